What follows belongs to an exercise in optimizing a design on an open flow for a short achievable clock period; a production flow would make more cautious choices. At most, simulation tests tie the RTL to the original design; equivalence was not proved. Order is by start time. A run may have started before the one above it ended, and the first run may already hold edits. Some runs may be left out. An edit can pass the tests and still lose a function that they never use. For runs 5 to 9, 12 to 15 and 17, only the layout was checked, not whether the RTL still works. In runs 8 to 23 the design's own scripts or RTL, not TritonCTS, make the clock network. The clock port is modelled as an ideal driver, which makes a skipped or thinned clock tree look cheaper than it is; a real chip needs a root buffer or a tree. Power is estimated from default activity; no workload was simulated.

==> flow/design.v <==
module midi4cx3_core (
    input  wire       clk,
    input  wire       rst,         
    input  wire       scan_clk,    
    input  wire       scan_data,   
    input  wire       scan_sync,   
    input  wire       pedal,       
    input  wire       tx_ready,    
    output reg  [7:0] tx_data,
    output reg        tx_wr
);
    localparam integer CAP_LOG2  = 6;               
    localparam integer CAP       = 1 << CAP_LOG2;
    localparam integer TRANSPOSE = 0;
    reg [6:0]          pos;           
    reg [2:0]          prev;          
    reg [7:0]          kt [0:8];      
    reg [7:0]          snap;          
    reg [7:0]          pedal_prev;    
    reg                event_f;       
    reg                idle_f;        
    reg [CAP_LOG2-1:0] wr, rd;        
    reg [7:0]          q [0:CAP-1];   
    wire [2:0] cur  = {scan_sync, scan_data, scan_clk};
    wire [2:0] chg  = cur ^ prev;
    wire [2:0] rise = cur & chg;
    wire [2:0] fall = prev & chg;
    wire pos_zero  = (pos == 7'd0);
    wire sync_exit = pos_zero & fall[2];
    wire service   = ~pos_zero & rise[0];
    wire [3:0] blk = pos[6:3];
    wire [2:0] bit_idx = pos[2:0];
    wire       do_snap  = service & ((bit_idx == 3'd0) | (pos == 7'd1));
    wire [7:0] snap_use = do_snap ? kt[blk] : snap;
    wire       old_bit  = snap_use[bit_idx];
    wire       d_bit    = cur[1];
    wire valid_key = ((pos >= 7'd1)  && (pos <= 7'd31)) ||
                     ((pos >= 7'd34) && (pos <= 7'd63));
    wire key_trans    = service & valid_key & (d_bit != old_bit);
    wire pedal_slot   = service & ~key_trans & (pos == 7'd64);
    wire pedal_change = pedal_slot & ({7'd0, pedal} != pedal_prev);
    wire idle_mark    = service & ~key_trans & (pos != 7'd64);
    wire signed [9:0] pos_s = {3'd0, pos};
    wire signed [9:0] note_full = (pos <= 7'd31) ? (TRANSPOSE + 98  - 2 * pos_s)
                                                 : (TRANSPOSE + 163 - 2 * pos_s);
    wire [6:0] note = note_full[6:0];
    reg [7:0] m0, m1, m2;
    always @(*) begin
        if (key_trans) begin
            if (d_bit) begin
                m0 = 8'h90; m1 = {1'b0, note}; m2 = 8'h40;
            end else begin
                m0 = 8'h80; m1 = {1'b0, note}; m2 = 8'h00;
            end
        end else begin
            m0 = 8'hB0; m1 = 8'h40; m2 = pedal ? 8'h7F : 8'h00;
        end
    end
    wire [CAP_LOG2-1:0] count   = wr - rd;
    wire [CAP_LOG2-1:0] free    = (CAP - 1) - count;
    wire                enq_req = key_trans | pedal_change;
    wire                enq     = enq_req & (free >= 3);
    wire [CAP_LOG2-1:0] wr1     = wr + 1'b1;
    wire [CAP_LOG2-1:0] wr2     = wr + 2'd2;
    wire [CAP_LOG2-1:0] wr_next = enq ? wr + 2'd3 : wr;
    reg [6:0] pos_next;
    always @(*) begin
        if (sync_exit)
            pos_next = 7'd1;
        else if (service)
            pos_next = (pos == 7'd64) ? 7'd0 : pos + 7'd1;
        else
            pos_next = pos;
    end
    wire event_mid = event_f | enq_req;
    wire idle_next = key_trans ? 1'b0 : (idle_mark ? 1'b1 : idle_f);
    wire gate     = event_mid & idle_next & (pos_next != 7'd0);
    wire q_empty  = (rd == wr_next);
    wire tx_byte  = gate & tx_ready & ~q_empty;
    wire ev_clear = gate & tx_ready & q_empty;
    integer k;
    always @(posedge clk) begin
        if (rst) begin
            pos        <= 7'd0;
            prev       <= 3'b000;
            for (k = 0; k < 9; k = k + 1)
                kt[k] <= 8'h00;
            snap       <= 8'h00;
            pedal_prev <= 8'hFF;
            event_f    <= 1'b0;
            idle_f     <= 1'b0;
            wr         <= {CAP_LOG2{1'b0}};
            rd         <= {CAP_LOG2{1'b0}};
            tx_wr      <= 1'b0;
            tx_data    <= 8'h00;
        end else begin
            pos  <= pos_next;
            prev <= cur;
            if (service) begin
                if (do_snap) begin
                    snap    <= kt[blk];
                    kt[blk] <= {7'd0, d_bit} << bit_idx;
                end else begin
                    kt[blk] <= kt[blk] | ({7'd0, d_bit} << bit_idx);
                end
            end
            if (pedal_slot)
                pedal_prev <= {7'd0, pedal};
            event_f <= ev_clear ? 1'b0 : event_mid;
            idle_f  <= idle_next;
            wr      <= wr_next;
            tx_wr <= tx_byte;
            if (tx_byte) begin
                tx_data <= q[rd];
                rd      <= rd + 1'b1;
            end
        end
    end
    always @(posedge clk) begin
        if (!rst && enq) begin
            for (k = 0; k < CAP; k = k + 1) begin
                if (k[CAP_LOG2-1:0] == wr)  q[k] <= m0;
                if (k[CAP_LOG2-1:0] == wr1) q[k] <= m1;
                if (k[CAP_LOG2-1:0] == wr2) q[k] <= m2;
            end
        end
    end
endmodule
==> flow/run.sh <==
#!/bin/bash
# synth_recipe.tcl (not shown) runs the flow's synth.tcl, then flattens the netlist and writes it again
# the make line also repeats each setting of config.mk as NAME=value (left out here)
make -C /OpenROAD-flow-scripts/flow DESIGN_CONFIG=/design/flow/config.mk WORK_HOME=/design/flow/orfs CLKGATE_MAP_FILE= SYNTH_SCRIPT=/design/flow/synth_recipe.tcl finish
==> flow/config.mk <==
export PLATFORM = sky130hd
export DESIGN_NAME = midi4cx3_core
export DESIGN_NICKNAME = midi4cx3_core
export VERILOG_FILES = /design/flow/design.v
export SDC_FILE = /design/flow/constraint.sdc
export NUM_CORES = 4
export LEC_CHECK = 0
export CAP_MARGIN = 20
export CORE_MARGIN = 2
export CORE_UTILIZATION = 30
export SLEW_MARGIN = 20
==> flow/constraint.sdc <==
create_clock -name core_clock -period 8.0 [get_ports {clk}]
set_input_delay 1.6000 -clock core_clock [delete_from_list [all_inputs] [get_ports {clk}]]
set_output_delay 1.6000 -clock core_clock [all_outputs]
set_load 0.01 [all_outputs]
==> results of run 1 <==
-- logic make-up (layout without fill, tap and decap cells) --
| kind of cell | count (synthesis) | after routing | share of synthesized area [%] |
|---|---|---|---|
| AO/OA/AOI/OAI | 1008 | 1008 | 19.10 |
| XOR/XNOR | 34 | 34 | 0.9074 |
| adder cells (fa/ha/maj) | 24 | 24 | 0.9148 |
| buffers and inverters | 202 | 296 | 2.391 |
| flip-flops | 682 | 682 | 59.62 |
| multiplexers | 69 | 69 | 3.384 |
| other | 0 | 9 | 0 |
| AND/OR/NAND/NOR | 1079 | 1079 | 13.68 |
-- per-layer routing --
metal	global-route usage (%)	up-vias	routed length, um
met5	0	-	213
met4	18.70	24	14370
met3	13.25	677	29380
met2	42.37	2947	71860
met1	40.20	14920	67710
li1	-	12080	-
-- final cells by class --
type	instances	area share (%)
flip-flops and latches	682	52.00
multi-input cells	2214	33.60
clock buffers	92	5.136
well taps	1488	4.825
repair buffers	130	2.675
clock inverters	49	1.469
inverters	25	0.2432
diodes	9	0.05837
-- cells in the mapped netlist, types with 25 or more instances --
cell                       number  area share, %
sky130_fd_sc_hd__a21oi_1      218            3.2
sky130_fd_sc_hd__a221oi_1      75            2.0
sky130_fd_sc_hd__a22o_1        75            2.0
sky130_fd_sc_hd__a22oi_1      101            2.3
sky130_fd_sc_hd__clkbuf_1     145            1.6
sky130_fd_sc_hd__dfxtp_1       42            2.5
sky130_fd_sc_hd__edfxtp_1     640             57
sky130_fd_sc_hd__mux2i_1       26           0.77
sky130_fd_sc_hd__mux4_2        35            2.3
sky130_fd_sc_hd__nand2_1      368            4.1
sky130_fd_sc_hd__nand3_1       74            1.1
sky130_fd_sc_hd__nand4_1       39           0.73
sky130_fd_sc_hd__nor2_1       466            5.2
sky130_fd_sc_hd__o21ai_0      273            4.1
sky130_fd_sc_hd__o21ai_1       25           0.37
sky130_fd_sc_hd__o22ai_1      118            2.2
sky130_fd_sc_hd__o31ai_1       37           0.83
sky130_fd_sc_hd__o41ai_1       25           0.65
-- metrics by stage --
stage / hold WS, ps / setup slack [ps] / instance area [um2]
3_3_place_gp: 436.9 / 1876 / 35990
6_report: 456.5 / 2037 / 38590
2_1_floorplan: 427.3 / 3277 / 33650
4_1_cts: 459.8 / 2075 / 38540
3_5_place_dp: 445.6 / 1658 / 36000
5_1_grt: 468.1 / 1650 / 38560
-- registers in the layout, indices dropped and copies added, names as in the netlist --
register	flops
idle_f	1
snap	8
pedal_prev	2
event_f	1
wr	6
kt	128
prev	2
tx_wr	1
q	512
rd	6
tx_data	8
pos	7
-- report_power, final --
group / internal, W / switching [W] / total, W
Combinational: 0.0000320 / 0.000114 / 0.000146
Clock: 0.00209 / 0.00161 / 0.00370
Sequential: 0.00387 / 0.00000707 / 0.00387
-- path summary, 6_finish.rpt --
check,slack [ps],endpoint,depth (start not counted),startpoint
worst max-delay path,2040,q[62][1],11,pos[3]
worst min-delay path,460,pedal_prev[6],1,pedal_prev[6]
worst max register to register,2040,q[62][1],11,pos[3]
worst min register to register,460,pedal_prev[6],1,pedal_prev[6]
==> impl_metrics.xml, run 1 <==
<?xml version="1.0" encoding="UTF-8"?>
<metrics>
  <group name="setup_path">
    <metric name="path_class" unit="">reg2reg</metric>
    <metric name="critical_path.endpoint_type" unit="">register</metric>
    <metric name="top_cell_family_by_delay_on_the_critical_path" unit="">multiplexers</metric>
    <metric name="kind_of_launch_point_of_the_worst_setup_path" unit="">register</metric>
    <metric name="worstPathBufferInverterCount" unit="">2</metric>
    <metric name="worstPathMaxFanout" unit="">38</metric>
    <metric name="worst-endpoint-arrival" unit="ps">6420</metric>
    <metric name="worst-endpoint-required" unit="ps">8450</metric>
    <metric name="critical_path.slowest_cell" unit="">sky130_fd_sc_hd__nand3_2</metric>
    <metric name="slowest_delay" unit="ps">950</metric>
    <metric name="crit_path_cell_trace" unit="">buf_4, mux4_2, mux2i_1, mux2i_1, mux2_2, a32oi_1, nand4_2, o21ai_4, buf_4, nand3_2, o41ai_1</metric>
  </group>
  <group name="clocking">
    <metric name="cts-buffers-inserted" unit="">76</metric>
    <metric name="cts_tree" unit="">done</metric>
    <metric name="cts_hold_buffers" unit="">0</metric>
    <metric name="clkTransAtPathRegs" unit="ps">60</metric>
    <metric name="ctsRootBufferMaster" unit="">sky130_fd_sc_hd__clkbuf_16</metric>
    <metric name="tritoncts_num_sinks" unit="">682</metric>
    <metric name="cts_htree_levels" unit="">3</metric>
    <metric name="cts_repair_resize_count" unit="">0</metric>
    <metric name="clk_path_buf_depth" unit="">3</metric>
    <metric name="postCtsSetupBuffers" unit="">0</metric>
    <metric name="latest_clock_arrival_within_the_worst_skew_pair" unit="ps">690</metric>
  </group>
  <group name="synthesis">
    <metric name="yosys_register_bits" unit="">682</metric>
    <metric name="synthesis.nets" unit="">3129</metric>
    <metric name="synth_flop_cell" unit="">sky130_fd_sc_hd__edfxtp_1</metric>
    <metric name="edff_count_synth" unit="">640</metric>
    <metric name="yosys_warnings" unit="">2</metric>
    <metric name="synthArstFlopShare" unit="%">0</metric>
    <metric name="synth_cells" unit="">3098</metric>
    <metric name="synth_cell_types" unit="">73</metric>
    <metric name="sequential_share_of_the_synthesized_area" unit="%">59.62</metric>
    <metric name="syn-cell-area" unit="um2">33650</metric>
    <metric name="post_synth.cell_area_avg" unit="um2">10.86</metric>
  </group>
  <group name="min_path">
    <metric name="min-delay-path-class" unit="">reg2reg</metric>
  </group>
  <group name="placement">
    <metric name="place_congestion" unit="">1.116</metric>
    <metric name="place_inst" unit="">4537</metric>
    <metric name="dpl.hpwl" unit="um">129400</metric>
    <metric name="buffer_ports.inserted" unit="">15</metric>
  </group>
  <group name="die">
    <metric name="core_area" unit="um2">111000</metric>
    <metric name="io-pin-count" unit="">16</metric>
    <metric name="chipWidth" unit="um">338.9</metric>
    <metric name="rows" unit="">122</metric>
    <metric name="start_util" unit="%">30.32</metric>
    <metric name="dieHeight" unit="um">338.9</metric>
    <metric name="die_area" unit="um2">114900</metric>
  </group>
  <group name="drt">
    <metric name="via_count" unit="">30640</metric>
    <metric name="vias_per_cell" unit="">6.535</metric>
    <metric name="postRouteWirelength" unit="um">183500</metric>
    <metric name="drt_pass1_iterations" unit="">7</metric>
    <metric name="remaining_drc_errors" unit="">0</metric>
    <metric name="wl_per_cell" unit="um">39.14</metric>
    <metric name="drt-initial-drc-count" unit="">6016</metric>
    <metric name="final_antenna_net_count" unit="">0</metric>
  </group>
  <group name="pwr">
    <metric name="power.static_leakage" unit="nW">11.97</metric>
    <metric name="p_per_area" unit="nW/um2">200.1</metric>
    <metric name="ir_drop" unit="mV">0.1954</metric>
    <metric name="fin_total_pwr" unit="W">0.007720</metric>
  </group>
  <group name="sta">
    <metric name="worst_pin_slew" unit="ps">1308</metric>
    <metric name="timing_hold_violations_final" unit="">0</metric>
    <metric name="finalMaxSlewViolations" unit="">0</metric>
    <metric name="timing.setup.tns" unit="ps">0</metric>
    <metric name="grt_setup_unrepaired" unit="">no</metric>
    <metric name="timing.slew.headroom" unit="%">12.49</metric>
    <metric name="fmax" unit="MHz">167.7</metric>
    <metric name="finalCritPeriodShare" unit="%">74.54</metric>
    <metric name="setup-violations-final" unit="">0</metric>
    <metric name="clock-skew-final" unit="ps">29.32</metric>
    <metric name="post-route-min-period" unit="ps">5963</metric>
  </group>
  <group name="global_routing">
    <metric name="global_route.overflow_total" unit="">0</metric>
    <metric name="antenna_violations_before_repair" unit="">19</metric>
    <metric name="grt_start_max_net_pins" unit="">65</metric>
    <metric name="global_route_wire_length_before_repair" unit="um">243200</metric>
    <metric name="grt_pass1_vias" unit="">27420</metric>
    <metric name="grt_use_total" unit="%">30.99</metric>
  </group>
  <group name="outcome">
    <metric name="status" unit="">no timing/DRC/antenna violations</metric>
  </group>
  <group name="final_layout">
    <metric name="layoutNonFillerInstCount" unit="">4689</metric>
    <metric name="post-route-util" unit="%">34.77</metric>
    <metric name="share_of_final_layout_standard_cells_stronger_than_drive_strength_1" unit="%">10.28</metric>
    <metric name="layout_commonest_cell" unit="">sky130_fd_sc_hd__edfxtp_1</metric>
    <metric name="multi_input_comb_area" unit="um2">12960</metric>
    <metric name="final-seq-area" unit="um2">20060</metric>
    <metric name="area_delta_synth_final" unit="%">14.68</metric>
    <metric name="layout_common_cells" unit="">sky130_fd_sc_hd__edfxtp_1 (640), sky130_fd_sc_hd__nor2_1 (453), sky130_fd_sc_hd__nand2_1 (362)</metric>
    <metric name="fillers" unit="">11010</metric>
    <metric name="finish.net_count" unit="">3160</metric>
  </group>
  <group name="run">
    <metric name="number_of_maximum_capacitance_violations" unit="">0</metric>
  </group>
</metrics>
==> run 2, diff against run 1 <==
==> flow/design.v (replaced) <==
module midi4cx3_core (
    input  wire       clk,
    input  wire       rst,         
    input  wire       scan_clk,    
    input  wire       scan_data,   
    input  wire       scan_sync,   
    input  wire       pedal,       
    input  wire       tx_ready,    
    output reg  [7:0] tx_data,
    output reg        tx_wr
);
    localparam integer NS = 22;       
    reg [6:0]    pos;           
    reg          prev_clk;      
    reg          prev_sync;     
    reg [63:0]   ring;          
    reg          first;         
    reg          rot;           
    reg          rot_bit;       
    reg          pk;            
    reg          pv;            
    reg          event_f;
    reg          idle_f;
    reg [NS-1:0] wr;            
    reg [NS-1:0] rd;            
    reg          wadv;          
    reg [2:0]    off;           
    reg          m_ped [0:NS-1];
    reg          m_v   [0:NS-1];
    reg [6:0]    m_note[0:NS-1];
    wire pz        = (pos == 7'd0);
    wire p64       = pos[6];
    wire valid_key = ~pos[6] & (pos[5:0] != 6'd0) & (pos[5:0] != 6'd32) &
                     (pos[5:0] != 6'd33);
    wire old       = ring[0] & ~first;
    wire svc_en    = ~pz & ~prev_clk;
    wire [NS-1:0] wr_eff = wadv ? {wr[NS-2:0], wr[NS-1]} : wr;
    wire q_empty   = |(wr_eff & rd);
    wire q_full    = |({wr[NS-2:0], wr[NS-1]} & rd);    
    wire [6:0] note = pos[5] ? (7'd35 - {pos[5:0], 1'b0})      
                             : (7'd98 - {pos[5:0], 1'b0});     
    wire service   = svc_en & scan_clk;
    wire sync_exit = pz & prev_sync & ~scan_sync;
    wire key_trans = service & valid_key & (scan_data ^ old);
    wire ped_slot  = service & p64;
    wire ped_chg   = ped_slot & (~pk | (pedal ^ pv));
    wire enq_req   = key_trans | ped_chg;
    wire enq       = enq_req & ~q_full;
    wire idle_next = key_trans ? 1'b0 : ((service & ~p64) ? 1'b1 : idle_f);
    wire pos_nz    = pz ? sync_exit : ~ped_slot;
    wire gate      = event_f & idle_next & pos_nz;
    wire tx_byte   = gate & tx_ready & ~q_empty;
    wire ev_clear  = gate & tx_ready & q_empty;
    reg [6:0] pos_next;
    always @(*) begin
        if (sync_exit)
            pos_next = 7'd1;
        else if (service)
            pos_next = p64 ? 7'd0 : pos + 7'd1;
        else
            pos_next = pos;
    end
    reg       h_ped, h_v;
    reg [6:0] h_note;
    integer i;
    always @(*) begin
        h_ped = 1'b0; h_v = 1'b0; h_note = 7'd0;
        for (i = 0; i < NS; i = i + 1) begin
            h_ped  = h_ped  | (rd[i] & m_ped[i]);
            h_v    = h_v    | (rd[i] & m_v[i]);
            h_note = h_note | ({7{rd[i]}} & m_note[i]);
        end
    end
    wire [7:0] b0 = {1'b1, 1'b0, h_ped, h_ped | h_v, 4'h0};
    wire [7:0] b1 = h_ped ? 8'h40 : {1'b0, h_note};
    wire [7:0] b2 = h_ped ? {1'b0, {7{h_v}}} : {1'b0, h_v, 6'd0};
    wire [7:0] hbyte = ({8{off[0]}} & b0) | ({8{off[1]}} & b1) | ({8{off[2]}} & b2);
    always @(posedge clk) begin
        if (rst) begin
            pos       <= 7'd0;
            prev_clk  <= 1'b0;
            prev_sync <= 1'b0;
            first     <= 1'b1;
            pk        <= 1'b0;
            event_f   <= 1'b0;
            idle_f    <= 1'b0;
            wr        <= {{(NS-1){1'b0}}, 1'b1};
            rd        <= {{(NS-1){1'b0}}, 1'b1};
            wadv      <= 1'b0;
            off       <= 3'b001;
            tx_wr     <= 1'b0;
        end else begin
            pos       <= pos_next;
            prev_clk  <= scan_clk;
            prev_sync <= scan_sync;
            if (ped_slot) begin
                first <= 1'b0;
                pk    <= 1'b1;
            end
            event_f   <= ev_clear ? 1'b0 : (event_f | enq_req);
            idle_f    <= idle_next;
            wr        <= wr_eff;
            wadv      <= enq;
            if (tx_byte) begin
                off <= {off[1:0], off[2]};
                if (off[2])
                    rd <= {rd[NS-2:0], rd[NS-1]};
            end
            tx_wr     <= tx_byte;
        end
    end
    always @(posedge clk) begin
        if (ped_slot)
            pv <= pedal;
        rot     <= service;
        rot_bit <= scan_data;
        if (rot)
            ring <= {rot_bit, ring[63:1]};
        tx_data <= hbyte;
    end
    always @(posedge clk) begin
        for (i = 0; i < NS; i = i + 1) begin
            if (wr[i] & ~wadv & ~q_full) begin
                m_ped[i]  <= p64;
                m_v[i]    <= p64 ? pedal : scan_data;
                m_note[i] <= note;
            end
        end
    end
endmodule
==> run 2 against run 1 <==
Compared with the run above:
- flip-flop and latch count decreased by 347
- die area shrank 63%
- wire length fell by 83%
- non-clock buffer count down 98
- via count down 78%
- still clean
- power decreased by 53%
- cell count fell by 71%
- synthesized cell count is 76% lower
- critical endpoint is now rd[0]
- clock-buffer cell count shrank 47
- utilization up 0.77 points
- clock skew fell by 8.6 ps
==> impl_metrics.xml, run 2 <==
<?xml version="1.0" encoding="UTF-8"?>
<metrics>
  <group name="synthesis">
    <metric name="synth_flop_cell" unit="">sky130_fd_sc_hd__edfxtp_1</metric>
    <metric name="edff_count_synth" unit="">263</metric>
    <metric name="synthesis.nets" unit="">769</metric>
    <metric name="ys_top_cells_by_count" unit="">sky130_fd_sc_hd__edfxtp_1 (263), sky130_fd_sc_hd__dfxtp_1 (72), sky130_fd_sc_hd__a22oi_1 (69)</metric>
    <metric name="synth_cells" unit="">757</metric>
    <metric name="post_synth.cell_area_avg" unit="um2">16.16</metric>
    <metric name="netlist_top_cells_area" unit="">sky130_fd_sc_hd__edfxtp_1 (65%), sky130_fd_sc_hd__dfxtp_1 (12%), sky130_fd_sc_hd__a22oi_1 (4.2%)</metric>
    <metric name="syn-cell-area" unit="um2">12230</metric>
    <metric name="synth.most_common_cell" unit="">sky130_fd_sc_hd__edfxtp_1</metric>
    <metric name="post-synth-top-area-fraction" unit="%">64.57</metric>
    <metric name="yosys_warnings" unit="">4</metric>
    <metric name="synthDominantAreaCellType" unit="">sky130_fd_sc_hd__edfxtp_1</metric>
    <metric name="synth_cell_types" unit="">43</metric>
    <metric name="yosys_register_bits" unit="">335</metric>
    <metric name="sequential_share_of_the_synthesized_area" unit="%">76.36</metric>
    <metric name="synthArstFlopShare" unit="%">0</metric>
  </group>
  <group name="drt">
    <metric name="remaining_drc_errors" unit="">0</metric>
    <metric name="final_antenna_net_count" unit="">0</metric>
    <metric name="via_count" unit="">6859</metric>
    <metric name="drt-initial-drc-count" unit="">798</metric>
    <metric name="vias_per_cell" unit="">5.103</metric>
    <metric name="postRouteWirelength" unit="um">30530</metric>
    <metric name="drt_pass1_iterations" unit="">5</metric>
    <metric name="wl_per_cell" unit="um">22.71</metric>
  </group>
  <group name="sta">
    <metric name="clock-skew-final" unit="ps">20.68</metric>
    <metric name="worst_pin_slew" unit="ps">1094</metric>
    <metric name="finalCritPeriodShare" unit="%">41.85</metric>
    <metric name="setup-violations-final" unit="">0</metric>
    <metric name="timing.slew.headroom" unit="%">26.80</metric>
    <metric name="fmax" unit="MHz">298.7</metric>
    <metric name="timing_hold_violations_final" unit="">0</metric>
    <metric name="finalMaxSlewViolations" unit="">0</metric>
    <metric name="post-route-min-period" unit="ps">3348</metric>
    <metric name="grt_setup_unrepaired" unit="">no</metric>
    <metric name="timing.setup.tns" unit="ps">0</metric>
  </group>
  <group name="setup_path">
    <metric name="worst-endpoint-required" unit="ps">8400</metric>
    <metric name="worstPathBufferInverterCount" unit="">2</metric>
    <metric name="slowest_delay" unit="ps">490</metric>
    <metric name="top_cell_family_by_delay_on_the_critical_path" unit="">simple AND/OR/NAND/NOR gates</metric>
    <metric name="worstPathMaxFanout" unit="">23</metric>
    <metric name="worst-endpoint-arrival" unit="ps">3740</metric>
    <metric name="kind_of_launch_point_of_the_worst_setup_path" unit="">primary input</metric>
    <metric name="crit_path_cell_trace" unit="">clkdlybuf4s50_1, nor2b_1, nand2b_1, or3_1, nand3_1, nor3_4, buf_4, a211o_1</metric>
    <metric name="timing.reg2reg.worst_path_depth" unit="">6</metric>
    <metric name="cp_num_cells" unit="">8</metric>
    <metric name="critical_path.endpoint_type" unit="">register</metric>
    <metric name="critical_path.slowest_cell" unit="">sky130_fd_sc_hd__clkdlybuf4s50_1</metric>
    <metric name="path_class" unit="">in2reg</metric>
  </group>
  <group name="final_layout">
    <metric name="largest_register_ff_count" unit="">154</metric>
    <metric name="finalInstanceArea" unit="um2">14220</metric>
    <metric name="share_of_final_layout_standard_cells_stronger_than_drive_strength_1" unit="%">10.64</metric>
    <metric name="registers.top_by_ff_count" unit="">m_note</metric>
    <metric name="layout_commonest_cell" unit="">sky130_fd_sc_hd__edfxtp_1</metric>
    <metric name="fillers" unit="">3755</metric>
    <metric name="layout_common_cells" unit="">sky130_fd_sc_hd__edfxtp_1 (263), sky130_fd_sc_hd__dfxtp_1 (71), sky130_fd_sc_hd__a22oi_1 (69)</metric>
    <metric name="finish.net_count" unit="">802</metric>
    <metric name="biggestRegsByFlops" unit="">m_note x154, ring x64</metric>
    <metric name="area_delta_synth_final" unit="%">16.27</metric>
  </group>
  <group name="die">
    <metric name="start_util" unit="%">30.57</metric>
    <metric name="rows" unit="">73</metric>
    <metric name="core_area" unit="um2">40010</metric>
    <metric name="die_area" unit="um2">42400</metric>
    <metric name="chipWidth" unit="um">205.9</metric>
    <metric name="dieHeight" unit="um">205.9</metric>
    <metric name="io-pin-count" unit="">16</metric>
  </group>
  <group name="clocking">
    <metric name="ctsRootBufferMaster" unit="">sky130_fd_sc_hd__clkbuf_16</metric>
    <metric name="tritoncts_num_sinks" unit="">335</metric>
    <metric name="cts_htree_levels" unit="">2</metric>
    <metric name="latest_clock_arrival_within_the_worst_skew_pair" unit="ps">530</metric>
    <metric name="cts_hold_buffers" unit="">0</metric>
    <metric name="postCtsSetupBuffers" unit="">0</metric>
    <metric name="cts_tree" unit="">done</metric>
    <metric name="clk_path_buf_depth" unit="">3</metric>
    <metric name="cts-buffers-inserted" unit="">36</metric>
    <metric name="clkTransAtPathRegs" unit="ps">60</metric>
    <metric name="cts_repair_resize_count" unit="">0</metric>
  </group>
  <group name="min_path">
    <metric name="min-delay-path-class" unit="">reg2reg</metric>
    <metric name="number_of_instances_on_the_worst_hold_path" unit="">0</metric>
  </group>
  <group name="global_routing">
    <metric name="grt_start_max_net_pins" unit="">65</metric>
    <metric name="grt_use_total" unit="%">14.43</metric>
    <metric name="grt_pass1_vias" unit="">6741</metric>
    <metric name="global_route_wire_length_before_repair" unit="um">44550</metric>
    <metric name="global_route.overflow_total" unit="">0</metric>
    <metric name="global_route.usage.met3" unit="%">3.343</metric>
    <metric name="groute.layer.met2.usage" unit="%">23.20</metric>
    <metric name="grtUsageMet1" unit="%">19.17</metric>
    <metric name="grt_busiest_layer" unit="">met2</metric>
    <metric name="antenna_violations_before_repair" unit="">1</metric>
  </group>
  <group name="pwr">
    <metric name="p_per_area" unit="nW/um2">255.9</metric>
    <metric name="ir_drop" unit="mV">0.1226</metric>
    <metric name="fin_total_pwr" unit="W">0.003639</metric>
    <metric name="power.static_leakage" unit="nW">4.598</metric>
  </group>
  <group name="outcome">
    <metric name="status" unit="">no timing/DRC/antenna violations</metric>
  </group>
  <group name="placement">
    <metric name="place_congestion" unit="">0.8488</metric>
    <metric name="dpl-instance-area" unit="um2">12990</metric>
    <metric name="dpl.hpwl" unit="um">18020</metric>
    <metric name="buffer_ports.inserted" unit="">15</metric>
  </group>
  <group name="run">
    <metric name="number_of_maximum_capacitance_violations" unit="">0</metric>
  </group>
</metrics>
-- run 2: cell types whose count changed after synthesis, sizes merged, moves of 35 or more --
cell    change
nor2      -450
edfxtp    -377
nand2     -359
o21ai     -285
a21oi     -203
o22ai     -117
clkbuf    -114
a22o       -51
nand3      -50
a221oi     -49
o31ai      -37
mux4       -35
-- run 2: power by group --
part | switching [W] | internal (W) | total, W | leakage, nW
combinational | 0.0000272 | 0.0000115 | 0.0000387 | 1.01
clock | 0.000677 | 0.00104 | 0.00172 | 0.600
sequential | 0.00000443 | 0.00187 | 0.00188 | 2.99
total | 0.000709 | 0.00293 | 0.00364 | 4.60
-- run 2: area by class of cell --
class | count | area (um2) | area share (%)
clock inverter | 21 | 287.8 | 2.024
sequential | 335 | 9340 | 65.68
tap | 525 | 656.9 | 4.619
clock buffer | 45 | 944.7 | 6.643
inverter | 12 | 45.04 | 0.3168
antenna | 1 | 2.502 | 0.01760
multi-input combinational | 373 | 2670 | 18.78
timing repair buffer | 32 | 272.8 | 1.918
-- run 2: cell families after synthesis --
kind of cell    synth area share (%)
fa+ha+maj                     0.5115
xor+xnor                      0.2865
flops                          76.36
simple gates                   7.315
mux                            3.806
buf+inv                        1.811
compound gates                 9.913
-- run 2: path summary, 6_finish.rpt --
check / start / end / slack (ps)
worst max-delay path: scan_clk / rd[0] / 4650
worst min-delay path: ring[56] / ring[55] / 420
worst max register to register: rd[2] / m_note[15][5] / 4690
worst min register to register: ring[56] / ring[55] / 420
-- run 2: worst register-to-register path, delay by kind of cell, from the launching register on --
kind	cells	cell delay, ps
DFF	1	540
and+or+nand+nor	5	2060
AOI/OAI and AO/OA	1	340
-- run 2: routing by layer --
metal | up-vias | share of wire [%]
met4 | 0 | 3.1
met1 | 3476 | 42
met2 | 277 | 47
li1 | 3047 | -
met3 | 59 | 7.9
met5 | - | 0
-- run 2: through the flow --
step | utilization (%) | hold slack (ps) | worst slack (ps) | std cells
2_1_floorplan | - | 377.0 | 5033 | 757
3_3_place_gp | 32.46 | 388.9 | 4178 | 1277
3_5_place_dp | 32.46 | 404.5 | 4121 | 1277
4_1_cts | 35.54 | 419.2 | 4662 | 1343
5_1_grt | 35.54 | 424.1 | 4524 | 1343
6_report | 35.54 | 417.2 | 4652 | 1344
==> run 3, diff against run 2 <==
--- a/flow/config.mk
+++ b/flow/config.mk
@@ -8,4 +8,5 @@
 export CAP_MARGIN = 20
 export CORE_MARGIN = 2
 export CORE_UTILIZATION = 30
+export SETUP_SLACK_MARGIN = 5
 export SLEW_MARGIN = 20
==> run 3 against run 2 <==
Compared with the run above:
- still clean
- sequential power about the same
- final area increased by 1.3%
- worst setup slack better by 400 ps
- synthesized cell count did not move
- non-clock buffer count increased by 6
- combinational power grew 11%
- maximum frequency rose by 14%
- area after synthesis unchanged
- largest power group unchanged
==> impl_metrics.xml, run 3 <==
<?xml version="1.0" encoding="UTF-8"?>
<metrics>
  <group name="synthesis">
    <metric name="synth_cells" unit="">757</metric>
    <metric name="syn-cell-area" unit="um2">12230</metric>
    <metric name="post_synth.cell_area_avg" unit="um2">16.16</metric>
    <metric name="synthesis.nets" unit="">769</metric>
    <metric name="netlist_top_cells_area" unit="">sky130_fd_sc_hd__edfxtp_1 (65%), sky130_fd_sc_hd__dfxtp_1 (12%), sky130_fd_sc_hd__a22oi_1 (4.2%)</metric>
    <metric name="synthArstFlopShare" unit="%">0</metric>
    <metric name="sequential_share_of_the_synthesized_area" unit="%">76.36</metric>
    <metric name="synthDominantAreaCellType" unit="">sky130_fd_sc_hd__edfxtp_1</metric>
    <metric name="edff_count_synth" unit="">263</metric>
    <metric name="synth_flop_cell" unit="">sky130_fd_sc_hd__edfxtp_1</metric>
    <metric name="yosys_register_bits" unit="">335</metric>
    <metric name="ys_top_cells_by_count" unit="">sky130_fd_sc_hd__edfxtp_1 (263), sky130_fd_sc_hd__dfxtp_1 (72), sky130_fd_sc_hd__a22oi_1 (69)</metric>
    <metric name="yosys_warnings" unit="">4</metric>
    <metric name="synth.most_common_cell" unit="">sky130_fd_sc_hd__edfxtp_1</metric>
    <metric name="post-synth-top-area-fraction" unit="%">64.57</metric>
    <metric name="synth_cell_types" unit="">43</metric>
  </group>
  <group name="drt">
    <metric name="drt_pass1_iterations" unit="">5</metric>
    <metric name="wl_per_cell" unit="um">22.95</metric>
    <metric name="remaining_drc_errors" unit="">0</metric>
    <metric name="drt-initial-drc-count" unit="">746</metric>
    <metric name="vias_per_cell" unit="">5.115</metric>
    <metric name="postRouteWirelength" unit="um">31010</metric>
    <metric name="final_antenna_net_count" unit="">0</metric>
    <metric name="via_count" unit="">6911</metric>
  </group>
  <group name="sta">
    <metric name="post-route-min-period" unit="ps">2949</metric>
    <metric name="timing.slew.headroom" unit="%">32.71</metric>
    <metric name="timing_hold_violations_final" unit="">0</metric>
    <metric name="worst_pin_slew" unit="ps">1008</metric>
    <metric name="timing.setup.tns" unit="ps">0</metric>
    <metric name="layout_setup_ws" unit="ps">5051</metric>
    <metric name="setup-violations-final" unit="">0</metric>
    <metric name="fin_hold_ws" unit="ps">417.8</metric>
    <metric name="fmax" unit="MHz">339.1</metric>
    <metric name="finalCritPeriodShare" unit="%">36.86</metric>
    <metric name="grt_setup_unrepaired" unit="">no</metric>
    <metric name="clock-skew-final" unit="ps">20.85</metric>
    <metric name="finalMaxSlewViolations" unit="">0</metric>
  </group>
  <group name="pwr">
    <metric name="combinationalPowerShare" unit="%">1.2</metric>
    <metric name="p_per_area" unit="nW/um2">253.0</metric>
    <metric name="power.static_leakage" unit="nW">4.760</metric>
    <metric name="power.share.clock" unit="%">47.3</metric>
    <metric name="switchingPower" unit="W">0.0007137</metric>
    <metric name="power_switching_share" unit="%">19.58</metric>
    <metric name="ir_drop" unit="mV">0.1226</metric>
    <metric name="power.share.sequential" unit="%">51.6</metric>
    <metric name="internal-power" unit="W">0.002932</metric>
  </group>
  <group name="setup_path">
    <metric name="worstPathBufferInverterCount" unit="">1</metric>
    <metric name="slowest_delay" unit="ps">540</metric>
    <metric name="crit_path_cell_trace" unit="">clkdlybuf4s50_1</metric>
    <metric name="path_class" unit="">reg2out</metric>
    <metric name="critical_path.slowest_cell" unit="">sky130_fd_sc_hd__clkdlybuf4s50_1</metric>
    <metric name="worst-endpoint-required" unit="ps">6400</metric>
    <metric name="worst-endpoint-arrival" unit="ps">1350</metric>
    <metric name="kind_of_launch_point_of_the_worst_setup_path" unit="">register</metric>
    <metric name="worstPathMaxFanout" unit="">1</metric>
    <metric name="top_cell_family_by_delay_on_the_critical_path" unit="">buffers and inverters</metric>
    <metric name="critical_path.endpoint_type" unit="">output pin</metric>
  </group>
  <group name="final_layout">
    <metric name="fillers" unit="">3763</metric>
    <metric name="largest_register_ff_count" unit="">154</metric>
    <metric name="area_delta_synth_final" unit="%">17.83</metric>
    <metric name="layout_commonest_cell" unit="">sky130_fd_sc_hd__edfxtp_1</metric>
    <metric name="finalInstanceArea" unit="um2">14410</metric>
    <metric name="multi_input_comb_area" unit="um2">2739</metric>
    <metric name="post-route-util" unit="%">36.02</metric>
    <metric name="layout_common_cells" unit="">sky130_fd_sc_hd__edfxtp_1 (263), sky130_fd_sc_hd__dfxtp_1 (70), sky130_fd_sc_hd__a22oi_1 (69)</metric>
    <metric name="registers.top_by_ff_count" unit="">m_note</metric>
    <metric name="finish.net_count" unit="">809</metric>
    <metric name="final-seq-area" unit="um2">9341</metric>
    <metric name="biggestRegsByFlops" unit="">m_note x154, ring x64</metric>
    <metric name="share_of_final_layout_standard_cells_stronger_than_drive_strength_1" unit="%">14.67</metric>
  </group>
  <group name="global_routing">
    <metric name="global_route.usage.met3" unit="%">3.374</metric>
    <metric name="grtUsageMet1" unit="%">19.11</metric>
    <metric name="grt_pass1_vias" unit="">6747</metric>
    <metric name="global_route_wire_length_before_repair" unit="um">44550</metric>
    <metric name="groute.layer.met2.usage" unit="%">23.29</metric>
    <metric name="grt_busiest_layer" unit="">met2</metric>
    <metric name="global_route.overflow_total" unit="">0</metric>
    <metric name="grt_start_max_net_pins" unit="">65</metric>
    <metric name="grt_use_total" unit="%">14.43</metric>
    <metric name="antenna_violations_before_repair" unit="">1</metric>
  </group>
  <group name="die">
    <metric name="core_area" unit="um2">40010</metric>
    <metric name="chipWidth" unit="um">205.9</metric>
    <metric name="die_area" unit="um2">42400</metric>
    <metric name="dieHeight" unit="um">205.9</metric>
    <metric name="io-pin-count" unit="">16</metric>
    <metric name="rows" unit="">73</metric>
    <metric name="start_util" unit="%">30.57</metric>
  </group>
  <group name="clocking">
    <metric name="clkTransAtPathRegs" unit="ps">60</metric>
    <metric name="clk_path_buf_depth" unit="">3</metric>
    <metric name="cts-buffers-inserted" unit="">36</metric>
    <metric name="cts_tree" unit="">done</metric>
    <metric name="latest_clock_arrival_within_the_worst_skew_pair" unit="ps">530</metric>
    <metric name="cts_htree_levels" unit="">2</metric>
    <metric name="ctsRootBufferMaster" unit="">sky130_fd_sc_hd__clkbuf_16</metric>
    <metric name="tritoncts_num_sinks" unit="">335</metric>
  </group>
  <group name="placement">
    <metric name="place_congestion" unit="">0.8488</metric>
    <metric name="pre_cts_slack" unit="ps">4121</metric>
    <metric name="dpl-instance-area" unit="um2">12990</metric>
    <metric name="buffer_ports.inserted" unit="">15</metric>
    <metric name="dpl.hpwl" unit="um">18020</metric>
  </group>
  <group name="run">
    <metric name="number_of_maximum_capacitance_violations" unit="">0</metric>
  </group>
  <group name="min_path">
    <metric name="min-delay-path-class" unit="">reg2reg</metric>
  </group>
  <group name="outcome">
    <metric name="status" unit="">no timing/DRC/antenna violations</metric>
  </group>
</metrics>
[run 3: final cells by class]
cell class	instances	area share (%)
Inverter	12	0.3386
Antenna cell	1	0.01736
Sequential cell	335	64.82
Multi-Input combinational cell	373	19.01
Timing Repair inverter	1	0.03473
Timing Repair Buffer	38	2.674
Clock buffer	45	6.555
Tap cell	525	4.558
Clock inverter	21	1.997
[run 3: metrics by stage]
stage / instances / total power, W
floorplan: 757 / 0.001938
detailed placement: 1277 / 0.001954
global placement: 1277 / 0.001953
global route: 1350 / 0.003745
finish: 1351 / 0.003646
CTS: 1344 / 0.003673
[run 3: kinds of logic (layout without fill, tap and decap cells)]
logic type / after synthesis / in the layout / synth area share [%]
other: 0 / 1 / 0
adders and majority gates: 5 / 5 / 0.5115
buffers and inverters: 49 / 117 / 1.811
AOI/OAI and AO/OA: 163 / 163 / 9.913
DFF: 335 / 335 / 76.36
muxes: 44 / 44 / 3.806
and+or+nand+nor: 157 / 157 / 7.315
xor gates and xnor gates: 4 / 4 / 0.2865
[run 3: what timing repair did]
| item | CTS | global route |
|---|---|---|
| gates cloned | 0 | 3 |
| endpoints found under the setup margin | 225 | 163 |
| pin swaps | 0 | 1 |
| gates resized for setup | 10 | 31 |
| hold buffers | 0 | 0 |
| setup buffers | 1 | 3 |
[run 3: power groups by stage]
stage	clock network (W)	logic, W	registers, W
2_1_floorplan	0	0.0000199	0.00192
3_3_place_gp	0	0.0000382	0.00192
3_5_place_dp	0	0.0000390	0.00192
4_1_cts	0.00175	0.0000397	0.00188
5_1_grt	0.00182	0.0000473	0.00188
6_report	0.00172	0.0000431	0.00188
[run 3: layer usage]
layer  wire length [um]  share of wire (%)  vias up
li1                   -                  -     3068
met1              13060                 42     3509
met2              14730                 48      275
met3               2246                7.2       59
met4                969                3.1        0
met5                  0                  0        -
[run 3: worst paths after layout]
check,startpoint,to,slack [ps],cells past startpoint
worst max-delay path,tx_wr,tx_wr,5050,1
worst min-delay path,ring[30],ring[29],420,0
worst max register to register,rd[2],m_note[13][0],5080,6
worst min register to register,ring[30],ring[29],420,0
==> run 4, diff against run 3 <==
--- a/flow/config.mk
+++ b/flow/config.mk
@@ -5,6 +5,7 @@
 export SDC_FILE = /design/flow/constraint.sdc
 export NUM_CORES = 4
 export LEC_CHECK = 0
+export ABC_CLOCK_PERIOD_IN_PS = 2000
 export CAP_MARGIN = 20
 export CORE_MARGIN = 2
 export CORE_UTILIZATION = 30
==> run 4 against run 3 <==
Compared with the run above:
- highest routed layer unchanged
- die area unchanged
- maximum frequency unchanged
- non-clock buffer count unchanged
- sequential share of layout area unchanged
- still clean
- wire length unchanged
- clock-buffer cell count unchanged
- area after synthesis unchanged
==> impl_metrics.xml, run 4 <==
<?xml version="1.0" encoding="UTF-8"?>
<metrics>
  <group name="outcome">
    <metric name="status" unit="">no timing/DRC/antenna violations</metric>
  </group>
  <group name="final_layout">
    <metric name="finalInstanceArea" unit="um2">14410</metric>
    <metric name="layout_common_cells" unit="">sky130_fd_sc_hd__edfxtp_1 (263), sky130_fd_sc_hd__dfxtp_1 (70), sky130_fd_sc_hd__a22oi_1 (69)</metric>
    <metric name="registers.top_by_ff_count" unit="">m_note</metric>
    <metric name="multi_input_comb_area" unit="um2">2739</metric>
    <metric name="biggestRegsByFlops" unit="">m_note x154, ring x64</metric>
    <metric name="fillers" unit="">3763</metric>
    <metric name="largest_register_ff_count" unit="">154</metric>
    <metric name="finish.net_count" unit="">809</metric>
    <metric name="share_of_final_layout_standard_cells_stronger_than_drive_strength_1" unit="%">14.67</metric>
    <metric name="layout_commonest_cell" unit="">sky130_fd_sc_hd__edfxtp_1</metric>
    <metric name="final-seq-area" unit="um2">9341</metric>
    <metric name="area_delta_synth_final" unit="%">17.83</metric>
  </group>
  <group name="sta">
    <metric name="finalMaxSlewViolations" unit="">0</metric>
    <metric name="grt_setup_unrepaired" unit="">no</metric>
    <metric name="timing.slew.headroom" unit="%">32.71</metric>
    <metric name="clock-skew-final" unit="ps">20.85</metric>
    <metric name="finalCritPeriodShare" unit="%">36.86</metric>
    <metric name="timing_hold_violations_final" unit="">0</metric>
    <metric name="layout_setup_ws" unit="ps">5051</metric>
    <metric name="setup-violations-final" unit="">0</metric>
    <metric name="timing.setup.tns" unit="ps">0</metric>
    <metric name="fin_hold_ws" unit="ps">417.8</metric>
    <metric name="worst_pin_slew" unit="ps">1008</metric>
    <metric name="fmax" unit="MHz">339.1</metric>
    <metric name="post-route-min-period" unit="ps">2949</metric>
  </group>
  <group name="die">
    <metric name="chipWidth" unit="um">205.9</metric>
    <metric name="start_util" unit="%">30.57</metric>
    <metric name="rows" unit="">73</metric>
    <metric name="dieHeight" unit="um">205.9</metric>
    <metric name="core_area" unit="um2">40010</metric>
    <metric name="io-pin-count" unit="">16</metric>
    <metric name="die_area" unit="um2">42400</metric>
  </group>
  <group name="drt">
    <metric name="wl_per_cell" unit="um">22.95</metric>
    <metric name="drt-initial-drc-count" unit="">746</metric>
    <metric name="postRouteWirelength" unit="um">31010</metric>
    <metric name="final_antenna_net_count" unit="">0</metric>
    <metric name="via_count" unit="">6911</metric>
    <metric name="drt_pass1_iterations" unit="">5</metric>
    <metric name="remaining_drc_errors" unit="">0</metric>
    <metric name="vias_per_cell" unit="">5.115</metric>
  </group>
  <group name="pwr">
    <metric name="p_per_area" unit="nW/um2">253.0</metric>
    <metric name="power.static_leakage" unit="nW">4.760</metric>
    <metric name="ir_drop" unit="mV">0.1226</metric>
  </group>
  <group name="global_routing">
    <metric name="grt_start_max_net_pins" unit="">65</metric>
    <metric name="global_route.overflow_total" unit="">0</metric>
    <metric name="antenna_violations_before_repair" unit="">1</metric>
    <metric name="grt_pass1_vias" unit="">6747</metric>
    <metric name="grt_use_total" unit="%">14.43</metric>
    <metric name="global_route_wire_length_before_repair" unit="um">44550</metric>
  </group>
  <group name="synthesis">
    <metric name="edff_count_synth" unit="">263</metric>
    <metric name="sequential_share_of_the_synthesized_area" unit="%">76.36</metric>
    <metric name="yosys_register_bits" unit="">335</metric>
    <metric name="post-synth-top-area-fraction" unit="%">64.57</metric>
    <metric name="post_synth.cell_area_avg" unit="um2">16.16</metric>
    <metric name="synth_cell_types" unit="">43</metric>
    <metric name="synth_flop_cell" unit="">sky130_fd_sc_hd__edfxtp_1</metric>
    <metric name="syn-cell-area" unit="um2">12230</metric>
    <metric name="ys_top_cells_by_count" unit="">sky130_fd_sc_hd__edfxtp_1 (263), sky130_fd_sc_hd__dfxtp_1 (72), sky130_fd_sc_hd__a22oi_1 (69)</metric>
    <metric name="synthDominantAreaCellType" unit="">sky130_fd_sc_hd__edfxtp_1</metric>
    <metric name="yosys_warnings" unit="">4</metric>
    <metric name="synth.most_common_cell" unit="">sky130_fd_sc_hd__edfxtp_1</metric>
    <metric name="synthArstFlopShare" unit="%">0</metric>
    <metric name="synth_cells" unit="">757</metric>
    <metric name="netlist_top_cells_area" unit="">sky130_fd_sc_hd__edfxtp_1 (65%), sky130_fd_sc_hd__dfxtp_1 (12%), sky130_fd_sc_hd__a22oi_1 (4.2%)</metric>
    <metric name="synthesis.nets" unit="">769</metric>
  </group>
  <group name="placement">
    <metric name="place_congestion" unit="">0.8488</metric>
    <metric name="buffer_ports.inserted" unit="">15</metric>
    <metric name="pre_cts_slack" unit="ps">4121</metric>
    <metric name="dpl-instance-area" unit="um2">12990</metric>
    <metric name="dpl.hpwl" unit="um">18020</metric>
  </group>
  <group name="setup_path">
    <metric name="worstPathBufferInverterCount" unit="">1</metric>
    <metric name="top_cell_family_by_delay_on_the_critical_path" unit="">buffers and inverters</metric>
    <metric name="kind_of_launch_point_of_the_worst_setup_path" unit="">register</metric>
    <metric name="slowest_delay" unit="ps">540</metric>
    <metric name="critical_path.endpoint_type" unit="">output pin</metric>
    <metric name="worst-endpoint-required" unit="ps">6400</metric>
    <metric name="path_class" unit="">reg2out</metric>
    <metric name="worstPathMaxFanout" unit="">1</metric>
    <metric name="critical_path.slowest_cell" unit="">sky130_fd_sc_hd__clkdlybuf4s50_1</metric>
    <metric name="crit_path_cell_trace" unit="">clkdlybuf4s50_1</metric>
    <metric name="worst-endpoint-arrival" unit="ps">1350</metric>
  </group>
  <group name="clocking">
    <metric name="clkTransAtPathRegs" unit="ps">60</metric>
    <metric name="cts-buffers-inserted" unit="">36</metric>
    <metric name="cts_tree" unit="">done</metric>
    <metric name="ctsRootBufferMaster" unit="">sky130_fd_sc_hd__clkbuf_16</metric>
    <metric name="latest_clock_arrival_within_the_worst_skew_pair" unit="ps">530</metric>
    <metric name="tritoncts_num_sinks" unit="">335</metric>
    <metric name="cts_htree_levels" unit="">2</metric>
    <metric name="clk_path_buf_depth" unit="">3</metric>
  </group>
  <group name="run">
    <metric name="number_of_maximum_capacitance_violations" unit="">0</metric>
  </group>
  <group name="min_path">
    <metric name="min-delay-path-class" unit="">reg2reg</metric>
  </group>
</metrics>
==> run 4: cell counts in the layout (fill, tap and decap cells not counted) <==
No cell type changed its count.
==> run 4: kinds of logic after synthesis <==
logic type / after synthesis / share of synthesized area [%]
muxes: 44 / 3.806
adders and majority gates: 5 / 0.5115
and+or+nand+nor: 157 / 7.315
AOI/OAI and AO/OA: 163 / 9.913
DFF: 335 / 76.36
xor gates and xnor gates: 4 / 0.2865
buffers and inverters: 49 / 1.811
==> run 4: through the flow <==
step	power [W]	instances	util, %
after floorplan	0.001938	757	-
after global placement	0.001953	1277	32.46
after detailed placement	0.001954	1277	32.46
after CTS	0.003673	1344	35.60
after global routing	0.003745	1350	36.02
final	0.003646	1351	36.02
==> run 4: worst paths after layout <==
kind / cells after the start / slack (ps) / startpoint / end
worst max-delay path: 1 / 5050 / tx_wr / tx_wr
worst min-delay path: 0 / 420 / ring[30] / ring[29]
worst max register to register: 6 / 5080 / rd[2] / m_note[13][0]
worst min register to register: 0 / 420 / ring[30] / ring[29]
==> run 4: what timing repair did <==
action                     4_1_cts  5_1_grt
pin swaps                        0        1
setup buffers                    1        3
setup endpoints to repair      225      163
hold buffers                     0        0
resized for setup               10       31
gates cloned                     0        3
==> run 4: layer usage <==
layer  GRT usage (%)  part of all wire (%)  vias to the layer above
met5               0                     0                        -
met1           19.11                    42                     3509
met2           23.29                    48                      275
met3           3.374                   7.2                       59
li1                -                     -                     3068
met4           4.974                   3.1                        0
==> run 4: area by class of cell <==
type                    count  share of cell area [%]
clock buffers              45                   6.555
repair buffers             38                   2.674
clock inverters            21                   1.997
inverters                  12                  0.3386
flip-flops and latches    335                   64.82
diodes                      1                 0.01736
well taps                 525                   4.558
repair inverters            1                 0.03473
multi-input cells         373                   19.01
==> run 4: where the power goes <==
part	internal, W	switching [W]	total (W)
sequential	0.00187	0.00000554	0.00188
clock	0.00104	0.000679	0.00172
combinational	0.0000139	0.0000292	0.0000431
==> run 5, diff against run 4 <==
==> flow/design.v (replaced) <==
module midi4cx3_core (
    input  wire       clk,
    input  wire       rst,         
    input  wire       scan_clk,    
    input  wire       scan_data,   
    input  wire       scan_sync,   
    input  wire       pedal,       
    input  wire       tx_ready,    
    output reg  [7:0] tx_data,
    output reg        tx_wr
);
    localparam integer NS = 22;       
    reg [6:0]    pos;           
    reg          prev_clk;      
    reg          prev_sync;     
    reg          rst_d;         
    reg [63:0]   ring;          
    reg          first;         
    reg          rot;           
    reg          rot_bit;       
    reg          pk;            
    reg          pv;            
    reg          event_f;
    reg          idle_f;
    reg [NS-1:0] wr;            
    reg          wadv;          
    reg [NS-1:0] rd;            
    reg          radv;          
    reg [2:0]    off;           
    reg          m_ped [0:NS-1];
    reg          m_v   [0:NS-1];
    reg [6:0]    m_b1  [0:NS-1];
    wire pz        = (pos == 7'd0);
    wire p64       = pos[6];
    wire valid_key = ~pos[6] & (pos[5:0] != 6'd0) & (pos[5:0] != 6'd32) &
                     (pos[5:0] != 6'd33);
    wire old       = ring[0] & ~first;
    wire [NS-1:0] wr_eff = wadv ? {wr[NS-2:0], wr[NS-1]} : wr;
    wire [NS-1:0] rd_eff = radv ? {rd[NS-2:0], rd[NS-1]} : rd;
    wire q_empty   = |(wr_eff & rd_eff);
    wire q_full    = |({wr[NS-2:0], wr[NS-1]} & rd_eff);
    wire [6:0] note = pos[5] ? (7'd35 - {pos[5:0], 1'b0})      
                             : (7'd98 - {pos[5:0], 1'b0});     
    wire [6:0] b1_new = p64 ? 7'h40 : note;
    wire service   = ~pz & ~prev_clk & scan_clk;
    wire sync_exit = pz & prev_sync & ~scan_sync;
    wire key_trans = service & valid_key & (scan_data ^ old);
    wire ped_slot  = service & p64;
    wire ped_chg   = ped_slot & (~pk | (pedal ^ pv));
    wire enq_req   = key_trans | ped_chg;
    wire enq       = enq_req & ~q_full;
    wire idle_next = key_trans ? 1'b0 : ((service & ~p64) ? 1'b1 : idle_f);
    wire pos_nz    = pz ? sync_exit : ~ped_slot;
    wire gate      = event_f & idle_next & pos_nz;
    wire tx_byte   = gate & tx_ready & ~q_empty;
    wire ev_clear  = gate & tx_ready & q_empty;
    reg [6:0] pos_next;
    always @(*) begin
        if (sync_exit)
            pos_next = 7'd1;
        else if (service)
            pos_next = p64 ? 7'd0 : pos + 7'd1;
        else
            pos_next = pos;
    end
    reg       h_ped, h_v;
    reg [6:0] h_b1;
    integer i;
    always @(*) begin
        h_ped = 1'b0; h_v = 1'b0; h_b1 = 7'd0;
        for (i = 0; i < NS; i = i + 1) begin
            h_ped = h_ped | (rd_eff[i] & m_ped[i]);
            h_v   = h_v   | (rd_eff[i] & m_v[i]);
            h_b1  = h_b1  | ({7{rd_eff[i]}} & m_b1[i]);
        end
    end
    wire [7:0] b0 = {1'b1, 1'b0, h_ped, h_ped | h_v, 4'h0};
    wire [7:0] b1 = {1'b0, h_b1};
    wire [7:0] b2 = h_ped ? {1'b0, {7{h_v}}} : {1'b0, h_v, 6'd0};
    wire [7:0] hbyte = ({8{off[0]}} & b0) | ({8{off[1]}} & b1) | ({8{off[2]}} & b2);
    always @(posedge clk) begin
        rst_d <= rst;
        if (rst) begin
            pos       <= 7'd0;
            prev_clk  <= 1'b0;
            prev_sync <= 1'b0;
            event_f   <= 1'b0;
            idle_f    <= 1'b0;
            tx_wr     <= 1'b0;
        end else begin
            pos       <= pos_next;
            prev_clk  <= scan_clk;
            prev_sync <= scan_sync;
            event_f   <= ev_clear ? 1'b0 : (event_f | enq_req);
            idle_f    <= idle_next;
            tx_wr     <= tx_byte;
        end
    end
    always @(posedge clk) begin
        if (rst_d) begin
            wr   <= {{(NS-1){1'b0}}, 1'b1};
            rd   <= {{(NS-1){1'b0}}, 1'b1};
            wadv <= 1'b0;
            radv <= 1'b0;
        end else begin
            wr   <= wr_eff;
            rd   <= rd_eff;
            wadv <= enq;
            radv <= tx_byte & off[2];
        end
        if (rst_d)
            off <= 3'b001;
        else if (tx_byte)
            off <= {off[1:0], off[2]};
        if (rst_d) begin
            first <= 1'b1;
            pk    <= 1'b0;
        end else if (ped_slot) begin
            first <= 1'b0;
            pk    <= 1'b1;
        end
        if (ped_slot)
            pv <= pedal;
        rot     <= service;
        rot_bit <= scan_data;
        if (rot)
            ring <= {rot_bit, ring[63:1]};
        tx_data <= hbyte;
    end
    always @(posedge clk) begin
        for (i = 0; i < NS; i = i + 1) begin
            if (wr_eff[i]) begin
                m_ped[i] <= p64;
                m_v[i]   <= p64 ? pedal : scan_data;
                m_b1[i]  <= b1_new;
            end
        end
    end
endmodule
--- a/flow/config.mk
+++ b/flow/config.mk
@@ -5,9 +5,8 @@
 export SDC_FILE = /design/flow/constraint.sdc
 export NUM_CORES = 4
 export LEC_CHECK = 0
-export ABC_CLOCK_PERIOD_IN_PS = 2000
 export CAP_MARGIN = 20
 export CORE_MARGIN = 2
-export CORE_UTILIZATION = 30
+export CORE_UTILIZATION = 60
 export SETUP_SLACK_MARGIN = 5
 export SLEW_MARGIN = 20
==> run 5 against run 4 <==
Compared with the run above:
- clock-buffer cell count fell by 1
- worst setup slack got worse by 11 ps
- area after synthesis up 7.1%
- register-to-register slack better by 50 ps
- first-iteration DRC count grew 20%
- clock skew decreased by 8.6 ps
- flip-flop and latch count grew 2
- largest cell class unchanged
- highest routed layer unchanged
- sequential share of layout area decreased by 0.93 points
- utilization rose by 32 points
- largest power group unchanged
- clock power down 3%
==> impl_metrics.xml, run 5 <==
<?xml version="1.0" encoding="UTF-8"?>
<metrics>
  <group name="outcome">
    <metric name="status" unit="">no timing/DRC/antenna violations</metric>
  </group>
  <group name="final_layout">
    <metric name="layoutNonFillerInstCount" unit="">1198</metric>
    <metric name="largest_register_ff_count" unit="">154</metric>
    <metric name="registers.top_by_ff_count" unit="">m_b1</metric>
    <metric name="layout_commonest_cell" unit="">sky130_fd_sc_hd__edfxtp_1</metric>
    <metric name="layout_common_cells" unit="">sky130_fd_sc_hd__edfxtp_1 (263), sky130_fd_sc_hd__a22oi_1 (88), sky130_fd_sc_hd__dfxtp_1 (71)</metric>
    <metric name="finish.net_count" unit="">906</metric>
    <metric name="antenna_cells_inserted" unit="">0</metric>
    <metric name="biggestRegsByFlops" unit="">m_b1 x154, ring x64</metric>
    <metric name="share_of_final_layout_standard_cells_stronger_than_drive_strength_1" unit="%">12.31</metric>
    <metric name="area_delta_synth_final" unit="%">12.11</metric>
  </group>
  <group name="clocking">
    <metric name="cts_tree" unit="">done</metric>
    <metric name="ctsRootBufferMaster" unit="">sky130_fd_sc_hd__clkbuf_16</metric>
    <metric name="clk_path_buf_depth" unit="">3</metric>
    <metric name="postCtsSetupBuffers" unit="">0</metric>
    <metric name="cts_hold_buffers" unit="">0</metric>
    <metric name="latest_clock_arrival_within_the_worst_skew_pair" unit="ps">510</metric>
    <metric name="tritoncts_num_sinks" unit="">337</metric>
    <metric name="clkTransAtPathRegs" unit="ps">60</metric>
    <metric name="cts-buffers-inserted" unit="">35</metric>
    <metric name="cts_htree_levels" unit="">2</metric>
  </group>
  <group name="die">
    <metric name="dieHeight" unit="um">151.8</metric>
    <metric name="die_area" unit="um2">23040</metric>
    <metric name="rows" unit="">54</metric>
    <metric name="start_util" unit="%">60.60</metric>
    <metric name="chipWidth" unit="um">151.8</metric>
    <metric name="core_area" unit="um2">21620</metric>
    <metric name="io-pin-count" unit="">16</metric>
  </group>
  <group name="synthesis">
    <metric name="syn-cell-area" unit="um2">13100</metric>
    <metric name="synth_cells" unit="">879</metric>
    <metric name="yosys_register_bits" unit="">337</metric>
    <metric name="synth_flop_cell" unit="">sky130_fd_sc_hd__edfxtp_1</metric>
    <metric name="synth_cell_types" unit="">59</metric>
    <metric name="synthDominantAreaCellType" unit="">sky130_fd_sc_hd__edfxtp_1</metric>
    <metric name="synthArstFlopShare" unit="%">0</metric>
    <metric name="synthesis.nets" unit="">891</metric>
    <metric name="yosys_warnings" unit="">4</metric>
    <metric name="post-synth-top-area-fraction" unit="%">60.28</metric>
    <metric name="netlist_top_cells_area" unit="">sky130_fd_sc_hd__edfxtp_1 (60%), sky130_fd_sc_hd__dfxtp_1 (11%), sky130_fd_sc_hd__a22oi_1 (5.0%)</metric>
    <metric name="post_synth.cell_area_avg" unit="um2">14.91</metric>
    <metric name="ys_top_cells_by_count" unit="">sky130_fd_sc_hd__edfxtp_1 (263), sky130_fd_sc_hd__a22oi_1 (88), sky130_fd_sc_hd__dfxtp_1 (74)</metric>
    <metric name="sequential_share_of_the_synthesized_area" unit="%">71.58</metric>
    <metric name="edff_count_synth" unit="">263</metric>
    <metric name="synth.most_common_cell" unit="">sky130_fd_sc_hd__edfxtp_1</metric>
  </group>
  <group name="sta">
    <metric name="timing.setup.tns" unit="ps">0</metric>
    <metric name="finalMaxSlewViolations" unit="">0</metric>
    <metric name="finalCritPeriodShare" unit="%">37.00</metric>
    <metric name="clock-skew-final" unit="ps">12.22</metric>
    <metric name="setup-violations-final" unit="">0</metric>
    <metric name="post-route-min-period" unit="ps">2960</metric>
    <metric name="layout_setup_ws" unit="ps">5040</metric>
    <metric name="timing_hold_violations_final" unit="">0</metric>
    <metric name="fmax" unit="MHz">337.8</metric>
    <metric name="timing.slew.headroom" unit="%">32.85</metric>
    <metric name="grt_setup_unrepaired" unit="">no</metric>
    <metric name="fin_hold_ws" unit="ps">416.9</metric>
    <metric name="worst_pin_slew" unit="ps">1004</metric>
  </group>
  <group name="drt">
    <metric name="remaining_drc_errors" unit="">0</metric>
    <metric name="via_count" unit="">8080</metric>
    <metric name="postRouteWirelength" unit="um">34430</metric>
    <metric name="drt_pass1_iterations" unit="">5</metric>
    <metric name="drt-initial-drc-count" unit="">897</metric>
    <metric name="wl_per_cell" unit="um">28.74</metric>
    <metric name="final_antenna_net_count" unit="">0</metric>
    <metric name="vias_per_cell" unit="">6.745</metric>
  </group>
  <group name="global_routing">
    <metric name="grt_pass1_vias" unit="">7822</metric>
    <metric name="global_route_wire_length_before_repair" unit="um">50000</metric>
    <metric name="grt_use_total" unit="%">30.86</metric>
    <metric name="antenna_violations_before_repair" unit="">0</metric>
    <metric name="grt_start_max_net_pins" unit="">65</metric>
    <metric name="global_route.overflow_total" unit="">0</metric>
  </group>
  <group name="setup_path">
    <metric name="timing.reg2reg.worst_path_depth" unit="">7</metric>
    <metric name="slowest_delay" unit="ps">530</metric>
    <metric name="worstPathMaxFanout" unit="">1</metric>
    <metric name="path_class" unit="">reg2out</metric>
    <metric name="critical_path.endpoint_type" unit="">output pin</metric>
    <metric name="top_cell_family_by_delay_on_the_critical_path" unit="">buffers and inverters</metric>
    <metric name="critical_path.slowest_cell" unit="">sky130_fd_sc_hd__clkdlybuf4s50_1</metric>
    <metric name="kind_of_launch_point_of_the_worst_setup_path" unit="">register</metric>
    <metric name="worst-endpoint-arrival" unit="ps">1360</metric>
    <metric name="r2r_end" unit="">tx_data[4]</metric>
    <metric name="worst-r2r-setup-slack" unit="ps">5130</metric>
    <metric name="worst-endpoint-required" unit="ps">6400</metric>
    <metric name="crit_path_cell_trace" unit="">clkdlybuf4s50_1</metric>
    <metric name="critical_path.reg2reg.startpoint" unit="">radv</metric>
    <metric name="worstPathBufferInverterCount" unit="">1</metric>
  </group>
  <group name="placement">
    <metric name="buffer_ports.inserted" unit="">15</metric>
    <metric name="dpl.hpwl" unit="um">22010</metric>
    <metric name="place_inst" unit="">1137</metric>
    <metric name="place_congestion" unit="">0.9656</metric>
    <metric name="pre_cts_slack" unit="ps">4304</metric>
  </group>
  <group name="min_path">
    <metric name="min-delay-path-class" unit="">reg2reg</metric>
    <metric name="hold-path-endpoint" unit="">ring[38]</metric>
    <metric name="min-delay-start" unit="">ring[39]</metric>
    <metric name="number_of_instances_on_the_worst_hold_path" unit="">0</metric>
  </group>
  <group name="pwr">
    <metric name="p_per_area" unit="nW/um2">245.3</metric>
    <metric name="fin_total_pwr" unit="W">0.003603</metric>
    <metric name="power.static_leakage" unit="nW">4.936</metric>
    <metric name="ir_drop" unit="mV">0.1759</metric>
  </group>
  <group name="run">
    <metric name="number_of_maximum_capacitance_violations" unit="">0</metric>
  </group>
</metrics>
run 5: cell count changes after synthesis, moves of 14 or more:
cell / before / now
sky130_fd_sc_hd__and2_1: 22 / 0
sky130_fd_sc_hd__a22oi_1: 69 / 88
sky130_fd_sc_hd__nor2b_1: 23 / 9
sky130_fd_sc_hd__nor2_1: 17 / 60
sky130_fd_sc_hd__mux2i_1: 27 / 44
sky130_fd_sc_hd__inv_1: 12 / 30
sky130_fd_sc_hd__nand2b_1: 30 / 4
run 5: timing repair:
action | CTS | global route
endpoints found under the setup margin | 16 | 7
pin swaps | 0 | 0
resized for setup | 6 | 4
run 5: how the worst max path moves through the flow:
stage	cells after the start	endpoint	from	slack, ps
after global placement	6	event_f	scan_clk	4380
final	1	tx_data[3]	tx_data[3]	5040
after detailed placement	6	event_f	scan_clk	4300
after CTS	1	tx_data[6]	tx_data[6]	5010
after global routing	1	tx_data[3]	tx_data[3]	5010
after floorplan	5	event_f	scan_clk	5010
run 5: power by group:
group          internal, W  total (W)  leakage, nW  switching, W
Combinational    0.0000112  0.0000353         1.32     0.0000241
Clock              0.00103    0.00167        0.588      0.000638
Sequential         0.00189    0.00190         3.03    0.00000978
Total              0.00293    0.00360         4.94      0.000671
run 5: cells by family after synthesis:
family | after synthesis | share of synthesized area, %
mux | 73 | 5.997
fa+ha+maj | 5 | 0.4775
buf+inv | 79 | 2.655
simple gates | 160 | 6.121
flops | 337 | 71.58
compound gates | 220 | 12.83
xor+xnor | 5 | 0.3343
run 5: area by class of cell:
cell class | count | area (um2)
sequential | 337 | 9385
fill | 1516 | 6932
multi-input combinational | 463 | 3395
clock buffer | 44 | 985.9
tap | 280 | 350.3
timing repair buffer | 27 | 250.2
clock inverter | 17 | 210.2
inverter | 30 | 112.6
run 5: worst reg2reg max path, delay by kind of cell, from the launching register on:
kind | cells | cell delay [ps]
compound gates | 3 | 1000
buf+inv | 1 | 420
flops | 1 | 620
mux | 1 | 420
simple gates | 2 | 300
run 5: per-stage QoR:
stage	instance area (um2)	utilization [%]
floorplan	13110	-
global placement	13480	62.33
detailed placement	13480	62.33
CTS	14680	67.89
global route	14690	67.94
finish	14690	67.94
run 5: routing by layer:
metal  track usage (%)  vias up  share of wire, %  routed length (um)
li1                  -     3530                 -                   -
met1             43.64     4056                41               14030
met2             47.64      423                46               15870
met3             7.934       71                10                3515
met4             9.630        0               3.0                1021
met5                 0        -                 0                   0
==> run 6, diff against run 5 <==
--- a/flow/config.mk
+++ b/flow/config.mk
@@ -7,6 +7,6 @@
 export LEC_CHECK = 0
 export CAP_MARGIN = 20
 export CORE_MARGIN = 2
-export CORE_UTILIZATION = 60
+export CORE_UTILIZATION = 30
 export SETUP_SLACK_MARGIN = 5
 export SLEW_MARGIN = 20
==> run 6 against run 5 <==
Compared with the run above:
- flip-flop and latch count unchanged
- via count up 0.58%
- area after synthesis is the same
- die area rose by 97%
- final area rose by 2.5%
- sequential power barely moved
- clock skew rose by 4.0 ps
- critical endpoint is now tx_data[5]
- cell count rose by 26%
- critical path depth increased by 6
- hold slack about the same
==> impl_metrics.xml, run 6 <==
<?xml version="1.0" encoding="UTF-8"?>
<metrics>
  <group name="outcome">
    <metric name="status" unit="">no timing/DRC/antenna violations</metric>
  </group>
  <group name="clocking">
    <metric name="latest_clock_arrival_within_the_worst_skew_pair" unit="ps">530</metric>
    <metric name="cts_tree" unit="">done</metric>
    <metric name="cts_htree_levels" unit="">2</metric>
    <metric name="clkTransAtPathRegs" unit="ps">60</metric>
    <metric name="cts_hold_buffers" unit="">0</metric>
    <metric name="clk_path_buf_depth" unit="">3</metric>
    <metric name="ctsRootBufferMaster" unit="">sky130_fd_sc_hd__clkbuf_16</metric>
    <metric name="cts-buffers-inserted" unit="">36</metric>
    <metric name="tritoncts_num_sinks" unit="">337</metric>
  </group>
  <group name="die">
    <metric name="dieHeight" unit="um">213.0</metric>
    <metric name="start_util" unit="%">30.42</metric>
    <metric name="io-pin-count" unit="">16</metric>
    <metric name="chipWidth" unit="um">213.0</metric>
    <metric name="rows" unit="">76</metric>
    <metric name="core_area" unit="um2">43080</metric>
    <metric name="die_area" unit="um2">45360</metric>
  </group>
  <group name="setup_path">
    <metric name="critical_path.reg2reg.startpoint" unit="">radv</metric>
    <metric name="worst-endpoint-required" unit="ps">8420</metric>
    <metric name="top_cell_family_by_delay_on_the_critical_path" unit="">compound AO/OA/AOI/OAI gates</metric>
    <metric name="slowest_delay" unit="ps">680</metric>
    <metric name="critical_path.endpoint_type" unit="">register</metric>
    <metric name="worstPathBufferInverterCount" unit="">1</metric>
    <metric name="worstPathMaxFanout" unit="">34</metric>
    <metric name="path_class" unit="">reg2reg</metric>
    <metric name="startpoint" unit="">radv</metric>
    <metric name="kind_of_launch_point_of_the_worst_setup_path" unit="">register</metric>
    <metric name="crit_path_cell_trace" unit="">buf_4, mux2_2, a22oi_1, nand4_1, a211o_1, a21o_1, a22o_1</metric>
    <metric name="worst-endpoint-arrival" unit="ps">3300</metric>
    <metric name="worst-r2r-setup-slack" unit="ps">5120</metric>
    <metric name="critical_path.slowest_cell" unit="">sky130_fd_sc_hd__dfxtp_4</metric>
  </group>
  <group name="sta">
    <metric name="finalMaxSlewViolations" unit="">0</metric>
    <metric name="post-route-min-period" unit="ps">2879</metric>
    <metric name="finalCritPeriodShare" unit="%">35.98</metric>
    <metric name="grt_setup_unrepaired" unit="">no</metric>
    <metric name="clock-skew-final" unit="ps">16.18</metric>
    <metric name="timing.setup.tns" unit="ps">0</metric>
    <metric name="timing_hold_violations_final" unit="">0</metric>
    <metric name="timing.slew.headroom" unit="%">41.00</metric>
    <metric name="fmax" unit="MHz">347.4</metric>
    <metric name="setup-violations-final" unit="">0</metric>
    <metric name="worst_pin_slew" unit="ps">883.8</metric>
  </group>
  <group name="global_routing">
    <metric name="antenna_violations_before_repair" unit="">0</metric>
    <metric name="global_route_wire_length_before_repair" unit="um">51740</metric>
    <metric name="global_route.overflow_total" unit="">0</metric>
    <metric name="grt_use_total" unit="%">15.64</metric>
    <metric name="grt_start_max_net_pins" unit="">65</metric>
    <metric name="grt_pass1_vias" unit="">7906</metric>
  </group>
  <group name="synthesis">
    <metric name="synth_cell_types" unit="">59</metric>
    <metric name="synthArstFlopShare" unit="%">0</metric>
    <metric name="synth_flop_cell" unit="">sky130_fd_sc_hd__edfxtp_1</metric>
    <metric name="synth.most_common_cell" unit="">sky130_fd_sc_hd__edfxtp_1</metric>
    <metric name="synthesis.nets" unit="">891</metric>
    <metric name="sequential_share_of_the_synthesized_area" unit="%">71.58</metric>
    <metric name="post_synth.cell_area_avg" unit="um2">14.91</metric>
    <metric name="synth_cells" unit="">879</metric>
    <metric name="synthDominantAreaCellType" unit="">sky130_fd_sc_hd__edfxtp_1</metric>
    <metric name="edff_count_synth" unit="">263</metric>
    <metric name="ys_top_cells_by_count" unit="">sky130_fd_sc_hd__edfxtp_1 (263), sky130_fd_sc_hd__a22oi_1 (88), sky130_fd_sc_hd__dfxtp_1 (74)</metric>
    <metric name="post-synth-top-area-fraction" unit="%">60.28</metric>
    <metric name="syn-cell-area" unit="um2">13100</metric>
    <metric name="yosys_warnings" unit="">4</metric>
    <metric name="yosys_register_bits" unit="">337</metric>
    <metric name="netlist_top_cells_area" unit="">sky130_fd_sc_hd__edfxtp_1 (60%), sky130_fd_sc_hd__dfxtp_1 (11%), sky130_fd_sc_hd__a22oi_1 (5.0%)</metric>
  </group>
  <group name="final_layout">
    <metric name="fillers" unit="">4066</metric>
    <metric name="registers.top_by_ff_count" unit="">m_b1</metric>
    <metric name="layoutNonFillerInstCount" unit="">1511</metric>
    <metric name="share_of_final_layout_standard_cells_stronger_than_drive_strength_1" unit="%">12.10</metric>
    <metric name="layout_commonest_cell" unit="">sky130_fd_sc_hd__edfxtp_1</metric>
    <metric name="multi_input_comb_area" unit="um2">3395</metric>
    <metric name="area_delta_synth_final" unit="%">14.93</metric>
    <metric name="biggestRegsByFlops" unit="">m_b1 x154, ring x64</metric>
    <metric name="layout_common_cells" unit="">sky130_fd_sc_hd__edfxtp_1 (263), sky130_fd_sc_hd__a22oi_1 (88), sky130_fd_sc_hd__dfxtp_1 (72)</metric>
    <metric name="largest_register_ff_count" unit="">154</metric>
    <metric name="finish.net_count" unit="">910</metric>
    <metric name="final-seq-area" unit="um2">9384</metric>
    <metric name="antenna_cells_inserted" unit="">0</metric>
  </group>
  <group name="placement">
    <metric name="place_inst" unit="">1444</metric>
    <metric name="buffer_ports.inserted" unit="">15</metric>
    <metric name="place_congestion" unit="">0.8511</metric>
    <metric name="dpl.hpwl" unit="um">22110</metric>
  </group>
  <group name="pwr">
    <metric name="p_per_area" unit="nW/um2">238.5</metric>
    <metric name="power.static_leakage" unit="nW">4.948</metric>
    <metric name="ir_drop" unit="mV">0.1280</metric>
  </group>
  <group name="drt">
    <metric name="vias_per_cell" unit="">5.379</metric>
    <metric name="final_antenna_net_count" unit="">0</metric>
    <metric name="remaining_drc_errors" unit="">0</metric>
    <metric name="wl_per_cell" unit="um">23.25</metric>
    <metric name="drt-initial-drc-count" unit="">1071</metric>
    <metric name="drt_pass1_iterations" unit="">5</metric>
    <metric name="postRouteWirelength" unit="um">35130</metric>
    <metric name="via_count" unit="">8127</metric>
  </group>
  <group name="min_path">
    <metric name="min-delay-path-class" unit="">reg2reg</metric>
    <metric name="min-delay-start" unit="">ring[40]</metric>
  </group>
  <group name="run">
    <metric name="number_of_maximum_capacitance_violations" unit="">0</metric>
  </group>
</metrics>
==> run 6: changes by cell type in the layout (fill, tap and decap cells not counted), sizes merged <==
cell,previous run,this run
clkdlybuf4s50,10,5
dlygate4sd2,4,9
buf,12,15
inv,31,34
clkbuf,44,46
clkinv,10,12
bufinv,5,4
clkinvlp,1,0
==> run 6: timing repair <==
action	4_1_cts	5_1_grt
pin swaps	0	1
endpoints found under the setup margin	16	5
gates resized for setup	10	2
setup buffers	1	0
==> run 6: kinds of logic after synthesis <==
family | count (synthesis) | synth area share [%]
flops | 337 | 71.58
compound gates | 220 | 12.83
simple gates | 160 | 6.121
buf+inv | 79 | 2.655
mux | 73 | 5.997
xor+xnor | 5 | 0.3343
fa+ha+maj | 5 | 0.4775
==> run 6: power breakdown <==
part / total, W / internal [W] / switching (W)
Sequential: 0.00189 / 0.00189 / 0.00000563
Combinational: 0.0000383 / 0.0000116 / 0.0000267
Clock: 0.00166 / 0.000985 / 0.000674
Total: 0.00359 / 0.00288 / 0.000707
==> run 6: metrics by stage <==
step	power, W	cell area (um2)	setup WS (ps)	util [%]	hold WS [ps]
final	0.003591	15060	5121	34.96	417.4
after CTS	0.003624	15060	5002	34.95	418.9
after floorplan	0.001952	13110	5006	-	371.7
after global placement	0.001968	13870	4414	32.20	404.5
after detailed placement	0.001969	13870	4381	32.20	404.5
after global routing	0.003689	15060	5004	34.96	425.3
==> run 6: per-layer routing <==
| layer | part of all wire [%] | up-vias | global-route usage (%) |
|---|---|---|---|
| met2 | 46 | 388 | 24.85 |
| met3 | 8.6 | 73 | 2.883 |
| li1 | - | 3535 | - |
| met1 | 42 | 4131 | 21.07 |
| met4 | 3.3 | 0 | 6.438 |
| met5 | 0 | - | 0 |
==> run 6: final timing paths <==
path              depth (start not counted)         end
setup / recovery                          7  tx_data[5]
hold / removal                            0    ring[39]
setup reg to reg                          7  tx_data[5]
hold reg to reg                           0    ring[39]
==> run 6: area by class of cell <==
| class | count | share of cell area (%) |
|---|---|---|
| clock inverters | 20 | 1.388 |
| well taps | 585 | 4.861 |
| inverters | 30 | 0.7478 |
| flip-flops and latches | 337 | 62.32 |
| repair buffers | 30 | 1.770 |
| multi-input cells | 463 | 22.54 |
| clock buffers | 46 | 6.373 |
==> run 7, diff against run 6 <==
==> flow/flow/run.sh (new file) <==
#!/bin/bash
set -euo pipefail
MARGIN=${MARGIN:-6}
bash standard.sh SETUP_SLACK_MARGIN=$MARGIN finish > standard_make.log 2>&1
==> flow/standard.sh (new file) <==
#!/bin/bash
# synth_recipe.tcl (not shown) runs the flow's synth.tcl, then flattens the netlist and writes it again
# the make line also repeats each setting of config.mk as NAME=value (left out here)
make -C /OpenROAD-flow-scripts/flow DESIGN_CONFIG=/design/flow/config.mk WORK_HOME=/design/flow/orfs CLKGATE_MAP_FILE= SYNTH_SCRIPT=/design/flow/synth_recipe.tcl "${@:-finish}"
--- a/flow/config.mk
+++ b/flow/config.mk
@@ -7,6 +7,5 @@
 export LEC_CHECK = 0
 export CAP_MARGIN = 20
 export CORE_MARGIN = 2
-export CORE_UTILIZATION = 30
-export SETUP_SLACK_MARGIN = 5
+export CORE_UTILIZATION = 40
 export SLEW_MARGIN = 20
removed: flow/run.sh
==> run 7 against run 6 <==
Compared with the run above:
- maximum frequency is 12% higher
- critical path type is now reg2out
- combinational power is 19% higher
- global-route usage is 6.4 points higher
- synthesized cell count stayed put
- critical path depth is 6 lower
- final area is 4.4% higher
- sequential power hardly changed
- sequential share of layout area is 2.5 points lower
- clock skew is 5.2 ps higher
==> impl_metrics.xml, run 7 <==
<?xml version="1.0" encoding="UTF-8"?>
<metrics>
  <group name="clocking">
    <metric name="clkTransAtPathRegs" unit="ps">60</metric>
    <metric name="cts-buffers-inserted" unit="">36</metric>
    <metric name="clk_path_buf_depth" unit="">3</metric>
    <metric name="cts_tree" unit="">done</metric>
    <metric name="ctsRootBufferMaster" unit="">sky130_fd_sc_hd__clkbuf_16</metric>
    <metric name="cts_hold_buffers" unit="">0</metric>
    <metric name="cts_htree_levels" unit="">2</metric>
    <metric name="latest_clock_arrival_within_the_worst_skew_pair" unit="ps">530</metric>
    <metric name="tritoncts_num_sinks" unit="">337</metric>
  </group>
  <group name="sta">
    <metric name="worst_pin_slew" unit="ps">994.0</metric>
    <metric name="timing.setup.tns" unit="ps">0</metric>
    <metric name="timing_hold_violations_final" unit="">0</metric>
    <metric name="finalCritPeriodShare" unit="%">32.07</metric>
    <metric name="grt_setup_unrepaired" unit="">yes</metric>
    <metric name="fmax" unit="MHz">389.8</metric>
    <metric name="finalMaxSlewViolations" unit="">0</metric>
    <metric name="clock-skew-final" unit="ps">21.43</metric>
    <metric name="post-route-min-period" unit="ps">2565</metric>
    <metric name="setup-violations-final" unit="">0</metric>
    <metric name="timing.slew.headroom" unit="%">33.73</metric>
  </group>
  <group name="setup_path">
    <metric name="cp_num_cells" unit="">1</metric>
    <metric name="worst-r2r-setup-slack" unit="ps">5720</metric>
    <metric name="worstPathBufferInverterCount" unit="">1</metric>
    <metric name="critical_path.endpoint_type" unit="">output pin</metric>
    <metric name="worstPathMaxFanout" unit="">1</metric>
    <metric name="cp_capture_point" unit="">tx_data[5]</metric>
    <metric name="startpoint" unit="">tx_data[5]</metric>
    <metric name="top_cell_family_by_delay_on_the_critical_path" unit="">flip-flops</metric>
    <metric name="worst-endpoint-required" unit="ps">6400</metric>
    <metric name="critical_path.reg2reg.startpoint" unit="">radv</metric>
    <metric name="path_class" unit="">reg2out</metric>
    <metric name="critical_path.slowest_cell" unit="">sky130_fd_sc_hd__dfxtp_2</metric>
    <metric name="crit_path_cell_trace" unit="">buf_6</metric>
    <metric name="worst-endpoint-arrival" unit="ps">970</metric>
    <metric name="timing.reg2reg.worst_path_depth" unit="">8</metric>
    <metric name="kind_of_launch_point_of_the_worst_setup_path" unit="">register</metric>
    <metric name="r2r_end" unit="">tx_data[5]</metric>
    <metric name="slowest_delay" unit="ps">330</metric>
  </group>
  <group name="drt">
    <metric name="drt_pass1_iterations" unit="">5</metric>
    <metric name="wl_per_cell" unit="um">26.89</metric>
    <metric name="remaining_drc_errors" unit="">0</metric>
    <metric name="via_count" unit="">8318</metric>
    <metric name="vias_per_cell" unit="">5.916</metric>
    <metric name="drt-initial-drc-count" unit="">1177</metric>
    <metric name="final_antenna_net_count" unit="">0</metric>
    <metric name="postRouteWirelength" unit="um">37800</metric>
  </group>
  <group name="synthesis">
    <metric name="synth_cell_types" unit="">59</metric>
    <metric name="synthDominantAreaCellType" unit="">sky130_fd_sc_hd__edfxtp_1</metric>
    <metric name="yosys_warnings" unit="">4</metric>
    <metric name="post-synth-top-area-fraction" unit="%">60.28</metric>
    <metric name="synthesis.nets" unit="">891</metric>
    <metric name="netlist_top_cells_area" unit="">sky130_fd_sc_hd__edfxtp_1 (60%), sky130_fd_sc_hd__dfxtp_1 (11%), sky130_fd_sc_hd__a22oi_1 (5.0%)</metric>
    <metric name="sequential_share_of_the_synthesized_area" unit="%">71.58</metric>
    <metric name="synth_flop_cell" unit="">sky130_fd_sc_hd__edfxtp_1</metric>
    <metric name="yosys_register_bits" unit="">337</metric>
    <metric name="ys_top_cells_by_count" unit="">sky130_fd_sc_hd__edfxtp_1 (263), sky130_fd_sc_hd__a22oi_1 (88), sky130_fd_sc_hd__dfxtp_1 (74)</metric>
    <metric name="synth_cells" unit="">879</metric>
    <metric name="post_synth.cell_area_avg" unit="um2">14.91</metric>
    <metric name="edff_count_synth" unit="">263</metric>
    <metric name="synthArstFlopShare" unit="%">0</metric>
    <metric name="synth.most_common_cell" unit="">sky130_fd_sc_hd__edfxtp_1</metric>
    <metric name="syn-cell-area" unit="um2">13100</metric>
  </group>
  <group name="pwr">
    <metric name="ir_drop" unit="mV">0.1973</metric>
    <metric name="fin_total_pwr" unit="W">0.003605</metric>
    <metric name="p_per_area" unit="nW/um2">229.4</metric>
    <metric name="power.static_leakage" unit="nW">5.284</metric>
  </group>
  <group name="die">
    <metric name="rows" unit="">66</metric>
    <metric name="die_area" unit="um2">34220</metric>
    <metric name="chipWidth" unit="um">185.0</metric>
    <metric name="io-pin-count" unit="">16</metric>
    <metric name="start_util" unit="%">40.48</metric>
    <metric name="dieHeight" unit="um">185.0</metric>
    <metric name="core_area" unit="um2">32370</metric>
  </group>
  <group name="global_routing">
    <metric name="antenna_violations_before_repair" unit="">0</metric>
    <metric name="grt_pass1_vias" unit="">8020</metric>
    <metric name="global_route_wire_length_before_repair" unit="um">53910</metric>
    <metric name="grt_start_max_net_pins" unit="">65</metric>
    <metric name="grt_use_total" unit="%">22.01</metric>
    <metric name="global_route.overflow_total" unit="">0</metric>
  </group>
  <group name="placement">
    <metric name="dpl.hpwl" unit="um">22040</metric>
    <metric name="place_congestion" unit="">0.8512</metric>
    <metric name="buffer_ports.inserted" unit="">15</metric>
  </group>
  <group name="final_layout">
    <metric name="finish.net_count" unit="">951</metric>
    <metric name="biggestRegsByFlops" unit="">m_b1 x154, ring x64</metric>
    <metric name="layout_commonest_cell" unit="">sky130_fd_sc_hd__edfxtp_1</metric>
    <metric name="layout_common_cells" unit="">sky130_fd_sc_hd__edfxtp_1 (263), sky130_fd_sc_hd__a22oi_1 (86), sky130_fd_sc_hd__dfxtp_1 (63)</metric>
    <metric name="antenna_cells_inserted" unit="">0</metric>
    <metric name="area_delta_synth_final" unit="%">19.95</metric>
    <metric name="registers.top_by_ff_count" unit="">m_b1</metric>
    <metric name="share_of_final_layout_standard_cells_stronger_than_drive_strength_1" unit="%">23.76</metric>
    <metric name="largest_register_ff_count" unit="">154</metric>
  </group>
  <group name="run">
    <metric name="number_of_maximum_capacitance_violations" unit="">0</metric>
  </group>
  <group name="outcome">
    <metric name="status" unit="">no timing/DRC/antenna violations</metric>
  </group>
  <group name="min_path">
    <metric name="min-delay-path-class" unit="">reg2reg</metric>
  </group>
</metrics>
==> run 7: area by class of cell <==
cell class              count  area [um2]
fillers                  2790       16650
multi-input cells         465        3741
clock buffers              49        1035
clock inverters            14       157.7
inverters                  30       116.4
flip-flops and latches    337        9395
repair buffers             69       718.2
well taps                 442       553.0
==> run 7: stage by stage <==
| stage | instances | utilization [%] | worst slack [ps] | hold WS, ps | cell area [um2] |
|---|---|---|---|---|---|
| 5_1_grt | 1406 | 48.55 | 5402 | 426.0 | 15720 |
| 3_5_place_dp | 1301 | 42.40 | 4470 | 389.7 | 13720 |
| 4_1_cts | 1384 | 47.36 | 5416 | 415.0 | 15330 |
| 3_3_place_gp | 1301 | 42.40 | 4492 | 401.9 | 13720 |
| 2_1_floorplan | 879 | - | 5111 | 371.7 | 13160 |
| 6_report | 1406 | 48.55 | 5435 | 413.0 | 15720 |
==> run 7: worst min-delay path by stage <==
stage,start,end,depth (start not counted)
final,ring[42],ring[41],0
after global placement,ring[63],ring[62],0
after global routing,ring[42],ring[41],0
after CTS,ring[42],ring[41],0
after detailed placement,rot_bit,ring[63],0
after floorplan,off[0],tx_data[7],0
==> run 7: where the power goes <==
part           internal (W)   total, W  switching [W]
logic             0.0000177  0.0000456      0.0000279
clock network      0.000980    0.00166       0.000681
registers           0.00189    0.00190     0.00000957
==> run 7: kinds of logic (layout without fill, tap and decap cells) <==
kind of cell	count (synthesis)	after routing	synth area share [%]
buffers and inverters	79	162	2.655
muxes	73	75	5.997
xor gates and xnor gates	5	5	0.3343
DFF	337	337	71.58
adders and majority gates	5	5	0.4775
and+or+nand+nor	160	160	6.121
AOI/OAI and AO/OA	220	220	12.83
==> run 7: timing repair <==
item | 4_1_cts | 5_1_grt
endpoints found under the setup margin | 79 | 30
gates cloned | 5 | 2
pin swaps | 23 | 25
setup buffers | 15 | 20
resized for setup | 118 | 43
==> run 7: per-layer routing <==
metal | share of wire [%] | track usage [%] | vias to the layer above | wire (um)
met5 | 0 | 0 | - | 0
met4 | 4.8 | 11.02 | 0 | 1802
met3 | 10 | 4.581 | 88 | 3817
met2 | 45 | 33.80 | 427 | 17170
met1 | 40 | 29.74 | 4177 | 15010
li1 | - | - | 3626 | -
==> run 8, diff against run 7 <==
==> flow/design.v (replaced) <==
module midi4cx3_core (
    input  wire       clk,
    input  wire       rst,         
    input  wire       scan_clk,    
    input  wire       scan_data,   
    input  wire       scan_sync,   
    input  wire       pedal,       
    input  wire       tx_ready,    
    output reg  [7:0] tx_data,
    output reg        tx_wr
);
    localparam integer NS = 22;       
    reg [6:0]    pos;           
    reg          pz;            
    reg          p64;           
    reg          vk;            
    reg          prev_clk;      
    reg          prev_sync;     
    reg          rst_d;         
    reg [63:0]   ring;          
    reg          first;         
    reg          rot;           
    reg          last_d;        
    reg          last_p;        
    reg          pk;            
    reg          pv;            
    reg          event_f;
    reg          idle_f;
    reg [NS-1:0] wr;            
    reg          wadv;          
    reg [NS-1:0] rd;            
    reg          radv;          
    reg [20:0]   th;            
    reg [2:0]    off;           
    reg          m_ped [0:NS-1];
    reg          m_v   [0:NS-1];
    reg [6:0]    m_b1  [0:NS-1];
    integer i;
    wire old     = ring[0] & ~first;
    wire svc_en  = ~pz & ~prev_clk;
    wire [NS-1:0] wr_n   = {wr[NS-2:0], wr[NS-1]};
    wire [NS-1:0] rd_n   = {rd[NS-2:0], rd[NS-1]};
    wire [NS-1:0] wr_eff = wadv ? wr_n : wr;
    wire [NS-1:0] rd_eff = radv ? rd_n : rd;
    wire q_empty = ~wadv & ~(radv ? th[1] : th[0]);
    wire q_full  = ~radv & th[20];
    wire [6:0] note = pos[5] ? (7'd35 - {pos[5:0], 1'b0})      
                             : (7'd98 - {pos[5:0], 1'b0});     
    wire [6:0] b1_new  = p64 ? 7'h40 : note;
    wire [6:0] pos_inc = p64 ? 7'd0 : pos + 7'd1;
    wire is63    = (pos == 7'd63);
    wire vk_inc  = (pos <= 7'd30) | ((pos >= 7'd33) & (pos <= 7'd62));
    wire ev_ne   = event_f & ~q_empty;             
    wire ks_any  = ev_ne & idle_f & ~pz;
    wire ks_s0   = ev_ne & idle_f & pz & prev_sync;
    wire kc_d0   = ev_ne & ~p64 & ~(vk & old);
    wire kc_d1   = ev_ne & ~p64 & ~(vk & ~old);
    wire n_s1    = event_f & ~(q_empty & idle_f & ~pz);
    wire n_s0    = event_f & ~(q_empty & idle_f & (~pz | prev_sync));
    wire ev_r    = event_f & ~q_empty;
    wire ok      = svc_en & ~q_full;
    wire enq_k   = ok & vk;
    wire enq_p   = ok & p64;
    wire [2:0] off_tx = rst_d ? 3'b001 : {off[1:0], off[2]};
    wire [2:0] off_no = rst_d ? 3'b001 : off;
    wire       enq, ped_slot, rot_n, radv_n, tx_n;
    wire       ev_n, idle_n, prev_clk_n, prev_sync_n, pz_n, p64_n, vk_n;
    wire [2:0] off_n;
    wire [6:0] pos_n;
    midi4cx3_late late (
        .rst(rst), .c(scan_clk), .d(scan_data), .s(scan_sync), .p(pedal), .r(tx_ready),
        .svc_en(svc_en), .pz(pz), .p64(p64), .vk(vk), .old(old),
        .ev(event_f), .idle(idle_f), .ev_r(ev_r), .n_s1(n_s1), .n_s0(n_s0),
        .ks_any(ks_any), .ks_s0(ks_s0), .kc_d0(kc_d0), .kc_d1(kc_d1),
        .ped_any(~pk), .pv(pv), .enq_k(enq_k), .enq_p(enq_p),
        .prev_sync(prev_sync), .pos(pos), .pos_inc(pos_inc),
        .is63(is63), .vk_inc(vk_inc),
        .off2_ok(off[2] & ~rst_d), .off_tx(off_tx), .off_no(off_no),
        .enq(enq), .ped_slot(ped_slot), .tx_n(tx_n), .radv_n(radv_n), .off_n(off_n),
        .ev_n(ev_n), .idle_n(idle_n), .pos_n(pos_n), .pz_n(pz_n), .p64_n(p64_n),
        .vk_n(vk_n), .prev_clk_n(prev_clk_n), .prev_sync_n(prev_sync_n), .rot_n(rot_n)
    );
    reg       ha_ped, ha_v, hb_ped, hb_v;
    reg [6:0] ha_b1, hb_b1;
    always @(*) begin
        ha_ped = 1'b0; ha_v = 1'b0; ha_b1 = 7'd0;
        hb_ped = 1'b0; hb_v = 1'b0; hb_b1 = 7'd0;
        for (i = 0; i < NS; i = i + 1) begin
            ha_ped = ha_ped | (rd[i] & m_ped[i]);
            ha_v   = ha_v   | (rd[i] & m_v[i]);
            ha_b1  = ha_b1  | ({7{rd[i]}} & m_b1[i]);
            hb_ped = hb_ped | (rd_n[i] & m_ped[i]);
            hb_v   = hb_v   | (rd_n[i] & m_v[i]);
            hb_b1  = hb_b1  | ({7{rd_n[i]}} & m_b1[i]);
        end
    end
    wire       h_ped = radv ? hb_ped : ha_ped;
    wire       h_v   = radv ? hb_v   : ha_v;
    wire [6:0] h_b1  = radv ? hb_b1  : ha_b1;
    wire [7:0] b0 = {1'b1, 1'b0, h_ped, h_ped | h_v, 4'h0};
    wire [7:0] b1 = {1'b0, h_b1};
    wire [7:0] b2 = h_ped ? {1'b0, {7{h_v}}} : {1'b0, h_v, 6'd0};
    wire [7:0] hbyte = ({8{off[0]}} & b0) | ({8{off[1]}} & b1) | ({8{off[2]}} & b2);
    always @(posedge clk) begin
        rst_d     <= rst;
        pos       <= pos_n;
        pz        <= pz_n;
        p64       <= p64_n;
        vk        <= vk_n;
        prev_clk  <= prev_clk_n;
        prev_sync <= prev_sync_n;
        event_f   <= ev_n;
        idle_f    <= idle_n;
        tx_wr     <= tx_n;
        off       <= off_n;
        radv      <= radv_n;
        if (rst_d) begin
            wr   <= {{(NS-1){1'b0}}, 1'b1};
            rd   <= {{(NS-1){1'b0}}, 1'b1};
            th   <= 21'd0;
            wadv <= 1'b0;
        end else begin
            wr   <= wr_eff;
            rd   <= rd_eff;
            if (wadv)
                th <= {th[19:0], 1'b1};
            else if (radv)
                th <= {1'b0, th[20:1]};
            wadv <= enq;
        end
        if (rst_d) begin
            first <= 1'b1;
            pk    <= 1'b0;
        end else if (ped_slot) begin
            first <= 1'b0;
            pk    <= 1'b1;
        end
        if (ped_slot)
            pv <= pedal;
        rot    <= rot_n;
        last_d <= scan_data;
        last_p <= pedal;
        if (rot)
            ring <= {last_d, ring[63:1]};
        tx_data <= hbyte;
    end
    always @(posedge clk) begin
        for (i = 0; i < NS; i = i + 1) begin
            if (wr_eff[i]) begin
                m_ped[i] <= p64;
                m_b1[i]  <= b1_new;
            end
            if (wr[i])
                m_v[i] <= m_ped[i] ? last_p : last_d;
        end
    end
endmodule
module midi4cx3_late (
    input  wire       rst, c, d, s, p, r,
    input  wire       svc_en, pz, p64, vk, old,
    input  wire       ev, idle, ev_r, n_s1, n_s0,
    input  wire       ks_any, ks_s0, kc_d0, kc_d1,
    input  wire       ped_any, pv, enq_k, enq_p,
    input  wire       prev_sync,
    input  wire [6:0] pos, pos_inc,
    input  wire       is63, vk_inc,
    input  wire       off2_ok,
    input  wire [2:0] off_tx, off_no,
    output wire       enq, ped_slot, tx_n, radv_n,
    output wire [2:0] off_n,
    output wire       ev_n, idle_n, pz_n, p64_n, vk_n,
    output wire       prev_clk_n, prev_sync_n, rot_n,
    output wire [6:0] pos_n
);
    wire service = c & svc_en;
    wire kt      = vk & (d ^ old);
    wire pchg    = ped_any | (p ^ pv);
    wire sexit   = prev_sync & ~s;       
    assign ped_slot = service & p64;
    wire   tx     = r & ~rst & (service ? (d ? kc_d1 : kc_d0)
                                        : (ks_any | (ks_s0 & ~s)));
    assign tx_n   = tx;
    assign radv_n = tx & off2_ok;
    assign off_n  = tx ? off_tx : off_no;
    assign enq    = service & ((enq_k & (d ^ old)) | (enq_p & pchg));
    wire ev_sv  = kt | (p64 & (ev | pchg)) | (~p64 & (r ? ev_r : ev));
    wire ev_nsv = r ? (s ? n_s1 : n_s0) : ev;
    assign ev_n   = ~rst & (service ? ev_sv : ev_nsv);
    assign idle_n = ~rst & (service ? (vk ? ~(d ^ old) : (~p64 | idle)) : idle);
    assign pos_n[0] = ~rst & (pz ? sexit : (service ? pos_inc[0] : pos[0]));
    genvar g;
    generate
        for (g = 1; g < 7; g = g + 1) begin : pb
            assign pos_n[g] = ~rst & ~pz & (service ? pos_inc[g] : pos[g]);
        end
    endgenerate
    assign pz_n  = rst | (pz ? ~sexit : (service & p64));
    assign p64_n = ~rst & ~pz & (service ? is63 : p64);
    assign vk_n  = ~rst & (pz ? sexit : (service ? vk_inc : vk));
    assign prev_clk_n  = ~rst & c;
    assign prev_sync_n = ~rst & s;
    assign rot_n       = service;
endmodule
==> flow/flow/run.sh (replaced) <==
#!/bin/bash
set -euo pipefail
export MARGIN=${MARGIN:-6}
export LEAF_CELL=sky130_fd_sc_hd__clkinv_8 LEAF_MAX=24 MID_CELL=sky130_fd_sc_hd__clkinv_16
export RES=$PWD/orfs/results/sky130hd/midi4cx3_core/base
export FLOWDIR=$PWD/flow
bash standard.sh SETUP_SLACK_MARGIN=$MARGIN place > make_place.log 2>&1
openroad -no_init -exit flow/cts.tcl > cts.log 2>&1
bash standard.sh SETUP_SLACK_MARGIN=$MARGIN finish > make_finish.log 2>&1
==> flow/flow/clock_tree.tcl (new file) <==
proc bisect {items maxn} {
  if {[llength $items] <= $maxn} { return [list $items] }
  set xs [lmap it $items {lindex $it 1}]
  set ys [lmap it $items {lindex $it 2}]
  set dx [expr {[tcl::mathfunc::max {*}$xs] - [tcl::mathfunc::min {*}$xs]}]
  set dy [expr {[tcl::mathfunc::max {*}$ys] - [tcl::mathfunc::min {*}$ys]}]
  set idx [expr {$dx >= $dy ? 1 : 2}]
  set s [lsort -integer -index $idx $items]
  set h [expr {[llength $s] / 2}]
  return [concat [bisect [lrange $s 0 [expr {$h - 1}]] $maxn] [bisect [lrange $s $h end] $maxn]]
}

proc centroid {items} {
  set sx 0; set sy 0
  foreach it $items { set sx [expr {$sx + [lindex $it 1]}]; set sy [expr {$sy + [lindex $it 2]}] }
  set n [llength $items]
  return [list [expr {$sx / $n}] [expr {$sy / $n}]]
}

proc build_clock_tree {clk_port leaf_cell leaf_max mid_cell n_mid} {
  set db [ord::get_db]
  set block [ord::get_db_block]
  set clknet [[$block findBTerm $clk_port] getNet]
  set sinks {}
  set i 0
  foreach it [$clknet getITerms] {
    set inst [$it getInst]
    set bb [$inst getBBox]
    lappend sinks [list $i [expr {([$bb xMin] + [$bb xMax]) / 2}] [expr {([$bb yMin] + [$bb yMax]) / 2}] $it]
    incr i
  }
  set leaves [bisect $sinks $leaf_max]
  puts "clock tree: [llength $sinks] sinks in [llength $leaves] leaf clusters"
  set lmaster [$db findMaster $leaf_cell]
  set mmaster [$db findMaster $mid_cell]
  set leafpts {}
  set li 0
  foreach cl $leaves {
    lassign [centroid $cl] cx cy
    set inst [odb::dbInst_create $block $lmaster "cts_leaf_$li"]
    $inst setLocation [expr {int($cx)}] [expr {int($cy)}]
    $inst setPlacementStatus PLACED
    set net [odb::dbNet_create $block "clknet_leaf_$li"]
    $net setSigType CLOCK
    [$inst findITerm [lindex [get_out_pin $leaf_cell] 0]] connect $net
    foreach s $cl {
      set it [lindex $s 3]
      $it disconnect
      $it connect $net
    }
    lappend leafpts [list $li $cx $cy $inst]
    incr li
  }
  # group the leaves into n_mid groups
  set per [expr {int(ceil(double([llength $leafpts]) / $n_mid))}]
  set groups [bisect $leafpts $per]
  set mi 0
  foreach g $groups {
    lassign [centroid $g] cx cy
    set inst [odb::dbInst_create $block $mmaster "cts_mid_$mi"]
    $inst setLocation [expr {int($cx)}] [expr {int($cy)}]
    $inst setPlacementStatus PLACED
    set net [odb::dbNet_create $block "clknet_mid_$mi"]
    $net setSigType CLOCK
    [$inst findITerm [lindex [get_out_pin $mid_cell] 0]] connect $net
    [$inst findITerm A] connect $clknet
    foreach l $g { [[lindex $l 3] findITerm A] connect $net }
    incr mi
  }
  puts "clock tree: [llength $groups] first-level cells"
}

proc get_out_pin {cell} {
  if {[string match *inv* $cell]} { return Y }
  return X
}
==> flow/flow/cts.tcl (new file) <==
# Replaces ORFS's CTS step: reads the placed design, builds the clock tree
# of clock_tree.tcl, repairs timing as ORFS's CTS step does, and writes the
# files the rest of the ORFS flow reads.
set res $::env(RES)
set plat $::env(FLOW_HOME)/platforms/sky130hd
read_liberty $plat/lib/sky130_fd_sc_hd__tt_025C_1v80.lib
read_db $res/3_place.odb
read_sdc $res/3_place.sdc
source $plat/setRC.tcl
set_dont_use {sky130_fd_sc_hd__probe_p_8 sky130_fd_sc_hd__probec_p_8 sky130_fd_sc_hd__lpflow_*}
source $::env(FLOWDIR)/clock_tree.tcl
build_clock_tree clk $::env(LEAF_CELL) $::env(LEAF_MAX) $::env(MID_CELL) 4
detailed_placement
estimate_parasitics -placement
set_propagated_clock [all_clocks]
report_clock_latency
# the port buffers come in the smallest cells, which the repair below may
# only swap for cells of the same footprint
foreach inst [[ord::get_db_block] getInsts] {
  set n [$inst getName]
  if {[regexp {^(input|output)[0-9]+$} $n]} {
    replace_cell $n sky130_fd_sc_hd__buf_4
  }
}
detailed_placement
estimate_parasitics -placement
repair_timing -setup_margin $::env(MARGIN) -hold_margin 0 -repair_tns 100 -verbose
detailed_placement
check_placement -verbose
estimate_parasitics -placement
report_clock_latency
report_worst_slack
write_db $res/4_1_cts.odb
write_sdc -no_timestamp $res/4_cts.sdc
--- a/flow/config.mk
+++ b/flow/config.mk
@@ -7,5 +7,6 @@
 export LEC_CHECK = 0
 export CAP_MARGIN = 20
 export CORE_MARGIN = 2
-export CORE_UTILIZATION = 40
+export CORE_UTILIZATION = 60
 export SLEW_MARGIN = 20
+export SYNTH_HIERARCHICAL = 1
==> run 8 against run 7 <==
Compared with the run above:
- via count up 15%
- sequential share of layout area is 2.5 points higher
- power shrank 23%
- critical path depth up 5
- sequential power is 5% higher
- still clean
- clock power is 56% lower
- area after synthesis rose by 10%
- critical path type is now in2reg
- wire length increased by 3.9%
- die area fell by 26%
- maximum frequency fell by 3.0%
- largest cell class unchanged
==> impl_metrics.xml, run 8 <==
<?xml version="1.0" encoding="UTF-8"?>
<metrics>
  <group name="placement">
    <metric name="pre_cts_slack" unit="ps">4555</metric>
    <metric name="dpl-instance-area" unit="um2">14890</metric>
    <metric name="buffer_ports.inserted" unit="">15</metric>
    <metric name="place_congestion" unit="">0.9605</metric>
    <metric name="dpl.hpwl" unit="um">22040</metric>
  </group>
  <group name="sta">
    <metric name="grt_setup_unrepaired" unit="">yes</metric>
    <metric name="clock-skew-final" unit="ps">18.73</metric>
    <metric name="setup-violations-final" unit="">0</metric>
    <metric name="timing_hold_violations_final" unit="">0</metric>
    <metric name="finalMaxSlewViolations" unit="">0</metric>
    <metric name="timing.setup.tns" unit="ps">0</metric>
    <metric name="fin_hold_ws" unit="ps">422.9</metric>
    <metric name="fmax" unit="MHz">378.0</metric>
    <metric name="worst_pin_slew" unit="ps">866.5</metric>
    <metric name="finalCritPeriodShare" unit="%">33.07</metric>
    <metric name="timing.slew.headroom" unit="%">42.15</metric>
    <metric name="layout_setup_ws" unit="ps">5354</metric>
    <metric name="post-route-min-period" unit="ps">2646</metric>
  </group>
  <group name="drt">
    <metric name="postRouteWirelength" unit="um">39270</metric>
    <metric name="drt-initial-drc-count" unit="">1530</metric>
    <metric name="drt_pass1_iterations" unit="">8</metric>
    <metric name="remaining_drc_errors" unit="">0</metric>
    <metric name="via_count" unit="">9584</metric>
    <metric name="wl_per_cell" unit="um">28.79</metric>
    <metric name="vias_per_cell" unit="">7.026</metric>
    <metric name="final_antenna_net_count" unit="">0</metric>
  </group>
  <group name="global_routing">
    <metric name="global_route_wire_length_before_repair" unit="um">57950</metric>
    <metric name="grt_start_max_net_pins" unit="">74</metric>
    <metric name="antenna_violations_before_repair" unit="">0</metric>
    <metric name="grt_pass1_vias" unit="">9348</metric>
    <metric name="grt_use_total" unit="%">30.11</metric>
    <metric name="global_route.overflow_total" unit="">0</metric>
  </group>
  <group name="setup_path">
    <metric name="r2r_end" unit="">off[2]</metric>
    <metric name="critical_path.reg2reg.startpoint" unit="">wadv</metric>
    <metric name="path_class" unit="">in2reg</metric>
    <metric name="worstPathMaxFanout" unit="">5</metric>
    <metric name="timing.reg2reg.worst_path_depth" unit="">8</metric>
    <metric name="worst-r2r-setup-slack" unit="ps">5500</metric>
    <metric name="worst-endpoint-arrival" unit="ps">2710</metric>
    <metric name="critical_path.endpoint_type" unit="">register</metric>
    <metric name="worst-endpoint-required" unit="ps">8060</metric>
    <metric name="kind_of_launch_point_of_the_worst_setup_path" unit="">primary input</metric>
  </group>
  <group name="pwr">
    <metric name="power.share.sequential" unit="%">72.1</metric>
    <metric name="power.share.clock" unit="%">26.4</metric>
    <metric name="ir_drop" unit="mV">0.1674</metric>
    <metric name="p_per_area" unit="nW/um2">174.9</metric>
    <metric name="combinationalPowerShare" unit="%">1.5</metric>
    <metric name="power.static_leakage" unit="nW">5.218</metric>
    <metric name="switchingPower" unit="W">0.0006354</metric>
    <metric name="power_switching_share" unit="%">22.84</metric>
    <metric name="internal-power" unit="W">0.002146</metric>
  </group>
  <group name="final_layout">
    <metric name="area_delta_synth_final" unit="%">10.29</metric>
    <metric name="finish.net_count" unit="">1058</metric>
    <metric name="antenna_cells_inserted" unit="">0</metric>
    <metric name="biggestRegsByFlops" unit="">m_b1 x154, ring x64</metric>
    <metric name="layout_common_cells" unit="">sky130_fd_sc_hd__edfxtp_1 (263), sky130_fd_sc_hd__a22oi_1 (97), sky130_fd_sc_hd__dfxtp_1 (78)</metric>
    <metric name="finalInstanceArea" unit="um2">15910</metric>
    <metric name="registers.top_by_ff_count" unit="">m_b1</metric>
    <metric name="layout_commonest_cell" unit="">sky130_fd_sc_hd__edfxtp_1</metric>
    <metric name="post-route-util" unit="%">67.58</metric>
    <metric name="largest_register_ff_count" unit="">154</metric>
    <metric name="share_of_final_layout_standard_cells_stronger_than_drive_strength_1" unit="%">19.43</metric>
  </group>
  <group name="die">
    <metric name="start_util" unit="%">61.27</metric>
    <metric name="core_area" unit="um2">23540</metric>
    <metric name="rows" unit="">56</metric>
    <metric name="chipWidth" unit="um">159.1</metric>
    <metric name="io-pin-count" unit="">16</metric>
    <metric name="dieHeight" unit="um">159.1</metric>
    <metric name="die_area" unit="um2">25300</metric>
  </group>
  <group name="min_path">
    <metric name="number_of_instances_on_the_worst_hold_path" unit="">0</metric>
    <metric name="hold-path-endpoint" unit="">ring[42]</metric>
    <metric name="min-delay-start" unit="">ring[43]</metric>
    <metric name="min-delay-path-class" unit="">reg2reg</metric>
  </group>
  <group name="synthesis">
    <metric name="synth_cells" unit="">1037</metric>
    <metric name="synth_flop_cell" unit="">sky130_fd_sc_hd__edfxtp_1</metric>
    <metric name="yosys_warnings" unit="">10</metric>
    <metric name="edff_count_synth" unit="">263</metric>
    <metric name="synth.most_common_cell" unit="">sky130_fd_sc_hd__edfxtp_1</metric>
    <metric name="synthDominantAreaCellType" unit="">sky130_fd_sc_hd__edfxtp_1</metric>
    <metric name="syn-cell-area" unit="um2">14430</metric>
    <metric name="synthArstFlopShare" unit="%">0</metric>
    <metric name="ys_top_cells_by_count" unit="">sky130_fd_sc_hd__edfxtp_1 (263), sky130_fd_sc_hd__a22oi_1 (100), sky130_fd_sc_hd__dfxtp_1 (99)</metric>
    <metric name="synth_cell_types" unit="">50</metric>
    <metric name="post-synth-top-area-fraction" unit="%">54.75</metric>
    <metric name="sequential_share_of_the_synthesized_area" unit="%">68.49</metric>
    <metric name="synthesis.nets" unit="">1048</metric>
    <metric name="yosys_register_bits" unit="">362</metric>
    <metric name="post_synth.cell_area_avg" unit="um2">13.91</metric>
    <metric name="netlist_top_cells_area" unit="">sky130_fd_sc_hd__edfxtp_1 (55%), sky130_fd_sc_hd__dfxtp_1 (14%), sky130_fd_sc_hd__a22oi_1 (5.2%)</metric>
  </group>
  <group name="clocking">
    <metric name="latest_clock_arrival_within_the_worst_skew_pair" unit="ps">180</metric>
    <metric name="clkTransAtPathRegs" unit="ps">80</metric>
  </group>
  <group name="outcome">
    <metric name="status" unit="">no timing/DRC/antenna violations</metric>
  </group>
  <group name="run">
    <metric name="number_of_maximum_capacitance_violations" unit="">0</metric>
  </group>
</metrics>
-- run 8: cell count changes in the layout (fill, tap and decap cells not counted), sizes merged, moves of 13 or more --
cell / delta
a21oi: +25
a222oi: +13
clkbuf: -47
dfxtp: +25
inv: -17
mux2: +16
nand2: +14
nor2: +16
nor2b: +25
-- run 8: kinds of logic (layout without fill, tap and decap cells) --
group           after synthesis  count (layout)  synth area share (%)
buf+inv                      90              97                 2.732
xor+xnor                      8               8                0.4858
compound gates              253             253                 13.37
mux                          90              90                 6.653
flops                       362             362                 68.49
simple gates                230             231                 7.919
fa+ha+maj                     4               4                0.3470
-- run 8: power groups by stage --
stage	clock network [W]	logic [W]	registers [W]
3_3_place_gp	0	0.0000337	0.00205
6_report	0.000735	0.0000420	0.00200
2_1_floorplan	0	0.0000238	0.00205
3_5_place_dp	0	0.0000354	0.00205
5_1_grt	0.000821	0.0000458	0.00201
-- run 8: per-module statistics from Yosys, one instance, submodules excluded --
module | area (um2) | copies in the design | flip-flops and latches | cells
midi4cx3_late | 389.1 | 1 | 0 | 67
midi4cx3_core | 14040 | 1 | 362 | 970
-- run 8: area by class of cell --
type                       instances  area, um2
timing repair buffer              63      713.2
fill                            1653       7634
tap                              319      399.1
inverter                          34      447.9
multi-input combinational        586       4433
sequential                       362       9916
-- run 8: worst max path at each step --
stage               endpoint  depth (start not counted)  startpoint  slack [ps]
floorplan             off[0]                          3   scan_data        5340
global placement      off[1]                          5    scan_clk        4640
detailed placement    off[2]                          5    scan_clk        4560
global route          off[2]                          6   scan_sync        5300
finish                off[2]                          6    scan_clk        5350
-- run 8: critical path: stages --
cell and delay, ps:
sky130_fd_sc_hd__buf_8 110, sky130_fd_sc_hd__nand2_8 80, sky130_fd_sc_hd__clkinv_8 60, sky130_fd_sc_hd__a2111oi_4 370
sky130_fd_sc_hd__buf_6 180, sky130_fd_sc_hd__mux2_4 300
-- run 8: metrics by stage --
stage | std cells | power, W
2_1_floorplan | 1037 | 0.002070
3_3_place_gp | 1316 | 0.002082
3_5_place_dp | 1316 | 0.002084
5_1_grt | 1364 | 0.002873
6_report | 1364 | 0.002782
-- run 8: routing by layer --
metal	wire length, um	vias up	GRT usage [%]	share of wire [%]
li1	-	4050	-	-
met1	14360	4658	40.90	37
met2	17680	687	47.94	45
met3	4893	189	6.017	12
met4	2333	0	12.73	5.9
met5	0	-	0	0
==> run 9, diff against run 8 <==
--- a/flow/config.mk
+++ b/flow/config.mk
@@ -7,6 +7,6 @@
 export LEC_CHECK = 0
 export CAP_MARGIN = 20
 export CORE_MARGIN = 2
-export CORE_UTILIZATION = 60
+export CORE_UTILIZATION = 40
 export SLEW_MARGIN = 20
 export SYNTH_HIERARCHICAL = 1
==> run 9 against run 8 <==
Compared with the run above:
- final area rose by 1.1%
- combinational power rose by 3%
- utilization fell by 22 points
- cell count rose by 11%
- flip-flop and latch count did not move
- critical path type unchanged
==> impl_metrics.xml, run 9 <==
<?xml version="1.0" encoding="UTF-8"?>
<metrics>
  <group name="setup_path">
    <metric name="path_class" unit="">in2reg</metric>
    <metric name="kind_of_launch_point_of_the_worst_setup_path" unit="">primary input</metric>
    <metric name="worst-endpoint-required" unit="ps">8070</metric>
    <metric name="worstPathMaxFanout" unit="">5</metric>
    <metric name="critical_path.endpoint_type" unit="">register</metric>
    <metric name="worst-endpoint-arrival" unit="ps">2700</metric>
  </group>
  <group name="placement">
    <metric name="buffer_ports.inserted" unit="">15</metric>
    <metric name="place_inst" unit="">1464</metric>
    <metric name="dpl-instance-area" unit="um2">15120</metric>
    <metric name="pre_cts_slack" unit="ps">4599</metric>
    <metric name="place_congestion" unit="">0.9189</metric>
    <metric name="dpl.hpwl" unit="um">22250</metric>
  </group>
  <group name="sta">
    <metric name="finalMaxSlewViolations" unit="">0</metric>
    <metric name="fmax" unit="MHz">381.2</metric>
    <metric name="post-route-min-period" unit="ps">2623</metric>
    <metric name="worst_pin_slew" unit="ps">834.8</metric>
    <metric name="finalCritPeriodShare" unit="%">32.79</metric>
    <metric name="grt_setup_unrepaired" unit="">yes</metric>
    <metric name="timing.setup.tns" unit="ps">0</metric>
    <metric name="layout_setup_ws" unit="ps">5377</metric>
    <metric name="setup-violations-final" unit="">0</metric>
    <metric name="timing_hold_violations_final" unit="">0</metric>
    <metric name="clock-skew-final" unit="ps">15.58</metric>
    <metric name="timing.slew.headroom" unit="%">44.27</metric>
  </group>
  <group name="die">
    <metric name="chipWidth" unit="um">193.9</metric>
    <metric name="rows" unit="">69</metric>
    <metric name="io-pin-count" unit="">16</metric>
    <metric name="start_util" unit="%">40.56</metric>
    <metric name="die_area" unit="um2">37600</metric>
    <metric name="core_area" unit="um2">35570</metric>
    <metric name="dieHeight" unit="um">193.9</metric>
  </group>
  <group name="final_layout">
    <metric name="biggestRegsByFlops" unit="">m_b1 x154, ring x64</metric>
    <metric name="layout_common_cells" unit="">sky130_fd_sc_hd__edfxtp_1 (263), sky130_fd_sc_hd__a22oi_1 (100), sky130_fd_sc_hd__dfxtp_1 (84)</metric>
    <metric name="area_delta_synth_final" unit="%">11.49</metric>
    <metric name="finish.net_count" unit="">1060</metric>
    <metric name="finalInstanceArea" unit="um2">16080</metric>
    <metric name="layoutNonFillerInstCount" unit="">1509</metric>
    <metric name="share_of_final_layout_standard_cells_stronger_than_drive_strength_1" unit="%">19.29</metric>
    <metric name="registers.top_by_ff_count" unit="">m_b1</metric>
    <metric name="largest_register_ff_count" unit="">154</metric>
    <metric name="layout_commonest_cell" unit="">sky130_fd_sc_hd__edfxtp_1</metric>
  </group>
  <group name="global_routing">
    <metric name="grt_pass1_vias" unit="">9037</metric>
    <metric name="antenna_violations_before_repair" unit="">1</metric>
    <metric name="global_route.overflow_total" unit="">0</metric>
    <metric name="global_route_wire_length_before_repair" unit="um">58620</metric>
    <metric name="grt_use_total" unit="%">20.43</metric>
    <metric name="grt_start_max_net_pins" unit="">74</metric>
  </group>
  <group name="pwr">
    <metric name="power.share.clock" unit="%">26.7</metric>
    <metric name="switchingPower" unit="W">0.0006470</metric>
    <metric name="power.share.sequential" unit="%">71.8</metric>
    <metric name="internal-power" unit="W">0.002147</metric>
    <metric name="power.static_leakage" unit="nW">5.291</metric>
    <metric name="power_switching_share" unit="%">23.16</metric>
    <metric name="ir_drop" unit="mV">0.1248</metric>
    <metric name="combinationalPowerShare" unit="%">1.5</metric>
    <metric name="p_per_area" unit="nW/um2">173.7</metric>
  </group>
  <group name="synthesis">
    <metric name="synth_flop_cell" unit="">sky130_fd_sc_hd__edfxtp_1</metric>
    <metric name="ys_top_cells_by_count" unit="">sky130_fd_sc_hd__edfxtp_1 (263), sky130_fd_sc_hd__a22oi_1 (100), sky130_fd_sc_hd__dfxtp_1 (99)</metric>
    <metric name="yosys_register_bits" unit="">362</metric>
    <metric name="syn-cell-area" unit="um2">14430</metric>
    <metric name="yosys_warnings" unit="">10</metric>
    <metric name="synth_cell_types" unit="">50</metric>
    <metric name="synth_cells" unit="">1037</metric>
    <metric name="synthArstFlopShare" unit="%">0</metric>
    <metric name="edff_count_synth" unit="">263</metric>
    <metric name="post_synth.cell_area_avg" unit="um2">13.91</metric>
    <metric name="synthesis.nets" unit="">1048</metric>
    <metric name="synthDominantAreaCellType" unit="">sky130_fd_sc_hd__edfxtp_1</metric>
    <metric name="sequential_share_of_the_synthesized_area" unit="%">68.49</metric>
    <metric name="post-synth-top-area-fraction" unit="%">54.75</metric>
    <metric name="netlist_top_cells_area" unit="">sky130_fd_sc_hd__edfxtp_1 (55%), sky130_fd_sc_hd__dfxtp_1 (14%), sky130_fd_sc_hd__a22oi_1 (5.2%)</metric>
    <metric name="synth.most_common_cell" unit="">sky130_fd_sc_hd__edfxtp_1</metric>
  </group>
  <group name="drt">
    <metric name="wl_per_cell" unit="um">26.41</metric>
    <metric name="drt-initial-drc-count" unit="">1299</metric>
    <metric name="vias_per_cell" unit="">6.256</metric>
    <metric name="remaining_drc_errors" unit="">0</metric>
    <metric name="drt_pass1_iterations" unit="">6</metric>
    <metric name="via_count" unit="">9440</metric>
    <metric name="final_antenna_net_count" unit="">0</metric>
    <metric name="postRouteWirelength" unit="um">39850</metric>
  </group>
  <group name="clocking">
    <metric name="clkTransAtPathRegs" unit="ps">90</metric>
    <metric name="latest_clock_arrival_within_the_worst_skew_pair" unit="ps">180</metric>
  </group>
  <group name="outcome">
    <metric name="status" unit="">no timing/DRC/antenna violations</metric>
  </group>
  <group name="min_path">
    <metric name="min-delay-path-class" unit="">reg2reg</metric>
  </group>
  <group name="run">
    <metric name="number_of_maximum_capacitance_violations" unit="">0</metric>
  </group>
</metrics>
## run 9: final timing paths
check	end	cells after the start	slack, ps	from
setup / recovery	off[0]	6	5380	scan_clk
hold / removal	ring[33]	0	420	ring[34]
setup reg to reg	off[0]	10	5490	radv
hold reg to reg	ring[33]	0	420	ring[34]
## run 9: stage by stage
stage | hold slack (ps) | total power (W) | util [%]
floorplan | 358.1 | 0.002070 | -
global placement | 401.5 | 0.002083 | 42.50
detailed placement | 404.5 | 0.002083 | 42.51
global route | 432.5 | 0.002891 | 45.21
finish | 418.2 | 0.002794 | 45.22
## run 9: routing by layer
| layer | GRT usage [%] | share of wire [%] |
|---|---|---|
| met1 | 28.94 | 41 |
| met2 | 31.96 | 45 |
| met3 | 3.461 | 9.9 |
| met4 | 6.987 | 4.0 |
| met5 | 0 | 0 |
## run 9: cell families (layout without fill, tap and decap cells)
kind of cell,after synthesis,count (layout),share of synthesized area (%)
compound gates,253,253,13.37
xor+xnor,8,8,0.4858
fa+ha+maj,4,4,0.3470
buf+inv,90,99,2.732
flops,362,362,68.49
mux,90,90,6.653
other cells,0,1,0
simple gates,230,231,7.919
## run 9: power groups by stage
stage | Sequential (W) | Clock (W) | Combinational [W]
2_1_floorplan | 0.00205 | 0 | 0.0000238
3_3_place_gp | 0.00205 | 0 | 0.0000350
3_5_place_dp | 0.00205 | 0 | 0.0000357
5_1_grt | 0.00201 | 0.000837 | 0.0000471
6_report | 0.00200 | 0.000746 | 0.0000431
## run 9: per-module statistics from Yosys, one instance, submodules excluded
module	cells	cell area, um2
midi4cx3_core	970	14040
midi4cx3_late	67	389.1
## run 9: cell type report
| type | count | area (um2) |
|---|---|---|
| repair buffers | 65 | 680.7 |
| diodes | 1 | 2.502 |
| inverters | 34 | 445.4 |
| multi-input cells | 586 | 4472 |
| flip-flops and latches | 362 | 9906 |
| well taps | 461 | 576.8 |
| fillers | 3165 | 19490 |
## run 9: worst max-delay path: stages
cell and delay [ps]:
sky130_fd_sc_hd__buf_8 110, sky130_fd_sc_hd__nand2_8 80, sky130_fd_sc_hd__clkinv_8 60, sky130_fd_sc_hd__a2111oi_4 340, sky130_fd_sc_hd__buf_4 210, sky130_fd_sc_hd__mux2_4 300
==> run 10, diff against run 9 <==
--- a/flow/design.v
+++ b/flow/design.v
@@ -47,8 +47,11 @@
     wire [6:0] note = pos[5] ? (7'd35 - {pos[5:0], 1'b0})      
                              : (7'd98 - {pos[5:0], 1'b0});     
     wire [6:0] b1_new  = p64 ? 7'h40 : note;
-    wire [6:0] pos_inc = p64 ? 7'd0 : pos + 7'd1;
+    wire at64    = pos[6];
+    wire [6:0] pos_inc = at64 ? 7'd1 : pos + 7'd1;
     wire is63    = (pos == 7'd63);
+    wire ped_d   = rot & at64;        
+    wire [2:0] off_t = tx_wr ? {off[1:0], off[2]} : off;
     wire vk_inc  = (pos <= 7'd30) | ((pos >= 7'd33) & (pos <= 7'd62));
     wire ev_ne   = event_f & ~q_empty;             
     wire ks_any  = ev_ne & idle_f & ~pz;
@@ -61,23 +64,19 @@
     wire ok      = svc_en & ~q_full;
     wire enq_k   = ok & vk;
     wire enq_p   = ok & p64;
-    wire [2:0] off_tx = rst_d ? 3'b001 : {off[1:0], off[2]};
-    wire [2:0] off_no = rst_d ? 3'b001 : off;
-    wire       enq, ped_slot, rot_n, radv_n, tx_n;
+    wire e_p1    = event_f | ~pk | ~pv;
+    wire e_p0    = event_f | ~pk | pv;
+    wire       enq, rot_n, radv_n, tx_n;
     wire       ev_n, idle_n, prev_clk_n, prev_sync_n, pz_n, p64_n, vk_n;
-    wire [2:0] off_n;
-    wire [6:0] pos_n;
     midi4cx3_late late (
         .rst(rst), .c(scan_clk), .d(scan_data), .s(scan_sync), .p(pedal), .r(tx_ready),
         .svc_en(svc_en), .pz(pz), .p64(p64), .vk(vk), .old(old),
         .ev(event_f), .idle(idle_f), .ev_r(ev_r), .n_s1(n_s1), .n_s0(n_s0),
         .ks_any(ks_any), .ks_s0(ks_s0), .kc_d0(kc_d0), .kc_d1(kc_d1),
-        .ped_any(~pk), .pv(pv), .enq_k(enq_k), .enq_p(enq_p),
-        .prev_sync(prev_sync), .pos(pos), .pos_inc(pos_inc),
-        .is63(is63), .vk_inc(vk_inc),
-        .off2_ok(off[2] & ~rst_d), .off_tx(off_tx), .off_no(off_no),
-        .enq(enq), .ped_slot(ped_slot), .tx_n(tx_n), .radv_n(radv_n), .off_n(off_n),
-        .ev_n(ev_n), .idle_n(idle_n), .pos_n(pos_n), .pz_n(pz_n), .p64_n(p64_n),
+        .ped_any(~pk), .pv(pv), .e_p1(e_p1), .e_p0(e_p0), .enq_k(enq_k), .enq_p(enq_p),
+        .prev_sync(prev_sync), .is63(is63), .vk_inc(vk_inc), .off2(off_t[2]),
+        .enq(enq), .tx_n(tx_n), .radv_n(radv_n),
+        .ev_n(ev_n), .idle_n(idle_n), .pz_n(pz_n), .p64_n(p64_n),
         .vk_n(vk_n), .prev_clk_n(prev_clk_n), .prev_sync_n(prev_sync_n), .rot_n(rot_n)
     );
     reg       ha_ped, ha_v, hb_ped, hb_v;
@@ -100,10 +99,9 @@
     wire [7:0] b0 = {1'b1, 1'b0, h_ped, h_ped | h_v, 4'h0};
     wire [7:0] b1 = {1'b0, h_b1};
     wire [7:0] b2 = h_ped ? {1'b0, {7{h_v}}} : {1'b0, h_v, 6'd0};
-    wire [7:0] hbyte = ({8{off[0]}} & b0) | ({8{off[1]}} & b1) | ({8{off[2]}} & b2);
+    wire [7:0] hbyte = ({8{off_t[0]}} & b0) | ({8{off_t[1]}} & b1) | ({8{off_t[2]}} & b2);
     always @(posedge clk) begin
         rst_d     <= rst;
-        pos       <= pos_n;
         pz        <= pz_n;
         p64       <= p64_n;
         vk        <= vk_n;
@@ -112,14 +110,18 @@
         event_f   <= ev_n;
         idle_f    <= idle_n;
         tx_wr     <= tx_n;
-        off       <= off_n;
         radv      <= radv_n;
         if (rst_d) begin
+            pos  <= 7'd1;
+            off  <= 3'b001;
             wr   <= {{(NS-1){1'b0}}, 1'b1};
             rd   <= {{(NS-1){1'b0}}, 1'b1};
             th   <= 21'd0;
             wadv <= 1'b0;
         end else begin
+            if (rot)
+                pos <= pos_inc;
+            off  <= off_t;
             wr   <= wr_eff;
             rd   <= rd_eff;
             if (wadv)
@@ -131,12 +133,12 @@
         if (rst_d) begin
             first <= 1'b1;
             pk    <= 1'b0;
-        end else if (ped_slot) begin
+        end else if (ped_d) begin
             first <= 1'b0;
             pk    <= 1'b1;
         end
-        if (ped_slot)
-            pv <= pedal;
+        if (ped_d)
+            pv <= last_p;
         rot    <= rot_n;
         last_d <= scan_data;
         last_p <= pedal;
@@ -160,40 +162,25 @@
     input  wire       svc_en, pz, p64, vk, old,
     input  wire       ev, idle, ev_r, n_s1, n_s0,
     input  wire       ks_any, ks_s0, kc_d0, kc_d1,
-    input  wire       ped_any, pv, enq_k, enq_p,
-    input  wire       prev_sync,
-    input  wire [6:0] pos, pos_inc,
-    input  wire       is63, vk_inc,
-    input  wire       off2_ok,
-    input  wire [2:0] off_tx, off_no,
-    output wire       enq, ped_slot, tx_n, radv_n,
-    output wire [2:0] off_n,
+    input  wire       ped_any, pv, e_p1, e_p0, enq_k, enq_p,
+    input  wire       prev_sync, is63, vk_inc, off2,
+    output wire       enq, tx_n, radv_n,
     output wire       ev_n, idle_n, pz_n, p64_n, vk_n,
-    output wire       prev_clk_n, prev_sync_n, rot_n,
-    output wire [6:0] pos_n
+    output wire       prev_clk_n, prev_sync_n, rot_n
 );
     wire service = c & svc_en;
     wire kt      = vk & (d ^ old);
     wire pchg    = ped_any | (p ^ pv);
     wire sexit   = prev_sync & ~s;       
-    assign ped_slot = service & p64;
     wire   tx     = r & ~rst & (service ? (d ? kc_d1 : kc_d0)
                                         : (ks_any | (ks_s0 & ~s)));
     assign tx_n   = tx;
-    assign radv_n = tx & off2_ok;
-    assign off_n  = tx ? off_tx : off_no;
+    assign radv_n = tx & off2;
     assign enq    = service & ((enq_k & (d ^ old)) | (enq_p & pchg));
-    wire ev_sv  = kt | (p64 & (ev | pchg)) | (~p64 & (r ? ev_r : ev));
+    wire ev_sv  = p64 ? (p ? e_p1 : e_p0) : (kt | (r ? ev_r : ev));
     wire ev_nsv = r ? (s ? n_s1 : n_s0) : ev;
     assign ev_n   = ~rst & (service ? ev_sv : ev_nsv);
     assign idle_n = ~rst & (service ? (vk ? ~(d ^ old) : (~p64 | idle)) : idle);
-    assign pos_n[0] = ~rst & (pz ? sexit : (service ? pos_inc[0] : pos[0]));
-    genvar g;
-    generate
-        for (g = 1; g < 7; g = g + 1) begin : pb
-            assign pos_n[g] = ~rst & ~pz & (service ? pos_inc[g] : pos[g]);
-        end
-    endgenerate
     assign pz_n  = rst | (pz ? ~sexit : (service & p64));
     assign p64_n = ~rst & ~pz & (service ? is63 : p64);
     assign vk_n  = ~rst & (pz ? sexit : (service ? vk_inc : vk));
--- a/flow/config.mk
+++ b/flow/config.mk
@@ -7,6 +7,6 @@
 export LEC_CHECK = 0
 export CAP_MARGIN = 20
 export CORE_MARGIN = 2
-export CORE_UTILIZATION = 40
+export CORE_UTILIZATION = 50
 export SLEW_MARGIN = 20
 export SYNTH_HIERARCHICAL = 1
==> run 10 against run 9 <==
Compared with the run above:
- wire length fell by 1.6%
- area after synthesis fell by 0.21%
- combinational power rose by 19%
- die area fell by 20%
- cell count fell by 6.0%
- hold slack got worse by 4.1 ps
- synthesized cell count fell by 0.48%
- register-to-register slack improved by 450 ps
- clock skew rose by 12 ps
- via count fell by 1.3%
- clock power barely moved
- critical endpoint is now event_f
- final area fell by 2.4%
==> impl_metrics.xml, run 10 <==
<?xml version="1.0" encoding="UTF-8"?>
<metrics>
  <group name="outcome">
    <metric name="status" unit="">no timing/DRC/antenna violations</metric>
  </group>
  <group name="final_layout">
    <metric name="layout_common_cells" unit="">sky130_fd_sc_hd__edfxtp_1 (263), sky130_fd_sc_hd__a22oi_1 (127), sky130_fd_sc_hd__dfxtp_1 (81)</metric>
    <metric name="registers.top_by_ff_count" unit="">m_b1</metric>
    <metric name="multi_input_comb_area" unit="um2">4340</metric>
    <metric name="finish.net_count" unit="">1046</metric>
    <metric name="share_of_final_layout_standard_cells_stronger_than_drive_strength_1" unit="%">16.26</metric>
    <metric name="area_delta_synth_final" unit="%">9.057</metric>
    <metric name="layout_commonest_cell" unit="">sky130_fd_sc_hd__edfxtp_1</metric>
    <metric name="largest_register_ff_count" unit="">154</metric>
    <metric name="layoutNonFillerInstCount" unit="">1418</metric>
    <metric name="post-route-util" unit="%">54.99</metric>
    <metric name="biggestRegsByFlops" unit="">m_b1 x154, ring x64</metric>
    <metric name="final-seq-area" unit="um2">9917</metric>
    <metric name="fillers" unit="">2376</metric>
  </group>
  <group name="die">
    <metric name="io-pin-count" unit="">16</metric>
    <metric name="core_area" unit="um2">28550</metric>
    <metric name="rows" unit="">62</metric>
    <metric name="die_area" unit="um2">30160</metric>
    <metric name="dieHeight" unit="um">173.7</metric>
    <metric name="start_util" unit="%">50.43</metric>
    <metric name="chipWidth" unit="um">173.7</metric>
  </group>
  <group name="placement">
    <metric name="place_inst" unit="">1381</metric>
    <metric name="dpl.hpwl" unit="um">21900</metric>
    <metric name="buffer_ports.inserted" unit="">15</metric>
    <metric name="place_congestion" unit="">0.9255</metric>
  </group>
  <group name="synthesis">
    <metric name="sequential_share_of_the_synthesized_area" unit="%">68.63</metric>
    <metric name="netlist_top_cells_area" unit="">sky130_fd_sc_hd__edfxtp_1 (55%), sky130_fd_sc_hd__dfxtp_1 (14%), sky130_fd_sc_hd__a22oi_1 (6.8%)</metric>
    <metric name="synth.most_common_cell" unit="">sky130_fd_sc_hd__edfxtp_1</metric>
    <metric name="post-synth-top-area-fraction" unit="%">54.86</metric>
    <metric name="synth_flop_cell" unit="">sky130_fd_sc_hd__edfxtp_1</metric>
    <metric name="synth_cell_types" unit="">51</metric>
    <metric name="syn-cell-area" unit="um2">14400</metric>
    <metric name="post_synth.cell_area_avg" unit="um2">13.95</metric>
    <metric name="yosys_register_bits" unit="">362</metric>
    <metric name="synthDominantAreaCellType" unit="">sky130_fd_sc_hd__edfxtp_1</metric>
    <metric name="synth_cells" unit="">1032</metric>
    <metric name="synthesis.nets" unit="">1043</metric>
    <metric name="synthArstFlopShare" unit="%">0</metric>
    <metric name="yosys_warnings" unit="">10</metric>
    <metric name="ys_top_cells_by_count" unit="">sky130_fd_sc_hd__edfxtp_1 (263), sky130_fd_sc_hd__a22oi_1 (130), sky130_fd_sc_hd__dfxtp_1 (99)</metric>
    <metric name="edff_count_synth" unit="">263</metric>
  </group>
  <group name="pwr">
    <metric name="ir_drop" unit="mV">0.1130</metric>
    <metric name="power.static_leakage" unit="nW">4.953</metric>
    <metric name="p_per_area" unit="nW/um2">178.8</metric>
  </group>
  <group name="sta">
    <metric name="worst_pin_slew" unit="ps">870.8</metric>
    <metric name="clock-skew-final" unit="ps">28.06</metric>
    <metric name="timing_hold_violations_final" unit="">0</metric>
    <metric name="grt_setup_unrepaired" unit="">yes</metric>
    <metric name="fmax" unit="MHz">425.3</metric>
    <metric name="timing.slew.headroom" unit="%">41.87</metric>
    <metric name="finalCritPeriodShare" unit="%">29.39</metric>
    <metric name="post-route-min-period" unit="ps">2351</metric>
    <metric name="finalMaxSlewViolations" unit="">0</metric>
    <metric name="timing.setup.tns" unit="ps">0</metric>
    <metric name="setup-violations-final" unit="">0</metric>
  </group>
  <group name="global_routing">
    <metric name="grt_start_max_net_pins" unit="">71</metric>
    <metric name="global_route_wire_length_before_repair" unit="um">56820</metric>
    <metric name="global_route.overflow_total" unit="">0</metric>
    <metric name="grt_use_total" unit="%">25.14</metric>
    <metric name="grt_pass1_vias" unit="">8762</metric>
    <metric name="antenna_violations_before_repair" unit="">1</metric>
  </group>
  <group name="run">
    <metric name="number_of_maximum_capacitance_violations" unit="">0</metric>
  </group>
  <group name="setup_path">
    <metric name="critical_path.reg2reg.startpoint" unit="">radv</metric>
    <metric name="worstPathMaxFanout" unit="">2</metric>
    <metric name="kind_of_launch_point_of_the_worst_setup_path" unit="">primary input</metric>
    <metric name="worst-endpoint-arrival" unit="ps">2430</metric>
    <metric name="worst-endpoint-required" unit="ps">8070</metric>
    <metric name="cp_capture_point" unit="">event_f</metric>
    <metric name="path_class" unit="">in2reg</metric>
    <metric name="r2r_end" unit="">event_f</metric>
    <metric name="startpoint" unit="">scan_data</metric>
    <metric name="worst-r2r-setup-slack" unit="ps">5940</metric>
    <metric name="critical_path.endpoint_type" unit="">register</metric>
    <metric name="timing.reg2reg.worst_path_depth" unit="">7</metric>
  </group>
  <group name="drt">
    <metric name="drt-initial-drc-count" unit="">1395</metric>
    <metric name="vias_per_cell" unit="">6.568</metric>
    <metric name="wl_per_cell" unit="um">27.64</metric>
    <metric name="postRouteWirelength" unit="um">39200</metric>
    <metric name="drt_pass1_iterations" unit="">8</metric>
    <metric name="via_count" unit="">9313</metric>
    <metric name="final_antenna_net_count" unit="">0</metric>
    <metric name="remaining_drc_errors" unit="">0</metric>
  </group>
  <group name="clocking">
    <metric name="clkTransAtPathRegs" unit="ps">80</metric>
    <metric name="latest_clock_arrival_within_the_worst_skew_pair" unit="ps">180</metric>
  </group>
  <group name="min_path">
    <metric name="min-delay-start" unit="">ring[1]</metric>
    <metric name="min-delay-path-class" unit="">reg2reg</metric>
  </group>
</metrics>
run 10: cell count changes after synthesis, sizes merged, moves of 5 or more:
cell,previous run,this run
o32ai,0,5
nor2b,34,11
a22oi,100,130
a221oi,32,16
nand2,34,22
o21ai,10,5
o22ai,5,0
nand3,23,36
nor3,11,20
and2,4,26
a22o,32,16
nand4,29,23
mux2i,43,48
run 10: where the power goes:
| part | internal, W | total (W) | switching [W] |
|---|---|---|---|
| sequential | 0.00200 | 0.00201 | 0.00000927 |
| clock | 0.000132 | 0.000744 | 0.000612 |
| combinational | 0.0000215 | 0.0000515 | 0.0000300 |
| total | 0.00215 | 0.00281 | 0.000652 |
run 10: metal layers:
metal | global-route usage [%] | vias up | wire, um
met5 | 0 | - | 0
met4 | 8.263 | 0 | 1224
met3 | 4.057 | 84 | 4249
met2 | 39.65 | 584 | 17940
met1 | 35.92 | 4607 | 15780
li1 | - | 4038 | -
run 10: logic make-up after synthesis:
group | count (synthesis) | synth area share [%]
XOR/XNOR | 4 | 0.2434
AO/OA/AOI/OAI | 245 | 12.80
multiplexers | 95 | 7.040
flip-flops | 362 | 68.63
AND/OR/NAND/NOR | 238 | 8.318
adder cells (fa/ha/maj) | 4 | 0.3477
buffers and inverters | 84 | 2.616
run 10: cell type report:
cell class / instances / area share [%]
Antenna cell: 1 / 0.01594
Inverter: 31 / 2.766
Multi-Input combinational cell: 587 / 27.65
Sequential cell: 362 / 63.17
Tap cell: 384 / 3.060
Timing Repair Buffer: 53 / 3.339
run 10: through the flow:
stage               worst slack, ps  instance area, um2  power [W]  hold slack, ps
global route                   5618               15700   0.002902           422.6
detailed placement             4938               14930   0.002101           404.5
global placement               4940               14930   0.002100           404.3
finish                         5649               15700   0.002806           414.1
floorplan                      5565               14450   0.002081           400.3
run 10: modules after synthesis (local to each module, per instance):
module / cells / flip-flops and latches / times used / cell area, um2
midi4cx3_core: 996 / 362 / 1 / 14140
midi4cx3_late: 36 / 0 / 1 / 252.7
run 10: worst min-delay path by stage:
stage                to  cells past startpoint
6_report        ring[0]                      0
5_1_grt        ring[54]                      0
3_5_place_dp   ring[31]                      0
3_3_place_gp   ring[41]                      0
2_1_floorplan   ring[0]                      0
run 10: worst max-delay path, cell delays in order:
cell	delay, ps
sky130_fd_sc_hd__buf_12	110
sky130_fd_sc_hd__xor2_4	180
sky130_fd_sc_hd__a2111oi_4	310
sky130_fd_sc_hd__and4b_1	220
==> run 11, diff against run 10 <==
--- a/flow/config.mk
+++ b/flow/config.mk
@@ -7,6 +7,6 @@
 export LEC_CHECK = 0
 export CAP_MARGIN = 20
 export CORE_MARGIN = 2
-export CORE_UTILIZATION = 50
+export CORE_UTILIZATION = 40
 export SLEW_MARGIN = 20
 export SYNTH_HIERARCHICAL = 1
==> run 11 against run 10 <==
Compared with the run above:
- still clean on timing, DRC and antenna
- clock skew fell by 10 ps
- worst setup slack got worse by 3.3 ps
- sequential share of layout area fell by 0.73 points
- wire length rose by 2.7%
- global-route usage fell by 4.8 points
- register-to-register slack barely moved
- sequential power barely moved
- critical path depth did not move
- flip-flop and latch count did not move
- critical path type unchanged
- highest routed layer unchanged
==> impl_metrics.xml, run 11 <==
<?xml version="1.0" encoding="UTF-8"?>
<metrics>
  <group name="outcome">
    <metric name="status" unit="">no timing/DRC/antenna violations</metric>
  </group>
  <group name="final_layout">
    <metric name="finish.net_count" unit="">1048</metric>
    <metric name="biggestRegsByFlops" unit="">m_b1 x154, ring x64</metric>
    <metric name="antenna_cells_inserted" unit="">0</metric>
    <metric name="layoutNonFillerInstCount" unit="">1496</metric>
    <metric name="layout_commonest_cell" unit="">sky130_fd_sc_hd__edfxtp_1</metric>
    <metric name="share_of_final_layout_standard_cells_stronger_than_drive_strength_1" unit="%">16.81</metric>
    <metric name="area_delta_synth_final" unit="%">10.53</metric>
    <metric name="largest_register_ff_count" unit="">154</metric>
    <metric name="layout_common_cells" unit="">sky130_fd_sc_hd__edfxtp_1 (263), sky130_fd_sc_hd__a22oi_1 (129), sky130_fd_sc_hd__dfxtp_1 (76)</metric>
    <metric name="post-route-util" unit="%">44.84</metric>
    <metric name="registers.top_by_ff_count" unit="">m_b1</metric>
  </group>
  <group name="drt">
    <metric name="drt_pass1_iterations" unit="">6</metric>
    <metric name="remaining_drc_errors" unit="">0</metric>
    <metric name="vias_per_cell" unit="">6.342</metric>
    <metric name="wl_per_cell" unit="um">26.91</metric>
    <metric name="postRouteWirelength" unit="um">40260</metric>
    <metric name="drt-initial-drc-count" unit="">1332</metric>
    <metric name="via_count" unit="">9487</metric>
    <metric name="final_antenna_net_count" unit="">0</metric>
  </group>
  <group name="run">
    <metric name="number_of_maximum_capacitance_violations" unit="">0</metric>
  </group>
  <group name="pwr">
    <metric name="power.static_leakage" unit="nW">4.990</metric>
    <metric name="p_per_area" unit="nW/um2">176.6</metric>
    <metric name="ir_drop" unit="mV">0.09920</metric>
  </group>
  <group name="global_routing">
    <metric name="grtUsageMet1" unit="%">29.28</metric>
    <metric name="groute.layer.met2.usage" unit="%">31.39</metric>
    <metric name="grt_busiest_layer" unit="">met2</metric>
    <metric name="global_route_wire_length_before_repair" unit="um">58910</metric>
    <metric name="grt_use_total" unit="%">20.37</metric>
    <metric name="global_route.usage.met3" unit="%">3.757</metric>
    <metric name="global_route.overflow_total" unit="">0</metric>
    <metric name="antenna_violations_before_repair" unit="">0</metric>
    <metric name="grt_pass1_vias" unit="">9117</metric>
    <metric name="grt_start_max_net_pins" unit="">71</metric>
  </group>
  <group name="die">
    <metric name="rows" unit="">69</metric>
    <metric name="core_area" unit="um2">35480</metric>
    <metric name="die_area" unit="um2">37520</metric>
    <metric name="io-pin-count" unit="">16</metric>
    <metric name="dieHeight" unit="um">193.7</metric>
    <metric name="start_util" unit="%">40.57</metric>
    <metric name="chipWidth" unit="um">193.7</metric>
  </group>
  <group name="synthesis">
    <metric name="synthesis.nets" unit="">1043</metric>
    <metric name="dominant_combinational_cell_family_by_area_after_synthesis" unit="">compound AO/OA/AOI/OAI gates</metric>
    <metric name="sequential_share_of_the_synthesized_area" unit="%">68.63</metric>
    <metric name="synth_compound_gate_area_share" unit="%">12.80</metric>
    <metric name="synth_flop_cell" unit="">sky130_fd_sc_hd__edfxtp_1</metric>
    <metric name="post_synth_mux_area_share" unit="%">7.040</metric>
    <metric name="post_synth.cell_area_avg" unit="um2">13.95</metric>
    <metric name="synth_cell_types" unit="">51</metric>
    <metric name="adder_and_majority_cell_fraction_of_the_synthesized_area" unit="%">0.3477</metric>
    <metric name="synthDominantAreaCellType" unit="">sky130_fd_sc_hd__edfxtp_1</metric>
    <metric name="syn-cell-area" unit="um2">14400</metric>
    <metric name="ys_top_cells_by_count" unit="">sky130_fd_sc_hd__edfxtp_1 (263), sky130_fd_sc_hd__a22oi_1 (130), sky130_fd_sc_hd__dfxtp_1 (99)</metric>
    <metric name="synth_cells" unit="">1032</metric>
    <metric name="post-synth-top-area-fraction" unit="%">54.86</metric>
    <metric name="yosys_register_bits" unit="">362</metric>
    <metric name="netlist_top_cells_area" unit="">sky130_fd_sc_hd__edfxtp_1 (55%), sky130_fd_sc_hd__dfxtp_1 (14%), sky130_fd_sc_hd__a22oi_1 (6.8%)</metric>
    <metric name="yosys_warnings" unit="">10</metric>
    <metric name="synthArstFlopShare" unit="%">0</metric>
    <metric name="synthesized_area_fraction_occupied_by_and_or_nand_nor_cells" unit="%">8.318</metric>
    <metric name="yosys.area_share.xor_xnor" unit="%">0.2434</metric>
    <metric name="edff_count_synth" unit="">263</metric>
    <metric name="synth.most_common_cell" unit="">sky130_fd_sc_hd__edfxtp_1</metric>
  </group>
  <group name="setup_path">
    <metric name="critical_path.reg2reg.startpoint" unit="">radv</metric>
    <metric name="worstPathBufferInverterCount" unit="">1</metric>
    <metric name="critical_path.endpoint_type" unit="">register</metric>
    <metric name="crit_path_cell_trace" unit="">buf_12, xor2_4, a2111oi_4, and4b_1</metric>
    <metric name="cp_capture_point" unit="">event_f</metric>
    <metric name="slowest_delay" unit="ps">320</metric>
    <metric name="worst-r2r-setup-slack" unit="ps">5950</metric>
    <metric name="worstPathMaxFanout" unit="">2</metric>
    <metric name="startpoint" unit="">scan_data</metric>
    <metric name="r2r_end" unit="">event_f</metric>
    <metric name="cp_num_cells" unit="">4</metric>
    <metric name="worst-endpoint-required" unit="ps">8080</metric>
    <metric name="kind_of_launch_point_of_the_worst_setup_path" unit="">primary input</metric>
    <metric name="critical_path.slowest_cell" unit="">sky130_fd_sc_hd__a2111oi_4</metric>
    <metric name="path_class" unit="">in2reg</metric>
    <metric name="timing.reg2reg.worst_path_depth" unit="">7</metric>
    <metric name="worst-endpoint-arrival" unit="ps">2430</metric>
    <metric name="top_cell_family_by_delay_on_the_critical_path" unit="">compound AO/OA/AOI/OAI gates</metric>
  </group>
  <group name="placement">
    <metric name="buffer_ports.inserted" unit="">15</metric>
    <metric name="place_congestion" unit="">0.9310</metric>
    <metric name="pre_cts_slack" unit="ps">4970</metric>
    <metric name="place_inst" unit="">1456</metric>
    <metric name="dpl.hpwl" unit="um">22300</metric>
  </group>
  <group name="sta">
    <metric name="fmax" unit="MHz">424.7</metric>
    <metric name="timing.setup.tns" unit="ps">0</metric>
    <metric name="clock-skew-final" unit="ps">17.79</metric>
    <metric name="setup-violations-final" unit="">0</metric>
    <metric name="layout_setup_ws" unit="ps">5646</metric>
    <metric name="worst_pin_slew" unit="ps">884.9</metric>
    <metric name="finalCritPeriodShare" unit="%">29.43</metric>
    <metric name="timing_hold_violations_final" unit="">0</metric>
    <metric name="post-route-min-period" unit="ps">2354</metric>
    <metric name="grt_setup_unrepaired" unit="">yes</metric>
    <metric name="timing.slew.headroom" unit="%">40.93</metric>
    <metric name="finalMaxSlewViolations" unit="">0</metric>
    <metric name="fin_hold_ws" unit="ps">413.4</metric>
  </group>
  <group name="clocking">
    <metric name="latest_clock_arrival_within_the_worst_skew_pair" unit="ps">180</metric>
    <metric name="clkTransAtPathRegs" unit="ps">90</metric>
  </group>
  <group name="min_path">
    <metric name="min-delay-path-class" unit="">reg2reg</metric>
    <metric name="number_of_instances_on_the_worst_hold_path" unit="">0</metric>
  </group>
</metrics>
-- run 11: cells by family (layout without fill, tap and decap cells) --
kind of cell,count (synthesis),count (layout)
AO/OA/AOI/OAI,245,245
XOR/XNOR,4,4
adder cells (fa/ha/maj),4,4
buffers and inverters,84,86
flip-flops,362,362
multiplexers,95,95
AND/OR/NAND/NOR,238,239
-- run 11: stage by stage --
stage | area [um2] | power (W)
3_5_place_dp | 15010 | 0.002100
3_3_place_gp | 15000 | 0.002099
2_1_floorplan | 14450 | 0.002081
5_1_grt | 15910 | 0.002910
6_report | 15910 | 0.002810
-- run 11: Yosys stat by module, one instance, submodules excluded --
module         times used  cells  cell area [um2]  flops+latches
midi4cx3_late           1     36            252.7              0
midi4cx3_core           1    996            14140            362
-- run 11: worst min path at each step --
stage / slack (ps) / to / start
5_1_grt: 420 / ring[59] / ring[60]
3_5_place_dp: 400 / ring[57] / ring[58]
3_3_place_gp: 400 / ring[49] / ring[50]
6_report: 410 / ring[59] / ring[60]
2_1_floorplan: 400 / ring[0] / ring[1]
-- run 11: where the power goes --
part           switching, W  internal [W]
Sequential        0.0000135       0.00200
Clock              0.000616      0.000132
Combinational     0.0000265     0.0000220
-- run 11: metal layers --
metal	wire length [um]	part of all wire [%]
met5	0	0
met2	17810	44
met3	4223	10
met4	1575	3.9
met1	16650	41
-- run 11: cell type report --
type,count,area [um2]
fill,3194,19570
tap,461,576.8
multi-input combinational,587,4353
sequential,362,9936
inverter,31,434.2
timing repair buffer,55,611.8
==> run 12, diff against run 11 <==
==> flow/design.v (replaced) <==
module midi4cx3_core (
    input  wire       clk,
    input  wire       rst,         
    input  wire       scan_clk,    
    input  wire       scan_data,   
    input  wire       scan_sync,   
    input  wire       pedal,       
    input  wire       tx_ready,    
    output reg  [7:0] tx_data,
    output reg        tx_wr
);
    localparam integer NS = 22;       
    reg          i_rst, i_c, i_d, i_s, i_p, i_r;
    reg [6:0]    pos;           
    reg          pz;            
    reg          p64;           
    reg          vk;            
    reg          prev_clk;      
    reg          prev_sync;     
    reg          rst_d;         
    reg [63:0]   ring;          
    reg          first;         
    reg          rot;           
    reg          last_d;        
    reg          last_p;        
    reg          pk;            
    reg          pv;            
    reg          event_f;
    reg          idle_f;
    reg [NS-1:0] wr;            
    reg          wadv;          
    reg [NS-1:0] rd;            
    reg          radv;          
    reg [20:0]   th;            
    reg [2:0]    off;           
    reg          tx_b;          
    reg          m_ped [0:NS-1];
    reg          m_v   [0:NS-1];
    reg [6:0]    m_b1  [0:NS-1];
    integer i;
    wire old     = ring[0] & ~first;
    wire svc_en  = ~pz & ~prev_clk;
    wire [NS-1:0] wr_n   = {wr[NS-2:0], wr[NS-1]};
    wire [NS-1:0] rd_n   = {rd[NS-2:0], rd[NS-1]};
    wire [NS-1:0] wr_eff = wadv ? wr_n : wr;
    wire [NS-1:0] rd_eff = radv ? rd_n : rd;
    wire q_empty = ~wadv & ~(radv ? th[1] : th[0]);
    wire q_full  = ~radv & th[20];
    wire at64    = pos[6];
    wire [6:0] pos_inc = at64 ? 7'd1 : pos + 7'd1;
    wire is63    = (pos == 7'd63);
    wire vk_inc  = (pos <= 7'd30) | ((pos >= 7'd33) & (pos <= 7'd62));
    wire ped_d   = rot & at64;        
    wire [2:0] off_t = tx_b ? {off[1:0], off[2]} : off;
    wire service = i_c & svc_en;
    wire kt      = service & vk & (i_d ^ old);
    wire pchg    = ~pk | (i_p ^ pv);
    wire sexit   = prev_sync & ~i_s;              
    wire enq     = service & ~q_full & (kt | (p64 & pchg));
    wire enq_req = service & (kt | (p64 & pchg));
    wire idle_x  = kt ? 1'b0 : ((service & ~p64) ? 1'b1 : idle_f);
    wire pos_nz  = pz ? sexit : ~(service & p64);
    wire gate    = event_f & idle_x & pos_nz;
    wire ev_clr  = gate & i_r & q_empty;
    wire          pz_k        = i_rst | (pz ? ~sexit : (service & p64));
    wire          p64_k       = ~i_rst & ~pz & (service ? is63 : p64);
    wire          vk_k        = ~i_rst & (pz ? sexit : (service ? vk_inc : vk));
    wire          prev_clk_k  = ~i_rst & i_c;
    wire          prev_sync_k = ~i_rst & i_s;
    wire          ev_k        = ~i_rst & ~ev_clr & (event_f | enq_req);
    wire          idle_k      = ~i_rst & idle_x;
    wire          rot_k       = service;
    wire          radv_k      = tx_wr & off_t[2];
    wire          wadv_k      = ~rst_d & enq;
    wire [6:0]    pos_k       = rst_d ? 7'd1 : (rot ? pos_inc : pos);
    wire [2:0]    off_k       = rst_d ? 3'b001 : off_t;
    wire [NS-1:0] wr_k        = rst_d ? {{(NS-1){1'b0}}, 1'b1} : wr_eff;
    wire [NS-1:0] rd_k        = rst_d ? {{(NS-1){1'b0}}, 1'b1} : rd_eff;
    wire [20:0]   th_k        = rst_d ? 21'd0 :
                                wadv  ? {th[19:0], 1'b1} :
                                radv  ? {1'b0, th[20:1]} : th;
    wire          first_k     = rst_d ? 1'b1 : (ped_d ? 1'b0 : first);
    wire          pk_k        = rst_d ? 1'b0 : (ped_d ? 1'b1 : pk);
    wire          pv_k        = ped_d ? last_p : pv;
    wire          ring0_k     = rot ? ring[1] : ring[0];
    wire old_k     = ring0_k & ~first_k;
    wire svc_en_k  = ~pz_k & ~prev_clk_k;
    wire q_empty_k = ~wadv_k & ~(radv_k ? th_k[1] : th_k[0]);
    wire ev_ne_k   = ev_k & ~q_empty_k;
    wire ks_any    = ev_ne_k & idle_k & ~pz_k;
    wire ks_s0     = ev_ne_k & idle_k & pz_k & prev_sync_k;
    wire kc_d0     = svc_en_k & ev_ne_k & ~p64_k & ~(vk_k & old_k);
    wire kc_d1     = svc_en_k & ev_ne_k & ~p64_k & ~(vk_k & ~old_k);
    wire tx;
    midi4cx3_tx sched (
        .rst(rst), .c(scan_clk), .d(scan_data), .s(scan_sync), .r(tx_ready),
        .svc_en(svc_en_k), .ks_any(ks_any), .ks_s0(ks_s0), .kc_d0(kc_d0), .kc_d1(kc_d1),
        .tx(tx)
    );
    wire [NS-1:0] rd_nk = {rd_k[NS-2:0], rd_k[NS-1]};
    reg       ha_ped, ha_v, hb_ped, hb_v;
    reg [6:0] ha_b1, hb_b1;
    always @(*) begin
        ha_ped = 1'b0; ha_v = 1'b0; ha_b1 = 7'd0;
        hb_ped = 1'b0; hb_v = 1'b0; hb_b1 = 7'd0;
        for (i = 0; i < NS; i = i + 1) begin
            ha_ped = ha_ped | (rd_k[i] & m_ped[i]);
            ha_v   = ha_v   | (rd_k[i] & m_v[i]);
            ha_b1  = ha_b1  | ({7{rd_k[i]}} & m_b1[i]);
            hb_ped = hb_ped | (rd_nk[i] & m_ped[i]);
            hb_v   = hb_v   | (rd_nk[i] & m_v[i]);
            hb_b1  = hb_b1  | ({7{rd_nk[i]}} & m_b1[i]);
        end
    end
    wire [2:0] off_tk = tx_wr ? {off_k[1:0], off_k[2]} : off_k;
    wire       h_ped = radv_k ? hb_ped : ha_ped;
    wire       h_v   = radv_k ? hb_v   : ha_v;
    wire [6:0] h_b1  = radv_k ? hb_b1  : ha_b1;
    wire [7:0] b0 = {1'b1, 1'b0, h_ped, h_ped | h_v, 4'h0};
    wire [7:0] b1 = {1'b0, h_b1};
    wire [7:0] b2 = h_ped ? {1'b0, {7{h_v}}} : {1'b0, h_v, 6'd0};
    wire [7:0] hbyte = ({8{off_tk[0]}} & b0) | ({8{off_tk[1]}} & b1) | ({8{off_tk[2]}} & b2);
    wire [6:0] note_k = pos_k[5] ? (7'd35 - {pos_k[5:0], 1'b0})      
                                 : (7'd98 - {pos_k[5:0], 1'b0});     
    wire [6:0] b1_k   = p64_k ? 7'h40 : note_k;
    wire [NS-1:0] wr_effk = wadv_k ? {wr_k[NS-2:0], wr_k[NS-1]} : wr_k;
    always @(posedge clk) begin
        i_rst <= rst;
        i_c   <= scan_clk;
        i_d   <= scan_data;
        i_s   <= scan_sync;
        i_p   <= pedal;
        i_r   <= tx_ready;
        pz        <= pz_k;
        p64       <= p64_k;
        vk        <= vk_k;
        prev_clk  <= prev_clk_k;
        prev_sync <= prev_sync_k;
        event_f   <= ev_k;
        idle_f    <= idle_k;
        rot       <= rot_k;
        radv      <= radv_k;
        wadv      <= wadv_k;
        pos       <= pos_k;
        off       <= off_k;
        wr        <= wr_k;
        rd        <= rd_k;
        th        <= th_k;
        first     <= first_k;
        pk        <= pk_k;
        pv        <= pv_k;
        rst_d     <= i_rst;
        last_d    <= i_d;
        last_p    <= i_p;
        tx_b      <= tx_wr;
        if (rot)
            ring <= {last_d, ring[63:1]};
        tx_wr   <= tx;
        tx_data <= hbyte;
    end
    always @(posedge clk) begin
        for (i = 0; i < NS; i = i + 1) begin
            if (wr_effk[i]) begin
                m_ped[i] <= p64_k;
                m_b1[i]  <= b1_k;
            end
            if (wr_k[i])
                m_v[i] <= m_ped[i] ? i_p : i_d;
        end
    end
endmodule
module midi4cx3_tx (
    input  wire rst, c, d, s, r,
    input  wire svc_en,            
    input  wire ks_any, ks_s0,     
    input  wire kc_d0, kc_d1,      
    output wire tx
);
    assign tx = r & ~rst & ((c & svc_en) ? (d ? kc_d1 : kc_d0)
                                         : (ks_any | (ks_s0 & ~s)));
endmodule
--- a/flow/config.mk
+++ b/flow/config.mk
@@ -9,4 +9,3 @@
 export CORE_MARGIN = 2
 export CORE_UTILIZATION = 40
 export SLEW_MARGIN = 20
-export SYNTH_HIERARCHICAL = 1
==> run 12 against run 11 <==
Compared with the run above:
- register-to-register slack lost 390 ps
- hold slack lost 0.69 ps
- still clean on timing, DRC and antenna
- combinational power grew 52%
- flip-flop and latch count grew 7
- largest cell class unchanged
- final area grew 13%
- synthesized cell count grew 5.4%
- clock power grew 2.8%
- worst setup slack lost 81 ps
- power grew 3.0%
- largest power group unchanged
- global-route usage grew 3.6 points
- first-iteration DRC count shrank 2.1%
==> impl_metrics.xml, run 12 <==
<?xml version="1.0" encoding="UTF-8"?>
<metrics>
  <group name="synthesis">
    <metric name="synthesis.nets" unit="">1099</metric>
    <metric name="synthArstFlopShare" unit="%">0</metric>
    <metric name="synthDominantAreaCellType" unit="">sky130_fd_sc_hd__edfxtp_1</metric>
    <metric name="edff_count_synth" unit="">263</metric>
    <metric name="post-synth-top-area-fraction" unit="%">53.26</metric>
    <metric name="sequential_share_of_the_synthesized_area" unit="%">67.57</metric>
    <metric name="synth.most_common_cell" unit="">sky130_fd_sc_hd__edfxtp_1</metric>
    <metric name="yosys_register_bits" unit="">369</metric>
    <metric name="synth_flop_cell" unit="">sky130_fd_sc_hd__edfxtp_1</metric>
    <metric name="syn-cell-area" unit="um2">14830</metric>
    <metric name="synth_cells" unit="">1088</metric>
    <metric name="synth_cell_types" unit="">56</metric>
    <metric name="ys_top_cells_by_count" unit="">sky130_fd_sc_hd__edfxtp_1 (263), sky130_fd_sc_hd__a22oi_1 (106), sky130_fd_sc_hd__dfxtp_1 (106)</metric>
    <metric name="post_synth.cell_area_avg" unit="um2">13.63</metric>
    <metric name="netlist_top_cells_area" unit="">sky130_fd_sc_hd__edfxtp_1 (53%), sky130_fd_sc_hd__dfxtp_1 (14%), sky130_fd_sc_hd__a22oi_1 (5.4%)</metric>
    <metric name="yosys_warnings" unit="">4</metric>
  </group>
  <group name="sta">
    <metric name="timing.setup.tns" unit="ps">0</metric>
    <metric name="setup-violations-final" unit="">0</metric>
    <metric name="worst_pin_slew" unit="ps">943.4</metric>
    <metric name="clock-skew-final" unit="ps">24.15</metric>
    <metric name="fmax" unit="MHz">410.6</metric>
    <metric name="finalMaxSlewViolations" unit="">0</metric>
    <metric name="timing_hold_violations_final" unit="">0</metric>
    <metric name="finalCritPeriodShare" unit="%">30.44</metric>
    <metric name="post-route-min-period" unit="ps">2436</metric>
    <metric name="timing.slew.headroom" unit="%">36.66</metric>
    <metric name="grt_setup_unrepaired" unit="">yes</metric>
  </group>
  <group name="outcome">
    <metric name="status" unit="">no timing/DRC/antenna violations</metric>
  </group>
  <group name="die">
    <metric name="io-pin-count" unit="">16</metric>
    <metric name="start_util" unit="%">40.60</metric>
    <metric name="rows" unit="">70</metric>
    <metric name="chipWidth" unit="um">196.5</metric>
    <metric name="core_area" unit="um2">36520</metric>
    <metric name="dieHeight" unit="um">196.5</metric>
    <metric name="die_area" unit="um2">38630</metric>
  </group>
  <group name="setup_path">
    <metric name="timing.reg2reg.worst_path_depth" unit="">11</metric>
    <metric name="worst-endpoint-required" unit="ps">8070</metric>
    <metric name="worst-endpoint-arrival" unit="ps">2500</metric>
    <metric name="critical_path.reg2reg.startpoint" unit="">radv</metric>
    <metric name="worstPathMaxFanout" unit="">6</metric>
    <metric name="critical_path.endpoint_type" unit="">register</metric>
    <metric name="worst-r2r-setup-slack" unit="ps">5560</metric>
    <metric name="kind_of_launch_point_of_the_worst_setup_path" unit="">register</metric>
    <metric name="path_class" unit="">reg2reg</metric>
    <metric name="r2r_end" unit="">tx_data[2]</metric>
  </group>
  <group name="final_layout">
    <metric name="largest_register_ff_count" unit="">154</metric>
    <metric name="layout_common_cells" unit="">sky130_fd_sc_hd__edfxtp_1 (263), sky130_fd_sc_hd__a22oi_1 (103), sky130_fd_sc_hd__dfxtp_1 (87)</metric>
    <metric name="biggestRegsByFlops" unit="">m_b1 x154, ring x64</metric>
    <metric name="final-seq-area" unit="um2">10070</metric>
    <metric name="multi_input_comb_area" unit="um2">5425</metric>
    <metric name="layout_commonest_cell" unit="">sky130_fd_sc_hd__edfxtp_1</metric>
    <metric name="antenna_cells_inserted" unit="">0</metric>
    <metric name="post-route-util" unit="%">49.33</metric>
    <metric name="area_delta_synth_final" unit="%">21.50</metric>
    <metric name="finish.net_count" unit="">1202</metric>
    <metric name="share_of_final_layout_standard_cells_stronger_than_drive_strength_1" unit="%">27.84</metric>
    <metric name="registers.top_by_ff_count" unit="">m_b1</metric>
    <metric name="fillers" unit="">3105</metric>
  </group>
  <group name="global_routing">
    <metric name="antenna_violations_before_repair" unit="">0</metric>
    <metric name="grt_start_max_net_pins" unit="">49</metric>
    <metric name="grt_pass1_vias" unit="">10070</metric>
    <metric name="grt_use_total" unit="%">23.93</metric>
    <metric name="global_route.overflow_total" unit="">0</metric>
    <metric name="global_route_wire_length_before_repair" unit="um">67920</metric>
  </group>
  <group name="pwr">
    <metric name="power.static_leakage" unit="nW">5.991</metric>
    <metric name="p_per_area" unit="nW/um2">160.5</metric>
    <metric name="ir_drop" unit="mV">0.09763</metric>
  </group>
  <group name="placement">
    <metric name="place_congestion" unit="">0.9244</metric>
    <metric name="dpl.hpwl" unit="um">26960</metric>
    <metric name="buffer_ports.inserted" unit="">15</metric>
  </group>
  <group name="min_path">
    <metric name="number_of_instances_on_the_worst_hold_path" unit="">0</metric>
    <metric name="min-delay-start" unit="">last_p</metric>
    <metric name="hold-path-endpoint" unit="">pv</metric>
    <metric name="min-delay-path-class" unit="">reg2reg</metric>
  </group>
  <group name="drt">
    <metric name="drt-initial-drc-count" unit="">1304</metric>
    <metric name="postRouteWirelength" unit="um">47570</metric>
    <metric name="via_count" unit="">10440</metric>
    <metric name="remaining_drc_errors" unit="">0</metric>
    <metric name="final_antenna_net_count" unit="">0</metric>
    <metric name="wl_per_cell" unit="um">28.71</metric>
    <metric name="drt_pass1_iterations" unit="">6</metric>
    <metric name="vias_per_cell" unit="">6.298</metric>
  </group>
  <group name="clocking">
    <metric name="latest_clock_arrival_within_the_worst_skew_pair" unit="ps">190</metric>
    <metric name="clkTransAtPathRegs" unit="ps">100</metric>
  </group>
  <group name="run">
    <metric name="number_of_maximum_capacitance_violations" unit="">0</metric>
  </group>
</metrics>
[run 12: changes by cell type after synthesis, sizes merged, moves of 12 or more]
cell    before  now
nor2        75  108
inv         11   25
nand2       22   34
o22ai        0   16
a22oi      130  106
and2        26    2
mux2i       48   66
buf         51   28
nand2b       7   23
[run 12: layout make-up]
type,count,area share [%]
Sequential cell,369,55.87
Multi-Input combinational cell,645,30.11
Timing Repair Buffer,129,8.028
Tap cell,468,3.250
Inverter,46,2.743
[run 12: worst max-delay path by stage]
stage	start	endpoint	slack, ps
2_1_floorplan	rot	m_b1[0][4]	5760
3_3_place_gp	radv	tx_data[4]	4730
3_5_place_dp	radv	tx_data[4]	4780
5_1_grt	radv	tx_data[5]	5500
6_report	radv	tx_data[2]	5560
[run 12: stage by stage]
stage                     std cells  hold slack (ps)  setup slack (ps)  total power, W  area (um2)
after floorplan                1088            329.0              5764        0.002126       15170
after global placement         1532            388.7              4730        0.002145       15750
after detailed placement       1532            395.1              4776        0.002145       15750
after global routing           1657            428.7              5502        0.002988       18020
final                          1657            412.7              5564        0.002893       18020
[run 12: worst max-delay path, stage by stage (launching register included)]
cell and delay, ps:
sky130_fd_sc_hd__dfxtp_4 450, sky130_fd_sc_hd__buf_12 160, sky130_fd_sc_hd__buf_12 160, sky130_fd_sc_hd__mux2i_4 350, sky130_fd_sc_hd__buf_4 170, sky130_fd_sc_hd__buf_6 80, sky130_fd_sc_hd__o32ai_2 90, sky130_fd_sc_hd__nor4_2 250
sky130_fd_sc_hd__nand4_1 130, sky130_fd_sc_hd__o31a_1 190, sky130_fd_sc_hd__nand3_4 170, sky130_fd_sc_hd__o21ai_1 90
[run 12: power breakdown]
part / switching (W) / internal [W] / leakage, nW
Clock: 0.000638 / 0.000131 / 0.156
Sequential: 0.0000111 / 0.00204 / 3.34
Combinational: 0.0000439 / 0.0000296 / 2.50
Total: 0.000693 / 0.00220 / 5.99
[run 12: routing by layer]
layer,wire length [um],track usage (%),up-vias
met3,4777,4.227,177
met4,2817,10.33,0
met2,21030,37.38,671
met5,0,0,-
met1,18940,33.00,5138
li1,-,-,4449
[run 12: logic make-up after synthesis]
| kind of cell | Yosys count | synth area share [%] |
|---|---|---|
| buf+inv | 81 | 2.422 |
| fa+ha+maj | 4 | 0.3375 |
| mux | 108 | 8.015 |
| compound gates | 256 | 12.67 |
| flops | 369 | 67.57 |
| simple gates | 260 | 8.395 |
| xor+xnor | 10 | 0.5907 |
==> run 13, diff against run 12 <==
--- a/flow/config.mk
+++ b/flow/config.mk
@@ -9,3 +9,4 @@
 export CORE_MARGIN = 2
 export CORE_UTILIZATION = 40
 export SLEW_MARGIN = 20
+export SYNTH_HIERARCHICAL = 1
==> run 13 against run 12 <==
Compared with the run above:
- cell count grew 0.84%
- die area grew 0.98%
- power is essentially flat
- worst setup slack lost 66 ps
- clock skew grew 5.4 ps
- area after synthesis grew 1.0%
- critical path type unchanged
- critical endpoint is now tx_data[4]
- largest power group unchanged
==> impl_metrics.xml, run 13 <==
<?xml version="1.0" encoding="UTF-8"?>
<metrics>
  <group name="pwr">
    <metric name="switchingPower" unit="W">0.0006925</metric>
    <metric name="power_switching_share" unit="%">23.93</metric>
    <metric name="fin_total_pwr" unit="W">0.002894</metric>
    <metric name="power.share.clock" unit="%">26.4</metric>
    <metric name="combinationalPowerShare" unit="%">2.8</metric>
    <metric name="internal-power" unit="W">0.002202</metric>
    <metric name="power.static_leakage" unit="nW">5.982</metric>
    <metric name="power.share.sequential" unit="%">70.8</metric>
    <metric name="ir_drop" unit="mV">0.1174</metric>
    <metric name="p_per_area" unit="nW/um2">160.2</metric>
  </group>
  <group name="setup_path">
    <metric name="crit_path_cell_trace" unit="">buf_12, clkbuf_16, mux2_4, a32oi_1, nand4bb_1, or4_1, o21a_1, nand4_4, o211ai_1</metric>
    <metric name="critical_path.slowest_cell" unit="">sky130_fd_sc_hd__or4_1</metric>
    <metric name="worstPathMaxFanout" unit="">6</metric>
    <metric name="worst-endpoint-arrival" unit="ps">2570</metric>
    <metric name="top_cell_family_by_delay_on_the_critical_path" unit="">simple AND/OR/NAND/NOR gates</metric>
    <metric name="worstPathBufferInverterCount" unit="">2</metric>
    <metric name="worst-endpoint-required" unit="ps">8070</metric>
    <metric name="kind_of_launch_point_of_the_worst_setup_path" unit="">register</metric>
    <metric name="critical_path.endpoint_type" unit="">register</metric>
    <metric name="worst-r2r-setup-slack" unit="ps">5500</metric>
    <metric name="path_class" unit="">reg2reg</metric>
    <metric name="slowest_delay" unit="ps">500</metric>
  </group>
  <group name="final_layout">
    <metric name="share_of_final_layout_standard_cells_stronger_than_drive_strength_1" unit="%">26.77</metric>
    <metric name="antenna_cells_inserted" unit="">0</metric>
    <metric name="finish.net_count" unit="">1216</metric>
    <metric name="area_delta_synth_final" unit="%">20.62</metric>
    <metric name="layout_commonest_cell" unit="">sky130_fd_sc_hd__edfxtp_1</metric>
    <metric name="largest_register_ff_count" unit="">154</metric>
    <metric name="multi_input_comb_area" unit="um2">5425</metric>
    <metric name="registers.top_by_ff_count" unit="">m_b1</metric>
    <metric name="layout_common_cells" unit="">sky130_fd_sc_hd__edfxtp_1 (263), sky130_fd_sc_hd__a22oi_1 (116), sky130_fd_sc_hd__dfxtp_1 (90)</metric>
    <metric name="final-seq-area" unit="um2">10060</metric>
    <metric name="finalInstanceArea" unit="um2">18070</metric>
    <metric name="biggestRegsByFlops" unit="">m_b1 x154, ring x64</metric>
    <metric name="fillers" unit="">3101</metric>
  </group>
  <group name="die">
    <metric name="start_util" unit="%">40.72</metric>
    <metric name="io-pin-count" unit="">16</metric>
    <metric name="chipWidth" unit="um">197.5</metric>
    <metric name="core_area" unit="um2">36790</metric>
    <metric name="rows" unit="">70</metric>
    <metric name="die_area" unit="um2">39010</metric>
    <metric name="dieHeight" unit="um">197.5</metric>
  </group>
  <group name="synthesis">
    <metric name="yosys_warnings" unit="">10</metric>
    <metric name="synth_flop_cell" unit="">sky130_fd_sc_hd__edfxtp_1</metric>
    <metric name="sequential_share_of_the_synthesized_area" unit="%">66.89</metric>
    <metric name="syn-cell-area" unit="um2">14980</metric>
    <metric name="synthesized_area_fraction_occupied_by_and_or_nand_nor_cells" unit="%">8.445</metric>
    <metric name="synthDominantAreaCellType" unit="">sky130_fd_sc_hd__edfxtp_1</metric>
    <metric name="synthArstFlopShare" unit="%">0</metric>
    <metric name="yosys.area_share.xor_xnor" unit="%">0.5263</metric>
    <metric name="post-synth-top-area-fraction" unit="%">52.73</metric>
    <metric name="adder_and_majority_cell_fraction_of_the_synthesized_area" unit="%">0.3341</metric>
    <metric name="synth_compound_gate_area_share" unit="%">13.12</metric>
    <metric name="yosys_register_bits" unit="">369</metric>
    <metric name="dominant_combinational_cell_family_by_area_after_synthesis" unit="">compound AO/OA/AOI/OAI gates</metric>
    <metric name="synth.most_common_cell" unit="">sky130_fd_sc_hd__edfxtp_1</metric>
    <metric name="edff_count_synth" unit="">263</metric>
    <metric name="post_synth.cell_area_avg" unit="um2">13.59</metric>
    <metric name="synthesis.nets" unit="">1113</metric>
    <metric name="synth_cell_types" unit="">67</metric>
    <metric name="netlist_top_cells_area" unit="">sky130_fd_sc_hd__edfxtp_1 (53%), sky130_fd_sc_hd__dfxtp_1 (14%), sky130_fd_sc_hd__a22oi_1 (5.8%)</metric>
    <metric name="ys_top_cells_by_count" unit="">sky130_fd_sc_hd__edfxtp_1 (263), sky130_fd_sc_hd__a22oi_1 (116), sky130_fd_sc_hd__dfxtp_1 (106)</metric>
    <metric name="synth_cells" unit="">1102</metric>
    <metric name="post_synth_mux_area_share" unit="%">8.044</metric>
  </group>
  <group name="sta">
    <metric name="post-route-min-period" unit="ps">2502</metric>
    <metric name="timing.slew.headroom" unit="%">34.99</metric>
    <metric name="timing_hold_violations_final" unit="">0</metric>
    <metric name="timing.setup.tns" unit="ps">0</metric>
    <metric name="setup-violations-final" unit="">0</metric>
    <metric name="worst_pin_slew" unit="ps">974.1</metric>
    <metric name="clock-skew-final" unit="ps">29.59</metric>
    <metric name="fmax" unit="MHz">399.7</metric>
    <metric name="finalCritPeriodShare" unit="%">31.28</metric>
    <metric name="finalMaxSlewViolations" unit="">0</metric>
    <metric name="layout_setup_ws" unit="ps">5498</metric>
    <metric name="grt_setup_unrepaired" unit="">yes</metric>
  </group>
  <group name="clocking">
    <metric name="latest_clock_arrival_within_the_worst_skew_pair" unit="ps">200</metric>
    <metric name="clkTransAtPathRegs" unit="ps">90</metric>
  </group>
  <group name="global_routing">
    <metric name="grt_use_total" unit="%">24.48</metric>
    <metric name="antenna_violations_before_repair" unit="">0</metric>
    <metric name="grt_start_max_net_pins" unit="">38</metric>
    <metric name="grt_pass1_vias" unit="">10180</metric>
    <metric name="global_route_wire_length_before_repair" unit="um">70080</metric>
    <metric name="global_route.overflow_total" unit="">0</metric>
  </group>
  <group name="placement">
    <metric name="dpl.hpwl" unit="um">27950</metric>
    <metric name="dpl-instance-area" unit="um2">15770</metric>
    <metric name="pre_cts_slack" unit="ps">4425</metric>
    <metric name="place_congestion" unit="">0.9368</metric>
    <metric name="buffer_ports.inserted" unit="">15</metric>
  </group>
  <group name="drt">
    <metric name="final_antenna_net_count" unit="">0</metric>
    <metric name="wl_per_cell" unit="um">29.27</metric>
    <metric name="drt-initial-drc-count" unit="">1634</metric>
    <metric name="via_count" unit="">10680</metric>
    <metric name="vias_per_cell" unit="">6.391</metric>
    <metric name="drt_pass1_iterations" unit="">8</metric>
    <metric name="remaining_drc_errors" unit="">0</metric>
    <metric name="postRouteWirelength" unit="um">48920</metric>
  </group>
  <group name="run">
    <metric name="number_of_maximum_capacitance_violations" unit="">0</metric>
  </group>
  <group name="outcome">
    <metric name="status" unit="">no timing/DRC/antenna violations</metric>
  </group>
  <group name="min_path">
    <metric name="min-delay-path-class" unit="">reg2reg</metric>
  </group>
</metrics>
[run 13: power by group through the flow]
stage / sequential, W / combinational [W] / clock (W)
after floorplan: 0.00209 / 0.0000338 / 0
after global placement: 0.00210 / 0.0000432 / 0
after detailed placement: 0.00210 / 0.0000436 / 0
after global routing: 0.00205 / 0.0000867 / 0.000851
final: 0.00205 / 0.0000820 / 0.000764
[run 13: area by class of cell]
type | count | area share [%]
inverters | 50 | 2.867
repair buffers | 128 | 8.172
multi-input cells | 656 | 30.03
flip-flops and latches | 369 | 55.69
well taps | 468 | 3.241
[run 13: worst paths after layout]
kind                               start    endpoint  cells after the start
worst max-delay path                radv  tx_data[4]                      9
worst min-delay path            ring[29]    ring[28]                      0
worst max register to register      radv  tx_data[4]                      9
worst min register to register  ring[29]    ring[28]                      0
[run 13: cells by family (layout without fill, tap and decap cells)]
kind of cell	Yosys count	in the layout
DFF	369	369
AOI/OAI and AO/OA	266	266
and+or+nand+nor	252	264
muxes	113	113
buffers and inverters	89	178
xor gates and xnor gates	9	9
adders and majority gates	4	4
[run 13: through the flow]
step	util, %	cells	hold slack [ps]
finish	49.12	1671	419.4
global route	49.12	1671	423.3
detailed placement	42.87	1542	403.5
global placement	42.85	1542	386.3
floorplan	-	1102	329.0
[run 13: routing by layer]
layer / global-route usage, % / vias up / part of all wire (%)
li1: - / 4514 / -
met4: 11.19 / 0 / 6.7
met2: 36.98 / 745 / 42
met3: 4.064 / 203 / 10
met1: 34.62 / 5218 / 40
met5: 0 / - / 0
[run 13: modules after synthesis (local to each module, per instance)]
| module | copies in the design | cells inside |
|---|---|---|
| midi4cx3_core | 1 | 1097 |
| midi4cx3_tx | 1 | 5 |
==> run 14, diff against run 13 <==
--- a/flow/design.v
+++ b/flow/design.v
@@ -97,25 +97,26 @@
         .svc_en(svc_en_k), .ks_any(ks_any), .ks_s0(ks_s0), .kc_d0(kc_d0), .kc_d1(kc_d1),
         .tx(tx)
     );
-    wire [NS-1:0] rd_nk = {rd_k[NS-2:0], rd_k[NS-1]};
+    wire [NS-1:0] rd_n1 = {rd[NS-2:0], rd[NS-1]};
     reg       ha_ped, ha_v, hb_ped, hb_v;
     reg [6:0] ha_b1, hb_b1;
     always @(*) begin
         ha_ped = 1'b0; ha_v = 1'b0; ha_b1 = 7'd0;
         hb_ped = 1'b0; hb_v = 1'b0; hb_b1 = 7'd0;
         for (i = 0; i < NS; i = i + 1) begin
-            ha_ped = ha_ped | (rd_k[i] & m_ped[i]);
-            ha_v   = ha_v   | (rd_k[i] & m_v[i]);
-            ha_b1  = ha_b1  | ({7{rd_k[i]}} & m_b1[i]);
-            hb_ped = hb_ped | (rd_nk[i] & m_ped[i]);
-            hb_v   = hb_v   | (rd_nk[i] & m_v[i]);
-            hb_b1  = hb_b1  | ({7{rd_nk[i]}} & m_b1[i]);
+            ha_ped = ha_ped | (rd[i] & m_ped[i]);
+            ha_v   = ha_v   | (rd[i] & m_v[i]);
+            ha_b1  = ha_b1  | ({7{rd[i]}} & m_b1[i]);
+            hb_ped = hb_ped | (rd_n1[i] & m_ped[i]);
+            hb_v   = hb_v   | (rd_n1[i] & m_v[i]);
+            hb_b1  = hb_b1  | ({7{rd_n1[i]}} & m_b1[i]);
         end
     end
+    wire       rmove = radv | radv_k;
     wire [2:0] off_tk = tx_wr ? {off_k[1:0], off_k[2]} : off_k;
-    wire       h_ped = radv_k ? hb_ped : ha_ped;
-    wire       h_v   = radv_k ? hb_v   : ha_v;
-    wire [6:0] h_b1  = radv_k ? hb_b1  : ha_b1;
+    wire       h_ped = rmove ? hb_ped : ha_ped;
+    wire       h_v   = rmove ? hb_v   : ha_v;
+    wire [6:0] h_b1  = rmove ? hb_b1  : ha_b1;
     wire [7:0] b0 = {1'b1, 1'b0, h_ped, h_ped | h_v, 4'h0};
     wire [7:0] b1 = {1'b0, h_b1};
     wire [7:0] b2 = h_ped ? {1'b0, {7{h_v}}} : {1'b0, h_v, 6'd0};
--- a/flow/flow/run.sh
+++ b/flow/flow/run.sh
@@ -1,6 +1,6 @@
 #!/bin/bash
 set -euo pipefail
-export MARGIN=${MARGIN:-6}
+export MARGIN=5.9
 export LEAF_CELL=sky130_fd_sc_hd__clkinv_8 LEAF_MAX=24 MID_CELL=sky130_fd_sc_hd__clkinv_16
 export RES=$PWD/orfs/results/sky130hd/midi4cx3_core/base
 export FLOWDIR=$PWD/flow
==> run 14 against run 13 <==
Compared with the run above:
- flip-flop and latch count is the same
- maximum frequency grew 8.8%
- critical path type is now reg2out
- worst setup slack gained 200 ps
- die area shrank 2.1%
- synthesized cell count shrank 3.5%
- critical path depth shrank 8
- hold slack lost 6.6 ps
- wire length shrank 14%
- utilization shrank 3.3 points
- sequential power is essentially flat
- power shrank 1.4%
==> impl_metrics.xml, run 14 <==
<?xml version="1.0" encoding="UTF-8"?>
<metrics>
  <group name="outcome">
    <metric name="status" unit="">no timing/DRC/antenna violations</metric>
  </group>
  <group name="clocking">
    <metric name="clkTransAtPathRegs" unit="ps">90</metric>
    <metric name="latest_clock_arrival_within_the_worst_skew_pair" unit="ps">180</metric>
  </group>
  <group name="sta">
    <metric name="fmax" unit="MHz">435.0</metric>
    <metric name="timing.setup.tns" unit="ps">0</metric>
    <metric name="timing_hold_violations_final" unit="">0</metric>
    <metric name="worst_pin_slew" unit="ps">790.1</metric>
    <metric name="setup-violations-final" unit="">0</metric>
    <metric name="finalMaxSlewViolations" unit="">0</metric>
    <metric name="grt_setup_unrepaired" unit="">yes</metric>
    <metric name="layout_setup_ws" unit="ps">5701</metric>
    <metric name="post-route-min-period" unit="ps">2299</metric>
    <metric name="clock-skew-final" unit="ps">20.82</metric>
    <metric name="finalCritPeriodShare" unit="%">28.74</metric>
    <metric name="timing.slew.headroom" unit="%">47.01</metric>
  </group>
  <group name="min_path">
    <metric name="min-delay-start" unit="">last_p</metric>
    <metric name="min-delay-path-class" unit="">reg2reg</metric>
    <metric name="hold-path-endpoint" unit="">pv</metric>
    <metric name="number_of_instances_on_the_worst_hold_path" unit="">0</metric>
  </group>
  <group name="drt">
    <metric name="remaining_drc_errors" unit="">0</metric>
    <metric name="wl_per_cell" unit="um">27.08</metric>
    <metric name="final_antenna_net_count" unit="">0</metric>
    <metric name="drt_pass1_iterations" unit="">9</metric>
    <metric name="via_count" unit="">9815</metric>
    <metric name="vias_per_cell" unit="">6.300</metric>
    <metric name="postRouteWirelength" unit="um">42190</metric>
    <metric name="drt-initial-drc-count" unit="">1729</metric>
  </group>
  <group name="pwr">
    <metric name="ir_drop" unit="mV">0.1371</metric>
    <metric name="p_per_area" unit="nW/um2">171.3</metric>
    <metric name="power.static_leakage" unit="nW">5.293</metric>
  </group>
  <group name="die">
    <metric name="die_area" unit="um2">38200</metric>
    <metric name="core_area" unit="um2">36350</metric>
    <metric name="rows" unit="">70</metric>
    <metric name="start_util" unit="%">40.33</metric>
    <metric name="dieHeight" unit="um">195.4</metric>
    <metric name="io-pin-count" unit="">16</metric>
    <metric name="chipWidth" unit="um">195.4</metric>
  </group>
  <group name="setup_path">
    <metric name="critical_path.endpoint_type" unit="">output pin</metric>
    <metric name="worst-endpoint-required" unit="ps">6400</metric>
    <metric name="worstPathMaxFanout" unit="">1</metric>
    <metric name="timing.reg2reg.worst_path_depth" unit="">8</metric>
    <metric name="r2r_end" unit="">m_b1[5][6]</metric>
    <metric name="worstPathBufferInverterCount" unit="">1</metric>
    <metric name="kind_of_launch_point_of_the_worst_setup_path" unit="">register</metric>
    <metric name="top_cell_family_by_delay_on_the_critical_path" unit="">flip-flops</metric>
    <metric name="worst-r2r-setup-slack" unit="ps">5750</metric>
    <metric name="critical_path.reg2reg.startpoint" unit="">pv</metric>
    <metric name="crit_path_cell_trace" unit="">buf_6</metric>
    <metric name="worst-endpoint-arrival" unit="ps">700</metric>
    <metric name="path_class" unit="">reg2out</metric>
    <metric name="slowest_delay" unit="ps">400</metric>
    <metric name="critical_path.slowest_cell" unit="">sky130_fd_sc_hd__dfxtp_4</metric>
  </group>
  <group name="final_layout">
    <metric name="multi_input_comb_area" unit="um2">4693</metric>
    <metric name="finish.net_count" unit="">1103</metric>
    <metric name="layout_common_cells" unit="">sky130_fd_sc_hd__edfxtp_1 (263), sky130_fd_sc_hd__a22oi_1 (193), sky130_fd_sc_hd__nor2_1 (94)</metric>
    <metric name="antenna_cells_inserted" unit="">0</metric>
    <metric name="fillers" unit="">3113</metric>
    <metric name="area_delta_synth_final" unit="%">13.60</metric>
    <metric name="biggestRegsByFlops" unit="">m_b1 x154, ring x64</metric>
    <metric name="registers.top_by_ff_count" unit="">m_b1</metric>
    <metric name="final-seq-area" unit="um2">10090</metric>
    <metric name="layout_commonest_cell" unit="">sky130_fd_sc_hd__edfxtp_1</metric>
    <metric name="share_of_final_layout_standard_cells_stronger_than_drive_strength_1" unit="%">19.63</metric>
    <metric name="largest_register_ff_count" unit="">154</metric>
    <metric name="finalInstanceArea" unit="um2">16650</metric>
  </group>
  <group name="global_routing">
    <metric name="global_route.overflow_total" unit="">0</metric>
    <metric name="grt_use_total" unit="%">21.00</metric>
    <metric name="antenna_violations_before_repair" unit="">0</metric>
    <metric name="global_route_wire_length_before_repair" unit="um">60090</metric>
    <metric name="grt_start_max_net_pins" unit="">75</metric>
    <metric name="grt_pass1_vias" unit="">9003</metric>
  </group>
  <group name="synthesis">
    <metric name="syn-cell-area" unit="um2">14660</metric>
    <metric name="ys_top_cells_by_count" unit="">sky130_fd_sc_hd__edfxtp_1 (263), sky130_fd_sc_hd__a22oi_1 (193), sky130_fd_sc_hd__dfxtp_1 (106)</metric>
    <metric name="yosys_register_bits" unit="">369</metric>
    <metric name="edff_count_synth" unit="">263</metric>
    <metric name="synthArstFlopShare" unit="%">0</metric>
    <metric name="synth_cells" unit="">1063</metric>
    <metric name="synthesis.nets" unit="">1074</metric>
    <metric name="synth.most_common_cell" unit="">sky130_fd_sc_hd__edfxtp_1</metric>
    <metric name="post-synth-top-area-fraction" unit="%">53.87</metric>
    <metric name="synth_cell_types" unit="">53</metric>
    <metric name="netlist_top_cells_area" unit="">sky130_fd_sc_hd__edfxtp_1 (54%), sky130_fd_sc_hd__dfxtp_1 (14%), sky130_fd_sc_hd__a22oi_1 (9.9%)</metric>
    <metric name="synth_flop_cell" unit="">sky130_fd_sc_hd__edfxtp_1</metric>
    <metric name="synthDominantAreaCellType" unit="">sky130_fd_sc_hd__edfxtp_1</metric>
    <metric name="yosys_warnings" unit="">10</metric>
    <metric name="post_synth.cell_area_avg" unit="um2">13.79</metric>
    <metric name="sequential_share_of_the_synthesized_area" unit="%">68.35</metric>
  </group>
  <group name="placement">
    <metric name="pre_cts_slack" unit="ps">4985</metric>
    <metric name="place_congestion" unit="">0.9082</metric>
    <metric name="buffer_ports.inserted" unit="">15</metric>
    <metric name="dpl-instance-area" unit="um2">15430</metric>
    <metric name="dpl.hpwl" unit="um">25860</metric>
  </group>
  <group name="run">
    <metric name="number_of_maximum_capacitance_violations" unit="">0</metric>
  </group>
</metrics>
[run 14: changes by cell type in the layout (fill, tap and decap cells not counted), moves of 9 or more]
cell / change
sky130_fd_sc_hd__nor2_1: +19
sky130_fd_sc_hd__a21oi_1: -22
sky130_fd_sc_hd__nor3b_1: -10
sky130_fd_sc_hd__a222oi_1: -12
sky130_fd_sc_hd__mux2i_1: +16
sky130_fd_sc_hd__nand2b_1: -9
sky130_fd_sc_hd__a221oi_1: -11
sky130_fd_sc_hd__buf_4: -28
sky130_fd_sc_hd__dfxtp_1: -11
sky130_fd_sc_hd__a22o_1: -10
sky130_fd_sc_hd__nor2_4: -12
sky130_fd_sc_hd__a22oi_1: +77
sky130_fd_sc_hd__nand4_1: +22
sky130_fd_sc_hd__nor2_2: -11
[run 14: worst max-delay path by stage]
stage / from / endpoint / slack (ps) / cells after the start
2_1_floorplan: rot / m_b1[0][3] / 5690 / 6
3_3_place_gp: i_d / tx_wr / 5040 / 8
3_5_place_dp: radv / tx_wr / 4990 / 8
5_1_grt: pos[1] / tx_wr / 5670 / 11
6_report: tx_data[5] / tx_data[5] / 5700 / 1
[run 14: final cells by class]
type / count / share of cell area, %
Inverter: 37 / 2.742
Timing Repair Buffer: 74 / 4.778
Multi-Input combinational cell: 608 / 28.18
Sequential cell: 369 / 60.56
Timing Repair inverter: 2 / 0.2179
Tap cell: 468 / 3.516
[run 14: kinds of logic (layout without fill, tap and decap cells)]
kind of cell / Yosys count / after routing / share of synthesized area [%]
flops: 369 / 369 / 68.35
compound gates: 256 / 256 / 12.83
simple gates: 225 / 229 / 7.553
mux: 110 / 110 / 7.877
buf+inv: 90 / 113 / 2.518
xor+xnor: 9 / 9 / 0.5377
fa+ha+maj: 4 / 4 / 0.3414
[run 14: Yosys stat by module (local to each module, per instance)]
module         flip-flops and latches  cells inside
midi4cx3_tx                         0             5
midi4cx3_core                     369          1058
[run 14: routing by layer]
layer  part of all wire, %  GRT usage, %
met2                    42         30.97
met3                    12         4.974
met4                   3.8         5.852
met5                     0             0
met1                    42         30.95
[run 14: per-stage QoR]
| step | power [W] | hold WS (ps) | utilization [%] | instances |
|---|---|---|---|---|
| 2_1_floorplan | 0.002120 | 385.5 | - | 1063 |
| 3_3_place_gp | 0.002138 | 391.6 | 42.45 | 1493 |
| 3_5_place_dp | 0.002138 | 394.5 | 42.45 | 1493 |
| 5_1_grt | 0.002951 | 423.4 | 45.82 | 1558 |
| 6_report | 0.002853 | 412.8 | 45.82 | 1558 |
[run 14: where the power goes]
group / internal, W / switching (W) / leakage, nW
Clock: 0.000132 / 0.000617 / 0.156
Sequential: 0.00204 / 0.00000879 / 3.31
Combinational: 0.0000239 / 0.0000343 / 1.83
Total: 0.00219 / 0.000660 / 5.29
==> run 15, diff against run 14 <==
--- a/flow/flow/run.sh
+++ b/flow/flow/run.sh
@@ -1,6 +1,6 @@
 #!/bin/bash
 set -euo pipefail
-export MARGIN=5.9
+export MARGIN=${MARGIN:-6}
 export LEAF_CELL=sky130_fd_sc_hd__clkinv_8 LEAF_MAX=24 MID_CELL=sky130_fd_sc_hd__clkinv_16
 export RES=$PWD/orfs/results/sky130hd/midi4cx3_core/base
 export FLOWDIR=$PWD/flow
==> run 15 against run 14 <==
Compared with the run above:
- sequential share of layout area decreased by 2.4 points
- utilization increased by 2.0 points
- worst setup slack got worse by 11 ps
- clock skew increased by 1.6 ps
- cell count increased by 2.8%
- combinational power increased by 25%
- maximum frequency decreased by 0.47%
- final area increased by 4.3%
- wire length increased by 8.3%
- synthesized cell count unchanged
- largest cell class unchanged
- largest power group unchanged
==> impl_metrics.xml, run 15 <==
<?xml version="1.0" encoding="UTF-8"?>
<metrics>
  <group name="die">
    <metric name="rows" unit="">70</metric>
    <metric name="core_area" unit="um2">36350</metric>
    <metric name="start_util" unit="%">40.33</metric>
    <metric name="io-pin-count" unit="">16</metric>
    <metric name="dieHeight" unit="um">195.4</metric>
    <metric name="chipWidth" unit="um">195.4</metric>
    <metric name="die_area" unit="um2">38200</metric>
  </group>
  <group name="synthesis">
    <metric name="sequential_share_of_the_synthesized_area" unit="%">68.35</metric>
    <metric name="post-synth-top-area-fraction" unit="%">53.87</metric>
    <metric name="edff_count_synth" unit="">263</metric>
    <metric name="synth_cells" unit="">1063</metric>
    <metric name="synthDominantAreaCellType" unit="">sky130_fd_sc_hd__edfxtp_1</metric>
    <metric name="netlist_top_cells_area" unit="">sky130_fd_sc_hd__edfxtp_1 (54%), sky130_fd_sc_hd__dfxtp_1 (14%), sky130_fd_sc_hd__a22oi_1 (9.9%)</metric>
    <metric name="synth.most_common_cell" unit="">sky130_fd_sc_hd__edfxtp_1</metric>
    <metric name="yosys_register_bits" unit="">369</metric>
    <metric name="syn-cell-area" unit="um2">14660</metric>
    <metric name="yosys_warnings" unit="">10</metric>
    <metric name="synth_flop_cell" unit="">sky130_fd_sc_hd__edfxtp_1</metric>
    <metric name="synth_cell_types" unit="">53</metric>
    <metric name="synthesis.nets" unit="">1074</metric>
    <metric name="synthArstFlopShare" unit="%">0</metric>
    <metric name="ys_top_cells_by_count" unit="">sky130_fd_sc_hd__edfxtp_1 (263), sky130_fd_sc_hd__a22oi_1 (193), sky130_fd_sc_hd__dfxtp_1 (106)</metric>
    <metric name="post_synth.cell_area_avg" unit="um2">13.79</metric>
  </group>
  <group name="pwr">
    <metric name="p_per_area" unit="nW/um2">166.0</metric>
    <metric name="combinationalPowerShare" unit="%">2.5</metric>
    <metric name="ir_drop" unit="mV">0.1224</metric>
    <metric name="power.static_leakage" unit="nW">5.578</metric>
    <metric name="power.share.sequential" unit="%">71.0</metric>
    <metric name="internal-power" unit="W">0.002201</metric>
    <metric name="switchingPower" unit="W">0.0006823</metric>
    <metric name="power.share.clock" unit="%">26.5</metric>
    <metric name="power_switching_share" unit="%">23.67</metric>
    <metric name="fin_total_pwr" unit="W">0.002883</metric>
  </group>
  <group name="global_routing">
    <metric name="grt_start_max_net_pins" unit="">75</metric>
    <metric name="global_route.overflow_total" unit="">0</metric>
    <metric name="antenna_violations_before_repair" unit="">0</metric>
    <metric name="grt_pass1_vias" unit="">9514</metric>
    <metric name="global_route_wire_length_before_repair" unit="um">64860</metric>
    <metric name="grt_use_total" unit="%">22.70</metric>
  </group>
  <group name="setup_path">
    <metric name="worst-endpoint-required" unit="ps">7900</metric>
    <metric name="r2r_end" unit="">m_b1[21][2]</metric>
    <metric name="critical_path.endpoint_type" unit="">register</metric>
    <metric name="crit_path_cell_trace" unit="">nand2b_4, xnor2_2, a21oi_2, or4_4, buf_6, buf_6, mux2_4</metric>
    <metric name="kind_of_launch_point_of_the_worst_setup_path" unit="">register</metric>
    <metric name="critical_path.reg2reg.startpoint" unit="">ring[0]</metric>
    <metric name="worst-r2r-setup-slack" unit="ps">5690</metric>
    <metric name="worstPathMaxFanout" unit="">8</metric>
    <metric name="path_class" unit="">reg2reg</metric>
    <metric name="critical_path.slowest_cell" unit="">sky130_fd_sc_hd__or4_4</metric>
    <metric name="cell_repeated_most_along_the_worst_path" unit="">sky130_fd_sc_hd__buf_6</metric>
    <metric name="worst-endpoint-arrival" unit="ps">2210</metric>
    <metric name="timing.reg2reg.worst_path_depth" unit="">7</metric>
    <metric name="slowest_delay" unit="ps">580</metric>
  </group>
  <group name="clocking">
    <metric name="clkTransAtPathRegs" unit="ps">80</metric>
    <metric name="latest_clock_arrival_within_the_worst_skew_pair" unit="ps">190</metric>
  </group>
  <group name="final_layout">
    <metric name="layout_common_cells" unit="">sky130_fd_sc_hd__edfxtp_1 (263), sky130_fd_sc_hd__a22oi_1 (193), sky130_fd_sc_hd__nor2_1 (94)</metric>
    <metric name="layout_commonest_cell" unit="">sky130_fd_sc_hd__edfxtp_1</metric>
    <metric name="share_of_final_layout_standard_cells_stronger_than_drive_strength_1" unit="%">24.69</metric>
    <metric name="finalInstanceArea" unit="um2">17360</metric>
    <metric name="area_delta_synth_final" unit="%">18.43</metric>
    <metric name="finish.net_count" unit="">1147</metric>
    <metric name="antenna_cells_inserted" unit="">0</metric>
    <metric name="largest_register_ff_count" unit="">154</metric>
    <metric name="registers.top_by_ff_count" unit="">m_b1</metric>
    <metric name="biggestRegsByFlops" unit="">m_b1 x154, ring x64</metric>
  </group>
  <group name="run">
    <metric name="number_of_maximum_capacitance_violations" unit="">0</metric>
  </group>
  <group name="sta">
    <metric name="fmax" unit="MHz">432.9</metric>
    <metric name="grt_setup_unrepaired" unit="">yes</metric>
    <metric name="finalCritPeriodShare" unit="%">28.87</metric>
    <metric name="worst_pin_slew" unit="ps">937.4</metric>
    <metric name="timing_hold_violations_final" unit="">0</metric>
    <metric name="fin_hold_ws" unit="ps">413.7</metric>
    <metric name="post-route-min-period" unit="ps">2310</metric>
    <metric name="finalMaxSlewViolations" unit="">0</metric>
    <metric name="setup-violations-final" unit="">0</metric>
    <metric name="clock-skew-final" unit="ps">22.41</metric>
    <metric name="timing.slew.headroom" unit="%">37.06</metric>
    <metric name="timing.setup.tns" unit="ps">0</metric>
  </group>
  <group name="placement">
    <metric name="place_congestion" unit="">0.9434</metric>
    <metric name="dpl-instance-area" unit="um2">15400</metric>
    <metric name="buffer_ports.inserted" unit="">15</metric>
    <metric name="dpl.hpwl" unit="um">26060</metric>
  </group>
  <group name="drt">
    <metric name="wl_per_cell" unit="um">28.53</metric>
    <metric name="postRouteWirelength" unit="um">45710</metric>
    <metric name="drt_pass1_iterations" unit="">6</metric>
    <metric name="remaining_drc_errors" unit="">0</metric>
    <metric name="vias_per_cell" unit="">6.399</metric>
    <metric name="via_count" unit="">10250</metric>
    <metric name="final_antenna_net_count" unit="">0</metric>
    <metric name="drt-initial-drc-count" unit="">1815</metric>
  </group>
  <group name="outcome">
    <metric name="status" unit="">no timing/DRC/antenna violations</metric>
  </group>
  <group name="min_path">
    <metric name="min-delay-start" unit="">ring[2]</metric>
    <metric name="number_of_instances_on_the_worst_hold_path" unit="">0</metric>
    <metric name="hold-path-endpoint" unit="">ring[1]</metric>
    <metric name="min-delay-path-class" unit="">reg2reg</metric>
  </group>
</metrics>
==> run 15: changes by cell type in the layout (fill, tap and decap cells not counted), moves of 3 or more <==
cell                        delta
sky130_fd_sc_hd__o31ai_1       -4
sky130_fd_sc_hd__clkbuf_16     +3
sky130_fd_sc_hd__buf_12        +6
sky130_fd_sc_hd__a221oi_2      +3
sky130_fd_sc_hd__dfxtp_1       -4
sky130_fd_sc_hd__buf_4        +15
sky130_fd_sc_hd__buf_6        +10
sky130_fd_sc_hd__dfxtp_2       +3
sky130_fd_sc_hd__a221oi_1      -3
==> run 15: layout make-up <==
cell class / instances / area (um2)
fillers: 3057 / 18980
repair buffers: 111 / 1271
inverters: 37 / 460.4
repair inverters: 2 / 36.28
well taps: 468 / 585.6
flip-flops and latches: 369 / 10090
multi-input cells: 615 / 4916
==> run 15: critical path: cells and delay by family (launching register included) <==
family	cells	cell delay [ps]
muxes	1	410
buffers and inverters	2	260
DFF	1	440
AOI/OAI and AO/OA	1	90
and+or+nand+nor	2	690
xor gates and xnor gates	1	130
==> run 15: cells by family (layout without fill, tap and decap cells) <==
family          count (synthesis)  after routing  synth area share, %
xor+xnor                        9              9               0.5377
flops                         369            369                68.35
mux                           110            110                7.877
compound gates                256            256                12.83
fa+ha+maj                       4              4               0.3414
buf+inv                        90            150                2.518
simple gates                  225            236                7.553
==> run 15: worst max path at each step <==
stage	startpoint	to	slack, ps	cells after the start
after floorplan	rot	m_b1[0][3]	5730	6
after global placement	i_d	tx_wr	5080	8
after detailed placement	i_d	tx_wr	4970	8
after global routing	i_c	tx_wr	5520	10
final	ring[0]	m_b1[21][2]	5690	7
==> run 15: power by group through the flow <==
stage	Combinational [W]	Sequential [W]	Clock, W
after detailed placement	0.0000410	0.00210	0
final	0.0000728	0.00205	0.000764
after global routing	0.0000770	0.00205	0.000852
after global placement	0.0000407	0.00210	0
after floorplan	0.0000290	0.00209	0
==> run 15: Yosys stat by module, one instance, submodules excluded <==
module / flops+latches / cells / area [um2]
midi4cx3_tx: 0 / 5 / 46.29
midi4cx3_core: 369 / 1058 / 14610
==> run 15: through the flow <==
| stage | std cells | setup slack [ps] | util (%) |
|---|---|---|---|
| after global placement | 1490 | 5081 | 42.38 |
| after detailed placement | 1490 | 4972 | 42.38 |
| final | 1602 | 5690 | 47.77 |
| after global routing | 1602 | 5516 | 47.77 |
| after floorplan | 1063 | 5734 | - |
==> run 15: layer usage <==
metal / part of all wire (%) / vias to the layer above / wire [um] / track usage (%)
li1: - / 4302 / - / -
met1: 41 / 5035 / 18680 / 32.21
met2: 42 / 743 / 19340 / 33.76
met3: 13 / 171 / 5760 / 6.477
met4: 4.2 / 0 / 1922 / 7.040
met5: 0 / - / 0 / 0
==> run 16, diff against run 15 <==
--- a/flow/design.v
+++ b/flow/design.v
@@ -124,7 +124,6 @@
     wire [6:0] note_k = pos_k[5] ? (7'd35 - {pos_k[5:0], 1'b0})      
                                  : (7'd98 - {pos_k[5:0], 1'b0});     
     wire [6:0] b1_k   = p64_k ? 7'h40 : note_k;
-    wire [NS-1:0] wr_effk = wadv_k ? {wr_k[NS-2:0], wr_k[NS-1]} : wr_k;
     always @(posedge clk) begin
         i_rst <= rst;
         i_c   <= scan_clk;
@@ -161,7 +160,7 @@
     end
     always @(posedge clk) begin
         for (i = 0; i < NS; i = i + 1) begin
-            if (wr_effk[i]) begin
+            if (wr_k[i] & svc_en_k) begin
                 m_ped[i] <= p64_k;
                 m_b1[i]  <= b1_k;
             end
--- a/flow/flow/run.sh
+++ b/flow/flow/run.sh
@@ -1,6 +1,6 @@
 #!/bin/bash
 set -euo pipefail
-export MARGIN=${MARGIN:-6}
+export MARGIN=5.9
 export LEAF_CELL=sky130_fd_sc_hd__clkinv_8 LEAF_MAX=24 MID_CELL=sky130_fd_sc_hd__clkinv_16
 export RES=$PWD/orfs/results/sky130hd/midi4cx3_core/base
 export FLOWDIR=$PWD/flow
==> run 16 against run 15 <==
Compared with the run above:
- wire length shrank 11%
- largest power group unchanged
- still clean on timing, DRC and antenna
- hold slack lost 5.1 ps
- sequential share of layout area grew 4.1 points
- flip-flop and latch count stayed put
- maximum frequency increased by 2.1%
- critical path type is now reg2out
==> impl_metrics.xml, run 16 <==
<?xml version="1.0" encoding="UTF-8"?>
<metrics>
  <group name="sta">
    <metric name="finalCritPeriodShare" unit="%">28.28</metric>
    <metric name="post-route-min-period" unit="ps">2263</metric>
    <metric name="fmax" unit="MHz">441.9</metric>
    <metric name="timing.slew.headroom" unit="%">52.84</metric>
    <metric name="timing_hold_violations_final" unit="">0</metric>
    <metric name="worst_pin_slew" unit="ps">707.5</metric>
    <metric name="fin_hold_ws" unit="ps">408.6</metric>
    <metric name="setup-violations-final" unit="">0</metric>
    <metric name="timing.setup.tns" unit="ps">0</metric>
    <metric name="clock-skew-final" unit="ps">19.77</metric>
    <metric name="grt_setup_unrepaired" unit="">yes</metric>
    <metric name="finalMaxSlewViolations" unit="">0</metric>
  </group>
  <group name="final_layout">
    <metric name="area_delta_synth_final" unit="%">11.15</metric>
    <metric name="multi_input_comb_area" unit="um2">4521</metric>
    <metric name="share_of_final_layout_standard_cells_stronger_than_drive_strength_1" unit="%">18.26</metric>
    <metric name="fillers" unit="">3182</metric>
    <metric name="registers.top_by_ff_count" unit="">m_b1</metric>
    <metric name="finish.net_count" unit="">1081</metric>
    <metric name="biggestRegsByFlops" unit="">m_b1 x154, ring x64</metric>
    <metric name="final-seq-area" unit="um2">10070</metric>
    <metric name="layout_common_cells" unit="">sky130_fd_sc_hd__edfxtp_1 (263), sky130_fd_sc_hd__a22oi_1 (196), sky130_fd_sc_hd__nor2_1 (94)</metric>
    <metric name="layout_commonest_cell" unit="">sky130_fd_sc_hd__edfxtp_1</metric>
    <metric name="largest_register_ff_count" unit="">154</metric>
    <metric name="antenna_cells_inserted" unit="">0</metric>
  </group>
  <group name="pwr">
    <metric name="power.static_leakage" unit="nW">5.087</metric>
    <metric name="ir_drop" unit="mV">0.1070</metric>
    <metric name="p_per_area" unit="nW/um2">176.8</metric>
  </group>
  <group name="placement">
    <metric name="place_congestion" unit="">0.9300</metric>
    <metric name="dpl.hpwl" unit="um">22370</metric>
    <metric name="buffer_ports.inserted" unit="">15</metric>
  </group>
  <group name="setup_path">
    <metric name="slowest_delay" unit="ps">370</metric>
    <metric name="worst-endpoint-required" unit="ps">6400</metric>
    <metric name="top_cell_family_by_delay_on_the_critical_path" unit="">flip-flops</metric>
    <metric name="worst-endpoint-arrival" unit="ps">660</metric>
    <metric name="kind_of_launch_point_of_the_worst_setup_path" unit="">register</metric>
    <metric name="path_class" unit="">reg2out</metric>
    <metric name="critical_path.endpoint_type" unit="">output pin</metric>
    <metric name="worstPathMaxFanout" unit="">1</metric>
    <metric name="worstPathBufferInverterCount" unit="">1</metric>
    <metric name="crit_path_cell_trace" unit="">buf_6</metric>
    <metric name="critical_path.slowest_cell" unit="">sky130_fd_sc_hd__dfxtp_4</metric>
  </group>
  <group name="synthesis">
    <metric name="synth_flop_cell" unit="">sky130_fd_sc_hd__edfxtp_1</metric>
    <metric name="synth.most_common_cell" unit="">sky130_fd_sc_hd__edfxtp_1</metric>
    <metric name="post_synth.cell_area_avg" unit="um2">13.75</metric>
    <metric name="synth_cells" unit="">1060</metric>
    <metric name="yosys_register_bits" unit="">369</metric>
    <metric name="ys_top_cells_by_count" unit="">sky130_fd_sc_hd__edfxtp_1 (263), sky130_fd_sc_hd__a22oi_1 (196), sky130_fd_sc_hd__dfxtp_1 (106)</metric>
    <metric name="yosys.area_share.xor_xnor" unit="%">0.5410</metric>
    <metric name="edff_count_synth" unit="">263</metric>
    <metric name="synthesis.nets" unit="">1071</metric>
    <metric name="synth_cell_types" unit="">53</metric>
    <metric name="synthArstFlopShare" unit="%">0</metric>
    <metric name="dominant_combinational_cell_family_by_area_after_synthesis" unit="">compound AO/OA/AOI/OAI gates</metric>
    <metric name="adder_and_majority_cell_fraction_of_the_synthesized_area" unit="%">0.3435</metric>
    <metric name="post_synth_mux_area_share" unit="%">6.380</metric>
    <metric name="netlist_top_cells_area" unit="">sky130_fd_sc_hd__edfxtp_1 (54%), sky130_fd_sc_hd__dfxtp_1 (15%), sky130_fd_sc_hd__a22oi_1 (10%)</metric>
    <metric name="sequential_share_of_the_synthesized_area" unit="%">68.76</metric>
    <metric name="synth_compound_gate_area_share" unit="%">12.81</metric>
    <metric name="yosys_warnings" unit="">10</metric>
    <metric name="syn-cell-area" unit="um2">14570</metric>
    <metric name="post-synth-top-area-fraction" unit="%">54.20</metric>
    <metric name="synthesized_area_fraction_occupied_by_and_or_nand_nor_cells" unit="%">8.827</metric>
    <metric name="synthDominantAreaCellType" unit="">sky130_fd_sc_hd__edfxtp_1</metric>
  </group>
  <group name="drt">
    <metric name="postRouteWirelength" unit="um">40500</metric>
    <metric name="remaining_drc_errors" unit="">0</metric>
    <metric name="via_count" unit="">9582</metric>
    <metric name="drt-initial-drc-count" unit="">1284</metric>
    <metric name="wl_per_cell" unit="um">26.49</metric>
    <metric name="drt_pass1_iterations" unit="">6</metric>
    <metric name="final_antenna_net_count" unit="">0</metric>
    <metric name="vias_per_cell" unit="">6.267</metric>
  </group>
  <group name="global_routing">
    <metric name="global_route.overflow_total" unit="">0</metric>
    <metric name="grt_start_max_net_pins" unit="">77</metric>
    <metric name="global_route_wire_length_before_repair" unit="um">59090</metric>
    <metric name="grt_pass1_vias" unit="">9057</metric>
    <metric name="antenna_violations_before_repair" unit="">0</metric>
    <metric name="grt_use_total" unit="%">20.66</metric>
  </group>
  <group name="die">
    <metric name="chipWidth" unit="um">194.9</metric>
    <metric name="die_area" unit="um2">37970</metric>
    <metric name="start_util" unit="%">40.77</metric>
    <metric name="dieHeight" unit="um">194.9</metric>
    <metric name="core_area" unit="um2">35740</metric>
    <metric name="rows" unit="">69</metric>
    <metric name="io-pin-count" unit="">16</metric>
  </group>
  <group name="min_path">
    <metric name="min-delay-path-class" unit="">reg2reg</metric>
  </group>
  <group name="outcome">
    <metric name="status" unit="">no timing/DRC/antenna violations</metric>
  </group>
  <group name="run">
    <metric name="number_of_maximum_capacitance_violations" unit="">0</metric>
  </group>
  <group name="clocking">
    <metric name="latest_clock_arrival_within_the_worst_skew_pair" unit="ps">190</metric>
    <metric name="clkTransAtPathRegs" unit="ps">90</metric>
  </group>
</metrics>
==> run 16: changes by cell type in the layout (fill, tap and decap cells not counted), moves of 10 or more <==
cell and change:
sky130_fd_sc_hd__and2_2 +12, sky130_fd_sc_hd__and2_4 +10, sky130_fd_sc_hd__buf_12 -13, sky130_fd_sc_hd__buf_4 -21, sky130_fd_sc_hd__buf_6 -14, sky130_fd_sc_hd__mux2_4 -19
==> run 16: modules after synthesis (local to each module, per instance) <==
module	cells	copies in the design	flops+latches
midi4cx3_core	1055	1	369
midi4cx3_tx	5	1	0
==> run 16: cell type report <==
type                            count  area share [%]
Timing Repair Buffer               58           3.693
Multi-Input combinational cell    609           27.91
Tap cell                          461           3.562
Inverter                           32           2.650
Sequential cell                   369           62.18
==> run 16: where the power goes <==
group	leakage (nW)	internal, W	switching [W]
combinational	1.64	0.0000191	0.0000326
sequential	3.29	0.00204	0.0000102
clock	0.156	0.000132	0.000630
==> run 16: per-stage QoR <==
step | area (um2) | total power [W] | setup slack, ps | instances | utilization (%)
floorplan | 14660 | 0.002120 | 5724 | 1060 | -
global placement | 15280 | 0.002138 | 5226 | 1487 | 42.74
detailed placement | 15280 | 0.002138 | 5123 | 1487 | 42.74
global route | 16200 | 0.002962 | 5716 | 1529 | 45.31
finish | 16200 | 0.002863 | 5737 | 1529 | 45.31
==> run 16: path summary, 6_finish.rpt <==
kind / depth (start not counted) / to / slack [ps] / start
worst max-delay path: 1 / tx_data[5] / 5740 / tx_data[5]
worst min-delay path: 0 / pv / 410 / last_p
worst max register to register: 10 / tx_wr / 5930 / radv
worst min register to register: 0 / pv / 410 / last_p
==> run 16: routing by layer <==
metal  global-route usage (%)  vias to the layer above  wire (um)
li1                         -                     4137          -
met1                    29.07                     4694      16290
met2                    31.41                      607      17720
met3                    4.512                      144       4539
met4                    7.775                        0       1957
met5                        0                        -          0
==> run 16: cell families (layout without fill, tap and decap cells) <==
kind of cell,after synthesis,in the layout
flip-flops,369,369
AO/OA/AOI/OAI,256,256
AND/OR/NAND/NOR,247,250
multiplexers,90,90
buffers and inverters,85,90
XOR/XNOR,9,9
adder cells (fa/ha/maj),4,4
==> run 17, diff against run 16 <==
--- a/flow/design.v
+++ b/flow/design.v
@@ -33,7 +33,7 @@
     reg          radv;          
     reg [20:0]   th;            
     reg [2:0]    off;           
-    reg          tx_b;          
+    reg          radv_k;        
     reg          m_ped [0:NS-1];
     reg          m_v   [0:NS-1];
     reg [6:0]    m_b1  [0:NS-1];
@@ -51,7 +51,6 @@
     wire is63    = (pos == 7'd63);
     wire vk_inc  = (pos <= 7'd30) | ((pos >= 7'd33) & (pos <= 7'd62));
     wire ped_d   = rot & at64;        
-    wire [2:0] off_t = tx_b ? {off[1:0], off[2]} : off;
     wire service = i_c & svc_en;
     wire kt      = service & vk & (i_d ^ old);
     wire pchg    = ~pk | (i_p ^ pv);
@@ -70,10 +69,8 @@
     wire          ev_k        = ~i_rst & ~ev_clr & (event_f | enq_req);
     wire          idle_k      = ~i_rst & idle_x;
     wire          rot_k       = service;
-    wire          radv_k      = tx_wr & off_t[2];
     wire          wadv_k      = ~rst_d & enq;
     wire [6:0]    pos_k       = rst_d ? 7'd1 : (rot ? pos_inc : pos);
-    wire [2:0]    off_k       = rst_d ? 3'b001 : off_t;
     wire [NS-1:0] wr_k        = rst_d ? {{(NS-1){1'b0}}, 1'b1} : wr_eff;
     wire [NS-1:0] rd_k        = rst_d ? {{(NS-1){1'b0}}, 1'b1} : rd_eff;
     wire [20:0]   th_k        = rst_d ? 21'd0 :
@@ -113,14 +110,13 @@
         end
     end
     wire       rmove = radv | radv_k;
-    wire [2:0] off_tk = tx_wr ? {off_k[1:0], off_k[2]} : off_k;
     wire       h_ped = rmove ? hb_ped : ha_ped;
     wire       h_v   = rmove ? hb_v   : ha_v;
     wire [6:0] h_b1  = rmove ? hb_b1  : ha_b1;
     wire [7:0] b0 = {1'b1, 1'b0, h_ped, h_ped | h_v, 4'h0};
     wire [7:0] b1 = {1'b0, h_b1};
     wire [7:0] b2 = h_ped ? {1'b0, {7{h_v}}} : {1'b0, h_v, 6'd0};
-    wire [7:0] hbyte = ({8{off_tk[0]}} & b0) | ({8{off_tk[1]}} & b1) | ({8{off_tk[2]}} & b2);
+    wire [7:0] hbyte = ({8{off[0]}} & b0) | ({8{off[1]}} & b1) | ({8{off[2]}} & b2);
     wire [6:0] note_k = pos_k[5] ? (7'd35 - {pos_k[5:0], 1'b0})      
                                  : (7'd98 - {pos_k[5:0], 1'b0});     
     wire [6:0] b1_k   = p64_k ? 7'h40 : note_k;
@@ -140,9 +136,13 @@
         idle_f    <= idle_k;
         rot       <= rot_k;
         radv      <= radv_k;
+        if (i_rst)
+            off <= 3'b001;
+        else if (tx)
+            off <= {off[1:0], off[2]};
+        radv_k    <= tx & off[2];
         wadv      <= wadv_k;
         pos       <= pos_k;
-        off       <= off_k;
         wr        <= wr_k;
         rd        <= rd_k;
         th        <= th_k;
@@ -152,7 +152,6 @@
         rst_d     <= i_rst;
         last_d    <= i_d;
         last_p    <= i_p;
-        tx_b      <= tx_wr;
         if (rot)
             ring <= {last_d, ring[63:1]};
         tx_wr   <= tx;
--- a/flow/flow/cts.tcl
+++ b/flow/flow/cts.tcl
@@ -9,6 +9,26 @@
 source $plat/setRC.tcl
 set_dont_use {sky130_fd_sc_hd__probe_p_8 sky130_fd_sc_hd__probec_p_8 sky130_fd_sc_hd__lpflow_*}
 source $::env(FLOWDIR)/clock_tree.tcl
+# Each output port's register goes next to the port's buffer (the legalizer
+# below finds it a free site): the path from the register to the port then
+# has no long wire, which would otherwise slow the register's clock-to-output.
+proc driver_of {net} {
+  foreach it [$net getITerms] {
+    if {[$it isOutputSignal]} { return [$it getInst] }
+  }
+  return ""
+}
+foreach bt [[ord::get_db_block] getBTerms] {
+  if {[$bt getIoType] ne "OUTPUT"} { continue }
+  set buf [driver_of [$bt getNet]]
+  if {$buf eq ""} { continue }
+  set ff [driver_of [[$buf findITerm A] getNet]]
+  if {$ff eq "" || ![[$ff getMaster] isSequential]} { continue }
+  set bb [$buf getBBox]
+  $ff setLocation [$bb xMin] [$bb yMin]
+  puts "moved [$ff getName] next to [$buf getName]"
+}
+detailed_placement
 build_clock_tree clk $::env(LEAF_CELL) $::env(LEAF_MAX) $::env(MID_CELL) 4
 detailed_placement
 estimate_parasitics -placement
==> run 17 against run 16 <==
Compared with the run above:
- maximum frequency fell by 9.1%
- register-to-register slack got worse by 390 ps
- clock power is 0.8% lower
- clock skew is 6.6 ps lower
- die area shrank 0.31%
- synthesized cell count down 0.47%
- first-iteration DRC count rose by 16%
- flip-flop and latch count did not move
- area after synthesis fell by 0.32%
- via count increased by 0.49%
- cell count is 0.92% higher
- final area rose by 1.3%
- largest cell class unchanged
==> impl_metrics.xml, run 17 <==
<?xml version="1.0" encoding="UTF-8"?>
<metrics>
  <group name="synthesis">
    <metric name="syn-cell-area" unit="um2">14530</metric>
    <metric name="ys_top_cells_by_count" unit="">sky130_fd_sc_hd__edfxtp_1 (263), sky130_fd_sc_hd__a22oi_1 (158), sky130_fd_sc_hd__dfxtp_1 (106)</metric>
    <metric name="synthesis.nets" unit="">1066</metric>
    <metric name="synth_cell_types" unit="">52</metric>
    <metric name="sequential_share_of_the_synthesized_area" unit="%">68.98</metric>
    <metric name="post-synth-top-area-fraction" unit="%">54.37</metric>
    <metric name="edff_count_synth" unit="">263</metric>
    <metric name="post_synth.cell_area_avg" unit="um2">13.77</metric>
    <metric name="synth_cells" unit="">1055</metric>
    <metric name="netlist_top_cells_area" unit="">sky130_fd_sc_hd__edfxtp_1 (54%), sky130_fd_sc_hd__dfxtp_1 (15%), sky130_fd_sc_hd__a22oi_1 (8.2%)</metric>
    <metric name="synthArstFlopShare" unit="%">0</metric>
    <metric name="yosys_register_bits" unit="">369</metric>
    <metric name="yosys_warnings" unit="">10</metric>
    <metric name="synthDominantAreaCellType" unit="">sky130_fd_sc_hd__edfxtp_1</metric>
    <metric name="synth_flop_cell" unit="">sky130_fd_sc_hd__edfxtp_1</metric>
    <metric name="synth.most_common_cell" unit="">sky130_fd_sc_hd__edfxtp_1</metric>
  </group>
  <group name="min_path">
    <metric name="min-delay-start" unit="">last_p</metric>
    <metric name="min-delay-path-class" unit="">reg2reg</metric>
    <metric name="number_of_instances_on_the_worst_hold_path" unit="">0</metric>
  </group>
  <group name="global_routing">
    <metric name="grt_use_total" unit="%">20.74</metric>
    <metric name="global_route_wire_length_before_repair" unit="um">59260</metric>
    <metric name="grt_pass1_vias" unit="">9006</metric>
    <metric name="antenna_violations_before_repair" unit="">0</metric>
    <metric name="global_route.overflow_total" unit="">0</metric>
    <metric name="grt_start_max_net_pins" unit="">64</metric>
  </group>
  <group name="sta">
    <metric name="grt_setup_unrepaired" unit="">yes</metric>
    <metric name="post-route-min-period" unit="ps">2488</metric>
    <metric name="finalCritPeriodShare" unit="%">31.10</metric>
    <metric name="worst_pin_slew" unit="ps">877.1</metric>
    <metric name="timing_hold_violations_final" unit="">0</metric>
    <metric name="clock-skew-final" unit="ps">13.17</metric>
    <metric name="setup-violations-final" unit="">0</metric>
    <metric name="timing.setup.tns" unit="ps">0</metric>
    <metric name="fmax" unit="MHz">401.9</metric>
    <metric name="timing.slew.headroom" unit="%">41.45</metric>
    <metric name="finalMaxSlewViolations" unit="">0</metric>
  </group>
  <group name="die">
    <metric name="die_area" unit="um2">37850</metric>
    <metric name="dieHeight" unit="um">194.6</metric>
    <metric name="chipWidth" unit="um">194.6</metric>
    <metric name="start_util" unit="%">40.74</metric>
    <metric name="io-pin-count" unit="">16</metric>
    <metric name="core_area" unit="um2">35660</metric>
    <metric name="rows" unit="">69</metric>
  </group>
  <group name="placement">
    <metric name="buffer_ports.inserted" unit="">15</metric>
    <metric name="dpl-instance-area" unit="um2">15140</metric>
    <metric name="dpl.hpwl" unit="um">22640</metric>
    <metric name="place_inst" unit="">1478</metric>
    <metric name="place_congestion" unit="">0.9337</metric>
  </group>
  <group name="final_layout">
    <metric name="layout_common_cells" unit="">sky130_fd_sc_hd__edfxtp_1 (263), sky130_fd_sc_hd__a22oi_1 (158), sky130_fd_sc_hd__nor2_1 (96)</metric>
    <metric name="antenna_cells_inserted" unit="">0</metric>
    <metric name="layout_commonest_cell" unit="">sky130_fd_sc_hd__edfxtp_1</metric>
    <metric name="finalInstanceArea" unit="um2">16400</metric>
    <metric name="biggestRegsByFlops" unit="">m_b1 x154, ring x64</metric>
    <metric name="layoutNonFillerInstCount" unit="">1543</metric>
    <metric name="finish.net_count" unit="">1095</metric>
    <metric name="registers.top_by_ff_count" unit="">m_b1</metric>
    <metric name="area_delta_synth_final" unit="%">12.93</metric>
    <metric name="share_of_final_layout_standard_cells_stronger_than_drive_strength_1" unit="%">20.52</metric>
    <metric name="largest_register_ff_count" unit="">154</metric>
  </group>
  <group name="pwr">
    <metric name="power_switching_share" unit="%">23.36</metric>
    <metric name="internal-power" unit="W">0.002192</metric>
    <metric name="switchingPower" unit="W">0.0006680</metric>
    <metric name="ir_drop" unit="mV">0.1120</metric>
    <metric name="power.share.sequential" unit="%">71.5</metric>
    <metric name="combinationalPowerShare" unit="%">2.1</metric>
    <metric name="power.static_leakage" unit="nW">5.240</metric>
    <metric name="power.share.clock" unit="%">26.4</metric>
    <metric name="p_per_area" unit="nW/um2">174.4</metric>
    <metric name="fin_total_pwr" unit="W">0.002860</metric>
  </group>
  <group name="drt">
    <metric name="drt_pass1_iterations" unit="">9</metric>
    <metric name="wl_per_cell" unit="um">27.05</metric>
    <metric name="remaining_drc_errors" unit="">0</metric>
    <metric name="via_count" unit="">9629</metric>
    <metric name="final_antenna_net_count" unit="">0</metric>
    <metric name="drt-initial-drc-count" unit="">1492</metric>
    <metric name="vias_per_cell" unit="">6.240</metric>
    <metric name="postRouteWirelength" unit="um">41740</metric>
  </group>
  <group name="clocking">
    <metric name="latest_clock_arrival_within_the_worst_skew_pair" unit="ps">180</metric>
    <metric name="clkTransAtPathRegs" unit="ps">90</metric>
  </group>
  <group name="setup_path">
    <metric name="worst-endpoint-arrival" unit="ps">2560</metric>
    <metric name="worst-endpoint-required" unit="ps">8070</metric>
    <metric name="worst-r2r-setup-slack" unit="ps">5540</metric>
    <metric name="timing.reg2reg.worst_path_depth" unit="">11</metric>
    <metric name="startpoint" unit="">scan_data</metric>
    <metric name="worstPathMaxFanout" unit="">5</metric>
    <metric name="critical_path.endpoint_type" unit="">register</metric>
    <metric name="critical_path.reg2reg.startpoint" unit="">first</metric>
    <metric name="kind_of_launch_point_of_the_worst_setup_path" unit="">primary input</metric>
    <metric name="path_class" unit="">in2reg</metric>
  </group>
  <group name="run">
    <metric name="number_of_maximum_capacitance_violations" unit="">0</metric>
  </group>
  <group name="outcome">
    <metric name="status" unit="">no timing/DRC/antenna violations</metric>
  </group>
</metrics>
## run 17: layer usage
layer	part of all wire [%]	GRT usage, %	vias to the layer above
met1	41	30.28	4738
li1	-	-	4145
met4	4.6	7.037	2
met3	12	4.286	128
met5	0.14	1.149	-
met2	42	30.70	616
## run 17: critical path: stages
cell,delay (ps)
sky130_fd_sc_hd__buf_6,70
sky130_fd_sc_hd__mux2i_1,160
sky130_fd_sc_hd__nand3_1,90
sky130_fd_sc_hd__and4bb_2,280
sky130_fd_sc_hd__and2_4,150
sky130_fd_sc_hd__a211o_1,210
## run 17: area by class of cell
class,count,area [um2]
inverter,34,435.4
timing repair buffer,76,840.8
fill,3100,19250
tap,461,576.8
multi-input combinational,603,4452
sequential,369,10100
## run 17: per-stage QoR
stage / worst slack, ps / util (%) / hold WS [ps]
final: 5512 / 46.00 / 415.8
after floorplan: 5407 / - / 371.8
after detailed placement: 4844 / 42.45 / 391.3
after global placement: 4857 / 42.45 / 391.0
after global routing: 5389 / 46.00 / 425.1
## run 17: cells by family after synthesis
family                   count (synthesis)  synth area share, %
multiplexers                            92                6.529
buffers and inverters                   87                2.593
AO/OA/AOI/OAI                          254                12.71
flip-flops                             369                68.98
AND/OR/NAND/NOR                        240                8.295
adder cells (fa/ha/maj)                  4               0.3446
XOR/XNOR                                 9               0.5427
## run 17: path summary, 6_finish.rpt
check,endpoint
max,off[0]
min,pv
max reg2reg,off[0]
min reg2reg,pv
## run 17: power groups by stage
| stage | Clock, W | Sequential, W | Combinational, W |
|---|---|---|---|
| 6_report | 0.000756 | 0.00205 | 0.0000588 |
| 5_1_grt | 0.000844 | 0.00205 | 0.0000635 |
| 3_5_place_dp | 0 | 0.00210 | 0.0000398 |
| 3_3_place_gp | 0 | 0.00210 | 0.0000399 |
| 2_1_floorplan | 0 | 0.00209 | 0.0000281 |
## run 17: Yosys stat by module, one instance, submodules excluded
module / cells / area (um2)
midi4cx3_core: 1050 / 14480
midi4cx3_tx: 5 / 46.29
==> run 18, diff against run 17 <==
==> flow/design.v: back to that of run 16 <==
==> run 18 against run 17 <==
Compared with the run above:
- clock skew is 3.1 ps higher
- largest power group unchanged
- die area is 0.31% higher
- first-iteration DRC count is 0.34% lower
- final area is 1.0% lower
- register-to-register slack better by 340 ps
- critical endpoint is now tx_wr
- maximum frequency is 11% higher
- still clean on timing, DRC and antenna
- synthesized cell count is 0.47% higher
- power is 0.32% higher
==> impl_metrics.xml, run 18 <==
<?xml version="1.0" encoding="UTF-8"?>
<metrics>
  <group name="synthesis">
    <metric name="yosys.area_share.xor_xnor" unit="%">0.5410</metric>
    <metric name="post_synth_mux_area_share" unit="%">6.380</metric>
    <metric name="dominant_combinational_cell_family_by_area_after_synthesis" unit="">compound AO/OA/AOI/OAI gates</metric>
    <metric name="synth_compound_gate_area_share" unit="%">12.81</metric>
    <metric name="synthesized_area_fraction_occupied_by_and_or_nand_nor_cells" unit="%">8.827</metric>
    <metric name="yosys_warnings" unit="">10</metric>
    <metric name="netlist_top_cells_area" unit="">sky130_fd_sc_hd__edfxtp_1 (54%), sky130_fd_sc_hd__dfxtp_1 (15%), sky130_fd_sc_hd__a22oi_1 (10%)</metric>
    <metric name="sequential_share_of_the_synthesized_area" unit="%">68.76</metric>
    <metric name="adder_and_majority_cell_fraction_of_the_synthesized_area" unit="%">0.3435</metric>
    <metric name="synth_cell_types" unit="">53</metric>
    <metric name="synth_flop_cell" unit="">sky130_fd_sc_hd__edfxtp_1</metric>
    <metric name="edff_count_synth" unit="">263</metric>
    <metric name="synth.most_common_cell" unit="">sky130_fd_sc_hd__edfxtp_1</metric>
    <metric name="syn-cell-area" unit="um2">14570</metric>
    <metric name="synthesis.nets" unit="">1071</metric>
    <metric name="post-synth-top-area-fraction" unit="%">54.20</metric>
    <metric name="synthArstFlopShare" unit="%">0</metric>
    <metric name="yosys_register_bits" unit="">369</metric>
    <metric name="ys_top_cells_by_count" unit="">sky130_fd_sc_hd__edfxtp_1 (263), sky130_fd_sc_hd__a22oi_1 (196), sky130_fd_sc_hd__dfxtp_1 (106)</metric>
    <metric name="synthDominantAreaCellType" unit="">sky130_fd_sc_hd__edfxtp_1</metric>
    <metric name="synth_cells" unit="">1060</metric>
    <metric name="post_synth.cell_area_avg" unit="um2">13.75</metric>
  </group>
  <group name="clocking">
    <metric name="clkTransAtPathRegs" unit="ps">80</metric>
    <metric name="latest_clock_arrival_within_the_worst_skew_pair" unit="ps">190</metric>
  </group>
  <group name="sta">
    <metric name="fmax" unit="MHz">444.9</metric>
    <metric name="timing.slew.headroom" unit="%">65.04</metric>
    <metric name="post-route-min-period" unit="ps">2248</metric>
    <metric name="clock-skew-final" unit="ps">16.30</metric>
    <metric name="finalCritPeriodShare" unit="%">28.10</metric>
    <metric name="setup-violations-final" unit="">0</metric>
    <metric name="timing.setup.tns" unit="ps">0</metric>
    <metric name="finalMaxSlewViolations" unit="">0</metric>
    <metric name="grt_setup_unrepaired" unit="">yes</metric>
    <metric name="timing_hold_violations_final" unit="">0</metric>
    <metric name="fin_hold_ws" unit="ps">411.8</metric>
    <metric name="worst_pin_slew" unit="ps">523.8</metric>
  </group>
  <group name="die">
    <metric name="io-pin-count" unit="">16</metric>
    <metric name="chipWidth" unit="um">194.9</metric>
    <metric name="start_util" unit="%">40.77</metric>
    <metric name="rows" unit="">69</metric>
    <metric name="core_area" unit="um2">35740</metric>
    <metric name="die_area" unit="um2">37970</metric>
    <metric name="dieHeight" unit="um">194.9</metric>
  </group>
  <group name="final_layout">
    <metric name="finish.net_count" unit="">1087</metric>
    <metric name="biggestRegsByFlops" unit="">m_b1 x154, ring x64</metric>
    <metric name="registers.top_by_ff_count" unit="">m_b1</metric>
    <metric name="layout_commonest_cell" unit="">sky130_fd_sc_hd__edfxtp_1</metric>
    <metric name="share_of_final_layout_standard_cells_stronger_than_drive_strength_1" unit="%">18.62</metric>
    <metric name="area_delta_synth_final" unit="%">11.41</metric>
    <metric name="antenna_cells_inserted" unit="">0</metric>
    <metric name="layout_common_cells" unit="">sky130_fd_sc_hd__edfxtp_1 (263), sky130_fd_sc_hd__a22oi_1 (196), sky130_fd_sc_hd__nor2_1 (95)</metric>
    <metric name="largest_register_ff_count" unit="">154</metric>
  </group>
  <group name="drt">
    <metric name="vias_per_cell" unit="">6.269</metric>
    <metric name="drt_pass1_iterations" unit="">6</metric>
    <metric name="drt-initial-drc-count" unit="">1487</metric>
    <metric name="final_antenna_net_count" unit="">0</metric>
    <metric name="via_count" unit="">9623</metric>
    <metric name="wl_per_cell" unit="um">26.58</metric>
    <metric name="remaining_drc_errors" unit="">0</metric>
    <metric name="postRouteWirelength" unit="um">40790</metric>
  </group>
  <group name="setup_path">
    <metric name="timing.reg2reg.worst_path_depth" unit="">9</metric>
    <metric name="crit_path_cell_trace" unit="">buf_6</metric>
    <metric name="path_class" unit="">reg2out</metric>
    <metric name="cp_num_cells" unit="">1</metric>
    <metric name="worstPathMaxFanout" unit="">2</metric>
    <metric name="kind_of_launch_point_of_the_worst_setup_path" unit="">register</metric>
    <metric name="top_cell_family_by_delay_on_the_critical_path" unit="">flip-flops</metric>
    <metric name="slowest_delay" unit="ps">350</metric>
    <metric name="critical_path.endpoint_type" unit="">output pin</metric>
    <metric name="worstPathBufferInverterCount" unit="">1</metric>
    <metric name="worst-endpoint-arrival" unit="ps">650</metric>
    <metric name="critical_path.slowest_cell" unit="">sky130_fd_sc_hd__dfxtp_4</metric>
    <metric name="worst-endpoint-required" unit="ps">6400</metric>
  </group>
  <group name="outcome">
    <metric name="status" unit="">no timing/DRC/antenna violations</metric>
  </group>
  <group name="pwr">
    <metric name="power.static_leakage" unit="nW">5.117</metric>
    <metric name="p_per_area" unit="nW/um2">176.7</metric>
    <metric name="ir_drop" unit="mV">0.1052</metric>
  </group>
  <group name="placement">
    <metric name="buffer_ports.inserted" unit="">15</metric>
    <metric name="dpl.hpwl" unit="um">22370</metric>
    <metric name="place_congestion" unit="">0.9300</metric>
  </group>
  <group name="global_routing">
    <metric name="grt_use_total" unit="%">20.77</metric>
    <metric name="grt_start_max_net_pins" unit="">77</metric>
    <metric name="global_route_wire_length_before_repair" unit="um">59510</metric>
    <metric name="global_route.overflow_total" unit="">0</metric>
    <metric name="antenna_violations_before_repair" unit="">0</metric>
    <metric name="grt_pass1_vias" unit="">9079</metric>
  </group>
  <group name="run">
    <metric name="number_of_maximum_capacitance_violations" unit="">0</metric>
  </group>
  <group name="min_path">
    <metric name="min-delay-path-class" unit="">reg2reg</metric>
    <metric name="number_of_instances_on_the_worst_hold_path" unit="">0</metric>
  </group>
</metrics>
## run 18: cell types whose count changed in the layout (fill, tap and decap cells not counted), sizes merged, moves of 5 or more
cell / delta
a22oi: +38
a222oi: -18
a21oi: -14
nor4: +14
buf: -8
nand2: -8
clkbuf: -5
nor2b: +5
## run 18: cell type report
type / count / area, um2
Sequential cell: 369 / 10080
Inverter: 32 / 425.4
Fill cell: 3159 / 19510
Tap cell: 461 / 576.8
Multi-Input combinational cell: 610 / 4507
Timing Repair Buffer: 63 / 644.4
## run 18: cell families after synthesis
group,count (synthesis)
flops,369
xor+xnor,9
mux,90
simple gates,247
compound gates,256
buf+inv,85
fa+ha+maj,4
## run 18: worst paths after layout
check | slack [ps] | end | from
max | 5750 | tx_wr | tx_wr
min | 410 | pv | last_p
max reg2reg | 5880 | tx_wr | tx_wr
min reg2reg | 410 | pv | last_p
## run 18: stage by stage
step	total power, W	worst slack [ps]	utilization [%]	cell area [um2]	instances
floorplan	0.002120	5724	-	14660	1060
global placement	0.002138	5226	42.74	15280	1487
detailed placement	0.002138	5123	42.74	15280	1487
global route	0.002969	5724	45.42	16230	1535
finish	0.002869	5752	45.42	16230	1535
## run 18: power by group
part | internal [W] | leakage (nW) | switching [W]
Combinational | 0.0000215 | 1.67 | 0.0000342
Sequential | 0.00204 | 3.29 | 0.00000949
Clock | 0.000132 | 0.156 | 0.000635
## run 18: routing by layer
| layer | global-route usage [%] | share of wire (%) | up-vias |
|---|---|---|---|
| met5 | 0 | 0 | - |
| met4 | 6.955 | 3.9 | 0 |
| met3 | 4.668 | 11 | 124 |
| met2 | 31.77 | 44 | 586 |
| met1 | 29.35 | 41 | 4771 |
| li1 | - | - | 4142 |
## run 18: modules after synthesis, one instance, submodules excluded
module	copies in the design	cell area, um2	cells inside
midi4cx3_core	1	14530	1055
midi4cx3_tx	1	46.29	5
==> run 19, diff against run 18 <==
--- a/flow/design.v
+++ b/flow/design.v
@@ -34,6 +34,7 @@
     reg [20:0]   th;            
     reg [2:0]    off;           
     reg          tx_b;          
+    reg          tx_i;          
     reg          m_ped [0:NS-1];
     reg          m_v   [0:NS-1];
     reg [6:0]    m_b1  [0:NS-1];
@@ -70,7 +71,7 @@
     wire          ev_k        = ~i_rst & ~ev_clr & (event_f | enq_req);
     wire          idle_k      = ~i_rst & idle_x;
     wire          rot_k       = service;
-    wire          radv_k      = tx_wr & off_t[2];
+    wire          radv_k      = tx_i & off_t[2];
     wire          wadv_k      = ~rst_d & enq;
     wire [6:0]    pos_k       = rst_d ? 7'd1 : (rot ? pos_inc : pos);
     wire [2:0]    off_k       = rst_d ? 3'b001 : off_t;
@@ -91,11 +92,16 @@
     wire ks_s0     = ev_ne_k & idle_k & pz_k & prev_sync_k;
     wire kc_d0     = svc_en_k & ev_ne_k & ~p64_k & ~(vk_k & old_k);
     wire kc_d1     = svc_en_k & ev_ne_k & ~p64_k & ~(vk_k & ~old_k);
-    wire tx;
+    wire tx, tx_c;
     midi4cx3_tx sched (
         .rst(rst), .c(scan_clk), .d(scan_data), .s(scan_sync), .r(tx_ready),
         .svc_en(svc_en_k), .ks_any(ks_any), .ks_s0(ks_s0), .kc_d0(kc_d0), .kc_d1(kc_d1),
         .tx(tx)
+    );
+    midi4cx3_tx sched_c (
+        .rst(rst), .c(scan_clk), .d(scan_data), .s(scan_sync), .r(tx_ready),
+        .svc_en(svc_en_k), .ks_any(ks_any), .ks_s0(ks_s0), .kc_d0(kc_d0), .kc_d1(kc_d1),
+        .tx(tx_c)
     );
     wire [NS-1:0] rd_n1 = {rd[NS-2:0], rd[NS-1]};
     reg       ha_ped, ha_v, hb_ped, hb_v;
@@ -113,7 +119,7 @@
         end
     end
     wire       rmove = radv | radv_k;
-    wire [2:0] off_tk = tx_wr ? {off_k[1:0], off_k[2]} : off_k;
+    wire [2:0] off_tk = tx_i ? {off_k[1:0], off_k[2]} : off_k;
     wire       h_ped = rmove ? hb_ped : ha_ped;
     wire       h_v   = rmove ? hb_v   : ha_v;
     wire [6:0] h_b1  = rmove ? hb_b1  : ha_b1;
@@ -152,10 +158,11 @@
         rst_d     <= i_rst;
         last_d    <= i_d;
         last_p    <= i_p;
-        tx_b      <= tx_wr;
+        tx_b      <= tx_i;
         if (rot)
             ring <= {last_d, ring[63:1]};
         tx_wr   <= tx;
+        tx_i    <= tx_c;
         tx_data <= hbyte;
     end
     always @(posedge clk) begin
==> run 19 against run 18 <==
Compared with the run above:
- maximum frequency increased by 1.3%
- flip-flop and latch count increased by 1
- first-iteration DRC count is 11% lower
- highest routed layer unchanged
- sequential share of layout area is 0.48 points lower
- clock skew is 1.4 ps higher
- power is essentially flat
- via count barely moved
- critical path type unchanged
==> impl_metrics.xml, run 19 <==
<?xml version="1.0" encoding="UTF-8"?>
<metrics>
  <group name="setup_path">
    <metric name="top_cell_family_by_delay_on_the_critical_path" unit="">flip-flops</metric>
    <metric name="worstPathMaxFanout" unit="">1</metric>
    <metric name="slowest_delay" unit="ps">330</metric>
    <metric name="worst-endpoint-required" unit="ps">6400</metric>
    <metric name="path_class" unit="">reg2out</metric>
    <metric name="worst-r2r-setup-slack" unit="ps">5900</metric>
    <metric name="worst-endpoint-arrival" unit="ps">620</metric>
    <metric name="critical_path.slowest_cell" unit="">sky130_fd_sc_hd__dfxtp_2</metric>
    <metric name="kind_of_launch_point_of_the_worst_setup_path" unit="">register</metric>
    <metric name="worstPathBufferInverterCount" unit="">1</metric>
    <metric name="crit_path_cell_trace" unit="">buf_6</metric>
    <metric name="critical_path.endpoint_type" unit="">output pin</metric>
  </group>
  <group name="final_layout">
    <metric name="finalInstanceArea" unit="um2">16390</metric>
    <metric name="layoutNonFillerInstCount" unit="">1548</metric>
    <metric name="layout_common_cells" unit="">sky130_fd_sc_hd__edfxtp_1 (263), sky130_fd_sc_hd__a22oi_1 (196), sky130_fd_sc_hd__nor2_1 (96)</metric>
    <metric name="antenna_cells_inserted" unit="">0</metric>
    <metric name="layout_commonest_cell" unit="">sky130_fd_sc_hd__edfxtp_1</metric>
    <metric name="largest_register_ff_count" unit="">154</metric>
    <metric name="area_delta_synth_final" unit="%">11.97</metric>
    <metric name="share_of_final_layout_standard_cells_stronger_than_drive_strength_1" unit="%">19.35</metric>
    <metric name="registers.top_by_ff_count" unit="">m_b1</metric>
    <metric name="finish.net_count" unit="">1093</metric>
    <metric name="biggestRegsByFlops" unit="">m_b1 x154, ring x64</metric>
  </group>
  <group name="global_routing">
    <metric name="grt_pass1_vias" unit="">9309</metric>
    <metric name="global_route_wire_length_before_repair" unit="um">59730</metric>
    <metric name="grt_use_total" unit="%">20.74</metric>
    <metric name="antenna_violations_before_repair" unit="">0</metric>
    <metric name="grt_start_max_net_pins" unit="">38</metric>
    <metric name="global_route.overflow_total" unit="">0</metric>
  </group>
  <group name="placement">
    <metric name="dpl.hpwl" unit="um">22900</metric>
    <metric name="buffer_ports.inserted" unit="">15</metric>
    <metric name="dpl-instance-area" unit="um2">15310</metric>
    <metric name="place_congestion" unit="">0.9098</metric>
    <metric name="place_inst" unit="">1498</metric>
  </group>
  <group name="synthesis">
    <metric name="synth.most_common_cell" unit="">sky130_fd_sc_hd__edfxtp_1</metric>
    <metric name="edff_count_synth" unit="">263</metric>
    <metric name="synth_cells" unit="">1066</metric>
    <metric name="netlist_top_cells_area" unit="">sky130_fd_sc_hd__edfxtp_1 (54%), sky130_fd_sc_hd__dfxtp_1 (15%), sky130_fd_sc_hd__a22oi_1 (10%)</metric>
    <metric name="post-synth-top-area-fraction" unit="%">53.95</metric>
    <metric name="yosys_warnings" unit="">10</metric>
    <metric name="yosys_register_bits" unit="">370</metric>
    <metric name="ys_top_cells_by_count" unit="">sky130_fd_sc_hd__edfxtp_1 (263), sky130_fd_sc_hd__a22oi_1 (196), sky130_fd_sc_hd__dfxtp_1 (107)</metric>
    <metric name="synth_cell_types" unit="">53</metric>
    <metric name="sequential_share_of_the_synthesized_area" unit="%">68.59</metric>
    <metric name="syn-cell-area" unit="um2">14640</metric>
    <metric name="synth_flop_cell" unit="">sky130_fd_sc_hd__edfxtp_1</metric>
    <metric name="post_synth.cell_area_avg" unit="um2">13.73</metric>
    <metric name="synthesis.nets" unit="">1077</metric>
    <metric name="synthArstFlopShare" unit="%">0</metric>
    <metric name="synthDominantAreaCellType" unit="">sky130_fd_sc_hd__edfxtp_1</metric>
  </group>
  <group name="sta">
    <metric name="finalMaxSlewViolations" unit="">0</metric>
    <metric name="setup-violations-final" unit="">0</metric>
    <metric name="clock-skew-final" unit="ps">17.70</metric>
    <metric name="grt_setup_unrepaired" unit="">yes</metric>
    <metric name="worst_pin_slew" unit="ps">683.1</metric>
    <metric name="timing.slew.headroom" unit="%">54.46</metric>
    <metric name="finalCritPeriodShare" unit="%">27.75</metric>
    <metric name="timing_hold_violations_final" unit="">0</metric>
    <metric name="timing.setup.tns" unit="ps">0</metric>
    <metric name="fmax" unit="MHz">450.5</metric>
    <metric name="post-route-min-period" unit="ps">2220</metric>
  </group>
  <group name="clocking">
    <metric name="clkTransAtPathRegs" unit="ps">90</metric>
    <metric name="latest_clock_arrival_within_the_worst_skew_pair" unit="ps">180</metric>
  </group>
  <group name="pwr">
    <metric name="power.static_leakage" unit="nW">5.176</metric>
    <metric name="p_per_area" unit="nW/um2">174.9</metric>
    <metric name="ir_drop" unit="mV">0.09710</metric>
  </group>
  <group name="die">
    <metric name="die_area" unit="um2">38140</metric>
    <metric name="rows" unit="">70</metric>
    <metric name="core_area" unit="um2">36350</metric>
    <metric name="chipWidth" unit="um">195.3</metric>
    <metric name="io-pin-count" unit="">16</metric>
    <metric name="start_util" unit="%">40.27</metric>
    <metric name="dieHeight" unit="um">195.3</metric>
  </group>
  <group name="run">
    <metric name="number_of_maximum_capacitance_violations" unit="">0</metric>
  </group>
  <group name="drt">
    <metric name="drt_pass1_iterations" unit="">6</metric>
    <metric name="postRouteWirelength" unit="um">40900</metric>
    <metric name="remaining_drc_errors" unit="">0</metric>
    <metric name="vias_per_cell" unit="">6.214</metric>
    <metric name="final_antenna_net_count" unit="">0</metric>
    <metric name="drt-initial-drc-count" unit="">1317</metric>
    <metric name="wl_per_cell" unit="um">26.42</metric>
    <metric name="via_count" unit="">9620</metric>
  </group>
  <group name="outcome">
    <metric name="status" unit="">no timing/DRC/antenna violations</metric>
  </group>
  <group name="min_path">
    <metric name="min-delay-path-class" unit="">reg2reg</metric>
  </group>
</metrics>
[run 19: final timing paths]
kind	startpoint	endpoint	cells after the start
setup / recovery	tx_data[7]	tx_data[7]	1
setup reg to reg	wadv	tx_i	9
hold / removal	last_d	ring[63]	0
hold reg to reg	last_d	ring[63]	0
[run 19: per-layer routing]
layer	track usage, %	part of all wire, %
met5	0	0
met4	7.407	4.4
met3	4.076	11
met2	31.97	44
met1	29.31	40
[run 19: report_power, final]
group	leakage [nW]	internal [W]	switching, W
logic	1.72	0.0000230	0.0000355
registers	3.30	0.00204	0.0000105
clock network	0.156	0.000132	0.000622
total	5.18	0.00220	0.000668
[run 19: layout make-up]
cell class,instances,area (um2)
Inverter,33,432.9
Timing Repair Buffer,63,694.4
Fill cell,3149,19960
Tap cell,468,585.6
Sequential cell,370,10100
Multi-Input combinational cell,614,4578
[run 19: cell families (layout without fill, tap and decap cells)]
family	after synthesis	count (layout)	synth area share, %
and+or+nand+nor	249	253	8.907
xor gates and xnor gates	9	9	0.5385
muxes	91	91	6.419
buffers and inverters	86	96	2.351
adders and majority gates	4	4	0.3419
AOI/OAI and AO/OA	257	257	12.86
DFF	370	370	68.59
[run 19: per-module statistics from Yosys, one instance, submodules excluded]
module         cells  flip-flops and latches  copies in the design
midi4cx3_tx        5                       0                     2
midi4cx3_core   1056                     370                     1
[run 19: through the flow]
stage / power (W) / utilization, % / setup slack, ps / hold WS [ps]
floorplan: 0.002125 / - / 5757 / 329.0
global placement: 0.002144 / 42.12 / 5252 / 387.1
detailed placement: 0.002144 / 42.12 / 5209 / 396.2
global route: 0.002971 / 45.09 / 5751 / 427.6
finish: 0.002867 / 45.09 / 5780 / 408.4
==> run 20, diff against run 19 <==
==> flow/flow/run.sh (replaced) <==
#!/bin/bash
set -euo pipefail
export MARGIN=5.9
export LEAF_CELL=sky130_fd_sc_hd__clkinv_4 LEAF_MAX=12 MID_CELL=sky130_fd_sc_hd__clkinv_16
export RES=$PWD/orfs/results/sky130hd/midi4cx3_core/base
export FLOWDIR=$PWD/flow
bash standard.sh SETUP_SLACK_MARGIN=$MARGIN place > make_place.log 2>&1
openroad -no_init -exit flow/cts.tcl > cts.log 2>&1
bash standard.sh SETUP_SLACK_MARGIN=$MARGIN finish > make_finish.log 2>&1
==> run 20 against run 19 <==
Compared with the run above:
- still clean
- sequential share of layout area is 0.060 points higher
- flip-flop and latch count stayed put
- power is 0.74% higher
- die area stayed put
- final area is 0.12% lower
==> impl_metrics.xml, run 20 <==
<?xml version="1.0" encoding="UTF-8"?>
<metrics>
  <group name="global_routing">
    <metric name="grt_pass1_vias" unit="">9400</metric>
    <metric name="grt_start_max_net_pins" unit="">38</metric>
    <metric name="global_route.overflow_total" unit="">0</metric>
    <metric name="antenna_violations_before_repair" unit="">1</metric>
    <metric name="grt_use_total" unit="%">20.88</metric>
    <metric name="global_route_wire_length_before_repair" unit="um">60080</metric>
  </group>
  <group name="synthesis">
    <metric name="synth.most_common_cell" unit="">sky130_fd_sc_hd__edfxtp_1</metric>
    <metric name="netlist_top_cells_area" unit="">sky130_fd_sc_hd__edfxtp_1 (54%), sky130_fd_sc_hd__dfxtp_1 (15%), sky130_fd_sc_hd__a22oi_1 (10%)</metric>
    <metric name="synthArstFlopShare" unit="%">0</metric>
    <metric name="yosys_warnings" unit="">10</metric>
    <metric name="synth_cells" unit="">1066</metric>
    <metric name="synth_flop_cell" unit="">sky130_fd_sc_hd__edfxtp_1</metric>
    <metric name="yosys.area_share.xor_xnor" unit="%">0.5385</metric>
    <metric name="post_synth_mux_area_share" unit="%">6.419</metric>
    <metric name="syn-cell-area" unit="um2">14640</metric>
    <metric name="synth_cell_types" unit="">53</metric>
    <metric name="synth_compound_gate_area_share" unit="%">12.86</metric>
    <metric name="yosys_register_bits" unit="">370</metric>
    <metric name="ys_top_cells_by_count" unit="">sky130_fd_sc_hd__edfxtp_1 (263), sky130_fd_sc_hd__a22oi_1 (196), sky130_fd_sc_hd__dfxtp_1 (107)</metric>
    <metric name="adder_and_majority_cell_fraction_of_the_synthesized_area" unit="%">0.3419</metric>
    <metric name="dominant_combinational_cell_family_by_area_after_synthesis" unit="">compound AO/OA/AOI/OAI gates</metric>
    <metric name="synthDominantAreaCellType" unit="">sky130_fd_sc_hd__edfxtp_1</metric>
    <metric name="post_synth.cell_area_avg" unit="um2">13.73</metric>
    <metric name="synthesis.nets" unit="">1077</metric>
    <metric name="sequential_share_of_the_synthesized_area" unit="%">68.59</metric>
    <metric name="post-synth-top-area-fraction" unit="%">53.95</metric>
    <metric name="synthesized_area_fraction_occupied_by_and_or_nand_nor_cells" unit="%">8.907</metric>
    <metric name="edff_count_synth" unit="">263</metric>
  </group>
  <group name="drt">
    <metric name="drt-initial-drc-count" unit="">1417</metric>
    <metric name="via_count" unit="">9610</metric>
    <metric name="vias_per_cell" unit="">6.156</metric>
    <metric name="wl_per_cell" unit="um">26.34</metric>
    <metric name="drt_pass1_iterations" unit="">7</metric>
    <metric name="final_antenna_net_count" unit="">0</metric>
    <metric name="remaining_drc_errors" unit="">0</metric>
    <metric name="postRouteWirelength" unit="um">41110</metric>
  </group>
  <group name="placement">
    <metric name="place_congestion" unit="">0.9098</metric>
    <metric name="dpl.hpwl" unit="um">22900</metric>
    <metric name="buffer_ports.inserted" unit="">15</metric>
  </group>
  <group name="final_layout">
    <metric name="layout_commonest_cell" unit="">sky130_fd_sc_hd__edfxtp_1</metric>
    <metric name="antenna_cells_inserted" unit="">0</metric>
    <metric name="layout_common_cells" unit="">sky130_fd_sc_hd__edfxtp_1 (263), sky130_fd_sc_hd__a22oi_1 (196), sky130_fd_sc_hd__nor2_1 (96)</metric>
    <metric name="area_delta_synth_final" unit="%">11.83</metric>
    <metric name="finish.net_count" unit="">1106</metric>
    <metric name="biggestRegsByFlops" unit="">m_b1 x154, ring x64</metric>
    <metric name="registers.top_by_ff_count" unit="">m_b1</metric>
    <metric name="largest_register_ff_count" unit="">154</metric>
    <metric name="share_of_final_layout_standard_cells_stronger_than_drive_strength_1" unit="%">20.40</metric>
  </group>
  <group name="sta">
    <metric name="timing.slew.headroom" unit="%">54.50</metric>
    <metric name="timing.setup.tns" unit="ps">0</metric>
    <metric name="timing_hold_violations_final" unit="">0</metric>
    <metric name="setup-violations-final" unit="">0</metric>
    <metric name="finalCritPeriodShare" unit="%">27.77</metric>
    <metric name="clock-skew-final" unit="ps">26.46</metric>
    <metric name="finalMaxSlewViolations" unit="">0</metric>
    <metric name="grt_setup_unrepaired" unit="">yes</metric>
    <metric name="fmax" unit="MHz">450.1</metric>
    <metric name="worst_pin_slew" unit="ps">676.2</metric>
    <metric name="post-route-min-period" unit="ps">2222</metric>
  </group>
  <group name="die">
    <metric name="rows" unit="">70</metric>
    <metric name="start_util" unit="%">40.27</metric>
    <metric name="dieHeight" unit="um">195.3</metric>
    <metric name="die_area" unit="um2">38140</metric>
    <metric name="io-pin-count" unit="">16</metric>
    <metric name="core_area" unit="um2">36350</metric>
    <metric name="chipWidth" unit="um">195.3</metric>
  </group>
  <group name="clocking">
    <metric name="clkTransAtPathRegs" unit="ps">90</metric>
    <metric name="latest_clock_arrival_within_the_worst_skew_pair" unit="ps">190</metric>
  </group>
  <group name="setup_path">
    <metric name="crit_path_cell_trace" unit="">buf_6</metric>
    <metric name="worst-r2r-setup-slack" unit="ps">5900</metric>
    <metric name="worstPathMaxFanout" unit="">1</metric>
    <metric name="critical_path.endpoint_type" unit="">output pin</metric>
    <metric name="path_class" unit="">reg2out</metric>
    <metric name="kind_of_launch_point_of_the_worst_setup_path" unit="">register</metric>
    <metric name="worstPathBufferInverterCount" unit="">1</metric>
    <metric name="critical_path.slowest_cell" unit="">sky130_fd_sc_hd__dfxtp_2</metric>
    <metric name="worst-endpoint-arrival" unit="ps">620</metric>
    <metric name="worst-endpoint-required" unit="ps">6400</metric>
    <metric name="slowest_delay" unit="ps">330</metric>
    <metric name="top_cell_family_by_delay_on_the_critical_path" unit="">flip-flops</metric>
  </group>
  <group name="min_path">
    <metric name="min-delay-path-class" unit="">reg2reg</metric>
  </group>
  <group name="pwr">
    <metric name="ir_drop" unit="mV">0.1050</metric>
    <metric name="power.static_leakage" unit="nW">5.186</metric>
    <metric name="fin_total_pwr" unit="W">0.002888</metric>
    <metric name="p_per_area" unit="nW/um2">176.4</metric>
  </group>
  <group name="run">
    <metric name="number_of_maximum_capacitance_violations" unit="">0</metric>
  </group>
  <group name="outcome">
    <metric name="status" unit="">no timing/DRC/antenna violations</metric>
  </group>
</metrics>
==> run 20: cell type report <==
type	instances	area, um2
repair buffers	61	658.1
multi-input cells	613	4577
flip-flops and latches	370	10100
well taps	468	585.6
fillers	3143	19980
inverters	49	452.9
==> run 20: metrics by stage <==
stage	instances	utilization, %	setup WS (ps)	area [um2]	hold slack (ps)
finish	1561	45.04	5778	16370	399.2
floorplan	1066	-	5757	14700	329.0
global route	1561	45.04	5757	16370	407.3
global placement	1498	42.12	5252	15310	387.1
detailed placement	1498	42.12	5209	15310	396.2
==> run 20: cells by family (layout without fill, tap and decap cells) <==
family,count (synthesis),count (layout)
flops,370,370
compound gates,257,257
simple gates,249,252
mux,91,91
buf+inv,86,110
xor+xnor,9,9
fa+ha+maj,4,4
==> run 20: final timing paths <==
kind              startpoint    endpoint  depth (start not counted)
setup / recovery  tx_data[7]  tx_data[7]                          1
hold / removal        last_d    ring[63]                          0
setup reg to reg        wadv       tx_wr                          9
hold reg to reg       last_d    ring[63]                          0
==> run 20: metal layers <==
metal	wire length [um]	share of wire (%)	track usage, %
met1	16620	40	29.28
met2	18080	44	32.18
met3	4600	11	4.525
met4	1805	4.4	7.379
met5	0	0	0
==> run 20: per-module statistics from Yosys (local to each module, per instance) <==
| module | flip-flops and latches | area (um2) | cells inside | times used |
|---|---|---|---|---|
| midi4cx3_core | 370 | 14550 | 1056 | 1 |
| midi4cx3_tx | 0 | 46.29 | 5 | 2 |
==> run 20: power by group <==
| group | switching, W | internal, W |
|---|---|---|
| logic | 0.0000352 | 0.0000224 |
| clock network | 0.000642 | 0.000134 |
| registers | 0.0000106 | 0.00204 |
| total | 0.000688 | 0.00220 |
==> run 21, diff against run 20 <==
==> flow/flow/run.sh (replaced) <==
#!/bin/bash
set -euo pipefail
export MARGIN=5.9
export LEAF_CELL=sky130_fd_sc_hd__clkinv_8 LEAF_MAX=24 MID_CELL=sky130_fd_sc_hd__clkinv_16
export RES=$PWD/orfs/results/sky130hd/midi4cx3_core/base
export FLOWDIR=$PWD/flow
bash standard.sh SETUP_SLACK_MARGIN=$MARGIN place > make_place.log 2>&1
openroad -no_init -exit flow/cts.tcl > cts.log 2>&1
bash standard.sh SETUP_SLACK_MARGIN=$MARGIN finish > make_finish.log 2>&1
--- a/flow/config.mk
+++ b/flow/config.mk
@@ -7,6 +7,6 @@
 export LEC_CHECK = 0
 export CAP_MARGIN = 20
 export CORE_MARGIN = 2
-export CORE_UTILIZATION = 40
+export CORE_UTILIZATION = 55
 export SLEW_MARGIN = 20
 export SYNTH_HIERARCHICAL = 1
==> run 21 against run 20 <==
Compared with the run above:
- still clean
- power shrank 0.72%
- via count grew 0.57%
- final area down 0.14%
- combinational power is 4.2% higher
- first-iteration DRC count up 3.0%
- maximum frequency about the same
- clock power shrank 3.1%
- synthesized cell count stayed put
- sequential power about the same
- flip-flop and latch count stayed put
- critical path type unchanged
==> impl_metrics.xml, run 21 <==
<?xml version="1.0" encoding="UTF-8"?>
<metrics>
  <group name="setup_path">
    <metric name="critical_path.slowest_cell" unit="">sky130_fd_sc_hd__dfxtp_2</metric>
    <metric name="worstPathMaxFanout" unit="">1</metric>
    <metric name="slowest_delay" unit="ps">330</metric>
    <metric name="critical_path.endpoint_type" unit="">output pin</metric>
    <metric name="path_class" unit="">reg2out</metric>
    <metric name="worst-endpoint-arrival" unit="ps">620</metric>
    <metric name="worst-r2r-setup-slack" unit="ps">5900</metric>
    <metric name="worst-endpoint-required" unit="ps">6400</metric>
    <metric name="top_cell_family_by_delay_on_the_critical_path" unit="">flip-flops</metric>
    <metric name="crit_path_cell_trace" unit="">buf_6</metric>
    <metric name="kind_of_launch_point_of_the_worst_setup_path" unit="">register</metric>
    <metric name="worstPathBufferInverterCount" unit="">1</metric>
  </group>
  <group name="placement">
    <metric name="dpl.hpwl" unit="um">22840</metric>
    <metric name="place_congestion" unit="">0.9185</metric>
    <metric name="buffer_ports.inserted" unit="">15</metric>
    <metric name="place_inst" unit="">1371</metric>
    <metric name="dpl-instance-area" unit="um2">15190</metric>
  </group>
  <group name="synthesis">
    <metric name="yosys_register_bits" unit="">370</metric>
    <metric name="post_synth.cell_area_avg" unit="um2">13.73</metric>
    <metric name="syn-cell-area" unit="um2">14640</metric>
    <metric name="synthDominantAreaCellType" unit="">sky130_fd_sc_hd__edfxtp_1</metric>
    <metric name="yosys_warnings" unit="">10</metric>
    <metric name="netlist_top_cells_area" unit="">sky130_fd_sc_hd__edfxtp_1 (54%), sky130_fd_sc_hd__dfxtp_1 (15%), sky130_fd_sc_hd__a22oi_1 (10%)</metric>
    <metric name="synth_flop_cell" unit="">sky130_fd_sc_hd__edfxtp_1</metric>
    <metric name="synth_cell_types" unit="">53</metric>
    <metric name="synthesis.nets" unit="">1077</metric>
    <metric name="synth_cells" unit="">1066</metric>
    <metric name="edff_count_synth" unit="">263</metric>
    <metric name="sequential_share_of_the_synthesized_area" unit="%">68.59</metric>
    <metric name="ys_top_cells_by_count" unit="">sky130_fd_sc_hd__edfxtp_1 (263), sky130_fd_sc_hd__a22oi_1 (196), sky130_fd_sc_hd__dfxtp_1 (107)</metric>
    <metric name="synth.most_common_cell" unit="">sky130_fd_sc_hd__edfxtp_1</metric>
    <metric name="post-synth-top-area-fraction" unit="%">53.95</metric>
    <metric name="synthArstFlopShare" unit="%">0</metric>
  </group>
  <group name="die">
    <metric name="io-pin-count" unit="">16</metric>
    <metric name="die_area" unit="um2">27940</metric>
    <metric name="start_util" unit="%">56.01</metric>
    <metric name="rows" unit="">59</metric>
    <metric name="core_area" unit="um2">26130</metric>
    <metric name="chipWidth" unit="um">167.1</metric>
    <metric name="dieHeight" unit="um">167.1</metric>
  </group>
  <group name="sta">
    <metric name="finalCritPeriodShare" unit="%">27.77</metric>
    <metric name="post-route-min-period" unit="ps">2222</metric>
    <metric name="clock-skew-final" unit="ps">20.10</metric>
    <metric name="timing.slew.headroom" unit="%">56.15</metric>
    <metric name="setup-violations-final" unit="">0</metric>
    <metric name="fmax" unit="MHz">450.1</metric>
    <metric name="grt_setup_unrepaired" unit="">yes</metric>
    <metric name="worst_pin_slew" unit="ps">656.9</metric>
    <metric name="timing_hold_violations_final" unit="">0</metric>
    <metric name="timing.setup.tns" unit="ps">0</metric>
    <metric name="finalMaxSlewViolations" unit="">0</metric>
  </group>
  <group name="final_layout">
    <metric name="share_of_final_layout_standard_cells_stronger_than_drive_strength_1" unit="%">19.62</metric>
    <metric name="area_delta_synth_final" unit="%">11.67</metric>
    <metric name="antenna_cells_inserted" unit="">0</metric>
    <metric name="largest_register_ff_count" unit="">154</metric>
    <metric name="biggestRegsByFlops" unit="">m_b1 x154, ring x64</metric>
    <metric name="fillers" unit="">2029</metric>
    <metric name="registers.top_by_ff_count" unit="">m_b1</metric>
    <metric name="post-route-util" unit="%">62.55</metric>
    <metric name="layout_common_cells" unit="">sky130_fd_sc_hd__edfxtp_1 (263), sky130_fd_sc_hd__a22oi_1 (194), sky130_fd_sc_hd__nor2_1 (96)</metric>
    <metric name="finish.net_count" unit="">1104</metric>
    <metric name="finalInstanceArea" unit="um2">16350</metric>
    <metric name="layout_commonest_cell" unit="">sky130_fd_sc_hd__edfxtp_1</metric>
    <metric name="multi_input_comb_area" unit="um2">4602</metric>
    <metric name="layoutNonFillerInstCount" unit="">1426</metric>
    <metric name="final-seq-area" unit="um2">10080</metric>
  </group>
  <group name="drt">
    <metric name="via_count" unit="">9665</metric>
    <metric name="drt-initial-drc-count" unit="">1460</metric>
    <metric name="remaining_drc_errors" unit="">0</metric>
    <metric name="drt_pass1_iterations" unit="">6</metric>
    <metric name="final_antenna_net_count" unit="">0</metric>
    <metric name="vias_per_cell" unit="">6.778</metric>
    <metric name="postRouteWirelength" unit="um">41060</metric>
    <metric name="wl_per_cell" unit="um">28.79</metric>
  </group>
  <group name="global_routing">
    <metric name="grt_pass1_vias" unit="">9130</metric>
    <metric name="global_route.overflow_total" unit="">0</metric>
    <metric name="antenna_violations_before_repair" unit="">0</metric>
    <metric name="global_route_wire_length_before_repair" unit="um">59370</metric>
    <metric name="grt_use_total" unit="%">28.34</metric>
    <metric name="grt_start_max_net_pins" unit="">76</metric>
  </group>
  <group name="run">
    <metric name="number_of_maximum_capacitance_violations" unit="">0</metric>
  </group>
  <group name="pwr">
    <metric name="power.share.clock" unit="%">26.2</metric>
    <metric name="power_switching_share" unit="%">23.27</metric>
    <metric name="p_per_area" unit="nW/um2">175.4</metric>
    <metric name="power.static_leakage" unit="nW">5.243</metric>
    <metric name="internal-power" unit="W">0.002200</metric>
    <metric name="power.share.sequential" unit="%">71.7</metric>
    <metric name="ir_drop" unit="mV">0.1661</metric>
    <metric name="switchingPower" unit="W">0.0006672</metric>
    <metric name="combinationalPowerShare" unit="%">2.1</metric>
  </group>
  <group name="clocking">
    <metric name="clkTransAtPathRegs" unit="ps">90</metric>
    <metric name="latest_clock_arrival_within_the_worst_skew_pair" unit="ps">180</metric>
  </group>
  <group name="outcome">
    <metric name="status" unit="">no timing/DRC/antenna violations</metric>
  </group>
  <group name="min_path">
    <metric name="min-delay-path-class" unit="">reg2reg</metric>
  </group>
</metrics>
run 21: power by group through the flow:
stage	clock, W	combinational, W	sequential (W)
6_report	0.000752	0.0000601	0.00205
5_1_grt	0.000837	0.0000649	0.00206
2_1_floorplan	0	0.0000297	0.00210
3_3_place_gp	0	0.0000418	0.00210
3_5_place_dp	0	0.0000419	0.00210
run 21: kinds of logic after synthesis:
family / count (synthesis) / share of synthesized area [%]
muxes: 91 / 6.419
xor gates and xnor gates: 9 / 0.5385
DFF: 370 / 68.59
AOI/OAI and AO/OA: 257 / 12.86
adders and majority gates: 4 / 0.3419
buffers and inverters: 86 / 2.351
and+or+nand+nor: 249 / 8.907
run 21: area by class of cell:
cell class              count  area share (%)
flip-flops and latches    370           61.70
multi-input cells         614           28.15
repair buffers             74           4.960
inverters                  33           2.626
well taps                 335           2.564
run 21: Yosys stat by module (local to each module, per instance):
| module | copies in the design | area, um2 |
|---|---|---|
| midi4cx3_tx | 2 | 46.29 |
| midi4cx3_core | 1 | 14550 |
run 21: per-stage QoR:
| stage | worst slack [ps] | power (W) | hold WS [ps] |
|---|---|---|---|
| 2_1_floorplan | 5757 | 0.002125 | 329.0 |
| 5_1_grt | 5759 | 0.002959 | 429.0 |
| 3_5_place_dp | 5226 | 0.002144 | 400.7 |
| 6_report | 5778 | 0.002867 | 411.5 |
| 3_3_place_gp | 5228 | 0.002144 | 399.4 |
run 21: path summary, 6_finish.rpt:
| path | from | endpoint | cells past startpoint |
|---|---|---|---|
| setup / recovery | tx_data[5] | tx_data[5] | 1 |
| hold / removal | ring[3] | ring[2] | 0 |
| setup reg to reg | i_c | tx_wr | 10 |
| hold reg to reg | ring[3] | ring[2] | 0 |
run 21: routing by layer:
layer	global-route usage, %	routed length, um
met3	4.774	4585
met4	10.36	1932
met5	0	0
met1	42.54	16720
met2	42.03	17820
==> run 22, diff against run 21 <==
==> flow/flow/run.sh (replaced) <==
#!/bin/bash
set -euo pipefail
export MARGIN=5.9
export LEAF_CELL=sky130_fd_sc_hd__clkinv_2 LEAF_MAX=6 MID_CELL=sky130_fd_sc_hd__clkinv_16
export RES=$PWD/orfs/results/sky130hd/midi4cx3_core/base
export FLOWDIR=$PWD/flow
bash standard.sh SETUP_SLACK_MARGIN=$MARGIN place > make_place.log 2>&1
openroad -no_init -exit flow/cts.tcl > cts.log 2>&1
bash standard.sh SETUP_SLACK_MARGIN=$MARGIN finish > make_finish.log 2>&1
--- a/flow/config.mk
+++ b/flow/config.mk
@@ -7,6 +7,6 @@
 export LEC_CHECK = 0
 export CAP_MARGIN = 20
 export CORE_MARGIN = 2
-export CORE_UTILIZATION = 55
+export CORE_UTILIZATION = 40
 export SLEW_MARGIN = 20
 export SYNTH_HIERARCHICAL = 1
==> run 22 against run 21 <==
Compared with the run above:
- critical path depth unchanged
- combinational power increased by 2%
- cell count increased by 12%
- hold slack worse by 4.9 ps
- worst setup slack worse by 19 ps
==> impl_metrics.xml, run 22 <==
<?xml version="1.0" encoding="UTF-8"?>
<metrics>
  <group name="pwr">
    <metric name="power.static_leakage" unit="nW">5.343</metric>
    <metric name="p_per_area" unit="nW/um2">177.7</metric>
    <metric name="ir_drop" unit="mV">0.1171</metric>
  </group>
  <group name="synthesis">
    <metric name="sequential_share_of_the_synthesized_area" unit="%">68.59</metric>
    <metric name="synth_compound_gate_area_share" unit="%">12.86</metric>
    <metric name="yosys.area_share.xor_xnor" unit="%">0.5385</metric>
    <metric name="netlist_top_cells_area" unit="">sky130_fd_sc_hd__edfxtp_1 (54%), sky130_fd_sc_hd__dfxtp_1 (15%), sky130_fd_sc_hd__a22oi_1 (10%)</metric>
    <metric name="post_synth.cell_area_avg" unit="um2">13.73</metric>
    <metric name="synthDominantAreaCellType" unit="">sky130_fd_sc_hd__edfxtp_1</metric>
    <metric name="adder_and_majority_cell_fraction_of_the_synthesized_area" unit="%">0.3419</metric>
    <metric name="synthesized_area_fraction_occupied_by_and_or_nand_nor_cells" unit="%">8.907</metric>
    <metric name="ys_top_cells_by_count" unit="">sky130_fd_sc_hd__edfxtp_1 (263), sky130_fd_sc_hd__a22oi_1 (196), sky130_fd_sc_hd__dfxtp_1 (107)</metric>
    <metric name="post_synth_mux_area_share" unit="%">6.419</metric>
    <metric name="synth_cells" unit="">1066</metric>
    <metric name="yosys_warnings" unit="">10</metric>
    <metric name="syn-cell-area" unit="um2">14640</metric>
    <metric name="edff_count_synth" unit="">263</metric>
    <metric name="post-synth-top-area-fraction" unit="%">53.95</metric>
    <metric name="yosys_register_bits" unit="">370</metric>
    <metric name="synthesis.nets" unit="">1077</metric>
    <metric name="synthArstFlopShare" unit="%">0</metric>
    <metric name="synth_flop_cell" unit="">sky130_fd_sc_hd__edfxtp_1</metric>
    <metric name="synth_cell_types" unit="">53</metric>
    <metric name="dominant_combinational_cell_family_by_area_after_synthesis" unit="">compound AO/OA/AOI/OAI gates</metric>
    <metric name="synth.most_common_cell" unit="">sky130_fd_sc_hd__edfxtp_1</metric>
  </group>
  <group name="sta">
    <metric name="clock-skew-final" unit="ps">42.43</metric>
    <metric name="finalMaxSlewViolations" unit="">0</metric>
    <metric name="fmax" unit="MHz">446.3</metric>
    <metric name="timing.slew.headroom" unit="%">53.74</metric>
    <metric name="worst_pin_slew" unit="ps">693.9</metric>
    <metric name="post-route-min-period" unit="ps">2241</metric>
    <metric name="setup-violations-final" unit="">0</metric>
    <metric name="fin_hold_ws" unit="ps">406.6</metric>
    <metric name="finalCritPeriodShare" unit="%">28.01</metric>
    <metric name="timing_hold_violations_final" unit="">0</metric>
    <metric name="grt_setup_unrepaired" unit="">yes</metric>
    <metric name="layout_setup_ws" unit="ps">5759</metric>
    <metric name="timing.setup.tns" unit="ps">0</metric>
  </group>
  <group name="setup_path">
    <metric name="worst-endpoint-arrival" unit="ps">640</metric>
    <metric name="worstPathBufferInverterCount" unit="">1</metric>
    <metric name="slowest_delay" unit="ps">330</metric>
    <metric name="critical_path.slowest_cell" unit="">sky130_fd_sc_hd__dfxtp_2</metric>
    <metric name="worst-endpoint-required" unit="ps">6400</metric>
    <metric name="path_class" unit="">reg2out</metric>
    <metric name="top_cell_family_by_delay_on_the_critical_path" unit="">flip-flops</metric>
    <metric name="worstPathMaxFanout" unit="">1</metric>
    <metric name="critical_path.endpoint_type" unit="">output pin</metric>
    <metric name="crit_path_cell_trace" unit="">buf_6</metric>
    <metric name="kind_of_launch_point_of_the_worst_setup_path" unit="">register</metric>
  </group>
  <group name="placement">
    <metric name="dpl.hpwl" unit="um">22900</metric>
    <metric name="dpl-instance-area" unit="um2">15310</metric>
    <metric name="buffer_ports.inserted" unit="">15</metric>
    <metric name="pre_cts_slack" unit="ps">5209</metric>
    <metric name="place_congestion" unit="">0.9098</metric>
  </group>
  <group name="drt">
    <metric name="postRouteWirelength" unit="um">42040</metric>
    <metric name="final_antenna_net_count" unit="">0</metric>
    <metric name="drt-initial-drc-count" unit="">1517</metric>
    <metric name="drt_pass1_iterations" unit="">6</metric>
    <metric name="wl_per_cell" unit="um">26.29</metric>
    <metric name="remaining_drc_errors" unit="">0</metric>
    <metric name="vias_per_cell" unit="">6.209</metric>
    <metric name="via_count" unit="">9928</metric>
  </group>
  <group name="run">
    <metric name="number_of_maximum_capacitance_violations" unit="">0</metric>
  </group>
  <group name="final_layout">
    <metric name="finalInstanceArea" unit="um2">16510</metric>
    <metric name="largest_register_ff_count" unit="">154</metric>
    <metric name="antenna_cells_inserted" unit="">0</metric>
    <metric name="share_of_final_layout_standard_cells_stronger_than_drive_strength_1" unit="%">23.43</metric>
    <metric name="biggestRegsByFlops" unit="">m_b1 x154, ring x64</metric>
    <metric name="layout_common_cells" unit="">sky130_fd_sc_hd__edfxtp_1 (263), sky130_fd_sc_hd__a22oi_1 (196), sky130_fd_sc_hd__nor2_1 (96)</metric>
    <metric name="registers.top_by_ff_count" unit="">m_b1</metric>
    <metric name="layout_commonest_cell" unit="">sky130_fd_sc_hd__edfxtp_1</metric>
    <metric name="finish.net_count" unit="">1144</metric>
    <metric name="area_delta_synth_final" unit="%">12.77</metric>
  </group>
  <group name="min_path">
    <metric name="min-delay-path-class" unit="">reg2reg</metric>
  </group>
  <group name="die">
    <metric name="dieHeight" unit="um">195.3</metric>
    <metric name="start_util" unit="%">40.27</metric>
    <metric name="chipWidth" unit="um">195.3</metric>
    <metric name="io-pin-count" unit="">16</metric>
    <metric name="rows" unit="">70</metric>
    <metric name="core_area" unit="um2">36350</metric>
    <metric name="die_area" unit="um2">38140</metric>
  </group>
  <group name="global_routing">
    <metric name="grt_use_total" unit="%">21.20</metric>
    <metric name="antenna_violations_before_repair" unit="">1</metric>
    <metric name="grt_pass1_vias" unit="">9760</metric>
    <metric name="global_route_wire_length_before_repair" unit="um">60970</metric>
    <metric name="grt_start_max_net_pins" unit="">38</metric>
    <metric name="global_route.overflow_total" unit="">0</metric>
  </group>
  <group name="outcome">
    <metric name="status" unit="">no timing/DRC/antenna violations</metric>
  </group>
  <group name="clocking">
    <metric name="clkTransAtPathRegs" unit="ps">90</metric>
    <metric name="latest_clock_arrival_within_the_worst_skew_pair" unit="ps">210</metric>
  </group>
</metrics>
==> run 22: cell counts after synthesis <==
Identical to the previous run, type by type.
==> run 22: logic make-up after synthesis <==
logic type	count (synthesis)
buf+inv	86
flops	370
xor+xnor	9
fa+ha+maj	4
compound gates	257
simple gates	249
mux	91
==> run 22: per-layer routing <==
layer	vias up	wire [um]	global-route usage, %
li1	4275	-	-
met1	4807	16620	29.16
met2	707	18740	32.67
met3	139	4853	5.147
met4	0	1825	7.945
met5	-	0	0
==> run 22: area by class of cell <==
type	count	area, um2
multi-input cells	613	4616
inverters	81	493.0
repair buffers	67	716.9
fillers	3161	19840
well taps	468	585.6
flip-flops and latches	370	10100
==> run 22: path summary, 6_finish.rpt <==
check        depth (start not counted)         end  startpoint  slack, ps
min                                  0    ring[63]      last_d        410
min reg2reg                          0    ring[63]      last_d        410
max                                  1  tx_data[7]  tx_data[7]       5760
max reg2reg                          6  tx_data[4]       rd[1]       5900
==> run 22: where the power goes <==
part,switching [W],internal (W)
combinational,0.0000369,0.0000244
sequential,0.00000986,0.00204
clock,0.000685,0.000134
==> run 22: Yosys stat by module, one instance, submodules excluded <==
module,cells,flip-flops and latches
midi4cx3_core,1056,370
midi4cx3_tx,5,0
==> run 22: through the flow <==
step                power, W  instances  utilization (%)
floorplan           0.002125       1066                -
global placement    0.002144       1498            42.12
detailed placement  0.002144       1498            42.12
global route        0.003053       1599            45.41
finish              0.002934       1599            45.41
==> run 23, diff against run 22 <==
==> flow/flow/run.sh (replaced) <==
#!/bin/bash
set -euo pipefail
export MARGIN=5.95
export LEAF_CELL=sky130_fd_sc_hd__clkinv_8 LEAF_MAX=24 MID_CELL=sky130_fd_sc_hd__clkinv_16
export RES=$PWD/orfs/results/sky130hd/midi4cx3_core/base
export FLOWDIR=$PWD/flow
bash standard.sh SETUP_SLACK_MARGIN=$MARGIN place > make_place.log 2>&1
openroad -no_init -exit flow/cts.tcl > cts.log 2>&1
bash standard.sh SETUP_SLACK_MARGIN=$MARGIN finish > make_finish.log 2>&1
--- a/flow/config.mk
+++ b/flow/config.mk
@@ -7,6 +7,6 @@
 export LEC_CHECK = 0
 export CAP_MARGIN = 20
 export CORE_MARGIN = 2
-export CORE_UTILIZATION = 40
+export CORE_UTILIZATION = 45
 export SLEW_MARGIN = 20
 export SYNTH_HIERARCHICAL = 1
==> run 23 against run 22 <==
Compared with the run above:
- die area decreased by 11%
- sequential share of layout area decreased by 0.23 points
- sequential power about the same
- largest cell class unchanged
==> impl_metrics.xml, run 23 <==
<?xml version="1.0" encoding="UTF-8"?>
<metrics>
  <group name="setup_path">
    <metric name="worst-endpoint-arrival" unit="ps">620</metric>
    <metric name="worst-endpoint-required" unit="ps">6400</metric>
    <metric name="slowest_delay" unit="ps">330</metric>
    <metric name="kind_of_launch_point_of_the_worst_setup_path" unit="">register</metric>
    <metric name="worstPathBufferInverterCount" unit="">1</metric>
    <metric name="top_cell_family_by_delay_on_the_critical_path" unit="">flip-flops</metric>
    <metric name="path_class" unit="">reg2out</metric>
    <metric name="critical_path.endpoint_type" unit="">output pin</metric>
    <metric name="worst-r2r-setup-slack" unit="ps">5860</metric>
    <metric name="r2r_end" unit="">tx_wr</metric>
    <metric name="critical_path.slowest_cell" unit="">sky130_fd_sc_hd__dfxtp_2</metric>
    <metric name="critical_path.reg2reg.startpoint" unit="">radv</metric>
    <metric name="crit_path_cell_trace" unit="">buf_6</metric>
    <metric name="timing.reg2reg.worst_path_depth" unit="">10</metric>
    <metric name="startpoint" unit="">tx_data[5]</metric>
    <metric name="worstPathMaxFanout" unit="">1</metric>
  </group>
  <group name="synthesis">
    <metric name="edff_count_synth" unit="">263</metric>
    <metric name="post-synth-top-area-fraction" unit="%">53.95</metric>
    <metric name="synthDominantAreaCellType" unit="">sky130_fd_sc_hd__edfxtp_1</metric>
    <metric name="yosys_register_bits" unit="">370</metric>
    <metric name="sequential_share_of_the_synthesized_area" unit="%">68.59</metric>
    <metric name="synth_flop_cell" unit="">sky130_fd_sc_hd__edfxtp_1</metric>
    <metric name="synth_cells" unit="">1066</metric>
    <metric name="synthArstFlopShare" unit="%">0</metric>
    <metric name="ys_top_cells_by_count" unit="">sky130_fd_sc_hd__edfxtp_1 (263), sky130_fd_sc_hd__a22oi_1 (196), sky130_fd_sc_hd__dfxtp_1 (107)</metric>
    <metric name="syn-cell-area" unit="um2">14640</metric>
    <metric name="synth_cell_types" unit="">53</metric>
    <metric name="netlist_top_cells_area" unit="">sky130_fd_sc_hd__edfxtp_1 (54%), sky130_fd_sc_hd__dfxtp_1 (15%), sky130_fd_sc_hd__a22oi_1 (10%)</metric>
    <metric name="synth.most_common_cell" unit="">sky130_fd_sc_hd__edfxtp_1</metric>
    <metric name="post_synth.cell_area_avg" unit="um2">13.73</metric>
    <metric name="synthesis.nets" unit="">1077</metric>
    <metric name="yosys_warnings" unit="">10</metric>
  </group>
  <group name="final_layout">
    <metric name="layout_common_cells" unit="">sky130_fd_sc_hd__edfxtp_1 (263), sky130_fd_sc_hd__a22oi_1 (195), sky130_fd_sc_hd__nor2_1 (93)</metric>
    <metric name="finish.net_count" unit="">1105</metric>
    <metric name="largest_register_ff_count" unit="">154</metric>
    <metric name="post-route-util" unit="%">51.31</metric>
    <metric name="area_delta_synth_final" unit="%">13.19</metric>
    <metric name="antenna_cells_inserted" unit="">0</metric>
    <metric name="fillers" unit="">2700</metric>
    <metric name="layout_commonest_cell" unit="">sky130_fd_sc_hd__edfxtp_1</metric>
    <metric name="registers.top_by_ff_count" unit="">m_b1</metric>
    <metric name="biggestRegsByFlops" unit="">m_b1 x154, ring x64</metric>
    <metric name="share_of_final_layout_standard_cells_stronger_than_drive_strength_1" unit="%">21.06</metric>
  </group>
  <group name="placement">
    <metric name="pre_cts_slack" unit="ps">5188</metric>
    <metric name="dpl.hpwl" unit="um">22550</metric>
    <metric name="buffer_ports.inserted" unit="">15</metric>
    <metric name="place_congestion" unit="">0.9179</metric>
  </group>
  <group name="sta">
    <metric name="clock-skew-final" unit="ps">16.12</metric>
    <metric name="finalCritPeriodShare" unit="%">27.76</metric>
    <metric name="setup-violations-final" unit="">0</metric>
    <metric name="post-route-min-period" unit="ps">2221</metric>
    <metric name="timing.setup.tns" unit="ps">0</metric>
    <metric name="finalMaxSlewViolations" unit="">0</metric>
    <metric name="grt_setup_unrepaired" unit="">yes</metric>
    <metric name="worst_pin_slew" unit="ps">700.0</metric>
    <metric name="layout_setup_ws" unit="ps">5779</metric>
    <metric name="timing_hold_violations_final" unit="">0</metric>
    <metric name="fmax" unit="MHz">450.3</metric>
    <metric name="timing.slew.headroom" unit="%">53.33</metric>
  </group>
  <group name="drt">
    <metric name="remaining_drc_errors" unit="">0</metric>
    <metric name="wl_per_cell" unit="um">26.76</metric>
    <metric name="drt-met1-wl" unit="um">16670</metric>
    <metric name="final_antenna_net_count" unit="">0</metric>
    <metric name="vias_per_cell" unit="">6.272</metric>
    <metric name="drt_pass1_iterations" unit="">6</metric>
    <metric name="metal3_wl" unit="um">4560</metric>
    <metric name="postRouteWirelength" unit="um">41050</metric>
    <metric name="via_count" unit="">9622</metric>
    <metric name="drt-initial-drc-count" unit="">1519</metric>
    <metric name="top_signal_layer_used" unit="">met4</metric>
    <metric name="dr_wl_met2" unit="um">17780</metric>
  </group>
  <group name="clocking">
    <metric name="clkTransAtPathRegs" unit="ps">90</metric>
    <metric name="latest_clock_arrival_within_the_worst_skew_pair" unit="ps">180</metric>
  </group>
  <group name="die">
    <metric name="chipWidth" unit="um">184.4</metric>
    <metric name="io-pin-count" unit="">16</metric>
    <metric name="core_area" unit="um2">32290</metric>
    <metric name="dieHeight" unit="um">184.4</metric>
    <metric name="start_util" unit="%">45.33</metric>
    <metric name="rows" unit="">66</metric>
    <metric name="die_area" unit="um2">33990</metric>
  </group>
  <group name="global_routing">
    <metric name="grt_use_total" unit="%">23.35</metric>
    <metric name="antenna_violations_before_repair" unit="">0</metric>
    <metric name="global_route_wire_length_before_repair" unit="um">58480</metric>
    <metric name="grt_start_max_net_pins" unit="">77</metric>
    <metric name="grt_pass1_vias" unit="">9072</metric>
    <metric name="global_route.overflow_total" unit="">0</metric>
  </group>
  <group name="min_path">
    <metric name="min-delay-start" unit="">last_p</metric>
    <metric name="number_of_instances_on_the_worst_hold_path" unit="">0</metric>
    <metric name="hold-path-endpoint" unit="">pv</metric>
    <metric name="min-delay-path-class" unit="">reg2reg</metric>
  </group>
  <group name="pwr">
    <metric name="power.share.clock" unit="%">26.2</metric>
    <metric name="internal-power" unit="W">0.002200</metric>
    <metric name="power.static_leakage" unit="nW">5.247</metric>
    <metric name="power_switching_share" unit="%">23.25</metric>
    <metric name="power.share.sequential" unit="%">71.7</metric>
    <metric name="fin_total_pwr" unit="W">0.002866</metric>
    <metric name="p_per_area" unit="nW/um2">173.0</metric>
    <metric name="combinationalPowerShare" unit="%">2.1</metric>
    <metric name="switchingPower" unit="W">0.0006663</metric>
    <metric name="ir_drop" unit="mV">0.08357</metric>
  </group>
  <group name="outcome">
    <metric name="status" unit="">no timing/DRC/antenna violations</metric>
  </group>
  <group name="run">
    <metric name="number_of_maximum_capacitance_violations" unit="">0</metric>
  </group>
</metrics>
[run 23: cell count changes in the layout (fill, tap and decap cells not counted), moves of 4 or more]
cell,change
sky130_fd_sc_hd__and2_2,-20
sky130_fd_sc_hd__and2_4,+20
sky130_fd_sc_hd__buf_4,+4
sky130_fd_sc_hd__clkinv_2,-64
sky130_fd_sc_hd__clkinv_8,+16
sky130_fd_sc_hd__nor2_2,+4
[run 23: area by class of cell]
class | count | area, um2 | area share [%]
tap | 442 | 553.0 | 3.338
timing repair buffer | 76 | 842.1 | 5.082
sequential | 370 | 10100 | 60.93
inverter | 33 | 429.2 | 2.590
multi-input combinational | 613 | 4648 | 28.05
[run 23: worst max path at each step]
stage                       to  slack, ps  depth (start not counted)
floorplan                 tx_i       5760                         10
global placement          tx_i       5200                          4
detailed placement       tx_wr       5190                          4
global route             tx_wr       5720                         11
finish              tx_data[5]       5780                          1
[run 23: per-module statistics from Yosys (local to each module, per instance)]
| module | copies in the design | cells | flip-flops and latches |
|---|---|---|---|
| midi4cx3_tx | 2 | 5 | 0 |
| midi4cx3_core | 1 | 1056 | 370 |
[run 23: cells by family after synthesis]
family,count (synthesis),synth area share [%]
flops,370,68.59
xor+xnor,9,0.5385
fa+ha+maj,4,0.3419
mux,91,6.419
compound gates,257,12.86
buf+inv,86,2.351
simple gates,249,8.907
[run 23: per-layer routing]
metal	global-route usage, %	vias up
met5	0	-
met4	9.120	0
met3	4.288	143
met2	35.38	664
met1	33.42	4627
li1	-	4188
[run 23: worst register-to-register path, delay by kind of cell (launching register included)]
kind / cells / cell delay [ps]
flops: 1 / 380
simple gates: 5 / 690
compound gates: 2 / 400
buf+inv: 1 / 110
mux: 2 / 460
[run 23: per-stage QoR]
step,instances,hold WS (ps),cell area [um2]
finish,1534,411.7,16570
global route,1534,420.9,16570
global placement,1476,387.8,15310
detailed placement,1476,388.7,15310
floorplan,1066,329.0,14700
[run 23: power by group through the flow]
stage	clock network, W	logic (W)	registers (W)
detailed placement	0	0.0000424	0.00210
finish	0.000752	0.0000596	0.00205
global placement	0	0.0000423	0.00210
global route	0.000848	0.0000637	0.00206
floorplan	0	0.0000297	0.00210

## static timing again, ports no longer ideal
No port has a modelled driver above. Below, the same layouts with a new extraction and two added sets of constraints. Step 1, drivers: a clkbuf_16 drives clk and a buf_2 each remaining input, both assumed. Step 2 also shifts input and output timing later by t, the mid clock arrival at the registers, as if the neighbouring blocks saw the same clock. Three values: no drivers, after step 1, after step 2; two values: the first two.
run | shift t [ns] | setup WS [ns] | clock arrival spread, ns
run 1 | 0.756 | 2.037 / 2.037 / 1.496 | 0.030 / 0.029
run 2 | 0.564 | 4.652 / 4.676 / 4.112 | 0.021 / 0.021
run 3 | 0.563 | 5.051 / 5.004 / 4.602 | 0.022 / 0.022
run 4 | 0.563 | 5.051 / 5.004 / 4.602 | 0.022 / 0.022
run 5 | 0.552 | 5.040 / 4.991 / 4.629 | 0.013 / 0.013
run 6 | 0.577 | 5.121 / 5.121 / 4.809 | 0.016 / 0.017
run 7 | 0.570 | 5.435 / 5.383 / 5.064 | 0.024 / 0.023
run 8 | 0.394 | 5.354 / 5.498 / 5.152 | 0.029 / 0.031
run 9 | 0.401 | 5.377 / 5.493 / 5.169 | 0.020 / 0.021
run 10 | 0.403 | 5.649 / 5.452 / 5.435 | 0.028 / 0.030
run 11 | 0.404 | 5.646 / 5.510 / 5.416 | 0.020 / 0.021
run 12 | 0.412 | 5.564 / 5.491 / 5.565 | 0.028 / 0.029
run 13 | 0.417 | 5.498 / 5.423 / 5.498 | 0.032 / 0.034
run 14 | 0.408 | 5.701 / 5.463 / 5.685 | 0.023 / 0.024
run 15 | 0.417 | 5.690 / 5.480 / 5.669 | 0.024 / 0.025
run 16 | 0.416 | 5.737 / 5.495 / 5.710 | 0.022 / 0.024
run 17 | 0.405 | 5.512 / 5.536 / 5.304 | 0.016 / 0.018
run 18 | 0.418 | 5.752 / 5.512 / 5.662 | 0.022 / 0.025
run 19 | 0.406 | 5.780 / 5.544 / 5.681 | 0.019 / 0.020
run 20 | 0.412 | 5.778 / 5.536 / 5.643 | 0.030 / 0.034
run 21 | 0.409 | 5.778 / 5.537 / 5.655 | 0.021 / 0.022
run 22 | 0.433 | 5.759 / 5.513 / 5.599 | 0.043 / 0.046
run 23 | 0.409 | 5.779 / 5.540 / 5.638 | 0.020 / 0.021
After both steps setup and hold are still met in every run listed. For run 1, which loses most, drivers alone change the setup slack by 0.000 ns; drivers and shift together by -0.541 ns.
